Background: an optimization exercise with open tools, aiming at small area, a short achievable clock period and few clock cycles per item. Do not read the settings as production practice.
At most, simulation tests tie the RTL to the original design; equivalence was not proved.
Runs are listed by start time; runs that overlapped did not see each other's results, and the first one shown may already differ from the original design.
Some runs may be left out. An edit can pass the tests and still lose a function that they never use.
Function not checked in runs 4 to 13, 18, 22, 31 to 34, 39 to 44, 46, 48 and 52: the RTL went through the layout flow alone.
In runs 29, 31, 32, 39 and 52 the design's own scripts or RTL, not TritonCTS, make the clock network.
The flow treats the clock pin as an ideal source. Dropping or thinning the clock tree relies on that and would not hold on a real chip.

## flow/run.sh

```bash
#!/bin/bash
# synth_recipe.tcl (not shown) runs the flow's synth.tcl, then flattens the netlist and writes it again
# the make line also repeats each setting of config.mk as NAME=value (left out here)
make -C /OpenROAD-flow-scripts/flow DESIGN_CONFIG=/design/flow/config.mk WORK_HOME=/design/flow/orfs CLKGATE_MAP_FILE= SYNTH_SCRIPT=/design/flow/synth_recipe.tcl finish
```

## flow/constraint.sdc

```tcl
create_clock -name core_clock -period 8.0 [get_ports {clk}]
set_input_delay 1.6000 -clock core_clock [delete_from_list [all_inputs] [get_ports {clk}]]
set_output_delay 1.6000 -clock core_clock [all_outputs]
set_load 0.01 [all_outputs]
```

## flow/design.v

```verilog
module erf_crc0 (
    input  wire        clk,
    input  wire        rst,
    input  wire        in_valid,
    output wire        in_ready,
    input  wire [1:0]  in_op,
    input  wire [15:0] in_data,
    output reg         out_valid,
    input  wire        out_ready,
    output reg  [15:0] out_crc
);
    localparam [1:0] OP_BUILD  = 2'd0;
    localparam [1:0] OP_SEED   = 2'd1;
    localparam [1:0] OP_BYTE   = 2'd2;
    localparam [1:0] OP_FINISH = 2'd3;
    function [15:0] crc_byte;
        input [15:0] poly;
        input [15:0] crc;
        input [7:0]  b;
        reg   [15:0] c;
        integer      n;
        begin
            c = crc ^ {b, 8'h00};
            for (n = 0; n < 8; n = n + 1)
                c = c[15] ? ({c[14:0], 1'b0} ^ poly) : {c[14:0], 1'b0};
            crc_byte = c;
        end
    endfunction
    reg [15:0] poly;
    reg [15:0] seed;
    reg [15:0] crc_run;
    reg        s_valid;
    reg [1:0]  s_op;
    reg [7:0]  s_byte;
    reg        pending;
    assign in_ready = !pending;
    wire accept   = in_valid && !pending;
    wire exec     = s_valid && !pending;
    wire out_free = !out_valid || out_ready;
    wire [15:0] crc_next = crc_byte(poly, crc_run, s_byte);
    always @(posedge clk) begin
        if (accept && in_op == OP_BUILD)
            poly <= in_data;
        if (accept) begin
            s_op   <= in_op;
            s_byte <= in_data[7:0];
        end
    end
    always @(posedge clk) begin
        if (rst) begin
            seed      <= 16'h0000;
            crc_run   <= 16'h0000;
            s_valid   <= 1'b0;
            pending   <= 1'b0;
            out_valid <= 1'b0;
        end else begin
            if (accept && in_op == OP_SEED)
                seed <= in_data;
            if (accept)
                s_valid <= 1'b1;
            else if (exec)
                s_valid <= 1'b0;
            if (out_valid && out_ready)
                out_valid <= 1'b0;
            if (pending) begin
                if (out_ready) begin
                    out_crc   <= crc_run;
                    out_valid <= 1'b1;
                    crc_run   <= seed;
                    pending   <= 1'b0;
                end
            end else if (exec) begin
                case (s_op)
                    OP_BYTE:   crc_run <= crc_next;
                    OP_FINISH: begin
                        if (out_free) begin
                            out_crc   <= crc_run;
                            out_valid <= 1'b1;
                            crc_run   <= seed;
                        end else begin
                            pending   <= 1'b1;
                        end
                    end
                    default:   crc_run <= seed;
                endcase
            end
        end
    end
endmodule
```

## flow/config.mk

```make
export PLATFORM = sky130hd
export DESIGN_NAME = erf_crc0
export DESIGN_NICKNAME = erf_crc0
export VERILOG_FILES = /design/flow/design.v
export SDC_FILE = /design/flow/constraint.sdc
export NUM_CORES = 4
export LEC_CHECK = 0
export CAP_MARGIN = 20
export CORE_MARGIN = 2
export CORE_UTILIZATION = 40
export PLACE_DENSITY = 0.6
export SLEW_MARGIN = 20
export SYNTH_MEMORY_MAX_BITS = 8192
```

==> results of run 1 <==
[final timing paths]
check	start	end	slack, ns	depth (start not counted)
worst max-delay path	poly[14]	crc_run[3]	3.46	13
worst min-delay path	seed[7]	seed[7]	0.46	2
worst max register to register	poly[14]	crc_run[3]	3.46	13
worst min register to register	seed[7]	seed[7]	0.46	2
[routing by layer]
layer,vias to the layer above,part of all wire [%]
met2,183,46
li1,2144,-
met3,25,7.5
met1,2133,44
met5,-,0
met4,0,2.5
[synth_stat cells (all sizes together), types with 2 or more instances]
master   count
nand2      122
xnor2       95
o21ai       25
and3         7
buf         12
o311ai       3
mux2i       19
a41oi        2
clkbuf      29
and2         5
o211a        4
edfxtp      42
or3          4
clkinv       2
nor3b        3
a211oi       7
nor4        10
nand4        3
xor2        10
nor2        31
nand3       11
a31oi        5
nor2b        9
nor3         7
and4         2
dfxtp       35
a2bb2oi      2
o211ai       6
o22ai        2
a21oi       59
o2111ai      2
xnor3        2
a211o        2
inv         11
or2          2
[state kept, by name, summed over array words and instances, names as in the netlist]
register	cells
s_op	2
s_valid	1
s_byte	8
out_valid	1
seed	16
crc_run	16
out_crc	16
pending	1
poly	16
[kinds of logic after synthesis]
| group | Yosys count | synth area share (%) |
|---|---|---|
| AOI/OAI and AO/OA | 133 | 16.39 |
| xor gates and xnor gates | 107 | 20.06 |
| buffers and inverters | 54 | 4.652 |
| DFF | 77 | 36.65 |
| muxes | 19 | 3.623 |
| and+or+nand+nor | 218 | 18.63 |
[cell type report]
cell class | count | share of cell area (%)
clock buffers | 12 | 4.696
clock inverters | 4 | 0.5286
inverters | 13 | 0.7928
multi-input cells | 477 | 51.21
flip-flops and latches | 77 | 31.88
well taps | 176 | 3.578
repair buffers | 47 | 7.319
[worst register-to-register path, stage by stage (launching register included)]
cell,delay [ns]
edfxtp_1,0.76
clkinv_1,0.49
nand2_1,0.15
o22ai_1,0.13
a22o_1,0.26
or3_4,0.36
and2_4,0.19
xnor3_1,0.38
a2bb2oi_1,0.18
a21oi_2,0.69
nor2_2,0.34
and3_1,0.28
mux2i_1,0.15
a32o_1,0.13
[through the flow]
stage / setup slack (ns) / area, um2 / utilization, %
after floorplan: 4.614 / 5353 / -
final: 3.464 / 6155 / 46.85
after CTS: 3.516 / 6155 / 46.85
after global routing: 3.127 / 6155 / 46.85
after detailed placement: 3.547 / 5833 / 44.40
after global placement: 3.481 / 5833 / 44.40
==> flow_summary.ini, run 1 <==
[outcome]
outcome = timing/DRC/antenna clean

[finish]
final_common_cell = nand2_1
final_cells = 806
area_growth_syn_to_layout_pct = 14.98
nFillCells = 1276
seqCellArea_um2 = 1962
nNetsFinal = 647
insertedDiodeCount = 0
drive_gt1_share_pct = 8.730
multiInputGateArea_um2 = 3152
mostFrequentLayoutCells = nand2_1 (122), xnor2_1 (88), a21oi_1 (56), edfxtp_1 (42), clkdlybuf4s50_1 (39)

[sta]
max_freq_mhz = 220.5
timing.slew.headroom_pct = 31.70
report.final.slew_viol_count = 0
holdWs_ns = 0.4576
hold_viol = 0
worst_pin_slew_ns = 1.017
fin_skew_ns = 0.006088
period_minus_slack_ns = 4.536
finalCritPeriodShare_pct = 56.69
rsz0062_at_grt = false
setup_viol = 0
finalSetupTns_ns = 0

[grt]
grt_use_met1_pct = 28.50
grt_overflow = 0
grt_use_met2_pct = 30.89
grt_pass1_wl_mm = 22.72
globalRouteMet3Util_pct = 3.755
top_usage_layer = met2
grtUsageTotal_pct = 20.20
grt_pass1_vias = 4185
grt_start_max_net_pins = 36
antenna_found_initial = 0

[yosys]
ys_seq_elements = 77
post-synth-top-area-fraction_pct = 23.56
synth-edff-count = 42
synthCells = 608
yosys.area.top_type = edfxtp_1
ys_types = 73
async_reset_ff_share_pct = 0
ys.flop_type = edfxtp_1
syn_nets = 630
syn_avg_cell_area_um2 = 8.804
yosys_warnings = 1
yosysSeqAreaShare_pct = 36.65
netlist_area_um2 = 5353
ys_top_cells_by_area = edfxtp_1 (24%), xnor2_1 (14%), dfxtp_1 (13%)

[route]
vias = 4485
remaining_drc_errors = 0
ant_nets = 0
drt-wirelength-per-cell_um = 17.69
firstDrtPassIters = 5
drt_first_iter_violations = 388
vias_per_cell = 5.565
wirelength_mm = 14.26

[setup_path]
cp_top_family = compound AO/OA/AOI/OAI gates
path_class = flop to flop
start_kind = flop
crit_chain = clkinv_1, nand2_1, o22ai_1, a22o_1, or3_4, and2_4, xnor3_1, a2bb2oi_1, a21oi_2, nor2_2, and3_1, mux2i_1, a32o_1
cp_slowest_cell = edfxtp_1
end_kind = flop
critical_path.max_stage_delay_ns = 0.76
worst-path-buf-inv = 1
critPathRequiredTime_ns = 8.29
worstPathArrival_ns = 4.82
crit_fanout = 16

[min_path]
hold_class = flop to flop

[clock_network]
cts-buffers-inserted = 9
clk_latency_ns = 0.34
cts.repair.resized = 0
hold_buffers = 0
clkTransAtPathRegs_ns = 0.06
cts_tree = done
cts_sinks = 77
post_cts_buffers = 0
clockBufferDepth = 2
cts_root_buf = clkbuf_16
htree_levels = 3

[placement]
finalWeightedCongestion = 0.9143
portBuffers = 39
detailed_place_hpwl_mm = 10.16
post-place-cells = 790

[floorplan]
die_y_um = 119.7
die_x_um = 119.7
std_cell_rows = 42
ios = 40
fp.dieArea_um2 = 14320
core-area_um2 = 13140
start_util_pct = 40.74

[run]
max-cap-violations = 0
Testbench counts, summed over its fixed seeds: cycles 20,129, bytes 18,751.
Power of run 1 is not shown: the default activity estimate is doubtful for this run.
==> inputs of run 2 (changes only) <==
--- a/flow/config.mk
+++ b/flow/config.mk
@@ -11,2 +11,3 @@
 export PLACE_DENSITY = 0.6
+export SETUP_SLACK_MARGIN = 5
 export SLEW_MARGIN = 20
==> flow_summary.ini, run 2 <==
[outcome]
outcome = timing/DRC/antenna clean

[clock_network]
htree_levels = 3
cts_tree = done
cts_sinks = 77
clockBufferDepth = 2
clk_latency_ns = 0.34
clkTransAtPathRegs_ns = 0.07
cts-buffers-inserted = 9
cts_root_buf = clkbuf_16

[floorplan]
die_x_um = 119.7
start_util_pct = 40.74
fp.dieArea_um2 = 14320
ios = 40
die_y_um = 119.7
std_cell_rows = 42
core-area_um2 = 13140

[grt]
grt_pass1_vias = 4477
grt_start_max_net_pins = 36
antenna_found_initial = 0
grtUsageTotal_pct = 22.09
grt_pass1_wl_mm = 24.58
grt_overflow = 0

[yosys]
netlist_area_um2 = 5353
synthTopCellsByCount = nand2_1 (122), xnor2_1 (88), a21oi_1 (56)
syn_avg_cell_area_um2 = 8.804
synth.most_common_cell = nand2_1
ys_types = 73
post-synth-top-area-fraction_pct = 23.56
syn_nets = 630
ys_seq_elements = 77
ys.flop_type = edfxtp_1
synthCells = 608
yosys.area.top_type = edfxtp_1
ys_top_cells_by_area = edfxtp_1 (24%), xnor2_1 (14%), dfxtp_1 (13%)
async_reset_ff_share_pct = 0
yosys_warnings = 1
yosysSeqAreaShare_pct = 36.65
synth-edff-count = 42

[setup_path]
critical_path.max_stage_delay_ns = 0.43
cp_slowest_cell = edfxtp_1
start_kind = flop
path_class = flop to flop
worst-path-buf-inv = 3
worstPathArrival_ns = 3.91
critPathRequiredTime_ns = 8.22
r2r-end = crc_run[5]
cp_top_family = compound AO/OA/AOI/OAI gates
cp.depth = 16
ff2ff_setup_slack_ns = 4.31
end_kind = flop
crit_chain = xor2_2, buf_12, xnor2_4, mux2i_2, o211a_1, or3_4, and2_4, o211ai_1, xnor2_4, buf_12, buf_4, o21ai_0, nand3_1, o311ai_2, xnor2_1, o21ai_1
r2r_cells = 16
r2r_start = s_byte[7]
crit_fanout = 21

[finish]
drive_gt1_share_pct = 18.21
insertedDiodeCount = 0
nNetsFinal = 676
mostFrequentLayoutCells = nand2_1 (119), xnor2_1 (78), a21oi_1 (56), edfxtp_1 (42), clkdlybuf4s50_1 (38)
final_common_cell = nand2_1
area_growth_syn_to_layout_pct = 25.18

[route]
m1WireLength_mm = 6.652
ant_nets = 0
remaining_drc_errors = 0
met2_length_mm = 7.307
drt_first_iter_violations = 381
vias_per_cell = 5.634
vias = 4704
top_layer = met4
firstDrtPassIters = 5
wirelength_mm = 15.63
drt-wirelength-per-cell_um = 18.71
wl_met3_mm = 1.165

[sta]
report.final.slew_viol_count = 0
holdWs_ns = 0.4530
hold_viol = 0
finalSetupTns_ns = 0
finalCritPeriodShare_pct = 46.15
rsz0062_at_grt = true
max_freq_mhz = 270.9
worst_pin_slew_ns = 0.9734
timing.slew.headroom_pct = 34.97
setup_viol = 0
fin_skew_ns = 0.01306
period_minus_slack_ns = 3.692

[min_path]
min_from = seed[7]
holdPathStages = 2
hold_class = flop to flop
hold_end = seed[7]

[placement]
detailed_place_hpwl_mm = 10.25
portBuffers = 39
finalWeightedCongestion = 0.8930

[run]
max-cap-violations = 0
## run 2: cell counts after synthesis
Identical to the previous run, type by type.
## run 2: how the worst max path moves through the flow
stage                     startpoint          to  slack (ns)
after global routing       s_byte[7]  crc_run[5]        4.11
after floorplan            s_byte[7]  crc_run[5]        4.63
final                      s_byte[7]  crc_run[5]        4.31
after CTS                  s_byte[7]  crc_run[4]        4.37
after detailed placement    poly[14]  crc_run[3]        3.53
after global placement      poly[14]  crc_run[3]        3.50
## run 2: layer usage
| layer | vias to the layer above | track usage, % |
|---|---|---|
| li1 | 2209 | - |
| met1 | 2220 | 29.80 |
| met2 | 232 | 36.00 |
| met3 | 43 | 3.517 |
| met4 | 0 | 7.794 |
| met5 | - | 0 |
## run 2: what timing repair did
action | CTS | global route
endpoints found under the setup margin | 17 | 17
resized for setup | 53 | 6
setup buffers | 25 | 2
endpoints found under the hold margin | 0 | 0
pin swaps | 28 | 3
cloned | 2 | 0
hold buffers | 0 | 0
## run 2: kinds of logic after synthesis
logic type	share of synthesized area, %
multiplexers	3.623
buffers and inverters	4.652
AND/OR/NAND/NOR	18.63
flip-flops	36.65
XOR/XNOR	20.06
AO/OA/AOI/OAI	16.39
## run 2: cell type report
type	count	area, um2
multi-input cells	479	3461
clock buffers	10	229.0
inverters	13	52.55
well taps	176	220.2
repair buffers	74	709.4
flip-flops and latches	77	1967
fillers	1240	6437
clock inverters	6	61.31
## run 2: per-stage QoR
step	utilization, %	setup slack (ns)	instance area, um2	cells
2_1_floorplan	-	4.631	5373	608
3_3_place_gp	44.48	3.497	5843	790
3_5_place_dp	44.48	3.531	5843	790
4_1_cts	50.63	4.371	6651	833
5_1_grt	51.00	4.106	6700	835
6_report	51.00	4.308	6700	835
## run 2: tightest hold or removal path, stage by stage (launching register included)
cell and delay (ns):
dfxtp_1 0.30, nand2_1 0.05, a21oi_1 0.05
Power of run 2 is not shown: the default activity estimate is doubtful for this run.
==> inputs of run 3 (changes only) <==
--- a/flow/config.mk
+++ b/flow/config.mk
@@ -11,3 +11,3 @@
 export PLACE_DENSITY = 0.6
-export SETUP_SLACK_MARGIN = 5
+export SETUP_SLACK_MARGIN = 4
 export SLEW_MARGIN = 20
==> flow_summary.ini, run 3 <==
[outcome]
outcome = timing/DRC/antenna clean

[yosys]
yosys.area.top_type = edfxtp_1
synth_comb_area_leader = XOR/XNOR gates
synthCells = 608
yosysSeqAreaShare_pct = 36.65
synth_mux_area_share_pct = 3.623
async_reset_ff_share_pct = 0
yosys_warnings = 1
synth-edff-count = 42
synthAdderAreaFrac_pct = 0
ys_seq_elements = 77
ys_types = 73
synth_compound_area_share_pct = 16.39
synth.most_common_cell = nand2_1
synthTopCellsByCount = nand2_1 (122), xnor2_1 (88), a21oi_1 (56)
netlist_area_um2 = 5353
syn_nets = 630
synth-simple-area-share_pct = 18.63
syn_avg_cell_area_um2 = 8.804
ys.flop_type = edfxtp_1
ys_top_cells_by_area = edfxtp_1 (24%), xnor2_1 (14%), dfxtp_1 (13%)
yosys.area_share.xor_xnor_pct = 20.06
post-synth-top-area-fraction_pct = 23.56

[sta]
rsz0062_at_grt = false
timing.slew.headroom_pct = 39.07
finalSetupTns_ns = 0
worst_pin_slew_ns = 0.9121
report.final.slew_viol_count = 0
setup_viol = 0
hold_viol = 0
fin_skew_ns = 0.005940
period_minus_slack_ns = 3.792
finalCritPeriodShare_pct = 47.40
max_freq_mhz = 263.7
holdWs_ns = 0.4563

[finish]
nFillCells = 1232
final_util_pct = 50.00
insertedDiodeCount = 0
drive_gt1_share_pct = 14.74
nNetsFinal = 675
mostFrequentLayoutCells = nand2_1 (122), xnor2_1 (85), a21oi_1 (56), edfxtp_1 (42), clkdlybuf4s50_1 (39)
final_common_cell = nand2_1
area_growth_syn_to_layout_pct = 22.72
seqCellArea_um2 = 1963
multiInputGateArea_um2 = 3306

[route]
wirelength_mm = 14.72
ant_nets = 0
vias_per_cell = 5.540
drt_first_iter_violations = 356
vias = 4620
remaining_drc_errors = 0
firstDrtPassIters = 5
drt-wirelength-per-cell_um = 17.65

[floorplan]
fp.dieArea_um2 = 14320
die_x_um = 119.7
die_y_um = 119.7
std_cell_rows = 42
core-area_um2 = 13140
start_util_pct = 40.74
ios = 40

[setup_path]
crit_end = crc_run[11]
cp.depth = 16
start_kind = flop
critical_path.max_stage_delay_ns = 0.44
r2r-end = crc_run[11]
crit_chain = buf_4, xnor2_4, nor2_1, xnor2_1, or3_1, and2_2, a32oi_1, o211ai_1, xnor2_4, buf_12, buf_4, nand2_1, xnor2_1, xnor2_1, mux2i_1, a21oi_1
worstPathArrival_ns = 4.01
r2r_cells = 16
path_class = flop to flop
critPathRequiredTime_ns = 8.22
r2r_start = s_byte[7]
ff2ff_setup_slack_ns = 4.21
worst-path-buf-inv = 3
crit_top_cell = xnor2_1
end_kind = flop
crit_start = s_byte[7]
cp_top_family = XOR/XNOR gates
cp_slowest_cell = edfxtp_1
crit_fanout = 16

[clock_network]
clk_latency_ns = 0.34
cts_tree = done
cts-buffers-inserted = 9
htree_levels = 3
cts_root_buf = clkbuf_16
clockBufferDepth = 2
clkTransAtPathRegs_ns = 0.06
cts_sinks = 77
hold_buffers = 0

[placement]
portBuffers = 39
finalWeightedCongestion = 0.9143
detailed_place_hpwl_mm = 10.16

[min_path]
hold_class = flop to flop

[grt]
grtUsageTotal_pct = 20.67
antenna_found_initial = 0
grt_pass1_wl_mm = 23.23
grt_start_max_net_pins = 36
grt_pass1_vias = 4267
grt_overflow = 0

[run]
max-cap-violations = 0
-- run 3: cell counts after synthesis --
No cell type changed its count.
-- run 3: tightest hold or removal path, delay by kind of cell (launching register included) --
kind	cells	cell delay, ns
DFF	1	0.30
and+or+nand+nor	1	0.05
AOI/OAI and AO/OA	1	0.05
-- run 3: layer usage --
layer  share of wire, %  track usage (%)  vias up
li1                   -                -     2197
met2                 47            32.00      190
met5                  0                0        -
met1                 44            28.46     2205
met4                2.2            7.647        0
met3                6.6            4.420       28
-- run 3: timing repair --
item | in CTS | in global routing
setup buffers | 11 | 17
gates resized for setup | 10 | 16
pin swaps | 4 | 7
setup endpoints to repair | 16 | 16
-- run 3: worst min path at each step --
stage              from        to  cells past startpoint  slack (ns)
2_1_floorplan   seed[5]   seed[5]                      2        0.43
3_3_place_gp    seed[0]   seed[0]                      2        0.45
3_5_place_dp    seed[7]   seed[7]                      2        0.45
4_1_cts         seed[7]   seed[7]                      2        0.46
5_1_grt        seed[15]  seed[15]                      2        0.48
6_report        seed[7]   seed[7]                      2        0.46
-- run 3: cell families (layout without fill, tap and decap cells) --
logic type | count (synthesis) | in the layout
compound gates | 133 | 133
xor+xnor | 107 | 107
mux | 19 | 19
flops | 77 | 77
buf+inv | 54 | 104
simple gates | 218 | 218
-- run 3: final cells by class --
cell class / instances / share of cell area (%)
sequential: 77 / 29.89
multi-input combinational: 477 / 50.32
inverter: 13 / 0.8000
timing repair buffer: 75 / 10.74
tap: 176 / 3.352
clock inverter: 4 / 0.4952
clock buffer: 12 / 4.400
-- run 3: per-stage QoR --
| step | worst slack, ns | std cells | area (um2) |
|---|---|---|---|
| floorplan | 4.614 | 608 | 5353 |
| detailed placement | 3.547 | 790 | 5833 |
| finish | 4.208 | 834 | 6569 |
| global route | 3.962 | 834 | 6569 |
| global placement | 3.481 | 790 | 5833 |
| CTS | 3.990 | 817 | 6315 |
Power of run 3 is not shown: the default activity estimate is doubtful for this run.
==> inputs of run 4 (changes only) <==
==> flow/design.v (replaced) <==
module erf_crc0 (
    input  wire        clk,
    input  wire        rst,
    input  wire        in_valid,
    output reg         in_ready,
    input  wire [1:0]  in_op,
    input  wire [15:0] in_data,
    output reg         out_valid,
    input  wire        out_ready,
    output reg  [15:0] out_crc
);
    localparam [1:0] OP_BUILD  = 2'd0;
    localparam [1:0] OP_SEED   = 2'd1;
    localparam [1:0] OP_BYTE   = 2'd2;
    localparam [1:0] OP_FINISH = 2'd3;
    function [7:1] quot_inv;
        input [15:9] p;
        reg   [7:0]  h;
        integer      d, k;
        begin
            h = 8'h01;
            for (d = 1; d < 8; d = d + 1) begin
                h[d] = 1'b0;
                for (k = 1; k <= d; k = k + 1)
                    h[d] = h[d] ^ (p[16-k] & h[d-k]);
            end
            quot_inv = h[7:1];
        end
    endfunction
    function [15:0] crc_byte;
        input [15:0] poly;
        input [7:1]  hq;
        input [15:0] crc;
        input [7:0]  b;
        reg   [7:0]  x;
        reg   [7:0]  h;
        reg   [7:0]  q;      
        reg   [15:0] r;
        integer      i, m;
        begin
            x = crc[15:8] ^ b;
            h = {hq, 1'b1};
            for (i = 0; i < 8; i = i + 1) begin
                q[7-i] = 1'b0;
                for (m = 0; m <= i; m = m + 1)
                    q[7-i] = q[7-i] ^ (h[i-m] & x[7-m]);
            end
            r = {crc[7:0], 8'h00};
            for (i = 0; i < 8; i = i + 1)
                r = r ^ ({16{q[7-i]}} & (poly << (7 - i)));
            crc_byte = r;
        end
    endfunction
    reg [15:0] poly;
    reg [7:1]  hq;
    reg [15:0] seed;
    reg [15:0] crc_run;
    reg        s_valid;
    reg [1:0]  s_op;
    reg [7:0]  s_byte;
    reg        pending;
    wire accept   = in_valid && in_ready;
    wire out_free = !out_valid || out_ready;
    wire fin      = s_valid && s_op == OP_FINISH;
    wire to_out   = pending ? out_ready : (fin && out_free);
    wire restart  = to_out || (s_valid && !s_op[1]);    
    wire [15:0] crc_next = crc_byte(poly, hq, crc_run, s_byte);
    reg pending_d, out_valid_d;
    always @(*) begin
        pending_d = pending ? !out_ready : (fin && !out_free);
        out_valid_d = to_out || (out_valid && !out_ready);
    end
    always @(posedge clk) begin
        if (accept && in_op == OP_BUILD)
            poly <= in_data;
        hq     <= quot_inv(poly[15:9]);
        s_op   <= in_op;
        s_byte <= in_data[7:0];
        if (to_out)
            out_crc <= crc_run;
    end
    always @(posedge clk) begin
        if (rst) begin
            seed      <= 16'h0000;
            crc_run   <= 16'h0000;
            s_valid   <= 1'b0;
            pending   <= 1'b0;
            out_valid <= 1'b0;
            in_ready  <= 1'b1;
        end else begin
            if (accept && in_op == OP_SEED)
                seed <= in_data;
            s_valid   <= accept;
            pending   <= pending_d;
            out_valid <= out_valid_d;
            in_ready  <= !pending_d &&
                         !(accept && in_op == OP_FINISH && out_valid_d);
            if (restart)
                crc_run <= seed;
            else if (s_valid && s_op == OP_BYTE)
                crc_run <= crc_next;
        end
    end
endmodule
--- a/flow/config.mk
+++ b/flow/config.mk
@@ -11,3 +11,3 @@
 export PLACE_DENSITY = 0.6
-export SETUP_SLACK_MARGIN = 4
+export SETUP_SLACK_MARGIN = 0
 export SLEW_MARGIN = 20
==> flow_summary.ini, run 4 <==
[clock_network]
cts-buffers-inserted = 9
clk_latency_ns = 0.34
post_cts_buffers = 0
clkTransAtPathRegs_ns = 0.06
cts_root_buf = clkbuf_16
htree_levels = 3
cts.repair.resized = 0
cts_tree = done
clockBufferDepth = 2
cts_sinks = 85
hold_buffers = 0

[route]
drt_first_iter_violations = 306
drt-wirelength-per-cell_um = 17.37
ant_nets = 0
wirelength_mm = 13.38
remaining_drc_errors = 0
firstDrtPassIters = 5
vias = 4102
vias_per_cell = 5.327

[sta]
period_minus_slack_ns = 3.665
max_freq_mhz = 272.8
holdWs_ns = 0.4622
finalSetupTns_ns = 0
timing.slew.headroom_pct = 30.70
report.final.slew_viol_count = 0
setup_viol = 0
fin_skew_ns = 0.007098
finalCritPeriodShare_pct = 45.81
hold_viol = 0
worst_pin_slew_ns = 1.031
rsz0062_at_grt = false

[placement]
placed_area_um2 = 5563
portBuffers = 39
detailed_place_hpwl_mm = 9.390
post-place-cells = 754
finalWeightedCongestion = 0.8481

[grt]
grt_pass1_vias = 3910
grt_pass1_wl_mm = 21.43
antenna_found_initial = 0
grtUsageTotal_pct = 20.96
grt_overflow = 0
grt_start_max_net_pins = 29

[floorplan]
fp.dieArea_um2 = 13620
die_x_um = 116.7
start_util_pct = 40.58
die_y_um = 116.7
core-area_um2 = 12520
std_cell_rows = 41
ios = 40

[yosys]
synth.most_common_cell = nand2_1
yosys.area.top_type = dfxtp_1
yosysSeqAreaShare_pct = 39.80
synthCells = 575
ys.flop_type = dfxtp_1
post-synth-top-area-fraction_pct = 20.89
syn_avg_cell_area_um2 = 8.835
yosys_warnings = 1
synthTopCellsByCount = nand2_1 (135), xnor2_1 (76), dfxtp_1 (53)
async_reset_ff_share_pct = 0
ys_types = 45
ys_top_cells_by_area = dfxtp_1 (21%), edfxtp_1 (19%), xnor2_1 (13%)
netlist_area_um2 = 5080
syn_nets = 600
ys_seq_elements = 85
synth-edff-count = 32

[setup_path]
ff2ff_setup_slack_ns = 4.39
path_class = input pin to flop
critPathRequiredTime_ns = 8.27
worstPathArrival_ns = 3.94
end_kind = flop
start_kind = input pin
crit_fanout = 28

[outcome]
outcome = timing/DRC/antenna clean

[run]
max-cap-violations = 0

[finish]
fin_area_um2 = 5893
mostFrequentLayoutCells = nand2_1 (135), xnor2_1 (76), dfxtp_1 (53), clkdlybuf4s50_1 (39), a21oi_1 (38)
final_common_cell = nand2_1
insertedDiodeCount = 0
area_growth_syn_to_layout_pct = 16.01
final_cells = 770
drive_gt1_share_pct = 4.348
nFillCells = 1216
nNetsFinal = 618

[min_path]
hold_class = flop to flop
==> run 4: area by class of cell <==
cell class | instances | area (um2) | area share [%]
Clock inverter | 4 | 51.30 | 0.8705
Clock buffer | 12 | 279.0 | 4.735
Inverter | 9 | 33.78 | 0.5732
Timing Repair Buffer | 43 | 420.4 | 7.134
Sequential cell | 85 | 2022 | 34.31
Multi-Input combinational cell | 445 | 2872 | 48.73
Tap cell | 172 | 215.2 | 3.652
==> run 4: kinds of logic (layout without fill, tap and decap cells) <==
group	count (synthesis)	after routing	synth area share [%]
adders and majority gates	3	3	0.7390
DFF	85	85	39.80
and+or+nand+nor	208	208	16.77
buffers and inverters	45	68	3.768
xor gates and xnor gates	112	112	23.72
muxes	4	4	0.8128
AOI/OAI and AO/OA	118	118	14.38
==> run 4: final timing paths <==
| check | from | endpoint | cells past startpoint |
|---|---|---|---|
| worst min register to register | seed[0] | seed[0] | 2 |
| worst max-delay path | rst | crc_run[9] | 4 |
| worst min-delay path | seed[0] | seed[0] | 2 |
| worst max register to register | hq[1] | crc_run[8] | 9 |
==> run 4: per-stage QoR <==
step           worst slack [ns]  util (%)
5_1_grt                   3.988     47.08
4_1_cts                   4.335     47.08
2_1_floorplan             4.767         -
3_5_place_dp              4.064     44.44
6_report                  4.335     47.08
3_3_place_gp              4.074     44.44
==> run 4: per-layer routing <==
layer | GRT usage, % | up-vias | part of all wire [%]
met2 | 33.99 | 124 | 48
li1 | - | 1981 | -
met4 | 6.118 | 0 | 1.7
met3 | 2.958 | 20 | 5.3
met5 | 0 | - | 0
met1 | 29.30 | 1977 | 45
==> run 4: worst max-delay path, cell delays in order <==
cell and delay [ns]:
clkdlybuf4s50_1 0.93, nor3_1 1.04, a22oi_1 0.24, o21ai_1 0.13
Power of run 4 is not shown: the default activity estimate is doubtful for this run.
==> inputs of run 5 (changes only) <==
--- a/flow/config.mk
+++ b/flow/config.mk
@@ -11,3 +11,3 @@
 export PLACE_DENSITY = 0.6
-export SETUP_SLACK_MARGIN = 0
+export SETUP_SLACK_MARGIN = 5
 export SLEW_MARGIN = 20
==> flow_summary.ini, run 5 <==
[yosys]
ys_top_cells_by_area = dfxtp_1 (21%), edfxtp_1 (19%), xnor2_1 (13%)
synth-edff-count = 32
ys_seq_elements = 85
async_reset_ff_share_pct = 0
syn_nets = 600
syn_avg_cell_area_um2 = 8.835
synth.most_common_cell = nand2_1
yosysSeqAreaShare_pct = 39.80
yosys_warnings = 1
ys_types = 45
netlist_area_um2 = 5080
synthCells = 575
yosys.area.top_type = dfxtp_1
synthTopCellsByCount = nand2_1 (135), xnor2_1 (76), dfxtp_1 (53)
ys.flop_type = dfxtp_1
post-synth-top-area-fraction_pct = 20.89

[sta]
setup_viol = 0
worst_pin_slew_ns = 0.9041
period_minus_slack_ns = 2.915
rsz0062_at_grt = true
finalSetupTns_ns = 0
max_freq_mhz = 343.1
hold_viol = 0
finalCritPeriodShare_pct = 36.44
timing.slew.headroom_pct = 39.73
report.final.slew_viol_count = 0
fin_skew_ns = 0.007178

[floorplan]
std_cell_rows = 41
die_x_um = 116.7
ios = 40
fp.dieArea_um2 = 13620
die_y_um = 116.7
start_util_pct = 40.58
core-area_um2 = 12520

[clock_network]
cts_sinks = 85
clk_latency_ns = 0.34
cts_tree = done
clockBufferDepth = 2
cts_root_buf = clkbuf_16
clkTransAtPathRegs_ns = 0.07
htree_levels = 3
hold_buffers = 0
cts-buffers-inserted = 9

[placement]
portBuffers = 39
finalWeightedCongestion = 0.8651
detailed_place_hpwl_mm = 9.635

[route]
drt_first_iter_violations = 338
wirelength_mm = 13.72
vias = 4194
firstDrtPassIters = 6
ant_nets = 0
vias_per_cell = 5.405
drt-wirelength-per-cell_um = 17.68
remaining_drc_errors = 0

[setup_path]
worstPathArrival_ns = 3.17
critical_path.max_stage_delay_ns = 0.63
cp_slowest_cell = xnor3_2
critPathRequiredTime_ns = 8.26
end_kind = flop
path_class = flop to flop
start_kind = flop
crit_chain = xnor2_2, nor2_1, xnor2_1, xnor3_2, nand2_1, xnor3_1, xnor3_1, nand2_1, a21oi_1
crit_fanout = 14

[min_path]
hold_class = flop to flop

[finish]
mostFrequentLayoutCells = nand2_1 (135), xnor2_1 (72), dfxtp_1 (51), a21oi_1 (38), clkdlybuf4s50_1 (37)
insertedDiodeCount = 0
drive_gt1_share_pct = 8.609
final_common_cell = nand2_1
multiInputGateArea_um2 = 2994
nNetsFinal = 624
area_growth_syn_to_layout_pct = 18.69
seqCellArea_um2 = 2027
nFillCells = 1207

[grt]
grt_pass1_vias = 3929
grt_overflow = 0
grtUsageTotal_pct = 21.06
grt_pass1_wl_mm = 21.69
grt_start_max_net_pins = 29
antenna_found_initial = 0

[run]
max-cap-violations = 0

[outcome]
outcome = timing/DRC/antenna clean
## run 5: cell families after synthesis
family	Yosys count	share of synthesized area [%]
buffers and inverters	45	3.768
AND/OR/NAND/NOR	208	16.77
XOR/XNOR	112	23.72
adder cells (fa/ha/maj)	3	0.7390
multiplexers	4	0.8128
AO/OA/AOI/OAI	118	14.38
flip-flops	85	39.80
## run 5: final cells by class
cell class / count / share of cell area [%]
Clock buffer: 11 / 3.860
Timing Repair Buffer: 49 / 8.051
Multi-Input combinational cell: 445 / 49.66
Tap cell: 172 / 3.569
Sequential cell: 85 / 33.62
Clock inverter: 5 / 0.6225
Inverter: 9 / 0.6225
## run 5: repair_timing
| item | in CTS | in global routing |
|---|---|---|
| setup endpoints to repair | 32 | 17 |
| pin swaps | 3 | 2 |
| gates resized for setup | 19 | 14 |
| setup buffers | 3 | 3 |
## run 5: worst paths after layout
kind / start / to / slack [ns] / depth (start not counted)
setup / recovery: crc_run[14] / crc_run[8] / 5.09 / 9
hold / removal: seed[4] / seed[4] / 0.46 / 2
setup reg to reg: crc_run[14] / crc_run[8] / 5.09 / 9
hold reg to reg: seed[4] / seed[4] / 0.46 / 2
## run 5: per-stage QoR
step / setup WS, ns / utilization (%) / hold slack, ns / cell area [um2] / instances
after floorplan: 5.077 / - / 0.4317 / 5095 / 575
after global placement: 4.135 / 44.52 / 0.4469 / 5573 / 754
after detailed placement: 4.151 / 44.52 / 0.4469 / 5573 / 754
after CTS: 5.001 / 47.41 / 0.4564 / 5934 / 773
after global routing: 4.983 / 48.17 / 0.4846 / 6030 / 776
final: 5.085 / 48.17 / 0.4589 / 6030 / 776
## run 5: worst max-delay path: cells and delay by family, from the launching register on
family | cells | cell delay, ns
and+or+nand+nor | 3 | 0.31
xor gates and xnor gates | 5 | 2.01
DFF | 1 | 0.39
AOI/OAI and AO/OA | 1 | 0.13
## run 5: layer usage
metal / routed length, um / share of wire, % / track usage [%] / up-vias
li1: - / - / - / 1996
met1: 6154 / 45 / 29.56 / 2040
met2: 6561 / 48 / 33.45 / 142
met3: 821 / 6.0 / 3.684 / 16
met4: 178 / 1.3 / 6.118 / 0
met5: 0 / 0 / 0 / -
Power of run 5 is not shown: the default activity estimate is doubtful for this run.
==> inputs of run 6 (changes only) <==
--- a/flow/design.v
+++ b/flow/design.v
@@ -29,8 +29,6 @@
     endfunction
-    function [15:0] crc_byte;
+    function [15:0] table_of;
         input [15:0] poly;
         input [7:1]  hq;
-        input [15:0] crc;
-        input [7:0]  b;
-        reg   [7:0]  x;
+        input [7:0]  x;
         reg   [7:0]  h;
@@ -40,3 +38,2 @@
         begin
-            x = crc[15:8] ^ b;
             h = {hq, 1'b1};
@@ -47,6 +44,6 @@
             end
-            r = {crc[7:0], 8'h00};
+            r = 16'h0000;
             for (i = 0; i < 8; i = i + 1)
                 r = r ^ ({16{q[7-i]}} & (poly << (7 - i)));
-            crc_byte = r;
+            table_of = r;
         end
@@ -59,3 +56,3 @@
     reg [1:0]  s_op;
-    reg [7:0]  s_byte;
+    reg [7:0]  s_x;
     reg        pending;
@@ -66,4 +63,6 @@
     wire restart  = to_out || (s_valid && !s_op[1]);    
-    wire [15:0] crc_next = crc_byte(poly, hq, crc_run, s_byte);
+    wire step     = s_valid && s_op == OP_BYTE;
+    wire [15:0] tx = table_of(poly, hq, s_x);
     reg pending_d, out_valid_d;
+    reg [7:0] x_d;
     always @(*) begin
@@ -71,2 +70,8 @@
         out_valid_d = to_out || (out_valid && !out_ready);
+        if (restart)
+            x_d = seed[15:8] ^ in_data[7:0];
+        else if (step)
+            x_d = (crc_run[7:0] ^ in_data[7:0]) ^ tx[15:8];
+        else
+            x_d = crc_run[15:8] ^ in_data[7:0];
     end
@@ -75,5 +80,5 @@
             poly <= in_data;
-        hq     <= quot_inv(poly[15:9]);
-        s_op   <= in_op;
-        s_byte <= in_data[7:0];
+        hq   <= quot_inv(poly[15:9]);
+        s_op <= in_op;
+        s_x  <= x_d;
         if (to_out)
@@ -99,4 +104,4 @@
                 crc_run <= seed;
-            else if (s_valid && s_op == OP_BYTE)
-                crc_run <= crc_next;
+            else if (step)
+                crc_run <= {crc_run[7:0] ^ tx[15:8], tx[7:0]};
         end
==> flow_summary.ini, run 6 <==
[route]
drt-wirelength-per-cell_um = 17.02
remaining_drc_errors = 0
firstDrtPassIters = 7
vias = 3753
drt_first_iter_violations = 299
vias_per_cell = 5.286
ant_nets = 0
wirelength_mm = 12.08

[floorplan]
std_cell_rows = 39
die_y_um = 112.8
die_x_um = 112.8
ios = 40
core-area_um2 = 11470
fp.dieArea_um2 = 12730
start_util_pct = 41.30

[yosys]
synthCells = 522
ys_seq_elements = 85
yosys_warnings = 1
ys.flop_type = dfxtp_1
synth-edff-count = 32
netlist_area_um2 = 4736
syn_nets = 547
syn_avg_cell_area_um2 = 9.072
synthTopCellsByCount = nand2_1 (164), xnor2_1 (83), dfxtp_1 (53)
yosysSeqAreaShare_pct = 42.69
post-synth-top-area-fraction_pct = 22.40
yosys.area.top_type = dfxtp_1
async_reset_ff_share_pct = 0
ys_top_cells_by_area = dfxtp_1 (22%), edfxtp_1 (20%), xnor2_1 (15%)
synth.most_common_cell = nand2_1
ys_types = 38

[finish]
mostFrequentLayoutCells = nand2_1 (164), xnor2_1 (78), dfxtp_1 (46), clkdlybuf4s50_1 (38), a21oi_1 (36)
area_growth_syn_to_layout_pct = 22.93
fin_area_um2 = 5822
seqCellArea_um2 = 2038
final_util_pct = 50.77
nFillCells = 1052
insertedDiodeCount = 0
nNetsFinal = 587
final_common_cell = nand2_1
multiInputGateArea_um2 = 2688
drive_gt1_share_pct = 10.93

[clock_network]
cts_root_buf = clkbuf_16
cts-buffers-inserted = 9
clockBufferDepth = 2
cts_tree = done
clk_latency_ns = 0.33
cts_sinks = 85
htree_levels = 3
clkTransAtPathRegs_ns = 0.06
hold_buffers = 0

[sta]
hold_viol = 0
fin_skew_ns = 0.002799
setup_viol = 0
finalCritPeriodShare_pct = 35.91
setup_ws_ns = 5.128
period_minus_slack_ns = 2.872
timing.slew.headroom_pct = 38.96
max_freq_mhz = 348.1
worst_pin_slew_ns = 0.9156
finalSetupTns_ns = 0
rsz0062_at_grt = false
report.final.slew_viol_count = 0

[grt]
grt_overflow = 0
grt_pass1_wl_mm = 19.05
antenna_found_initial = 0
grt_start_max_net_pins = 37
grtUsageTotal_pct = 19.26
grt_pass1_vias = 3581

[setup_path]
worst-path-buf-inv = 1
cp.depth = 1
ff2ff_setup_slack_ns = 5.18
critPathRequiredTime_ns = 6.40
r2r-end = s_x[7]
crit_start = out_valid
cp_slowest_cell = clkdlybuf4s50_1
critical_path.max_stage_delay_ns = 0.56
start_kind = flop
worstPathArrival_ns = 1.27
crit_end = out_valid
end_kind = output pin
r2r_start = hq[1]
crit_fanout = 4
cp_top_family = buffers and inverters
r2r_cells = 9
path_class = flop to output pin
crit_chain = clkdlybuf4s50_1

[placement]
placed_area_um2 = 5180
dpl_worst_slack_ns = 3.983
portBuffers = 39
finalWeightedCongestion = 0.8616
detailed_place_hpwl_mm = 8.209

[min_path]
min_from = crc_run[8]
hold_class = flop to flop

[outcome]
outcome = timing/DRC/antenna clean

[run]
max-cap-violations = 0
[run 6: changes by cell type after synthesis, sizes merged, moves of 3 or more]
cell,change
a222oi,+13
inv,-4
o211ai,-7
nand2,+30
o21ai,-22
xnor3,-3
xnor2,+8
a211o,-3
a211oi,-3
nor2,-11
a22oi,-11
xor2,+5
a22o,-4
nand3,-18
[run 6: timing repair]
action,in CTS,in global routing
setup endpoints to repair,40,44
pin swaps,6,5
setup buffers,8,13
gates resized for setup,14,14
gates cloned,0,1
[run 6: kinds of logic (layout without fill, tap and decap cells)]
logic type / count (synthesis) / count (layout) / synth area share [%]
AOI/OAI and AO/OA: 72 / 72 / 9.644
muxes: 2 / 2 / 0.4491
xor gates and xnor gates: 122 / 123 / 26.42
adders and majority gates: 3 / 3 / 0.7927
and+or+nand+nor: 200 / 200 / 16.46
DFF: 85 / 85 / 42.69
buffers and inverters: 38 / 82 / 3.540
[run 6: metrics by stage]
stage	hold WS (ns)	std cells
floorplan	0.4092	522
global placement	0.4435	672
detailed placement	0.4197	672
CTS	0.4529	696
global route	0.4646	710
finish	0.4519	710
[run 6: layer usage]
| metal | GRT usage [%] | vias to the layer above | routed length (um) | share of wire (%) |
|---|---|---|---|---|
| met1 | 26.10 | 1825 | 5401 | 45 |
| met5 | 0 | - | 0 | 0 |
| met3 | 2.625 | 8 | 621 | 5.1 |
| li1 | - | 1800 | - | - |
| met2 | 32.10 | 120 | 5954 | 49 |
| met4 | 6.098 | 0 | 105 | 0.87 |
[run 6: worst min path at each step]
stage                        to  slack (ns)  cells after the start
CTS                  out_crc[8]        0.45                      0
detailed placement   out_crc[8]        0.42                      0
floorplan           out_crc[10]        0.41                      0
global placement        seed[6]        0.44                      2
global route        out_crc[15]        0.46                      0
finish               out_crc[8]        0.45                      0
[run 6: layout make-up]
class	count	share of cell area [%]
inverter	4	0.2579
clock buffer	10	3.933
sequential	85	35.01
multi-input combinational	400	46.16
clock inverter	6	1.332
timing repair buffer	62	10.23
tap	143	3.073
Power of run 6 is not shown: the default activity estimate is doubtful for this run.
==> inputs of run 7 (changes only) <==
--- a/flow/config.mk
+++ b/flow/config.mk
@@ -10,2 +10,4 @@
 export CORE_UTILIZATION = 40
+export CTS_BUF_LIST = sky130_fd_sc_hd__clkbuf_4 sky130_fd_sc_hd__clkbuf_8
+export CTS_CLUSTER_SIZE = 30
 export PLACE_DENSITY = 0.6
==> flow_summary.ini, run 7 <==
[grt]
grt_pass1_vias = 3596
grtUsageTotal_pct = 19.18
grt_pass1_wl_mm = 19.13
grt_start_max_net_pins = 37
grt_overflow = 0
antenna_found_initial = 0

[route]
remaining_drc_errors = 0
firstDrtPassIters = 6
vias_per_cell = 5.278
wirelength_mm = 12.14
drt-wirelength-per-cell_um = 17.03
vias = 3763
ant_nets = 0
drt_first_iter_violations = 286

[finish]
insertedDiodeCount = 0
area_growth_syn_to_layout_pct = 21.37
mostFrequentLayoutCells = nand2_1 (164), xnor2_1 (78), dfxtp_1 (45), clkdlybuf4s50_1 (38), a21oi_1 (36)
final_util_pct = 50.13
final_cells = 713
drive_gt1_share_pct = 11.75
nNetsFinal = 590
final_common_cell = nand2_1

[clock_network]
hold_buffers = 0
clk_latency_ns = 0.35
clkTransAtPathRegs_ns = 0.08
cts-buffers-inserted = 9
cts_root_buf = clkbuf_8
clockBufferDepth = 2
htree_levels = 3
cts_sinks = 85
cts_tree = done

[yosys]
yosysSeqAreaShare_pct = 42.69
synth.most_common_cell = nand2_1
ys_seq_elements = 85
syn_avg_cell_area_um2 = 9.072
syn_nets = 547
ys.flop_type = dfxtp_1
synthTopCellsByCount = nand2_1 (164), xnor2_1 (83), dfxtp_1 (53)
yosys_warnings = 1
ys_types = 38
synthCells = 522
async_reset_ff_share_pct = 0
yosys.area.top_type = dfxtp_1
synth-edff-count = 32
ys_top_cells_by_area = dfxtp_1 (22%), edfxtp_1 (20%), xnor2_1 (15%)
post-synth-top-area-fraction_pct = 22.40
netlist_area_um2 = 4736

[setup_path]
critPathRequiredTime_ns = 6.40
cp.depth = 1
worstPathArrival_ns = 1.29
critical_path.max_stage_delay_ns = 0.56
path_class = flop to output pin
crit_fanout = 4
start_kind = flop
crit_chain = clkdlybuf4s50_1
r2r_cells = 9
worst-path-buf-inv = 1
end_kind = output pin
cp_top_family = buffers and inverters
cp_slowest_cell = clkdlybuf4s50_1

[floorplan]
std_cell_rows = 39
ios = 40
die_y_um = 112.8
core-area_um2 = 11470
fp.dieArea_um2 = 12730
start_util_pct = 41.30
die_x_um = 112.8

[placement]
detailed_place_hpwl_mm = 8.209
post-place-cells = 672
finalWeightedCongestion = 0.8616
portBuffers = 39

[sta]
setup_viol = 0
report.final.slew_viol_count = 0
finalSetupTns_ns = 0
holdWs_ns = 0.4555
period_minus_slack_ns = 2.891
rsz0062_at_grt = false
hold_viol = 0
max_freq_mhz = 346.0
finalCritPeriodShare_pct = 36.13
fin_skew_ns = 0.006431
timing.slew.headroom_pct = 39.58
worst_pin_slew_ns = 0.9064

[min_path]
hold_class = flop to flop
holdPathStages = 0

[outcome]
outcome = timing/DRC/antenna clean

[run]
max-cap-violations = 0
==> run 7: cell counts after synthesis <==
No cell type changed its count.
==> run 7: final timing paths <==
path / from / endpoint / slack [ns]
worst max-delay path: out_valid / out_valid / 5.11
worst min-delay path: crc_run[8] / out_crc[8] / 0.46
worst max register to register: hq[5] / s_x[7] / 5.19
worst min register to register: crc_run[8] / out_crc[8] / 0.46
==> run 7: cells by family (layout without fill, tap and decap cells) <==
group	after synthesis	after routing	synth area share [%]
AND/OR/NAND/NOR	200	200	16.46
buffers and inverters	38	85	3.540
multiplexers	2	2	0.4491
AO/OA/AOI/OAI	72	72	9.644
flip-flops	85	85	42.69
adder cells (fa/ha/maj)	3	3	0.7927
XOR/XNOR	122	123	26.42
==> run 7: area by class of cell <==
class | count | area (um2)
well taps | 143 | 178.9
multi-input cells | 400 | 2688
clock buffers | 10 | 131.4
clock inverters | 6 | 77.57
repair buffers | 65 | 618.1
inverters | 4 | 15.01
fillers | 1075 | 5719
flip-flops and latches | 85 | 2039
==> run 7: timing repair <==
item | 4_1_cts | 5_1_grt
gates cloned | 0 | 1
setup buffers | 8 | 16
setup endpoints to repair | 40 | 40
resized for setup | 14 | 15
pin swaps | 6 | 6
==> run 7: metal layers <==
| layer | part of all wire, % | vias up | track usage (%) |
|---|---|---|---|
| met1 | 45 | 1831 | 26.49 |
| met2 | 48 | 114 | 31.46 |
| li1 | - | 1803 | - |
| met5 | 0 | - | 0 |
| met4 | 1.5 | 0 | 5.528 |
| met3 | 5.4 | 15 | 2.839 |
==> run 7: per-stage QoR <==
stage | instance area [um2] | setup WS [ns]
global route | 5748 | 4.993
finish | 5748 | 5.109
CTS | 5527 | 5.035
detailed placement | 5180 | 3.983
floorplan | 4745 | 5.029
global placement | 5180 | 4.003
Power of run 7 is not shown: the default activity estimate is doubtful for this run.
==> inputs of run 8 (changes only) <==
==> flow/flow/run.sh (new file) <==
#!/bin/bash
# The standard layout (standard.sh, unchanged synthesis) with three
# changes to how ORFS builds it:
#   - port buffers use buf_1 instead of the default clkdlybuf4s50_1
#   - clock tree synthesis without dummy loads
set -euo pipefail
export SETUP_SLACK_MARGIN=${MARGIN:-6}
export BUFFER_PORTS_ARGS="-buffer_cell sky130_fd_sc_hd__buf_1"
export CTS_ARGS="-sink_clustering_enable -repair_clock_nets -dont_use_dummy_load"
bash standard.sh > standard.log 2>&1
==> flow/standard.sh (new file) <==
#!/bin/bash
# synth_recipe.tcl (not shown) runs the flow's synth.tcl, then flattens the netlist and writes it again
# the make line also repeats each setting of config.mk as NAME=value (left out here)
make -C /OpenROAD-flow-scripts/flow DESIGN_CONFIG=/design/flow/config.mk WORK_HOME=/design/flow/orfs CLKGATE_MAP_FILE= SYNTH_SCRIPT=/design/flow/synth_recipe.tcl "${@:-finish}"
--- a/flow/config.mk
+++ b/flow/config.mk
@@ -10,6 +10,3 @@
 export CORE_UTILIZATION = 40
-export CTS_BUF_LIST = sky130_fd_sc_hd__clkbuf_4 sky130_fd_sc_hd__clkbuf_8
-export CTS_CLUSTER_SIZE = 30
 export PLACE_DENSITY = 0.6
-export SETUP_SLACK_MARGIN = 5
 export SLEW_MARGIN = 20
removed: flow/run.sh
==> flow_summary.ini, run 8 <==
[outcome]
outcome = timing/DRC/antenna clean

[grt]
top_usage_layer = met2
antenna_found_initial = 0
grt_use_met1_pct = 28.81
grt_start_max_net_pins = 37
grtUsageTotal_pct = 21.20
grt_pass1_wl_mm = 20.76
grt_overflow = 0
grt_pass1_vias = 3714
grt_use_met2_pct = 34.97
globalRouteMet3Util_pct = 3.267

[clock_network]
cts-buffers-inserted = 9
htree_levels = 3
clockBufferDepth = 2
clkTransAtPathRegs_ns = 0.06
cts_root_buf = clkbuf_16
clk_latency_ns = 0.33
cts_sinks = 85
hold_buffers = 0
cts_tree = done

[yosys]
synthCells = 522
yosys.area.top_type = dfxtp_1
ys_top_cells_by_area = dfxtp_1 (22%), edfxtp_1 (20%), xnor2_1 (15%)
synthTopCellsByCount = nand2_1 (164), xnor2_1 (83), dfxtp_1 (53)
synth-edff-count = 32
synth.most_common_cell = nand2_1
ys_seq_elements = 85
syn_nets = 547
ys_types = 38
syn_avg_cell_area_um2 = 9.072
ys.flop_type = dfxtp_1
yosys_warnings = 1
netlist_area_um2 = 4736
yosysSeqAreaShare_pct = 42.69
async_reset_ff_share_pct = 0
post-synth-top-area-fraction_pct = 22.40

[setup_path]
critPathRequiredTime_ns = 8.25
path_class = input pin to flop
worstPathArrival_ns = 3.01
end_kind = flop
start_kind = input pin
crit_fanout = 6

[finish]
nFillCells = 930
mostFrequentLayoutCells = nand2_1 (135), xnor2_1 (61), buf_4 (49), dfxtp_1 (39), edfxtp_1 (32)
drive_gt1_share_pct = 34.48
insertedDiodeCount = 0
nNetsFinal = 636
final_common_cell = nand2_1
area_growth_syn_to_layout_pct = 38.20

[sta]
fin_skew_ns = 0.01076
period_minus_slack_ns = 2.758
setup_viol = 0
rsz0062_at_grt = true
worst_pin_slew_ns = 0.6026
hold_viol = 0
report.final.slew_viol_count = 0
finalSetupTns_ns = 0
max_freq_mhz = 362.5
timing.slew.headroom_pct = 59.77
finalCritPeriodShare_pct = 34.48

[route]
vias = 4107
ant_nets = 0
drt_first_iter_violations = 381
drt-wirelength-per-cell_um = 18.80
firstDrtPassIters = 8
remaining_drc_errors = 0
vias_per_cell = 5.461
wirelength_mm = 14.14

[placement]
detailed_place_hpwl_mm = 8.127
finalWeightedCongestion = 0.8665
portBuffers = 39

[run]
max-cap-violations = 0

[floorplan]
die_x_um = 112.8
std_cell_rows = 39
start_util_pct = 41.30
core-area_um2 = 11470
die_y_um = 112.8
ios = 40
fp.dieArea_um2 = 12730

[min_path]
hold_class = flop to flop
run 8: changes by cell type in the layout (fill, tap and decap cells not counted), sizes merged, moves of 2 or more:
cell | previous run | this run
buf | 26 | 93
clkdlybuf4s50 | 38 | 0
clkbuf | 11 | 25
clkinv | 4 | 0
bufinv | 2 | 0
run 8: logic make-up after synthesis:
group	share of synthesized area [%]
AOI/OAI and AO/OA	9.644
buffers and inverters	3.540
DFF	42.69
muxes	0.4491
and+or+nand+nor	16.46
adders and majority gates	0.7927
xor gates and xnor gates	26.42
run 8: layer usage:
metal  vias to the layer above  part of all wire, %
met2                       165                   49
met5                         -                    0
li1                       1899                    -
met1                      2013                   43
met3                        30                  5.4
met4                         0                  2.8
run 8: worst paths after layout:
kind | start | endpoint | slack [ns] | cells after the start
setup / recovery | out_ready | s_x[2] | 5.24 | 8
hold / removal | crc_run[13] | out_crc[13] | 0.44 | 0
setup reg to reg | s_x[4] | s_x[1] | 5.30 | 11
hold reg to reg | crc_run[13] | out_crc[13] | 0.44 | 0
run 8: metrics by stage:
| stage | cell area (um2) | hold WS [ns] | setup WS, ns | util [%] | std cells |
|---|---|---|---|---|---|
| 2_1_floorplan | 4878 | 0.4092 | 5.101 | - | 522 |
| 3_3_place_gp | 4987 | 0.4423 | 4.404 | 43.49 | 671 |
| 3_5_place_dp | 4995 | 0.4318 | 4.485 | 43.56 | 671 |
| 4_1_cts | 5826 | 0.4566 | 5.263 | 50.80 | 717 |
| 5_1_grt | 6545 | 0.4661 | 5.192 | 57.08 | 752 |
| 6_report | 6545 | 0.4445 | 5.242 | 57.08 | 752 |
run 8: layout make-up:
type                    instances  area [um2]  area share [%]
well taps                     143       178.9           2.734
flip-flops and latches         85        2067           31.58
inverters                       4       15.01          0.2294
multi-input cells             402        3163           48.33
repair buffers                109       895.9           13.69
clock buffers                   9       225.2           3.441
run 8: repair_timing:
item                       CTS  global route
pin swaps                   42            71
resized for setup           71           113
gates cloned                 3             2
setup endpoints to repair   93            92
setup buffers               34            33
run 8: critical path, cell delays in order:
cell and delay (ns):
buf_12 0.10, o21bai_4 0.17, nand2_2 0.09, nand2_4 0.07
a22o_4 0.27, a222oi_1 0.40, buf_4 0.18, xnor2_1 0.12
Power of run 8 is not shown: the default activity estimate is doubtful for this run.
==> inputs of run 9 (changes only) <==
==> flow/run.sh (new file) <==
#!/bin/bash
# synth_recipe.tcl (not shown) runs the flow's synth.tcl, then flattens the netlist and writes it again
# the make line also repeats each setting of config.mk as NAME=value (left out here)
make -C /OpenROAD-flow-scripts/flow DESIGN_CONFIG=/design/flow/config.mk WORK_HOME=/design/flow/orfs CLKGATE_MAP_FILE= SYNTH_SCRIPT=/design/flow/synth_recipe.tcl finish
--- a/flow/config.mk
+++ b/flow/config.mk
@@ -10,3 +10,6 @@
 export CORE_UTILIZATION = 40
+export CTS_BUF_LIST = sky130_fd_sc_hd__clkbuf_4 sky130_fd_sc_hd__clkbuf_8
+export CTS_CLUSTER_SIZE = 30
 export PLACE_DENSITY = 0.6
+export SETUP_SLACK_MARGIN = 4.5
 export SLEW_MARGIN = 20
removed: flow/flow/run.sh
removed: flow/standard.sh
==> flow_summary.ini, run 9 <==
[finish]
mostFrequentLayoutCells = nand2_1 (164), xnor2_1 (81), dfxtp_1 (51), clkdlybuf4s50_1 (39), a21oi_1 (36)
insertedDiodeCount = 0
nNetsFinal = 565
nFillCells = 1079
area_growth_syn_to_layout_pct = 13.55
drive_gt1_share_pct = 5.872
final_common_cell = nand2_1

[sta]
finalCritPeriodShare_pct = 41.73
finalSetupTns_ns = 0
rsz0062_at_grt = false
worst_pin_slew_ns = 1.105
fin_skew_ns = 0.005748
max_freq_mhz = 299.6
period_minus_slack_ns = 3.338
hold_viol = 0
report.final.slew_viol_count = 0
setup_viol = 0
timing.slew.headroom_pct = 26.17

[grt]
grt_overflow = 0
grt_pass1_wl_mm = 18.20
grtUsageTotal_pct = 18.38
grt_start_max_net_pins = 37
grt_pass1_vias = 3370
antenna_found_initial = 0

[run]
max-cap-violations = 0

[route]
drt_first_iter_violations = 221
drt-wirelength-per-cell_um = 16.47
vias_per_cell = 5.250
remaining_drc_errors = 0
wirelength_mm = 11.33
vias = 3612
firstDrtPassIters = 6
ant_nets = 0

[setup_path]
crit_top_cell = nand2_1
cp_slowest_cell = clkdlybuf4s50_1
start_kind = input pin
critPathRequiredTime_ns = 8.23
worstPathArrival_ns = 3.57
path_class = input pin to flop
end_kind = flop
critical_path.max_stage_delay_ns = 0.51
crit_chain = clkdlybuf4s50_1, o21bai_1, nand2_1, nand2_1, a22o_2, nor2_4, a222oi_1, xnor2_1
crit_fanout = 17

[clock_network]
clkTransAtPathRegs_ns = 0.07
clockBufferDepth = 2
hold_buffers = 0
htree_levels = 3
post_cts_buffers = 0
clk_latency_ns = 0.36
cts_root_buf = clkbuf_8
cts_sinks = 85
cts_tree = done
cts-buffers-inserted = 9

[yosys]
ys_top_cells_by_area = dfxtp_1 (22%), edfxtp_1 (20%), xnor2_1 (15%)
yosys.area.top_type = dfxtp_1
netlist_area_um2 = 4736
synth.most_common_cell = nand2_1
ys_seq_elements = 85
ys.flop_type = dfxtp_1
yosysSeqAreaShare_pct = 42.69
ys_types = 38
syn_nets = 547
syn_avg_cell_area_um2 = 9.072
synthCells = 522
synth-edff-count = 32
post-synth-top-area-fraction_pct = 22.40
synthTopCellsByCount = nand2_1 (164), xnor2_1 (83), dfxtp_1 (53)
async_reset_ff_share_pct = 0
yosys_warnings = 1

[floorplan]
die_x_um = 112.8
ios = 40
std_cell_rows = 39
fp.dieArea_um2 = 12730
start_util_pct = 41.30
core-area_um2 = 11470
die_y_um = 112.8

[outcome]
outcome = timing/DRC/antenna clean

[placement]
detailed_place_hpwl_mm = 8.115
finalWeightedCongestion = 0.8624
portBuffers = 39

[min_path]
hold_class = flop to flop
## run 9: what timing repair did
action,in CTS,in global routing
pin swaps,0,0
resized for setup,5,4
setup endpoints to repair,24,16
## run 9: cell families (layout without fill, tap and decap cells)
| kind of cell | after synthesis | in the layout | synth area share [%] |
|---|---|---|---|
| adders and majority gates | 3 | 3 | 0.7927 |
| buffers and inverters | 38 | 61 | 3.540 |
| xor gates and xnor gates | 122 | 122 | 26.42 |
| muxes | 2 | 2 | 0.4491 |
| and+or+nand+nor | 200 | 200 | 16.46 |
| AOI/OAI and AO/OA | 72 | 72 | 9.644 |
| DFF | 85 | 85 | 42.69 |
## run 9: critical path: cells and delay by family
kind	cells	cell delay (ns)
buffers and inverters	1	0.51
and+or+nand+nor	3	0.51
AOI/OAI and AO/OA	3	0.75
xor gates and xnor gates	1	0.20
## run 9: cell type report
class | count | area [um2] | area share [%]
Sequential cell | 85 | 2024 | 37.65
Clock inverter | 6 | 30.03 | 0.5584
Multi-Input combinational cell | 399 | 2592 | 48.21
Timing Repair Buffer | 41 | 405.4 | 7.538
Inverter | 4 | 15.01 | 0.2792
Tap cell | 143 | 178.9 | 3.327
Clock buffer | 10 | 131.4 | 2.443
## run 9: worst paths after layout
kind / slack (ns) / cells past startpoint / to / startpoint
worst min register to register: 0.45 / 0 / out_crc[11] / crc_run[11]
worst min-delay path: 0.45 / 0 / out_crc[11] / crc_run[11]
worst max register to register: 4.80 / 9 / s_x[0] / hq[1]
worst max-delay path: 4.66 / 8 / s_x[3] / out_ready
## run 9: stage by stage
step / hold slack (ns) / instances / setup WS [ns] / cell area [um2] / utilization, %
after floorplan: 0.4092 / 522 / 4.767 / 4736 / -
after global placement: 0.4419 / 672 / 3.707 / 5177 / 45.15
after detailed placement: 0.4266 / 672 / 3.604 / 5177 / 45.15
after CTS: 0.4496 / 688 / 4.575 / 5363 / 46.76
after global routing: 0.4603 / 688 / 4.518 / 5378 / 46.90
final: 0.4493 / 688 / 4.662 / 5378 / 46.90
## run 9: layer usage
layer	track usage, %	part of all wire (%)
met1	25.18	46
met2	30.58	48
met3	3.160	4.7
met4	4.228	0.95
met5	0	0
Power of run 9 is not shown: the default activity estimate is doubtful for this run.
==> inputs of run 10 (changes only) <==
==> flow/flow/run.sh (new file) <==
#!/bin/bash
# The standard layout (standard.sh, unchanged synthesis) with three
# changes to how ORFS builds it:
#   - port buffers use buf_1 instead of the default clkdlybuf4s50_1
#   - clock tree synthesis without dummy loads, with clkbuf_4/clkbuf_8
#     and clusters of up to 30 sinks
set -euo pipefail
export SETUP_SLACK_MARGIN=5
export BUFFER_PORTS_ARGS="-buffer_cell sky130_fd_sc_hd__buf_1"
export CTS_ARGS="-sink_clustering_enable -repair_clock_nets -dont_use_dummy_load -buf_list {sky130_fd_sc_hd__clkbuf_4 sky130_fd_sc_hd__clkbuf_8} -sink_clustering_size 30"
bash standard.sh > standard.log 2>&1
==> flow/standard.sh (new file) <==
#!/bin/bash
# synth_recipe.tcl (not shown) runs the flow's synth.tcl, then flattens the netlist and writes it again
# the make line also repeats each setting of config.mk as NAME=value (left out here)
make -C /OpenROAD-flow-scripts/flow DESIGN_CONFIG=/design/flow/config.mk WORK_HOME=/design/flow/orfs CLKGATE_MAP_FILE= SYNTH_SCRIPT=/design/flow/synth_recipe.tcl "${@:-finish}"
--- a/flow/config.mk
+++ b/flow/config.mk
@@ -10,6 +10,3 @@
 export CORE_UTILIZATION = 40
-export CTS_BUF_LIST = sky130_fd_sc_hd__clkbuf_4 sky130_fd_sc_hd__clkbuf_8
-export CTS_CLUSTER_SIZE = 30
 export PLACE_DENSITY = 0.6
-export SETUP_SLACK_MARGIN = 4.5
 export SLEW_MARGIN = 20
removed: flow/run.sh
==> flow_summary.ini, run 10 <==
[clock_network]
cts_sinks = 85
clkTransAtPathRegs_ns = 0.08
hold_buffers = 0
htree_levels = 3
clockBufferDepth = 2
clk_latency_ns = 0.35
cts_tree = done
cts-buffers-inserted = 9
cts_root_buf = clkbuf_8

[grt]
grt_pass1_wl_mm = 18.74
grt_overflow = 0
grtUsageTotal_pct = 19.07
grt_pass1_vias = 3466
antenna_found_initial = 0
grt_start_max_net_pins = 37

[placement]
finalWeightedCongestion = 0.8512
detailed_place_hpwl_mm = 8.237
portBuffers = 39

[route]
vias = 3649
vias_per_cell = 5.258
wirelength_mm = 11.62
firstDrtPassIters = 8
drt_first_iter_violations = 260
drt-wirelength-per-cell_um = 16.75
remaining_drc_errors = 0
ant_nets = 0

[sta]
hold_viol = 0
period_minus_slack_ns = 2.960
setup_viol = 0
fin_skew_ns = 0.01573
worst_pin_slew_ns = 1.079
rsz0062_at_grt = true
finalSetupTns_ns = 0
finalCritPeriodShare_pct = 37.00
report.final.slew_viol_count = 0
max_freq_mhz = 337.8
timing.slew.headroom_pct = 27.93

[yosys]
ys_top_cells_by_area = dfxtp_1 (22%), edfxtp_1 (20%), xnor2_1 (15%)
yosys_warnings = 1
ys_seq_elements = 85
syn_nets = 547
synth-edff-count = 32
netlist_area_um2 = 4736
async_reset_ff_share_pct = 0
ys_types = 38
yosys.area.top_type = dfxtp_1
post-synth-top-area-fraction_pct = 22.40
synthTopCellsByCount = nand2_1 (164), xnor2_1 (83), dfxtp_1 (53)
yosysSeqAreaShare_pct = 42.69
syn_avg_cell_area_um2 = 9.072
synthCells = 522
synth.most_common_cell = nand2_1
ys.flop_type = dfxtp_1

[outcome]
outcome = timing/DRC/antenna clean

[finish]
insertedDiodeCount = 0
nFillCells = 1084
seqCellArea_um2 = 2036
drive_gt1_share_pct = 7.985
mostFrequentLayoutCells = nand2_1 (164), xnor2_1 (80), dfxtp_1 (48), buf_1 (39), a21oi_1 (36)
area_growth_syn_to_layout_pct = 11.73
final_common_cell = nand2_1
nNetsFinal = 578
multiInputGateArea_um2 = 2641

[setup_path]
crit_chain = buf_1, a211oi_2, a222oi_1, buf_4, xnor2_1
critPathRequiredTime_ns = 8.24
worstPathArrival_ns = 3.20
cp_top_family = compound AO/OA/AOI/OAI gates
critical_path.max_stage_delay_ns = 0.90
r2r_cells = 9
path_class = input pin to flop
worst-path-buf-inv = 2
start_kind = input pin
cp.depth = 5
end_kind = flop
crit_fanout = 16
cp_slowest_cell = a211oi_2

[min_path]
holdPathStages = 0
hold_class = flop to flop

[floorplan]
start_util_pct = 41.30
core-area_um2 = 11470
ios = 40
die_x_um = 112.8
fp.dieArea_um2 = 12730
die_y_um = 112.8
std_cell_rows = 39

[run]
max-cap-violations = 0
[run 10: cell counts after synthesis]
No cell type changed its count.
[run 10: routing by layer]
layer	GRT usage, %	vias up	wire length [um]
met2	30.38	117	5646
met3	3.749	9	640
li1	-	1771	-
met1	26.18	1752	5211
met5	0	-	0
met4	6.341	0	126
[run 10: kinds of logic after synthesis]
group / count (synthesis) / synth area share, %
xor+xnor: 122 / 26.42
simple gates: 200 / 16.46
compound gates: 72 / 9.644
buf+inv: 38 / 3.540
flops: 85 / 42.69
fa+ha+maj: 3 / 0.7927
mux: 2 / 0.4491
[run 10: final timing paths]
path | endpoint | slack (ns) | from
setup / recovery | s_x[4] | 5.04 | out_ready
hold / removal | out_crc[14] | 0.44 | crc_run[14]
setup reg to reg | s_x[3] | 5.13 | s_x[5]
hold reg to reg | out_crc[14] | 0.44 | crc_run[14]
[run 10: worst reg2reg max path, stage by stage (launching register included)]
cell      delay, ns
dfxtp_2        0.45
nand2_1        0.10
xor2_1         0.15
xnor3_2        0.55
nand2_1        0.11
xnor2_1        0.22
xnor2_1        0.17
xnor3_1        0.46
a222oi_1       0.42
xnor2_1        0.17
[run 10: through the flow]
step / area [um2] / util, % / hold WS, ns / cells / worst slack [ns]
final: 5291 / 46.14 / 0.4413 / 694 / 5.040
after global routing: 5291 / 46.14 / 0.4597 / 694 / 4.999
after CTS: 5116 / 44.62 / 0.4488 / 682 / 5.004
after detailed placement: 4936 / 43.04 / 0.4251 / 672 / 4.289
after global placement: 4936 / 43.04 / 0.4404 / 672 / 4.419
after floorplan: 4745 / - / 0.4092 / 522 / 5.029
[run 10: cell type report]
| type | instances | area share (%) |
|---|---|---|
| inverters | 4 | 0.2838 |
| clock buffers | 9 | 2.341 |
| multi-input cells | 399 | 49.92 |
| flip-flops and latches | 85 | 38.47 |
| well taps | 143 | 3.381 |
| repair buffers | 54 | 5.604 |
[run 10: repair_timing]
item | in CTS | in global routing
gates cloned | 0 | 0
resized for setup | 10 | 9
setup buffers | 1 | 12
pin swaps | 1 | 7
endpoints found under the setup margin | 24 | 18
Power of run 10 is not shown: the default activity estimate is doubtful for this run.
==> inputs of run 11 (changes only) <==
--- a/flow/design.v
+++ b/flow/design.v
@@ -31,5 +31,4 @@
         input [15:0] poly;
-        input [7:1]  hq;
+        input [7:0]  h;
         input [7:0]  x;
-        reg   [7:0]  h;
         reg   [7:0]  q;      
@@ -38,3 +37,2 @@
         begin
-            h = {hq, 1'b1};
             for (i = 0; i < 8; i = i + 1) begin
@@ -64,5 +62,14 @@
     wire step     = s_valid && s_op == OP_BYTE;
-    wire [15:0] tx = table_of(poly, hq, s_x);
+    wire [15:0] tx = table_of(poly, {hq, 1'b1} & {8{step}}, s_x);
+    reg [15:0] run_base;
+    always @(*) begin
+        if (step)
+            run_base = {crc_run[7:0], 8'h00};
+        else if (restart)
+            run_base = seed;
+        else
+            run_base = crc_run;
+    end
+    wire [15:0] run_d = run_base ^ tx;
     reg pending_d, out_valid_d;
-    reg [7:0] x_d;
     always @(*) begin
@@ -70,8 +77,2 @@
         out_valid_d = to_out || (out_valid && !out_ready);
-        if (restart)
-            x_d = seed[15:8] ^ in_data[7:0];
-        else if (step)
-            x_d = (crc_run[7:0] ^ in_data[7:0]) ^ tx[15:8];
-        else
-            x_d = crc_run[15:8] ^ in_data[7:0];
     end
@@ -82,3 +83,3 @@
         s_op <= in_op;
-        s_x  <= x_d;
+        s_x  <= (run_base[15:8] ^ in_data[7:0]) ^ tx[15:8];
         if (to_out)
@@ -102,6 +103,3 @@
                          !(accept && in_op == OP_FINISH && out_valid_d);
-            if (restart)
-                crc_run <= seed;
-            else if (step)
-                crc_run <= {crc_run[7:0] ^ tx[15:8], tx[7:0]};
+            crc_run   <= run_d;
         end
==> flow/run.sh (new file) <==
#!/bin/bash
# synth_recipe.tcl (not shown) runs the flow's synth.tcl, then flattens the netlist and writes it again
# the make line also repeats each setting of config.mk as NAME=value (left out here)
make -C /OpenROAD-flow-scripts/flow DESIGN_CONFIG=/design/flow/config.mk WORK_HOME=/design/flow/orfs CLKGATE_MAP_FILE= SYNTH_SCRIPT=/design/flow/synth_recipe.tcl finish
--- a/flow/config.mk
+++ b/flow/config.mk
@@ -10,3 +10,6 @@
 export CORE_UTILIZATION = 40
+export CTS_BUF_LIST = sky130_fd_sc_hd__clkbuf_4 sky130_fd_sc_hd__clkbuf_8
+export CTS_CLUSTER_SIZE = 30
 export PLACE_DENSITY = 0.6
+export SETUP_SLACK_MARGIN = 5
 export SLEW_MARGIN = 20
removed: flow/flow/run.sh
removed: flow/standard.sh
==> flow_summary.ini, run 11 <==
[floorplan]
fp.dieArea_um2 = 13690
ios = 40
die_y_um = 117.0
die_x_um = 117.0
std_cell_rows = 41
start_util_pct = 40.66
core-area_um2 = 12570

[finish]
nNetsFinal = 621
seqCellArea_um2 = 2029
area_growth_syn_to_layout_pct = 18.00
nFillCells = 1206
mostFrequentLayoutCells = nand2_1 (131), xnor2_1 (55), dfxtp_1 (49), a21oi_1 (42), clkdlybuf4s50_1 (38)
insertedDiodeCount = 0
multiInputGateArea_um2 = 2977
drive_gt1_share_pct = 10.65
final_common_cell = nand2_1

[yosys]
ys_seq_elements = 85
yosysSeqAreaShare_pct = 39.57
ys_top_cells_by_area = dfxtp_1 (21%), edfxtp_1 (19%), nand2_1 (9.7%)
async_reset_ff_share_pct = 0
netlist_area_um2 = 5110
synthTopCellsByCount = nand2_1 (132), xnor2_1 (56), dfxtp_1 (53)
synth-edff-count = 32
yosys_warnings = 1
synth.most_common_cell = nand2_1
synthCells = 564
syn_avg_cell_area_um2 = 9.060
yosys.area.top_type = dfxtp_1
syn_nets = 589
post-synth-top-area-fraction_pct = 20.76
ys.flop_type = dfxtp_1
ys_types = 44

[sta]
finalSetupTns_ns = 0
finalCritPeriodShare_pct = 37.29
max_freq_mhz = 335.2
fin_skew_ns = 0.009473
worst_pin_slew_ns = 0.8819
timing.slew.headroom_pct = 40.99
report.final.slew_viol_count = 0
holdWs_ns = 0.4423
rsz0062_at_grt = true
setup_viol = 0
period_minus_slack_ns = 2.984
hold_viol = 0

[route]
remaining_drc_errors = 0
firstDrtPassIters = 5
drt_first_iter_violations = 268
ant_nets = 0
drt-wirelength-per-cell_um = 17.82
vias = 4167
wirelength_mm = 13.77
vias_per_cell = 5.391

[setup_path]
r2r_cells = 8
r2r_start = s_x[7]
crit_fanout = 4
critPathRequiredTime_ns = 8.24
crit_top_cell = buf_4
path_class = input pin to flop
worstPathArrival_ns = 3.23
critical_path.max_stage_delay_ns = 0.30
crit_chain = buf_6, o21ba_4, o221ai_4, buf_4, buf_4, nand3_1, o21ai_0, a221o_1, and2_1, xnor3_1
cp_slowest_cell = a221o_1
r2r-end = s_x[3]
ff2ff_setup_slack_ns = 5.12
end_kind = flop
cp_top_family = compound AO/OA/AOI/OAI gates
worst-path-buf-inv = 3
start_kind = input pin

[grt]
grt_pass1_vias = 4057
grt_overflow = 0
grt_start_max_net_pins = 37
antenna_found_initial = 0
grtUsageTotal_pct = 21.32
grt_pass1_wl_mm = 21.70

[min_path]
hold_end = out_crc[13]
hold_class = flop to flop
holdPathStages = 0
min_from = crc_run[13]

[clock_network]
clk_latency_ns = 0.37
cts_sinks = 85
clockBufferDepth = 2
htree_levels = 3
cts_tree = done
cts-buffers-inserted = 9
cts_root_buf = clkbuf_8
clkTransAtPathRegs_ns = 0.08

[run]
max-cap-violations = 0

[placement]
detailed_place_hpwl_mm = 8.969
finalWeightedCongestion = 0.8746
portBuffers = 39

[outcome]
outcome = timing/DRC/antenna clean
[run 11: cell count changes after synthesis, sizes merged, moves of 6 or more]
| cell | delta |
|---|---|
| nand2 | -33 |
| xnor2 | -28 |
| a222oi | -13 |
| and3 | +13 |
| nand3 | +12 |
| mux2i | +11 |
| o21ai | +11 |
| nor2 | +10 |
| xnor3 | +8 |
| a21oi | +7 |
| nor3 | +6 |
[run 11: repair_timing]
item	in CTS	in global routing
setup endpoints to repair	40	17
pin swaps	4	5
hold buffers	0	0
setup buffers	13	4
gates resized for setup	14	8
[run 11: area by class of cell]
cell class / instances / area share (%)
Clock buffer: 12 / 2.428
Clock inverter: 4 / 0.8300
Inverter: 7 / 0.4358
Multi-Input combinational cell: 432 / 49.37
Sequential cell: 85 / 33.66
Tap cell: 172 / 3.569
Timing Repair Buffer: 61 / 9.712
[run 11: through the flow]
step                instances  setup slack (ns)  utilization [%]  instance area [um2]
finish                    773             5.016            47.97                 6030
detailed placement        740             3.779            44.65                 5612
CTS                       769             4.999            47.41                 5958
global placement          740             3.880            44.65                 5612
global route              773             4.958            47.97                 6030
floorplan                 564             4.763                -                 5146
[run 11: cell families after synthesis]
| group | count (synthesis) | synth area share [%] |
|---|---|---|
| simple gates | 224 | 19.15 |
| xor+xnor | 99 | 22.97 |
| compound gates | 90 | 10.43 |
| flops | 85 | 39.57 |
| buf+inv | 47 | 3.918 |
| mux | 16 | 3.232 |
| fa+ha+maj | 3 | 0.7347 |
[run 11: worst max path at each step]
stage	start	to	slack, ns	cells after the start
floorplan	out_ready	crc_run[6]	4.76	8
global placement	out_ready	s_x[0]	3.88	9
detailed placement	out_ready	s_x[0]	3.78	9
CTS	out_ready	s_x[7]	5.00	10
global route	out_ready	crc_run[6]	4.96	9
finish	out_ready	s_x[1]	5.02	10
[run 11: metal layers]
layer	global-route usage, %	up-vias	routed length, um
met3	3.502	25	836
met5	0	-	0
met4	9.098	0	335
met2	35.18	139	6783
met1	27.85	2036	5818
li1	-	1967	-
Power of run 11 is not shown: the default activity estimate is doubtful for this run.
==> inputs of run 12 (changes only) <==
==> flow/flow/run.sh (new file) <==
#!/bin/bash
# The standard layout (standard.sh, unchanged synthesis) with three
# changes to how ORFS builds it:
#   - port buffers use buf_1 instead of the default clkdlybuf4s50_1
#   - clock tree synthesis without dummy loads, with clkbuf_4/clkbuf_8
#     and clusters of up to 30 sinks
set -euo pipefail
export SETUP_SLACK_MARGIN=5.3
export BUFFER_PORTS_ARGS="-buffer_cell sky130_fd_sc_hd__buf_1"
export CTS_ARGS="-sink_clustering_enable -repair_clock_nets -dont_use_dummy_load -buf_list {sky130_fd_sc_hd__clkbuf_4 sky130_fd_sc_hd__clkbuf_8} -sink_clustering_size 30"
bash standard.sh > standard.log 2>&1
==> flow/standard.sh (new file) <==
#!/bin/bash
# synth_recipe.tcl (not shown) runs the flow's synth.tcl, then flattens the netlist and writes it again
# the make line also repeats each setting of config.mk as NAME=value (left out here)
make -C /OpenROAD-flow-scripts/flow DESIGN_CONFIG=/design/flow/config.mk WORK_HOME=/design/flow/orfs CLKGATE_MAP_FILE= SYNTH_SCRIPT=/design/flow/synth_recipe.tcl "${@:-finish}"
--- a/flow/config.mk
+++ b/flow/config.mk
@@ -10,6 +10,3 @@
 export CORE_UTILIZATION = 40
-export CTS_BUF_LIST = sky130_fd_sc_hd__clkbuf_4 sky130_fd_sc_hd__clkbuf_8
-export CTS_CLUSTER_SIZE = 30
 export PLACE_DENSITY = 0.6
-export SETUP_SLACK_MARGIN = 5
 export SLEW_MARGIN = 20
removed: flow/run.sh
==> flow_summary.ini, run 12 <==
[floorplan]
core-area_um2 = 12570
std_cell_rows = 41
start_util_pct = 40.66
fp.dieArea_um2 = 13690
die_y_um = 117.0
ios = 40
die_x_um = 117.0

[setup_path]
critical_path.max_stage_delay_ns = 0.29
start_kind = input pin
cp_slowest_cell = xnor3_1
crit_top_cell = buf_12
worstPathArrival_ns = 3.26
crit_fanout = 5
end_kind = flop
cp_top_family = XOR/XNOR gates
path_class = input pin to flop
worst-path-buf-inv = 3
crit_chain = buf_6, o21ba_4, o221ai_4, buf_12, buf_12, mux2i_1, nor2_1, a21oi_2, xnor2_1, xnor3_1, xnor2_2
critPathRequiredTime_ns = 8.24

[finish]
mostFrequentLayoutCells = nand2_1 (131), xnor2_1 (52), dfxtp_1 (50), a21oi_1 (41), buf_1 (38)
final_common_cell = nand2_1
nFillCells = 1219
nNetsFinal = 619
insertedDiodeCount = 0
area_growth_syn_to_layout_pct = 13.54
drive_gt1_share_pct = 10.47

[clock_network]
hold_buffers = 0
clockBufferDepth = 2
cts-buffers-inserted = 9
htree_levels = 3
clkTransAtPathRegs_ns = 0.07
cts_tree = done
cts_root_buf = clkbuf_8
cts_sinks = 85
clk_latency_ns = 0.37

[route]
wirelength_mm = 13.74
firstDrtPassIters = 7
drt_first_iter_violations = 237
ant_nets = 0
vias = 4175
remaining_drc_errors = 0
drt-wirelength-per-cell_um = 17.99
vias_per_cell = 5.465

[yosys]
synthTopCellsByCount = nand2_1 (132), xnor2_1 (56), dfxtp_1 (53)
syn_avg_cell_area_um2 = 9.060
synth-edff-count = 32
yosys.area.top_type = dfxtp_1
async_reset_ff_share_pct = 0
netlist_area_um2 = 5110
ys_types = 44
syn_nets = 589
yosys_warnings = 1
yosysSeqAreaShare_pct = 39.57
ys_top_cells_by_area = dfxtp_1 (21%), edfxtp_1 (19%), nand2_1 (9.7%)
ys.flop_type = dfxtp_1
synthCells = 564
synth.most_common_cell = nand2_1
post-synth-top-area-fraction_pct = 20.76
ys_seq_elements = 85

[sta]
timing.slew.headroom_pct = 31.68
fin_skew_ns = 0.02020
finalCritPeriodShare_pct = 37.74
period_minus_slack_ns = 3.019
finalSetupTns_ns = 0
report.final.slew_viol_count = 0
setup_viol = 0
hold_viol = 0
worst_pin_slew_ns = 1.021
max_freq_mhz = 331.2
rsz0062_at_grt = true

[grt]
grt_start_max_net_pins = 37
grt_pass1_wl_mm = 21.32
grt_overflow = 0
grtUsageTotal_pct = 20.87
grt_pass1_vias = 4005
antenna_found_initial = 0

[placement]
portBuffers = 39
detailed_place_hpwl_mm = 9.021
finalWeightedCongestion = 0.8447

[min_path]
hold_class = flop to flop

[outcome]
outcome = timing/DRC/antenna clean

[run]
max-cap-violations = 0
==> run 12: path summary, 6_finish.rpt <==
path	slack (ns)	cells after the start	start	to
max	4.98	11	out_ready	s_x[4]
min	0.44	0	crc_run[10]	out_crc[10]
max reg2reg	5.08	8	s_x[7]	s_x[3]
min reg2reg	0.44	0	crc_run[10]	out_crc[10]
==> run 12: cells by family after synthesis <==
logic type / after synthesis / synth area share, %
adder cells (fa/ha/maj): 3 / 0.7347
AND/OR/NAND/NOR: 224 / 19.15
buffers and inverters: 47 / 3.918
multiplexers: 16 / 3.232
XOR/XNOR: 99 / 22.97
AO/OA/AOI/OAI: 90 / 10.43
flip-flops: 85 / 39.57
==> run 12: repair_timing <==
item                                    CTS  global route
gates cloned                              1             0
setup buffers                            15             0
pin swaps                                14            11
gates resized for setup                  23            10
hold endpoints to repair                  0             0
endpoints found under the setup margin   42            33
==> run 12: final cells by class <==
type	count	area, um2	share of cell area (%)
Clock buffer	9	123.9	2.135
Inverter	7	26.28	0.4529
Multi-Input combinational cell	432	3035	52.32
Sequential cell	85	2028	34.96
Tap cell	172	215.2	3.709
Timing Repair Buffer	59	372.9	6.427
==> run 12: per-stage QoR <==
step / utilization, % / hold WS, ns / instance area (um2) / std cells / worst slack, ns
after detailed placement: 42.70 / 0.4163 / 5366 / 739 / 4.206
after CTS: 45.84 / 0.4373 / 5762 / 764 / 4.978
final: 46.16 / 0.4376 / 5802 / 764 / 4.981
after global routing: 46.16 / 0.4619 / 5802 / 764 / 4.898
after floorplan: - / 0.4044 / 5152 / 564 / 4.763
after global placement: 42.70 / 0.4309 / 5366 / 739 / 4.261
==> run 12: layer usage <==
metal  vias to the layer above  GRT usage [%]  routed length [um]
met5                         -              0                   0
met4                         0          9.647                 382
met3                        26          3.450                 781
met2                       143          34.10                6558
met1                      2049          27.20                6021
li1                       1957              -                   -
Power of run 12 is not shown: the default activity estimate is doubtful for this run.
==> inputs of run 13 (changes only) <==
--- a/flow/design.v
+++ b/flow/design.v
@@ -31,4 +31,5 @@
         input [15:0] poly;
-        input [7:0]  h;
+        input [7:1]  hq;
         input [7:0]  x;
+        reg   [7:0]  h;
         reg   [7:0]  q;      
@@ -37,2 +38,3 @@
         begin
+            h = {hq, 1'b1};
             for (i = 0; i < 8; i = i + 1) begin
@@ -62,14 +64,5 @@
     wire step     = s_valid && s_op == OP_BYTE;
-    wire [15:0] tx = table_of(poly, {hq, 1'b1} & {8{step}}, s_x);
-    reg [15:0] run_base;
-    always @(*) begin
-        if (step)
-            run_base = {crc_run[7:0], 8'h00};
-        else if (restart)
-            run_base = seed;
-        else
-            run_base = crc_run;
-    end
-    wire [15:0] run_d = run_base ^ tx;
+    wire [15:0] tx = table_of(poly, hq, s_x);
     reg pending_d, out_valid_d;
+    reg [7:0] x_d;
     always @(*) begin
@@ -77,2 +70,8 @@
         out_valid_d = to_out || (out_valid && !out_ready);
+        if (restart)
+            x_d = seed[15:8] ^ in_data[7:0];
+        else if (step)
+            x_d = (crc_run[7:0] ^ in_data[7:0]) ^ tx[15:8];
+        else
+            x_d = crc_run[15:8] ^ in_data[7:0];
     end
@@ -83,3 +82,3 @@
         s_op <= in_op;
-        s_x  <= (run_base[15:8] ^ in_data[7:0]) ^ tx[15:8];
+        s_x  <= x_d;
         if (to_out)
@@ -103,3 +102,6 @@
                          !(accept && in_op == OP_FINISH && out_valid_d);
-            crc_run   <= run_d;
+            if (restart)
+                crc_run <= seed;
+            else if (step)
+                crc_run <= {crc_run[7:0] ^ tx[15:8], tx[7:0]};
         end
==> flow_summary.ini, run 13 <==
[yosys]
ys_seq_elements = 85
ys.flop_type = dfxtp_1
ys_top_cells_by_area = dfxtp_1 (22%), edfxtp_1 (20%), xnor2_1 (15%)
syn_nets = 547
synthTopCellsByCount = nand2_1 (164), xnor2_1 (83), dfxtp_1 (53)
synth-simple-area-share_pct = 16.46
synthAdderAreaFrac_pct = 0.7926
synth-edff-count = 32
synth_compound_area_share_pct = 9.643
synth_comb_area_leader = XOR/XNOR gates
ys_types = 38
yosys.area_share.xor_xnor_pct = 26.42
async_reset_ff_share_pct = 0
netlist_area_um2 = 4736
post-synth-top-area-fraction_pct = 22.40
yosysSeqAreaShare_pct = 42.69
yosys_warnings = 1
syn_avg_cell_area_um2 = 9.072
synthCells = 522
synth_mux_area_share_pct = 0.4491
synth.most_common_cell = nand2_1
yosys.area.top_type = dfxtp_1

[finish]
insertedDiodeCount = 0
nNetsFinal = 617
area_growth_syn_to_layout_pct = 24.28
mostFrequentLayoutCells = nand2_1 (157), xnor2_1 (60), dfxtp_1 (42), buf_4 (41), buf_1 (38)
nFillCells = 1017
final_util_pct = 51.33
drive_gt1_share_pct = 20.68
final_common_cell = nand2_1
final_cells = 733

[clock_network]
cts_tree = done
cts_sinks = 85
clk_latency_ns = 0.36
hold_buffers = 0
clockBufferDepth = 2
clkTransAtPathRegs_ns = 0.09
cts-buffers-inserted = 9
cts_root_buf = clkbuf_8
htree_levels = 3

[setup_path]
critPathRequiredTime_ns = 8.27
ff2ff_setup_slack_ns = 5.22
path_class = flop to flop
end_kind = flop
crit_fanout = 5
start_kind = flop
worstPathArrival_ns = 3.06
cp_slowest_cell = xnor3_2
crit_chain = nand2_2, xor2_1, xnor3_2, buf_6, buf_6, nand2_4, xnor2_2, xnor3_1, a222oi_1, buf_4, xnor2_2
critical_path.max_stage_delay_ns = 0.52

[sta]
timing.slew.headroom_pct = 42.44
report.final.slew_viol_count = 0
period_minus_slack_ns = 2.783
rsz0062_at_grt = true
hold_viol = 0
finalSetupTns_ns = 0
finalCritPeriodShare_pct = 34.79
fin_skew_ns = 0.03364
max_freq_mhz = 359.3
setup_viol = 0
worst_pin_slew_ns = 0.8605

[grt]
antenna_found_initial = 0
grt_pass1_vias = 3826
grt_start_max_net_pins = 37
grt_pass1_wl_mm = 20.24
grt_overflow = 0
grtUsageTotal_pct = 20.34

[placement]
post-place-cells = 671
detailed_place_hpwl_mm = 8.084
finalWeightedCongestion = 0.8464
portBuffers = 39

[floorplan]
core-area_um2 = 11470
std_cell_rows = 39
ios = 40
die_x_um = 112.8
start_util_pct = 41.30
die_y_um = 112.8
fp.dieArea_um2 = 12730

[route]
vias = 3943
drt_first_iter_violations = 408
firstDrtPassIters = 5
ant_nets = 0
wirelength_mm = 13.07
vias_per_cell = 5.379
remaining_drc_errors = 0
drt-wirelength-per-cell_um = 17.83

[run]
max-cap-violations = 0

[outcome]
outcome = timing/DRC/antenna clean

[min_path]
hold_class = flop to flop
## run 13: path summary, 6_finish.rpt
check,startpoint,endpoint,cells after the start
hold / removal,crc_run[13],out_crc[13],0
setup / recovery,s_x[5],s_x[1],11
hold reg to reg,crc_run[13],out_crc[13],0
setup reg to reg,s_x[5],s_x[1],11
## run 13: logic make-up after synthesis
logic type,after synthesis
DFF,85
and+or+nand+nor,200
xor gates and xnor gates,122
muxes,2
AOI/OAI and AO/OA,72
adders and majority gates,3
buffers and inverters,38
## run 13: layout make-up
type	instances	area, um2	area share [%]
Tap cell	143	178.9	3.040
Sequential cell	85	2051	34.84
Timing Repair Buffer	92	643.1	10.93
Multi-Input combinational cell	400	2874	48.83
Inverter	4	15.01	0.2551
Clock buffer	9	123.9	2.105
## run 13: metrics by stage
stage	hold slack [ns]	instance area (um2)	setup WS (ns)
after floorplan	0.4092	4783	5.101
after global placement	0.4407	4949	4.351
after detailed placement	0.4275	4949	4.307
after CTS	0.4508	5473	5.282
after global routing	0.4513	5886	5.125
final	0.4485	5886	5.217
## run 13: what timing repair did
| action | 4_1_cts | 5_1_grt |
|---|---|---|
| resized for setup | 29 | 45 |
| gates cloned | 1 | 0 |
| endpoints found under the setup margin | 40 | 20 |
| pin swaps | 17 | 35 |
| setup buffers | 26 | 26 |
## run 13: worst max-delay path: cells and delay by family, from the launching register on
kind / cells / cell delay [ns]
compound gates: 1 / 0.35
xor+xnor: 5 / 1.35
buf+inv: 3 / 0.49
flops: 1 / 0.38
simple gates: 2 / 0.13
## run 13: per-layer routing
metal	wire [um]	vias to the layer above	global-route usage [%]	part of all wire, %
met1	5546	1899	26.18	42
li1	-	1846	-	-
met3	875	32	5.035	6.7
met5	0	-	0	0
met2	6253	166	33.21	48
met4	392	0	7.642	3.0
Power of run 13 is not shown: the default activity estimate is doubtful for this run.
==> inputs of run 14 (changes only) <==
--- a/flow/design.v
+++ b/flow/design.v
@@ -31,5 +31,4 @@
         input [15:0] poly;
-        input [7:1]  hq;
+        input [7:0]  h;
         input [7:0]  x;
-        reg   [7:0]  h;
         reg   [7:0]  q;      
@@ -38,3 +37,2 @@
         begin
-            h = {hq, 1'b1};
             for (i = 0; i < 8; i = i + 1) begin
@@ -59,19 +57,20 @@
     wire accept   = in_valid && in_ready;
-    wire out_free = !out_valid || out_ready;
-    wire fin      = s_valid && s_op == OP_FINISH;
-    wire to_out   = pending ? out_ready : (fin && out_free);
-    wire restart  = to_out || (s_valid && !s_op[1]);    
+    wire fin_exec = (pending || (s_valid && s_op == OP_FINISH)) && !out_valid;
+    wire restart  = fin_exec || (s_valid && !s_op[1]);    
     wire step     = s_valid && s_op == OP_BYTE;
-    wire [15:0] tx = table_of(poly, hq, s_x);
+    wire [15:0] tx = table_of(poly, {hq, 1'b1} & {8{step}}, s_x);
+    reg [15:0] run_base;
+    always @(*) begin
+        if (step)
+            run_base = {crc_run[7:0], 8'h00};
+        else if (restart)
+            run_base = seed;
+        else
+            run_base = crc_run;
+    end
+    wire [15:0] run_d = run_base ^ tx;
     reg pending_d, out_valid_d;
-    reg [7:0] x_d;
     always @(*) begin
-        pending_d = pending ? !out_ready : (fin && !out_free);
-        out_valid_d = to_out || (out_valid && !out_ready);
-        if (restart)
-            x_d = seed[15:8] ^ in_data[7:0];
-        else if (step)
-            x_d = (crc_run[7:0] ^ in_data[7:0]) ^ tx[15:8];
-        else
-            x_d = crc_run[15:8] ^ in_data[7:0];
+        pending_d = (pending || (s_valid && s_op == OP_FINISH)) && out_valid;
+        out_valid_d = fin_exec || (out_valid && !out_ready);
     end
@@ -82,4 +81,4 @@
         s_op <= in_op;
-        s_x  <= x_d;
-        if (to_out)
+        s_x  <= (run_base[15:8] ^ in_data[7:0]) ^ tx[15:8];
+        if (fin_exec)
             out_crc <= crc_run;
@@ -102,6 +101,3 @@
                          !(accept && in_op == OP_FINISH && out_valid_d);
-            if (restart)
-                crc_run <= seed;
-            else if (step)
-                crc_run <= {crc_run[7:0] ^ tx[15:8], tx[7:0]};
+            crc_run   <= run_d;
         end
--- a/flow/flow/run.sh
+++ b/flow/flow/run.sh
@@ -7,3 +7,3 @@
 set -euo pipefail
-export SETUP_SLACK_MARGIN=5.3
+export SETUP_SLACK_MARGIN=5
 export BUFFER_PORTS_ARGS="-buffer_cell sky130_fd_sc_hd__buf_1"
==> flow_summary.ini, run 14 <==
[outcome]
outcome = timing/DRC/antenna clean

[clock_network]
clkTransAtPathRegs_ns = 0.07
htree_levels = 3
clockBufferDepth = 2
cts-buffers-inserted = 9
post_cts_buffers = 0
cts_tree = done
cts_root_buf = clkbuf_8
cts_sinks = 85
clk_latency_ns = 0.36

[sta]
setup_ws_ns = 5.188
finalCritPeriodShare_pct = 35.14
finalSetupTns_ns = 0
max_freq_mhz = 355.7
report.final.slew_viol_count = 0
fin_skew_ns = 0.02011
hold_viol = 0
worst_pin_slew_ns = 0.8315
timing.slew.headroom_pct = 44.36
setup_viol = 0
period_minus_slack_ns = 2.812
rsz0062_at_grt = false

[grt]
grt_pass1_vias = 3863
grtUsageTotal_pct = 20.26
antenna_found_initial = 0
grt_start_max_net_pins = 44
grt_overflow = 0
grt_pass1_wl_mm = 20.80

[yosys]
ys_top_cells_by_area = dfxtp_1 (21%), edfxtp_1 (19%), xnor2_1 (14%)
synthCells = 593
ys.flop_type = dfxtp_1
yosys.area.top_type = dfxtp_1
async_reset_ff_share_pct = 0
syn_avg_cell_area_um2 = 8.554
post-synth-top-area-fraction_pct = 20.92
yosysSeqAreaShare_pct = 39.86
yosys_warnings = 1
ys_types = 37
synth.most_common_cell = nand2_1
ys_seq_elements = 85
netlist_area_um2 = 5072
syn_nets = 618
synthTopCellsByCount = nand2_1 (151), xnor2_1 (82), dfxtp_1 (53)
synth-edff-count = 32

[floorplan]
std_cell_rows = 41
ios = 40
die_x_um = 116.6
core-area_um2 = 12520
fp.dieArea_um2 = 13600
die_y_um = 116.6
start_util_pct = 40.52

[run]
max-cap-violations = 0

[setup_path]
path_class = flop to flop
end_kind = flop
worstPathArrival_ns = 3.08
critPathRequiredTime_ns = 8.27
start_kind = flop
crit_fanout = 34

[finish]
drive_gt1_share_pct = 4.967
final_common_cell = nand2_1
mostFrequentLayoutCells = nand2_1 (151), xnor2_1 (81), dfxtp_1 (50), a21oi_1 (42)
area_growth_syn_to_layout_pct = 7.696
insertedDiodeCount = 0
nNetsFinal = 631

[route]
remaining_drc_errors = 0
wirelength_mm = 12.90
m1WireLength_mm = 5.999
drt_first_iter_violations = 268
vias_per_cell = 5.168
vias = 4010
firstDrtPassIters = 5
wl_met3_um = 554
drt-wirelength-per-cell_um = 16.62
ant_nets = 0
met2_length_mm = 5.896
top_layer = met4

[min_path]
hold_class = flop to flop

[placement]
dpl_worst_slack_ns = 4.467
detailed_place_hpwl_mm = 8.884
finalWeightedCongestion = 0.8595
portBuffers = 39
[run 14: kinds of logic after synthesis]
group	share of synthesized area, %
AND/OR/NAND/NOR	18.77
XOR/XNOR	23.41
AO/OA/AOI/OAI	9.596
flip-flops	39.86
buffers and inverters	4.391
multiplexers	3.231
adder cells (fa/ha/maj)	0.7401
[run 14: per-layer routing]
metal / vias to the layer above / GRT usage [%]
li1: 1951 / -
met1: 1919 / 28.08
met2: 114 / 31.40
met3: 26 / 2.647
met4: 0 / 9.725
met5: - / 0
[run 14: path summary, 6_finish.rpt]
| check | startpoint | endpoint | slack (ns) | cells after the start |
|---|---|---|---|---|
| worst max-delay path | s_x[6] | s_x[2] | 5.19 | 9 |
| worst min-delay path | crc_run[14] | out_crc[14] | 0.45 | 0 |
| worst max register to register | s_x[6] | s_x[2] | 5.19 | 9 |
| worst min register to register | crc_run[14] | out_crc[14] | 0.45 | 0 |
[run 14: cell type report]
type                            count  area [um2]
Fill cell                        1285        7054
Tap cell                          172       215.2
Sequential cell                    85        2033
Multi-Input combinational cell    455        2861
Inverter                           10       37.54
Timing Repair Buffer               45       191.4
Clock buffer                        9       123.9
[run 14: worst max-delay path, cell delays in order (launching register included)]
cell	delay, ns
dfxtp_4	0.55
nand2_1	0.12
xor3_1	0.68
nand2_1	0.13
xor2_1	0.25
xnor2_1	0.11
xnor2_1	0.36
xnor2_1	0.12
a21oi_1	0.24
xnor2_1	0.17
[run 14: repair_timing]
action,in CTS,in global routing
resized for setup,6,4
gates cloned,0,0
endpoints found under the hold margin,0,0
endpoints found under the setup margin,24,12
hold buffers,0,0
[run 14: through the flow]
step / instance area, um2 / hold slack [ns] / utilization [%] / std cells
6_report: 5463 / 0.4479 / 43.64 / 776
4_1_cts: 5445 / 0.4530 / 43.50 / 776
3_5_place_dp: 5303 / 0.4254 / 42.36 / 767
5_1_grt: 5463 / 0.4592 / 43.64 / 776
3_3_place_gp: 5303 / 0.4392 / 42.36 / 767
2_1_floorplan: 5077 / 0.4080 / - / 593
Testbench counts for the RTL of run 14, summed over its fixed seeds: cycles 20,151, bytes 18,751.
Power of run 14 is not shown: the default activity estimate is doubtful for this run.
==> inputs of run 15 (changes only) <==
--- a/flow/flow/run.sh
+++ b/flow/flow/run.sh
@@ -7,3 +7,3 @@
 set -euo pipefail
-export SETUP_SLACK_MARGIN=5
+export SETUP_SLACK_MARGIN=5.4
 export BUFFER_PORTS_ARGS="-buffer_cell sky130_fd_sc_hd__buf_1"
==> flow_summary.ini, run 15 <==
[yosys]
synthTopCellsByCount = nand2_1 (151), xnor2_1 (82), dfxtp_1 (53)
syn_nets = 618
synthCells = 593
yosysSeqAreaShare_pct = 39.86
ys_types = 37
synth-edff-count = 32
ys_seq_elements = 85
synth-simple-area-share_pct = 18.77
synth_compound_area_share_pct = 9.595
synth_comb_area_leader = XOR/XNOR gates
ys_top_cells_by_area = dfxtp_1 (21%), edfxtp_1 (19%), xnor2_1 (14%)
synth.most_common_cell = nand2_1
syn_avg_cell_area_um2 = 8.554
synthAdderAreaFrac_pct = 0.7400
yosys_warnings = 1
netlist_area_um2 = 5072
yosys.area_share.xor_xnor_pct = 23.41
async_reset_ff_share_pct = 0
post-synth-top-area-fraction_pct = 20.92
ys.flop_type = dfxtp_1
yosys.area.top_type = dfxtp_1
synth_mux_area_share_pct = 3.231

[floorplan]
std_cell_rows = 41
core-area_um2 = 12520
die_y_um = 116.6
start_util_pct = 40.52
ios = 40
die_x_um = 116.6
fp.dieArea_um2 = 13600

[sta]
finalCritPeriodShare_pct = 31.28
period_minus_slack_ns = 2.503
worst_pin_slew_ns = 0.9215
finalSetupTns_ns = 0
report.final.slew_viol_count = 0
hold_viol = 0
fin_skew_ns = 0.02898
timing.slew.headroom_pct = 38.34
max_freq_mhz = 399.6
setup_viol = 0
rsz0062_at_grt = true

[finish]
nNetsFinal = 643
seqCellArea_um2 = 2038
drive_gt1_share_pct = 9.253
nFillCells = 1276
area_growth_syn_to_layout_pct = 11.42
mostFrequentLayoutCells = nand2_1 (150), xnor2_1 (78), dfxtp_1 (46), a21oi_1 (42)
insertedDiodeCount = 0
multiInputGateArea_um2 = 2914
final_common_cell = nand2_1

[route]
drt-wirelength-per-cell_um = 16.79
firstDrtPassIters = 5
drt_first_iter_violations = 267
vias_per_cell = 5.159
ant_nets = 0
vias = 4065
wirelength_mm = 13.23
remaining_drc_errors = 0

[grt]
grtUsageTotal_pct = 20.46
antenna_found_initial = 0
grt_pass1_vias = 3817
grt_overflow = 0
grt_pass1_wl_mm = 21.05
grt_start_max_net_pins = 44

[setup_path]
worst-path-buf-inv = 1
crit_start = out_valid
crit_fanout = 7
path_class = flop to output pin
crit_chain = buf_1
start_kind = flop
worstPathArrival_ns = 0.90
cp_top_family = flip-flops
end_kind = output pin
critPathRequiredTime_ns = 6.40
critical_path.max_stage_delay_ns = 0.39
r2r_start = s_x[3]
cp_slowest_cell = dfxtp_2

[placement]
portBuffers = 39
finalWeightedCongestion = 0.8789
detailed_place_hpwl_mm = 8.893

[min_path]
min_from = crc_run[13]
hold_class = flop to flop

[outcome]
outcome = timing/DRC/antenna clean

[clock_network]
cts-buffers-inserted = 9
clockBufferDepth = 2
htree_levels = 3
cts_sinks = 85
cts_root_buf = clkbuf_8
cts_tree = done
clk_latency_ns = 0.36
clkTransAtPathRegs_ns = 0.08

[run]
max-cap-violations = 0
## run 15: final timing paths
| path | endpoint | slack, ns | cells after the start |
|---|---|---|---|
| worst max-delay path | out_valid | 5.50 | 1 |
| worst min-delay path | out_crc[13] | 0.45 | 0 |
| worst max register to register | s_x[4] | 5.51 | 8 |
| worst min register to register | out_crc[13] | 0.45 | 0 |
## run 15: what timing repair did
item | 4_1_cts | 5_1_grt
hold buffers | 0 | 0
endpoints found under the setup margin | 25 | 30
pin swaps | 4 | 7
gates resized for setup | 17 | 8
setup buffers | 6 | 8
## run 15: layout make-up
cell class                      count  share of cell area, %
Multi-Input combinational cell    455                  51.56
Inverter                           10                 0.6642
Sequential cell                    85                  36.06
Clock buffer                        9                  2.192
Tap cell                          172                  3.808
Timing Repair Buffer               57                  5.712
## run 15: cell families (layout without fill, tap and decap cells)
kind of cell	after synthesis	in the layout
AO/OA/AOI/OAI	87	87
flip-flops	85	85
AND/OR/NAND/NOR	231	231
adder cells (fa/ha/maj)	3	3
XOR/XNOR	118	118
multiplexers	16	16
buffers and inverters	53	76
## run 15: per-layer routing
metal,track usage (%),wire length (um),up-vias,part of all wire (%)
li1,-,-,1980,-
met1,28.60,6198,1942,47
met2,31.40,6055,124,46
met3,3.425,660,19,5.0
met4,8.784,316,0,2.4
met5,0,0,-,0
## run 15: metrics by stage
step	cells	util [%]	cell area [um2]	worst slack (ns)	hold WS, ns
global route	788	45.15	5652	5.386	0.4642
CTS	780	44.33	5549	5.395	0.4523
finish	788	45.15	5652	5.497	0.4476
floorplan	593	-	5085	5.410	0.4080
detailed placement	765	42.29	5294	4.378	0.4168
global placement	765	42.29	5294	4.516	0.4403
Power of run 15 is not shown: the default activity estimate is doubtful for this run.
==> inputs of run 16 (changes only) <==
--- a/flow/flow/run.sh
+++ b/flow/flow/run.sh
@@ -7,3 +7,3 @@
 set -euo pipefail
-export SETUP_SLACK_MARGIN=5.4
+export SETUP_SLACK_MARGIN=5.7
 export BUFFER_PORTS_ARGS="-buffer_cell sky130_fd_sc_hd__buf_1"
==> flow_summary.ini, run 16 <==
[yosys]
synth.most_common_cell = nand2_1
syn_nets = 618
ys_top_cells_by_area = dfxtp_1 (21%), edfxtp_1 (19%), xnor2_1 (14%)
synthTopCellsByCount = nand2_1 (151), xnor2_1 (82), dfxtp_1 (53)
ys_seq_elements = 85
yosys.area.top_type = dfxtp_1
ys_types = 37
synthCells = 593
syn_avg_cell_area_um2 = 8.554
ys.flop_type = dfxtp_1
synth-edff-count = 32
yosys_warnings = 1
post-synth-top-area-fraction_pct = 20.92
netlist_area_um2 = 5072
async_reset_ff_share_pct = 0
yosysSeqAreaShare_pct = 39.86

[finish]
nNetsFinal = 694
insertedDiodeCount = 0
drive_gt1_share_pct = 31.03
area_growth_syn_to_layout_pct = 32.41
mostFrequentLayoutCells = nand2_1 (126), xnor2_1 (60), buf_4 (44), dfxtp_1 (41), a21oi_1 (36)
final_common_cell = nand2_1

[grt]
antenna_found_initial = 0
grt_pass1_wl_mm = 22.51
grt_overflow = 0
grtUsageTotal_pct = 22.36
grt_start_max_net_pins = 44
grt_pass1_vias = 4140

[sta]
fin_skew_ns = 0.02369
period_minus_slack_ns = 2.484
timing.slew.headroom_pct = 60.70
max_freq_mhz = 402.6
rsz0062_at_grt = true
finalSetupTns_ns = 0
report.final.slew_viol_count = 0
finalCritPeriodShare_pct = 31.05
hold_viol = 0
worst_pin_slew_ns = 0.5895
setup_viol = 0

[clock_network]
cts_root_buf = clkbuf_8
clockBufferDepth = 2
cts_tree = done
cts-buffers-inserted = 9
hold_buffers = 0
clk_latency_ns = 0.38
cts_sinks = 85
htree_levels = 3
clkTransAtPathRegs_ns = 0.08

[setup_path]
crit_chain = clkbuf_2
worstPathArrival_ns = 0.88
cp_top_family = flip-flops
start_kind = flop
critPathRequiredTime_ns = 6.40
critical_path.max_stage_delay_ns = 0.38
end_kind = output pin
worst-path-buf-inv = 1
crit_fanout = 1
path_class = flop to output pin
cp_slowest_cell = edfxtp_1

[route]
ant_nets = 0
firstDrtPassIters = 5
drt-wirelength-per-cell_um = 18.22
vias_per_cell = 5.311
vias = 4456
wirelength_mm = 15.28
drt_first_iter_violations = 317
remaining_drc_errors = 0

[floorplan]
start_util_pct = 40.52
die_y_um = 116.6
fp.dieArea_um2 = 13600
std_cell_rows = 41
ios = 40
die_x_um = 116.6
core-area_um2 = 12520

[placement]
detailed_place_hpwl_mm = 8.982
portBuffers = 39
finalWeightedCongestion = 0.8721

[min_path]
hold_class = flop to flop

[run]
max-cap-violations = 0

[outcome]
outcome = timing/DRC/antenna clean
==> run 16: cell types whose count changed in the layout (fill, tap and decap cells not counted), sizes merged <==
cell	change
and2	+1
buf	+33
clkbuf	+17
==> run 16: path summary, 6_finish.rpt <==
path | startpoint | end | slack (ns) | cells after the start
min | crc_run[12] | out_crc[12] | 0.44 | 0
min reg2reg | crc_run[12] | out_crc[12] | 0.44 | 0
max reg2reg | s_x[2] | s_x[3] | 5.63 | 10
max | out_crc[14] | out_crc[14] | 5.52 | 1
==> run 16: cell type report <==
type,instances,area (um2)
fill,1121,5801
multi-input combinational,456,3452
clock buffer,9,123.9
tap,172,215.2
sequential,85,2059
timing repair buffer,107,828.3
inverter,10,37.54
==> run 16: logic make-up after synthesis <==
logic type	after synthesis	share of synthesized area [%]
and+or+nand+nor	231	18.77
xor gates and xnor gates	118	23.41
AOI/OAI and AO/OA	87	9.596
DFF	85	39.86
buffers and inverters	53	4.391
muxes	16	3.231
adders and majority gates	3	0.7401
==> run 16: timing repair <==
item | in CTS | in global routing
setup endpoints to repair | 74 | 50
resized for setup | 78 | 116
gates cloned | 1 | 0
pin swaps | 45 | 62
setup buffers | 40 | 24
==> run 16: per-stage QoR <==
| stage | hold WS [ns] | instances | worst slack [ns] | area [um2] | utilization [%] |
|---|---|---|---|---|---|
| floorplan | 0.4080 | 593 | 5.485 | 5121 | - |
| global placement | 0.4316 | 765 | 4.606 | 5310 | 42.42 |
| detailed placement | 0.4223 | 765 | 4.468 | 5310 | 42.42 |
| CTS | 0.4497 | 815 | 5.498 | 6023 | 48.12 |
| global route | 0.4551 | 839 | 5.448 | 6716 | 53.66 |
| finish | 0.4449 | 839 | 5.516 | 6716 | 53.66 |
==> run 16: layer usage <==
layer / share of wire, % / track usage [%]
met3: 6.0 / 4.982
met4: 5.1 / 11.53
met2: 47 / 34.77
met1: 42 / 29.31
met5: 0 / 0
Power of run 16 is not shown: the default activity estimate is doubtful for this run.
==> inputs of run 17 (changes only) <==
--- a/flow/flow/run.sh
+++ b/flow/flow/run.sh
@@ -7,3 +7,3 @@
 set -euo pipefail
-export SETUP_SLACK_MARGIN=5.7
+export SETUP_SLACK_MARGIN=5.4
 export BUFFER_PORTS_ARGS="-buffer_cell sky130_fd_sc_hd__buf_1"
--- a/flow/config.mk
+++ b/flow/config.mk
@@ -9,4 +9,4 @@
 export CORE_MARGIN = 2
-export CORE_UTILIZATION = 40
-export PLACE_DENSITY = 0.6
+export CORE_UTILIZATION = 65
+export PLACE_DENSITY = 0.8
 export SLEW_MARGIN = 20
==> flow_summary.ini, run 17 <==
[finish]
insertedDiodeCount = 0
drive_gt1_share_pct = 10.00
final_common_cell = nand2_1
area_growth_syn_to_layout_pct = 10.83
final_util_pct = 73.51
nFillCells = 559
nNetsFinal = 647
mostFrequentLayoutCells = nand2_1 (149), xnor2_1 (78), dfxtp_1 (47), a21oi_1 (42)

[min_path]
hold_end = out_crc[10]
holdPathStages = 0
min_from = crc_run[10]
hold_class = flop to flop

[setup_path]
crit_fanout = 8
worst-path-buf-inv = 0
crit_chain = nand2_1, xnor2_1, xnor3_1, and2_2, nand2_1, xor2_1, xnor2_1, xnor2_1, xnor2_1
path_class = flop to flop
worstPathArrival_ns = 2.90
critPathRequiredTime_ns = 8.27
r2r-end = s_x[4]
r2r_start = hq[2]
r2r_cells = 9
crit_start = hq[2]
end_kind = flop
cp_slowest_cell = xnor3_1
crit_top_cell = xnor2_1
ff2ff_setup_slack_ns = 5.37
critical_path.max_stage_delay_ns = 0.58
cp_top_family = XOR/XNOR gates
start_kind = flop

[yosys]
async_reset_ff_share_pct = 0
ys_top_cells_by_area = dfxtp_1 (21%), edfxtp_1 (19%), xnor2_1 (14%)
synthCells = 593
yosys.area.top_type = dfxtp_1
ys.flop_type = dfxtp_1
yosysSeqAreaShare_pct = 39.86
syn_nets = 618
yosys_warnings = 1
synthTopCellsByCount = nand2_1 (151), xnor2_1 (82), dfxtp_1 (53)
synth.most_common_cell = nand2_1
ys_seq_elements = 85
syn_avg_cell_area_um2 = 8.554
ys_types = 37
post-synth-top-area-fraction_pct = 20.92
synth-edff-count = 32
netlist_area_um2 = 5072

[sta]
finalCritPeriodShare_pct = 32.91
setup_viol = 0
rsz0062_at_grt = false
worst_pin_slew_ns = 0.5397
period_minus_slack_ns = 2.633
finalSetupTns_ns = 0
report.final.slew_viol_count = 0
max_freq_mhz = 379.8
fin_skew_ns = 0.02035
holdWs_ns = 0.4414
hold_viol = 0
timing.slew.headroom_pct = 63.92

[floorplan]
std_cell_rows = 32
fp.dieArea_um2 = 8527
die_x_um = 92.34
core-area_um2 = 7647
ios = 40
start_util_pct = 66.33
die_y_um = 92.34

[outcome]
outcome = timing/DRC/antenna clean

[placement]
portBuffers = 39
finalWeightedCongestion = 0.9380
detailed_place_hpwl_mm = 8.393

[grt]
grtUsageTotal_pct = 30.61
grt_pass1_wl_mm = 19.98
grt_start_max_net_pins = 44
grt_pass1_vias = 3968
grt_overflow = 0
antenna_found_initial = 0

[clock_network]
cts_tree = done
clk_latency_ns = 0.37
cts_root_buf = clkbuf_8
cts-buffers-inserted = 9
htree_levels = 3
clkTransAtPathRegs_ns = 0.09
cts_sinks = 85
clockBufferDepth = 2

[route]
vias_per_cell = 6.006
drt-wirelength-per-cell_um = 18.04
firstDrtPassIters = 6
remaining_drc_errors = 0
drt_first_iter_violations = 513
ant_nets = 0
wirelength_mm = 13.02
vias = 4336

[run]
max-cap-violations = 0
run 17: changes by cell type in the layout (fill, tap and decap cells not counted), moves of 7 or more:
cell,previous run,this run
nand2_2,11,2
buf_6,18,0
xor2_1,15,23
dfxtp_4,9,2
xnor2_2,21,3
nand3_1,7,15
buf_4,44,17
xnor2_1,60,78
nand2_1,126,149
clkbuf_2,17,0
buf_1,20,39
nand2_4,13,0
run 17: repair_timing:
action	4_1_cts	5_1_grt
pin swaps	3	10
setup endpoints to repair	25	40
setup buffers	1	15
cloned	0	1
hold buffers	0	0
resized for setup	18	13
run 17: worst reg2reg max path: cells and delay by family, from the launching register on:
family,cells,cell delay [ns]
xor gates and xnor gates,6,1.52
DFF,1,0.45
and+or+nand+nor,3,0.57
run 17: per-stage QoR:
step	area, um2	setup slack, ns	instances
2_1_floorplan	5085	5.410	593
4_1_cts	5411	5.409	706
6_report	5622	5.367	722
5_1_grt	5622	5.285	722
3_3_place_gp	5214	4.826	696
3_5_place_dp	5214	4.770	696
run 17: worst max path at each step:
stage	endpoint	slack, ns	depth (start not counted)
after global placement	s_x[0]	4.83	9
after global routing	s_x[4]	5.29	9
final	s_x[4]	5.37	9
after floorplan	seed[12]	5.41	7
after detailed placement	s_x[2]	4.77	9
after CTS	s_x[3]	5.41	10
run 17: per-layer routing:
layer / track usage, % / vias up / routed length, um
met5: 0 / - / 0
met4: 15.17 / 0 / 705
met3: 6.835 / 67 / 1221
met2: 49.21 / 245 / 6068
met1: 39.08 / 2029 / 5028
li1: - / 1995 / -
run 17: logic make-up (layout without fill, tap and decap cells):
family / after synthesis / count (layout) / share of synthesized area [%]
adders and majority gates: 3 / 3 / 0.7401
and+or+nand+nor: 231 / 231 / 18.77
muxes: 16 / 16 / 3.231
buffers and inverters: 53 / 79 / 4.391
AOI/OAI and AO/OA: 87 / 87 / 9.596
xor gates and xnor gates: 118 / 119 / 23.41
DFF: 85 / 85 / 39.86
run 17: area by class of cell:
type                            count  area [um2]  share of cell area [%]
Timing Repair Buffer               60       339.1                   6.032
Clock buffer                        9       123.9                   2.203
Inverter                           10       37.54                  0.6677
Multi-Input combinational cell    456        2959                   52.64
Tap cell                          102       127.6                   2.270
Sequential cell                    85        2034                   36.19
Power of run 17 is not shown: the default activity estimate is doubtful for this run.
==> inputs of run 18 (changes only) <==
--- a/flow/design.v
+++ b/flow/design.v
@@ -52,14 +52,13 @@
     reg [15:0] crc_run;
-    reg        s_valid;
-    reg [1:0]  s_op;
+    reg        s_byte;      
+    reg        s_restart;   
+    reg        s_fin;       
     reg [7:0]  s_x;
-    reg        pending;
     wire accept   = in_valid && in_ready;
-    wire fin_exec = (pending || (s_valid && s_op == OP_FINISH)) && !out_valid;
-    wire restart  = fin_exec || (s_valid && !s_op[1]);    
-    wire step     = s_valid && s_op == OP_BYTE;
-    wire [15:0] tx = table_of(poly, {hq, 1'b1} & {8{step}}, s_x);
+    wire fin_exec = s_fin && !out_valid;
+    wire restart  = fin_exec || s_restart;
+    wire [15:0] tx = table_of(poly, {hq, 1'b1} & {8{s_byte}}, s_x);
     reg [15:0] run_base;
     always @(*) begin
-        if (step)
+        if (s_byte)
             run_base = {crc_run[7:0], 8'h00};
@@ -70,8 +69,4 @@
     end
-    wire [15:0] run_d = run_base ^ tx;
-    reg pending_d, out_valid_d;
-    always @(*) begin
-        pending_d = (pending || (s_valid && s_op == OP_FINISH)) && out_valid;
-        out_valid_d = fin_exec || (out_valid && !out_ready);
-    end
+    wire s_fin_d     = (accept && in_op == OP_FINISH) || (s_fin && out_valid);
+    wire out_valid_d = fin_exec || (out_valid && !out_ready);
     always @(posedge clk) begin
@@ -79,5 +74,4 @@
             poly <= in_data;
-        hq   <= quot_inv(poly[15:9]);
-        s_op <= in_op;
-        s_x  <= (run_base[15:8] ^ in_data[7:0]) ^ tx[15:8];
+        hq <= quot_inv(poly[15:9]);
+        s_x <= (run_base[15:8] ^ in_data[7:0]) ^ tx[15:8];
         if (fin_exec)
@@ -89,4 +83,5 @@
             crc_run   <= 16'h0000;
-            s_valid   <= 1'b0;
-            pending   <= 1'b0;
+            s_byte    <= 1'b0;
+            s_restart <= 1'b0;
+            s_fin     <= 1'b0;
             out_valid <= 1'b0;
@@ -96,8 +91,8 @@
                 seed <= in_data;
-            s_valid   <= accept;
-            pending   <= pending_d;
+            crc_run   <= run_base ^ tx;
+            s_byte    <= accept && in_op == OP_BYTE;
+            s_restart <= accept && !in_op[1];
+            s_fin     <= s_fin_d;
             out_valid <= out_valid_d;
-            in_ready  <= !pending_d &&
-                         !(accept && in_op == OP_FINISH && out_valid_d);
-            crc_run   <= run_d;
+            in_ready  <= !(s_fin_d && out_valid_d);
         end
--- a/flow/config.mk
+++ b/flow/config.mk
@@ -9,4 +9,4 @@
 export CORE_MARGIN = 2
-export CORE_UTILIZATION = 65
-export PLACE_DENSITY = 0.8
+export CORE_UTILIZATION = 40
+export PLACE_DENSITY = 0.6
 export SLEW_MARGIN = 20
==> flow_summary.ini, run 18 <==
[yosys]
yosysSeqAreaShare_pct = 39.56
synthTopCellsByCount = nand2_1 (156), xnor2_1 (69), dfxtp_1 (52)
syn_avg_cell_area_um2 = 8.861
synth.most_common_cell = nand2_1
syn_nets = 596
ys_types = 38
post-synth-top-area-fraction_pct = 20.57
async_reset_ff_share_pct = 0
ys.flop_type = dfxtp_1
ys_top_cells_by_area = dfxtp_1 (21%), edfxtp_1 (19%), xnor2_1 (12%)
yosys.area.top_type = dfxtp_1
netlist_area_um2 = 5060
synth-edff-count = 32
yosys_warnings = 1
ys_seq_elements = 84
synthCells = 571

[clock_network]
cts_sinks = 84
cts_root_buf = clkbuf_8
htree_levels = 3
clockBufferDepth = 2
clk_latency_ns = 0.37
hold_buffers = 0
cts_tree = done
cts-buffers-inserted = 9
clkTransAtPathRegs_ns = 0.08

[sta]
max_freq_mhz = 392.3
finalSetupTns_ns = 0
setup_viol = 0
finalCritPeriodShare_pct = 31.87
hold_viol = 0
rsz0062_at_grt = true
report.final.slew_viol_count = 0
worst_pin_slew_ns = 0.5965
fin_skew_ns = 0.01771
timing.slew.headroom_pct = 60.14
period_minus_slack_ns = 2.549

[setup_path]
worst-path-buf-inv = 1
start_kind = flop
critPathRequiredTime_ns = 6.40
crit_fanout = 4
ff2ff_setup_slack_ns = 5.46
worstPathArrival_ns = 0.95
cp_slowest_cell = dfxtp_1
critical_path.max_stage_delay_ns = 0.41
end_kind = output pin
crit_chain = buf_1
path_class = flop to output pin
cp_top_family = flip-flops

[route]
vias = 3998
drt-wirelength-per-cell_um = 16.67
ant_nets = 0
vias_per_cell = 5.172
drt_first_iter_violations = 359
firstDrtPassIters = 5
remaining_drc_errors = 0
wirelength_mm = 12.89

[placement]
detailed_place_hpwl_mm = 8.470
post-place-cells = 742
portBuffers = 39
finalWeightedCongestion = 0.8835
placed_area_um2 = 5241

[finish]
final_common_cell = nand2_1
fin_area_um2 = 5682
area_growth_syn_to_layout_pct = 12.29
nNetsFinal = 628
nFillCells = 1218
drive_gt1_share_pct = 12.31
insertedDiodeCount = 0
final_cells = 773
mostFrequentLayoutCells = nand2_1 (156), xnor2_1 (63), a21oi_1 (45), dfxtp_1 (43), buf_1 (39)

[floorplan]
die_x_um = 116.5
start_util_pct = 40.59
core-area_um2 = 12470
die_y_um = 116.5
fp.dieArea_um2 = 13570
std_cell_rows = 41
ios = 40

[grt]
grt_pass1_vias = 3830
grt_pass1_wl_mm = 20.22
antenna_found_initial = 0
grt_start_max_net_pins = 49
grtUsageTotal_pct = 19.84
grt_overflow = 0

[run]
max-cap-violations = 0

[outcome]
outcome = timing/DRC/antenna clean

[min_path]
hold_class = flop to flop
[run 18: cell count changes after synthesis, moves of 6 or more]
cell / delta
clkbuf_1: -7
xnor2_1: -13
nand3_1: -8
a211oi_1: +6
nor2_1: -13
nor2b_1: +8
[run 18: layout make-up]
class	count	area [um2]	area share (%)
repair buffers	64	354.1	6.232
inverters	5	18.77	0.3303
multi-input cells	439	2949	51.90
clock buffers	9	123.9	2.180
well taps	172	215.2	3.788
flip-flops and latches	84	2021	35.56
[run 18: kinds of logic after synthesis]
logic type	count (synthesis)	synth area share [%]
adder cells (fa/ha/maj)	3	0.7419
flip-flops	84	39.56
AO/OA/AOI/OAI	86	9.422
multiplexers	13	2.597
AND/OR/NAND/NOR	221	18.40
buffers and inverters	48	4.624
XOR/XNOR	116	24.65
[run 18: metrics by stage]
step           worst slack, ns  util (%)  hold WS, ns
5_1_grt                  5.339     45.58       0.4458
4_1_cts                  5.403     43.92       0.4286
6_report                 5.451     45.58       0.4320
3_5_place_dp             4.522     42.05       0.4231
3_3_place_gp             4.724     42.05       0.4263
2_1_floorplan            5.400         -       0.3978
[run 18: worst register-to-register path, cell delays in order (launching register included)]
cell	delay (ns)
dfxtp_4	0.44
nand2_1	0.08
xnor3_2	0.43
xnor2_4	0.24
nand2_1	0.14
xor2_2	0.22
xnor2_1	0.16
a21oi_1	0.14
xnor3_1	0.43
xnor2_1	0.14
[run 18: what timing repair did]
| item | CTS | global route |
|---|---|---|
| pin swaps | 3 | 5 |
| hold endpoints to repair | 0 | 0 |
| setup endpoints to repair | 23 | 48 |
| gates resized for setup | 12 | 21 |
| setup buffers | 8 | 14 |
[run 18: final timing paths]
path                     from           to  cells past startpoint
setup / recovery    out_valid    out_valid                      1
hold / removal    crc_run[13]  out_crc[13]                      0
setup reg to reg       s_x[7]       s_x[7]                      9
hold reg to reg   crc_run[13]  out_crc[13]                      0
[run 18: layer usage]
layer	up-vias	track usage [%]	routed length [um]
li1	1927	-	-
met3	24	3.425	703
met4	0	8.810	360
met1	1915	26.16	5627
met2	132	32.05	6196
met5	-	0	0
Power of run 18 is not shown: the default activity estimate is doubtful for this run.
==> inputs of run 19 (changes only) <==
--- a/flow/design.v
+++ b/flow/design.v
@@ -52,13 +52,14 @@
     reg [15:0] crc_run;
-    reg        s_byte;      
-    reg        s_restart;   
-    reg        s_fin;       
+    reg        s_valid;
+    reg [1:0]  s_op;
     reg [7:0]  s_x;
+    reg        pending;
     wire accept   = in_valid && in_ready;
-    wire fin_exec = s_fin && !out_valid;
-    wire restart  = fin_exec || s_restart;
-    wire [15:0] tx = table_of(poly, {hq, 1'b1} & {8{s_byte}}, s_x);
+    wire fin_exec = (pending || (s_valid && s_op == OP_FINISH)) && !out_valid;
+    wire restart  = fin_exec || (s_valid && !s_op[1]);    
+    wire step     = s_valid && s_op == OP_BYTE;
+    wire [15:0] tx = table_of(poly, {hq, 1'b1} & {8{step}}, s_x);
     reg [15:0] run_base;
     always @(*) begin
-        if (s_byte)
+        if (step)
             run_base = {crc_run[7:0], 8'h00};
@@ -69,4 +70,8 @@
     end
-    wire s_fin_d     = (accept && in_op == OP_FINISH) || (s_fin && out_valid);
-    wire out_valid_d = fin_exec || (out_valid && !out_ready);
+    wire [15:0] run_d = run_base ^ tx;
+    reg pending_d, out_valid_d;
+    always @(*) begin
+        pending_d = (pending || (s_valid && s_op == OP_FINISH)) && out_valid;
+        out_valid_d = fin_exec || (out_valid && !out_ready);
+    end
     always @(posedge clk) begin
@@ -74,4 +79,5 @@
             poly <= in_data;
-        hq <= quot_inv(poly[15:9]);
-        s_x <= (run_base[15:8] ^ in_data[7:0]) ^ tx[15:8];
+        hq   <= quot_inv(poly[15:9]);
+        s_op <= in_op;
+        s_x  <= (run_base[15:8] ^ in_data[7:0]) ^ tx[15:8];
         if (fin_exec)
@@ -83,5 +89,4 @@
             crc_run   <= 16'h0000;
-            s_byte    <= 1'b0;
-            s_restart <= 1'b0;
-            s_fin     <= 1'b0;
+            s_valid   <= 1'b0;
+            pending   <= 1'b0;
             out_valid <= 1'b0;
@@ -91,8 +96,8 @@
                 seed <= in_data;
-            crc_run   <= run_base ^ tx;
-            s_byte    <= accept && in_op == OP_BYTE;
-            s_restart <= accept && !in_op[1];
-            s_fin     <= s_fin_d;
+            s_valid   <= accept;
+            pending   <= pending_d;
             out_valid <= out_valid_d;
-            in_ready  <= !(s_fin_d && out_valid_d);
+            in_ready  <= !pending_d &&
+                         !(accept && in_op == OP_FINISH && out_valid_d);
+            crc_run   <= run_d;
         end
==> flow/flow/run.sh (replaced) <==
#!/bin/bash
# The standard layout (standard.sh, unchanged synthesis) with three
# changes to how ORFS builds it:
#   - port buffers use buf_1 instead of the default clkdlybuf4s50_1
#   - clock tree synthesis without dummy loads, with clkbuf_16
#     and clusters of up to 100 sinks
set -euo pipefail
export SETUP_SLACK_MARGIN=5.4
export BUFFER_PORTS_ARGS="-buffer_cell sky130_fd_sc_hd__buf_1"
export CTS_ARGS="-sink_clustering_enable -repair_clock_nets -dont_use_dummy_load -buf_list {sky130_fd_sc_hd__clkbuf_16} -sink_clustering_size 100 -sink_clustering_max_diameter 500"
bash standard.sh > standard.log 2>&1
==> flow_summary.ini, run 19 <==
[grt]
grt_pass1_vias = 3808
grt_pass1_wl_mm = 21.09
grt_overflow = 0
grtUsageTotal_pct = 20.48
top_usage_layer = met2
globalRouteMet3Util_pct = 3.010
grt_use_met2_pct = 32.21
grt_start_max_net_pins = 44
grt_use_met1_pct = 28.91
antenna_found_initial = 0

[sta]
fin_skew_ns = 0.01919
hold_viol = 0
report.final.slew_viol_count = 0
setup_viol = 0
timing.slew.headroom_pct = 37.64
finalCritPeriodShare_pct = 31.11
finalSetupTns_ns = 0
rsz0062_at_grt = false
period_minus_slack_ns = 2.489
worst_pin_slew_ns = 0.9319
max_freq_mhz = 401.8

[finish]
final_common_cell = nand2_1
nNetsFinal = 644
insertedDiodeCount = 0
mostFrequentLayoutCells = nand2_1 (150), xnor2_1 (74), dfxtp_1 (46), a21oi_1 (42)
area_growth_syn_to_layout_pct = 13.91
nFillCells = 1252
drive_gt1_share_pct = 9.887

[run]
max-cap-violations = 0

[setup_path]
critPathRequiredTime_ns = 8.28
r2r_cells = 9
r2r_start = s_x[6]
end_kind = flop
worstPathArrival_ns = 2.77
path_class = flop to flop
crit_fanout = 18
r2r-end = s_x[3]
ff2ff_setup_slack_ns = 5.51
start_kind = flop

[yosys]
ys_seq_elements = 85
synth.most_common_cell = nand2_1
ys.flop_type = dfxtp_1
synthTopCellsByCount = nand2_1 (151), xnor2_1 (82), dfxtp_1 (53)
synth-edff-count = 32
syn_nets = 618
yosysSeqAreaShare_pct = 39.86
yosys.area.top_type = dfxtp_1
netlist_area_um2 = 5072
syn_avg_cell_area_um2 = 8.554
post-synth-top-area-fraction_pct = 20.92
synthCells = 593
yosys_warnings = 1
async_reset_ff_share_pct = 0
ys_types = 37
ys_top_cells_by_area = dfxtp_1 (21%), edfxtp_1 (19%), xnor2_1 (14%)

[floorplan]
fp.dieArea_um2 = 13600
start_util_pct = 40.52
ios = 40
core-area_um2 = 12520
std_cell_rows = 41
die_y_um = 116.6
die_x_um = 116.6

[route]
top_layer = met4
drt-wirelength-per-cell_um = 17.05
drt_first_iter_violations = 282
wirelength_mm = 13.45
firstDrtPassIters = 5
vias_per_cell = 5.202
met2_length_mm = 6.229
vias = 4104
wl_met3_um = 814
remaining_drc_errors = 0
ant_nets = 0
m1WireLength_mm = 6.173

[clock_network]
clk_latency_ns = 0.34
hold_buffers = 0
htree_levels = 3
cts-buffers-inserted = 9
cts_tree = done
cts_root_buf = clkbuf_16
clkTransAtPathRegs_ns = 0.06
clockBufferDepth = 2
cts_sinks = 85

[min_path]
min_from = crc_run[13]
holdPathStages = 0
hold_class = flop to flop
hold_end = out_crc[13]

[placement]
portBuffers = 39
detailed_place_hpwl_mm = 8.893
finalWeightedCongestion = 0.8789

[outcome]
outcome = timing/DRC/antenna clean
run 19: cell types whose count changed after synthesis, moves of 5 or more:
cell and change:
nand2_1 -5, a211oi_1 -6, nor2b_1 -8, nand3_1 +8, nor2_1 +13, xnor2_1 +13
clkbuf_1 +7, inv_1 +5
run 19: worst max-delay path by stage:
| stage | cells after the start | from | slack (ns) | endpoint |
|---|---|---|---|---|
| after floorplan | 7 | in_valid | 5.41 | seed[12] |
| after global placement | 9 | s_x[6] | 4.52 | s_x[0] |
| after detailed placement | 9 | s_x[6] | 4.38 | s_x[0] |
| after CTS | 6 | in_valid | 5.39 | seed[2] |
| after global routing | 9 | s_x[6] | 5.41 | s_x[2] |
| final | 9 | s_x[6] | 5.51 | s_x[3] |
run 19: what timing repair did:
action | 4_1_cts | 5_1_grt
pin swaps | 4 | 8
gates cloned | 0 | 1
endpoints found under the hold margin | 0 | 0
endpoints found under the setup margin | 34 | 37
setup buffers | 5 | 9
resized for setup | 17 | 12
run 19: final cells by class:
type | count | area (um2) | area share, %
sequential | 85 | 2038 | 35.27
tap | 172 | 215.2 | 3.725
multi-input combinational | 456 | 2964 | 51.30
timing repair buffer | 57 | 297.8 | 5.154
inverter | 10 | 37.54 | 0.6496
clock buffer | 9 | 225.2 | 3.898
run 19: logic make-up after synthesis:
family	synth area share, %
buffers and inverters	4.391
flip-flops	39.86
AND/OR/NAND/NOR	18.77
AO/OA/AOI/OAI	9.596
adder cells (fa/ha/maj)	0.7401
multiplexers	3.231
XOR/XNOR	23.41
run 19: stage by stage:
| step | utilization [%] | std cells | hold slack [ns] | setup slack, ns | cell area, um2 |
|---|---|---|---|---|---|
| 6_report | 46.16 | 789 | 0.4452 | 5.511 | 5778 |
| 5_1_grt | 46.16 | 789 | 0.4586 | 5.408 | 5778 |
| 4_1_cts | 44.98 | 779 | 0.4480 | 5.395 | 5630 |
| 3_5_place_dp | 42.29 | 765 | 0.4168 | 4.378 | 5294 |
| 3_3_place_gp | 42.29 | 765 | 0.4403 | 4.516 | 5294 |
| 2_1_floorplan | - | 593 | 0.4080 | 5.410 | 5085 |
run 19: critical path, stage by stage, from the launching register on:
cell     delay, ns
dfxtp_4       0.46
nand2_1       0.09
xor2_1        0.15
xnor3_2       0.53
nor2_2        0.11
xnor3_1       0.44
and3_1        0.21
a21oi_2       0.15
xnor2_2       0.15
xnor2_1       0.13
Testbench counts for the RTL of run 19, summed over its fixed seeds: cycles 20,151, bytes 18,751.
Power of run 19 is not shown: the default activity estimate is doubtful for this run.
==> inputs of run 20 (changes only) <==
==> flow/flow/run.sh (replaced) <==
#!/bin/bash
# The standard layout (standard.sh, unchanged synthesis) with three
# changes to how ORFS builds it:
#   - port buffers use buf_1 instead of the default clkdlybuf4s50_1
#   - clock tree synthesis without dummy loads, with clkbuf_8/clkbuf_16
#     and clusters of up to 50 sinks
set -euo pipefail
export SETUP_SLACK_MARGIN=5.4
export BUFFER_PORTS_ARGS="-buffer_cell sky130_fd_sc_hd__buf_1"
export CTS_ARGS="-sink_clustering_enable -repair_clock_nets -dont_use_dummy_load -buf_list {sky130_fd_sc_hd__clkbuf_8 sky130_fd_sc_hd__clkbuf_16} -sink_clustering_size 50 -sink_clustering_max_diameter 200"
bash standard.sh > standard.log 2>&1
==> flow_summary.ini, run 20 <==
[setup_path]
worst-path-buf-inv = 0
cp.depth = 9
r2r_cells = 9
end_kind = flop
path_class = flop to flop
crit_chain = nand2_1, xor2_1, xnor3_2, nor2_2, xnor3_1, and3_1, a21oi_2, xnor2_2, xnor2_1
critical_path.max_stage_delay_ns = 0.53
critPathRequiredTime_ns = 8.28
cp_slowest_cell = xnor3_2
start_kind = flop
cp_top_family = XOR/XNOR gates
worstPathArrival_ns = 2.77
crit_fanout = 18

[clock_network]
cts_sinks = 85
clockBufferDepth = 2
htree_levels = 3
clkTransAtPathRegs_ns = 0.06
cts-buffers-inserted = 9
hold_buffers = 0
cts_root_buf = clkbuf_16
clk_latency_ns = 0.34
cts_tree = done

[finish]
area_growth_syn_to_layout_pct = 13.91
final_common_cell = nand2_1
nFillCells = 1252
insertedDiodeCount = 0
nNetsFinal = 644
mostFrequentLayoutCells = nand2_1 (150), xnor2_1 (74), dfxtp_1 (46), a21oi_1 (42)
fin_area_um2 = 5778
final_cells = 789
drive_gt1_share_pct = 9.887

[sta]
rsz0062_at_grt = false
hold_viol = 0
max_freq_mhz = 401.8
worst_pin_slew_ns = 0.9319
finalSetupTns_ns = 0
holdWs_ns = 0.4452
timing.slew.headroom_pct = 37.64
period_minus_slack_ns = 2.489
report.final.slew_viol_count = 0
fin_skew_ns = 0.01919
setup_viol = 0
finalCritPeriodShare_pct = 31.11

[floorplan]
std_cell_rows = 41
start_util_pct = 40.52
ios = 40
die_x_um = 116.6
die_y_um = 116.6
fp.dieArea_um2 = 13600
core-area_um2 = 12520

[placement]
detailed_place_hpwl_mm = 8.893
post-place-cells = 765
portBuffers = 39
finalWeightedCongestion = 0.8789
placed_area_um2 = 5294

[run]
max-cap-violations = 0

[route]
ant_nets = 0
vias = 4104
drt_first_iter_violations = 282
wirelength_mm = 13.45
remaining_drc_errors = 0
drt-wirelength-per-cell_um = 17.05
firstDrtPassIters = 5
vias_per_cell = 5.202

[grt]
grt_start_max_net_pins = 44
grt_pass1_vias = 3808
antenna_found_initial = 0
grt_pass1_wl_mm = 21.09
grt_overflow = 0
grtUsageTotal_pct = 20.48

[yosys]
yosys.area.top_type = dfxtp_1
syn_avg_cell_area_um2 = 8.554
post-synth-top-area-fraction_pct = 20.92
ys.flop_type = dfxtp_1
syn_nets = 618
yosysSeqAreaShare_pct = 39.86
ys_types = 37
synthCells = 593
synth-edff-count = 32
ys_seq_elements = 85
synthTopCellsByCount = nand2_1 (151), xnor2_1 (82), dfxtp_1 (53)
synth.most_common_cell = nand2_1
ys_top_cells_by_area = dfxtp_1 (21%), edfxtp_1 (19%), xnor2_1 (14%)
async_reset_ff_share_pct = 0
yosys_warnings = 1
netlist_area_um2 = 5072

[min_path]
hold_class = flop to flop
holdPathStages = 0

[outcome]
outcome = timing/DRC/antenna clean
run 20: cell counts in the layout (fill, tap and decap cells not counted):
Identical to the previous run, type by type.
run 20: cell type report:
cell class	count	area (um2)	area share (%)
sequential	85	2038	35.27
tap	172	215.2	3.725
multi-input combinational	456	2964	51.30
timing repair buffer	57	297.8	5.154
clock buffer	9	225.2	3.898
inverter	10	37.54	0.6496
run 20: cells by family (layout without fill, tap and decap cells):
group                      after synthesis  count (layout)  synth area share (%)
xor gates and xnor gates               118             119                 23.41
and+or+nand+nor                        231             231                 18.77
DFF                                     85              85                 39.86
muxes                                   16              16                 3.231
AOI/OAI and AO/OA                       87              87                 9.596
adders and majority gates                3               3                0.7401
buffers and inverters                   53              76                 4.391
run 20: per-stage QoR:
step / util, % / worst slack [ns]
floorplan: - / 5.410
CTS: 44.98 / 5.395
detailed placement: 42.29 / 4.378
global placement: 42.29 / 4.516
global route: 46.16 / 5.408
finish: 46.16 / 5.511
run 20: final timing paths:
path | start | to | slack [ns]
hold / removal | crc_run[13] | out_crc[13] | 0.45
setup / recovery | s_x[6] | s_x[3] | 5.51
hold reg to reg | crc_run[13] | out_crc[13] | 0.45
setup reg to reg | s_x[6] | s_x[3] | 5.51
run 20: timing repair:
item                                    in CTS  in global routing
gates cloned                                 0                  1
gates resized for setup                     17                 12
endpoints found under the setup margin      34                 37
setup buffers                                5                  9
pin swaps                                    4                  8
run 20: metal layers:
metal | global-route usage, % | vias up | part of all wire [%] | wire length, um
met5 | 0 | - | 0 | 0
met4 | 7.137 | 0 | 1.8 | 237
met3 | 3.010 | 17 | 6.1 | 814
met2 | 32.21 | 165 | 46 | 6229
met1 | 28.91 | 1935 | 46 | 6173
li1 | - | 1987 | - | -
Power of run 20 is not shown: the default activity estimate is doubtful for this run.
==> inputs of run 21 (changes only) <==
==> flow/flow/run.sh (replaced) <==
#!/bin/bash
# The standard layout (standard.sh, unchanged synthesis) with three
# changes to how ORFS builds it:
#   - port buffers use buf_1 instead of the default clkdlybuf4s50_1
#   - clock tree synthesis without dummy loads, with clkbuf_4/clkbuf_8
#     and clusters of up to 30 sinks
set -euo pipefail
export SETUP_SLACK_MARGIN=5.5
export BUFFER_PORTS_ARGS="-buffer_cell sky130_fd_sc_hd__buf_1"
export CTS_ARGS="-sink_clustering_enable -repair_clock_nets -dont_use_dummy_load -buf_list {sky130_fd_sc_hd__clkbuf_4 sky130_fd_sc_hd__clkbuf_8} -sink_clustering_size 30"
bash standard.sh > standard.log 2>&1
==> flow_summary.ini, run 21 <==
[outcome]
outcome = timing/DRC/antenna clean

[setup_path]
worst-path-buf-inv = 1
r2r_start = s_x[7]
critPathRequiredTime_ns = 6.40
crit_chain = clkbuf_2
start_kind = flop
worstPathArrival_ns = 0.88
ff2ff_setup_slack_ns = 5.57
end_kind = output pin
r2r_cells = 9
cp_slowest_cell = edfxtp_1
cp.depth = 1
critical_path.max_stage_delay_ns = 0.39
r2r-end = s_x[3]
cp_top_family = flip-flops
crit_fanout = 1
path_class = flop to output pin

[grt]
grt_pass1_vias = 3850
grt_start_max_net_pins = 44
grt_pass1_wl_mm = 21.18
grtUsageTotal_pct = 20.67
antenna_found_initial = 0
grt_overflow = 0

[clock_network]
cts_root_buf = clkbuf_8
clockBufferDepth = 2
htree_levels = 3
cts-buffers-inserted = 9
clkTransAtPathRegs_ns = 0.09
clk_latency_ns = 0.36
hold_buffers = 0
cts_sinks = 85
cts_tree = done

[sta]
worst_pin_slew_ns = 0.8230
finalSetupTns_ns = 0
period_minus_slack_ns = 2.483
fin_skew_ns = 0.02594
report.final.slew_viol_count = 0
rsz0062_at_grt = true
setup_viol = 0
max_freq_mhz = 402.8
finalCritPeriodShare_pct = 31.03
timing.slew.headroom_pct = 44.93
hold_viol = 0

[yosys]
yosys.area.top_type = dfxtp_1
post-synth-top-area-fraction_pct = 20.92
ys_seq_elements = 85
ys_types = 37
synth-edff-count = 32
yosys_warnings = 1
ys_top_cells_by_area = dfxtp_1 (21%), edfxtp_1 (19%), xnor2_1 (14%)
ys.flop_type = dfxtp_1
syn_avg_cell_area_um2 = 8.554
async_reset_ff_share_pct = 0
yosysSeqAreaShare_pct = 39.86
netlist_area_um2 = 5072
synth.most_common_cell = nand2_1
synthTopCellsByCount = nand2_1 (151), xnor2_1 (82), dfxtp_1 (53)
synthCells = 593
syn_nets = 618

[placement]
finalWeightedCongestion = 0.8875
detailed_place_hpwl_mm = 8.834
portBuffers = 39

[min_path]
hold_class = flop to flop
hold_end = out_crc[13]
min_from = crc_run[13]
holdPathStages = 0

[finish]
nNetsFinal = 654
final_common_cell = nand2_1
mostFrequentLayoutCells = nand2_1 (148), xnor2_1 (76), a21oi_1 (42), dfxtp_1 (42), nor2_1 (38)
area_growth_syn_to_layout_pct = 14.73
drive_gt1_share_pct = 14.51
insertedDiodeCount = 0

[route]
vias = 4102
remaining_drc_errors = 0
ant_nets = 0
drt_first_iter_violations = 329
firstDrtPassIters = 5
drt-wirelength-per-cell_um = 16.93
wirelength_mm = 13.53
vias_per_cell = 5.134

[run]
max-cap-violations = 0

[floorplan]
die_x_um = 116.6
start_util_pct = 40.52
fp.dieArea_um2 = 13600
core-area_um2 = 12520
std_cell_rows = 41
ios = 40
die_y_um = 116.6
-- run 21: cell counts after synthesis --
Identical to the previous run, type by type.
-- run 21: worst max path at each step --
| stage | start | end |
|---|---|---|
| after floorplan | in_valid | poly[0] |
| after global placement | s_x[6] | s_x[0] |
| after detailed placement | s_x[6] | s_x[0] |
| after CTS | out_crc[6] | out_crc[6] |
| after global routing | s_x[7] | s_x[6] |
| final | out_crc[6] | out_crc[6] |
-- run 21: what timing repair did --
action | 4_1_cts | 5_1_grt
resized for setup | 26 | 32
pin swaps | 6 | 6
gates cloned | 1 | 0
hold endpoints to repair | 0 | 0
setup buffers | 13 | 11
endpoints found under the setup margin | 61 | 37
-- run 21: logic make-up (layout without fill, tap and decap cells) --
logic type / Yosys count / in the layout / synth area share [%]
XOR/XNOR: 118 / 118 / 23.41
multiplexers: 16 / 16 / 3.231
AO/OA/AOI/OAI: 87 / 87 / 9.596
adder cells (fa/ha/maj): 3 / 3 / 0.7401
AND/OR/NAND/NOR: 231 / 232 / 18.77
buffers and inverters: 53 / 86 / 4.391
flip-flops: 85 / 85 / 39.86
-- run 21: through the flow --
step | worst slack (ns) | util (%) | hold WS [ns] | std cells | cell area, um2
after floorplan | 5.485 | - | 0.4080 | 593 | 5105
after global placement | 4.518 | 42.42 | 0.4332 | 765 | 5310
after detailed placement | 4.389 | 42.42 | 0.4180 | 765 | 5310
after CTS | 5.481 | 44.92 | 0.4567 | 788 | 5623
after global routing | 5.462 | 46.49 | 0.4612 | 799 | 5819
final | 5.517 | 46.49 | 0.4524 | 799 | 5819
-- run 21: layout make-up --
| class | instances | area, um2 |
|---|---|---|
| sequential | 85 | 2053 |
| multi-input combinational | 456 | 2984 |
| fill | 1253 | 6698 |
| tap | 172 | 215.2 |
| clock buffer | 9 | 123.9 |
| timing repair buffer | 67 | 405.4 |
| inverter | 10 | 37.54 |
-- run 21: per-layer routing --
metal  track usage, %  share of wire, %  vias up
li1                 -                 -     1993
met1            28.92                45     1972
met2            32.17                48      120
met3            3.788               5.1       17
met4            7.373               1.9        0
met5                0                 0        -
Power of run 21 is not shown: the default activity estimate is doubtful for this run.
==> inputs of run 22 (changes only) <==
--- a/flow/design.v
+++ b/flow/design.v
@@ -52,14 +52,13 @@
     reg [15:0] crc_run;
-    reg        s_valid;
-    reg [1:0]  s_op;
+    reg        s_byte;      
+    reg        s_restart;   
+    reg        s_fin;       
     reg [7:0]  s_x;
-    reg        pending;
     wire accept   = in_valid && in_ready;
-    wire fin_exec = (pending || (s_valid && s_op == OP_FINISH)) && !out_valid;
-    wire restart  = fin_exec || (s_valid && !s_op[1]);    
-    wire step     = s_valid && s_op == OP_BYTE;
-    wire [15:0] tx = table_of(poly, {hq, 1'b1} & {8{step}}, s_x);
+    wire fin_exec = s_fin && !out_valid;
+    wire restart  = fin_exec || s_restart;
+    wire [15:0] tx = table_of(poly, {hq, 1'b1} & {8{s_byte}}, s_x);
     reg [15:0] run_base;
     always @(*) begin
-        if (step)
+        if (s_byte)
             run_base = {crc_run[7:0], 8'h00};
@@ -70,8 +69,4 @@
     end
-    wire [15:0] run_d = run_base ^ tx;
-    reg pending_d, out_valid_d;
-    always @(*) begin
-        pending_d = (pending || (s_valid && s_op == OP_FINISH)) && out_valid;
-        out_valid_d = fin_exec || (out_valid && !out_ready);
-    end
+    wire s_fin_d     = (accept && in_op == OP_FINISH) || (s_fin && out_valid);
+    wire out_valid_d = fin_exec || (out_valid && !out_ready);
     always @(posedge clk) begin
@@ -79,5 +74,4 @@
             poly <= in_data;
-        hq   <= quot_inv(poly[15:9]);
-        s_op <= in_op;
-        s_x  <= (run_base[15:8] ^ in_data[7:0]) ^ tx[15:8];
+        hq <= quot_inv(poly[15:9]);
+        s_x <= (run_base[15:8] ^ in_data[7:0]) ^ tx[15:8];
         if (fin_exec)
@@ -89,4 +83,5 @@
             crc_run   <= 16'h0000;
-            s_valid   <= 1'b0;
-            pending   <= 1'b0;
+            s_byte    <= 1'b0;
+            s_restart <= 1'b0;
+            s_fin     <= 1'b0;
             out_valid <= 1'b0;
@@ -96,8 +91,8 @@
                 seed <= in_data;
-            s_valid   <= accept;
-            pending   <= pending_d;
+            crc_run   <= run_base ^ tx;
+            s_byte    <= accept && in_op == OP_BYTE;
+            s_restart <= accept && !in_op[1];
+            s_fin     <= s_fin_d;
             out_valid <= out_valid_d;
-            in_ready  <= !pending_d &&
-                         !(accept && in_op == OP_FINISH && out_valid_d);
-            crc_run   <= run_d;
+            in_ready  <= !(s_fin_d && out_valid_d);
         end
==> flow_summary.ini, run 22 <==
[outcome]
outcome = timing/DRC/antenna clean

[clock_network]
cts-buffers-inserted = 9
clockBufferDepth = 2
hold_buffers = 0
clkTransAtPathRegs_ns = 0.09
htree_levels = 3
cts_tree = done
cts_root_buf = clkbuf_8
clk_latency_ns = 0.36
cts_sinks = 84

[yosys]
ys_top_cells_by_area = dfxtp_1 (21%), edfxtp_1 (19%), xnor2_1 (12%)
ys_seq_elements = 84
ys.flop_type = dfxtp_1
syn_avg_cell_area_um2 = 8.861
synth-edff-count = 32
synthTopCellsByCount = nand2_1 (156), xnor2_1 (69), dfxtp_1 (52)
yosys_warnings = 1
yosysSeqAreaShare_pct = 39.56
synthCells = 571
yosys.area.top_type = dfxtp_1
syn_nets = 596
post-synth-top-area-fraction_pct = 20.57
netlist_area_um2 = 5060
ys_types = 38
synth.most_common_cell = nand2_1
async_reset_ff_share_pct = 0

[placement]
portBuffers = 39
finalWeightedCongestion = 0.8663
detailed_place_hpwl_mm = 8.675
dpl_worst_slack_ns = 4.476

[route]
firstDrtPassIters = 5
ant_nets = 0
vias_per_cell = 5.177
vias = 4002
drt-wirelength-per-cell_um = 16.91
remaining_drc_errors = 0
drt_first_iter_violations = 253
wirelength_mm = 13.07

[sta]
report.final.slew_viol_count = 0
timing.slew.headroom_pct = 60.20
fin_skew_ns = 0.02213
setup_viol = 0
rsz0062_at_grt = true
setup_ws_ns = 5.522
period_minus_slack_ns = 2.478
worst_pin_slew_ns = 0.5969
max_freq_mhz = 403.5
finalSetupTns_ns = 0
finalCritPeriodShare_pct = 30.98
hold_viol = 0
holdWs_ns = 0.4361

[setup_path]
cp_top_family = flip-flops
cp_slowest_cell = edfxtp_1
critPathRequiredTime_ns = 6.40
critical_path.max_stage_delay_ns = 0.38
crit_chain = clkbuf_2
crit_start = out_crc[4]
end_kind = output pin
worstPathArrival_ns = 0.88
r2r_start = s_x[7]
path_class = flop to output pin
worst-path-buf-inv = 1
crit_fanout = 1
start_kind = flop

[grt]
grt_overflow = 0
grt_start_max_net_pins = 49
antenna_found_initial = 0
grt_pass1_vias = 3773
grtUsageTotal_pct = 19.88
grt_pass1_wl_mm = 20.35

[floorplan]
fp.dieArea_um2 = 13570
die_y_um = 116.5
start_util_pct = 40.59
die_x_um = 116.5
core-area_um2 = 12470
ios = 40
std_cell_rows = 41

[min_path]
hold_class = flop to flop
min_from = crc_run[14]

[finish]
nNetsFinal = 628
mostFrequentLayoutCells = nand2_1 (152), xnor2_1 (61), a21oi_1 (44), dfxtp_1 (39), edfxtp_1 (32)
area_growth_syn_to_layout_pct = 13.38
drive_gt1_share_pct = 15.64
insertedDiodeCount = 0
final_common_cell = nand2_1

[run]
max-cap-violations = 0
-- run 22: cell count changes in the layout (fill, tap and decap cells not counted), moves of 5 or more --
cell	change
xor2_1	+5
nand3_1	-8
xnor3_1	+5
nor2_1	-14
dfxtp_2	+5
inv_1	-5
xnor2_1	-15
nor2b_1	+6
o21ai_0	-5
a211oi_1	+6
-- run 22: cell type report --
type                            count  area, um2
Timing Repair Buffer               64      374.1
Sequential cell                    84       2028
Fill cell                        1187       6729
Tap cell                          172      215.2
Multi-Input combinational cell    439       2977
Clock buffer                        9      123.9
Inverter                            5      18.77
-- run 22: cells by family after synthesis --
group	after synthesis	synth area share, %
simple gates	221	18.40
xor+xnor	116	24.65
compound gates	86	9.422
flops	84	39.56
buf+inv	48	4.624
mux	13	2.597
fa+ha+maj	3	0.7419
-- run 22: metal layers --
metal,GRT usage [%],up-vias,part of all wire (%)
met3,2.802,17,4.9
met1,26.78,1940,44
met2,33.22,119,49
met5,0,-,0
met4,6.190,0,1.9
li1,-,1926,-
-- run 22: final timing paths --
check / depth (start not counted) / slack [ns] / end
setup / recovery: 1 / 5.52 / out_crc[4]
hold / removal: 0 / 0.44 / out_crc[14]
setup reg to reg: 10 / 5.56 / s_x[6]
hold reg to reg: 0 / 0.44 / out_crc[14]
-- run 22: timing repair --
item	CTS	global route
setup endpoints to repair	48	33
gates cloned	0	0
resized for setup	23	33
endpoints found under the hold margin	0	0
pin swaps	4	14
setup buffers	10	11
-- run 22: metrics by stage --
step	cell area, um2	cells	utilization, %
3_5_place_dp	5259	743	42.19
6_report	5737	773	46.02
5_1_grt	5737	773	46.02
2_1_floorplan	5084	571	-
3_3_place_gp	5259	743	42.19
4_1_cts	5560	762	44.61
Power of run 22 is not shown: the default activity estimate is doubtful for this run.
==> inputs of run 23 (changes only) <==
--- a/flow/design.v
+++ b/flow/design.v
@@ -51,3 +51,8 @@
     reg [15:0] seed;
-    reg [15:0] crc_run;
+    reg [7:0]  s_x;
+    reg [7:0]  crc_lo;
+    reg [7:0]  s_b;
+    reg        run_z;
+    wire [7:0]  run_hi  = run_z ? 8'h00 : (s_x ^ s_b);
+    wire [15:0] crc_run = {run_hi, crc_lo};
     reg        s_byte;      
@@ -55,3 +60,2 @@
     reg        s_fin;       
-    reg [7:0]  s_x;
     wire accept   = in_valid && in_ready;
@@ -76,2 +80,3 @@
         s_x <= (run_base[15:8] ^ in_data[7:0]) ^ tx[15:8];
+        s_b <= in_data[7:0];
         if (fin_exec)
@@ -82,3 +87,4 @@
             seed      <= 16'h0000;
-            crc_run   <= 16'h0000;
+            crc_lo    <= 8'h00;
+            run_z     <= 1'b1;
             s_byte    <= 1'b0;
@@ -91,3 +97,5 @@
                 seed <= in_data;
-            crc_run   <= run_base ^ tx;
+            crc_lo    <= run_base[7:0] ^ tx[7:0];
+            if (s_byte || restart)
+                run_z <= 1'b0;
             s_byte    <= accept && in_op == OP_BYTE;
--- a/flow/flow/run.sh
+++ b/flow/flow/run.sh
@@ -7,3 +7,3 @@
 set -euo pipefail
-export SETUP_SLACK_MARGIN=5.5
+export SETUP_SLACK_MARGIN=5.4
 export BUFFER_PORTS_ARGS="-buffer_cell sky130_fd_sc_hd__buf_1"
==> flow_summary.ini, run 23 <==
[yosys]
synth_compound_area_share_pct = 6.012
async_reset_ff_share_pct = 0
yosys.area_share.xor_xnor_pct = 26.25
synth.most_common_cell = nand2_1
ys_top_cells_by_area = dfxtp_1 (21%), edfxtp_1 (19%), xnor2_1 (15%)
ys_types = 46
yosysSeqAreaShare_pct = 40.48
post-synth-top-area-fraction_pct = 21.24
synth_comb_area_leader = XOR/XNOR gates
ys_seq_elements = 85
yosys.area.top_type = dfxtp_1
synthTopCellsByCount = nand2_1 (162), xnor2_1 (85), dfxtp_1 (53)
syn_avg_cell_area_um2 = 8.935
synth-simple-area-share_pct = 18.71
syn_nets = 584
ys.flop_type = dfxtp_1
synth_mux_area_share_pct = 3.707
yosys_warnings = 1
netlist_area_um2 = 4995
synthAdderAreaFrac_pct = 0.7515
synthCells = 559
synth-edff-count = 32

[route]
ant_nets = 0
wirelength_mm = 12.07
vias_per_cell = 5.084
remaining_drc_errors = 0
vias = 3762
drt-wirelength-per-cell_um = 16.31
drt_first_iter_violations = 190
firstDrtPassIters = 5

[setup_path]
crit_chain = buf_1, nand2_1, or2_2, nor2_4
crit_end = poly[15]
critPathRequiredTime_ns = 8.00
ff2ff_setup_slack_ns = 5.54
critical_path.max_stage_delay_ns = 0.42
crit_fanout = 16
r2r-end = crc_lo[7]
r2r_cells = 8
worstPathArrival_ns = 2.52
path_class = input pin to flop
crit_start = in_valid
end_kind = flop
start_kind = input pin
cp_slowest_cell = nor2_4
r2r_start = s_x[7]

[grt]
antenna_found_initial = 0
grt_pass1_vias = 3586
grt_overflow = 0
grt_pass1_wl_mm = 19.02
grt_start_max_net_pins = 54
grtUsageTotal_pct = 18.91

[sta]
finalCritPeriodShare_pct = 31.61
hold_viol = 0
max_freq_mhz = 395.4
fin_skew_ns = 0.02659
finalSetupTns_ns = 0
period_minus_slack_ns = 2.529
timing.slew.headroom_pct = 55.17
setup_viol = 0
report.final.slew_viol_count = 0
worst_pin_slew_ns = 0.6708
rsz0062_at_grt = true

[finish]
final_util_pct = 44.43
insertedDiodeCount = 0
biggestRegsByFlops = out_crc x16, poly x16, seed x16
final_common_cell = nand2_1
fin_area_um2 = 5381
nNetsFinal = 599
mostFrequentLayoutCells = nand2_1 (162), xnor2_1 (84), dfxtp_1 (49), buf_1 (39), edfxtp_1 (32)
area_growth_syn_to_layout_pct = 7.740
drive_gt1_share_pct = 6.119

[floorplan]
start_util_pct = 41.24
die_y_um = 115.7
std_cell_rows = 40
core-area_um2 = 12110
fp.dieArea_um2 = 13400
die_x_um = 115.7
ios = 40

[clock_network]
cts_root_buf = clkbuf_8
cts-buffers-inserted = 9
clk_latency_ns = 0.37
cts_sinks = 85
clkTransAtPathRegs_ns = 0.09
htree_levels = 3
hold_buffers = 0
cts_tree = done
clockBufferDepth = 2

[run]
max-cap-violations = 0

[min_path]
hold_class = flop to flop

[placement]
detailed_place_hpwl_mm = 8.519
finalWeightedCongestion = 0.8475
placed_area_um2 = 5221
portBuffers = 39

[outcome]
outcome = timing/DRC/antenna clean
==> run 23: kinds of logic (layout without fill, tap and decap cells) <==
family / count (synthesis) / after routing
AO/OA/AOI/OAI: 50 / 50
XOR/XNOR: 128 / 128
adder cells (fa/ha/maj): 3 / 3
buffers and inverters: 47 / 60
flip-flops: 85 / 85
multiplexers: 18 / 18
AND/OR/NAND/NOR: 228 / 228
==> run 23: critical path, delay by kind of cell <==
family,cells,cell delay (ns)
AND/OR/NAND/NOR,3,0.82
buffers and inverters,1,0.09
==> run 23: area by class of cell <==
| class | count | area, um2 |
|---|---|---|
| inverter | 7 | 26.28 |
| fill | 1245 | 6730 |
| sequential | 85 | 2027 |
| clock buffer | 9 | 123.9 |
| multi-input combinational | 427 | 2810 |
| tap | 168 | 210.2 |
| timing repair buffer | 44 | 183.9 |
==> run 23: repair_timing <==
item | 4_1_cts | 5_1_grt
gates cloned | 0 | 0
setup endpoints to repair | 13 | 22
pin swaps | 1 | 0
resized for setup | 6 | 5
setup buffers | 0 | 0
==> run 23: worst min-delay path by stage <==
stage | startpoint | endpoint | slack [ns] | cells after the start
detailed placement | seed[3] | seed[3] | 0.45 | 2
CTS | seed[3] | seed[3] | 0.46 | 2
finish | seed[3] | seed[3] | 0.46 | 2
floorplan | crc_lo[3] | out_crc[3] | 0.42 | 0
global placement | crc_lo[3] | out_crc[3] | 0.44 | 0
global route | seed[14] | seed[14] | 0.49 | 2
==> run 23: metal layers <==
metal  vias up  wire, um  track usage [%]
met5         -         0                0
met4         0       216            6.825
met3        20       653            4.079
met2       105      5654            29.40
met1      1808      5544            26.09
li1       1829         -                -
==> run 23: metrics by stage <==
| step | std cells | hold WS (ns) | worst slack, ns |
|---|---|---|---|
| 2_1_floorplan | 559 | 0.4249 | 5.400 |
| 3_3_place_gp | 731 | 0.4421 | 5.118 |
| 3_5_place_dp | 731 | 0.4484 | 4.918 |
| 4_1_cts | 740 | 0.4614 | 5.456 |
| 5_1_grt | 740 | 0.4866 | 5.372 |
| 6_report | 740 | 0.4600 | 5.471 |
Testbench counts for the RTL of run 23, summed over its fixed seeds: cycles 20,140, bytes 18,751.
Power of run 23 is not shown: the default activity estimate is doubtful for this run.
==> inputs of run 24 (changes only) <==
--- a/flow/flow/run.sh
+++ b/flow/flow/run.sh
@@ -7,3 +7,3 @@
 set -euo pipefail
-export SETUP_SLACK_MARGIN=5.4
+export SETUP_SLACK_MARGIN=5.3
 export BUFFER_PORTS_ARGS="-buffer_cell sky130_fd_sc_hd__buf_1"
==> flow_summary.ini, run 24 <==
[outcome]
outcome = timing/DRC/antenna clean

[sta]
report.final.slew_viol_count = 0
setup_viol = 0
period_minus_slack_ns = 2.544
finalCritPeriodShare_pct = 31.80
finalSetupTns_ns = 0
timing.slew.headroom_pct = 52.89
worst_pin_slew_ns = 0.7066
rsz0062_at_grt = true
max_freq_mhz = 393.1
hold_viol = 0
fin_skew_ns = 0.01260

[setup_path]
crit_chain = buf_1
critical_path.max_stage_delay_ns = 0.42
worstPathArrival_ns = 0.94
worst-path-buf-inv = 1
cp_slowest_cell = dfxtp_1
start_kind = flop
end_kind = output pin
critPathRequiredTime_ns = 6.40
cp_top_family = flip-flops
path_class = flop to output pin
crit_fanout = 4

[route]
vias_per_cell = 4.989
wirelength_mm = 11.92
vias = 3697
remaining_drc_errors = 0
firstDrtPassIters = 6
drt-wirelength-per-cell_um = 16.09
ant_nets = 0
drt_first_iter_violations = 232

[clock_network]
htree_levels = 3
cts-buffers-inserted = 9
hold_buffers = 0
cts_root_buf = clkbuf_8
cts_sinks = 85
cts_tree = done
clockBufferDepth = 2
clkTransAtPathRegs_ns = 0.08
clk_latency_ns = 0.36

[finish]
insertedDiodeCount = 0
area_growth_syn_to_layout_pct = 8.191
final_common_cell = nand2_1
mostFrequentLayoutCells = nand2_1 (162), xnor2_1 (83), dfxtp_1 (51), buf_1 (39), edfxtp_1 (32)
final_cells = 741
final_util_pct = 44.62
nNetsFinal = 600
fin_area_um2 = 5404
drive_gt1_share_pct = 5.934
biggestRegsByFlops = out_crc x16, poly x16, seed x16

[yosys]
ys_seq_elements = 85
yosysSeqAreaShare_pct = 40.48
synth.most_common_cell = nand2_1
syn_nets = 584
synth-edff-count = 32
ys_types = 46
synthCells = 559
yosys_warnings = 1
netlist_area_um2 = 4995
async_reset_ff_share_pct = 0
yosys.area.top_type = dfxtp_1
synthTopCellsByCount = nand2_1 (162), xnor2_1 (85), dfxtp_1 (53)
ys.flop_type = dfxtp_1
syn_avg_cell_area_um2 = 8.935
post-synth-top-area-fraction_pct = 21.24
ys_top_cells_by_area = dfxtp_1 (21%), edfxtp_1 (19%), xnor2_1 (15%)

[grt]
grt_start_max_net_pins = 54
grt_pass1_wl_mm = 19.10
antenna_found_initial = 0
grt_overflow = 0
grtUsageTotal_pct = 18.86
grt_pass1_vias = 3727

[placement]
placed_area_um2 = 5206
portBuffers = 39
detailed_place_hpwl_mm = 8.557
finalWeightedCongestion = 0.8348
post-place-cells = 729

[run]
max-cap-violations = 0

[floorplan]
start_util_pct = 41.24
ios = 40
fp.dieArea_um2 = 13400
std_cell_rows = 40
core-area_um2 = 12110
die_x_um = 115.7
die_y_um = 115.7

[min_path]
hold_class = flop to flop
## run 24: cell counts after synthesis
No cell type changed its count.
## run 24: what timing repair did
action	CTS	global route
setup buffers	0	3
pin swaps	1	1
setup endpoints to repair	12	10
resized for setup	4	5
## run 24: worst paths after layout
path	slack [ns]	from	cells past startpoint	to
worst max-delay path	5.46	out_valid	1	out_valid
worst min-delay path	0.46	seed[0]	2	seed[0]
worst max register to register	5.49	hq[1]	8	crc_lo[7]
worst min register to register	0.46	seed[0]	2	seed[0]
## run 24: cell type report
type / count / area (um2)
clock buffer: 9 / 123.9
sequential: 85 / 2024
multi-input combinational: 427 / 2828
timing repair buffer: 45 / 191.4
fill: 1210 / 6708
tap: 168 / 210.2
inverter: 7 / 26.28
## run 24: kinds of logic after synthesis
logic type                 Yosys count  share of synthesized area, %
adders and majority gates            3                        0.7516
AOI/OAI and AO/OA                   50                         6.012
buffers and inverters               47                         4.083
and+or+nand+nor                    228                         18.71
xor gates and xnor gates           128                         26.25
muxes                               18                         3.707
DFF                                 85                         40.48
## run 24: per-stage QoR
stage | hold slack, ns | setup WS, ns
2_1_floorplan | 0.4249 | 5.384
3_3_place_gp | 0.4427 | 5.090
3_5_place_dp | 0.4457 | 4.935
4_1_cts | 0.4569 | 5.325
5_1_grt | 0.4789 | 5.270
6_report | 0.4556 | 5.456
## run 24: per-layer routing
metal	share of wire (%)	global-route usage, %	up-vias
met5	0	0	-
met4	1.9	7.143	0
met3	7.0	3.138	17
met2	48	30.68	110
met1	43	25.34	1741
li1	-	-	1829
Power of run 24 is not shown: the default activity estimate is doubtful for this run.
==> inputs of run 25 (changes only) <==
--- a/flow/flow/run.sh
+++ b/flow/flow/run.sh
@@ -7,3 +7,3 @@
 set -euo pipefail
-export SETUP_SLACK_MARGIN=5.3
+export SETUP_SLACK_MARGIN=5.5
 export BUFFER_PORTS_ARGS="-buffer_cell sky130_fd_sc_hd__buf_1"
==> flow_summary.ini, run 25 <==
[outcome]
outcome = timing/DRC/antenna clean

[route]
wirelength_mm = 12.07
vias = 3806
remaining_drc_errors = 0
drt-wirelength-per-cell_um = 16.05
vias_per_cell = 5.061
firstDrtPassIters = 5
drt_first_iter_violations = 253
ant_nets = 0

[sta]
finalCritPeriodShare_pct = 30.83
max_freq_mhz = 405.5
period_minus_slack_ns = 2.466
fin_skew_ns = 0.02638
rsz0062_at_grt = true
worst_pin_slew_ns = 0.6098
hold_viol = 0
timing.slew.headroom_pct = 59.25
report.final.slew_viol_count = 0
finalSetupTns_ns = 0
setup_viol = 0

[floorplan]
fp.dieArea_um2 = 13400
std_cell_rows = 40
core-area_um2 = 12110
start_util_pct = 41.24
die_x_um = 115.7
ios = 40
die_y_um = 115.7

[setup_path]
critical_path.max_stage_delay_ns = 0.38
end_kind = output pin
cp_slowest_cell = edfxtp_1
path_class = flop to output pin
worstPathArrival_ns = 0.87
crit_chain = clkbuf_2
crit_fanout = 1
cp_top_family = flip-flops
start_kind = flop
worst-path-buf-inv = 1
critPathRequiredTime_ns = 6.40

[yosys]
yosysSeqAreaShare_pct = 40.48
ys_seq_elements = 85
netlist_area_um2 = 4995
synthTopCellsByCount = nand2_1 (162), xnor2_1 (85), dfxtp_1 (53)
syn_avg_cell_area_um2 = 8.935
synth-edff-count = 32
yosys.area.top_type = dfxtp_1
ys_top_cells_by_area = dfxtp_1 (21%), edfxtp_1 (19%), xnor2_1 (15%)
ys_types = 46
ys.flop_type = dfxtp_1
post-synth-top-area-fraction_pct = 21.24
async_reset_ff_share_pct = 0
synth.most_common_cell = nand2_1
syn_nets = 584
synthCells = 559
yosys_warnings = 1

[clock_network]
cts_tree = done
clk_latency_ns = 0.36
hold_buffers = 0
cts_sinks = 85
htree_levels = 3
clockBufferDepth = 2
clkTransAtPathRegs_ns = 0.08
cts-buffers-inserted = 9
cts_root_buf = clkbuf_8

[placement]
finalWeightedCongestion = 0.8645
portBuffers = 39
detailed_place_hpwl_mm = 8.686

[grt]
grt_pass1_vias = 3587
grt_start_max_net_pins = 54
grtUsageTotal_pct = 18.85
grt_overflow = 0
grt_pass1_wl_mm = 19.15
antenna_found_initial = 0

[run]
max-cap-violations = 0

[finish]
mostFrequentLayoutCells = nand2_1 (161), xnor2_1 (84), dfxtp_1 (46), edfxtp_1 (32), buf_1 (31)
area_growth_syn_to_layout_pct = 10.40
insertedDiodeCount = 0
nNetsFinal = 611
final_common_cell = nand2_1
drive_gt1_share_pct = 10.27
nFillCells = 1189
biggestRegsByFlops = out_crc x16, poly x16, seed x16

[min_path]
hold_class = flop to flop
-- run 25: cell counts after synthesis --
Identical to the previous run, type by type.
-- run 25: metal layers --
layer | vias to the layer above | GRT usage, % | part of all wire [%]
met5 | - | 0 | 0
met3 | 18 | 3.033 | 6.1
li1 | 1857 | - | -
met4 | 0 | 7.460 | 2.4
met1 | 1819 | 26.06 | 45
met2 | 112 | 29.67 | 47
-- run 25: stage by stage --
step	setup WS, ns	utilization (%)	hold WS (ns)	cell area, um2	instances
final	5.534	45.53	0.4568	5514	752
after global placement	5.139	43.19	0.4424	5231	731
after global routing	5.490	45.53	0.4818	5514	752
after detailed placement	5.116	43.19	0.4470	5231	731
after CTS	5.500	44.41	0.4591	5379	740
after floorplan	5.450	-	0.4249	5016	559
-- run 25: cells by family (layout without fill, tap and decap cells) --
kind of cell,after synthesis,count (layout),synth area share (%)
fa+ha+maj,3,3,0.7516
compound gates,50,50,6.012
simple gates,228,228,18.71
xor+xnor,128,128,26.25
mux,18,18,3.707
buf+inv,47,72,4.083
flops,85,85,40.48
-- run 25: area by class of cell --
type	instances	area [um2]	share of cell area [%]
sequential	85	2033	36.87
timing repair buffer	56	296.5	5.378
inverter	7	30.03	0.5446
multi-input combinational	427	2820	51.15
clock buffer	9	123.9	2.246
tap	168	210.2	3.812
-- run 25: repair_timing --
item                       CTS  global route
setup endpoints to repair   16            49
pin swaps                    2             3
setup buffers                0            12
gates cloned                 0             0
resized for setup            9            16
-- run 25: worst paths after layout --
check | startpoint | end | slack, ns | cells past startpoint
worst max-delay path | out_crc[5] | out_crc[5] | 5.53 | 1
worst min-delay path | seed[14] | seed[14] | 0.46 | 2
worst min register to register | seed[14] | seed[14] | 0.46 | 2
worst max register to register | s_x[4] | s_x[2] | 5.66 | 8
Power of run 25 is not shown: the default activity estimate is doubtful for this run.
==> inputs of run 26 (changes only) <==
--- a/flow/flow/run.sh
+++ b/flow/flow/run.sh
@@ -7,3 +7,3 @@
 set -euo pipefail
-export SETUP_SLACK_MARGIN=5.5
+export SETUP_SLACK_MARGIN=5.6
 export BUFFER_PORTS_ARGS="-buffer_cell sky130_fd_sc_hd__buf_1"
==> flow_summary.ini, run 26 <==
[outcome]
outcome = timing/DRC/antenna clean

[finish]
multiInputGateArea_um2 = 2910
seqCellArea_um2 = 2043
drive_gt1_share_pct = 16.89
mostFrequentLayoutCells = nand2_1 (157), xnor2_1 (78), dfxtp_1 (44), edfxtp_1 (32)
nNetsFinal = 625
biggestRegsByFlops = out_crc x16, poly x16, seed x16
final_common_cell = nand2_1
insertedDiodeCount = 0
final_cells = 766
nFillCells = 1215
area_growth_syn_to_layout_pct = 15.08

[yosys]
post-synth-top-area-fraction_pct = 21.24
ys_types = 46
netlist_area_um2 = 4995
ys_seq_elements = 85
ys.flop_type = dfxtp_1
async_reset_ff_share_pct = 0
yosys_warnings = 1
synth-edff-count = 32
synth.most_common_cell = nand2_1
syn_nets = 584
synthCells = 559
syn_avg_cell_area_um2 = 8.935
synthTopCellsByCount = nand2_1 (162), xnor2_1 (85), dfxtp_1 (53)
yosys.area.top_type = dfxtp_1
yosysSeqAreaShare_pct = 40.48
ys_top_cells_by_area = dfxtp_1 (21%), edfxtp_1 (19%), xnor2_1 (15%)

[setup_path]
r2r_cells = 9
start_kind = flop
critPathRequiredTime_ns = 6.40
end_kind = output pin
cp_top_family = flip-flops
crit_fanout = 1
path_class = flop to output pin
ff2ff_setup_slack_ns = 5.63
r2r_start = s_x[4]
cp_slowest_cell = edfxtp_1
r2r-end = crc_lo[5]
worstPathArrival_ns = 0.89
worst-path-buf-inv = 1
critical_path.max_stage_delay_ns = 0.39
crit_chain = buf_1

[sta]
period_minus_slack_ns = 2.487
max_freq_mhz = 402.0
finalCritPeriodShare_pct = 31.09
hold_viol = 0
report.final.slew_viol_count = 0
rsz0062_at_grt = true
timing.slew.headroom_pct = 63.56
worst_pin_slew_ns = 0.5465
setup_viol = 0
finalSetupTns_ns = 0
holdWs_ns = 0.4558
fin_skew_ns = 0.01862

[grt]
grt_pass1_vias = 3764
grt_pass1_wl_mm = 19.82
grtUsageTotal_pct = 19.52
top_usage_layer = met2
grt_use_met2_pct = 31.38
grt_overflow = 0
globalRouteMet3Util_pct = 2.824
grt_start_max_net_pins = 54
grt_use_met1_pct = 26.68
antenna_found_initial = 0

[min_path]
holdPathStages = 2
min_from = seed[15]
hold_class = flop to flop
hold_end = seed[15]

[route]
wirelength_mm = 12.47
vias = 3908
remaining_drc_errors = 0
ant_nets = 0
firstDrtPassIters = 5
drt-wirelength-per-cell_um = 16.27
drt_first_iter_violations = 256
vias_per_cell = 5.102

[floorplan]
die_x_um = 115.7
start_util_pct = 41.24
std_cell_rows = 40
fp.dieArea_um2 = 13400
ios = 40
die_y_um = 115.7
core-area_um2 = 12110

[placement]
detailed_place_hpwl_mm = 8.579
finalWeightedCongestion = 0.8497
portBuffers = 39
post-place-cells = 730

[clock_network]
cts-buffers-inserted = 9
cts_tree = done
htree_levels = 3
hold_buffers = 0
clk_latency_ns = 0.36
clkTransAtPathRegs_ns = 0.08
cts_sinks = 85
cts_root_buf = clkbuf_8
clockBufferDepth = 2

[run]
max-cap-violations = 0
==> run 26: layout make-up <==
class                   instances  area share [%]
well taps                     168           3.657
flip-flops and latches         85           35.55
repair buffers                 70           7.488
inverters                       7          0.5224
clock buffers                   9           2.155
multi-input cells             427           50.63
==> run 26: through the flow <==
stage / utilization (%) / worst slack (ns) / cell area, um2
after floorplan: - / 5.450 / 5024
after global placement: 43.13 / 5.022 / 5224
after detailed placement: 43.13 / 4.937 / 5224
after CTS: 45.53 / 5.495 / 5514
after global routing: 47.46 / 5.479 / 5748
final: 47.46 / 5.513 / 5748
==> run 26: kinds of logic after synthesis <==
group                      Yosys count  synth area share, %
and+or+nand+nor                    228                18.71
AOI/OAI and AO/OA                   50                6.012
muxes                               18                3.707
buffers and inverters               47                4.083
adders and majority gates            3               0.7516
xor gates and xnor gates           128                26.25
DFF                                 85                40.48
==> run 26: worst max path at each step <==
stage / startpoint / end / slack [ns] / cells after the start
after floorplan: in_valid / poly[0] / 5.45 / 3
after global placement: s_x[7] / s_x[0] / 5.02 / 8
after detailed placement: s_x[7] / s_x[0] / 4.94 / 8
after CTS: out_crc[13] / out_crc[13] / 5.50 / 1
after global routing: out_crc[13] / out_crc[13] / 5.48 / 1
final: out_crc[13] / out_crc[13] / 5.51 / 1
==> run 26: timing repair <==
action | in CTS | in global routing
setup buffers | 11 | 16
setup endpoints to repair | 65 | 47
pin swaps | 5 | 17
gates resized for setup | 18 | 41
==> run 26: per-layer routing <==
layer  share of wire, %  up-vias
li1                   -     1875
met5                  0        -
met4                2.0        0
met2                 47      118
met3                5.8       24
met1                 45     1891
Power of run 26 is not shown: the default activity estimate is doubtful for this run.
==> inputs of run 27 (changes only) <==
--- a/flow/flow/run.sh
+++ b/flow/flow/run.sh
@@ -7,3 +7,3 @@
 set -euo pipefail
-export SETUP_SLACK_MARGIN=5.6
+export SETUP_SLACK_MARGIN=5.5
 export BUFFER_PORTS_ARGS="-buffer_cell sky130_fd_sc_hd__buf_1"
--- a/flow/config.mk
+++ b/flow/config.mk
@@ -9,4 +9,4 @@
 export CORE_MARGIN = 2
-export CORE_UTILIZATION = 40
-export PLACE_DENSITY = 0.6
+export CORE_UTILIZATION = 55
+export PLACE_DENSITY = 0.7
 export SLEW_MARGIN = 20
==> flow_summary.ini, run 27 <==
[clock_network]
clockBufferDepth = 2
cts_root_buf = clkbuf_8
clk_latency_ns = 0.35
htree_levels = 3
cts_sinks = 85
hold_buffers = 0
cts-buffers-inserted = 9
clkTransAtPathRegs_ns = 0.08
cts_tree = done

[sta]
period_minus_slack_ns = 2.473
holdWs_ns = 0.4530
finalCritPeriodShare_pct = 30.91
report.final.slew_viol_count = 0
hold_viol = 0
setup_viol = 0
timing.slew.headroom_pct = 58.89
worst_pin_slew_ns = 0.6154
finalSetupTns_ns = 0
rsz0062_at_grt = true
max_freq_mhz = 404.4
fin_skew_ns = 0.01878

[setup_path]
critical_path.max_stage_delay_ns = 0.38
r2r_start = s_x[7]
cp_top_family = flip-flops
cp_slowest_cell = dfxtp_2
crit_fanout = 4
ff2ff_setup_slack_ns = 5.64
end_kind = output pin
r2r_cells = 8
start_kind = flop
r2r-end = s_x[3]
crit_chain = buf_2
worst-path-buf-inv = 1
worstPathArrival_ns = 0.87
critPathRequiredTime_ns = 6.40
path_class = flop to output pin

[placement]
finalWeightedCongestion = 0.9454
portBuffers = 39
detailed_place_hpwl_mm = 8.172

[yosys]
yosys_warnings = 1
netlist_area_um2 = 4995
synth.most_common_cell = nand2_1
ys.flop_type = dfxtp_1
ys_seq_elements = 85
async_reset_ff_share_pct = 0
synthTopCellsByCount = nand2_1 (162), xnor2_1 (85), dfxtp_1 (53)
yosysSeqAreaShare_pct = 40.48
ys_types = 46
syn_avg_cell_area_um2 = 8.935
syn_nets = 584
synth-edff-count = 32
ys_top_cells_by_area = dfxtp_1 (21%), edfxtp_1 (19%), xnor2_1 (15%)
yosys.area.top_type = dfxtp_1
post-synth-top-area-fraction_pct = 21.24
synthCells = 559

[run]
max-cap-violations = 0

[route]
wirelength_mm = 11.66
vias_per_cell = 5.499
drt_first_iter_violations = 292
drt-wirelength-per-cell_um = 16.87
firstDrtPassIters = 5
vias = 3800
ant_nets = 0
remaining_drc_errors = 0

[grt]
grt_overflow = 0
grt_pass1_wl_mm = 19.18
grt_pass1_vias = 3880
grt_start_max_net_pins = 54
antenna_found_initial = 0
grtUsageTotal_pct = 24.82

[floorplan]
die_x_um = 99.30
std_cell_rows = 34
core-area_um2 = 8763
fp.dieArea_um2 = 9860
start_util_pct = 57.00
ios = 40
die_y_um = 99.30

[outcome]
outcome = timing/DRC/antenna clean

[finish]
mostFrequentLayoutCells = nand2_1 (160), xnor2_1 (84), dfxtp_1 (46), buf_1 (34), edfxtp_1 (32)
final_common_cell = nand2_1
biggestRegsByFlops = out_crc x16, poly x16, seed x16
drive_gt1_share_pct = 9.777
insertedDiodeCount = 0
nNetsFinal = 610
area_growth_syn_to_layout_pct = 8.768

[min_path]
hold_class = flop to flop
holdPathStages = 2
hold_end = seed[6]
min_from = seed[6]
[run 27: repair_timing]
item	in CTS	in global routing
setup buffers	5	7
endpoints found under the setup margin	47	31
pin swaps	2	1
gates resized for setup	8	13
[run 27: stage by stage]
stage	util, %	worst slack (ns)	instance area [um2]	std cells
3_5_place_dp	58.75	5.091	5149	670
4_1_cts	60.98	5.443	5344	684
5_1_grt	61.99	5.479	5433	691
2_1_floorplan	-	5.450	5016	559
3_3_place_gp	58.75	5.148	5149	670
6_report	61.99	5.527	5433	691
[run 27: layout make-up]
cell class	count	area (um2)
fill	762	3331
multi-input combinational	427	2828
sequential	85	2031
timing repair buffer	55	285.3
tap	108	135.1
clock buffer	9	123.9
inverter	7	30.03
[run 27: kinds of logic (layout without fill, tap and decap cells)]
| family | Yosys count | after routing | synth area share, % |
|---|---|---|---|
| buf+inv | 47 | 71 | 4.083 |
| simple gates | 228 | 228 | 18.71 |
| xor+xnor | 128 | 128 | 26.25 |
| mux | 18 | 18 | 3.707 |
| fa+ha+maj | 3 | 3 | 0.7516 |
| compound gates | 50 | 50 | 6.012 |
| flops | 85 | 85 | 40.48 |
[run 27: worst max path at each step]
stage	startpoint	to	slack [ns]	cells past startpoint
5_1_grt	s_x[7]	crc_lo[6]	5.48	8
4_1_cts	s_fin	s_x[7]	5.44	8
2_1_floorplan	in_valid	poly[0]	5.45	3
3_3_place_gp	in_valid	poly[13]	5.15	4
6_report	out_valid	out_valid	5.53	1
3_5_place_dp	in_valid	seed[11]	5.09	6
[run 27: per-layer routing]
| metal | vias to the layer above | wire length (um) | track usage, % |
|---|---|---|---|
| met5 | - | 0 | 0 |
| met4 | 0 | 206 | 8.957 |
| met3 | 17 | 930 | 4.708 |
| met2 | 160 | 5405 | 38.83 |
| met1 | 1776 | 5116 | 34.59 |
| li1 | 1847 | - | - |
Power of run 27 is not shown: the default activity estimate is doubtful for this run.
==> inputs of run 28 (changes only) <==
--- a/flow/config.mk
+++ b/flow/config.mk
@@ -9,4 +9,4 @@
 export CORE_MARGIN = 2
-export CORE_UTILIZATION = 55
-export PLACE_DENSITY = 0.7
+export CORE_UTILIZATION = 30
+export PLACE_DENSITY = 0.5
 export SLEW_MARGIN = 20
==> flow_summary.ini, run 28 <==
[outcome]
outcome = timing/DRC/antenna clean

[yosys]
async_reset_ff_share_pct = 0
synth-edff-count = 32
ys_top_cells_by_area = dfxtp_1 (21%), edfxtp_1 (19%), xnor2_1 (15%)
ys_seq_elements = 85
syn_nets = 584
netlist_area_um2 = 4995
yosysSeqAreaShare_pct = 40.48
synthCells = 559
yosys.area.top_type = dfxtp_1
synthTopCellsByCount = nand2_1 (162), xnor2_1 (85), dfxtp_1 (53)
synth.most_common_cell = nand2_1
yosys_warnings = 1
syn_avg_cell_area_um2 = 8.935
ys_types = 46
post-synth-top-area-fraction_pct = 21.24
ys.flop_type = dfxtp_1

[placement]
detailed_place_hpwl_mm = 9.204
finalWeightedCongestion = 0.8300
portBuffers = 39
placed_area_um2 = 5289

[finish]
final_util_pct = 34.48
mostFrequentLayoutCells = nand2_1 (160), xnor2_1 (82), dfxtp_1 (47), edfxtp_1 (32)
nNetsFinal = 614
final_common_cell = nand2_1
drive_gt1_share_pct = 12.61
fin_area_um2 = 5658
nFillCells = 1706
area_growth_syn_to_layout_pct = 13.28
biggestRegsByFlops = out_crc x16, poly x16, seed x16
insertedDiodeCount = 0

[sta]
report.final.slew_viol_count = 0
finalSetupTns_ns = 0
hold_viol = 0
max_freq_mhz = 392.9
period_minus_slack_ns = 2.545
rsz0062_at_grt = true
worst_pin_slew_ns = 0.5261
setup_viol = 0
timing.slew.headroom_pct = 64.93
finalCritPeriodShare_pct = 31.81
fin_skew_ns = 0.02657

[grt]
grt_pass1_vias = 3703
grtUsageTotal_pct = 15.38
grt_pass1_wl_mm = 20.51
grt_overflow = 0
grt_start_max_net_pins = 54
antenna_found_initial = 0

[clock_network]
cts_sinks = 85
clockBufferDepth = 2
clkTransAtPathRegs_ns = 0.08
cts-buffers-inserted = 9
clk_latency_ns = 0.38
cts_root_buf = clkbuf_8
htree_levels = 3
cts_tree = done
hold_buffers = 0

[setup_path]
critical_path.max_stage_delay_ns = 0.41
ff2ff_setup_slack_ns = 5.61
cp_slowest_cell = edfxtp_1
path_class = flop to output pin
r2r_start = s_x[5]
start_kind = flop
crit_chain = clkbuf_2
crit_fanout = 1
end_kind = output pin
worstPathArrival_ns = 0.95
crit_end = out_crc[6]
r2r-end = s_x[3]
r2r_cells = 8
cp_top_family = flip-flops
crit_start = out_crc[6]
critPathRequiredTime_ns = 6.40
worst-path-buf-inv = 1
cp.depth = 1

[route]
firstDrtPassIters = 4
wirelength_mm = 13.13
drt_first_iter_violations = 255
vias = 3771
ant_nets = 0
drt-wirelength-per-cell_um = 16.27
vias_per_cell = 4.673
remaining_drc_errors = 0

[run]
max-cap-violations = 0

[floorplan]
core-area_um2 = 16410
std_cell_rows = 47
die_y_um = 133.0
die_x_um = 133.0
start_util_pct = 30.44
fp.dieArea_um2 = 17700
ios = 40

[min_path]
hold_class = flop to flop
-- run 28: repair_timing --
action,CTS,global route
pin swaps,2,2
endpoints found under the setup margin,30,56
resized for setup,15,23
setup buffers,8,8
-- run 28: layout make-up --
cell class,count,area [um2],share of cell area (%)
inverters,7,30.03,0.5307
clock buffers,9,123.9,2.189
well taps,220,275.3,4.865
repair buffers,59,342.8,6.059
multi-input cells,427,2851,50.40
flip-flops and latches,85,2034,35.96
-- run 28: kinds of logic after synthesis --
group,Yosys count,synth area share (%)
multiplexers,18,3.707
AO/OA/AOI/OAI,50,6.012
flip-flops,85,40.48
buffers and inverters,47,4.083
AND/OR/NAND/NOR,228,18.71
XOR/XNOR,128,26.25
adder cells (fa/ha/maj),3,0.7516
-- run 28: stage by stage --
stage	hold slack, ns	setup WS (ns)	cells
after floorplan	0.4249	5.450	559
after global placement	0.4436	4.937	782
after detailed placement	0.4507	4.837	782
after CTS	0.4625	5.404	799
after global routing	0.4800	5.400	807
final	0.4600	5.455	807
-- run 28: layer usage --
layer | up-vias | wire, um | global-route usage (%) | share of wire [%]
met5 | - | 0 | 0 | 0
met4 | 0 | 273 | 5.795 | 2.1
met3 | 18 | 831 | 3.563 | 6.3
met2 | 91 | 6024 | 24.04 | 46
met1 | 1805 | 6004 | 20.72 | 46
li1 | 1857 | - | - | -
-- run 28: how the worst min path moves through the flow --
stage	start	endpoint	cells after the start
2_1_floorplan	crc_lo[3]	out_crc[3]	0
3_3_place_gp	seed[1]	seed[1]	2
3_5_place_dp	seed[0]	seed[0]	2
4_1_cts	seed[0]	seed[0]	2
5_1_grt	crc_lo[3]	out_crc[3]	0
6_report	seed[0]	seed[0]	2
Power of run 28 is not shown: the default activity estimate is doubtful for this run.
==> inputs of run 29 (changes only) <==
==> flow/flow/run.sh (replaced) <==
#!/bin/bash
# The standard layout (standard.sh, unchanged synthesis) with three
# changes to how ORFS builds it:
#   - port buffers use buf_1 instead of the default clkdlybuf4s50_1
#   - the clock tree is one level of three clkbuf_16 buffers, built by
#     flow/cts_one_level.tcl (ORFS's PRE_CTS_TCL hook) in place of
#     TritonCTS's two-level tree, for a shorter clock latency
set -euo pipefail
export SETUP_SLACK_MARGIN=5.5
export BUFFER_PORTS_ARGS="-buffer_cell sky130_fd_sc_hd__buf_1"
export PRE_CTS_TCL="$(pwd)/flow/cts_one_level.tcl"
bash standard.sh > standard.log 2>&1
==> flow/flow/cts_one_level.tcl (new file) <==
# PRE_CTS_TCL hook for ORFS's cts.tcl: build a one-level clock tree in place
# of TritonCTS's two-level H-tree. The clock port drives three clkbuf_16
# buffers (the port feeds 3 cell pins), and each buffer drives the
# flip-flops of one vertical strip of the core, about a third of them, from
# the centroid of its strip. All flip-flops get the same single buffer
# stage, so the clock arrives at the same time at every register.
# clock_tree_synthesis is then replaced by a command that only switches the
# clock to propagated mode; the rest of cts.tcl (legalization, timing
# repair) runs as usual.

proc build_one_level_clock_tree { ncb } {
  set block [ord::get_db_block]
  set clk_net [$block findNet clk]
  set sinks {}
  foreach it [$clk_net getITerms] {
    set inst [$it getInst]
    set bb [$inst getBBox]
    lappend sinks [list [expr {([$bb xMin] + [$bb xMax]) / 2}] \
                        [expr {([$bb yMin] + [$bb yMax]) / 2}] $it]
  }
  set sinks [lsort -integer -index 0 $sinks]
  set n [llength $sinks]
  set master [[ord::get_db] findMaster sky130_fd_sc_hd__clkbuf_16]
  $clk_net setSigType CLOCK
  for {set k 0} {$k < $ncb} {incr k} {
    set group [lrange $sinks [expr {$k * $n / $ncb}] [expr {($k + 1) * $n / $ncb - 1}]]
    set net [odb::dbNet_create $block "clknet_leaf_$k"]
    $net setSigType CLOCK
    set buf [odb::dbInst_create $block $master "clkbuf_leaf_$k"]
    set sx 0
    set sy 0
    foreach s $group {
      set it [lindex $s 2]
      $it disconnect
      $it connect $net
      set sx [expr {$sx + [lindex $s 0]}]
      set sy [expr {$sy + [lindex $s 1]}]
    }
    set cnt [llength $group]
    [$buf findITerm A] connect $clk_net
    [$buf findITerm X] connect $net
    $buf setLocation [expr {$sx / $cnt}] [expr {$sy / $cnt}]
    $buf setPlacementStatus PLACED
    puts "one-level clock tree: clkbuf_leaf_$k drives $cnt flip-flops"
  }
}

build_one_level_clock_tree 3

rename clock_tree_synthesis tritoncts_clock_tree_synthesis
proc clock_tree_synthesis { args } {
  puts "clock_tree_synthesis skipped: one-level clock tree built by cts_one_level.tcl"
  set_propagated_clock [all_clocks]
}
--- a/flow/config.mk
+++ b/flow/config.mk
@@ -9,4 +9,4 @@
 export CORE_MARGIN = 2
-export CORE_UTILIZATION = 30
-export PLACE_DENSITY = 0.5
+export CORE_UTILIZATION = 40
+export PLACE_DENSITY = 0.6
 export SLEW_MARGIN = 20
==> flow_summary.ini, run 29 <==
[outcome]
outcome = timing/DRC/antenna clean

[sta]
period_minus_slack_ns = 2.453
worst_pin_slew_ns = 0.5255
setup_viol = 0
report.final.slew_viol_count = 0
rsz0062_at_grt = true
timing.slew.headroom_pct = 64.72
hold_viol = 0
finalCritPeriodShare_pct = 30.66
fin_skew_ns = 0.01301
max_freq_mhz = 407.7
finalSetupTns_ns = 0

[placement]
detailed_place_hpwl_mm = 8.686
portBuffers = 39
post-place-cells = 731
finalWeightedCongestion = 0.8645

[yosys]
synthTopCellsByCount = nand2_1 (162), xnor2_1 (85), dfxtp_1 (53)
ys.flop_type = dfxtp_1
post-synth-top-area-fraction_pct = 21.24
ys_seq_elements = 85
synth-edff-count = 32
async_reset_ff_share_pct = 0
yosys_warnings = 1
synthCells = 559
yosysSeqAreaShare_pct = 40.48
yosys.area.top_type = dfxtp_1
ys_top_cells_by_area = dfxtp_1 (21%), edfxtp_1 (19%), xnor2_1 (15%)
syn_nets = 584
ys_types = 46
syn_avg_cell_area_um2 = 8.935
netlist_area_um2 = 4995
synth.most_common_cell = nand2_1

[finish]
final_cells = 744
drive_gt1_share_pct = 9.028
mostFrequentLayoutCells = nand2_1 (160), xnor2_1 (83), dfxtp_1 (48), buf_1 (32), edfxtp_1 (32)
final_common_cell = nand2_1
nNetsFinal = 603
area_growth_syn_to_layout_pct = 9.419
insertedDiodeCount = 0
biggestRegsByFlops = out_crc x16, poly x16, seed x16

[grt]
grt_pass1_vias = 3549
antenna_found_initial = 0
grt_start_max_net_pins = 54
grt_pass1_wl_mm = 18.93
grtUsageTotal_pct = 17.79
grt_overflow = 0

[min_path]
hold_class = flop to flop
hold_end = seed[12]
min_from = seed[12]
holdPathStages = 2

[floorplan]
ios = 40
start_util_pct = 41.24
fp.dieArea_um2 = 13400
die_x_um = 115.7
std_cell_rows = 40
core-area_um2 = 12110
die_y_um = 115.7

[route]
vias_per_cell = 4.987
firstDrtPassIters = 4
ant_nets = 0
met2_length_mm = 5.566
drt-wirelength-per-cell_um = 15.87
vias = 3710
remaining_drc_errors = 0
wl_met3_um = 455
m1WireLength_mm = 5.513
drt_first_iter_violations = 234
top_layer = met4
wirelength_mm = 11.81

[setup_path]
ff2ff_setup_slack_ns = 5.64
path_class = input pin to flop
r2r_start = s_x[6]
start_kind = input pin
end_kind = flop
r2r_cells = 8
critPathRequiredTime_ns = 7.89
crit_fanout = 12
r2r-end = crc_lo[7]
worstPathArrival_ns = 2.34

[clock_network]
clk_latency_ns = 0.17
clkTransAtPathRegs_ns = 0.10

[run]
max-cap-violations = 0
run 29: cell count changes in the layout (fill, tap and decap cells not counted), moves of 3 or more:
cell and change:
buf_1 +10, buf_2 +3, buf_4 -4, clkbuf_16 +3, clkbuf_2 -13, clkbuf_8 -9
run 29: how the worst max path moves through the flow:
stage	startpoint	end	depth (start not counted)
after CTS	s_x[5]	crc_lo[6]	8
after detailed placement	in_valid	poly[14]	4
final	in_valid	poly[4]	5
after global routing	in_data[6]	s_x[6]	6
after global placement	in_valid	poly[14]	4
after floorplan	in_valid	poly[0]	3
run 29: cell families after synthesis:
family,share of synthesized area [%]
AO/OA/AOI/OAI,6.012
XOR/XNOR,26.25
buffers and inverters,4.083
AND/OR/NAND/NOR,18.71
flip-flops,40.48
multiplexers,3.707
adder cells (fa/ha/maj),0.7516
run 29: per-layer routing:
layer / global-route usage, % / vias up
met2: 30.02 / 74
li1: - / 1840
met1: 25.50 / 1777
met5: 0 / -
met4: 3.889 / 0
met3: 0.8368 / 19
run 29: timing repair:
item / 4_1_cts / 5_1_grt
hold buffers: 0 / 0
pin swaps: 2 / 2
endpoints found under the setup margin: 46 / 26
gates resized for setup: 14 / 11
setup buffers: 2 / 8
gates cloned: 0 / 0
run 29: worst max-delay path, stage by stage:
cell     delay, ns
buf_1         0.14
nand2_4       0.07
or2_4         0.26
nor2_4        0.11
buf_12        0.15
run 29: final cells by class:
type,count,area [um2]
inverters,7,30.03
repair buffers,54,280.3
multi-input cells,427,2839
plain buffers,3,75.07
flip-flops and latches,85,2031
well taps,168,210.2
fillers,1198,6646
run 29: through the flow:
stage / hold WS (ns) / worst slack [ns] / area (um2) / util (%)
after global placement: 0.4424 / 5.139 / 5231 / 43.19
after global routing: 0.4867 / 5.483 / 5465 / 45.12
final: 0.4608 / 5.547 / 5465 / 45.12
after CTS: 0.4631 / 5.478 / 5365 / 44.30
after detailed placement: 0.4470 / 5.116 / 5231 / 43.19
after floorplan: 0.4249 / 5.450 / 5016 / -
Power of run 29 is not shown: the default activity estimate is doubtful for this run.
==> inputs of run 30 (changes only) <==
==> flow/flow/run.sh (replaced) <==
#!/bin/bash
# The standard layout (standard.sh, unchanged synthesis) with three
# changes to how ORFS builds it:
#   - port buffers use buf_1 instead of the default clkdlybuf4s50_1
#   - clock tree synthesis without dummy loads, with clkbuf_4/clkbuf_8
#     and clusters of up to 30 sinks
set -euo pipefail
export SETUP_SLACK_MARGIN=5.5
export BUFFER_PORTS_ARGS="-buffer_cell sky130_fd_sc_hd__buf_1"
export CTS_ARGS="-sink_clustering_enable -repair_clock_nets -dont_use_dummy_load -buf_list {sky130_fd_sc_hd__clkbuf_4 sky130_fd_sc_hd__clkbuf_8} -sink_clustering_size 30"
bash standard.sh > standard.log 2>&1
--- a/flow/config.mk
+++ b/flow/config.mk
@@ -10,2 +10,3 @@
 export CORE_UTILIZATION = 40
+export GPL_TIMING_DRIVEN = 0
 export PLACE_DENSITY = 0.6
removed: flow/flow/cts_one_level.tcl
==> flow_summary.ini, run 30 <==
[outcome]
outcome = timing/DRC/antenna clean

[clock_network]
hold_buffers = 0
cts_root_buf = clkbuf_8
clk_latency_ns = 0.37
clkTransAtPathRegs_ns = 0.07
clockBufferDepth = 2
cts-buffers-inserted = 9
cts_sinks = 85
cts_tree = done
htree_levels = 3

[min_path]
holdPathStages = 2
min_from = seed[3]
hold_end = seed[3]
hold_class = flop to flop

[sta]
timing.slew.headroom_pct = 56.97
hold_viol = 0
setup_ws_ns = 5.501
worst_pin_slew_ns = 0.6430
rsz0062_at_grt = true
fin_skew_ns = 0.01699
max_freq_mhz = 400.2
holdWs_ns = 0.4660
period_minus_slack_ns = 2.499
report.final.slew_viol_count = 0
setup_viol = 0
finalCritPeriodShare_pct = 31.24
finalSetupTns_ns = 0

[setup_path]
critical_path.max_stage_delay_ns = 0.39
crit_chain = buf_1
cp_slowest_cell = edfxtp_1
end_kind = output pin
start_kind = flop
critPathRequiredTime_ns = 6.40
ff2ff_setup_slack_ns = 5.60
worstPathArrival_ns = 0.90
cp_top_family = flip-flops
r2r-end = crc_lo[7]
r2r_cells = 9
path_class = flop to output pin
worst-path-buf-inv = 1
crit_fanout = 1
r2r_start = s_x[7]

[grt]
antenna_found_initial = 0
grt_pass1_wl_mm = 19.82
grt_start_max_net_pins = 20
grtUsageTotal_pct = 19.88
grt_pass1_vias = 3713
grt_overflow = 0

[yosys]
synth-edff-count = 32
yosysSeqAreaShare_pct = 40.48
ys.flop_type = dfxtp_1
syn_nets = 584
syn_avg_cell_area_um2 = 8.935
yosys_warnings = 1
ys_top_cells_by_area = dfxtp_1 (21%), edfxtp_1 (19%), xnor2_1 (15%)
ys_types = 46
netlist_area_um2 = 4995
synthCells = 559
yosys.area.top_type = dfxtp_1
synthTopCellsByCount = nand2_1 (162), xnor2_1 (85), dfxtp_1 (53)
synth.most_common_cell = nand2_1
post-synth-top-area-fraction_pct = 21.24
ys_seq_elements = 85
async_reset_ff_share_pct = 0

[floorplan]
start_util_pct = 41.24
std_cell_rows = 40
fp.dieArea_um2 = 13400
die_x_um = 115.7
core-area_um2 = 12110
die_y_um = 115.7
ios = 40

[placement]
portBuffers = 39
detailed_place_hpwl_mm = 9.359
finalWeightedCongestion = 0.8732
post-place-cells = 766
dpl_worst_slack_ns = 5.022

[route]
remaining_drc_errors = 0
drt_first_iter_violations = 277
drt-wirelength-per-cell_um = 16.27
ant_nets = 0
vias_per_cell = 4.975
wirelength_mm = 12.82
firstDrtPassIters = 5
vias = 3920

[finish]
nNetsFinal = 647
seqCellArea_um2 = 2024
final_common_cell = nand2_1
insertedDiodeCount = 0
nFillCells = 1232
biggestRegsByFlops = out_crc x16, poly x16, seed x16
final_cells = 788
multiInputGateArea_um2 = 2809
area_growth_syn_to_layout_pct = 13.63
mostFrequentLayoutCells = nand2_1 (161), xnor2_1 (83), dfxtp_1 (51), buf_1 (33), edfxtp_1 (32)
drive_gt1_share_pct = 11.45

[run]
max-cap-violations = 0
[run 30: cell counts after synthesis]
No cell type changed its count.
[run 30: worst register-to-register path: stages, from the launching register on]
cell	delay (ns)
dfxtp_1	0.42
buf_6	0.19
nand2_1	0.08
xor3_1	0.53
nand2_1	0.12
and3_1	0.22
a211o_1	0.27
nand3_1	0.15
a221oi_1	0.10
a41o_1	0.21
[run 30: kinds of logic (layout without fill, tap and decap cells)]
kind of cell             after synthesis  after routing  synth area share (%)
AO/OA/AOI/OAI                         50             50                 6.012
XOR/XNOR                             128            128                 26.25
adder cells (fa/ha/maj)                3              3                0.7516
buffers and inverters                 47            108                 4.083
flip-flops                            85             85                 40.48
multiplexers                          18             18                 3.707
AND/OR/NAND/NOR                      228            228                 18.71
[run 30: per-layer routing]
metal	global-route usage, %	part of all wire, %	vias up	routed length, um
li1	-	-	1928	-
met1	26.67	45	1852	5784
met2	32.05	47	118	6047
met3	3.975	5.6	22	721
met4	7.222	2.1	0	265
met5	0	0	-	0
[run 30: how the worst max path moves through the flow]
stage	cells after the start	slack [ns]	startpoint	endpoint
6_report	1	5.50	out_crc[13]	out_crc[13]
5_1_grt	1	5.46	out_crc[13]	out_crc[13]
4_1_cts	1	5.48	out_crc[13]	out_crc[13]
3_5_place_dp	8	5.02	in_valid	seed[10]
3_3_place_gp	10	4.97	s_fin	crc_lo[5]
2_1_floorplan	3	5.45	in_valid	poly[0]
[run 30: through the flow]
step                      instance area (um2)  util [%]
after floorplan                          5016         -
after global placement                   5373     44.36
after detailed placement                 5374     44.37
after CTS                                5587     46.13
after global routing                     5675     46.86
final                                    5675     46.86
[run 30: layout make-up]
cell class                      count  share of cell area [%]
Multi-Input combinational cell    427                   49.49
Sequential cell                    85                   35.67
Timing Repair Buffer               52                   4.652
Buffer                             40                   3.836
Tap cell                          168                   3.704
Clock buffer                        9                   2.183
Inverter                            7                  0.4630
[run 30: what timing repair did]
item | 4_1_cts | 5_1_grt
resized for setup | 11 | 25
setup buffers | 7 | 6
pin swaps | 3 | 5
setup endpoints to repair | 45 | 37
Power of run 30 is not shown: the default activity estimate is doubtful for this run.
==> inputs of run 31 (changes only) <==
--- a/flow/design.v
+++ b/flow/design.v
@@ -75,2 +75,4 @@
     wire out_valid_d = fin_exec || (out_valid && !out_ready);
+    wire [7:0] s_x_d;
+    erf_crc0_xor8 u_x (.a(tx[15:8]), .b(run_base[15:8] ^ in_data[7:0]), .y(s_x_d));
     always @(posedge clk) begin
@@ -79,3 +81,3 @@
         hq <= quot_inv(poly[15:9]);
-        s_x <= (run_base[15:8] ^ in_data[7:0]) ^ tx[15:8];
+        s_x <= s_x_d;
         s_b <= in_data[7:0];
@@ -108 +110,8 @@
 endmodule
+module erf_crc0_xor8 (
+    input  wire [7:0] a,
+    input  wire [7:0] b,
+    output wire [7:0] y
+);
+    assign y = a ^ b;
+endmodule
==> flow/flow/run.sh (replaced) <==
#!/bin/bash
# The standard layout (standard.sh, unchanged synthesis) with three
# changes to how ORFS builds it:
#   - port buffers use buf_1 instead of the default clkdlybuf4s50_1
#   - the clock tree is one level of three clkbuf_16 buffers, built by
#     flow/cts_one_level.tcl (ORFS's PRE_CTS_TCL hook) in place of
#     TritonCTS's two-level tree, for a shorter clock latency
set -euo pipefail
export SETUP_SLACK_MARGIN=5.7
export BUFFER_PORTS_ARGS="-buffer_cell sky130_fd_sc_hd__buf_1"
export PRE_CTS_TCL="$(pwd)/flow/cts_one_level.tcl"
bash standard.sh > standard.log 2>&1
==> flow/flow/cts_one_level.tcl (new file) <==
# PRE_CTS_TCL hook for ORFS's cts.tcl: build a one-level clock tree in place
# of TritonCTS's two-level H-tree. The clock port drives three clkbuf_16
# buffers (the port feeds 3 cell pins), and each buffer drives the
# flip-flops of one vertical strip of the core, about a third of them, from
# the centroid of its strip. All flip-flops get the same single buffer
# stage, so the clock arrives at the same time at every register.
# clock_tree_synthesis is then replaced by a command that only switches the
# clock to propagated mode; the rest of cts.tcl (legalization, timing
# repair) runs as usual.

proc build_one_level_clock_tree { ncb } {
  set block [ord::get_db_block]
  set clk_net [$block findNet clk]
  set sinks {}
  foreach it [$clk_net getITerms] {
    set inst [$it getInst]
    set bb [$inst getBBox]
    lappend sinks [list [expr {([$bb xMin] + [$bb xMax]) / 2}] \
                        [expr {([$bb yMin] + [$bb yMax]) / 2}] $it]
  }
  set sinks [lsort -integer -index 0 $sinks]
  set n [llength $sinks]
  set master [[ord::get_db] findMaster sky130_fd_sc_hd__clkbuf_16]
  $clk_net setSigType CLOCK
  for {set k 0} {$k < $ncb} {incr k} {
    set group [lrange $sinks [expr {$k * $n / $ncb}] [expr {($k + 1) * $n / $ncb - 1}]]
    set net [odb::dbNet_create $block "clknet_leaf_$k"]
    $net setSigType CLOCK
    set buf [odb::dbInst_create $block $master "clkbuf_leaf_$k"]
    set sx 0
    set sy 0
    foreach s $group {
      set it [lindex $s 2]
      $it disconnect
      $it connect $net
      set sx [expr {$sx + [lindex $s 0]}]
      set sy [expr {$sy + [lindex $s 1]}]
    }
    set cnt [llength $group]
    [$buf findITerm A] connect $clk_net
    [$buf findITerm X] connect $net
    $buf setLocation [expr {$sx / $cnt}] [expr {$sy / $cnt}]
    $buf setPlacementStatus PLACED
    puts "one-level clock tree: clkbuf_leaf_$k drives $cnt flip-flops"
  }
}

build_one_level_clock_tree 3

rename clock_tree_synthesis tritoncts_clock_tree_synthesis
proc clock_tree_synthesis { args } {
  puts "clock_tree_synthesis skipped: one-level clock tree built by cts_one_level.tcl"
  set_propagated_clock [all_clocks]
}
--- a/flow/config.mk
+++ b/flow/config.mk
@@ -10,5 +10,5 @@
 export CORE_UTILIZATION = 40
-export GPL_TIMING_DRIVEN = 0
 export PLACE_DENSITY = 0.6
 export SLEW_MARGIN = 20
+export SYNTH_HIERARCHICAL = 1
 export SYNTH_MEMORY_MAX_BITS = 8192
==> flow_summary.ini, run 31 <==
[route]
drt-wirelength-per-cell_um = 17.27
drt_first_iter_violations = 234
ant_nets = 0
firstDrtPassIters = 4
wirelength_mm = 12.82
vias = 3761
remaining_drc_errors = 0
vias_per_cell = 5.069

[finish]
sh_seq_area_pct = 33.85
multi_input_area_share_pct = 51.73
inverters_excl_clock = 6
nFillCells = 1080
biggestRegsByFlops = out_crc x16, poly x16, seed x16
seqCellArea_um2 = 2062
area_dominant_class = multi-input gates
insertedDiodeCount = 0
drive_gt1_share_pct = 29.75
mostFrequentLayoutCells = nand2_1 (136), xnor2_1 (64), nand2_2 (39), dfxtp_1 (39), xor2_1 (38)
area_growth_syn_to_layout_pct = 24.56
nNetsFinal = 622
num-multi-input-gates = 419
seq_cells = 85
multiInputGateArea_um2 = 3151
final_common_cell = nand2_1

[floorplan]
die_x_um = 114.6
std_cell_rows = 40
die_y_um = 114.6
start_util_pct = 40.88
fp.dieArea_um2 = 13130
ios = 40
num_tap_cells = 147
core-area_um2 = 11960

[sta]
timing.slew.headroom_pct = 60.01
worst_pin_slew_ns = 0.5986
period_minus_slack_ns = 2.454
setup_viol = 0
hold_viol = 0
rsz0062_at_grt = true
finalSetupTns_ns = 0
report.final.slew_viol_count = 0
max_freq_mhz = 407.5
finalCritPeriodShare_pct = 30.68
fin_skew_ns = 0.01863

[grt]
antenna_found_initial = 0
grt_start_max_net_pins = 44
grt_overflow = 0
grt_pass1_vias = 3651
grt_pass1_wl_mm = 19.21
grtUsageTotal_pct = 18.54

[yosys]
ys_seq_elements = 85
ys_types = 33
yosys.area.top_type = dfxtp_1
synth_mux_area_share_pct = 2.482
syn_avg_cell_area_um2 = 8.955
yosys_warnings = 7
synth_compound_area_share_pct = 5.527
synth_comb_area_leader = XOR/XNOR gates
ys.flop_type = dfxtp_1
netlist_area_um2 = 4890
yosys.area_share.xor_xnor_pct = 27.89
ys_top_cells_by_area = dfxtp_1 (22%), edfxtp_1 (20%), xnor2_1 (14%)
synthCells = 546
synth-edff-count = 32
synthTopCellsByCount = nand2_1 (181), xnor2_1 (80), dfxtp_1 (53)
yosysSeqAreaShare_pct = 41.35
synth.most_common_cell = nand2_1
synthAdderAreaFrac_pct = 0.7677
post-synth-top-area-fraction_pct = 21.70
async_reset_ff_share_pct = 0
synth-simple-area-share_pct = 17.81
syn_nets = 571

[setup_path]
cp_slowest_cell = xnor3_2
r2r-end = s_x[1]
ff2ff_setup_slack_ns = 5.55
r2r_start = s_x[5]
start_kind = flop
crit_chain = nand2_2, xnor3_2, xnor3_4, nand2_2, xnor2_2, xnor3_1, nand2_1, xor2_1, xor2_1
r2r_cells = 9
critical_path.max_stage_delay_ns = 0.45
worstPathArrival_ns = 2.56
cp_top_family = XOR/XNOR gates
end_kind = flop
crit_fanout = 6
critPathRequiredTime_ns = 8.10
path_class = flop to flop
worst-path-buf-inv = 0

[clock_network]
clk_latency_ns = 0.18
hold_buffers = 0
clkTransAtPathRegs_ns = 0.11

[min_path]
holdPathStages = 2
hold_end = seed[2]
hold_class = flop to flop
min_from = seed[2]

[placement]
finalWeightedCongestion = 0.8698
detailed_place_hpwl_mm = 7.845
portBuffers = 39

[run]
max-cap-violations = 0

[outcome]
outcome = timing/DRC/antenna clean
==> run 31: changes by cell type after synthesis, sizes merged, moves of 6 or more <==
cell	previous run	this run
a211oi	1	10
xor2	29	42
nand2	163	183
nand3	13	0
clkbuf	26	20
xnor2	86	80
nor2	32	22
==> run 31: cells by family (layout without fill, tap and decap cells) <==
kind of cell               count (synthesis)  in the layout
and+or+nand+nor                          220            222
xor gates and xnor gates                 135            136
DFF                                       85             85
AOI/OAI and AO/OA                         46             46
buffers and inverters                     45             91
muxes                                     12             12
adders and majority gates                  3              3
==> run 31: worst max path at each step <==
stage,start,to,slack [ns],cells past startpoint
2_1_floorplan,in_valid,poly[0],5.45,3
3_3_place_gp,s_x[7],s_x[5],4.89,10
3_5_place_dp,s_x[7],s_x[5],4.78,10
4_1_cts,s_x[6],s_x[5],5.54,9
5_1_grt,s_x[5],s_x[1],5.44,9
6_report,s_x[5],s_x[1],5.55,9
==> run 31: worst reg2reg max path, delay by kind of cell (launching register included) <==
| kind | cells | cell delay, ns |
|---|---|---|
| xor gates and xnor gates | 6 | 1.73 |
| DFF | 1 | 0.39 |
| and+or+nand+nor | 3 | 0.28 |
==> run 31: timing repair <==
item / CTS / global route
setup buffers: 26 / 12
gates cloned: 2 / 2
resized for setup: 63 / 98
pin swaps: 19 / 55
endpoints found under the setup margin: 51 / 64
hold endpoints to repair: 0 / 0
==> run 31: layer usage <==
| metal | GRT usage, % | vias to the layer above | share of wire (%) |
|---|---|---|---|
| li1 | - | 1831 | - |
| met1 | 25.09 | 1799 | 43 |
| met2 | 32.15 | 113 | 48 |
| met3 | 1.800 | 18 | 6.8 |
| met4 | 4.065 | 0 | 2.3 |
| met5 | 0 | - | 0 |
==> run 31: stage by stage <==
step | instances | hold slack [ns] | area [um2] | setup WS (ns) | utilization, %
2_1_floorplan | 546 | 0.4303 | 4947 | 5.450 | -
3_3_place_gp | 697 | 0.4391 | 5099 | 4.891 | 42.63
3_5_place_dp | 697 | 0.4456 | 5099 | 4.783 | 42.63
4_1_cts | 728 | 0.4621 | 5652 | 5.536 | 47.25
5_1_grt | 742 | 0.4799 | 6091 | 5.439 | 50.92
6_report | 742 | 0.4589 | 6091 | 5.546 | 50.92
==> run 31: per-module statistics from Yosys (local to each module, per instance) <==
module / times used / cell area (um2) / cells inside
erf_crc0: 1 / 4820 / 538
erf_crc0_xor8: 1 / 70.07 / 8
Power of run 31 is not shown: the default activity estimate is doubtful for this run.
==> inputs of run 32 (changes only) <==
--- a/flow/flow/run.sh
+++ b/flow/flow/run.sh
@@ -8,3 +8,3 @@
 set -euo pipefail
-export SETUP_SLACK_MARGIN=5.7
+export SETUP_SLACK_MARGIN=5.5
 export BUFFER_PORTS_ARGS="-buffer_cell sky130_fd_sc_hd__buf_1"
==> flow_summary.ini, run 32 <==
[placement]
dpl_worst_slack_ns = 4.555
portBuffers = 39
placed_area_um2 = 5091
finalWeightedCongestion = 0.8615
detailed_place_hpwl_mm = 7.772

[yosys]
yosys.area.top_type = dfxtp_1
synth-edff-count = 32
syn_nets = 571
synthCells = 546
ys_types = 33
yosysSeqAreaShare_pct = 41.35
netlist_area_um2 = 4890
yosys_warnings = 7
ys_top_cells_by_area = dfxtp_1 (22%), edfxtp_1 (20%), xnor2_1 (14%)
ys_seq_elements = 85
syn_avg_cell_area_um2 = 8.955
post-synth-top-area-fraction_pct = 21.70
async_reset_ff_share_pct = 0
synth.most_common_cell = nand2_1
ys.flop_type = dfxtp_1
synthTopCellsByCount = nand2_1 (181), xnor2_1 (80), dfxtp_1 (53)

[sta]
finalSetupTns_ns = 0
max_freq_mhz = 393.4
fin_skew_ns = 0.01550
holdWs_ns = 0.4555
report.final.slew_viol_count = 0
rsz0062_at_grt = true
setup_ws_ns = 5.458
period_minus_slack_ns = 2.542
worst_pin_slew_ns = 0.6815
timing.slew.headroom_pct = 54.40
hold_viol = 0
finalCritPeriodShare_pct = 31.77
setup_viol = 0

[route]
drt_first_iter_violations = 236
drt-wirelength-per-cell_um = 16.11
ant_nets = 0
remaining_drc_errors = 0
firstDrtPassIters = 4
vias_per_cell = 4.985
vias = 3659
wirelength_mm = 11.82

[setup_path]
crit_chain = nand2_2, xnor3_2, xnor3_4, buf_6, nand2_2, xnor2_1, xnor3_1, nand2_1, xor2_1, xor2_1
worst-path-buf-inv = 1
end_kind = flop
ff2ff_setup_slack_ns = 5.46
start_kind = flop
crit_fanout = 7
r2r_cells = 10
r2r-end = s_x[1]
path_class = flop to flop
cp_slowest_cell = dfxtp_4
critical_path.max_stage_delay_ns = 0.42
critPathRequiredTime_ns = 8.10
r2r_start = s_x[5]
cp_top_family = XOR/XNOR gates
worstPathArrival_ns = 2.65

[grt]
grt_overflow = 0
grt_pass1_vias = 3470
antenna_found_initial = 0
grt_pass1_wl_mm = 18.32
grtUsageTotal_pct = 17.61
grt_start_max_net_pins = 44

[clock_network]
clkTransAtPathRegs_ns = 0.11
clk_latency_ns = 0.17

[min_path]
min_from = seed[7]
holdPathStages = 2
hold_class = flop to flop
hold_end = seed[7]

[floorplan]
die_y_um = 114.6
std_cell_rows = 40
start_util_pct = 40.88
fp.dieArea_um2 = 13130
die_x_um = 114.6
core-area_um2 = 11960
ios = 40

[finish]
nNetsFinal = 614
drive_gt1_share_pct = 14.99
mostFrequentLayoutCells = nand2_1 (174), xnor2_1 (71), dfxtp_1 (43), buf_1 (39), xor2_1 (37)
fin_area_um2 = 5675
biggestRegsByFlops = out_crc x16, poly x16, seed x16
area_growth_syn_to_layout_pct = 16.07
final_common_cell = nand2_1
insertedDiodeCount = 0

[run]
max-cap-violations = 0

[outcome]
outcome = timing/DRC/antenna clean
==> run 32: cell count changes in the layout (fill, tap and decap cells not counted), moves of 3 or more <==
cell / delta
xnor2_1: +7
a21oi_1: +13
buf_1: +19
nand2_4: -4
dfxtp_1: +4
nand2_2: -33
buf_2: -3
a21oi_2: -13
xnor2_2: -7
nand2_1: +38
dfxtp_4: -3
buf_6: -7
clkbuf_2: -14
==> run 32: per-layer routing <==
layer	vias up	part of all wire [%]	GRT usage (%)
met5	-	0	0
met4	0	1.7	3.171
met3	14	5.6	0.9529
met2	103	48	29.55
met1	1731	45	25.43
li1	1811	-	-
==> run 32: per-module statistics from Yosys (local to each module, per instance) <==
module | copies in the design | cells | flip-flops and latches
erf_crc0 | 1 | 538 | 85
erf_crc0_xor8 | 1 | 8 | 0
==> run 32: stage by stage <==
| step | instances | util (%) |
|---|---|---|
| CTS | 716 | 45.18 |
| floorplan | 546 | - |
| finish | 734 | 47.45 |
| global placement | 697 | 42.56 |
| detailed placement | 697 | 42.56 |
| global route | 734 | 47.45 |
==> run 32: kinds of logic (layout without fill, tap and decap cells) <==
kind of cell    Yosys count  in the layout  synth area share, %
xor+xnor                135            136                27.89
buf+inv                  45             84                4.171
fa+ha+maj                 3              3               0.7677
mux                      12             12                2.482
flops                    85             85                41.35
compound gates           46             46                5.527
simple gates            220            221                17.81
==> run 32: what timing repair did <==
action	CTS	global route
resized for setup	26	27
pin swaps	7	15
gates cloned	1	1
hold buffers	0	0
endpoints found under the setup margin	47	12
setup buffers	15	17
==> run 32: cell type report <==
| class | count | area [um2] |
|---|---|---|
| multi-input cells | 418 | 2888 |
| fillers | 1125 | 6286 |
| flip-flops and latches | 85 | 2049 |
| well taps | 147 | 183.9 |
| repair buffers | 75 | 456.7 |
| inverters | 6 | 22.52 |
| plain buffers | 3 | 75.07 |
==> run 32: worst reg2reg max path: cells and delay by family, from the launching register on <==
family	cells	cell delay [ns]
xor+xnor	6	1.66
buf+inv	1	0.16
flops	1	0.42
simple gates	3	0.23
==> run 32: worst max-delay path by stage <==
stage | from | endpoint | slack, ns | cells after the start
after floorplan | in_valid | poly[0] | 5.45 | 3
after global placement | s_x[7] | s_x[0] | 4.73 | 9
after detailed placement | s_x[7] | s_x[2] | 4.55 | 9
after CTS | s_x[6] | s_x[2] | 5.50 | 9
after global routing | s_x[7] | s_x[2] | 5.35 | 11
final | s_x[5] | s_x[1] | 5.46 | 10
Power of run 32 is not shown: the default activity estimate is doubtful for this run.
==> inputs of run 33 (changes only) <==
==> flow/flow/run.sh (replaced) <==
#!/bin/bash
# The standard layout (standard.sh, unchanged synthesis) with three
# changes to how ORFS builds it:
#   - port buffers use buf_1 instead of the default clkdlybuf4s50_1
#   - clock tree synthesis without dummy loads, with clkbuf_4/clkbuf_8
#     and clusters of up to 30 sinks
set -euo pipefail
export SETUP_SLACK_MARGIN=5.5
export BUFFER_PORTS_ARGS="-buffer_cell sky130_fd_sc_hd__buf_1"
export CTS_ARGS="-sink_clustering_enable -repair_clock_nets -dont_use_dummy_load -buf_list {sky130_fd_sc_hd__clkbuf_4 sky130_fd_sc_hd__clkbuf_8} -sink_clustering_size 30"
bash standard.sh > standard.log 2>&1
removed: flow/flow/cts_one_level.tcl
==> flow_summary.ini, run 33 <==
[yosys]
synth_mux_area_share_pct = 2.482
synthCells = 546
synth_comb_area_leader = XOR/XNOR gates
synthTopCellsByCount = nand2_1 (181), xnor2_1 (80), dfxtp_1 (53)
synth-edff-count = 32
netlist_area_um2 = 4890
ys_top_cells_by_area = dfxtp_1 (22%), edfxtp_1 (20%), xnor2_1 (14%)
yosys.area_share.xor_xnor_pct = 27.89
syn_nets = 571
synth-simple-area-share_pct = 17.81
yosys.area.top_type = dfxtp_1
async_reset_ff_share_pct = 0
post-synth-top-area-fraction_pct = 21.70
ys_types = 33
syn_avg_cell_area_um2 = 8.955
synthAdderAreaFrac_pct = 0.7677
synth.most_common_cell = nand2_1
synth_compound_area_share_pct = 5.527
yosysSeqAreaShare_pct = 41.35
ys.flop_type = dfxtp_1
ys_seq_elements = 85
yosys_warnings = 7

[route]
remaining_drc_errors = 0
vias = 3720
drt-wirelength-per-cell_um = 16.41
drt_first_iter_violations = 217
vias_per_cell = 5.013
firstDrtPassIters = 4
wirelength_mm = 12.18
ant_nets = 0

[clock_network]
clk_latency_ns = 0.37
htree_levels = 3
clkTransAtPathRegs_ns = 0.08
hold_buffers = 0
cts-buffers-inserted = 9
cts_root_buf = clkbuf_8
cts_sinks = 85
cts_tree = done
clockBufferDepth = 2

[setup_path]
critical_path.max_stage_delay_ns = 0.43
worst-path-buf-inv = 0
crit_fanout = 7
end_kind = flop
cp_top_family = XOR/XNOR gates
r2r_cells = 9
critPathRequiredTime_ns = 8.28
worstPathArrival_ns = 2.79
start_kind = flop
cp_slowest_cell = xnor3_1
path_class = flop to flop
cp.depth = 9
crit_chain = nand2_1, xnor3_2, xnor3_4, nand2_1, xnor2_1, xnor3_1, nand2_1, xor2_2, xor2_1
crit_top_cell = nand2_1

[finish]
nFillCells = 1098
mostFrequentLayoutCells = nand2_1 (171), xnor2_1 (65), dfxtp_1 (39), xor2_1 (36), edfxtp_1 (32)
seqCellArea_um2 = 2057
biggestRegsByFlops = out_crc x16, poly x16, seed x16
final_common_cell = nand2_1
area_growth_syn_to_layout_pct = 19.93
insertedDiodeCount = 0
drive_gt1_share_pct = 20.00
multiInputGateArea_um2 = 2953
nNetsFinal = 622
fin_area_um2 = 5864
final_util_pct = 49.03

[floorplan]
core-area_um2 = 11960
std_cell_rows = 40
ios = 40
fp.dieArea_um2 = 13130
die_x_um = 114.6
start_util_pct = 40.88
die_y_um = 114.6

[sta]
rsz0062_at_grt = true
finalSetupTns_ns = 0
report.final.slew_viol_count = 0
finalCritPeriodShare_pct = 31.41
worst_pin_slew_ns = 0.6986
fin_skew_ns = 0.02034
timing.slew.headroom_pct = 53.26
setup_viol = 0
hold_viol = 0
max_freq_mhz = 398.0
period_minus_slack_ns = 2.512
holdWs_ns = 0.4487

[grt]
grtUsageTotal_pct = 18.98
grt_pass1_wl_mm = 18.84
grt_pass1_vias = 3553
antenna_found_initial = 0
grt_start_max_net_pins = 44
grt_overflow = 0

[min_path]
hold_class = flop to flop
holdPathStages = 2

[placement]
placed_area_um2 = 5091
finalWeightedCongestion = 0.8615
detailed_place_hpwl_mm = 7.772
portBuffers = 39

[run]
max-cap-violations = 0

[outcome]
outcome = timing/DRC/antenna clean
run 33: changes by cell type in the layout (fill, tap and decap cells not counted), moves of 4 or more:
cell / delta
buf_1: -10
clkbuf_8: +9
clkbuf_2: +8
xnor2_1: -6
xnor2_2: +5
dfxtp_1: -4
run 33: kinds of logic (layout without fill, tap and decap cells):
group	Yosys count	after routing
muxes	12	12
adders and majority gates	3	3
and+or+nand+nor	220	220
xor gates and xnor gates	135	136
buffers and inverters	45	93
AOI/OAI and AO/OA	46	46
DFF	85	85
run 33: per-stage QoR:
stage	setup WS, ns	instances
after global placement	4.727	697
final	5.488	742
after floorplan	5.450	546
after CTS	5.474	719
after global routing	5.364	742
after detailed placement	4.555	697
run 33: tightest hold or removal path, stage by stage (launching register included):
cell	delay (ns)
dfxtp_1	0.31
nand2_1	0.05
a21oi_1	0.05
run 33: repair_timing:
item	CTS	global route
setup endpoints to repair	50	21
setup buffers	12	22
cloned	1	1
gates resized for setup	24	57
pin swaps	5	16
run 33: layer usage:
metal | wire [um] | part of all wire, % | vias up | global-route usage, %
met5 | 0 | 0 | - | 0
met3 | 655 | 5.4 | 23 | 5.029
met4 | 280 | 2.3 | 0 | 5.935
met2 | 5848 | 48 | 84 | 30.45
li1 | - | - | 1821 | -
met1 | 5392 | 44 | 1792 | 25.04
run 33: final timing paths:
| path | startpoint | endpoint | slack [ns] |
|---|---|---|---|
| min reg2reg | seed[7] | seed[7] | 0.45 |
| max reg2reg | s_x[5] | s_x[2] | 5.49 |
| min | seed[7] | seed[7] | 0.45 |
| max | s_x[5] | s_x[2] | 5.49 |
run 33: final cells by class:
type / count / area share, %
repair buffers: 78 / 8.940
clock buffers: 9 / 2.112
well taps: 147 / 3.136
multi-input cells: 417 / 50.35
inverters: 6 / 0.3840
flip-flops and latches: 85 / 35.08
run 33: modules after synthesis (local to each module, per instance):
module,cell area (um2),cells inside
erf_crc0,4820,538
erf_crc0_xor8,70.07,8
Power of run 33 is not shown: the default activity estimate is doubtful for this run.
==> inputs of run 34 (changes only) <==
--- a/flow/flow/run.sh
+++ b/flow/flow/run.sh
@@ -7,3 +7,3 @@
 set -euo pipefail
-export SETUP_SLACK_MARGIN=5.5
+export SETUP_SLACK_MARGIN=5.4
 export BUFFER_PORTS_ARGS="-buffer_cell sky130_fd_sc_hd__buf_1"
==> flow_summary.ini, run 34 <==
[outcome]
outcome = timing/DRC/antenna clean

[placement]
finalWeightedCongestion = 0.8538
portBuffers = 39
placed_area_um2 = 5081
dpl_worst_slack_ns = 4.591
detailed_place_hpwl_mm = 7.723

[sta]
fin_skew_ns = 0.02005
setup_ws_ns = 5.462
max_freq_mhz = 394.0
finalCritPeriodShare_pct = 31.72
report.final.slew_viol_count = 0
rsz0062_at_grt = true
period_minus_slack_ns = 2.538
holdWs_ns = 0.4570
setup_viol = 0
timing.slew.headroom_pct = 31.09
worst_pin_slew_ns = 1.029
finalSetupTns_ns = 0
hold_viol = 0

[setup_path]
path_class = flop to flop
critPathRequiredTime_ns = 8.26
end_kind = flop
worstPathArrival_ns = 2.80
crit_fanout = 9
start_kind = flop

[clock_network]
hold_buffers = 0
cts_root_buf = clkbuf_8
cts-buffers-inserted = 9
cts_tree = done
htree_levels = 3
cts_sinks = 85
clockBufferDepth = 2
clkTransAtPathRegs_ns = 0.08
clk_latency_ns = 0.37

[finish]
drive_gt1_share_pct = 10.71
insertedDiodeCount = 0
nNetsFinal = 606
seqCellArea_um2 = 2043
mostFrequentLayoutCells = nand2_1 (181), xnor2_1 (76), dfxtp_1 (44), xor2_1 (40), buf_1 (39)
final_common_cell = nand2_1
multiInputGateArea_um2 = 2775
biggestRegsByFlops = out_crc x16, poly x16, seed x16
fin_area_um2 = 5488
nFillCells = 1137
area_growth_syn_to_layout_pct = 12.23

[floorplan]
die_y_um = 114.6
start_util_pct = 40.88
die_x_um = 114.6
std_cell_rows = 40
ios = 40
fp.dieArea_um2 = 13130
core-area_um2 = 11960

[route]
wirelength_mm = 11.87
drt_first_iter_violations = 220
ant_nets = 0
remaining_drc_errors = 0
vias = 3686
drt-wirelength-per-cell_um = 16.35
vias_per_cell = 5.077
firstDrtPassIters = 4

[yosys]
post-synth-top-area-fraction_pct = 21.70
ys_seq_elements = 85
ys_top_cells_by_area = dfxtp_1 (22%), edfxtp_1 (20%), xnor2_1 (14%)
async_reset_ff_share_pct = 0
ys.flop_type = dfxtp_1
yosysSeqAreaShare_pct = 41.35
synthTopCellsByCount = nand2_1 (181), xnor2_1 (80), dfxtp_1 (53)
yosys_warnings = 7
netlist_area_um2 = 4890
synth.most_common_cell = nand2_1
synth-edff-count = 32
yosys.area.top_type = dfxtp_1
ys_types = 33
synthCells = 546
syn_nets = 571
syn_avg_cell_area_um2 = 8.955

[grt]
grt_overflow = 0
grt_pass1_wl_mm = 18.62
grt_pass1_vias = 3605
grtUsageTotal_pct = 18.52
grt_start_max_net_pins = 44
antenna_found_initial = 0

[run]
max-cap-violations = 0

[min_path]
hold_class = flop to flop
## run 34: Yosys stat by module (local to each module, per instance)
module | cells inside | copies in the design
erf_crc0 | 538 | 1
erf_crc0_xor8 | 8 | 1
## run 34: path summary, 6_finish.rpt
kind	slack, ns	cells past startpoint	from	to
worst min-delay path	0.46	2	seed[7]	seed[7]
worst min register to register	0.46	2	seed[7]	seed[7]
worst max-delay path	5.46	9	s_x[7]	s_x[5]
worst max register to register	5.46	9	s_x[7]	s_x[5]
## run 34: what timing repair did
action | CTS | global route
gates cloned | 0 | 1
pin swaps | 2 | 3
endpoints found under the setup margin | 14 | 31
gates resized for setup | 11 | 15
setup buffers | 8 | 11
## run 34: through the flow
step,std cells,utilization [%]
floorplan,546,-
finish,726,45.88
detailed placement,697,42.48
global route,726,45.88
CTS,714,44.42
global placement,697,42.48
## run 34: routing by layer
metal	vias up	wire [um]	global-route usage [%]	share of wire (%)
li1	1796	-	-	-
met1	1779	5312	24.13	45
met2	99	5767	31.16	49
met3	12	646	4.553	5.4
met4	0	145	4.065	1.2
met5	-	0	0	0
## run 34: cell type report
class	instances	area share (%)
repair buffers	62	6.179
flip-flops and latches	85	37.23
multi-input cells	417	50.57
clock buffers	9	2.257
well taps	147	3.352
inverters	6	0.4104
## run 34: cells by family after synthesis
logic type      count (synthesis)  synth area share (%)
compound gates                 46                 5.527
xor+xnor                      135                 27.89
fa+ha+maj                       3                0.7677
buf+inv                        45                 4.171
flops                          85                 41.35
mux                            12                 2.482
simple gates                  220                 17.81
## run 34: critical path, stage by stage, from the launching register on
cell     delay, ns
dfxtp_4       0.41
nand2_1       0.09
xnor3_2       0.41
xnor3_4       0.41
nand2_1       0.12
xnor2_1       0.12
xnor3_1       0.41
nand2_1       0.09
xor2_1        0.19
xor2_1        0.20
Power of run 34 is not shown: the default activity estimate is doubtful for this run.
==> inputs of run 35 (changes only) <==
--- a/flow/design.v
+++ b/flow/design.v
@@ -75,4 +75,2 @@
     wire out_valid_d = fin_exec || (out_valid && !out_ready);
-    wire [7:0] s_x_d;
-    erf_crc0_xor8 u_x (.a(tx[15:8]), .b(run_base[15:8] ^ in_data[7:0]), .y(s_x_d));
     always @(posedge clk) begin
@@ -81,3 +79,3 @@
         hq <= quot_inv(poly[15:9]);
-        s_x <= s_x_d;
+        s_x <= (run_base[15:8] ^ in_data[7:0]) ^ tx[15:8];
         s_b <= in_data[7:0];
@@ -110,8 +108 @@
 endmodule
-module erf_crc0_xor8 (
-    input  wire [7:0] a,
-    input  wire [7:0] b,
-    output wire [7:0] y
-);
-    assign y = a ^ b;
-endmodule
--- a/flow/flow/run.sh
+++ b/flow/flow/run.sh
@@ -7,3 +7,3 @@
 set -euo pipefail
-export SETUP_SLACK_MARGIN=5.4
+export SETUP_SLACK_MARGIN=5.5
 export BUFFER_PORTS_ARGS="-buffer_cell sky130_fd_sc_hd__buf_1"
--- a/flow/config.mk
+++ b/flow/config.mk
@@ -12,3 +12,3 @@
 export SLEW_MARGIN = 20
-export SYNTH_HIERARCHICAL = 1
 export SYNTH_MEMORY_MAX_BITS = 8192
+export TNS_END_PERCENT = 0
==> flow_summary.ini, run 35 <==
[outcome]
outcome = timing/DRC/antenna clean

[grt]
grtUsageTotal_pct = 19.47
grt_pass1_wl_mm = 19.62
antenna_found_initial = 0
grt_overflow = 0
grt_start_max_net_pins = 54
grt_pass1_vias = 3695

[setup_path]
start_kind = flop
worst-path-buf-inv = 1
crit_chain = buf_1
cp_slowest_cell = dfxtp_1
cp_top_family = flip-flops
path_class = flop to output pin
worstPathArrival_ns = 0.92
critical_path.max_stage_delay_ns = 0.39
crit_fanout = 3
end_kind = output pin
critPathRequiredTime_ns = 6.40

[clock_network]
htree_levels = 3
cts-buffers-inserted = 9
clkTransAtPathRegs_ns = 0.08
clockBufferDepth = 2
cts_sinks = 85
cts_root_buf = clkbuf_8
clk_latency_ns = 0.37
cts_tree = done

[sta]
setup_viol = 0
report.final.slew_viol_count = 0
timing.slew.headroom_pct = 63.61
period_minus_slack_ns = 2.518
hold_viol = 0
worst_pin_slew_ns = 0.5453
finalCritPeriodShare_pct = 31.48
rsz0062_at_grt = true
fin_skew_ns = 0.01924
finalSetupTns_ns = 0
max_freq_mhz = 397.1

[finish]
biggestRegsByFlops = out_crc x16, poly x16, seed x16
insertedDiodeCount = 0
drive_gt1_share_pct = 6.957
nNetsFinal = 602
final_common_cell = nand2_1
mostFrequentLayoutCells = nand2_1 (160), xnor2_1 (83), dfxtp_1 (50), buf_1 (39), edfxtp_1 (32)
area_growth_syn_to_layout_pct = 9.043

[placement]
detailed_place_hpwl_mm = 8.658
finalWeightedCongestion = 0.8601
portBuffers = 39

[yosys]
ys_types = 46
post-synth-top-area-fraction_pct = 21.24
synth-edff-count = 32
synth.most_common_cell = nand2_1
synthTopCellsByCount = nand2_1 (162), xnor2_1 (85), dfxtp_1 (53)
synthCells = 559
yosys_warnings = 1
netlist_area_um2 = 4995
async_reset_ff_share_pct = 0
syn_nets = 584
ys.flop_type = dfxtp_1
ys_top_cells_by_area = dfxtp_1 (21%), edfxtp_1 (19%), xnor2_1 (15%)
syn_avg_cell_area_um2 = 8.935
yosysSeqAreaShare_pct = 40.48
yosys.area.top_type = dfxtp_1
ys_seq_elements = 85

[route]
wirelength_mm = 12.23
drt_first_iter_violations = 181
ant_nets = 0
vias = 3736
remaining_drc_errors = 0
drt-wirelength-per-cell_um = 16.46
firstDrtPassIters = 4
vias_per_cell = 5.028

[floorplan]
die_x_um = 115.7
fp.dieArea_um2 = 13400
core-area_um2 = 12110
start_util_pct = 41.24
die_y_um = 115.7
ios = 40
std_cell_rows = 40

[min_path]
hold_class = flop to flop

[run]
max-cap-violations = 0
run 35: kinds of logic after synthesis:
| kind of cell | after synthesis | share of synthesized area (%) |
|---|---|---|
| simple gates | 228 | 18.71 |
| xor+xnor | 128 | 26.25 |
| flops | 85 | 40.48 |
| compound gates | 50 | 6.012 |
| buf+inv | 47 | 4.083 |
| mux | 18 | 3.707 |
| fa+ha+maj | 3 | 0.7516 |
run 35: path summary, 6_finish.rpt:
kind | from | endpoint | slack, ns | depth (start not counted)
max | in_ready | in_ready | 5.48 | 1
min | seed[3] | seed[3] | 0.46 | 2
max reg2reg | s_x[7] | crc_lo[7] | 5.52 | 8
min reg2reg | seed[3] | seed[3] | 0.46 | 2
run 35: metrics by stage:
| stage | area (um2) | std cells | utilization [%] | hold WS (ns) | worst slack (ns) |
|---|---|---|---|---|---|
| 3_3_place_gp | 5224 | 730 | 43.13 | 0.4435 | 5.079 |
| 5_1_grt | 5446 | 743 | 44.97 | 0.4780 | 5.420 |
| 4_1_cts | 5409 | 742 | 44.66 | 0.4581 | 5.450 |
| 3_5_place_dp | 5224 | 730 | 43.13 | 0.4443 | 4.926 |
| 2_1_floorplan | 5014 | 559 | - | 0.4249 | 5.450 |
| 6_report | 5446 | 743 | 44.97 | 0.4555 | 5.482 |
run 35: area by class of cell:
class	count	area, um2
fillers	1257	6665
multi-input cells	427	2841
flip-flops and latches	85	2026
repair buffers	47	219.0
well taps	168	210.2
clock buffers	9	123.9
inverters	7	26.28
run 35: metal layers:
layer | global-route usage, % | wire length [um] | vias up
met2 | 31.42 | 5786 | 98
met4 | 6.111 | 242 | 0
met5 | 0 | 0 | -
met3 | 3.504 | 680 | 20
met1 | 26.71 | 5520 | 1786
li1 | - | - | 1832
run 35: what timing repair did:
| action | CTS | global route |
|---|---|---|
| pin swaps | 2 | 1 |
| setup buffers | 3 | 1 |
| endpoints found under the setup margin | 42 | 56 |
| resized for setup | 8 | 5 |
| hold buffers | 0 | 0 |
Testbench counts for the RTL of run 35, summed over its fixed seeds: cycles 20,140, bytes 18,751.
Power of run 35 is not shown: the default activity estimate is doubtful for this run.
==> inputs of run 36 (changes only) <==
--- a/flow/config.mk
+++ b/flow/config.mk
@@ -13,2 +13,2 @@
 export SYNTH_MEMORY_MAX_BITS = 8192
-export TNS_END_PERCENT = 0
+export TNS_END_PERCENT = 10
==> flow_summary.ini, run 36 <==
[floorplan]
start_util_pct = 41.24
ios = 40
die_x_um = 115.7
std_cell_rows = 40
fp.dieArea_um2 = 13400
core-area_um2 = 12110
die_y_um = 115.7

[sta]
timing.slew.headroom_pct = 61.83
hold_viol = 0
finalSetupTns_ns = 0
fin_skew_ns = 0.01833
worst_pin_slew_ns = 0.5684
rsz0062_at_grt = true
period_minus_slack_ns = 2.520
finalCritPeriodShare_pct = 31.50
max_freq_mhz = 396.9
report.final.slew_viol_count = 0
setup_viol = 0

[setup_path]
r2r_start = s_x[7]
critPathRequiredTime_ns = 6.40
worstPathArrival_ns = 0.92
crit_start = in_ready
cp_slowest_cell = dfxtp_1
crit_end = in_ready
critical_path.max_stage_delay_ns = 0.40
worst-path-buf-inv = 1
end_kind = output pin
ff2ff_setup_slack_ns = 5.54
r2r-end = crc_lo[7]
crit_fanout = 3
path_class = flop to output pin
cp.depth = 1
crit_chain = buf_1
start_kind = flop
cp_top_family = flip-flops
r2r_cells = 8

[yosys]
yosys_warnings = 1
post-synth-top-area-fraction_pct = 21.24
yosys.area.top_type = dfxtp_1
yosysSeqAreaShare_pct = 40.48
synth.most_common_cell = nand2_1
ys_top_cells_by_area = dfxtp_1 (21%), edfxtp_1 (19%), xnor2_1 (15%)
syn_avg_cell_area_um2 = 8.935
ys_seq_elements = 85
async_reset_ff_share_pct = 0
synthCells = 559
ys_types = 46
ys.flop_type = dfxtp_1
syn_nets = 584
synth-edff-count = 32
netlist_area_um2 = 4995
synthTopCellsByCount = nand2_1 (162), xnor2_1 (85), dfxtp_1 (53)

[grt]
grtUsageTotal_pct = 19.47
antenna_found_initial = 0
grt_overflow = 0
grt_pass1_vias = 3695
grt_pass1_wl_mm = 19.62
grt_start_max_net_pins = 54

[clock_network]
htree_levels = 3
cts_root_buf = clkbuf_8
clockBufferDepth = 2
hold_buffers = 0
cts_sinks = 85
clk_latency_ns = 0.37
cts_tree = done
clkTransAtPathRegs_ns = 0.08
cts-buffers-inserted = 9

[finish]
mostFrequentLayoutCells = nand2_1 (160), xnor2_1 (84), dfxtp_1 (50), buf_1 (39), edfxtp_1 (32)
final_util_pct = 44.91
nNetsFinal = 602
multiInputGateArea_um2 = 2834
area_growth_syn_to_layout_pct = 8.893
final_common_cell = nand2_1
drive_gt1_share_pct = 6.783
nFillCells = 1258
final_cells = 743
seqCellArea_um2 = 2026
insertedDiodeCount = 0
biggestRegsByFlops = out_crc x16, poly x16, seed x16

[route]
drt-wirelength-per-cell_um = 16.40
vias_per_cell = 5.042
firstDrtPassIters = 5
ant_nets = 0
wirelength_mm = 12.18
vias = 3746
remaining_drc_errors = 0
drt_first_iter_violations = 172

[outcome]
outcome = timing/DRC/antenna clean

[placement]
detailed_place_hpwl_mm = 8.658
finalWeightedCongestion = 0.8601
post-place-cells = 730
portBuffers = 39

[run]
max-cap-violations = 0

[min_path]
hold_class = flop to flop
run 36: area by class of cell:
cell class                 instances  area share, %
multi-input combinational        427          52.10
timing repair buffer              47          4.026
sequential                        85          37.24
tap                              168          3.865
clock buffer                       9          2.277
inverter                           7         0.4831
run 36: worst min-delay path by stage:
stage | startpoint | to | slack (ns) | cells after the start
4_1_cts | seed[3] | seed[3] | 0.46 | 2
2_1_floorplan | crc_lo[3] | out_crc[3] | 0.42 | 0
6_report | seed[3] | seed[3] | 0.46 | 2
3_3_place_gp | crc_lo[3] | out_crc[3] | 0.44 | 0
3_5_place_dp | crc_lo[3] | out_crc[3] | 0.44 | 0
5_1_grt | seed[14] | seed[14] | 0.48 | 2
run 36: per-stage QoR:
| step | setup WS [ns] | hold WS [ns] | cell area [um2] |
|---|---|---|---|
| after floorplan | 5.450 | 0.4249 | 5014 |
| after global placement | 5.079 | 0.4435 | 5224 |
| after detailed placement | 4.926 | 0.4443 | 5224 |
| after CTS | 5.450 | 0.4581 | 5410 |
| after global routing | 5.420 | 0.4780 | 5439 |
| final | 5.480 | 0.4559 | 5439 |
run 36: what timing repair did:
| action | in CTS | in global routing |
|---|---|---|
| setup endpoints to repair | 42 | 54 |
| setup buffers | 3 | 1 |
| resized for setup | 9 | 3 |
| pin swaps | 2 | 1 |
run 36: routing by layer:
layer  vias up  GRT usage [%]  wire length, um
met5         -              0                0
met4         0          6.111              200
met3        18          3.504              506
met2        81          31.42             5767
met1      1813          26.71             5709
li1       1834              -                -
run 36: cell families after synthesis:
kind of cell             after synthesis  synth area share (%)
AO/OA/AOI/OAI                         50                 6.012
buffers and inverters                 47                 4.083
multiplexers                          18                 3.707
XOR/XNOR                             128                 26.25
adder cells (fa/ha/maj)                3                0.7516
AND/OR/NAND/NOR                      228                 18.71
flip-flops                            85                 40.48
Power of run 36 is not shown: the default activity estimate is doubtful for this run.
==> inputs of run 37 (changes only) <==
--- a/flow/design.v
+++ b/flow/design.v
@@ -17,12 +17,18 @@
         input [15:9] p;
-        reg   [7:0]  h;
-        integer      d, k;
+        reg   [7:0]  a, f, g, r;
+        integer      i, j;
         begin
-            h = 8'h01;
-            for (d = 1; d < 8; d = d + 1) begin
-                h[d] = 1'b0;
-                for (k = 1; k <= d; k = k + 1)
-                    h[d] = h[d] ^ (p[16-k] & h[d-k]);
-            end
-            quot_inv = h[7:1];
+            a = {p[9], p[10], p[11], p[12], p[13], p[14], p[15], 1'b1};   
+            f = {1'b0, p[13], 1'b0, p[14], 1'b0, p[15], 1'b0, 1'b1};     
+            g = {3'b000, p[15], 4'b0001};                                
+            r = 8'h00;
+            for (i = 0; i < 8; i = i + 1)
+                for (j = 0; j <= i; j = j + 1)
+                    r[i] = r[i] ^ (a[j] & f[i-j]);
+            a = r;
+            r = 8'h00;
+            for (i = 0; i < 8; i = i + 1)
+                for (j = 0; j <= i; j = j + 1)
+                    r[i] = r[i] ^ (a[j] & g[i-j]);
+            quot_inv = r[7:1];
         end
--- a/flow/flow/run.sh
+++ b/flow/flow/run.sh
@@ -7,3 +7,3 @@
 set -euo pipefail
-export SETUP_SLACK_MARGIN=5.5
+export SETUP_SLACK_MARGIN=5.4
 export BUFFER_PORTS_ARGS="-buffer_cell sky130_fd_sc_hd__buf_1"
--- a/flow/config.mk
+++ b/flow/config.mk
@@ -13,2 +13 @@
 export SYNTH_MEMORY_MAX_BITS = 8192
-export TNS_END_PERCENT = 10
==> flow_summary.ini, run 37 <==
[setup_path]
worstPathArrival_ns = 0.94
critical_path.max_stage_delay_ns = 0.41
path_class = flop to output pin
crit_chain = buf_1
worst-path-buf-inv = 1
crit_fanout = 4
cp_slowest_cell = dfxtp_1
cp_top_family = flip-flops
end_kind = output pin
critPathRequiredTime_ns = 6.40
start_kind = flop

[sta]
report.final.slew_viol_count = 0
max_freq_mhz = 393.8
finalSetupTns_ns = 0
setup_viol = 0
worst_pin_slew_ns = 0.6448
hold_viol = 0
period_minus_slack_ns = 2.539
finalCritPeriodShare_pct = 31.74
holdWs_ns = 0.4617
rsz0062_at_grt = true
fin_skew_ns = 0.03579
timing.slew.headroom_pct = 56.91

[route]
vias = 3569
remaining_drc_errors = 0
vias_per_cell = 5.055
drt_first_iter_violations = 263
wirelength_mm = 11.67
drt-wirelength-per-cell_um = 16.53
ant_nets = 0
firstDrtPassIters = 4

[clock_network]
cts_tree = done
hold_buffers = 0
cts_root_buf = clkbuf_8
clkTransAtPathRegs_ns = 0.07
clk_latency_ns = 0.36
cts-buffers-inserted = 9
clockBufferDepth = 2
cts_sinks = 85
htree_levels = 3

[finish]
biggestRegsByFlops = out_crc x16, poly x16, seed x16
mostFrequentLayoutCells = nand2_1 (147), xnor2_1 (96), dfxtp_1 (51), buf_1 (39), edfxtp_1 (32)
final_util_pct = 44.24
drive_gt1_share_pct = 6.798
final_common_cell = nand2_1
nNetsFinal = 589
insertedDiodeCount = 0
final_cells = 706
area_growth_syn_to_layout_pct = 8.242

[placement]
post-place-cells = 693
finalWeightedCongestion = 0.8371
portBuffers = 39
detailed_place_hpwl_mm = 8.369

[yosys]
yosysSeqAreaShare_pct = 41.36
syn_avg_cell_area_um2 = 9.036
netlist_area_um2 = 4888
yosys_warnings = 1
post-synth-top-area-fraction_pct = 21.70
ys.flop_type = dfxtp_1
async_reset_ff_share_pct = 0
synth-edff-count = 32
yosys.area.top_type = dfxtp_1
synthTopCellsByCount = nand2_1 (147), xnor2_1 (96), dfxtp_1 (53)
synth.most_common_cell = nand2_1
synthCells = 541
ys_top_cells_by_area = dfxtp_1 (22%), edfxtp_1 (20%), xnor2_1 (17%)
ys_seq_elements = 85
syn_nets = 569
ys_types = 36

[grt]
grtUsageTotal_pct = 18.69
grt_start_max_net_pins = 45
grt_pass1_vias = 3465
antenna_found_initial = 0
grt_pass1_wl_mm = 18.75
grt_overflow = 0

[floorplan]
std_cell_rows = 40
fp.dieArea_um2 = 13120
die_y_um = 114.6
ios = 40
start_util_pct = 40.87
die_x_um = 114.6
core-area_um2 = 11960

[min_path]
hold_class = flop to flop

[outcome]
outcome = timing/DRC/antenna clean

[run]
max-cap-violations = 0
[run 37: repair_timing]
action                     4_1_cts  5_1_grt
pin swaps                        0        1
gates resized for setup          7        7
setup endpoints to repair       13       25
setup buffers                    0        4
[run 37: path summary, 6_finish.rpt]
kind,startpoint,end,slack [ns],cells after the start
setup / recovery,out_valid,out_valid,5.46,1
hold / removal,seed[6],seed[6],0.46,2
setup reg to reg,s_x[5],crc_lo[7],5.56,7
hold reg to reg,seed[6],seed[6],0.46,2
[run 37: kinds of logic after synthesis]
group,Yosys count,share of synthesized area (%)
adders and majority gates,6,1.536
buffers and inverters,45,4.326
AOI/OAI and AO/OA,40,4.479
DFF,85,41.36
xor gates and xnor gates,137,27.23
and+or+nand+nor,211,17.51
muxes,17,3.558
[run 37: area by class of cell]
type,count,area (um2)
fill,1146,6670
multi-input combinational,411,2703
sequential,85,2027
timing repair buffer,46,224.0
tap,147,183.9
clock buffer,9,123.9
inverter,8,30.03
[run 37: metal layers]
metal / routed length [um] / global-route usage (%)
met3: 528 / 3.229
met5: 0 / 0
met2: 5639 / 31.16
met1: 5336 / 25.26
met4: 163 / 4.553
[run 37: stage by stage]
stage	instance area (um2)	setup slack, ns
after detailed placement	5070	5.102
after CTS	5214	5.387
after floorplan	4897	5.400
after global placement	5070	5.139
after global routing	5291	5.377
final	5291	5.461
Testbench counts for the RTL of run 37, summed over its fixed seeds: cycles 20,140, bytes 18,751.
Power of run 37 is not shown: the default activity estimate is doubtful for this run.
==> inputs of run 38 (changes only) <==
--- a/flow/flow/run.sh
+++ b/flow/flow/run.sh
@@ -7,3 +7,3 @@
 set -euo pipefail
-export SETUP_SLACK_MARGIN=5.4
+export SETUP_SLACK_MARGIN=5.5
 export BUFFER_PORTS_ARGS="-buffer_cell sky130_fd_sc_hd__buf_1"
==> flow_summary.ini, run 38 <==
[outcome]
outcome = timing/DRC/antenna clean

[yosys]
post-synth-top-area-fraction_pct = 21.70
synth.most_common_cell = nand2_1
yosys_warnings = 1
netlist_area_um2 = 4888
syn_nets = 569
ys_top_cells_by_area = dfxtp_1 (22%), edfxtp_1 (20%), xnor2_1 (17%)
synth-edff-count = 32
ys_types = 36
yosys.area.top_type = dfxtp_1
ys.flop_type = dfxtp_1
syn_avg_cell_area_um2 = 9.036
synthCells = 541
ys_seq_elements = 85
async_reset_ff_share_pct = 0
yosysSeqAreaShare_pct = 41.36
synthTopCellsByCount = nand2_1 (147), xnor2_1 (96), dfxtp_1 (53)

[sta]
report.final.slew_viol_count = 0
finalCritPeriodShare_pct = 31.33
finalSetupTns_ns = 0
max_freq_mhz = 398.9
timing.slew.headroom_pct = 54.43
fin_skew_ns = 0.03595
worst_pin_slew_ns = 0.6811
period_minus_slack_ns = 2.507
rsz0062_at_grt = true
holdWs_ns = 0.4585
hold_viol = 0
setup_viol = 0

[floorplan]
die_x_um = 114.6
std_cell_rows = 40
fp.dieArea_um2 = 13120
die_y_um = 114.6
start_util_pct = 40.87
core-area_um2 = 11960
ios = 40

[setup_path]
critPathRequiredTime_ns = 6.40
cp_slowest_cell = edfxtp_1
crit_chain = clkbuf_2
worstPathArrival_ns = 0.91
worst-path-buf-inv = 1
critical_path.max_stage_delay_ns = 0.40
end_kind = output pin
start_kind = flop
r2r_start = hq[1]
path_class = flop to output pin
crit_fanout = 1
crit_start = out_crc[14]
cp_top_family = flip-flops

[finish]
nNetsFinal = 590
biggestRegsByFlops = out_crc x16, poly x16, seed x16
area_growth_syn_to_layout_pct = 9.138
mostFrequentLayoutCells = nand2_1 (146), xnor2_1 (96), dfxtp_1 (48), edfxtp_1 (32)
multiInputGateArea_um2 = 2710
drive_gt1_share_pct = 10.36
nFillCells = 1163
seqCellArea_um2 = 2036
final_common_cell = nand2_1
insertedDiodeCount = 0

[grt]
antenna_found_initial = 0
grt_pass1_vias = 3517
grtUsageTotal_pct = 18.95
grt_overflow = 0
grt_start_max_net_pins = 45
grt_pass1_wl_mm = 18.91

[route]
vias_per_cell = 5.151
drt_first_iter_violations = 327
remaining_drc_errors = 0
drt-wirelength-per-cell_um = 16.85
ant_nets = 0
firstDrtPassIters = 5
wirelength_mm = 11.91
vias = 3642

[placement]
portBuffers = 39
finalWeightedCongestion = 0.8325
detailed_place_hpwl_mm = 8.531

[clock_network]
cts-buffers-inserted = 9
clkTransAtPathRegs_ns = 0.08
hold_buffers = 0
clockBufferDepth = 2
clk_latency_ns = 0.37
cts_sinks = 85
htree_levels = 3
cts_tree = done
cts_root_buf = clkbuf_8

[min_path]
min_from = seed[0]
hold_class = flop to flop

[run]
max-cap-violations = 0
-- run 38: final timing paths --
path                 end  cells after the start  slack [ns]
max          out_crc[14]                      1        5.49
min              seed[0]                      2        0.46
max reg2reg       s_x[3]                      8        5.66
min reg2reg      seed[0]                      2        0.46
-- run 38: per-layer routing --
metal / vias up / global-route usage [%] / wire length, um
met5: - / 0 / 0
met4: 0 / 6.098 / 215
met3: 19 / 4.606 / 797
met2: 129 / 30.26 / 5679
met1: 1741 / 25.32 / 5222
li1: 1753 / - / -
-- run 38: layout make-up --
cell class              instances  share of cell area, %
multi-input cells             411                  50.80
clock buffers                   9                  2.322
flip-flops and latches         85                  38.16
inverters                       8                 0.5629
well taps                     147                  3.447
repair buffers                 47                  4.714
-- run 38: kinds of logic after synthesis --
group / synth area share [%]
simple gates: 17.51
xor+xnor: 27.23
flops: 41.36
buf+inv: 4.326
compound gates: 4.479
mux: 3.558
fa+ha+maj: 1.536
-- run 38: stage by stage --
stage | cells | setup WS [ns] | instance area, um2 | utilization, %
2_1_floorplan | 541 | 5.450 | 4910 | -
3_3_place_gp | 693 | 5.148 | 5080 | 42.47
3_5_place_dp | 693 | 5.112 | 5080 | 42.47
4_1_cts | 702 | 5.443 | 5230 | 43.72
5_1_grt | 707 | 5.463 | 5335 | 44.60
6_report | 707 | 5.493 | 5335 | 44.60
-- run 38: what timing repair did --
action                     in CTS  in global routing
resized for setup              12                 25
setup buffers                   0                  5
pin swaps                       1                  1
setup endpoints to repair      34                 61
-- run 38: worst min-delay path, delay by kind of cell (launching register included) --
family	cells	cell delay (ns)
flip-flops	1	0.32
AND/OR/NAND/NOR	1	0.05
AO/OA/AOI/OAI	1	0.05
Power of run 38 is not shown: the default activity estimate is doubtful for this run.
==> inputs of run 39 (changes only) <==
--- a/flow/design.v
+++ b/flow/design.v
@@ -81,2 +81,4 @@
     wire out_valid_d = fin_exec || (out_valid && !out_ready);
+    wire [7:0] s_x_d;
+    erf_crc0_xor8 u_x (.a(tx[15:8]), .b(run_base[15:8] ^ in_data[7:0]), .y(s_x_d));
     always @(posedge clk) begin
@@ -85,3 +87,3 @@
         hq <= quot_inv(poly[15:9]);
-        s_x <= (run_base[15:8] ^ in_data[7:0]) ^ tx[15:8];
+        s_x <= s_x_d;
         s_b <= in_data[7:0];
@@ -114 +116,8 @@
 endmodule
+module erf_crc0_xor8 (
+    input  wire [7:0] a,
+    input  wire [7:0] b,
+    output wire [7:0] y
+);
+    assign y = a ^ b;
+endmodule
==> flow/flow/run.sh (replaced) <==
#!/bin/bash
# The standard layout (standard.sh, unchanged synthesis) with three
# changes to how ORFS builds it:
#   - port buffers use buf_1 instead of the default clkdlybuf4s50_1
#   - the clock tree is one level of three clkbuf_16 buffers, built by
#     flow/cts_one_level.tcl (ORFS's PRE_CTS_TCL hook) in place of
#     TritonCTS's two-level tree, for a shorter clock latency
set -euo pipefail
export SETUP_SLACK_MARGIN=5.5
export BUFFER_PORTS_ARGS="-buffer_cell sky130_fd_sc_hd__buf_1"
export PRE_CTS_TCL="$(pwd)/flow/cts_one_level.tcl"
bash standard.sh > standard.log 2>&1
==> flow/flow/cts_one_level.tcl (new file) <==
# PRE_CTS_TCL hook for ORFS's cts.tcl: build a one-level clock tree in place
# of TritonCTS's two-level H-tree. The clock port drives three clkbuf_16
# buffers (the port feeds 3 cell pins), and each buffer drives the
# flip-flops of one vertical strip of the core, about a third of them, from
# the centroid of its strip. All flip-flops get the same single buffer
# stage, so the clock arrives at the same time at every register.
# clock_tree_synthesis is then replaced by a command that only switches the
# clock to propagated mode; the rest of cts.tcl (legalization, timing
# repair) runs as usual.

proc build_one_level_clock_tree { ncb } {
  set block [ord::get_db_block]
  set clk_net [$block findNet clk]
  set sinks {}
  foreach it [$clk_net getITerms] {
    set inst [$it getInst]
    set bb [$inst getBBox]
    lappend sinks [list [expr {([$bb xMin] + [$bb xMax]) / 2}] \
                        [expr {([$bb yMin] + [$bb yMax]) / 2}] $it]
  }
  set sinks [lsort -integer -index 0 $sinks]
  set n [llength $sinks]
  set master [[ord::get_db] findMaster sky130_fd_sc_hd__clkbuf_16]
  $clk_net setSigType CLOCK
  for {set k 0} {$k < $ncb} {incr k} {
    set group [lrange $sinks [expr {$k * $n / $ncb}] [expr {($k + 1) * $n / $ncb - 1}]]
    set net [odb::dbNet_create $block "clknet_leaf_$k"]
    $net setSigType CLOCK
    set buf [odb::dbInst_create $block $master "clkbuf_leaf_$k"]
    set sx 0
    set sy 0
    foreach s $group {
      set it [lindex $s 2]
      $it disconnect
      $it connect $net
      set sx [expr {$sx + [lindex $s 0]}]
      set sy [expr {$sy + [lindex $s 1]}]
    }
    set cnt [llength $group]
    [$buf findITerm A] connect $clk_net
    [$buf findITerm X] connect $net
    $buf setLocation [expr {$sx / $cnt}] [expr {$sy / $cnt}]
    $buf setPlacementStatus PLACED
    puts "one-level clock tree: clkbuf_leaf_$k drives $cnt flip-flops"
  }
}

build_one_level_clock_tree 3

rename clock_tree_synthesis tritoncts_clock_tree_synthesis
proc clock_tree_synthesis { args } {
  puts "clock_tree_synthesis skipped: one-level clock tree built by cts_one_level.tcl"
  set_propagated_clock [all_clocks]
}
--- a/flow/config.mk
+++ b/flow/config.mk
@@ -12,2 +12,3 @@
 export SLEW_MARGIN = 20
+export SYNTH_HIERARCHICAL = 1
 export SYNTH_MEMORY_MAX_BITS = 8192
==> flow_summary.ini, run 39 <==
[outcome]
outcome = timing/DRC/antenna clean

[finish]
final_common_cell = nand2_1
biggestRegsByFlops = out_crc x16, poly x16, seed x16
nNetsFinal = 613
final_cells = 751
insertedDiodeCount = 0
mostFrequentLayoutCells = nand2_1 (161), xnor2_1 (62), dfxtp_1 (42), buf_1 (37), xor2_1 (34)
drive_gt1_share_pct = 14.92
area_growth_syn_to_layout_pct = 15.40

[run]
max-cap-violations = 0

[sta]
period_minus_slack_ns = 2.503
timing.slew.headroom_pct = 58.35
max_freq_mhz = 399.5
report.final.slew_viol_count = 0
fin_skew_ns = 0.02019
setup_ws_ns = 5.497
hold_viol = 0
holdWs_ns = 0.4560
finalSetupTns_ns = 0
finalCritPeriodShare_pct = 31.29
setup_viol = 0
worst_pin_slew_ns = 0.6234
rsz0062_at_grt = true

[min_path]
hold_class = flop to flop

[setup_path]
start_kind = input pin
crit_fanout = 8
crit_chain = buf_8, nand2_4, or2_4, nor2_4, clkbuf_16
end_kind = flop
critical_path.max_stage_delay_ns = 0.24
critPathRequiredTime_ns = 7.90
cp_slowest_cell = or2_4
path_class = input pin to flop
worstPathArrival_ns = 2.40

[yosys]
netlist_area_um2 = 5020
syn_nets = 576
yosys_warnings = 7
synth.most_common_cell = nand2_1
yosys.area.top_type = dfxtp_1
ys.flop_type = dfxtp_1
ys_top_cells_by_area = dfxtp_1 (21%), edfxtp_1 (19%), nand2_1 (12%)
ys_types = 46
synth-edff-count = 32
synthCells = 548
syn_avg_cell_area_um2 = 9.160
yosysSeqAreaShare_pct = 40.28
post-synth-top-area-fraction_pct = 21.14
ys_seq_elements = 85
async_reset_ff_share_pct = 0
synthTopCellsByCount = nand2_1 (165), xnor2_1 (70), dfxtp_1 (53)

[placement]
detailed_place_hpwl_mm = 8.074
finalWeightedCongestion = 0.8161
dpl_worst_slack_ns = 4.774
post-place-cells = 718
portBuffers = 39

[grt]
grt_pass1_vias = 3684
grt_start_max_net_pins = 54
grt_overflow = 0
grtUsageTotal_pct = 18.28
grt_pass1_wl_mm = 19.57
antenna_found_initial = 0

[route]
vias_per_cell = 5.154
vias = 3871
drt-wirelength-per-cell_um = 16.88
remaining_drc_errors = 0
drt_first_iter_violations = 294
ant_nets = 0
firstDrtPassIters = 7
wirelength_mm = 12.68

[floorplan]
fp.dieArea_um2 = 13460
core-area_um2 = 12110
ios = 40
start_util_pct = 41.45
die_y_um = 116.0
die_x_um = 116.0
std_cell_rows = 40

[clock_network]
clkTransAtPathRegs_ns = 0.11
clk_latency_ns = 0.18
hold_buffers = 0
## run 39: cell count changes in the layout (fill, tap and decap cells not counted), sizes merged, moves of 10 or more
cell,delta
a21oi,-10
buf,+35
clkbuf,-18
nand2,+19
nor2,-18
o21ai,+11
xnor2,-23
## run 39: per-module statistics from Yosys, one instance, submodules excluded
| module | cells | flops+latches | cell area, um2 |
|---|---|---|---|
| erf_crc0_xor8 | 8 | 0 | 70.07 |
| erf_crc0 | 540 | 85 | 4950 |
## run 39: cells by family after synthesis
group	count (synthesis)	synth area share [%]
flops	85	40.28
buf+inv	47	4.262
simple gates	214	17.70
xor+xnor	125	26.12
compound gates	56	7.004
fa+ha+maj	6	1.495
mux	15	3.141
## run 39: metal layers
layer | share of wire, % | up-vias | GRT usage, %
met4 | 2.1 | 0 | 3.889
met3 | 7.1 | 27 | 1.360
met1 | 42 | 1850 | 25.90
li1 | - | 1840 | -
met2 | 48 | 154 | 30.84
met5 | 0 | - | 0
## run 39: repair_timing
action,in CTS,in global routing
setup endpoints to repair,47,40
setup buffers,12,15
cloned,1,2
resized for setup,18,35
pin swaps,5,10
## run 39: critical path, delay by kind of cell
kind                   cells  cell delay [ns]
AND/OR/NAND/NOR            3             0.51
buffers and inverters      2             0.30
## run 39: area by class of cell
| type | count | area, um2 |
|---|---|---|
| multi-input cells | 418 | 2993 |
| repair buffers | 70 | 435.4 |
| well taps | 168 | 210.2 |
| plain buffers | 3 | 75.07 |
| inverters | 7 | 26.28 |
| fillers | 1181 | 6319 |
| flip-flops and latches | 85 | 2053 |
## run 39: final timing paths
kind | start | slack [ns] | endpoint | cells after the start
hold / removal | seed[5] | 0.46 | seed[5] | 2
setup reg to reg | s_x[2] | 5.56 | s_x[4] | 8
hold reg to reg | seed[5] | 0.46 | seed[5] | 2
setup / recovery | in_valid | 5.50 | poly[15] | 5
## run 39: metrics by stage
step	util [%]	cell area [um2]
6_report	47.83	5793
5_1_grt	47.83	5793
4_1_cts	45.61	5524
3_5_place_dp	43.21	5234
3_3_place_gp	43.21	5234
2_1_floorplan	-	5041
Power of run 39 is not shown: the default activity estimate is doubtful for this run.
==> inputs of run 40 (changes only) <==
--- a/flow/design.v
+++ b/flow/design.v
@@ -59,5 +59,4 @@
     reg [7:0]  crc_lo;
-    reg [7:0]  s_b;
     reg        run_z;
-    wire [7:0]  run_hi  = run_z ? 8'h00 : (s_x ^ s_b);
+    wire [7:0]  run_hi  = run_z ? 8'h00 : s_x;
     wire [15:0] crc_run = {run_hi, crc_lo};
@@ -81,4 +80,2 @@
     wire out_valid_d = fin_exec || (out_valid && !out_ready);
-    wire [7:0] s_x_d;
-    erf_crc0_xor8 u_x (.a(tx[15:8]), .b(run_base[15:8] ^ in_data[7:0]), .y(s_x_d));
     always @(posedge clk) begin
@@ -87,4 +84,3 @@
         hq <= quot_inv(poly[15:9]);
-        s_x <= s_x_d;
-        s_b <= in_data[7:0];
+        s_x <= (run_base[15:8] ^ (in_data[7:0] & {8{accept && in_op == OP_BYTE}})) ^ tx[15:8];
         if (fin_exec)
@@ -116,8 +112 @@
 endmodule
-module erf_crc0_xor8 (
-    input  wire [7:0] a,
-    input  wire [7:0] b,
-    output wire [7:0] y
-);
-    assign y = a ^ b;
-endmodule
==> flow/flow/run.sh (replaced) <==
#!/bin/bash
# The standard layout (standard.sh, unchanged synthesis) with three
# changes to how ORFS builds it:
#   - port buffers use buf_1 instead of the default clkdlybuf4s50_1
#   - clock tree synthesis without dummy loads, with clkbuf_4/clkbuf_8
#     and clusters of up to 30 sinks
set -euo pipefail
export SETUP_SLACK_MARGIN=5.5
export BUFFER_PORTS_ARGS="-buffer_cell sky130_fd_sc_hd__buf_1"
export CTS_ARGS="-sink_clustering_enable -repair_clock_nets -dont_use_dummy_load -buf_list {sky130_fd_sc_hd__clkbuf_4 sky130_fd_sc_hd__clkbuf_8} -sink_clustering_size 30"
bash standard.sh > standard.log 2>&1
--- a/flow/config.mk
+++ b/flow/config.mk
@@ -12,3 +12,2 @@
 export SLEW_MARGIN = 20
-export SYNTH_HIERARCHICAL = 1
 export SYNTH_MEMORY_MAX_BITS = 8192
removed: flow/flow/cts_one_level.tcl
==> flow_summary.ini, run 40 <==
[route]
firstDrtPassIters = 5
remaining_drc_errors = 0
vias_per_cell = 5.392
drt_first_iter_violations = 299
wirelength_mm = 12.45
vias = 3785
ant_nets = 0
drt-wirelength-per-cell_um = 17.73

[sta]
rsz0062_at_grt = true
hold_viol = 0
fin_skew_ns = 0.02340
worst_pin_slew_ns = 0.4535
max_freq_mhz = 355.2
timing.slew.headroom_pct = 69.45
report.final.slew_viol_count = 0
period_minus_slack_ns = 2.815
setup_viol = 0
finalSetupTns_ns = 0
finalCritPeriodShare_pct = 35.19

[floorplan]
die_y_um = 113.8
core-area_um2 = 11860
ios = 40
std_cell_rows = 40
start_util_pct = 40.63
fp.dieArea_um2 = 12940
die_x_um = 113.8

[yosys]
syn_avg_cell_area_um2 = 9.180
synth-edff-count = 32
ys_seq_elements = 77
ys.flop_type = dfxtp_1
yosys.area.top_type = edfxtp_1
synth.most_common_cell = nand2_1
syn_nets = 553
yosys_warnings = 1
ys_top_cells_by_area = edfxtp_1 (20%), dfxtp_1 (19%), xnor2_1 (13%)
yosysSeqAreaShare_pct = 38.63
synthCells = 525
synthTopCellsByCount = nand2_1 (135), xnor2_1 (69), dfxtp_1 (45)
netlist_area_um2 = 4820
ys_types = 46
async_reset_ff_share_pct = 0
post-synth-top-area-fraction_pct = 19.94

[placement]
detailed_place_hpwl_mm = 8.746
portBuffers = 39
finalWeightedCongestion = 0.8601

[grt]
grt_overflow = 0
antenna_found_initial = 0
grt_pass1_wl_mm = 19.84
grtUsageTotal_pct = 20.00
grt_start_max_net_pins = 68
grt_pass1_vias = 3587

[setup_path]
crit_start = in_op[0]
r2r_cells = 7
critical_path.max_stage_delay_ns = 0.38
crit_chain = buf_8, and4b_4, nand2_2, xnor2_2, xnor2_2, xnor2_1, xnor2_1, xnor3_1
cp_top_family = XOR/XNOR gates
cp_slowest_cell = and4b_4
start_kind = input pin
cp.depth = 8
r2r_start = s_x[2]
end_kind = flop
worstPathArrival_ns = 3.04
path_class = input pin to flop
worst-path-buf-inv = 1
critPathRequiredTime_ns = 8.23
crit_fanout = 5

[finish]
area_growth_syn_to_layout_pct = 13.50
mostFrequentLayoutCells = nand2_1 (128), xnor2_1 (59), dfxtp_1 (37), buf_1 (32), edfxtp_1 (32)
multiInputGateArea_um2 = 2947
biggestRegsByFlops = out_crc x16, poly x16, seed x16
insertedDiodeCount = 0
nNetsFinal = 585
seqCellArea_um2 = 1879
final_util_pct = 46.12
nFillCells = 1120
final_common_cell = nand2_1
drive_gt1_share_pct = 14.23

[clock_network]
clk_latency_ns = 0.36
cts_sinks = 77
clkTransAtPathRegs_ns = 0.07
cts-buffers-inserted = 9
htree_levels = 3
hold_buffers = 0
clockBufferDepth = 2
cts_tree = done
cts_root_buf = clkbuf_8

[min_path]
holdPathStages = 2
hold_class = flop to flop
min_from = seed[0]

[run]
max-cap-violations = 0

[outcome]
outcome = timing/DRC/antenna clean
==> run 40: cell types whose count changed after synthesis, sizes merged, moves of 5 or more <==
cell   previous run  this run
nand2           168       136
nand3             3        23
xor2             38        21
dfxtp            53        45
buf              17        11
o211a             0         5
==> run 40: area by class of cell <==
type / count / share of cell area [%]
Timing Repair Buffer: 54 / 5.467
Inverter: 9 / 0.6862
Tap cell: 147 / 3.362
Multi-Input combinational cell: 406 / 53.87
Clock buffer: 9 / 2.264
Sequential cell: 77 / 34.35
==> run 40: worst reg2reg max path, delay by kind of cell, from the launching register on <==
kind | cells | cell delay, ns
compound gates | 3 | 0.93
xor+xnor | 3 | 0.82
simple gates | 1 | 0.10
flops | 1 | 0.48
==> run 40: worst paths after layout <==
check	endpoint	slack [ns]
max	s_x[0]	5.18
min reg2reg	seed[0]	0.47
min	seed[0]	0.47
max reg2reg	crc_lo[6]	5.55
==> run 40: routing by layer <==
layer	vias up	share of wire, %	GRT usage, %
met4	0	1.5	5.854
li1	1816	-	-
met3	15	5.4	3.560
met2	121	47	31.78
met5	-	0	0
met1	1833	46	28.10
==> run 40: kinds of logic (layout without fill, tap and decap cells) <==
logic type / count (synthesis) / count (layout) / share of synthesized area [%]
compound gates: 66 / 66 / 9.242
flops: 77 / 77 / 38.63
mux: 16 / 16 / 3.349
buf+inv: 44 / 72 / 3.712
fa+ha+maj: 6 / 6 / 1.558
xor+xnor: 109 / 110 / 25.00
simple gates: 207 / 208 / 18.51
==> run 40: repair_timing <==
action	CTS	global route
pin swaps	16	21
setup buffers	2	7
gates resized for setup	25	26
endpoints found under the hold margin	0	0
gates cloned	1	1
endpoints found under the setup margin	17	48
==> run 40: through the flow <==
stage | instance area (um2) | setup WS, ns | cells | hold WS [ns]
2_1_floorplan | 4847 | 5.036 | 525 | 0.4249
3_3_place_gp | 5064 | 4.651 | 682 | 0.4517
3_5_place_dp | 5064 | 4.582 | 682 | 0.4557
4_1_cts | 5293 | 5.208 | 694 | 0.4659
5_1_grt | 5470 | 5.146 | 702 | 0.4911
6_report | 5470 | 5.185 | 702 | 0.4653
Power of run 40 is not shown: the default activity estimate is doubtful for this run.
==> inputs of run 41 (changes only) <==
--- a/flow/flow/run.sh
+++ b/flow/flow/run.sh
@@ -7,3 +7,3 @@
 set -euo pipefail
-export SETUP_SLACK_MARGIN=5.5
+export SETUP_SLACK_MARGIN=5.4
 export BUFFER_PORTS_ARGS="-buffer_cell sky130_fd_sc_hd__buf_1"
==> flow_summary.ini, run 41 <==
[outcome]
outcome = timing/DRC/antenna clean

[finish]
drive_gt1_share_pct = 10.55
biggestRegsByFlops = out_crc x16, poly x16, seed x16
mostFrequentLayoutCells = nand2_1 (129), xnor2_1 (62), dfxtp_1 (41), buf_1 (36), edfxtp_1 (32)
nNetsFinal = 580
seqCellArea_um2 = 1869
insertedDiodeCount = 0
nFillCells = 1142
final_common_cell = nand2_1
fin_area_um2 = 5378
multiInputGateArea_um2 = 2900
area_growth_syn_to_layout_pct = 11.58

[clock_network]
cts_tree = done
cts-buffers-inserted = 9
clkTransAtPathRegs_ns = 0.08
clk_latency_ns = 0.35
hold_buffers = 0
htree_levels = 3
cts_root_buf = clkbuf_8
clockBufferDepth = 2
cts_sinks = 77

[grt]
grtUsageTotal_pct = 19.90
grt_pass1_vias = 3677
grt_overflow = 0
grt_start_max_net_pins = 68
grt_pass1_wl_mm = 19.53
antenna_found_initial = 0

[yosys]
ys.flop_type = dfxtp_1
async_reset_ff_share_pct = 0
yosys.area.top_type = edfxtp_1
syn_nets = 553
synth-edff-count = 32
netlist_area_um2 = 4820
yosys_warnings = 1
syn_avg_cell_area_um2 = 9.180
post-synth-top-area-fraction_pct = 19.94
yosysSeqAreaShare_pct = 38.63
ys_seq_elements = 77
ys_top_cells_by_area = edfxtp_1 (20%), dfxtp_1 (19%), xnor2_1 (13%)
synthTopCellsByCount = nand2_1 (135), xnor2_1 (69), dfxtp_1 (45)
synthCells = 525
synth.most_common_cell = nand2_1
ys_types = 46

[setup_path]
r2r_cells = 7
worstPathArrival_ns = 3.05
r2r-end = s_x[6]
crit_end = s_x[1]
start_kind = input pin
ff2ff_setup_slack_ns = 5.49
critPathRequiredTime_ns = 8.23
crit_start = in_op[0]
end_kind = flop
crit_fanout = 5
path_class = input pin to flop
r2r_start = hq[1]

[floorplan]
std_cell_rows = 40
core-area_um2 = 11860
ios = 40
start_util_pct = 40.63
die_x_um = 113.8
fp.dieArea_um2 = 12940
die_y_um = 113.8

[placement]
finalWeightedCongestion = 0.8622
detailed_place_hpwl_mm = 8.690
portBuffers = 39
placed_area_um2 = 5061

[min_path]
min_from = seed[10]
hold_class = flop to flop

[sta]
fin_skew_ns = 0.02291
report.final.slew_viol_count = 0
timing.slew.headroom_pct = 59.92
setup_viol = 0
finalCritPeriodShare_pct = 35.32
hold_viol = 0
rsz0062_at_grt = true
period_minus_slack_ns = 2.825
worst_pin_slew_ns = 0.6012
finalSetupTns_ns = 0
max_freq_mhz = 353.9

[route]
vias = 3774
ant_nets = 0
firstDrtPassIters = 5
wirelength_mm = 12.30
vias_per_cell = 5.415
drt-wirelength-per-cell_um = 17.64
remaining_drc_errors = 0
drt_first_iter_violations = 226

[run]
max-cap-violations = 0
[run 41: stage by stage]
step	cells	worst slack (ns)	utilization [%]	hold slack, ns
global route	697	5.106	45.34	0.4933
CTS	694	5.197	44.59	0.4631
finish	697	5.175	45.34	0.4609
global placement	682	4.632	42.67	0.4498
detailed placement	682	4.576	42.67	0.4523
floorplan	525	5.036	-	0.4249
[run 41: metal layers]
metal / vias up / share of wire [%] / track usage, %
met3: 28 / 6.1 / 4.091
met4: 0 / 2.4 / 7.317
met1: 1815 / 45 / 27.09
met2: 126 / 46 / 31.50
met5: - / 0 / 0
li1: 1805 / - / -
[run 41: what timing repair did]
action | CTS | global route
pin swaps | 15 | 23
setup endpoints to repair | 14 | 11
gates resized for setup | 22 | 14
gates cloned | 1 | 0
setup buffers | 2 | 3
[run 41: kinds of logic (layout without fill, tap and decap cells)]
group	count (synthesis)	after routing	share of synthesized area, %
AND/OR/NAND/NOR	207	208	18.51
XOR/XNOR	109	109	25.00
flip-flops	77	77	38.63
AO/OA/AOI/OAI	66	66	9.242
buffers and inverters	44	68	3.712
multiplexers	16	16	3.349
adder cells (fa/ha/maj)	6	6	1.558
[run 41: how the worst min path moves through the flow]
stage | endpoint | depth (start not counted) | slack, ns
2_1_floorplan | out_crc[7] | 0 | 0.42
3_5_place_dp | seed[10] | 2 | 0.45
6_report | seed[10] | 2 | 0.46
5_1_grt | seed[0] | 2 | 0.49
4_1_cts | seed[10] | 2 | 0.46
3_3_place_gp | seed[0] | 2 | 0.45
[run 41: layout make-up]
class	count	area share (%)
flip-flops and latches	77	34.76
clock buffers	9	2.303
repair buffers	50	4.933
multi-input cells	405	53.93
inverters	9	0.6515
well taps	147	3.420
[run 41: worst max-delay path, cell delays in order]
cell and delay [ns]:
buf_8 0.10, and4b_4 0.40, nand2_2 0.09, xnor2_2 0.14, xnor2_1 0.17, xnor2_1 0.15, xnor2_1 0.16, xnor3_1 0.24
Power of run 41 is not shown: the default activity estimate is doubtful for this run.
==> inputs of run 42 (changes only) <==
--- a/flow/design.v
+++ b/flow/design.v
@@ -80,2 +80,8 @@
     wire out_valid_d = fin_exec || (out_valid && !out_ready);
+    wire [7:0] s_x_d;
+    erf_crc0_xor8 u_x (
+        .a(tx[15:8]),
+        .b(run_base[15:8] ^ (in_data[7:0] & {8{accept && in_op == OP_BYTE}})),
+        .y(s_x_d)
+    );
     always @(posedge clk) begin
@@ -84,3 +90,3 @@
         hq <= quot_inv(poly[15:9]);
-        s_x <= (run_base[15:8] ^ (in_data[7:0] & {8{accept && in_op == OP_BYTE}})) ^ tx[15:8];
+        s_x <= s_x_d;
         if (fin_exec)
@@ -112 +118,8 @@
 endmodule
+module erf_crc0_xor8 (
+    input  wire [7:0] a,
+    input  wire [7:0] b,
+    output wire [7:0] y
+);
+    assign y = a ^ b;
+endmodule
--- a/flow/config.mk
+++ b/flow/config.mk
@@ -12,2 +12,3 @@
 export SLEW_MARGIN = 20
+export SYNTH_HIERARCHICAL = 1
 export SYNTH_MEMORY_MAX_BITS = 8192
==> flow_summary.ini, run 42 <==
[finish]
drive_gt1_share_pct = 14.56
area_growth_syn_to_layout_pct = 13.64
nNetsFinal = 600
biggestRegsByFlops = out_crc x16, poly x16, seed x16
nFillCells = 1166
insertedDiodeCount = 0
final_common_cell = nand2_1
mostFrequentLayoutCells = nand2_1 (177), xnor2_1 (61), buf_1 (39), dfxtp_1 (35), xor2_1 (34)

[yosys]
yosys.area.top_type = edfxtp_1
synth.most_common_cell = nand2_1
netlist_area_um2 = 4825
synthCells = 531
syn_nets = 559
yosysSeqAreaShare_pct = 38.59
syn_avg_cell_area_um2 = 9.086
synthTopCellsByCount = nand2_1 (177), xnor2_1 (69), dfxtp_1 (45)
ys_types = 42
ys.flop_type = dfxtp_1
synth-edff-count = 32
yosys_warnings = 7
post-synth-top-area-fraction_pct = 19.92
async_reset_ff_share_pct = 0
ys_top_cells_by_area = edfxtp_1 (20%), dfxtp_1 (19%), nand2_1 (14%)
ys_seq_elements = 77

[placement]
portBuffers = 39
finalWeightedCongestion = 0.8520
detailed_place_hpwl_mm = 8.137

[clock_network]
cts_sinks = 77
htree_levels = 3
hold_buffers = 0
clk_latency_ns = 0.35
cts_root_buf = clkbuf_8
clkTransAtPathRegs_ns = 0.07
clockBufferDepth = 2
cts_tree = done
cts-buffers-inserted = 9

[sta]
timing.slew.headroom_pct = 53.21
finalCritPeriodShare_pct = 31.87
max_freq_mhz = 392.2
period_minus_slack_ns = 2.550
fin_skew_ns = 0.01885
report.final.slew_viol_count = 0
setup_viol = 0
worst_pin_slew_ns = 0.7001
rsz0062_at_grt = true
hold_viol = 0
finalSetupTns_ns = 0

[route]
vias = 3648
drt_first_iter_violations = 254
drt-wirelength-per-cell_um = 16.54
ant_nets = 0
firstDrtPassIters = 4
wirelength_mm = 11.86
vias_per_cell = 5.088
remaining_drc_errors = 0

[setup_path]
start_kind = flop
r2r_cells = 9
path_class = flop to flop
critPathRequiredTime_ns = 8.22
end_kind = flop
cp_top_family = XOR/XNOR gates
crit_chain = nand2_1, xnor2_2, xnor3_4, nand2_1, xnor3_1, xnor3_1, a21oi_2, xnor2_1, nor2_1
worstPathArrival_ns = 2.77
crit_fanout = 9
worst-path-buf-inv = 0
cp_slowest_cell = xnor3_4
critical_path.max_stage_delay_ns = 0.54
cp.depth = 9

[min_path]
hold_class = flop to flop
holdPathStages = 2

[floorplan]
start_util_pct = 40.50
core-area_um2 = 11910
die_y_um = 113.8
ios = 40
fp.dieArea_um2 = 12960
die_x_um = 113.8
std_cell_rows = 40

[outcome]
outcome = timing/DRC/antenna clean

[run]
max-cap-violations = 0

[grt]
antenna_found_initial = 0
grtUsageTotal_pct = 18.42
grt_pass1_vias = 3490
grt_overflow = 0
grt_start_max_net_pins = 50
grt_pass1_wl_mm = 18.34
==> run 42: tightest hold or removal path, delay by kind of cell (launching register included) <==
kind	cells	cell delay, ns
compound gates	1	0.05
flops	1	0.31
simple gates	1	0.05
==> run 42: per-module statistics from Yosys, one instance, submodules excluded <==
module,area (um2),cells,flops+latches
erf_crc0,4755,523,77
erf_crc0_xor8,70.07,8,0
==> run 42: metal layers <==
metal  up-vias  global-route usage, %  wire (um)
li1       1767                      -          -
met1      1755                  24.81       5287
met2       120                  29.46       5571
met3         6                  4.463        914
met4         0                  5.691         87
met5         -                      0          0
==> run 42: final cells by class <==
type                    instances  area [um2]  area share [%]
flip-flops and latches         77        1887           34.41
repair buffers                 64       359.1           6.550
inverters                       7       26.28          0.4792
clock buffers                   9       123.9           2.259
multi-input cells             413        2903           52.94
well taps                     147       183.9           3.355
==> run 42: final timing paths <==
kind | start | to | slack [ns]
hold reg to reg | seed[1] | seed[1] | 0.46
setup reg to reg | hq[1] | crc_lo[7] | 5.45
setup / recovery | hq[1] | crc_lo[7] | 5.45
hold / removal | seed[1] | seed[1] | 0.46
==> run 42: kinds of logic after synthesis <==
group,count (synthesis),share of synthesized area (%)
multiplexers,13,2.723
AND/OR/NAND/NOR,224,19.06
XOR/XNOR,125,28.03
flip-flops,77,38.59
buffers and inverters,43,4.720
adder cells (fa/ha/maj),6,1.556
AO/OA/AOI/OAI,43,5.317
==> run 42: timing repair <==
| action | in CTS | in global routing |
|---|---|---|
| gates resized for setup | 8 | 25 |
| pin swaps | 5 | 13 |
| endpoints found under the setup margin | 12 | 42 |
| hold endpoints to repair | 0 | 0 |
| setup buffers | 11 | 11 |
| cloned | 0 | 2 |
==> run 42: stage by stage <==
step	hold slack, ns	util (%)	cell area [um2]	cells	worst slack (ns)
2_1_floorplan	0.4303	-	4833	531	5.414
3_3_place_gp	0.4427	41.86	4986	684	4.947
3_5_place_dp	0.4490	41.90	4991	684	4.900
4_1_cts	0.4585	44.00	5241	704	5.414
5_1_grt	0.4764	46.03	5483	717	5.338
6_report	0.4565	46.03	5483	717	5.450
Power of run 42 is not shown: the default activity estimate is doubtful for this run.
==> inputs of run 43 (changes only) <==
--- a/flow/flow/run.sh
+++ b/flow/flow/run.sh
@@ -7,3 +7,3 @@
 set -euo pipefail
-export SETUP_SLACK_MARGIN=5.4
+export SETUP_SLACK_MARGIN=5.5
 export BUFFER_PORTS_ARGS="-buffer_cell sky130_fd_sc_hd__buf_1"
==> flow_summary.ini, run 43 <==
[finish]
biggestRegsByFlops = out_crc x16, poly x16, seed x16
drive_gt1_share_pct = 19.58
final_cells = 724
insertedDiodeCount = 0
fin_area_um2 = 5607
nFillCells = 1170
nNetsFinal = 607
area_growth_syn_to_layout_pct = 16.21
final_common_cell = nand2_1
mostFrequentLayoutCells = nand2_1 (171), xnor2_1 (56), xor2_1 (34), dfxtp_1 (33)

[floorplan]
start_util_pct = 40.50
fp.dieArea_um2 = 12960
core-area_um2 = 11910
ios = 40
std_cell_rows = 40
die_y_um = 113.8
die_x_um = 113.8

[yosys]
synth.most_common_cell = nand2_1
synth-edff-count = 32
ys.flop_type = dfxtp_1
ys_top_cells_by_area = edfxtp_1 (20%), dfxtp_1 (19%), nand2_1 (14%)
synthCells = 531
yosys.area.top_type = edfxtp_1
syn_nets = 559
post-synth-top-area-fraction_pct = 19.92
ys_types = 42
async_reset_ff_share_pct = 0
yosys_warnings = 7
yosysSeqAreaShare_pct = 38.59
synthTopCellsByCount = nand2_1 (177), xnor2_1 (69), dfxtp_1 (45)
netlist_area_um2 = 4825
syn_avg_cell_area_um2 = 9.086
ys_seq_elements = 77

[grt]
grt_pass1_vias = 3536
grt_use_met1_pct = 25.32
grt_start_max_net_pins = 50
grt_pass1_wl_mm = 18.76
grt_use_met2_pct = 30.14
globalRouteMet3Util_pct = 4.410
antenna_found_initial = 0
grtUsageTotal_pct = 18.83
top_usage_layer = met2
grt_overflow = 0

[min_path]
hold_end = seed[3]
hold_class = flop to flop
min_from = seed[3]
holdPathStages = 2

[setup_path]
critPathRequiredTime_ns = 6.40
r2r_start = s_x[6]
worstPathArrival_ns = 0.87
start_kind = flop
ff2ff_setup_slack_ns = 5.55
critical_path.max_stage_delay_ns = 0.37
r2r_cells = 11
crit_chain = buf_2
end_kind = output pin
crit_fanout = 4
r2r-end = s_x[7]
cp_slowest_cell = dfxtp_2
path_class = flop to output pin
worst-path-buf-inv = 1
cp_top_family = flip-flops

[clock_network]
cts_tree = done
clkTransAtPathRegs_ns = 0.08
clk_latency_ns = 0.36
clockBufferDepth = 2
cts-buffers-inserted = 9
cts_root_buf = clkbuf_8
htree_levels = 3
cts_sinks = 77
hold_buffers = 0

[sta]
timing.slew.headroom_pct = 63.31
finalCritPeriodShare_pct = 30.83
setup_ws_ns = 5.534
fin_skew_ns = 0.02370
finalSetupTns_ns = 0
hold_viol = 0
setup_viol = 0
max_freq_mhz = 405.5
rsz0062_at_grt = true
report.final.slew_viol_count = 0
worst_pin_slew_ns = 0.5492
period_minus_slack_ns = 2.466

[outcome]
outcome = timing/DRC/antenna clean

[route]
vias_per_cell = 5.166
ant_nets = 0
wirelength_mm = 11.96
drt-wirelength-per-cell_um = 16.52
vias = 3740
remaining_drc_errors = 0
drt_first_iter_violations = 309
firstDrtPassIters = 5

[placement]
post-place-cells = 685
detailed_place_hpwl_mm = 8.312
portBuffers = 39
placed_area_um2 = 5009
dpl_worst_slack_ns = 5.025
finalWeightedCongestion = 0.8436

[run]
max-cap-violations = 0
## run 43: cell counts after synthesis
Identical to the previous run, type by type.
## run 43: stage by stage
step / util [%] / hold slack (ns)
2_1_floorplan: - / 0.4303
6_report: 47.07 / 0.4589
5_1_grt: 47.07 / 0.4835
4_1_cts: 44.73 / 0.4609
3_3_place_gp: 42.05 / 0.4401
3_5_place_dp: 42.05 / 0.4511
## run 43: cell type report
cell class | count | area (um2) | share of cell area [%]
inverters | 7 | 26.28 | 0.4686
repair buffers | 73 | 437.9 | 7.811
multi-input cells | 411 | 2938 | 52.40
clock buffers | 9 | 123.9 | 2.209
well taps | 147 | 183.9 | 3.281
flip-flops and latches | 77 | 1897 | 33.83
## run 43: how the worst max path moves through the flow
| stage | cells past startpoint | end | startpoint | slack [ns] |
|---|---|---|---|---|
| 2_1_floorplan | 3 | poly[0] | in_valid | 5.47 |
| 3_3_place_gp | 6 | s_x[3] | in_valid | 5.07 |
| 3_5_place_dp | 9 | crc_lo[7] | s_x[7] | 5.02 |
| 4_1_cts | 4 | poly[13] | in_valid | 5.51 |
| 5_1_grt | 9 | crc_lo[5] | hq[2] | 5.45 |
| 6_report | 1 | out_valid | out_valid | 5.53 |
## run 43: repair_timing
item                                    CTS  global route
setup buffers                            18            12
hold endpoints to repair                  0             0
resized for setup                        18            45
endpoints found under the setup margin   30            40
pin swaps                                 6            18
## run 43: cell families after synthesis
| family | after synthesis | share of synthesized area (%) |
|---|---|---|
| adder cells (fa/ha/maj) | 6 | 1.556 |
| XOR/XNOR | 125 | 28.03 |
| buffers and inverters | 43 | 4.720 |
| multiplexers | 13 | 2.723 |
| AO/OA/AOI/OAI | 43 | 5.317 |
| flip-flops | 77 | 38.59 |
| AND/OR/NAND/NOR | 224 | 19.06 |
## run 43: routing by layer
metal | wire [um] | part of all wire [%] | vias to the layer above
li1 | - | - | 1778
met1 | 5305 | 44 | 1811
met2 | 5698 | 48 | 134
met3 | 750 | 6.3 | 17
met4 | 204 | 1.7 | 0
met5 | 0 | 0 | -
## run 43: modules after synthesis, one instance, submodules excluded
module | copies in the design | cells | flops+latches | cell area [um2]
erf_crc0_xor8 | 1 | 8 | 0 | 70.07
erf_crc0 | 1 | 523 | 77 | 4755
Power of run 43 is not shown: the default activity estimate is doubtful for this run.
==> inputs of run 44 (changes only) <==
--- a/flow/config.mk
+++ b/flow/config.mk
@@ -9,4 +9,4 @@
 export CORE_MARGIN = 2
-export CORE_UTILIZATION = 40
-export PLACE_DENSITY = 0.6
+export CORE_UTILIZATION = 55
+export PLACE_DENSITY = 0.7
 export SLEW_MARGIN = 20
==> flow_summary.ini, run 44 <==
[setup_path]
cp_slowest_cell = xnor3_2
r2r_cells = 12
crit_end = s_x[6]
start_kind = flop
crit_chain = nand2_1, xnor2_1, xnor3_2, buf_4, buf_4, nand2_2, xnor2_2, xnor2_1, xnor2_1, nand2_1, xnor2_1, xor2_1
critical_path.max_stage_delay_ns = 0.51
r2r_start = s_x[4]
critPathRequiredTime_ns = 8.23
worstPathArrival_ns = 2.74
cp_top_family = XOR/XNOR gates
crit_start = s_x[4]
ff2ff_setup_slack_ns = 5.49
cp.depth = 12
crit_top_cell = xnor2_1
r2r-end = s_x[6]
worst-path-buf-inv = 2
end_kind = flop
path_class = flop to flop
crit_fanout = 6

[outcome]
outcome = timing/DRC/antenna clean

[clock_network]
cts_tree = done
clk_latency_ns = 0.37
clkTransAtPathRegs_ns = 0.07
cts-buffers-inserted = 9
hold_buffers = 0
htree_levels = 3
cts_root_buf = clkbuf_8
clockBufferDepth = 2
cts_sinks = 77

[finish]
mostFrequentLayoutCells = nand2_1 (175), xnor2_1 (60), dfxtp_1 (34), xor2_1 (33), buf_1 (33)
drive_gt1_share_pct = 17.74
nNetsFinal = 605
final_common_cell = nand2_1
area_growth_syn_to_layout_pct = 13.51
insertedDiodeCount = 0
final_cells = 683
biggestRegsByFlops = out_crc x16, poly x16, seed x16

[route]
m1WireLength_mm = 4.911
ant_nets = 0
drt-wirelength-per-cell_um = 16.81
top_layer = met4
drt_first_iter_violations = 279
remaining_drc_errors = 0
firstDrtPassIters = 4
met2_length_mm = 5.545
vias = 3765
wirelength_mm = 11.48
wl_met3_um = 768
vias_per_cell = 5.512

[placement]
detailed_place_hpwl_mm = 7.662
finalWeightedCongestion = 0.8664
post-place-cells = 645
portBuffers = 39

[yosys]
netlist_area_um2 = 4825
yosys_warnings = 7
ys_types = 42
syn_nets = 559
yosysSeqAreaShare_pct = 38.59
ys_seq_elements = 77
synthTopCellsByCount = nand2_1 (177), xnor2_1 (69), dfxtp_1 (45)
synthCells = 531
synth-edff-count = 32
async_reset_ff_share_pct = 0
post-synth-top-area-fraction_pct = 19.92
ys.flop_type = dfxtp_1
syn_avg_cell_area_um2 = 9.086
synth.most_common_cell = nand2_1
yosys.area.top_type = edfxtp_1
ys_top_cells_by_area = edfxtp_1 (20%), dfxtp_1 (19%), nand2_1 (14%)

[grt]
antenna_found_initial = 0
grtUsageTotal_pct = 24.49
grt_pass1_wl_mm = 18.13
grt_overflow = 0
grt_start_max_net_pins = 50
grt_pass1_vias = 3549

[sta]
setup_viol = 0
rsz0062_at_grt = true
timing.slew.headroom_pct = 38.42
finalSetupTns_ns = 0
hold_viol = 0
finalCritPeriodShare_pct = 31.41
max_freq_mhz = 397.9
worst_pin_slew_ns = 0.9195
period_minus_slack_ns = 2.513
report.final.slew_viol_count = 0
fin_skew_ns = 0.03032

[min_path]
hold_class = flop to flop

[floorplan]
std_cell_rows = 34
die_x_um = 97.66
core-area_um2 = 8593
ios = 40
die_y_um = 97.66
fp.dieArea_um2 = 9537
start_util_pct = 56.14

[run]
max-cap-violations = 0
run 44: cell counts after synthesis:
No cell type changed its count.
run 44: tightest hold or removal path, delay by kind of cell (launching register included):
family | cells | cell delay (ns)
AND/OR/NAND/NOR | 1 | 0.05
AO/OA/AOI/OAI | 1 | 0.05
flip-flops | 1 | 0.31
run 44: logic make-up (layout without fill, tap and decap cells):
logic type,Yosys count,in the layout,synth area share (%)
AOI/OAI and AO/OA,43,43,5.317
xor gates and xnor gates,125,125,28.03
adders and majority gates,6,6,1.556
buffers and inverters,43,87,4.720
DFF,77,77,38.59
muxes,13,13,2.723
and+or+nand+nor,224,224,19.06
run 44: repair_timing:
action | CTS | global route
setup endpoints to repair | 18 | 31
gates cloned | 0 | 0
gates resized for setup | 17 | 29
pin swaps | 7 | 11
setup buffers | 18 | 11
run 44: metrics by stage:
stage          area (um2)  setup slack, ns  util, %  hold WS (ns)
2_1_floorplan        4848            5.475        -        0.4303
3_3_place_gp         4952            5.059    57.63        0.4423
3_5_place_dp         4952            4.996    57.63        0.4476
4_1_cts              5270            5.500    61.33        0.4569
5_1_grt              5477            5.402    63.73        0.4788
6_report             5477            5.487    63.73        0.4598
run 44: routing by layer:
layer | up-vias | track usage [%]
met5 | - | 0
met4 | 0 | 8.868
met3 | 23 | 3.165
met2 | 152 | 40.64
met1 | 1818 | 32.99
li1 | 1772 | -
run 44: worst min-delay path by stage:
stage	from	endpoint	slack [ns]	cells past startpoint
after floorplan	crc_lo[0]	out_crc[0]	0.43	0
after global placement	seed[3]	seed[3]	0.44	2
after detailed placement	seed[6]	seed[6]	0.45	2
after CTS	seed[6]	seed[6]	0.46	2
after global routing	crc_lo[2]	out_crc[2]	0.48	0
final	seed[6]	seed[6]	0.46	2
run 44: layout make-up:
class | count | area (um2)
sequential | 77 | 1896
clock buffer | 9 | 123.9
tap | 108 | 135.1
inverter | 7 | 26.28
timing repair buffer | 71 | 406.6
multi-input combinational | 411 | 2889
fill | 752 | 3117
run 44: Yosys stat by module (local to each module, per instance):
| module | copies in the design | flip-flops and latches |
|---|---|---|
| erf_crc0 | 1 | 77 |
| erf_crc0_xor8 | 1 | 0 |
Power of run 44 is not shown: the default activity estimate is doubtful for this run.
==> inputs of run 45 (changes only) <==
--- a/flow/design.v
+++ b/flow/design.v
@@ -59,4 +59,5 @@
     reg [7:0]  crc_lo;
+    reg [7:0]  s_b;
     reg        run_z;
-    wire [7:0]  run_hi  = run_z ? 8'h00 : s_x;
+    wire [7:0]  run_hi  = run_z ? 8'h00 : (s_x ^ s_b);
     wire [15:0] crc_run = {run_hi, crc_lo};
@@ -80,8 +81,2 @@
     wire out_valid_d = fin_exec || (out_valid && !out_ready);
-    wire [7:0] s_x_d;
-    erf_crc0_xor8 u_x (
-        .a(tx[15:8]),
-        .b(run_base[15:8] ^ (in_data[7:0] & {8{accept && in_op == OP_BYTE}})),
-        .y(s_x_d)
-    );
     always @(posedge clk) begin
@@ -90,3 +85,4 @@
         hq <= quot_inv(poly[15:9]);
-        s_x <= s_x_d;
+        s_x <= (run_base[15:8] ^ in_data[7:0]) ^ tx[15:8];
+        s_b <= in_data[7:0];
         if (fin_exec)
@@ -118,8 +114 @@
 endmodule
-module erf_crc0_xor8 (
-    input  wire [7:0] a,
-    input  wire [7:0] b,
-    output wire [7:0] y
-);
-    assign y = a ^ b;
-endmodule
--- a/flow/config.mk
+++ b/flow/config.mk
@@ -12,3 +12,2 @@
 export SLEW_MARGIN = 20
-export SYNTH_HIERARCHICAL = 1
 export SYNTH_MEMORY_MAX_BITS = 8192
==> flow_summary.ini, run 45 <==
[outcome]
outcome = timing/DRC/antenna clean

[grt]
top_usage_layer = met2
grt_use_met1_pct = 32.78
antenna_found_initial = 0
grtUsageTotal_pct = 24.10
grt_pass1_wl_mm = 18.05
grt_start_max_net_pins = 45
grt_use_met2_pct = 40.83
grt_overflow = 0
grt_pass1_vias = 3488
globalRouteMet3Util_pct = 2.863

[sta]
period_minus_slack_ns = 2.475
report.final.slew_viol_count = 0
rsz0062_at_grt = true
timing.slew.headroom_pct = 60.71
finalSetupTns_ns = 0
setup_viol = 0
max_freq_mhz = 404.1
worst_pin_slew_ns = 0.5879
finalCritPeriodShare_pct = 30.93
hold_viol = 0
fin_skew_ns = 0.02103
holdWs_ns = 0.4641

[setup_path]
cp_slowest_cell = edfxtp_1
worst-path-buf-inv = 1
worstPathArrival_ns = 0.87
end_kind = output pin
crit_chain = clkbuf_2
path_class = flop to output pin
critical_path.max_stage_delay_ns = 0.38
crit_fanout = 1
cp_top_family = flip-flops
start_kind = flop
critPathRequiredTime_ns = 6.40

[floorplan]
ios = 40
die_y_um = 98.28
std_cell_rows = 34
core-area_um2 = 8678
die_x_um = 98.28
start_util_pct = 56.33
fp.dieArea_um2 = 9658

[clock_network]
cts_sinks = 85
clkTransAtPathRegs_ns = 0.09
hold_buffers = 0
cts-buffers-inserted = 9
cts_root_buf = clkbuf_8
clk_latency_ns = 0.36
htree_levels = 3
clockBufferDepth = 2
cts_tree = done

[placement]
detailed_place_hpwl_mm = 8.072
portBuffers = 39
placed_area_um2 = 5036
finalWeightedCongestion = 0.8340

[route]
drt-wirelength-per-cell_um = 16.84
ant_nets = 0
wirelength_mm = 11.40
remaining_drc_errors = 0
vias_per_cell = 5.386
drt_first_iter_violations = 281
firstDrtPassIters = 6
vias = 3646

[finish]
fin_area_um2 = 5320
nNetsFinal = 599
seqCellArea_um2 = 2029
drive_gt1_share_pct = 9.666
multiInputGateArea_um2 = 2705
area_growth_syn_to_layout_pct = 8.830
final_common_cell = nand2_1
nFillCells = 780
mostFrequentLayoutCells = nand2_1 (146), xnor2_1 (96), dfxtp_1 (49), buf_1 (34), edfxtp_1 (32)
biggestRegsByFlops = out_crc x16, poly x16, seed x16
insertedDiodeCount = 0

[yosys]
syn_avg_cell_area_um2 = 9.036
synthTopCellsByCount = nand2_1 (147), xnor2_1 (96), dfxtp_1 (53)
synth-edff-count = 32
netlist_area_um2 = 4888
synth.most_common_cell = nand2_1
ys_top_cells_by_area = dfxtp_1 (22%), edfxtp_1 (20%), xnor2_1 (17%)
synthCells = 541
yosys_warnings = 1
ys_types = 36
ys_seq_elements = 85
syn_nets = 569
yosys.area.top_type = dfxtp_1
async_reset_ff_share_pct = 0
yosysSeqAreaShare_pct = 41.36
ys.flop_type = dfxtp_1
post-synth-top-area-fraction_pct = 21.70

[min_path]
hold_class = flop to flop

[run]
max-cap-violations = 0
## run 45: kinds of logic after synthesis
| group | share of synthesized area (%) |
|---|---|
| compound gates | 4.479 |
| xor+xnor | 27.23 |
| fa+ha+maj | 1.536 |
| simple gates | 17.51 |
| mux | 3.558 |
| buf+inv | 4.326 |
| flops | 41.36 |
## run 45: worst reg2reg max path: stages, from the launching register on
cell	delay (ns)
dfxtp_2	0.44
nand2_1	0.10
xnor3_1	0.37
xnor3_1	0.41
and2_4	0.25
nand2_4	0.08
xor2_2	0.19
xnor3_1	0.34
a21oi_1	0.16
## run 45: routing by layer
| layer | routed length (um) | share of wire [%] |
|---|---|---|
| met1 | 5036 | 44 |
| met2 | 5579 | 49 |
| met3 | 614 | 5.4 |
| met4 | 173 | 1.5 |
| met5 | 0 | 0 |
## run 45: path summary, 6_finish.rpt
check	from	to	slack, ns	cells after the start
worst max-delay path	out_crc[1]	out_crc[1]	5.53	1
worst min-delay path	seed[15]	seed[15]	0.46	2
worst max register to register	s_x[7]	crc_lo[6]	5.59	8
worst min register to register	seed[15]	seed[15]	0.46	2
## run 45: area by class of cell
type / instances / share of cell area [%]
inverters: 8 / 0.5644
multi-input cells: 411 / 50.85
flip-flops and latches: 85 / 38.15
well taps: 108 / 2.540
repair buffers: 56 / 5.574
clock buffers: 9 / 2.328
## run 45: timing repair
action,4_1_cts,5_1_grt
resized for setup,12,9
cloned,0,0
setup endpoints to repair,32,15
pin swaps,1,1
setup buffers,1,12
## run 45: through the flow
step                std cells  utilization (%)  setup WS [ns]
floorplan                 541                -          5.450
global placement          655            58.03          5.124
detailed placement        655            58.03          5.094
CTS                       665            59.99          5.505
global route              677            61.30          5.476
finish                    677            61.30          5.525
Testbench counts for the RTL of run 45, summed over its fixed seeds: cycles 20,140, bytes 18,751.
Power of run 45 is not shown: the default activity estimate is doubtful for this run.
==> inputs of run 46 (changes only) <==
--- a/flow/design.v
+++ b/flow/design.v
@@ -59,5 +59,4 @@
     reg [7:0]  crc_lo;
-    reg [7:0]  s_b;
     reg        run_z;
-    wire [7:0]  run_hi  = run_z ? 8'h00 : (s_x ^ s_b);
+    wire [7:0]  run_hi  = run_z ? 8'h00 : s_x;
     wire [15:0] crc_run = {run_hi, crc_lo};
@@ -81,2 +80,8 @@
     wire out_valid_d = fin_exec || (out_valid && !out_ready);
+    wire [7:0] s_x_d;
+    erf_crc0_xor8 u_x (
+        .a(tx[15:8]),
+        .b(run_base[15:8] ^ (in_data[7:0] & {8{accept && in_op == OP_BYTE}})),
+        .y(s_x_d)
+    );
     always @(posedge clk) begin
@@ -85,4 +90,3 @@
         hq <= quot_inv(poly[15:9]);
-        s_x <= (run_base[15:8] ^ in_data[7:0]) ^ tx[15:8];
-        s_b <= in_data[7:0];
+        s_x <= s_x_d;
         if (fin_exec)
@@ -114 +118,8 @@
 endmodule
+module erf_crc0_xor8 (
+    input  wire [7:0] a,
+    input  wire [7:0] b,
+    output wire [7:0] y
+);
+    assign y = a ^ b;
+endmodule
--- a/flow/flow/run.sh
+++ b/flow/flow/run.sh
@@ -1,3 +1,3 @@
 #!/bin/bash
-# The standard layout (standard.sh, unchanged synthesis) with three
+# The standard layout (standard.sh, unchanged synthesis) with four
 # changes to how ORFS builds it:
@@ -6,4 +6,6 @@
 #     and clusters of up to 30 sinks
+#   - setup repair only resizes and swaps pins (no new buffers or clones)
 set -euo pipefail
 export SETUP_SLACK_MARGIN=5.5
+export SETUP_MOVE_SEQUENCE="unbuffer,sizeup,swap"
 export BUFFER_PORTS_ARGS="-buffer_cell sky130_fd_sc_hd__buf_1"
--- a/flow/config.mk
+++ b/flow/config.mk
@@ -9,5 +9,6 @@
 export CORE_MARGIN = 2
-export CORE_UTILIZATION = 55
-export PLACE_DENSITY = 0.7
+export CORE_UTILIZATION = 40
+export PLACE_DENSITY = 0.6
 export SLEW_MARGIN = 20
+export SYNTH_HIERARCHICAL = 1
 export SYNTH_MEMORY_MAX_BITS = 8192
==> flow_summary.ini, run 46 <==
[sta]
worst_pin_slew_ns = 0.9403
hold_viol = 0
report.final.slew_viol_count = 0
period_minus_slack_ns = 2.494
setup_viol = 0
rsz0062_at_grt = true
fin_skew_ns = 0.02510
timing.slew.headroom_pct = 37.03
finalCritPeriodShare_pct = 31.18
finalSetupTns_ns = 0
max_freq_mhz = 400.9

[setup_path]
end_kind = flop
path_class = flop to flop
crit_fanout = 13
start_kind = flop
critPathRequiredTime_ns = 8.21
r2r_cells = 9
r2r_start = s_x[5]
ff2ff_setup_slack_ns = 5.51
worstPathArrival_ns = 2.71
r2r-end = s_x[3]

[outcome]
outcome = timing/DRC/antenna clean

[floorplan]
start_util_pct = 40.50
std_cell_rows = 40
core-area_um2 = 11910
die_x_um = 113.8
fp.dieArea_um2 = 12960
ios = 40
die_y_um = 113.8

[min_path]
hold_class = flop to flop
min_from = seed[3]
hold_end = seed[3]
holdPathStages = 2

[placement]
detailed_place_hpwl_mm = 8.312
portBuffers = 39
post-place-cells = 685
finalWeightedCongestion = 0.8436

[grt]
grt_overflow = 0
antenna_found_initial = 0
grt_pass1_wl_mm = 18.47
grt_pass1_vias = 3444
grtUsageTotal_pct = 18.56
grt_start_max_net_pins = 50

[finish]
nFillCells = 1186
nNetsFinal = 577
final_cells = 694
area_growth_syn_to_layout_pct = 11.05
final_util_pct = 44.98
insertedDiodeCount = 0
biggestRegsByFlops = out_crc x16, poly x16, seed x16
final_common_cell = nand2_1
drive_gt1_share_pct = 16.27
mostFrequentLayoutCells = nand2_1 (166), xnor2_1 (58), xor2_1 (33), dfxtp_1 (32), edfxtp_1 (32)

[route]
wirelength_mm = 11.55
vias_per_cell = 5.122
drt_first_iter_violations = 269
firstDrtPassIters = 4
vias = 3555
ant_nets = 0
drt-wirelength-per-cell_um = 16.65
remaining_drc_errors = 0

[clock_network]
cts_root_buf = clkbuf_8
htree_levels = 3
clkTransAtPathRegs_ns = 0.06
hold_buffers = 0
cts_sinks = 77
post_cts_buffers = 0
cts_tree = done
cts-buffers-inserted = 9
clk_latency_ns = 0.36
clockBufferDepth = 2

[yosys]
ys_top_cells_by_area = edfxtp_1 (20%), dfxtp_1 (19%), nand2_1 (14%)
syn_avg_cell_area_um2 = 9.086
syn_nets = 559
yosys_warnings = 7
synth.most_common_cell = nand2_1
yosysSeqAreaShare_pct = 38.59
post-synth-top-area-fraction_pct = 19.92
ys.flop_type = dfxtp_1
ys_types = 42
ys_seq_elements = 77
netlist_area_um2 = 4825
synthCells = 531
synthTopCellsByCount = nand2_1 (177), xnor2_1 (69), dfxtp_1 (45)
async_reset_ff_share_pct = 0
synth-edff-count = 32
yosys.area.top_type = edfxtp_1

[run]
max-cap-violations = 0
run 46: cell type report:
| type | instances | area [um2] | area share [%] |
|---|---|---|---|
| Sequential cell | 77 | 1898 | 35.43 |
| Timing Repair Buffer | 43 | 195.2 | 3.643 |
| Inverter | 7 | 26.28 | 0.4904 |
| Clock buffer | 9 | 123.9 | 2.312 |
| Tap cell | 147 | 183.9 | 3.433 |
| Multi-Input combinational cell | 411 | 2930 | 54.69 |
run 46: per-layer routing:
layer | vias to the layer above | wire length (um) | GRT usage [%]
met5 | - | 0 | 0
li1 | 1714 | - | -
met3 | 15 | 523 | 3.666
met2 | 102 | 5416 | 29.14
met4 | 0 | 205 | 6.341
met1 | 1724 | 5409 | 25.74
run 46: Yosys stat by module, one instance, submodules excluded:
module         flip-flops and latches  cells inside
erf_crc0                           77           523
erf_crc0_xor8                       0             8
run 46: cell families after synthesis:
kind of cell,Yosys count,synth area share [%]
fa+ha+maj,6,1.556
buf+inv,43,4.720
simple gates,224,19.06
xor+xnor,125,28.03
mux,13,2.723
compound gates,43,5.317
flops,77,38.59
run 46: worst max-delay path by stage:
stage | startpoint | end | slack (ns) | cells after the start
2_1_floorplan | in_valid | poly[0] | 5.47 | 3
3_3_place_gp | in_valid | s_x[3] | 5.07 | 6
3_5_place_dp | s_x[7] | crc_lo[7] | 5.02 | 9
4_1_cts | s_x[6] | s_x[7] | 5.43 | 10
5_1_grt | s_x[5] | s_x[7] | 5.39 | 10
6_report | s_x[5] | s_x[3] | 5.51 | 9
run 46: stage by stage:
step | setup slack [ns] | instance area [um2] | hold slack (ns)
finish | 5.506 | 5358 | 0.4596
global placement | 5.070 | 5009 | 0.4401
CTS | 5.434 | 5253 | 0.4609
global route | 5.387 | 5358 | 0.4835
detailed placement | 5.025 | 5009 | 0.4511
floorplan | 5.475 | 4848 | 0.4303
run 46: critical path: stages (launching register included):
cell,delay (ns)
dfxtp_4,0.40
nand2_1,0.09
xnor3_2,0.42
xnor2_4,0.41
nand2_1,0.12
xnor3_1,0.39
xor2_1,0.15
nand2_1,0.08
xnor2_1,0.17
xor2_1,0.15
run 46: what timing repair did:
action / in CTS / in global routing
gates cloned: 0 / 0
pin swaps: 11 / 11
resized for setup: 36 / 30
endpoints found under the setup margin: 30 / 37
Power of run 46 is not shown: the default activity estimate is doubtful for this run.
==> inputs of run 47 (changes only) <==
--- a/flow/design.v
+++ b/flow/design.v
@@ -59,4 +59,5 @@
     reg [7:0]  crc_lo;
+    reg [7:0]  s_b;
     reg        run_z;
-    wire [7:0]  run_hi  = run_z ? 8'h00 : s_x;
+    wire [7:0]  run_hi  = run_z ? 8'h00 : (s_x ^ s_b);
     wire [15:0] crc_run = {run_hi, crc_lo};
@@ -80,8 +81,2 @@
     wire out_valid_d = fin_exec || (out_valid && !out_ready);
-    wire [7:0] s_x_d;
-    erf_crc0_xor8 u_x (
-        .a(tx[15:8]),
-        .b(run_base[15:8] ^ (in_data[7:0] & {8{accept && in_op == OP_BYTE}})),
-        .y(s_x_d)
-    );
     always @(posedge clk) begin
@@ -90,3 +85,4 @@
         hq <= quot_inv(poly[15:9]);
-        s_x <= s_x_d;
+        s_x <= (run_base[15:8] ^ in_data[7:0]) ^ tx[15:8];
+        s_b <= in_data[7:0];
         if (fin_exec)
@@ -118,8 +114 @@
 endmodule
-module erf_crc0_xor8 (
-    input  wire [7:0] a,
-    input  wire [7:0] b,
-    output wire [7:0] y
-);
-    assign y = a ^ b;
-endmodule
--- a/flow/config.mk
+++ b/flow/config.mk
@@ -12,3 +12,2 @@
 export SLEW_MARGIN = 20
-export SYNTH_HIERARCHICAL = 1
 export SYNTH_MEMORY_MAX_BITS = 8192
==> flow_summary.ini, run 47 <==
[outcome]
outcome = timing/DRC/antenna clean

[setup_path]
worst-path-buf-inv = 1
path_class = flop to output pin
cp_top_family = flip-flops
end_kind = output pin
r2r_start = hq[1]
crit_chain = clkbuf_2
crit_fanout = 1
worstPathArrival_ns = 0.91
r2r-end = s_x[3]
critical_path.max_stage_delay_ns = 0.40
ff2ff_setup_slack_ns = 5.67
r2r_cells = 8
start_kind = flop
critPathRequiredTime_ns = 6.40
crit_start = out_crc[14]
cp_slowest_cell = edfxtp_1

[yosys]
syn_avg_cell_area_um2 = 9.036
yosys_warnings = 1
syn_nets = 569
synth-edff-count = 32
synthTopCellsByCount = nand2_1 (147), xnor2_1 (96), dfxtp_1 (53)
ys.flop_type = dfxtp_1
yosysSeqAreaShare_pct = 41.36
ys_top_cells_by_area = dfxtp_1 (22%), edfxtp_1 (20%), xnor2_1 (17%)
synth.most_common_cell = nand2_1
ys_seq_elements = 85
async_reset_ff_share_pct = 0
netlist_area_um2 = 4888
ys_types = 36
yosys.area.top_type = dfxtp_1
synthCells = 541
post-synth-top-area-fraction_pct = 21.70

[sta]
hold_viol = 0
finalSetupTns_ns = 0
max_freq_mhz = 399.1
finalCritPeriodShare_pct = 31.32
report.final.slew_viol_count = 0
period_minus_slack_ns = 2.506
timing.slew.headroom_pct = 51.97
fin_skew_ns = 0.03626
worst_pin_slew_ns = 0.7178
rsz0062_at_grt = true
setup_ws_ns = 5.494
setup_viol = 0

[clock_network]
cts_sinks = 85
clkTransAtPathRegs_ns = 0.08
cts_tree = done
cts-buffers-inserted = 9
clk_latency_ns = 0.37
htree_levels = 3
cts_root_buf = clkbuf_8
clockBufferDepth = 2
post_cts_buffers = 0

[floorplan]
die_y_um = 114.6
die_x_um = 114.6
start_util_pct = 40.87
fp.dieArea_um2 = 13120
ios = 40
std_cell_rows = 40
core-area_um2 = 11960

[finish]
final_common_cell = nand2_1
drive_gt1_share_pct = 9.730
nFillCells = 1164
biggestRegsByFlops = out_crc x16, poly x16, seed x16
mostFrequentLayoutCells = nand2_1 (146), xnor2_1 (96), dfxtp_1 (48), edfxtp_1 (32)
nNetsFinal = 585
insertedDiodeCount = 0
area_growth_syn_to_layout_pct = 8.267

[placement]
finalWeightedCongestion = 0.8325
detailed_place_hpwl_mm = 8.531
dpl_worst_slack_ns = 5.112
portBuffers = 39

[route]
drt-wirelength-per-cell_um = 16.92
firstDrtPassIters = 4
wirelength_mm = 11.88
vias = 3629
vias_per_cell = 5.170
ant_nets = 0
remaining_drc_errors = 0
drt_first_iter_violations = 272

[grt]
grt_overflow = 0
grtUsageTotal_pct = 18.95
grt_start_max_net_pins = 45
grt_pass1_vias = 3517
antenna_found_initial = 0
grt_pass1_wl_mm = 18.91

[run]
max-cap-violations = 0

[min_path]
hold_end = seed[0]
hold_class = flop to flop
min_from = seed[0]
holdPathStages = 2
[run 47: cell count changes in the layout (fill, tap and decap cells not counted), moves of 5 or more]
cell      previous run  this run
o21ai_0              9         3
a211oi_1             7         0
nand2_1            166       146
dfxtp_1             32        48
clkbuf_2             5        15
nor2b_1             12         1
xnor2_1             58        96
nand2_2             15         1
dfxtp_4              8         3
buf_1               31        22
nor2_1              11        31
nand3_1              6        12
a21oi_1             18        30
xnor2_2             13         0
[run 47: layout make-up]
class                           instances  area, um2  area share [%]
Clock buffer                            9      123.9           2.340
Inverter                                8      30.03          0.5674
Multi-Input combinational cell        411       2710           51.21
Sequential cell                        85       2036           38.46
Tap cell                              147      183.9           3.475
Timing Repair Buffer                   42      209.0           3.948
[run 47: timing repair]
item | in CTS | in global routing
hold buffers | 0 | 0
endpoints found under the setup margin | 34 | 61
pin swaps | 1 | 3
gates resized for setup | 12 | 27
[run 47: cell families (layout without fill, tap and decap cells)]
| family | after synthesis | in the layout | synth area share (%) |
|---|---|---|---|
| DFF | 85 | 85 | 41.36 |
| muxes | 17 | 17 | 3.558 |
| and+or+nand+nor | 211 | 211 | 17.51 |
| AOI/OAI and AO/OA | 40 | 40 | 4.479 |
| buffers and inverters | 45 | 59 | 4.326 |
| adders and majority gates | 6 | 6 | 1.536 |
| xor gates and xnor gates | 137 | 137 | 27.23 |
[run 47: per-stage QoR]
stage / hold WS [ns] / instance area (um2) / cells / util, %
after floorplan: 0.4249 / 4910 / 541 / -
after global placement: 0.4456 / 5080 / 693 / 42.47
after detailed placement: 0.4475 / 5080 / 693 / 42.47
after CTS: 0.4604 / 5230 / 702 / 43.72
after global routing: 0.4816 / 5293 / 702 / 44.25
final: 0.4594 / 5293 / 702 / 44.25
[run 47: worst max path at each step]
stage,to,slack [ns],depth (start not counted)
after floorplan,poly[0],5.45,3
after global placement,poly[13],5.15,4
after detailed placement,poly[14],5.11,4
after CTS,crc_lo[7],5.44,8
after global routing,out_crc[14],5.46,1
final,out_crc[14],5.49,1
[run 47: per-layer routing]
layer | GRT usage, % | share of wire, % | vias up | routed length (um)
met5 | 0 | 0 | - | 0
met4 | 6.098 | 1.8 | 0 | 212
met3 | 4.606 | 7.0 | 21 | 832
met2 | 30.26 | 48 | 120 | 5699
met1 | 25.32 | 43 | 1747 | 5137
li1 | - | - | 1741 | -
Testbench counts for the RTL of run 47, summed over its fixed seeds: cycles 20,140, bytes 18,751.
Power of run 47 is not shown: the default activity estimate is doubtful for this run.
==> inputs of run 48 (changes only) <==
--- a/flow/design.v
+++ b/flow/design.v
@@ -59,5 +59,4 @@
     reg [7:0]  crc_lo;
-    reg [7:0]  s_b;
     reg        run_z;
-    wire [7:0]  run_hi  = run_z ? 8'h00 : (s_x ^ s_b);
+    wire [7:0]  run_hi  = run_z ? 8'h00 : s_x;
     wire [15:0] crc_run = {run_hi, crc_lo};
@@ -81,2 +80,8 @@
     wire out_valid_d = fin_exec || (out_valid && !out_ready);
+    wire [7:0] s_x_d;
+    erf_crc0_xor8 u_x (
+        .a(tx[15:8]),
+        .b(run_base[15:8] ^ (in_data[7:0] & {8{accept && in_op == OP_BYTE}})),
+        .y(s_x_d)
+    );
     always @(posedge clk) begin
@@ -85,4 +90,3 @@
         hq <= quot_inv(poly[15:9]);
-        s_x <= (run_base[15:8] ^ in_data[7:0]) ^ tx[15:8];
-        s_b <= in_data[7:0];
+        s_x <= s_x_d;
         if (fin_exec)
@@ -114 +118,8 @@
 endmodule
+module erf_crc0_xor8 (
+    input  wire [7:0] a,
+    input  wire [7:0] b,
+    output wire [7:0] y
+);
+    assign y = a ^ b;
+endmodule
--- a/flow/config.mk
+++ b/flow/config.mk
@@ -9,5 +9,6 @@
 export CORE_MARGIN = 2
-export CORE_UTILIZATION = 40
-export PLACE_DENSITY = 0.6
+export CORE_UTILIZATION = 55
+export PLACE_DENSITY = 0.7
 export SLEW_MARGIN = 20
+export SYNTH_HIERARCHICAL = 1
 export SYNTH_MEMORY_MAX_BITS = 8192
==> flow_summary.ini, run 48 <==
[outcome]
outcome = timing/DRC/antenna clean

[finish]
mostFrequentLayoutCells = nand2_1 (164), xnor2_1 (59), xor2_1 (33)
nNetsFinal = 576
fin_area_um2 = 5304
final_util_pct = 61.72
insertedDiodeCount = 0
final_common_cell = nand2_1
biggestRegsByFlops = out_crc x16, poly x16, seed x16
drive_gt1_share_pct = 16.12
area_growth_syn_to_layout_pct = 9.933
final_cells = 654

[sta]
setup_viol = 0
hold_viol = 0
rsz0062_at_grt = true
finalCritPeriodShare_pct = 32.44
period_minus_slack_ns = 2.596
max_freq_mhz = 385.3
finalSetupTns_ns = 0
fin_skew_ns = 0.02997
worst_pin_slew_ns = 0.9147
timing.slew.headroom_pct = 38.75
report.final.slew_viol_count = 0

[grt]
grtUsageTotal_pct = 24.03
globalRouteMet3Util_pct = 2.806
grt_overflow = 0
grt_pass1_vias = 3403
grt_pass1_wl_mm = 17.81
grt_use_met1_pct = 33.36
grt_start_max_net_pins = 50
grt_use_met2_pct = 39.36
antenna_found_initial = 0
top_usage_layer = met2

[setup_path]
worstPathArrival_ns = 2.83
start_kind = flop
critPathRequiredTime_ns = 8.24
end_kind = flop
r2r_start = hq[1]
crit_fanout = 15
crit_start = hq[1]
path_class = flop to flop

[yosys]
async_reset_ff_share_pct = 0
post-synth-top-area-fraction_pct = 19.92
synth.most_common_cell = nand2_1
yosys_warnings = 7
syn_nets = 559
yosys.area.top_type = edfxtp_1
synthTopCellsByCount = nand2_1 (177), xnor2_1 (69), dfxtp_1 (45)
ys.flop_type = dfxtp_1
netlist_area_um2 = 4825
synthCells = 531
yosysSeqAreaShare_pct = 38.59
ys_top_cells_by_area = edfxtp_1 (20%), dfxtp_1 (19%), nand2_1 (14%)
synth-edff-count = 32
syn_avg_cell_area_um2 = 9.086
ys_seq_elements = 77
ys_types = 42

[route]
firstDrtPassIters = 4
drt-wirelength-per-cell_um = 16.88
drt_first_iter_violations = 225
vias_per_cell = 5.445
ant_nets = 0
wirelength_mm = 11.04
vias = 3561
remaining_drc_errors = 0

[clock_network]
htree_levels = 3
post_cts_buffers = 0
cts_tree = done
clkTransAtPathRegs_ns = 0.08
hold_buffers = 0
clockBufferDepth = 2
cts_root_buf = clkbuf_8
cts-buffers-inserted = 9
clk_latency_ns = 0.37
cts_sinks = 77

[placement]
detailed_place_hpwl_mm = 7.662
portBuffers = 39
post-place-cells = 645
placed_area_um2 = 4952
finalWeightedCongestion = 0.8664

[floorplan]
start_util_pct = 56.14
die_x_um = 97.66
std_cell_rows = 34
die_y_um = 97.66
core-area_um2 = 8593
fp.dieArea_um2 = 9537
ios = 40

[run]
max-cap-violations = 0

[min_path]
hold_class = flop to flop
min_from = seed[2]
==> run 48: final timing paths <==
path	end	slack [ns]	cells past startpoint
setup / recovery	s_x[2]	5.40	9
hold / removal	seed[2]	0.46	2
setup reg to reg	s_x[2]	5.40	9
hold reg to reg	seed[2]	0.46	2
==> run 48: per-module statistics from Yosys, one instance, submodules excluded <==
module | cells inside | times used | area (um2)
erf_crc0_xor8 | 8 | 1 | 70.07
erf_crc0 | 523 | 1 | 4755
==> run 48: worst max-delay path, stage by stage, from the launching register on <==
cell     delay [ns]
dfxtp_4        0.41
nand2_1        0.11
xnor2_2        0.20
xnor3_4        0.66
nand2_1        0.15
xnor3_1        0.34
xnor2_1        0.18
nand2_1        0.12
xnor2_2        0.17
xor2_1         0.14
==> run 48: layout make-up <==
class	count	area [um2]
clock buffers	9	123.9
fillers	781	3289
inverters	7	26.28
multi-input cells	411	2937
flip-flops and latches	77	1898
well taps	108	135.1
repair buffers	42	183.9
==> run 48: cell families after synthesis <==
group | synth area share [%]
xor+xnor | 28.03
mux | 2.723
buf+inv | 4.720
flops | 38.59
compound gates | 5.317
simple gates | 19.06
fa+ha+maj | 1.556
==> run 48: repair_timing <==
| item | CTS | global route |
|---|---|---|
| gates resized for setup | 44 | 22 |
| setup endpoints to repair | 18 | 29 |
| gates cloned | 0 | 0 |
| pin swaps | 16 | 17 |
==> run 48: through the flow <==
stage | worst slack (ns) | hold slack, ns
final | 5.404 | 0.4584
after global routing | 5.265 | 0.4788
after CTS | 5.410 | 0.4569
after detailed placement | 4.996 | 0.4476
after global placement | 5.059 | 0.4423
after floorplan | 5.475 | 0.4303
==> run 48: layer usage <==
layer  vias to the layer above  wire (um)
met4                         0        194
li1                       1713          -
met3                        15        604
met5                         -          0
met1                      1716       4853
met2                       117       5388
Power of run 48 is not shown: the default activity estimate is doubtful for this run.
==> inputs of run 49 (changes only) <==
--- a/flow/design.v
+++ b/flow/design.v
@@ -59,4 +59,5 @@
     reg [7:0]  crc_lo;
+    reg [7:0]  s_b;
     reg        run_z;
-    wire [7:0]  run_hi  = run_z ? 8'h00 : s_x;
+    wire [7:0]  run_hi  = run_z ? 8'h00 : (s_x ^ s_b);
     wire [15:0] crc_run = {run_hi, crc_lo};
@@ -80,8 +81,2 @@
     wire out_valid_d = fin_exec || (out_valid && !out_ready);
-    wire [7:0] s_x_d;
-    erf_crc0_xor8 u_x (
-        .a(tx[15:8]),
-        .b(run_base[15:8] ^ (in_data[7:0] & {8{accept && in_op == OP_BYTE}})),
-        .y(s_x_d)
-    );
     always @(posedge clk) begin
@@ -90,3 +85,4 @@
         hq <= quot_inv(poly[15:9]);
-        s_x <= s_x_d;
+        s_x <= (run_base[15:8] ^ in_data[7:0]) ^ tx[15:8];
+        s_b <= in_data[7:0];
         if (fin_exec)
@@ -118,8 +114 @@
 endmodule
-module erf_crc0_xor8 (
-    input  wire [7:0] a,
-    input  wire [7:0] b,
-    output wire [7:0] y
-);
-    assign y = a ^ b;
-endmodule
--- a/flow/config.mk
+++ b/flow/config.mk
@@ -12,3 +12,2 @@
 export SLEW_MARGIN = 20
-export SYNTH_HIERARCHICAL = 1
 export SYNTH_MEMORY_MAX_BITS = 8192
==> flow_summary.ini, run 49 <==
[clock_network]
cts_root_buf = clkbuf_8
clkTransAtPathRegs_ns = 0.09
htree_levels = 3
clockBufferDepth = 2
clk_latency_ns = 0.36
post_cts_buffers = 0
hold_buffers = 0
cts_tree = done
cts_sinks = 85
cts-buffers-inserted = 9

[yosys]
synthCells = 541
ys_seq_elements = 85
syn_avg_cell_area_um2 = 9.036
synthTopCellsByCount = nand2_1 (147), xnor2_1 (96), dfxtp_1 (53)
ys_top_cells_by_area = dfxtp_1 (22%), edfxtp_1 (20%), xnor2_1 (17%)
async_reset_ff_share_pct = 0
yosysSeqAreaShare_pct = 41.36
yosys.area.top_type = dfxtp_1
synth-edff-count = 32
netlist_area_um2 = 4888
yosys_warnings = 1
post-synth-top-area-fraction_pct = 21.70
ys_types = 36
syn_nets = 569
synth.most_common_cell = nand2_1
ys.flop_type = dfxtp_1

[floorplan]
core-area_um2 = 8678
die_y_um = 98.28
die_x_um = 98.28
std_cell_rows = 34
ios = 40
fp.dieArea_um2 = 9658
start_util_pct = 56.33

[sta]
hold_viol = 0
rsz0062_at_grt = true
timing.slew.headroom_pct = 49.02
max_freq_mhz = 403.8
setup_viol = 0
worst_pin_slew_ns = 0.7620
finalSetupTns_ns = 0
setup_ws_ns = 5.524
fin_skew_ns = 0.02158
holdWs_ns = 0.4626
finalCritPeriodShare_pct = 30.95
report.final.slew_viol_count = 0
period_minus_slack_ns = 2.476

[setup_path]
worst-path-buf-inv = 1
critical_path.max_stage_delay_ns = 0.38
worstPathArrival_ns = 0.88
crit_chain = clkbuf_2
path_class = flop to output pin
crit_fanout = 1
cp_slowest_cell = edfxtp_1
cp_top_family = flip-flops
end_kind = output pin
critPathRequiredTime_ns = 6.40
start_kind = flop

[grt]
antenna_found_initial = 0
grt_pass1_wl_mm = 17.97
grtUsageTotal_pct = 24.01
grt_start_max_net_pins = 45
grt_overflow = 0
grt_pass1_vias = 3471

[finish]
final_common_cell = nand2_1
nNetsFinal = 586
drive_gt1_share_pct = 8.273
area_growth_syn_to_layout_pct = 6.911
nFillCells = 784
insertedDiodeCount = 0
biggestRegsByFlops = out_crc x16, poly x16, seed x16
mostFrequentLayoutCells = nand2_1 (146), xnor2_1 (96), dfxtp_1 (47), buf_1 (32), edfxtp_1 (32)

[route]
vias = 3615
remaining_drc_errors = 0
firstDrtPassIters = 5
ant_nets = 0
drt-wirelength-per-cell_um = 17.04
drt_first_iter_violations = 224
wirelength_mm = 11.32
vias_per_cell = 5.444

[placement]
detailed_place_hpwl_mm = 8.072
dpl_worst_slack_ns = 5.094
finalWeightedCongestion = 0.8340
portBuffers = 39

[outcome]
outcome = timing/DRC/antenna clean

[run]
max-cap-violations = 0

[min_path]
hold_class = flop to flop
==> run 49: stage by stage <==
stage / instances / util [%] / cell area, um2
2_1_floorplan: 541 / - / 4910
3_3_place_gp: 655 / 58.03 / 5036
3_5_place_dp: 655 / 58.03 / 5036
4_1_cts: 664 / 59.76 / 5186
5_1_grt: 664 / 60.22 / 5226
6_report: 664 / 60.22 / 5226
==> run 49: cell type report <==
cell class | instances | area (um2) | area share [%]
Multi-Input combinational cell | 411 | 2704 | 51.74
Sequential cell | 85 | 2034 | 38.93
Timing Repair Buffer | 43 | 198.9 | 3.807
Tap cell | 108 | 135.1 | 2.586
Clock buffer | 9 | 123.9 | 2.370
Inverter | 8 | 30.03 | 0.5746
==> run 49: kinds of logic (layout without fill, tap and decap cells) <==
family	Yosys count	after routing	synth area share, %
adder cells (fa/ha/maj)	6	6	1.536
AND/OR/NAND/NOR	211	211	17.51
XOR/XNOR	137	137	27.23
AO/OA/AOI/OAI	40	40	4.479
multiplexers	17	17	3.558
flip-flops	85	85	41.36
buffers and inverters	45	60	4.326
==> run 49: layer usage <==
| layer | up-vias | GRT usage [%] | routed length (um) |
|---|---|---|---|
| met4 | 0 | 6.955 | 178 |
| met1 | 1742 | 32.69 | 5058 |
| met3 | 15 | 2.863 | 568 |
| met5 | - | 0 | 0 |
| li1 | 1742 | - | - |
| met2 | 116 | 40.62 | 5511 |
==> run 49: final timing paths <==
| kind | start | end | slack (ns) | depth (start not counted) |
|---|---|---|---|---|
| max | out_crc[1] | out_crc[1] | 5.52 | 1 |
| min | seed[3] | seed[3] | 0.46 | 2 |
| max reg2reg | hq[1] | s_x[3] | 5.60 | 8 |
| min reg2reg | seed[3] | seed[3] | 0.46 | 2 |
==> run 49: what timing repair did <==
item	CTS	global route
endpoints found under the setup margin	32	34
pin swaps	1	4
hold endpoints to repair	0	0
cloned	0	0
resized for setup	12	17
Testbench counts for the RTL of run 49, summed over its fixed seeds: cycles 20,140, bytes 18,751.
Power of run 49 is not shown: the default activity estimate is doubtful for this run.
==> inputs of run 50 (changes only) <==
--- a/flow/flow/run.sh
+++ b/flow/flow/run.sh
@@ -8,3 +8,3 @@
 set -euo pipefail
-export SETUP_SLACK_MARGIN=5.5
+export SETUP_SLACK_MARGIN=5.6
 export SETUP_MOVE_SEQUENCE="unbuffer,sizeup,swap"
==> flow_summary.ini, run 50 <==
[outcome]
outcome = timing/DRC/antenna clean

[yosys]
synth-edff-count = 32
ys_top_cells_by_area = dfxtp_1 (22%), edfxtp_1 (20%), xnor2_1 (17%)
synthTopCellsByCount = nand2_1 (147), xnor2_1 (96), dfxtp_1 (53)
yosys.area.top_type = dfxtp_1
synth.most_common_cell = nand2_1
syn_nets = 569
yosys_warnings = 1
syn_avg_cell_area_um2 = 9.036
async_reset_ff_share_pct = 0
ys_types = 36
yosysSeqAreaShare_pct = 41.36
ys.flop_type = dfxtp_1
synthCells = 541
post-synth-top-area-fraction_pct = 21.70
netlist_area_um2 = 4888
ys_seq_elements = 85

[sta]
rsz0062_at_grt = true
hold_viol = 0
fin_skew_ns = 0.02647
setup_viol = 0
period_minus_slack_ns = 2.480
setup_ws_ns = 5.520
timing.slew.headroom_pct = 56.22
finalSetupTns_ns = 0
report.final.slew_viol_count = 0
finalCritPeriodShare_pct = 31.00
worst_pin_slew_ns = 0.6552
max_freq_mhz = 403.3

[placement]
portBuffers = 39
finalWeightedCongestion = 0.8566
detailed_place_hpwl_mm = 8.060
dpl_worst_slack_ns = 5.097
post-place-cells = 654

[floorplan]
fp.dieArea_um2 = 9658
core-area_um2 = 8678
ios = 40
std_cell_rows = 34
start_util_pct = 56.33
die_x_um = 98.28
die_y_um = 98.28

[min_path]
holdPathStages = 2
min_from = seed[15]
hold_end = seed[15]
hold_class = flop to flop

[setup_path]
r2r_start = s_x[4]
ff2ff_setup_slack_ns = 5.59
crit_chain = clkbuf_2
critPathRequiredTime_ns = 6.40
critical_path.max_stage_delay_ns = 0.38
end_kind = output pin
r2r_cells = 8
start_kind = flop
cp_top_family = flip-flops
path_class = flop to output pin
worstPathArrival_ns = 0.88
cp_slowest_cell = edfxtp_1
worst-path-buf-inv = 1
crit_fanout = 1
r2r-end = crc_lo[4]

[route]
vias = 3624
drt_first_iter_violations = 278
wirelength_mm = 11.59
drt-wirelength-per-cell_um = 17.49
firstDrtPassIters = 5
ant_nets = 0
vias_per_cell = 5.466
remaining_drc_errors = 0

[grt]
antenna_found_initial = 0
grt_pass1_wl_mm = 18.64
grt_pass1_vias = 3502
grt_overflow = 0
grtUsageTotal_pct = 25.20
grt_start_max_net_pins = 45

[clock_network]
clk_latency_ns = 0.36
clockBufferDepth = 2
cts-buffers-inserted = 9
cts_root_buf = clkbuf_8
htree_levels = 3
clkTransAtPathRegs_ns = 0.09
cts_sinks = 85
cts_tree = done

[finish]
nNetsFinal = 585
drive_gt1_share_pct = 13.15
final_cells = 663
biggestRegsByFlops = out_crc x16, poly x16, seed x16
area_growth_syn_to_layout_pct = 8.754
mostFrequentLayoutCells = nand2_1 (146), xnor2_1 (94), dfxtp_1 (43), edfxtp_1 (32), nor2_1 (31)
insertedDiodeCount = 0
final_util_pct = 61.26
final_common_cell = nand2_1

[run]
max-cap-violations = 0
## run 50: cell counts after synthesis
Identical to the previous run, type by type.
## run 50: what timing repair did
action | 4_1_cts | 5_1_grt
hold buffers | 0 | 0
endpoints found under the setup margin | 60 | 62
pin swaps | 3 | 11
setup buffers | 0 | 0
resized for setup | 24 | 35
## run 50: kinds of logic after synthesis
family | share of synthesized area [%]
AOI/OAI and AO/OA | 4.479
xor gates and xnor gates | 27.23
adders and majority gates | 1.536
buffers and inverters | 4.326
DFF | 41.36
muxes | 3.558
and+or+nand+nor | 17.51
## run 50: tightest hold or removal path, stage by stage (launching register included)
cell and delay, ns:
dfxtp_1 0.32, nand2_1 0.05, a21oi_1 0.05
## run 50: area by class of cell
type                            count  area, um2
Sequential cell                    85       2047
Clock buffer                        9      123.9
Fill cell                         789       3362
Timing Repair Buffer               42      231.5
Tap cell                          108      135.1
Inverter                            8      30.03
Multi-Input combinational cell    411       2749
## run 50: per-stage QoR
| stage | cell area (um2) | hold slack, ns |
|---|---|---|
| 2_1_floorplan | 4937 | 0.4249 |
| 3_3_place_gp | 5051 | 0.4425 |
| 3_5_place_dp | 5051 | 0.4469 |
| 4_1_cts | 5246 | 0.4589 |
| 5_1_grt | 5316 | 0.4746 |
| 6_report | 5316 | 0.4595 |
## run 50: how the worst max path moves through the flow
stage / endpoint / start / slack, ns / cells after the start
final: out_crc[12] / out_crc[12] / 5.52 / 1
after global routing: out_crc[12] / out_crc[12] / 5.47 / 1
after CTS: out_crc[12] / out_crc[12] / 5.50 / 1
after detailed placement: poly[15] / in_valid / 5.10 / 4
after global placement: poly[15] / in_valid / 5.13 / 4
after floorplan: poly[0] / in_valid / 5.45 / 3
## run 50: per-layer routing
metal | up-vias | GRT usage [%] | wire (um)
li1 | 1742 | - | -
met1 | 1714 | 33.32 | 4877
met2 | 141 | 40.57 | 5553
met3 | 27 | 5.082 | 765
met4 | 0 | 10.64 | 397
met5 | - | 0 | 0
Power of run 50 is not shown: the default activity estimate is doubtful for this run.
==> inputs of run 51 (changes only) <==
--- a/flow/flow/run.sh
+++ b/flow/flow/run.sh
@@ -8,3 +8,3 @@
 set -euo pipefail
-export SETUP_SLACK_MARGIN=5.6
+export SETUP_SLACK_MARGIN=5.5
 export SETUP_MOVE_SEQUENCE="unbuffer,sizeup,swap"
--- a/flow/config.mk
+++ b/flow/config.mk
@@ -9,4 +9,4 @@
 export CORE_MARGIN = 2
-export CORE_UTILIZATION = 55
-export PLACE_DENSITY = 0.7
+export CORE_UTILIZATION = 65
+export PLACE_DENSITY = 0.8
 export SLEW_MARGIN = 20
==> flow_summary.ini, run 51 <==
[outcome]
outcome = timing/DRC/antenna clean

[sta]
hold_viol = 0
rsz0062_at_grt = true
max_freq_mhz = 402.1
worst_pin_slew_ns = 0.6377
report.final.slew_viol_count = 0
finalSetupTns_ns = 0
fin_skew_ns = 0.03586
setup_viol = 0
period_minus_slack_ns = 2.487
timing.slew.headroom_pct = 57.39
finalCritPeriodShare_pct = 31.09

[route]
ant_nets = 0
vias_per_cell = 5.624
remaining_drc_errors = 0
drt_first_iter_violations = 288
vias = 3684
wirelength_mm = 11.02
drt-wirelength-per-cell_um = 16.83
firstDrtPassIters = 5

[clock_network]
cts_root_buf = clkbuf_8
clockBufferDepth = 2
hold_buffers = 0
cts_sinks = 85
cts-buffers-inserted = 9
htree_levels = 3
clk_latency_ns = 0.37
post_cts_buffers = 0
clkTransAtPathRegs_ns = 0.10
cts_tree = done

[setup_path]
critPathRequiredTime_ns = 6.40
path_class = flop to output pin
cp_top_family = flip-flops
critical_path.max_stage_delay_ns = 0.38
crit_chain = clkbuf_2
worst-path-buf-inv = 1
start_kind = flop
end_kind = output pin
crit_fanout = 1
cp_slowest_cell = edfxtp_1
worstPathArrival_ns = 0.89

[yosys]
ys_seq_elements = 85
synth-edff-count = 32
synthCells = 541
async_reset_ff_share_pct = 0
yosys_warnings = 1
yosysSeqAreaShare_pct = 41.36
ys.flop_type = dfxtp_1
netlist_area_um2 = 4888
ys_top_cells_by_area = dfxtp_1 (22%), edfxtp_1 (20%), xnor2_1 (17%)
syn_avg_cell_area_um2 = 9.036
synth.most_common_cell = nand2_1
syn_nets = 569
synthTopCellsByCount = nand2_1 (147), xnor2_1 (96), dfxtp_1 (53)
post-synth-top-area-fraction_pct = 21.70
yosys.area.top_type = dfxtp_1
ys_types = 36

[finish]
insertedDiodeCount = 0
seqCellArea_um2 = 2034
drive_gt1_share_pct = 9.173
nNetsFinal = 586
biggestRegsByFlops = out_crc x16, poly x16, seed x16
fin_area_um2 = 5211
mostFrequentLayoutCells = nand2_1 (146), xnor2_1 (96), dfxtp_1 (47), edfxtp_1 (32)
final_common_cell = nand2_1
nFillCells = 577
multiInputGateArea_um2 = 2703
area_growth_syn_to_layout_pct = 6.604

[grt]
grtUsageTotal_pct = 28.23
grt_use_met2_pct = 46.02
grt_pass1_vias = 3531
antenna_found_initial = 0
grt_start_max_net_pins = 45
grt_pass1_wl_mm = 17.94
globalRouteMet3Util_pct = 5.509
grt_use_met1_pct = 37.54
top_usage_layer = met2
grt_overflow = 0

[floorplan]
core-area_um2 = 7253
die_y_um = 90.72
fp.dieArea_um2 = 8230
start_util_pct = 67.40
std_cell_rows = 31
ios = 40
die_x_um = 90.72

[placement]
detailed_place_hpwl_mm = 7.808
finalWeightedCongestion = 0.9265
portBuffers = 39
placed_area_um2 = 5025

[run]
max-cap-violations = 0

[min_path]
hold_class = flop to flop
run 51: layer usage:
layer	vias up	part of all wire, %
met2	175	49
met1	1740	42
li1	1756	-
met4	0	1.5
met3	13	6.7
met5	-	0
run 51: what timing repair did:
action | in CTS | in global routing
cloned | 0 | 0
gates resized for setup | 10 | 21
pin swaps | 0 | 3
endpoints found under the setup margin | 15 | 55
run 51: logic make-up after synthesis:
logic type / synth area share, %
and+or+nand+nor: 17.51
xor gates and xnor gates: 27.23
DFF: 41.36
buffers and inverters: 4.326
AOI/OAI and AO/OA: 4.479
muxes: 3.558
adders and majority gates: 1.536
run 51: path summary, 6_finish.rpt:
| kind | cells after the start | end | slack, ns | start |
|---|---|---|---|---|
| hold / removal | 2 | seed[6] | 0.46 | seed[6] |
| hold reg to reg | 2 | seed[6] | 0.46 | seed[6] |
| setup / recovery | 1 | out_crc[2] | 5.51 | out_crc[2] |
| setup reg to reg | 8 | crc_lo[6] | 5.51 | s_byte |
run 51: through the flow:
step	hold WS (ns)	std cells	utilization (%)	worst slack, ns
2_1_floorplan	0.4249	541	-	5.450
3_3_place_gp	0.4407	646	69.28	5.161
3_5_place_dp	0.4454	646	69.28	5.147
4_1_cts	0.4536	655	71.31	5.504
5_1_grt	0.4715	655	71.85	5.413
6_report	0.4552	655	71.85	5.513
run 51: layout make-up:
| class | instances | share of cell area (%) |
|---|---|---|
| Multi-Input combinational cell | 411 | 51.86 |
| Sequential cell | 85 | 39.04 |
| Timing Repair Buffer | 43 | 3.769 |
| Clock buffer | 9 | 2.377 |
| Tap cell | 99 | 2.377 |
| Inverter | 8 | 0.5762 |
Power of run 51 is not shown: the default activity estimate is doubtful for this run.
==> inputs of run 52 (changes only) <==
--- a/flow/design.v
+++ b/flow/design.v
@@ -59,5 +59,4 @@
     reg [7:0]  crc_lo;
-    reg [7:0]  s_b;
     reg        run_z;
-    wire [7:0]  run_hi  = run_z ? 8'h00 : (s_x ^ s_b);
+    wire [7:0]  run_hi  = run_z ? 8'h00 : s_x;
     wire [15:0] crc_run = {run_hi, crc_lo};
@@ -81,2 +80,8 @@
     wire out_valid_d = fin_exec || (out_valid && !out_ready);
+    wire [7:0] s_x_d;
+    erf_crc0_xor8 u_x (
+        .a(tx[15:8]),
+        .b(run_base[15:8] ^ (in_data[7:0] & {8{accept && in_op == OP_BYTE}})),
+        .y(s_x_d)
+    );
     always @(posedge clk) begin
@@ -85,4 +90,3 @@
         hq <= quot_inv(poly[15:9]);
-        s_x <= (run_base[15:8] ^ in_data[7:0]) ^ tx[15:8];
-        s_b <= in_data[7:0];
+        s_x <= s_x_d;
         if (fin_exec)
@@ -114 +118,8 @@
 endmodule
+module erf_crc0_xor8 (
+    input  wire [7:0] a,
+    input  wire [7:0] b,
+    output wire [7:0] y
+);
+    assign y = a ^ b;
+endmodule
==> flow/flow/run.sh (replaced) <==
#!/bin/bash
# The standard layout (standard.sh, unchanged synthesis) with four
# changes to how ORFS builds it:
#   - port buffers use buf_1 instead of the default clkdlybuf4s50_1
#   - the clock tree is one level of three clkbuf_16 buffers, built by
#     flow/cts_one_level.tcl (ORFS's PRE_CTS_TCL hook) in place of
#     TritonCTS's two-level tree, for a shorter clock latency
#   - setup repair only resizes and swaps pins (no new buffers or clones)
set -euo pipefail
export SETUP_SLACK_MARGIN=5.6
export SETUP_MOVE_SEQUENCE="unbuffer,sizeup,swap"
export BUFFER_PORTS_ARGS="-buffer_cell sky130_fd_sc_hd__buf_1"
export PRE_CTS_TCL="$(pwd)/flow/cts_one_level.tcl"
bash standard.sh > standard.log 2>&1
==> flow/flow/cts_one_level.tcl (new file) <==
# PRE_CTS_TCL hook for ORFS's cts.tcl: build a one-level clock tree in place
# of TritonCTS's two-level H-tree. The clock port drives three clkbuf_16
# buffers (the port feeds 3 cell pins), and each buffer drives the
# flip-flops of one vertical strip of the core, about a third of them, from
# the centroid of its strip. All flip-flops get the same single buffer
# stage, so the clock arrives at the same time at every register.
# clock_tree_synthesis is then replaced by a command that only switches the
# clock to propagated mode; the rest of cts.tcl (legalization, timing
# repair) runs as usual.

proc build_one_level_clock_tree { ncb } {
  set block [ord::get_db_block]
  set clk_net [$block findNet clk]
  set sinks {}
  foreach it [$clk_net getITerms] {
    set inst [$it getInst]
    set bb [$inst getBBox]
    lappend sinks [list [expr {([$bb xMin] + [$bb xMax]) / 2}] \
                        [expr {([$bb yMin] + [$bb yMax]) / 2}] $it]
  }
  set sinks [lsort -integer -index 0 $sinks]
  set n [llength $sinks]
  set master [[ord::get_db] findMaster sky130_fd_sc_hd__clkbuf_16]
  $clk_net setSigType CLOCK
  for {set k 0} {$k < $ncb} {incr k} {
    set group [lrange $sinks [expr {$k * $n / $ncb}] [expr {($k + 1) * $n / $ncb - 1}]]
    set net [odb::dbNet_create $block "clknet_leaf_$k"]
    $net setSigType CLOCK
    set buf [odb::dbInst_create $block $master "clkbuf_leaf_$k"]
    set sx 0
    set sy 0
    foreach s $group {
      set it [lindex $s 2]
      $it disconnect
      $it connect $net
      set sx [expr {$sx + [lindex $s 0]}]
      set sy [expr {$sy + [lindex $s 1]}]
    }
    set cnt [llength $group]
    [$buf findITerm A] connect $clk_net
    [$buf findITerm X] connect $net
    $buf setLocation [expr {$sx / $cnt}] [expr {$sy / $cnt}]
    $buf setPlacementStatus PLACED
    puts "one-level clock tree: clkbuf_leaf_$k drives $cnt flip-flops"
  }
}

build_one_level_clock_tree 3

rename clock_tree_synthesis tritoncts_clock_tree_synthesis
proc clock_tree_synthesis { args } {
  puts "clock_tree_synthesis skipped: one-level clock tree built by cts_one_level.tcl"
  set_propagated_clock [all_clocks]
}
--- a/flow/config.mk
+++ b/flow/config.mk
@@ -9,5 +9,6 @@
 export CORE_MARGIN = 2
-export CORE_UTILIZATION = 65
-export PLACE_DENSITY = 0.8
+export CORE_UTILIZATION = 55
+export PLACE_DENSITY = 0.7
 export SLEW_MARGIN = 20
+export SYNTH_HIERARCHICAL = 1
 export SYNTH_MEMORY_MAX_BITS = 8192
==> flow_summary.ini, run 52 <==
[yosys]
yosysSeqAreaShare_pct = 38.59
syn_nets = 559
async_reset_ff_share_pct = 0
yosys_warnings = 7
ys_seq_elements = 77
post-synth-top-area-fraction_pct = 19.92
synthTopCellsByCount = nand2_1 (177), xnor2_1 (69), dfxtp_1 (45)
synth.most_common_cell = nand2_1
yosys.area.top_type = edfxtp_1
ys.flop_type = dfxtp_1
syn_avg_cell_area_um2 = 9.086
ys_top_cells_by_area = edfxtp_1 (20%), dfxtp_1 (19%), nand2_1 (14%)
synth-edff-count = 32
ys_types = 42
synthCells = 531
netlist_area_um2 = 4825

[run]
max-cap-violations = 0

[grt]
grt_pass1_vias = 3391
grt_overflow = 0
grt_start_max_net_pins = 50
grt_pass1_wl_mm = 17.37
antenna_found_initial = 0
grtUsageTotal_pct = 22.27

[setup_path]
worstPathArrival_ns = 2.40
crit_chain = buf_8, nand2_4, or2_4, nor2_4
r2r-end = s_x[4]
ff2ff_setup_slack_ns = 5.42
cp_top_family = simple AND/OR/NAND/NOR gates
end_kind = flop
crit_start = in_valid
cp_slowest_cell = nor2_4
critPathRequiredTime_ns = 7.81
worst-path-buf-inv = 1
critical_path.max_stage_delay_ns = 0.38
path_class = input pin to flop
r2r_start = s_x[7]
r2r_cells = 10
start_kind = input pin
crit_fanout = 16

[clock_network]
clk_latency_ns = 0.17
hold_buffers = 0
clkTransAtPathRegs_ns = 0.11

[route]
wl_met3_um = 757
drt_first_iter_violations = 269
remaining_drc_errors = 0
vias_per_cell = 5.543
m1WireLength_mm = 4.701
ant_nets = 0
met2_length_mm = 5.281
firstDrtPassIters = 5
vias = 3592
drt-wirelength-per-cell_um = 16.82
wirelength_mm = 10.90
top_layer = met4

[floorplan]
fp.dieArea_um2 = 9537
die_y_um = 97.66
core-area_um2 = 8593
ios = 40
start_util_pct = 56.14
std_cell_rows = 34
die_x_um = 97.66

[finish]
insertedDiodeCount = 0
biggestRegsByFlops = out_crc x16, poly x16, seed x16
area_growth_syn_to_layout_pct = 11.26
nNetsFinal = 570
drive_gt1_share_pct = 17.96
mostFrequentLayoutCells = nand2_1 (152), xnor2_1 (51), buf_1 (36), dfxtp_1 (35)
final_common_cell = nand2_1

[placement]
portBuffers = 39
finalWeightedCongestion = 0.9075
detailed_place_hpwl_mm = 7.670

[sta]
hold_viol = 0
fin_skew_ns = 0.01282
timing.slew.headroom_pct = 56.41
finalCritPeriodShare_pct = 32.37
report.final.slew_viol_count = 0
max_freq_mhz = 386.2
worst_pin_slew_ns = 0.6538
setup_viol = 0
period_minus_slack_ns = 2.590
finalSetupTns_ns = 0
rsz0062_at_grt = true

[min_path]
min_from = seed[3]
hold_class = flop to flop
holdPathStages = 2
hold_end = seed[3]

[outcome]
outcome = timing/DRC/antenna clean
[run 52: cell types whose count changed in the layout (fill, tap and decap cells not counted), sizes merged, moves of 11 or more]
cell,before,now
nand2,149,183
nor2,36,15
xnor2,96,74
nor2b,2,13
clkbuf,20,3
[run 52: metrics by stage]
step                setup WS [ns]  hold slack [ns]  instance area (um2)  util (%)  cells
detailed placement          4.971           0.4430                 4957     57.69    645
CTS                         5.408           0.4586                 5184     60.32    648
global route                5.287           0.4877                 5368     62.46    648
finish                      5.411           0.4578                 5368     62.46    648
floorplan                   5.475           0.4303                 4863         -    531
global placement            5.119           0.4403                 4957     57.69    645
[run 52: per-layer routing]
layer | vias to the layer above | track usage [%]
met5 | - | 0
met4 | 0 | 2.457
met3 | 17 | 2.518
met2 | 150 | 38.41
met1 | 1715 | 31.38
li1 | 1710 | -
[run 52: per-module statistics from Yosys (local to each module, per instance)]
module,times used,cells inside,flops+latches
erf_crc0_xor8,1,8,0
erf_crc0,1,523,77
[run 52: final cells by class]
cell class                      instances  area [um2]
Fill cell                             744        3226
Multi-Input combinational cell        411        3057
Sequential cell                        77        1892
Timing Repair Buffer                   42       182.7
Tap cell                              108       135.1
Buffer                                  3       75.07
Inverter                                7       26.28
[run 52: worst reg2reg max path, stage by stage (launching register included)]
cell and delay (ns):
dfxtp_4 0.46, nand2_2 0.10, xnor2_2 0.22, xnor2_2 0.13, xnor2_4 0.57, nand2_2 0.14
xnor2_2 0.20, xnor3_1 0.24, nand2_1 0.09, xnor2_1 0.14, xor2_1 0.20
[run 52: kinds of logic after synthesis]
group	count (synthesis)	synth area share [%]
fa+ha+maj	6	1.556
flops	77	38.59
compound gates	43	5.317
mux	13	2.723
simple gates	224	19.06
buf+inv	43	4.720
xor+xnor	125	28.03
[run 52: timing repair]
item | CTS | global route
setup buffers | 0 | 0
pin swaps | 13 | 22
gates cloned | 0 | 0
gates resized for setup | 42 | 42
endpoints found under the setup margin | 47 | 45
[run 52: how the worst max path moves through the flow]
stage                     endpoint  slack, ns  depth (start not counted)
after detailed placement    s_x[7]       4.97                         10
after global placement      s_x[7]       5.12                         10
after CTS                 poly[14]       5.41                          4
after global routing        s_x[3]       5.29                         10
final                      poly[9]       5.41                          4
after floorplan            poly[0]       5.47                          3
Power of run 52 is not shown: the default activity estimate is doubtful for this run.
==> inputs of run 53 (changes only) <==
--- a/flow/design.v
+++ b/flow/design.v
@@ -59,4 +59,5 @@
     reg [7:0]  crc_lo;
+    reg [7:0]  s_b;
     reg        run_z;
-    wire [7:0]  run_hi  = run_z ? 8'h00 : s_x;
+    wire [7:0]  run_hi  = run_z ? 8'h00 : (s_x ^ s_b);
     wire [15:0] crc_run = {run_hi, crc_lo};
@@ -80,8 +81,2 @@
     wire out_valid_d = fin_exec || (out_valid && !out_ready);
-    wire [7:0] s_x_d;
-    erf_crc0_xor8 u_x (
-        .a(tx[15:8]),
-        .b(run_base[15:8] ^ (in_data[7:0] & {8{accept && in_op == OP_BYTE}})),
-        .y(s_x_d)
-    );
     always @(posedge clk) begin
@@ -90,3 +85,4 @@
         hq <= quot_inv(poly[15:9]);
-        s_x <= s_x_d;
+        s_x <= (run_base[15:8] ^ in_data[7:0]) ^ tx[15:8];
+        s_b <= in_data[7:0];
         if (fin_exec)
@@ -118,8 +114 @@
 endmodule
-module erf_crc0_xor8 (
-    input  wire [7:0] a,
-    input  wire [7:0] b,
-    output wire [7:0] y
-);
-    assign y = a ^ b;
-endmodule
==> flow/flow/run.sh (replaced) <==
#!/bin/bash
# The standard layout (standard.sh, unchanged synthesis) with four
# changes to how ORFS builds it:
#   - port buffers use buf_1 instead of the default clkdlybuf4s50_1
#   - clock tree synthesis without dummy loads, with clkbuf_4/clkbuf_8
#     and clusters of up to 30 sinks
#   - setup repair only resizes and swaps pins (no new buffers or clones)
set -euo pipefail
export SETUP_SLACK_MARGIN=5.5
export SETUP_MOVE_SEQUENCE="unbuffer,sizeup,swap"
export BUFFER_PORTS_ARGS="-buffer_cell sky130_fd_sc_hd__buf_1"
export CTS_ARGS="-sink_clustering_enable -repair_clock_nets -dont_use_dummy_load -buf_list {sky130_fd_sc_hd__clkbuf_4 sky130_fd_sc_hd__clkbuf_8} -sink_clustering_size 30"
bash standard.sh > standard.log 2>&1
--- a/flow/config.mk
+++ b/flow/config.mk
@@ -9,6 +9,5 @@
 export CORE_MARGIN = 2
-export CORE_UTILIZATION = 55
-export PLACE_DENSITY = 0.7
+export CORE_UTILIZATION = 50
+export PLACE_DENSITY = 0.65
 export SLEW_MARGIN = 20
-export SYNTH_HIERARCHICAL = 1
 export SYNTH_MEMORY_MAX_BITS = 8192
removed: flow/flow/cts_one_level.tcl
==> flow_summary.ini, run 53 <==
[clock_network]
cts-buffers-inserted = 9
cts_tree = done
cts_root_buf = clkbuf_8
clk_latency_ns = 0.37
clkTransAtPathRegs_ns = 0.09
clockBufferDepth = 2
cts_sinks = 85
htree_levels = 3
hold_buffers = 0
post_cts_buffers = 0

[grt]
globalRouteMet3Util_pct = 4.339
grt_use_met2_pct = 36.61
grt_pass1_wl_mm = 18.20
antenna_found_initial = 0
grt_start_max_net_pins = 45
grtUsageTotal_pct = 23.24
grt_use_met1_pct = 32.14
grt_pass1_vias = 3368
grt_overflow = 0
top_usage_layer = met2

[min_path]
holdPathStages = 2
hold_end = seed[14]
hold_class = flop to flop
min_from = seed[14]

[sta]
holdWs_ns = 0.4569
rsz0062_at_grt = true
setup_viol = 0
period_minus_slack_ns = 2.479
timing.slew.headroom_pct = 61.38
finalCritPeriodShare_pct = 30.99
fin_skew_ns = 0.03158
report.final.slew_viol_count = 0
max_freq_mhz = 403.3
hold_viol = 0
worst_pin_slew_ns = 0.5781
finalSetupTns_ns = 0

[setup_path]
critPathRequiredTime_ns = 6.40
worst-path-buf-inv = 1
r2r-end = crc_lo[7]
worstPathArrival_ns = 0.88
crit_chain = clkbuf_2
path_class = flop to output pin
cp_slowest_cell = edfxtp_1
start_kind = flop
crit_fanout = 1
r2r_cells = 9
end_kind = output pin
critical_path.max_stage_delay_ns = 0.38
ff2ff_setup_slack_ns = 5.65
cp_top_family = flip-flops
r2r_start = s_x[3]

[finish]
insertedDiodeCount = 0
biggestRegsByFlops = out_crc x16, poly x16, seed x16
nFillCells = 913
nNetsFinal = 586
seqCellArea_um2 = 2038
final_common_cell = nand2_1
mostFrequentLayoutCells = nand2_1 (146), xnor2_1 (95), dfxtp_1 (48), edfxtp_1 (32), xor2_1 (31)
area_growth_syn_to_layout_pct = 8.242
multiInputGateArea_um2 = 2721
final_cells = 689
drive_gt1_share_pct = 9.892

[yosys]
yosys.area.top_type = dfxtp_1
syn_avg_cell_area_um2 = 9.036
synth.most_common_cell = nand2_1
post-synth-top-area-fraction_pct = 21.70
async_reset_ff_share_pct = 0
ys_top_cells_by_area = dfxtp_1 (22%), edfxtp_1 (20%), xnor2_1 (17%)
synthTopCellsByCount = nand2_1 (147), xnor2_1 (96), dfxtp_1 (53)
syn_nets = 569
synthCells = 541
yosys_warnings = 1
synth-edff-count = 32
yosysSeqAreaShare_pct = 41.36
ys_types = 36
netlist_area_um2 = 4888
ys.flop_type = dfxtp_1
ys_seq_elements = 85

[placement]
finalWeightedCongestion = 0.8346
detailed_place_hpwl_mm = 8.112
post-place-cells = 680
portBuffers = 39

[route]
ant_nets = 0
remaining_drc_errors = 0
firstDrtPassIters = 7
drt-wirelength-per-cell_um = 16.60
drt_first_iter_violations = 250
vias_per_cell = 5.112
vias = 3522
wirelength_mm = 11.44

[outcome]
outcome = timing/DRC/antenna clean

[floorplan]
ios = 40
die_y_um = 102.9
start_util_pct = 50.71
fp.dieArea_um2 = 10580
core-area_um2 = 9639
std_cell_rows = 36
die_x_um = 102.9

[run]
max-cap-violations = 0
-- run 53: how the worst max path moves through the flow --
stage	from	endpoint	slack (ns)	depth (start not counted)
2_1_floorplan	in_valid	poly[0]	5.45	3
3_3_place_gp	in_valid	poly[14]	5.13	4
3_5_place_dp	in_valid	poly[13]	5.11	4
4_1_cts	s_byte	crc_lo[7]	5.48	8
5_1_grt	out_crc[15]	out_crc[15]	5.45	1
6_report	out_crc[1]	out_crc[1]	5.52	1
-- run 53: cells by family (layout without fill, tap and decap cells) --
group	Yosys count	count (layout)	synth area share, %
AOI/OAI and AO/OA	40	40	4.479
buffers and inverters	45	60	4.326
DFF	85	85	41.36
and+or+nand+nor	211	211	17.51
xor gates and xnor gates	137	137	27.23
muxes	17	17	3.558
adders and majority gates	6	6	1.536
-- run 53: repair_timing --
action                     4_1_cts  5_1_grt
gates resized for setup         14       26
pin swaps                        1        2
setup endpoints to repair       28       30
-- run 53: layout make-up --
cell class	instances	area share, %
Clock buffer	9	2.341
Inverter	8	0.5675
Multi-Input combinational cell	411	51.43
Sequential cell	85	38.52
Tap cell	133	3.145
Timing Repair Buffer	43	3.996
-- run 53: metrics by stage --
step	setup slack (ns)	area (um2)	utilization, %
3_5_place_dp	5.115	5070	52.60
6_report	5.521	5291	54.89
3_3_place_gp	5.134	5070	52.60
4_1_cts	5.480	5228	54.23
2_1_floorplan	5.450	4910	-
5_1_grt	5.450	5291	54.89
-- run 53: routing by layer --
metal  wire, um  share of wire (%)
met3        645                5.6
met2       5412                 47
met1       5178                 45
met5          0                  0
met4        203                1.8
Testbench counts for the RTL of run 53, summed over its fixed seeds: cycles 20,140, bytes 18,751.
Power of run 53 is not shown: the default activity estimate is doubtful for this run.
==> inputs of run 54 (changes only) <==
--- a/flow/flow/run.sh
+++ b/flow/flow/run.sh
@@ -8,3 +8,3 @@
 set -euo pipefail
-export SETUP_SLACK_MARGIN=5.5
+export SETUP_SLACK_MARGIN=5.45
 export SETUP_MOVE_SEQUENCE="unbuffer,sizeup,swap"
--- a/flow/config.mk
+++ b/flow/config.mk
@@ -9,4 +9,4 @@
 export CORE_MARGIN = 2
-export CORE_UTILIZATION = 50
-export PLACE_DENSITY = 0.65
+export CORE_UTILIZATION = 55
+export PLACE_DENSITY = 0.7
 export SLEW_MARGIN = 20
==> flow_summary.ini, run 54 <==
[route]
ant_nets = 0
firstDrtPassIters = 5
wirelength_mm = 11.15
drt-wirelength-per-cell_um = 16.79
vias_per_cell = 5.333
drt_first_iter_violations = 244
remaining_drc_errors = 0
vias = 3541

[yosys]
yosys.area.top_type = dfxtp_1
post-synth-top-area-fraction_pct = 21.70
yosysSeqAreaShare_pct = 41.36
syn_avg_cell_area_um2 = 9.036
ys_seq_elements = 85
synthTopCellsByCount = nand2_1 (147), xnor2_1 (96), dfxtp_1 (53)
synth-edff-count = 32
yosys_warnings = 1
syn_nets = 569
ys_types = 36
netlist_area_um2 = 4888
ys_top_cells_by_area = dfxtp_1 (22%), edfxtp_1 (20%), xnor2_1 (17%)
synth.most_common_cell = nand2_1
async_reset_ff_share_pct = 0
ys.flop_type = dfxtp_1
synthCells = 541

[finish]
nNetsFinal = 586
final_cells = 664
biggestRegsByFlops = out_crc x16, poly x16, seed x16
final_common_cell = nand2_1
mostFrequentLayoutCells = nand2_1 (146), xnor2_1 (96), dfxtp_1 (48), buf_1 (37), edfxtp_1 (32)
drive_gt1_share_pct = 7.014
insertedDiodeCount = 0
fin_area_um2 = 5211
area_growth_syn_to_layout_pct = 6.604

[setup_path]
path_class = flop to output pin
worstPathArrival_ns = 0.88
start_kind = flop
end_kind = output pin
critPathRequiredTime_ns = 6.40
critical_path.max_stage_delay_ns = 0.37
worst-path-buf-inv = 1
cp_slowest_cell = dfxtp_2
cp_top_family = flip-flops
crit_chain = buf_1
crit_fanout = 3

[clock_network]
cts-buffers-inserted = 9
htree_levels = 3
clk_latency_ns = 0.36
clkTransAtPathRegs_ns = 0.09
cts_root_buf = clkbuf_8
cts_sinks = 85
hold_buffers = 0
clockBufferDepth = 2
post_cts_buffers = 0
cts_tree = done

[sta]
rsz0062_at_grt = false
finalCritPeriodShare_pct = 31.06
fin_skew_ns = 0.02583
report.final.slew_viol_count = 0
setup_ws_ns = 5.515
worst_pin_slew_ns = 0.7059
finalSetupTns_ns = 0
timing.slew.headroom_pct = 52.76
setup_viol = 0
hold_viol = 0
max_freq_mhz = 402.5
period_minus_slack_ns = 2.485

[grt]
grt_use_met1_pct = 33.98
antenna_found_initial = 0
globalRouteMet3Util_pct = 3.794
grt_start_max_net_pins = 45
grt_use_met2_pct = 39.88
grt_overflow = 0
grt_pass1_vias = 3449
grt_pass1_wl_mm = 18.22
top_usage_layer = met2
grtUsageTotal_pct = 24.29

[floorplan]
start_util_pct = 56.33
fp.dieArea_um2 = 9658
die_x_um = 98.28
core-area_um2 = 8678
std_cell_rows = 34
die_y_um = 98.28
ios = 40

[placement]
finalWeightedCongestion = 0.8506
post-place-cells = 655
placed_area_um2 = 5036
dpl_worst_slack_ns = 5.103
portBuffers = 39
detailed_place_hpwl_mm = 8.164

[min_path]
hold_class = flop to flop

[outcome]
outcome = timing/DRC/antenna clean

[run]
max-cap-violations = 0
run 54: path summary, 6_finish.rpt:
kind | from | end | slack [ns] | cells after the start
worst max-delay path | in_ready | in_ready | 5.52 | 1
worst min-delay path | seed[14] | seed[14] | 0.46 | 2
worst max register to register | s_x[6] | crc_lo[4] | 5.62 | 8
worst min register to register | seed[14] | seed[14] | 0.46 | 2
run 54: logic make-up (layout without fill, tap and decap cells):
logic type / Yosys count / after routing / share of synthesized area (%)
adders and majority gates: 6 / 6 / 1.536
DFF: 85 / 85 / 41.36
xor gates and xnor gates: 137 / 137 / 27.23
AOI/OAI and AO/OA: 40 / 40 / 4.479
and+or+nand+nor: 211 / 211 / 17.51
muxes: 17 / 17 / 3.558
buffers and inverters: 45 / 60 / 4.326
run 54: per-stage QoR:
step	hold WS (ns)	util, %
CTS	0.4587	59.62
detailed placement	0.4470	58.03
finish	0.4582	60.05
global placement	0.4433	58.03
floorplan	0.4249	-
global route	0.4741	60.05
run 54: final cells by class:
type | count | area (um2)
inverter | 8 | 30.03
tap | 108 | 135.1
clock buffer | 9 | 123.9
multi-input combinational | 411 | 2703
timing repair buffer | 43 | 186.4
fill | 804 | 3467
sequential | 85 | 2033
run 54: layer usage:
| metal | share of wire, % | up-vias | routed length (um) |
|---|---|---|---|
| li1 | - | 1741 | - |
| met1 | 44 | 1691 | 4867 |
| met2 | 49 | 97 | 5475 |
| met3 | 5.9 | 12 | 663 |
| met4 | 1.3 | 0 | 141 |
| met5 | 0 | - | 0 |
run 54: repair_timing:
action,4_1_cts,5_1_grt
gates resized for setup,5,15
endpoints found under the setup margin,13,48
gates cloned,0,0
pin swaps,0,4
Power of run 54 is not shown: the default activity estimate is doubtful for this run.

what the ideal ports hide:
The flow's constraints put no driver on any port. The routed layouts listed below were extracted and timed again, unchanged, in two steps.
Step 1: set_driving_cell puts a clkbuf_16 on clk and a buf_2 on each other input, an assumption about the parent block.
Step 2 times the ports against the registers' clock, not the clock port: input delays grow and output delays shrink by t, the midpoint of the rising clock arrivals with the driver on.
a / b / c = ideal ports / drivers / drivers and shift; a / b = the first two.
run	t (ns)	setup WS [ns]	hold WS [ns]	worst data-port slew with drivers (ns)
run 1	0.378	3.464 / 3.464 / 3.464	0.458 / 0.458 / 0.458	0.04
run 2	0.375	4.308 / 4.308 / 4.308	0.453 / 0.453 / 0.453	0.04
run 3	0.375	4.208 / 4.208 / 4.208	0.456 / 0.456 / 0.456	0.04
run 4	0.375	4.335 / 4.349 / 3.974	0.462 / 0.462 / 0.462	0.04
run 5	0.370	5.085 / 5.085 / 4.755	0.459 / 0.459 / 0.459	0.04
run 6	0.368	5.128 / 5.093 / 4.823	0.452 / 0.452 / 0.452	0.05
run 7	0.377	5.109 / 5.077 / 4.807	0.455 / 0.455 / 0.455	0.05
run 8	0.364	5.241 / 5.232 / 4.868	0.445 / 0.445 / 0.445	0.06
run 9	0.385	4.662 / 4.672 / 4.287	0.449 / 0.449 / 0.449	0.05
run 10	0.376	5.040 / 5.050 / 4.674	0.441 / 0.441 / 0.441	0.04
run 11	0.397	5.016 / 5.020 / 4.623	0.442 / 0.442 / 0.442	0.04
run 12	0.391	4.981 / 4.979 / 4.588	0.438 / 0.438 / 0.438	0.04
run 13	0.377	5.217 / 5.217 / 4.843	0.448 / 0.448 / 0.448	0.06
run 14	0.387	5.188 / 5.188 / 5.095	0.448 / 0.448 / 0.448	0.04
run 15	0.376	5.497 / 5.467 / 5.258	0.448 / 0.448 / 0.448	0.03
run 16	0.410	5.516 / 5.475 / 5.332	0.445 / 0.445 / 0.445	0.04
run 17	0.390	5.367 / 5.367 / 5.193	0.441 / 0.441 / 0.441	0.03
run 18	0.388	5.451 / 5.420 / 5.265	0.432 / 0.432 / 0.432	0.05
run 19	0.364	5.511 / 5.488 / 5.269	0.445 / 0.445 / 0.445	0.03
run 20	0.364	5.511 / 5.488 / 5.269	0.445 / 0.445 / 0.445	0.03
run 21	0.377	5.517 / 5.485 / 5.283	0.452 / 0.452 / 0.452	0.04
run 22	0.383	5.522 / 5.491 / 5.234	0.436 / 0.436 / 0.436	0.03
run 23	0.385	5.471 / 5.467 / 5.093	0.460 / 0.460 / 0.460	0.03
run 24	0.383	5.456 / 5.423 / 5.114	0.456 / 0.456 / 0.456	0.03
run 25	0.378	5.534 / 5.500 / 5.230	0.457 / 0.457 / 0.457	0.03
run 26	0.386	5.513 / 5.481 / 5.261	0.456 / 0.456 / 0.456	0.03
run 27	0.379	5.527 / 5.494 / 5.223	0.453 / 0.453 / 0.453	0.03
run 28	0.406	5.455 / 5.418 / 5.214	0.460 / 0.460 / 0.460	0.03
run 29	0.232	5.547 / 5.588 / 5.356	0.461 / 0.461 / 0.461	0.03
run 30	0.396	5.501 / 5.468 / 5.200	0.466 / 0.466 / 0.466	0.03
run 31	0.232	5.546 / 5.546 / 5.338	0.459 / 0.459 / 0.459	0.05
run 32	0.228	5.458 / 5.458 / 5.345	0.455 / 0.455 / 0.455	0.04
run 33	0.391	5.488 / 5.477 / 5.262	0.449 / 0.449 / 0.449	0.04
run 34	0.389	5.462 / 5.441 / 5.266	0.457 / 0.457 / 0.457	0.03
run 35	0.395	5.482 / 5.447 / 5.099	0.456 / 0.456 / 0.456	0.03
run 36	0.395	5.480 / 5.446 / 5.105	0.456 / 0.456 / 0.456	0.03
run 37	0.373	5.461 / 5.428 / 5.213	0.462 / 0.462 / 0.462	0.03
run 38	0.389	5.493 / 5.459 / 5.225	0.458 / 0.458 / 0.458	0.03
run 39	0.229	5.497 / 5.509 / 5.280	0.456 / 0.456 / 0.456	0.05
run 40	0.381	5.185 / 5.173 / 4.792	0.465 / 0.465 / 0.465	0.06
run 41	0.379	5.175 / 5.172 / 4.793	0.461 / 0.461 / 0.461	0.05
run 42	0.373	5.450 / 5.450 / 5.173	0.456 / 0.456 / 0.456	0.03
run 43	0.377	5.534 / 5.501 / 5.172	0.459 / 0.459 / 0.459	0.03
run 44	0.384	5.487 / 5.465 / 5.158	0.460 / 0.460 / 0.460	0.03
run 45	0.383	5.525 / 5.494 / 5.195	0.464 / 0.464 / 0.464	0.03
run 46	0.377	5.506 / 5.503 / 5.175	0.460 / 0.460 / 0.460	0.03
run 47	0.389	5.494 / 5.459 / 5.159	0.459 / 0.459 / 0.459	0.04
run 48	0.385	5.404 / 5.404 / 5.163	0.458 / 0.458 / 0.458	0.03
run 49	0.384	5.524 / 5.492 / 5.175	0.463 / 0.463 / 0.463	0.04
run 50	0.384	5.520 / 5.484 / 5.206	0.459 / 0.459 / 0.459	0.05
run 51	0.387	5.513 / 5.482 / 5.191	0.455 / 0.455 / 0.455	0.03
run 52	0.226	5.411 / 5.417 / 5.191	0.458 / 0.458 / 0.458	0.06
run 53	0.388	5.521 / 5.486 / 5.171	0.457 / 0.457 / 0.457	0.04
run 54	0.380	5.515 / 5.485 / 5.171	0.458 / 0.458 / 0.458	0.03
After both steps setup and hold are still met in every run listed.
